From an optimization exercise on the open Yosys and OpenROAD flow, aimed at small area, a short achievable clock period and few clock cycles; shortcuts taken in it are not production practice. Only simulation tests tie the RTL to the original design; equivalence was not proved. Runs are listed by start time; runs that overlapped did not see each other's results, and the first one shown may already differ from the original design. Not every run is shown, and edits may drop behaviour that the tests do not exercise. No activity file was given, so power comes from the tool's default toggle rates.

File: flow/config.mk
export PLATFORM = sky130hd
export DESIGN_NAME = eadogm_core
export DESIGN_NICKNAME = eadogm_core
export VERILOG_FILES = /design/flow/design.v
export SDC_FILE = /design/flow/constraint.sdc
export NUM_CORES = 4
export LEC_CHECK = 0
export CAP_MARGIN = 20
export CORE_MARGIN = 2
export CORE_UTILIZATION = 40
export PLACE_DENSITY = 0.6
export SLEW_MARGIN = 20
File: flow/constraint.sdc
create_clock -name core_clock -period 12.0 [get_ports {clk}]
set_input_delay 2.4000 -clock core_clock [delete_from_list [all_inputs] [get_ports {clk}]]
set_output_delay 2.4000 -clock core_clock [all_outputs]
set_load 0.01 [all_outputs]
File: flow/design.v
module eadogm_sin_rom (
    input  wire [6:0] index,
    output reg  [6:0] data
);
    always @(*) begin
        case (index)
            7'd0: data = 7'd0;
            7'd1: data = 7'd2;
            7'd2: data = 7'd3;
            7'd3: data = 7'd5;
            7'd4: data = 7'd6;
            7'd5: data = 7'd8;
            7'd6: data = 7'd9;
            7'd7: data = 7'd11;
            7'd8: data = 7'd12;
            7'd9: data = 7'd14;
            7'd10: data = 7'd16;
            7'd11: data = 7'd17;
            7'd12: data = 7'd19;
            7'd13: data = 7'd20;
            7'd14: data = 7'd22;
            7'd15: data = 7'd23;
            7'd16: data = 7'd24;
            7'd17: data = 7'd26;
            7'd18: data = 7'd27;
            7'd19: data = 7'd29;
            7'd20: data = 7'd30;
            7'd21: data = 7'd32;
            7'd22: data = 7'd33;
            7'd23: data = 7'd34;
            7'd24: data = 7'd36;
            7'd25: data = 7'd37;
            7'd26: data = 7'd38;
            7'd27: data = 7'd39;
            7'd28: data = 7'd41;
            7'd29: data = 7'd42;
            7'd30: data = 7'd43;
            7'd31: data = 7'd44;
            7'd32: data = 7'd45;
            7'd33: data = 7'd46;
            7'd34: data = 7'd47;
            7'd35: data = 7'd48;
            7'd36: data = 7'd49;
            7'd37: data = 7'd50;
            7'd38: data = 7'd51;
            7'd39: data = 7'd52;
            7'd40: data = 7'd53;
            7'd41: data = 7'd54;
            7'd42: data = 7'd55;
            7'd43: data = 7'd56;
            7'd44: data = 7'd56;
            7'd45: data = 7'd57;
            7'd46: data = 7'd58;
            7'd47: data = 7'd59;
            7'd48: data = 7'd59;
            7'd49: data = 7'd60;
            7'd50: data = 7'd60;
            7'd51: data = 7'd61;
            7'd52: data = 7'd61;
            7'd53: data = 7'd62;
            7'd54: data = 7'd62;
            7'd55: data = 7'd62;
            7'd56: data = 7'd63;
            7'd57: data = 7'd63;
            7'd58: data = 7'd63;
            7'd59: data = 7'd64;
            7'd60: data = 7'd64;
            7'd61: data = 7'd64;
            7'd62: data = 7'd64;
            7'd63: data = 7'd64;
            7'd64: data = 7'd64;
            default: data = 7'd0;
        endcase
    end
endmodule
module eadogm_glyph_rom (
    input  wire [8:0] index,
    output reg  [7:0] data
);
    always @(*) begin
        case (index)
            9'd0: data = 8'h00;
            9'd1: data = 8'h00;
            9'd2: data = 8'h00;
            9'd3: data = 8'h00;
            9'd4: data = 8'h00;
            9'd5: data = 8'h00;
            9'd6: data = 8'h00;
            9'd7: data = 8'h5F;
            9'd8: data = 8'h00;
            9'd9: data = 8'h00;
            9'd10: data = 8'h00;
            9'd11: data = 8'h07;
            9'd12: data = 8'h00;
            9'd13: data = 8'h07;
            9'd14: data = 8'h00;
            9'd15: data = 8'h14;
            9'd16: data = 8'h7F;
            9'd17: data = 8'h14;
            9'd18: data = 8'h7F;
            9'd19: data = 8'h14;
            9'd20: data = 8'h24;
            9'd21: data = 8'h2A;
            9'd22: data = 8'h7F;
            9'd23: data = 8'h2A;
            9'd24: data = 8'h12;
            9'd25: data = 8'h23;
            9'd26: data = 8'h13;
            9'd27: data = 8'h08;
            9'd28: data = 8'h64;
            9'd29: data = 8'h62;
            9'd30: data = 8'h36;
            9'd31: data = 8'h49;
            9'd32: data = 8'h55;
            9'd33: data = 8'h22;
            9'd34: data = 8'h50;
            9'd35: data = 8'h00;
            9'd36: data = 8'h05;
            9'd37: data = 8'h03;
            9'd38: data = 8'h00;
            9'd39: data = 8'h00;
            9'd40: data = 8'h00;
            9'd41: data = 8'h1C;
            9'd42: data = 8'h22;
            9'd43: data = 8'h41;
            9'd44: data = 8'h00;
            9'd45: data = 8'h00;
            9'd46: data = 8'h41;
            9'd47: data = 8'h22;
            9'd48: data = 8'h1C;
            9'd49: data = 8'h00;
            9'd50: data = 8'h08;
            9'd51: data = 8'h2A;
            9'd52: data = 8'h1C;
            9'd53: data = 8'h2A;
            9'd54: data = 8'h08;
            9'd55: data = 8'h08;
            9'd56: data = 8'h08;
            9'd57: data = 8'h3E;
            9'd58: data = 8'h08;
            9'd59: data = 8'h08;
            9'd60: data = 8'h00;
            9'd61: data = 8'h50;
            9'd62: data = 8'h30;
            9'd63: data = 8'h00;
            9'd64: data = 8'h00;
            9'd65: data = 8'h08;
            9'd66: data = 8'h08;
            9'd67: data = 8'h08;
            9'd68: data = 8'h08;
            9'd69: data = 8'h08;
            9'd70: data = 8'h00;
            9'd71: data = 8'h60;
            9'd72: data = 8'h60;
            9'd73: data = 8'h00;
            9'd74: data = 8'h00;
            9'd75: data = 8'h20;
            9'd76: data = 8'h10;
            9'd77: data = 8'h08;
            9'd78: data = 8'h04;
            9'd79: data = 8'h02;
            9'd80: data = 8'h3E;
            9'd81: data = 8'h51;
            9'd82: data = 8'h49;
            9'd83: data = 8'h45;
            9'd84: data = 8'h3E;
            9'd85: data = 8'h00;
            9'd86: data = 8'h42;
            9'd87: data = 8'h7F;
            9'd88: data = 8'h40;
            9'd89: data = 8'h00;
            9'd90: data = 8'h42;
            9'd91: data = 8'h61;
            9'd92: data = 8'h51;
            9'd93: data = 8'h49;
            9'd94: data = 8'h46;
            9'd95: data = 8'h21;
            9'd96: data = 8'h41;
            9'd97: data = 8'h45;
            9'd98: data = 8'h4B;
            9'd99: data = 8'h31;
            9'd100: data = 8'h18;
            9'd101: data = 8'h14;
            9'd102: data = 8'h12;
            9'd103: data = 8'h7F;
            9'd104: data = 8'h10;
            9'd105: data = 8'h27;
            9'd106: data = 8'h45;
            9'd107: data = 8'h45;
            9'd108: data = 8'h45;
            9'd109: data = 8'h39;
            9'd110: data = 8'h3C;
            9'd111: data = 8'h4A;
            9'd112: data = 8'h49;
            9'd113: data = 8'h49;
            9'd114: data = 8'h30;
            9'd115: data = 8'h01;
            9'd116: data = 8'h71;
            9'd117: data = 8'h09;
            9'd118: data = 8'h05;
            9'd119: data = 8'h03;
            9'd120: data = 8'h36;
            9'd121: data = 8'h49;
            9'd122: data = 8'h49;
            9'd123: data = 8'h49;
            9'd124: data = 8'h36;
            9'd125: data = 8'h06;
            9'd126: data = 8'h49;
            9'd127: data = 8'h49;
            9'd128: data = 8'h29;
            9'd129: data = 8'h1E;
            9'd130: data = 8'h00;
            9'd131: data = 8'h36;
            9'd132: data = 8'h36;
            9'd133: data = 8'h00;
            9'd134: data = 8'h00;
            9'd135: data = 8'h00;
            9'd136: data = 8'h56;
            9'd137: data = 8'h36;
            9'd138: data = 8'h00;
            9'd139: data = 8'h00;
            9'd140: data = 8'h00;
            9'd141: data = 8'h08;
            9'd142: data = 8'h14;
            9'd143: data = 8'h22;
            9'd144: data = 8'h41;
            9'd145: data = 8'h14;
            9'd146: data = 8'h14;
            9'd147: data = 8'h14;
            9'd148: data = 8'h14;
            9'd149: data = 8'h14;
            9'd150: data = 8'h41;
            9'd151: data = 8'h22;
            9'd152: data = 8'h14;
            9'd153: data = 8'h08;
            9'd154: data = 8'h00;
            9'd155: data = 8'h02;
            9'd156: data = 8'h01;
            9'd157: data = 8'h51;
            9'd158: data = 8'h09;
            9'd159: data = 8'h06;
            9'd160: data = 8'h32;
            9'd161: data = 8'h49;
            9'd162: data = 8'h79;
            9'd163: data = 8'h41;
            9'd164: data = 8'h3E;
            9'd165: data = 8'h7E;
            9'd166: data = 8'h11;
            9'd167: data = 8'h11;
            9'd168: data = 8'h11;
            9'd169: data = 8'h7E;
            9'd170: data = 8'h7F;
            9'd171: data = 8'h49;
            9'd172: data = 8'h49;
            9'd173: data = 8'h49;
            9'd174: data = 8'h36;
            9'd175: data = 8'h3E;
            9'd176: data = 8'h41;
            9'd177: data = 8'h41;
            9'd178: data = 8'h41;
            9'd179: data = 8'h22;
            9'd180: data = 8'h7F;
            9'd181: data = 8'h41;
            9'd182: data = 8'h41;
            9'd183: data = 8'h22;
            9'd184: data = 8'h1C;
            9'd185: data = 8'h7F;
            9'd186: data = 8'h49;
            9'd187: data = 8'h49;
            9'd188: data = 8'h49;
            9'd189: data = 8'h41;
            9'd190: data = 8'h7F;
            9'd191: data = 8'h09;
            9'd192: data = 8'h09;
            9'd193: data = 8'h01;
            9'd194: data = 8'h01;
            9'd195: data = 8'h3E;
            9'd196: data = 8'h41;
            9'd197: data = 8'h41;
            9'd198: data = 8'h51;
            9'd199: data = 8'h32;
            9'd200: data = 8'h7F;
            9'd201: data = 8'h08;
            9'd202: data = 8'h08;
            9'd203: data = 8'h08;
            9'd204: data = 8'h7F;
            9'd205: data = 8'h00;
            9'd206: data = 8'h41;
            9'd207: data = 8'h7F;
            9'd208: data = 8'h41;
            9'd209: data = 8'h00;
            9'd210: data = 8'h20;
            9'd211: data = 8'h40;
            9'd212: data = 8'h41;
            9'd213: data = 8'h3F;
            9'd214: data = 8'h01;
            9'd215: data = 8'h7F;
            9'd216: data = 8'h08;
            9'd217: data = 8'h14;
            9'd218: data = 8'h22;
            9'd219: data = 8'h41;
            9'd220: data = 8'h7F;
            9'd221: data = 8'h40;
            9'd222: data = 8'h40;
            9'd223: data = 8'h40;
            9'd224: data = 8'h40;
            9'd225: data = 8'h7F;
            9'd226: data = 8'h02;
            9'd227: data = 8'h04;
            9'd228: data = 8'h02;
            9'd229: data = 8'h7F;
            9'd230: data = 8'h7F;
            9'd231: data = 8'h04;
            9'd232: data = 8'h08;
            9'd233: data = 8'h10;
            9'd234: data = 8'h7F;
            9'd235: data = 8'h3E;
            9'd236: data = 8'h41;
            9'd237: data = 8'h41;
            9'd238: data = 8'h41;
            9'd239: data = 8'h3E;
            9'd240: data = 8'h7F;
            9'd241: data = 8'h09;
            9'd242: data = 8'h09;
            9'd243: data = 8'h09;
            9'd244: data = 8'h06;
            9'd245: data = 8'h3E;
            9'd246: data = 8'h41;
            9'd247: data = 8'h51;
            9'd248: data = 8'h21;
            9'd249: data = 8'h5E;
            9'd250: data = 8'h7F;
            9'd251: data = 8'h09;
            9'd252: data = 8'h19;
            9'd253: data = 8'h29;
            9'd254: data = 8'h46;
            9'd255: data = 8'h46;
            9'd256: data = 8'h49;
            9'd257: data = 8'h49;
            9'd258: data = 8'h49;
            9'd259: data = 8'h31;
            9'd260: data = 8'h01;
            9'd261: data = 8'h01;
            9'd262: data = 8'h7F;
            9'd263: data = 8'h01;
            9'd264: data = 8'h01;
            9'd265: data = 8'h3F;
            9'd266: data = 8'h40;
            9'd267: data = 8'h40;
            9'd268: data = 8'h40;
            9'd269: data = 8'h3F;
            9'd270: data = 8'h1F;
            9'd271: data = 8'h20;
            9'd272: data = 8'h40;
            9'd273: data = 8'h20;
            9'd274: data = 8'h1F;
            9'd275: data = 8'h7F;
            9'd276: data = 8'h20;
            9'd277: data = 8'h18;
            9'd278: data = 8'h20;
            9'd279: data = 8'h7F;
            9'd280: data = 8'h63;
            9'd281: data = 8'h14;
            9'd282: data = 8'h08;
            9'd283: data = 8'h14;
            9'd284: data = 8'h63;
            9'd285: data = 8'h03;
            9'd286: data = 8'h04;
            9'd287: data = 8'h78;
            9'd288: data = 8'h04;
            9'd289: data = 8'h03;
            9'd290: data = 8'h61;
            9'd291: data = 8'h51;
            9'd292: data = 8'h49;
            9'd293: data = 8'h45;
            9'd294: data = 8'h43;
            9'd295: data = 8'h00;
            9'd296: data = 8'h00;
            9'd297: data = 8'h7F;
            9'd298: data = 8'h41;
            9'd299: data = 8'h41;
            9'd300: data = 8'h02;
            9'd301: data = 8'h04;
            9'd302: data = 8'h08;
            9'd303: data = 8'h10;
            9'd304: data = 8'h20;
            9'd305: data = 8'h41;
            9'd306: data = 8'h41;
            9'd307: data = 8'h7F;
            9'd308: data = 8'h00;
            9'd309: data = 8'h00;
            9'd310: data = 8'h04;
            9'd311: data = 8'h02;
            9'd312: data = 8'h01;
            9'd313: data = 8'h02;
            9'd314: data = 8'h04;
            9'd315: data = 8'h40;
            9'd316: data = 8'h40;
            9'd317: data = 8'h40;
            9'd318: data = 8'h40;
            9'd319: data = 8'h40;
            9'd320: data = 8'h00;
            9'd321: data = 8'h01;
            9'd322: data = 8'h02;
            9'd323: data = 8'h04;
            9'd324: data = 8'h00;
            9'd325: data = 8'h20;
            9'd326: data = 8'h54;
            9'd327: data = 8'h54;
            9'd328: data = 8'h54;
            9'd329: data = 8'h78;
            9'd330: data = 8'h7F;
            9'd331: data = 8'h48;
            9'd332: data = 8'h44;
            9'd333: data = 8'h44;
            9'd334: data = 8'h38;
            9'd335: data = 8'h38;
            9'd336: data = 8'h44;
            9'd337: data = 8'h44;
            9'd338: data = 8'h44;
            9'd339: data = 8'h20;
            9'd340: data = 8'h38;
            9'd341: data = 8'h44;
            9'd342: data = 8'h44;
            9'd343: data = 8'h48;
            9'd344: data = 8'h7F;
            9'd345: data = 8'h38;
            9'd346: data = 8'h54;
            9'd347: data = 8'h54;
            9'd348: data = 8'h54;
            9'd349: data = 8'h18;
            9'd350: data = 8'h08;
            9'd351: data = 8'h7E;
            9'd352: data = 8'h09;
            9'd353: data = 8'h01;
            9'd354: data = 8'h02;
            9'd355: data = 8'h08;
            9'd356: data = 8'h14;
            9'd357: data = 8'h54;
            9'd358: data = 8'h54;
            9'd359: data = 8'h3C;
            9'd360: data = 8'h7F;
            9'd361: data = 8'h08;
            9'd362: data = 8'h04;
            9'd363: data = 8'h04;
            9'd364: data = 8'h78;
            9'd365: data = 8'h00;
            9'd366: data = 8'h44;
            9'd367: data = 8'h7D;
            9'd368: data = 8'h40;
            9'd369: data = 8'h00;
            9'd370: data = 8'h20;
            9'd371: data = 8'h40;
            9'd372: data = 8'h44;
            9'd373: data = 8'h3D;
            9'd374: data = 8'h00;
            9'd375: data = 8'h00;
            9'd376: data = 8'h7F;
            9'd377: data = 8'h10;
            9'd378: data = 8'h28;
            9'd379: data = 8'h44;
            9'd380: data = 8'h00;
            9'd381: data = 8'h41;
            9'd382: data = 8'h7F;
            9'd383: data = 8'h40;
            9'd384: data = 8'h00;
            9'd385: data = 8'h7C;
            9'd386: data = 8'h04;
            9'd387: data = 8'h18;
            9'd388: data = 8'h04;
            9'd389: data = 8'h78;
            9'd390: data = 8'h7C;
            9'd391: data = 8'h08;
            9'd392: data = 8'h04;
            9'd393: data = 8'h04;
            9'd394: data = 8'h78;
            9'd395: data = 8'h38;
            9'd396: data = 8'h44;
            9'd397: data = 8'h44;
            9'd398: data = 8'h44;
            9'd399: data = 8'h38;
            9'd400: data = 8'h7C;
            9'd401: data = 8'h14;
            9'd402: data = 8'h14;
            9'd403: data = 8'h14;
            9'd404: data = 8'h08;
            9'd405: data = 8'h08;
            9'd406: data = 8'h14;
            9'd407: data = 8'h14;
            9'd408: data = 8'h18;
            9'd409: data = 8'h7C;
            9'd410: data = 8'h7C;
            9'd411: data = 8'h08;
            9'd412: data = 8'h04;
            9'd413: data = 8'h04;
            9'd414: data = 8'h08;
            9'd415: data = 8'h48;
            9'd416: data = 8'h54;
            9'd417: data = 8'h54;
            9'd418: data = 8'h54;
            9'd419: data = 8'h20;
            9'd420: data = 8'h04;
            9'd421: data = 8'h3F;
            9'd422: data = 8'h44;
            9'd423: data = 8'h40;
            9'd424: data = 8'h20;
            9'd425: data = 8'h3C;
            9'd426: data = 8'h40;
            9'd427: data = 8'h40;
            9'd428: data = 8'h20;
            9'd429: data = 8'h7C;
            9'd430: data = 8'h1C;
            9'd431: data = 8'h20;
            9'd432: data = 8'h40;
            9'd433: data = 8'h20;
            9'd434: data = 8'h1C;
            9'd435: data = 8'h3C;
            9'd436: data = 8'h40;
            9'd437: data = 8'h30;
            9'd438: data = 8'h40;
            9'd439: data = 8'h3C;
            9'd440: data = 8'h44;
            9'd441: data = 8'h28;
            9'd442: data = 8'h10;
            9'd443: data = 8'h28;
            9'd444: data = 8'h44;
            9'd445: data = 8'h0C;
            9'd446: data = 8'h50;
            9'd447: data = 8'h50;
            9'd448: data = 8'h50;
            9'd449: data = 8'h3C;
            9'd450: data = 8'h44;
            9'd451: data = 8'h64;
            9'd452: data = 8'h54;
            9'd453: data = 8'h4C;
            9'd454: data = 8'h44;
            9'd455: data = 8'h00;
            9'd456: data = 8'h08;
            9'd457: data = 8'h36;
            9'd458: data = 8'h41;
            9'd459: data = 8'h00;
            9'd460: data = 8'h00;
            9'd461: data = 8'h00;
            9'd462: data = 8'h7F;
            9'd463: data = 8'h00;
            9'd464: data = 8'h00;
            9'd465: data = 8'h00;
            9'd466: data = 8'h41;
            9'd467: data = 8'h36;
            9'd468: data = 8'h08;
            9'd469: data = 8'h00;
            9'd470: data = 8'h08;
            9'd471: data = 8'h08;
            9'd472: data = 8'h2A;
            9'd473: data = 8'h1C;
            9'd474: data = 8'h08;
            9'd475: data = 8'h08;
            9'd476: data = 8'h1C;
            9'd477: data = 8'h2A;
            9'd478: data = 8'h08;
            9'd479: data = 8'h08;
            default: data = 8'h00;
        endcase
    end
endmodule
module eadogm_core (
    input  wire        clk,
    input  wire        rst,
    input  wire        cmd_valid,
    output wire        cmd_ready,
    input  wire [63:0] cmd_word,
    output wire [2:0]  err,
    output wire [3:0]  cur_page,
    output wire [6:0]  cur_col,
    output wire [7:0]  ret,
    output reg         mem_en,
    output reg         mem_we,
    output reg  [9:0]  mem_addr,
    output reg  [7:0]  mem_wdata,
    input  wire [7:0]  mem_rdata
);
    localparam [7:0] OP_PIX    = 8'h01;
    localparam [7:0] OP_POINT  = 8'h02;
    localparam [7:0] OP_HLINE  = 8'h03;
    localparam [7:0] OP_VLINE  = 8'h04;
    localparam [7:0] OP_LINE   = 8'h05;
    localparam [7:0] OP_RECT   = 8'h06;
    localparam [7:0] OP_ARC    = 8'h07;
    localparam [7:0] OP_PUTC   = 8'h08;
    localparam [7:0] OP_SETPG  = 8'h09;
    localparam [7:0] OP_SETCOL = 8'h0A;
    localparam [7:0] OP_PUTCAT = 8'h0B;
    localparam [2:0] E_OK     = 3'd0;
    localparam [2:0] E_ROW    = 3'd1;
    localparam [2:0] E_COL    = 3'd2;
    localparam [2:0] E_PAGE   = 3'd3;
    localparam [2:0] E_MODE   = 3'd4;
    localparam [2:0] E_THICK  = 3'd5;
    localparam [2:0] E_CHAR   = 3'd6;
    localparam [2:0] E_ILLEGAL= 3'd7;
    localparam [7:0] MODE_SET   = 8'h73;
    localparam [7:0] MODE_CLEAR = 8'h63;
    localparam [1:0] CTX_SIMPLE = 2'd0;
    localparam [1:0] CTX_RECT   = 2'd1;
    localparam [1:0] CTX_ARC    = 2'd2;
    localparam [4:0] S_IDLE     = 5'd0;
    localparam [4:0] S_DECODE   = 5'd1;
    localparam [4:0] S_LINE_CHK = 5'd2;
    localparam [4:0] S_PIX      = 5'd3;
    localparam [4:0] S_PIX_WR   = 5'd4;
    localparam [4:0] S_STEP     = 5'd5;
    localparam [4:0] S_LINE_RET = 5'd6;
    localparam [4:0] S_ARC_DIV  = 5'd7;
    localparam [4:0] S_ARC_SMP  = 5'd8;
    localparam [4:0] S_LF       = 5'd9;
    localparam [4:0] S_BYTE_RD  = 5'd10;
    localparam [4:0] S_BYTE_WR  = 5'd11;
    reg [4:0]  state;
    reg [2:0]  err_q;
    reg [3:0]  page_q;
    reg [6:0]  col_q;
    reg [7:0]  ret_q;
    assign cmd_ready = (state == S_IDLE);
    assign err       = err_q;
    assign cur_page  = page_q;
    assign cur_col   = col_q;
    assign ret       = ret_q;
    reg  [63:0] cmd;
    wire [7:0]  op = cmd[7:0];
    wire [7:0]  a0 = cmd[15:8];
    wire [7:0]  a1 = cmd[23:16];
    wire [7:0]  a2 = cmd[31:24];
    wire [7:0]  a3 = cmd[39:32];
    wire [7:0]  a4 = cmd[47:40];
    wire [7:0]  a5 = cmd[55:48];
    wire [7:0]  a6 = cmd[63:56];
    reg [1:0]         ctx;           
    reg [7:0]         lt;            
    reg [7:0]         lm;            
    reg signed [10:0] sx1, sy1, sx2, sy2;    
    reg [2:0]         lcode;         
    reg [2:0]         first_err;     
    reg [1:0]         side;          
    reg [6:0]         lx, lx_end;    
    reg [6:0]         ly;            
    reg [6:0]         ldx, ldy;
    reg signed [8:0]  lerr;
    reg               steep;
    reg               ystep_neg;
    reg [2:0]         pix_idx;       
    reg [9:0]         pix_addr;
    reg [7:0]         pix_mask;
    reg [8:0]         dw;            
    reg [9:0]         steps;         
    reg [9:0]         arc_i;         
    reg [17:0]        arc_num;       
    reg signed [10:0] px, py;        
    reg [17:0]        div_num;
    reg [10:0]        div_rem;
    reg [8:0]         div_q;
    reg [4:0]         div_cnt;
    reg [2:0]         tpage;         
    reg [6:0]         tcol;          
    reg [2:0]         gk;            
    reg               spill;         
    reg [2:0]         shift;         
    reg               positional;    
    reg [7:0]         gchar;         
    wire y1_bad = (sy1 < 0) || (sy1 > 63);
    wire x1_bad = (sx1 < 0) || (sx1 > 127);
    wire y2_bad = (sy2 < 0) || (sy2 > 63);
    wire x2_bad = (sx2 < 0) || (sx2 > 127);
    reg [2:0] chk_code;
    always @(*) begin
        if (lt > 8'd1)                               chk_code = E_THICK;
        else if (lm != MODE_SET && lm != MODE_CLEAR) chk_code = E_MODE;
        else if (y1_bad)                             chk_code = E_ROW;
        else if (x1_bad)                             chk_code = E_COL;
        else if (y2_bad)                             chk_code = E_ROW;
        else if (x2_bad)                             chk_code = E_COL;
        else                                         chk_code = E_OK;
    end
    wire [6:0] ux1 = sx1[6:0];
    wire [6:0] uy1 = sy1[6:0];
    wire [6:0] ux2 = sx2[6:0];
    wire [6:0] uy2 = sy2[6:0];
    wire [6:0] adx = (ux2 > ux1) ? (ux2 - ux1) : (ux1 - ux2);
    wire [6:0] ady = (uy2 > uy1) ? (uy2 - uy1) : (uy1 - uy2);
    wire       setup_steep = (ady > adx);
    wire [6:0] ta1 = setup_steep ? uy1 : ux1;
    wire [6:0] tb1 = setup_steep ? ux1 : uy1;
    wire [6:0] ta2 = setup_steep ? uy2 : ux2;
    wire [6:0] tb2 = setup_steep ? ux2 : uy2;
    wire       setup_swap = (ta1 > ta2);
    wire [6:0] sa1 = setup_swap ? ta2 : ta1;
    wire [6:0] sb1 = setup_swap ? tb2 : tb1;
    wire [6:0] sa2 = setup_swap ? ta1 : ta2;
    wire [6:0] sb2 = setup_swap ? tb1 : tb2;
    wire [6:0] sdx = setup_steep ? ady : adx;
    wire [6:0] sdy = setup_steep ? adx : ady;
    wire [6:0] prow = steep ? lx : ly;      
    wire [6:0] pcol = steep ? ly : lx;      
    reg        pix_ok;
    reg [6:0]  pix_row;
    reg [6:0]  pix_col;
    always @(*) begin
        pix_row = prow;
        pix_col = pcol;
        pix_ok  = 1'b1;
        case (pix_idx)
            3'd0: pix_ok = 1'b1;
            3'd1: begin pix_row = prow - 7'd1; pix_ok = (prow != 7'd0);   end
            3'd2: begin pix_col = pcol - 7'd1; pix_ok = (pcol != 7'd0);   end
            3'd3: begin pix_row = prow + 7'd1; pix_ok = (prow != 7'd63);  end
            default: begin pix_col = pcol + 7'd1; pix_ok = (pcol != 7'd127); end
        endcase
    end
    wire [9:0] pix_a = {pix_row[5:3], pix_col};
    wire [7:0] pix_m = 8'd1 << pix_row[2:0];
    wire       pix_last = (lt == 8'd0) || (pix_idx == 3'd4);
    wire signed [8:0] err_sub = lerr - $signed({2'b00, ldy});
    wire [7:0] arc_cx = a0;
    wire [7:0] arc_cy = a1;
    wire [7:0] arc_r  = a2;
    wire [7:0] arc_a0 = a3;
    wire [7:0] arc_a1 = a4;
    wire [8:0]  sweep = (arc_a1 > arc_a0) ? ({1'b0, arc_a1} - {1'b0, arc_a0})
                                          : (9'd256 - {1'b0, arc_a0} + {1'b0, arc_a1});
    wire [31:0] steps_prod = arc_r * sweep * 32'd201;
    wire [17:0] steps_raw  = steps_prod[31:14];
    wire [9:0]  steps_calc = (steps_raw == 18'd0) ? 10'd1 : steps_raw[9:0];
    wire [7:0] angle     = arc_a0 + div_q[7:0];
    wire [7:0] angle_cos = angle + 8'd64;
    wire [6:0] sin_idx = angle[6]     ? (7'd64 - {1'b0, angle[5:0]})     : {1'b0, angle[5:0]};
    wire [6:0] cos_idx = angle_cos[6] ? (7'd64 - {1'b0, angle_cos[5:0]}) : {1'b0, angle_cos[5:0]};
    wire [6:0] sin_mag;
    wire [6:0] cos_mag;
    eadogm_sin_rom u_sin_rom (.index(sin_idx), .data(sin_mag));
    eadogm_sin_rom u_cos_rom (.index(cos_idx), .data(cos_mag));
    wire [14:0] sin_prod = arc_r * sin_mag;
    wire [14:0] cos_prod = arc_r * cos_mag;
    wire signed [15:0] sin_s = angle[7]     ? -$signed({1'b0, sin_prod}) : $signed({1'b0, sin_prod});
    wire signed [15:0] cos_s = angle_cos[7] ? -$signed({1'b0, cos_prod}) : $signed({1'b0, cos_prod});
    wire signed [15:0] off_y = sin_s >>> 6;
    wire signed [15:0] off_x = cos_s >>> 6;
    wire signed [10:0] smp_x = $signed({3'b000, arc_cx}) + off_x[10:0];
    wire signed [10:0] smp_y = $signed({3'b000, arc_cy}) + off_y[10:0];
    wire [10:0] div_shift = {div_rem[9:0], div_num[17]};
    wire        div_ge    = (div_shift >= {1'b0, steps});
    wire [8:0] glyph_base = ({1'b0, gchar} - 9'h20) * 9'd5;
    wire [7:0] glyph_byte;
    eadogm_glyph_rom u_glyph_rom (.index(glyph_base + {6'd0, gk}), .data(glyph_byte));
    wire [15:0] glyph_shifted = {8'd0, glyph_byte} << shift;
    wire [7:0]  text_data = spill ? glyph_shifted[15:8] : glyph_shifted[7:0];
    wire [2:0]  text_page = spill ? (tpage + 3'd1) : tpage;
    wire [6:0]  text_col  = tcol + {4'd0, gk};
    wire [3:0] norm_page = (page_q == 4'd8) ? 4'd0 : page_q;
    wire       col_wrap  = (col_q > 7'd121);
    wire [3:0] wrap_page = col_wrap ? (norm_page + 4'd1) : norm_page;
    wire [3:0] glyph_page = (wrap_page == 4'd8) ? 4'd0 : wrap_page;
    wire [1:0] side_sel = (state == S_DECODE) ? 2'd0 : (side + 2'd1);
    reg  [7:0] rx1, ry1, rx2, ry2;
    always @(*) begin
        case (side_sel)
            2'd0:    begin rx1 = a0; ry1 = a1; rx2 = a2; ry2 = a1; end
            2'd1:    begin rx1 = a0; ry1 = a3; rx2 = a2; ry2 = a3; end
            2'd2:    begin rx1 = a0; ry1 = a1; rx2 = a0; ry2 = a3; end
            default: begin rx1 = a2; ry1 = a1; rx2 = a2; ry2 = a3; end
        endcase
    end
    always @(*) begin
        mem_en    = 1'b0;
        mem_we    = 1'b0;
        mem_addr  = 10'd0;
        mem_wdata = 8'd0;
        case (state)
            S_PIX: begin
                mem_en   = pix_ok;
                mem_addr = pix_a;
            end
            S_PIX_WR: begin
                mem_en    = 1'b1;
                mem_we    = 1'b1;
                mem_addr  = pix_addr;
                mem_wdata = (lm == MODE_SET) ? (mem_rdata | pix_mask) : (mem_rdata & ~pix_mask);
            end
            S_LF: begin
                mem_en    = 1'b1;
                mem_we    = 1'b1;
                mem_addr  = {tpage, tcol};
                mem_wdata = 8'd0;
            end
            S_BYTE_RD: begin
                mem_en   = 1'b1;
                mem_addr = {text_page, text_col};
            end
            S_BYTE_WR: begin
                mem_en    = 1'b1;
                mem_we    = 1'b1;
                mem_addr  = {text_page, text_col};
                mem_wdata = mem_rdata | text_data;
            end
            default: ;
        endcase
    end
    always @(posedge clk) begin
        if (rst) begin
            state  <= S_IDLE;
            err_q  <= E_OK;
            page_q <= 4'd0;
            col_q  <= 7'd0;
            ret_q  <= 8'd0;
        end else begin
            case (state)
                S_IDLE: begin
                    if (cmd_valid) begin
                        cmd   <= cmd_word;
                        state <= S_DECODE;
                    end
                end
                S_DECODE: begin
                    ctx       <= CTX_SIMPLE;
                    first_err <= E_OK;
                    case (op)
                        OP_PIX: begin
                            lt <= 8'd0; lm <= a2;
                            sx1 <= {3'b0, a1}; sy1 <= {3'b0, a0};
                            sx2 <= {3'b0, a1}; sy2 <= {3'b0, a0};
                            state <= S_LINE_CHK;
                        end
                        OP_POINT: begin
                            lt <= a2; lm <= a3;
                            sx1 <= {3'b0, a1}; sy1 <= {3'b0, a0};
                            sx2 <= {3'b0, a1}; sy2 <= {3'b0, a0};
                            state <= S_LINE_CHK;
                        end
                        OP_HLINE: begin
                            lt <= a3; lm <= a4;
                            sx1 <= {3'b0, a0}; sy1 <= {3'b0, a2};
                            sx2 <= {3'b0, a1}; sy2 <= {3'b0, a2};
                            state <= S_LINE_CHK;
                        end
                        OP_VLINE: begin
                            lt <= a3; lm <= a4;
                            sx1 <= {3'b0, a0}; sy1 <= {3'b0, a1};
                            sx2 <= {3'b0, a0}; sy2 <= {3'b0, a2};
                            state <= S_LINE_CHK;
                        end
                        OP_LINE: begin
                            lt <= a4; lm <= a5;
                            sx1 <= {3'b0, a0}; sy1 <= {3'b0, a1};
                            sx2 <= {3'b0, a2}; sy2 <= {3'b0, a3};
                            state <= S_LINE_CHK;
                        end
                        OP_RECT: begin
                            lt <= a4; lm <= a5;
                            ctx  <= CTX_RECT;
                            side <= 2'd0;
                            sx1 <= {3'b0, rx1}; sy1 <= {3'b0, ry1};
                            sx2 <= {3'b0, rx2}; sy2 <= {3'b0, ry2};
                            state <= S_LINE_CHK;
                        end
                        OP_ARC: begin
                            lt <= a5; lm <= a6;
                            ctx <= CTX_ARC;
                            if (a5 > 8'd1) begin
                                err_q <= E_THICK;
                                state <= S_IDLE;
                            end else begin
                                dw      <= sweep;
                                steps   <= steps_calc;
                                arc_i   <= 10'd0;
                                arc_num <= 18'd0;
                                div_num <= 18'd0;
                                div_rem <= 11'd0;
                                div_q   <= 9'd0;
                                div_cnt <= 5'd0;
                                state   <= S_ARC_DIV;
                            end
                        end
                        OP_PUTC: begin
                            ret_q      <= a0;
                            gchar      <= a0;
                            positional <= 1'b0;
                            gk         <= 3'd0;
                            spill      <= 1'b0;
                            shift      <= 3'd0;
                            if (a0 == 8'h0A) begin
                                tpage <= norm_page[2:0];
                                tcol  <= col_q;
                                state <= S_LF;
                            end else if (a0 < 8'h20 || a0 > 8'h7F) begin
                                err_q <= E_CHAR;
                                state <= S_IDLE;
                            end else begin
                                tpage  <= glyph_page[2:0];
                                tcol   <= col_wrap ? 7'd0 : col_q;
                                page_q <= glyph_page;
                                col_q  <= (col_wrap ? 7'd0 : col_q) + 7'd6;
                                state  <= S_BYTE_RD;
                            end
                        end
                        OP_SETPG: begin
                            if (a0 >= 8'd8) begin
                                err_q <= E_PAGE;
                            end else begin
                                page_q <= a0[3:0];
                                err_q  <= E_OK;
                            end
                            state <= S_IDLE;
                        end
                        OP_SETCOL: begin
                            if (a0 >= 8'd121) begin
                                err_q <= E_COL;
                            end else begin
                                col_q <= a0[6:0];
                                err_q <= E_OK;
                            end
                            state <= S_IDLE;
                        end
                        OP_PUTCAT: begin
                            gchar      <= a2;
                            positional <= 1'b1;
                            gk         <= 3'd0;
                            spill      <= 1'b0;
                            shift      <= a0[2:0];
                            tpage      <= a0[5:3];
                            tcol       <= a1[6:0];
                            if (a0 >= 8'd57) begin
                                err_q <= E_ROW;
                                state <= S_IDLE;
                            end else if (a1 >= 8'd121) begin
                                err_q <= E_COL;
                                state <= S_IDLE;
                            end else if (a2 < 8'h20 || a2 > 8'h7F) begin
                                err_q <= E_CHAR;
                                state <= S_IDLE;
                            end else begin
                                state <= S_BYTE_RD;
                            end
                        end
                        default: begin
                            err_q <= E_ILLEGAL;
                            state <= S_IDLE;
                        end
                    endcase
                end
                S_LINE_CHK: begin
                    if (chk_code != E_OK) begin
                        lcode <= chk_code;
                        state <= S_LINE_RET;
                    end else begin
                        steep     <= setup_steep;
                        lx        <= sa1;
                        lx_end    <= sa2;
                        ly        <= sb1;
                        ldx       <= sdx;
                        ldy       <= sdy;
                        lerr      <= {3'b000, sdx[6:1]};
                        ystep_neg <= !(sb2 > sb1);
                        pix_idx   <= 3'd0;
                        state     <= S_PIX;
                    end
                end
                S_PIX: begin
                    if (pix_ok) begin
                        pix_addr <= pix_a;
                        pix_mask <= pix_m;
                        state    <= S_PIX_WR;
                    end else if (pix_last) begin
                        state <= S_STEP;
                    end else begin
                        pix_idx <= pix_idx + 3'd1;
                    end
                end
                S_PIX_WR: begin
                    if (pix_last) begin
                        state <= S_STEP;
                    end else begin
                        pix_idx <= pix_idx + 3'd1;
                        state   <= S_PIX;
                    end
                end
                S_STEP: begin
                    if (lx == lx_end) begin
                        lcode <= E_OK;
                        state <= S_LINE_RET;
                    end else begin
                        lx <= lx + 7'd1;
                        if (err_sub < 0) begin
                            ly   <= ystep_neg ? (ly - 7'd1) : (ly + 7'd1);
                            lerr <= err_sub + $signed({2'b00, ldx});
                        end else begin
                            lerr <= err_sub;
                        end
                        pix_idx <= 3'd0;
                        state   <= S_PIX;
                    end
                end
                S_LINE_RET: begin
                    case (ctx)
                        CTX_RECT: begin
                            if (first_err == E_OK) first_err <= lcode;
                            if (side == 2'd3) begin
                                err_q <= (first_err == E_OK) ? lcode : first_err;
                                state <= S_IDLE;
                            end else begin
                                side  <= side + 2'd1;
                                sx1 <= {3'b0, rx1}; sy1 <= {3'b0, ry1};
                                sx2 <= {3'b0, rx2}; sy2 <= {3'b0, ry2};
                                state <= S_LINE_CHK;
                            end
                        end
                        CTX_ARC: begin
                            if (first_err == E_OK) first_err <= lcode;
                            if (arc_i == steps) begin
                                err_q <= (first_err == E_OK) ? lcode : first_err;
                                state <= S_IDLE;
                            end else begin
                                arc_i   <= arc_i + 10'd1;
                                arc_num <= arc_num + {9'd0, dw};
                                div_num <= arc_num + {9'd0, dw};
                                div_rem <= 11'd0;
                                div_q   <= 9'd0;
                                div_cnt <= 5'd0;
                                state   <= S_ARC_DIV;
                            end
                        end
                        default: begin
                            err_q <= lcode;
                            state <= S_IDLE;
                        end
                    endcase
                end
                S_ARC_DIV: begin
                    div_num <= {div_num[16:0], 1'b0};
                    if (div_ge) begin
                        div_rem <= div_shift - {1'b0, steps};
                        div_q   <= {div_q[7:0], 1'b1};
                    end else begin
                        div_rem <= div_shift;
                        div_q   <= {div_q[7:0], 1'b0};
                    end
                    div_cnt <= div_cnt + 5'd1;
                    if (div_cnt == 5'd17) state <= S_ARC_SMP;
                end
                S_ARC_SMP: begin
                    px <= smp_x;
                    py <= smp_y;
                    if (arc_i == 10'd0) begin
                        arc_i   <= 10'd1;
                        arc_num <= {9'd0, dw};
                        div_num <= {9'd0, dw};
                        div_rem <= 11'd0;
                        div_q   <= 9'd0;
                        div_cnt <= 5'd0;
                        state   <= S_ARC_DIV;
                    end else begin
                        sx1   <= px;
                        sy1   <= py;
                        sx2   <= smp_x;
                        sy2   <= smp_y;
                        state <= S_LINE_CHK;
                    end
                end
                S_LF: begin
                    if (tcol == 7'd127) begin
                        page_q <= {1'b0, tpage} + 4'd1;
                        col_q  <= 7'd0;
                        err_q  <= E_OK;
                        state  <= S_IDLE;
                    end else begin
                        tcol <= tcol + 7'd1;
                    end
                end
                S_BYTE_RD: begin
                    state <= S_BYTE_WR;
                end
                S_BYTE_WR: begin
                    if (positional && shift != 3'd0 && !spill) begin
                        spill <= 1'b1;
                        state <= S_BYTE_RD;
                    end else if (gk == 3'd4) begin
                        err_q <= E_OK;
                        state <= S_IDLE;
                    end else begin
                        spill <= 1'b0;
                        gk    <= gk + 3'd1;
                        state <= S_BYTE_RD;
                    end
                end
                default: state <= S_IDLE;
            endcase
        end
    end
endmodule
File: flow/run.sh
#!/bin/bash
# synth_recipe.tcl (not shown) runs the flow's synth.tcl, then flattens the netlist and writes it again
# the make line also repeats each setting of config.mk as NAME=value (left out here)
make -C /OpenROAD-flow-scripts/flow DESIGN_CONFIG=/design/flow/config.mk WORK_HOME=/design/flow/orfs CLKGATE_MAP_FILE= SYNTH_SCRIPT=/design/flow/synth_recipe.tcl finish
==> results.yml, run 1 <==
grt:
  use_met1_pct: 34.81
  grt_pass1_wl_mm: 191.5
  antenna_found_initial: 1
  busiest_layer: "met2"
  grt.overflow.total: 0
  use_met2_pct: 38.72
  gr-usage-met3_pct: 3.700
  grt_pass1_vias: 32270
  grt_usage_pct: 24.94
  grt_max_degree: 68
route:
  post-route-drc-count: 0
  drtAntennaViolNets: 0
  dr.pass1.iters: 9
  viasPerCell: 6.029
  wl_per_cell_um: 22.13
  route.vias.total: 33840
  drtIter0Drc: 4179
  wl_mm: 124.2
logic_synthesis:
  muxShareOfSynthArea_pct: 4.134
  synth_comb_area_leader: "compound AO/OA/AOI/OAI gates"
  ys_seq_elements: 363
  synth_top_area_share_pct: 26.79
  ys.flop_type: "edfxtp_1"
  synthArstFlopShare_pct: 0
  synthTopCellsByArea: "edfxtp_1 27%, ha_1 12%, fa_1 7.2%"
  syn_area_per_cell_um2: 8.747
  synth-compound-area-share_pct: 20.52
  ys_types: 99
  synth.top_cells.by_count: "414 x nand2_1, 352 x ha_1, 345 x inv_1, 338 x nor2_1, 337 x edfxtp_1"
  synthAdderAreaFrac_pct: 18.92
  yosysTopAreaCell: "edfxtp_1"
  syn_nets: 4881
  seq_area_frac_synth_pct: 28.17
  netlist_instances: 4318
  ys_warn_count: 3
  yosys.area_share.xor_xnor_pct: 5.291
  synth.most_common_cell: "nand2_1"
  syn_area_mm2: 0.03777
  synth_edf_count: 337
  synth-simple-area-share_pct: 16.98
timing:
  final-setup-viol-count: 0
  slew_violations: 0
  hold_violations: 0
  skew_ns: 0.02130
  finalSetupTns_ns: 0
  worstMarginPinSlew_ns: 1.131
  period_share_pct: 89.38
  holdWs_ns: 0.4962
  max_freq_mhz: 93.24
  max_slew_margin_pct: 24.45
  rsz0062_at_grt: "false"
  period_needed_ns: 10.73
worst_setup_path:
  crit_path_end_kind: "flop"
  cp-start-kind: "flop"
  crit_path_max_fanout: 8
  crit_top_cell: "inv_1"
  path_depth: 38
  critical_path.top_delay_family: "adder cells"
  crit_path_end: "sy2[10]"
  critPathBufInv: 6
  reg2reg_depth: 38
  r2r_start: "cmd[32]"
  cp-startpoint: "cmd[32]"
  crit_slowest_cell: "a221oi_1"
  critical-path-max-stage-delay_ns: 0.75
  ff2ff_setup_slack_ns: 1.27
  arrival_ns: 11.14
  r2r_end: "sy2[10]"
  worst-setup-path-type: "flop to flop"
  required_ns: 12.41
clock_network:
  clockBufferDepth: 3
  cts_root_buffer: "clkbuf_16"
  clk_pin_slew_ns: 0.06
  post_cts_resized: 0
  cts_tree: "done"
  insertion_delay_ns: 0.60
  htree_num_levels: 2
  cts_setup_buffers: 0
  hold_buffers: 0
  cts_buffers: 46
  cts_sinks: 363
finish:
  antenna_cells: 0
  drive_gt1_share_pct: 6.125
  stdcell_area_mm2: 0.04189
  syn_to_final_growth_pct: 10.92
  nets: 4885
  fill_cells: 9167
place:
  dp_hpwl_mm: 90.13
  place_congestion: 1.005
  portBuffers: 117
  placed_area_mm2: 0.04034
floorplan:
  fp.coreArea_mm2: 0.09347
  num_rows: 112
  die_w_um: 311.3
  ios: 118
  start_util_pct: 40.41
  dieArea_mm2: 0.09690
  fp.dieH_um: 311.3
worst_hold_path:
  hp-class: "flop to flop"
outcome:
  status: "no timing/DRC/antenna violations"
job:
  drv_cap: 0
## flip-flops by register name, summed over array words and instances (netlist names), 9 cells and up
name and flops:
dw 9, div_num 18, arc_i 10, steps 10, cmd 64, div_rem 10, sy2 11, pix_addr 10
sx2 11, px 11, lerr 9, py 11, sy1 11, arc_num 18, sx1 11
## cells in the final DEF (no fill, tap or decap), types with 26 or more instances in the layout
master and n:
nand2_1 414, ha_1 352, inv_1 345, edfxtp_1 337, nor2_1 333, a21oi_1 306, o21ai_0 213, and2_1 148
fa_1 135, xnor2_1 128, mux2i_1 120, clkdlybuf4s50_1 116, nor3_1 89, nand3_1 88, xor2_1 83, buf_4 83
nor2b_1 69, a21o_1 64, a31oi_1 54, o211ai_1 46, clkbuf_16 46, nand2b_1 42, o22ai_1 40, a222oi_1 35
a211oi_1 33, o21bai_1 33, o221ai_1 33, nand4_1 33, mux2_2 32, a22oi_1 29, nor4_1 29, dfxtp_1 26
## metal layers
layer | vias up | part of all wire (%)
met2 | 1657 | 43
met5 | - | 0
li1 | 15700 | -
met3 | 353 | 8.8
met4 | 0 | 4.4
met1 | 16130 | 43
## worst register-to-register path: cells and delay by family, from the launching register on
family | cells | cell delay, ns
AOI/OAI and AO/OA | 10 | 2.99
xor gates and xnor gates | 2 | 0.31
adders and majority gates | 10 | 4.27
buffers and inverters | 6 | 0.34
DFF | 1 | 0.54
muxes | 1 | 0.32
and+or+nand+nor | 9 | 1.76
## worst min-delay path by stage
stage	startpoint	to	slack (ns)	cells after the start
2_1_floorplan	ret_q[0]	ret_q[0]	0.48	2
3_3_place_gp	div_num[7]	div_num[8]	0.50	2
3_5_place_dp	ret_q[4]	ret_q[4]	0.49	2
4_1_cts	ret_q[4]	ret_q[4]	0.50	2
5_1_grt	ret_q[4]	ret_q[4]	0.53	2
6_report	ret_q[3]	ret_q[3]	0.50	2
## final cells by class
class | count | area [µm²] | share of cell area (%)
Inverter | 346 | 1299 | 3.100
Timing Repair Buffer | 200 | 1789 | 4.271
Multi-Input combinational cell | 3365 | 25060 | 59.82
Sequential cell | 363 | 10640 | 25.40
Clock buffer | 57 | 1192 | 2.846
Clock inverter | 28 | 341.6 | 0.8154
Tap cell | 1254 | 1569 | 3.745
## cell families after synthesis
family,Yosys count
AOI/OAI and AO/OA,1156
xor gates and xnor gates,221
adders and majority gates,490
buffers and inverters,590
DFF,363
muxes,152
and+or+nand+nor,1346
## through the flow
step / cells / utilization [%] / setup slack (ns)
global placement: 5528 / 43.16 / 1.541
floorplan: 4318 / - / 2.452
global route: 5613 / 44.82 / 0.3546
finish: 5613 / 44.82 / 1.274
CTS: 5613 / 44.80 / 1.341
detailed placement: 5528 / 43.16 / 1.365
Testbench counts, summed over its fixed seeds: cycles 1,027,015.
Power of run 1 is not shown: the default activity estimate is doubtful for this run.
==> run 2: changes to the inputs <==
==> flow/design.v (replaced) <==
module eadogm_sin_rom (
    input  wire [6:0] index,
    output reg  [6:0] data
);
    always @(*) begin
        case (index)
            7'd0: data = 7'd0;
            7'd1: data = 7'd2;
            7'd2: data = 7'd3;
            7'd3: data = 7'd5;
            7'd4: data = 7'd6;
            7'd5: data = 7'd8;
            7'd6: data = 7'd9;
            7'd7: data = 7'd11;
            7'd8: data = 7'd12;
            7'd9: data = 7'd14;
            7'd10: data = 7'd16;
            7'd11: data = 7'd17;
            7'd12: data = 7'd19;
            7'd13: data = 7'd20;
            7'd14: data = 7'd22;
            7'd15: data = 7'd23;
            7'd16: data = 7'd24;
            7'd17: data = 7'd26;
            7'd18: data = 7'd27;
            7'd19: data = 7'd29;
            7'd20: data = 7'd30;
            7'd21: data = 7'd32;
            7'd22: data = 7'd33;
            7'd23: data = 7'd34;
            7'd24: data = 7'd36;
            7'd25: data = 7'd37;
            7'd26: data = 7'd38;
            7'd27: data = 7'd39;
            7'd28: data = 7'd41;
            7'd29: data = 7'd42;
            7'd30: data = 7'd43;
            7'd31: data = 7'd44;
            7'd32: data = 7'd45;
            7'd33: data = 7'd46;
            7'd34: data = 7'd47;
            7'd35: data = 7'd48;
            7'd36: data = 7'd49;
            7'd37: data = 7'd50;
            7'd38: data = 7'd51;
            7'd39: data = 7'd52;
            7'd40: data = 7'd53;
            7'd41: data = 7'd54;
            7'd42: data = 7'd55;
            7'd43: data = 7'd56;
            7'd44: data = 7'd56;
            7'd45: data = 7'd57;
            7'd46: data = 7'd58;
            7'd47: data = 7'd59;
            7'd48: data = 7'd59;
            7'd49: data = 7'd60;
            7'd50: data = 7'd60;
            7'd51: data = 7'd61;
            7'd52: data = 7'd61;
            7'd53: data = 7'd62;
            7'd54: data = 7'd62;
            7'd55: data = 7'd62;
            7'd56: data = 7'd63;
            7'd57: data = 7'd63;
            7'd58: data = 7'd63;
            7'd59: data = 7'd64;
            7'd60: data = 7'd64;
            7'd61: data = 7'd64;
            7'd62: data = 7'd64;
            7'd63: data = 7'd64;
            7'd64: data = 7'd64;
            default: data = 7'd0;
        endcase
    end
endmodule
module eadogm_glyph_rom (
    input  wire [9:0] index,
    output reg  [6:0] data
);
    always @(*) begin
        case (index)
            10'd10: data = 7'h5F;
            10'd17: data = 7'h07;
            10'd19: data = 7'h07;
            10'd24: data = 7'h14;
            10'd25: data = 7'h7F;
            10'd26: data = 7'h14;
            10'd27: data = 7'h7F;
            10'd28: data = 7'h14;
            10'd32: data = 7'h24;
            10'd33: data = 7'h2A;
            10'd34: data = 7'h7F;
            10'd35: data = 7'h2A;
            10'd36: data = 7'h12;
            10'd40: data = 7'h23;
            10'd41: data = 7'h13;
            10'd42: data = 7'h08;
            10'd43: data = 7'h64;
            10'd44: data = 7'h62;
            10'd48: data = 7'h36;
            10'd49: data = 7'h49;
            10'd50: data = 7'h55;
            10'd51: data = 7'h22;
            10'd52: data = 7'h50;
            10'd57: data = 7'h05;
            10'd58: data = 7'h03;
            10'd65: data = 7'h1C;
            10'd66: data = 7'h22;
            10'd67: data = 7'h41;
            10'd73: data = 7'h41;
            10'd74: data = 7'h22;
            10'd75: data = 7'h1C;
            10'd80: data = 7'h08;
            10'd81: data = 7'h2A;
            10'd82: data = 7'h1C;
            10'd83: data = 7'h2A;
            10'd84: data = 7'h08;
            10'd88: data = 7'h08;
            10'd89: data = 7'h08;
            10'd90: data = 7'h3E;
            10'd91: data = 7'h08;
            10'd92: data = 7'h08;
            10'd97: data = 7'h50;
            10'd98: data = 7'h30;
            10'd104: data = 7'h08;
            10'd105: data = 7'h08;
            10'd106: data = 7'h08;
            10'd107: data = 7'h08;
            10'd108: data = 7'h08;
            10'd113: data = 7'h60;
            10'd114: data = 7'h60;
            10'd120: data = 7'h20;
            10'd121: data = 7'h10;
            10'd122: data = 7'h08;
            10'd123: data = 7'h04;
            10'd124: data = 7'h02;
            10'd128: data = 7'h3E;
            10'd129: data = 7'h51;
            10'd130: data = 7'h49;
            10'd131: data = 7'h45;
            10'd132: data = 7'h3E;
            10'd137: data = 7'h42;
            10'd138: data = 7'h7F;
            10'd139: data = 7'h40;
            10'd144: data = 7'h42;
            10'd145: data = 7'h61;
            10'd146: data = 7'h51;
            10'd147: data = 7'h49;
            10'd148: data = 7'h46;
            10'd152: data = 7'h21;
            10'd153: data = 7'h41;
            10'd154: data = 7'h45;
            10'd155: data = 7'h4B;
            10'd156: data = 7'h31;
            10'd160: data = 7'h18;
            10'd161: data = 7'h14;
            10'd162: data = 7'h12;
            10'd163: data = 7'h7F;
            10'd164: data = 7'h10;
            10'd168: data = 7'h27;
            10'd169: data = 7'h45;
            10'd170: data = 7'h45;
            10'd171: data = 7'h45;
            10'd172: data = 7'h39;
            10'd176: data = 7'h3C;
            10'd177: data = 7'h4A;
            10'd178: data = 7'h49;
            10'd179: data = 7'h49;
            10'd180: data = 7'h30;
            10'd184: data = 7'h01;
            10'd185: data = 7'h71;
            10'd186: data = 7'h09;
            10'd187: data = 7'h05;
            10'd188: data = 7'h03;
            10'd192: data = 7'h36;
            10'd193: data = 7'h49;
            10'd194: data = 7'h49;
            10'd195: data = 7'h49;
            10'd196: data = 7'h36;
            10'd200: data = 7'h06;
            10'd201: data = 7'h49;
            10'd202: data = 7'h49;
            10'd203: data = 7'h29;
            10'd204: data = 7'h1E;
            10'd209: data = 7'h36;
            10'd210: data = 7'h36;
            10'd217: data = 7'h56;
            10'd218: data = 7'h36;
            10'd225: data = 7'h08;
            10'd226: data = 7'h14;
            10'd227: data = 7'h22;
            10'd228: data = 7'h41;
            10'd232: data = 7'h14;
            10'd233: data = 7'h14;
            10'd234: data = 7'h14;
            10'd235: data = 7'h14;
            10'd236: data = 7'h14;
            10'd240: data = 7'h41;
            10'd241: data = 7'h22;
            10'd242: data = 7'h14;
            10'd243: data = 7'h08;
            10'd248: data = 7'h02;
            10'd249: data = 7'h01;
            10'd250: data = 7'h51;
            10'd251: data = 7'h09;
            10'd252: data = 7'h06;
            10'd256: data = 7'h32;
            10'd257: data = 7'h49;
            10'd258: data = 7'h79;
            10'd259: data = 7'h41;
            10'd260: data = 7'h3E;
            10'd264: data = 7'h7E;
            10'd265: data = 7'h11;
            10'd266: data = 7'h11;
            10'd267: data = 7'h11;
            10'd268: data = 7'h7E;
            10'd272: data = 7'h7F;
            10'd273: data = 7'h49;
            10'd274: data = 7'h49;
            10'd275: data = 7'h49;
            10'd276: data = 7'h36;
            10'd280: data = 7'h3E;
            10'd281: data = 7'h41;
            10'd282: data = 7'h41;
            10'd283: data = 7'h41;
            10'd284: data = 7'h22;
            10'd288: data = 7'h7F;
            10'd289: data = 7'h41;
            10'd290: data = 7'h41;
            10'd291: data = 7'h22;
            10'd292: data = 7'h1C;
            10'd296: data = 7'h7F;
            10'd297: data = 7'h49;
            10'd298: data = 7'h49;
            10'd299: data = 7'h49;
            10'd300: data = 7'h41;
            10'd304: data = 7'h7F;
            10'd305: data = 7'h09;
            10'd306: data = 7'h09;
            10'd307: data = 7'h01;
            10'd308: data = 7'h01;
            10'd312: data = 7'h3E;
            10'd313: data = 7'h41;
            10'd314: data = 7'h41;
            10'd315: data = 7'h51;
            10'd316: data = 7'h32;
            10'd320: data = 7'h7F;
            10'd321: data = 7'h08;
            10'd322: data = 7'h08;
            10'd323: data = 7'h08;
            10'd324: data = 7'h7F;
            10'd329: data = 7'h41;
            10'd330: data = 7'h7F;
            10'd331: data = 7'h41;
            10'd336: data = 7'h20;
            10'd337: data = 7'h40;
            10'd338: data = 7'h41;
            10'd339: data = 7'h3F;
            10'd340: data = 7'h01;
            10'd344: data = 7'h7F;
            10'd345: data = 7'h08;
            10'd346: data = 7'h14;
            10'd347: data = 7'h22;
            10'd348: data = 7'h41;
            10'd352: data = 7'h7F;
            10'd353: data = 7'h40;
            10'd354: data = 7'h40;
            10'd355: data = 7'h40;
            10'd356: data = 7'h40;
            10'd360: data = 7'h7F;
            10'd361: data = 7'h02;
            10'd362: data = 7'h04;
            10'd363: data = 7'h02;
            10'd364: data = 7'h7F;
            10'd368: data = 7'h7F;
            10'd369: data = 7'h04;
            10'd370: data = 7'h08;
            10'd371: data = 7'h10;
            10'd372: data = 7'h7F;
            10'd376: data = 7'h3E;
            10'd377: data = 7'h41;
            10'd378: data = 7'h41;
            10'd379: data = 7'h41;
            10'd380: data = 7'h3E;
            10'd384: data = 7'h7F;
            10'd385: data = 7'h09;
            10'd386: data = 7'h09;
            10'd387: data = 7'h09;
            10'd388: data = 7'h06;
            10'd392: data = 7'h3E;
            10'd393: data = 7'h41;
            10'd394: data = 7'h51;
            10'd395: data = 7'h21;
            10'd396: data = 7'h5E;
            10'd400: data = 7'h7F;
            10'd401: data = 7'h09;
            10'd402: data = 7'h19;
            10'd403: data = 7'h29;
            10'd404: data = 7'h46;
            10'd408: data = 7'h46;
            10'd409: data = 7'h49;
            10'd410: data = 7'h49;
            10'd411: data = 7'h49;
            10'd412: data = 7'h31;
            10'd416: data = 7'h01;
            10'd417: data = 7'h01;
            10'd418: data = 7'h7F;
            10'd419: data = 7'h01;
            10'd420: data = 7'h01;
            10'd424: data = 7'h3F;
            10'd425: data = 7'h40;
            10'd426: data = 7'h40;
            10'd427: data = 7'h40;
            10'd428: data = 7'h3F;
            10'd432: data = 7'h1F;
            10'd433: data = 7'h20;
            10'd434: data = 7'h40;
            10'd435: data = 7'h20;
            10'd436: data = 7'h1F;
            10'd440: data = 7'h7F;
            10'd441: data = 7'h20;
            10'd442: data = 7'h18;
            10'd443: data = 7'h20;
            10'd444: data = 7'h7F;
            10'd448: data = 7'h63;
            10'd449: data = 7'h14;
            10'd450: data = 7'h08;
            10'd451: data = 7'h14;
            10'd452: data = 7'h63;
            10'd456: data = 7'h03;
            10'd457: data = 7'h04;
            10'd458: data = 7'h78;
            10'd459: data = 7'h04;
            10'd460: data = 7'h03;
            10'd464: data = 7'h61;
            10'd465: data = 7'h51;
            10'd466: data = 7'h49;
            10'd467: data = 7'h45;
            10'd468: data = 7'h43;
            10'd474: data = 7'h7F;
            10'd475: data = 7'h41;
            10'd476: data = 7'h41;
            10'd480: data = 7'h02;
            10'd481: data = 7'h04;
            10'd482: data = 7'h08;
            10'd483: data = 7'h10;
            10'd484: data = 7'h20;
            10'd488: data = 7'h41;
            10'd489: data = 7'h41;
            10'd490: data = 7'h7F;
            10'd496: data = 7'h04;
            10'd497: data = 7'h02;
            10'd498: data = 7'h01;
            10'd499: data = 7'h02;
            10'd500: data = 7'h04;
            10'd504: data = 7'h40;
            10'd505: data = 7'h40;
            10'd506: data = 7'h40;
            10'd507: data = 7'h40;
            10'd508: data = 7'h40;
            10'd513: data = 7'h01;
            10'd514: data = 7'h02;
            10'd515: data = 7'h04;
            10'd520: data = 7'h20;
            10'd521: data = 7'h54;
            10'd522: data = 7'h54;
            10'd523: data = 7'h54;
            10'd524: data = 7'h78;
            10'd528: data = 7'h7F;
            10'd529: data = 7'h48;
            10'd530: data = 7'h44;
            10'd531: data = 7'h44;
            10'd532: data = 7'h38;
            10'd536: data = 7'h38;
            10'd537: data = 7'h44;
            10'd538: data = 7'h44;
            10'd539: data = 7'h44;
            10'd540: data = 7'h20;
            10'd544: data = 7'h38;
            10'd545: data = 7'h44;
            10'd546: data = 7'h44;
            10'd547: data = 7'h48;
            10'd548: data = 7'h7F;
            10'd552: data = 7'h38;
            10'd553: data = 7'h54;
            10'd554: data = 7'h54;
            10'd555: data = 7'h54;
            10'd556: data = 7'h18;
            10'd560: data = 7'h08;
            10'd561: data = 7'h7E;
            10'd562: data = 7'h09;
            10'd563: data = 7'h01;
            10'd564: data = 7'h02;
            10'd568: data = 7'h08;
            10'd569: data = 7'h14;
            10'd570: data = 7'h54;
            10'd571: data = 7'h54;
            10'd572: data = 7'h3C;
            10'd576: data = 7'h7F;
            10'd577: data = 7'h08;
            10'd578: data = 7'h04;
            10'd579: data = 7'h04;
            10'd580: data = 7'h78;
            10'd585: data = 7'h44;
            10'd586: data = 7'h7D;
            10'd587: data = 7'h40;
            10'd592: data = 7'h20;
            10'd593: data = 7'h40;
            10'd594: data = 7'h44;
            10'd595: data = 7'h3D;
            10'd601: data = 7'h7F;
            10'd602: data = 7'h10;
            10'd603: data = 7'h28;
            10'd604: data = 7'h44;
            10'd609: data = 7'h41;
            10'd610: data = 7'h7F;
            10'd611: data = 7'h40;
            10'd616: data = 7'h7C;
            10'd617: data = 7'h04;
            10'd618: data = 7'h18;
            10'd619: data = 7'h04;
            10'd620: data = 7'h78;
            10'd624: data = 7'h7C;
            10'd625: data = 7'h08;
            10'd626: data = 7'h04;
            10'd627: data = 7'h04;
            10'd628: data = 7'h78;
            10'd632: data = 7'h38;
            10'd633: data = 7'h44;
            10'd634: data = 7'h44;
            10'd635: data = 7'h44;
            10'd636: data = 7'h38;
            10'd640: data = 7'h7C;
            10'd641: data = 7'h14;
            10'd642: data = 7'h14;
            10'd643: data = 7'h14;
            10'd644: data = 7'h08;
            10'd648: data = 7'h08;
            10'd649: data = 7'h14;
            10'd650: data = 7'h14;
            10'd651: data = 7'h18;
            10'd652: data = 7'h7C;
            10'd656: data = 7'h7C;
            10'd657: data = 7'h08;
            10'd658: data = 7'h04;
            10'd659: data = 7'h04;
            10'd660: data = 7'h08;
            10'd664: data = 7'h48;
            10'd665: data = 7'h54;
            10'd666: data = 7'h54;
            10'd667: data = 7'h54;
            10'd668: data = 7'h20;
            10'd672: data = 7'h04;
            10'd673: data = 7'h3F;
            10'd674: data = 7'h44;
            10'd675: data = 7'h40;
            10'd676: data = 7'h20;
            10'd680: data = 7'h3C;
            10'd681: data = 7'h40;
            10'd682: data = 7'h40;
            10'd683: data = 7'h20;
            10'd684: data = 7'h7C;
            10'd688: data = 7'h1C;
            10'd689: data = 7'h20;
            10'd690: data = 7'h40;
            10'd691: data = 7'h20;
            10'd692: data = 7'h1C;
            10'd696: data = 7'h3C;
            10'd697: data = 7'h40;
            10'd698: data = 7'h30;
            10'd699: data = 7'h40;
            10'd700: data = 7'h3C;
            10'd704: data = 7'h44;
            10'd705: data = 7'h28;
            10'd706: data = 7'h10;
            10'd707: data = 7'h28;
            10'd708: data = 7'h44;
            10'd712: data = 7'h0C;
            10'd713: data = 7'h50;
            10'd714: data = 7'h50;
            10'd715: data = 7'h50;
            10'd716: data = 7'h3C;
            10'd720: data = 7'h44;
            10'd721: data = 7'h64;
            10'd722: data = 7'h54;
            10'd723: data = 7'h4C;
            10'd724: data = 7'h44;
            10'd729: data = 7'h08;
            10'd730: data = 7'h36;
            10'd731: data = 7'h41;
            10'd738: data = 7'h7F;
            10'd745: data = 7'h41;
            10'd746: data = 7'h36;
            10'd747: data = 7'h08;
            10'd752: data = 7'h08;
            10'd753: data = 7'h08;
            10'd754: data = 7'h2A;
            10'd755: data = 7'h1C;
            10'd756: data = 7'h08;
            10'd760: data = 7'h08;
            10'd761: data = 7'h1C;
            10'd762: data = 7'h2A;
            10'd763: data = 7'h08;
            10'd764: data = 7'h08;
            default: data = 7'h00;
        endcase
    end
endmodule
module eadogm_core (
    input  wire        clk,
    input  wire        rst,
    input  wire        cmd_valid,
    output wire        cmd_ready,
    input  wire [63:0] cmd_word,
    output wire [2:0]  err,
    output wire [3:0]  cur_page,
    output wire [6:0]  cur_col,
    output wire [7:0]  ret,
    output reg         mem_en,
    output reg         mem_we,
    output reg  [9:0]  mem_addr,
    output reg  [7:0]  mem_wdata,
    input  wire [7:0]  mem_rdata
);
    localparam [7:0] MODE_SET   = 8'h73;
    localparam [7:0] MODE_CLEAR = 8'h63;
    localparam [3:0] S_IDLE  = 4'd0;
    localparam [3:0] S_SEG   = 4'd1;
    localparam [3:0] S_WALK  = 4'd2;
    localparam [3:0] S_MUL   = 4'd3;
    localparam [3:0] S_DIV   = 4'd4;
    localparam [3:0] S_PRIME = 4'd5;
    localparam [3:0] S_TEXT  = 4'd6;
    localparam [3:0] S_LF    = 4'd7;
    localparam [3:0] S_DRAIN = 4'd8;
    localparam [3:0] S_STEPS = 4'd9;
    localparam integer EVICT_AT = 3;
    reg [3:0]  state;
    reg [2:0]  err_q;
    reg [3:0]  page_q;
    reg [6:0]  col_q;
    reg [7:0]  ret_q;
    assign cmd_ready = (state == S_IDLE);
    assign err       = err_q;
    assign cur_page  = page_q;
    assign cur_col   = col_q;
    assign ret       = ret_q;
    wire [7:0] w_op = cmd_word[7:0];
    wire [7:0] b0   = cmd_word[15:8];
    wire [7:0] b1   = cmd_word[23:16];
    wire [7:0] b2   = cmd_word[31:24];
    wire [7:0] b3   = cmd_word[39:32];
    wire [7:0] b4   = cmd_word[47:40];
    wire [7:0] b5   = cmd_word[55:48];
    wire [7:0] b6   = cmd_word[63:56];
    wire op_pix    = (w_op == 8'h01);
    wire op_point  = (w_op == 8'h02);
    wire op_hline  = (w_op == 8'h03);
    wire op_vline  = (w_op == 8'h04);
    wire op_line   = (w_op == 8'h05);
    wire op_rect   = (w_op == 8'h06);
    wire op_arc    = (w_op == 8'h07);
    wire op_putc   = (w_op == 8'h08);
    wire op_setpg  = (w_op == 8'h09);
    wire op_setcol = (w_op == 8'h0A);
    wire op_putcat = (w_op == 8'h0B);
    wire op_draw   = op_pix | op_point | op_hline | op_vline | op_line | op_rect | op_arc;
    reg [7:0] w_t, w_m;
    always @(*) begin
        w_t = 8'd0;
        w_m = b2;
        if (op_point) begin w_t = b2; w_m = b3; end
        if (op_hline | op_vline) begin w_t = b3; w_m = b4; end
        if (op_line | op_rect) begin w_t = b4; w_m = b5; end
        if (op_arc) begin w_t = b5; w_m = b6; end
    end
    wire w_tbad = (w_t > 8'd1);
    wire w_mset = (w_m == MODE_SET);
    wire w_mbad = !w_mset && (w_m != MODE_CLEAR);
    reg [7:0] w_x1, w_y1, w_x2, w_y2;
    always @(*) begin
        w_x1 = b1; w_y1 = b0; w_x2 = b1; w_y2 = b0;                           
        if (op_hline) begin w_x1 = b0; w_y1 = b2; w_x2 = b1; w_y2 = b2; end
        if (op_vline) begin w_x1 = b0; w_y1 = b1; w_x2 = b0; w_y2 = b2; end
        if (op_line)  begin w_x1 = b0; w_y1 = b1; w_x2 = b2; w_y2 = b3; end
        if (op_rect)  begin w_x1 = b0; w_y1 = b1; w_x2 = b2; w_y2 = b1; end
    end
    reg [7:0] a0, a1, a2, a3;
    reg       is_rect, is_arc;
    reg       thick;
    reg       mset;            
    reg [1:0] side;            
    reg signed [9:0] sx1, sy1, sx2, sy2;    
    reg              prev_ok;               
    wire y1_bad = sy1[9] | (sy1[8:6] != 3'd0);
    wire x1_bad = sx1[9] | (sx1[8:7] != 2'd0);
    wire y2_bad = sy2[9] | (sy2[8:6] != 3'd0);
    wire x2_bad = sx2[9] | (sx2[8:7] != 2'd0);
    wire [2:0] chk_code = y1_bad ? 3'd1 : x1_bad ? 3'd2 : y2_bad ? 3'd1 : x2_bad ? 3'd2 : 3'd0;
    wire       chk_ok   = !(y1_bad | x1_bad | y2_bad | x2_bad);
    wire [6:0] ux1 = sx1[6:0];
    wire [6:0] uy1 = sy1[6:0];
    wire [6:0] ux2 = sx2[6:0];
    wire [6:0] uy2 = sy2[6:0];
    wire [6:0] adx = (ux2 > ux1) ? (ux2 - ux1) : (ux1 - ux2);
    wire [6:0] ady = (uy2 > uy1) ? (uy2 - uy1) : (uy1 - uy2);
    wire       setup_steep = (ady > adx);
    wire [6:0] ta1 = setup_steep ? uy1 : ux1;
    wire [6:0] tb1 = setup_steep ? ux1 : uy1;
    wire [6:0] ta2 = setup_steep ? uy2 : ux2;
    wire [6:0] tb2 = setup_steep ? ux2 : uy2;
    wire       setup_swap = (ta1 > ta2);
    wire [6:0] sa1 = setup_swap ? ta2 : ta1;
    wire [6:0] sb1 = setup_swap ? tb2 : tb1;
    wire [6:0] sa2 = setup_swap ? ta1 : ta2;
    wire [6:0] sb2 = setup_swap ? tb1 : tb2;
    wire [6:0] sdx = setup_steep ? ady : adx;
    wire [6:0] sdy = setup_steep ? adx : ady;
    wire       seg_same = (ux1 == ux2) && (uy1 == uy2);
    reg [7:0] rx1, ry1, rx2, ry2;
    always @(*) begin
        case (side)
            2'd0:    begin rx1 = a0; ry1 = a3; rx2 = a2; ry2 = a3; end    
            2'd1:    begin rx1 = a0; ry1 = a1; rx2 = a0; ry2 = a3; end    
            default: begin rx1 = a2; ry1 = a1; rx2 = a2; ry2 = a3; end    
        endcase
    end
    reg [6:0]        wx, wxe, wy, wdx, wdy;
    reg signed [8:0] werr;
    reg              steep, yneg, wfirst, skipf, skipl;
    reg [4:0]        wdone;
    wire [6:0] prow = steep ? wx : wy;
    wire [6:0] pcol = steep ? wy : wx;
    wire       is_last = (wx == wxe);
    wire       skip_pt = (wfirst & skipf) | (is_last & skipl);
    wire [2:0] pg  = prow[5:3];
    wire [7:0] bit_r = 8'd1 << prow[2:0];
    wire [6:0] rowm = prow - 7'd1;
    wire [6:0] rowp = prow + 7'd1;
    wire [6:0] colm = pcol - 7'd1;
    wire [6:0] colp = pcol + 7'd1;
    reg [4:0] wvec;
    always @(*) begin
        wvec[0] = 1'b1;
        wvec[1] = thick & (steep ? (pcol != 7'd0)   : ((prow[2:0] == 3'd0) && (prow != 7'd0)));
        wvec[2] = thick & (steep ? (pcol != 7'd127) : ((prow[2:0] == 3'd7) && (prow != 7'd63)));
        wvec[3] = thick & wfirst  & (steep ? (prow != 7'd0)  : (pcol != 7'd0));
        wvec[4] = thick & is_last & (steep ? (prow != 7'd63) : (pcol != 7'd127));
        if (skip_pt) wvec = 5'd0;
    end
    wire [4:0] wpend = wvec & ~wdone;
    wire [4:0] wsel  = wpend & (~wpend + 5'd1);
    wire [4:0] wmore = wpend & ~wsel;
    reg [9:0] w_addr;
    reg [7:0] w_mask;
    always @(*) begin
        w_addr = {pg, pcol};
        w_mask = (thick & !steep) ? (bit_r | {bit_r[6:0], 1'b0} | {1'b0, bit_r[7:1]}) : bit_r;
        if (wsel[1]) begin
            if (steep) begin w_addr = {pg, colm}; w_mask = bit_r; end
            else       begin w_addr = {pg - 3'd1, pcol}; w_mask = 8'h80; end
        end
        if (wsel[2]) begin
            if (steep) begin w_addr = {pg, colp}; w_mask = bit_r; end
            else       begin w_addr = {pg + 3'd1, pcol}; w_mask = 8'h01; end
        end
        if (wsel[3]) begin
            if (steep) begin w_addr = {rowm[5:3], pcol}; w_mask = 8'd1 << rowm[2:0]; end
            else       begin w_addr = {pg, colm}; w_mask = bit_r; end
        end
        if (wsel[4]) begin
            if (steep) begin w_addr = {rowp[5:3], pcol}; w_mask = 8'd1 << rowp[2:0]; end
            else       begin w_addr = {pg, colp}; w_mask = bit_r; end
        end
    end
    wire signed [8:0] err_sub = werr - $signed({2'b00, wdy});
    reg [8:0]  dw;             
    reg [23:0] acc;            
    reg [9:0]  steps;          
    reg [8:0]  dq;             
    reg [9:0]  dr;             
    reg [9:0]  drem;           
    reg [3:0]  cnt;
    reg [8:0]  aq;             
    reg [9:0]  arem;           
    reg [9:0]  smp_left;       
    reg [1:0]  sp;             
    reg        p2_valid;       
    reg [6:0]  mag_q;
    reg        neg_q;
    wire [8:0]  w_dw = (b4 > b3) ? ({1'b0, b4} - {1'b0, b3}) : (9'd256 - {1'b0, b3} + {1'b0, b4});
    wire [16:0] dw201 = {dw, 7'd0} + {1'b0, dw, 6'd0} + {4'd0, dw, 3'd0} + {8'd0, dw};
    wire [9:0]  steps_raw = acc[23:14];
    wire [10:0] div_t  = {drem, dw[4'd8 - cnt]};
    wire        div_ge = (div_t >= {1'b0, steps});
    wire [7:0] angle     = a3 + aq[7:0];
    wire [7:0] angle_cos = angle + 8'd64;
    wire [7:0] ang_sel   = (sp == 2'd2) ? angle : angle_cos;    
    wire [6:0] sin_idx   = ang_sel[6] ? (7'd64 - {1'b0, ang_sel[5:0]}) : {1'b0, ang_sel[5:0]};
    wire [6:0] sin_mag;
    eadogm_sin_rom u_sin_rom (.index(sin_idx), .data(sin_mag));
    wire [14:0]        prod  = a2 * mag_q;
    wire signed [15:0] prods = neg_q ? -$signed({1'b0, prod}) : $signed({1'b0, prod});
    wire signed [15:0] offs  = prods >>> 6;
    wire [7:0]         ccent = (sp == 2'd2) ? a0 : a1;
    wire signed [9:0]  smp_v = $signed({2'b00, ccent}) + offs[9:0];
    wire [10:0] arem_add = {1'b0, arem} + {1'b0, dr};
    wire        arem_ge  = (arem_add >= {1'b0, steps});
    reg [6:0] tg;             
    reg [2:0] tpage;
    reg [6:0] tcol;
    reg [2:0] tshift;
    reg [2:0] tk;
    reg       tspill;
    wire [6:0] glyph_byte;
    eadogm_glyph_rom u_glyph_rom (.index({tg, tk}), .data(glyph_byte));
    wire [14:0] gshift = {8'd0, glyph_byte} << tshift;
    wire [7:0]  t_mask = tspill ? {1'b0, gshift[14:8]} : gshift[7:0];
    wire [9:0]  t_addr = {tspill ? (tpage + 3'd1) : tpage, tcol + {4'd0, tk}};
    wire [3:0] norm_page  = (page_q == 4'd8) ? 4'd0 : page_q;
    wire       col_wrap   = (col_q > 7'd121);
    wire [3:0] wrap_page  = col_wrap ? (norm_page + 4'd1) : norm_page;
    wire [3:0] glyph_page = (wrap_page == 4'd8) ? 4'd0 : wrap_page;
    wire [6:0] glyph_col  = col_wrap ? 7'd0 : col_q;
    wire char0_bad = (b0 < 8'h20) || (b0 > 8'h7F);
    wire char2_bad = (b2 < 8'h20) || (b2 > 8'h7F);
    reg        ib_valid;
    reg [9:0]  ib_addr;
    reg [7:0]  ib_mask;
    reg [3:0]  cv, crd;
    reg [9:0]  ca0, ca1, ca2, ca3;
    reg [7:0]  cm0, cm1, cm2, cm3;
    reg [1:0]  head, rp, tail;
    reg [2:0]  count;
    reg        rd_d1, rd_d2;
    reg [7:0]  cap;
    wire [9:0] ca_head = (head == 2'd0) ? ca0 : (head == 2'd1) ? ca1 : (head == 2'd2) ? ca2 : ca3;
    wire [7:0] cm_head = (head == 2'd0) ? cm0 : (head == 2'd1) ? cm1 : (head == 2'd2) ? cm2 : cm3;
    wire [9:0] ca_rp   = (rp == 2'd0) ? ca0 : (rp == 2'd1) ? ca1 : (rp == 2'd2) ? ca2 : ca3;
    wire       retire  = rd_d2;
    wire [7:0] newdata = mset ? (cap | cm_head) : (cap & ~cm_head);
    wire       do_write = retire && (newdata != cap);
    wire [3:0] head_oh  = 4'd1 << head;
    wire [3:0] rp_oh    = 4'd1 << rp;
    wire [3:0] tail_oh  = 4'd1 << tail;
    wire [3:0] hit_vec  = cv & ~(retire ? head_oh : 4'd0) &
                          {ca3 == ib_addr, ca2 == ib_addr, ca1 == ib_addr, ca0 == ib_addr};
    wire       hit      = |hit_vec;
    wire       ib_take  = ib_valid && (hit || (count != 3'd4));
    wire       alloc    = ib_valid && !hit && (count != 3'd4);
    wire       buf_free = !ib_valid || ib_take;
    wire       rp_ready = |(rp_oh & cv & ~crd);
    wire       evict_ok = (count >= EVICT_AT) || (state == S_DRAIN);
    wire       do_read  = !do_write && (state != S_LF) && rp_ready && evict_ok;
    wire [2:0] count_nx = count + {2'd0, alloc} - {2'd0, retire};
    always @(*) begin
        mem_en    = 1'b0;
        mem_we    = 1'b0;
        mem_addr  = ca_rp;
        mem_wdata = newdata;
        if (state == S_LF) begin
            mem_en    = 1'b1;
            mem_we    = 1'b1;
            mem_addr  = {tpage, tcol};
            mem_wdata = 8'd0;
        end else if (do_write) begin
            mem_en   = 1'b1;
            mem_we   = 1'b1;
            mem_addr = ca_head;
        end else if (do_read) begin
            mem_en   = 1'b1;
        end
    end
    reg        g_emit;
    reg [9:0]  g_addr;
    reg [7:0]  g_mask;
    always @(*) begin
        g_emit = 1'b0;
        g_addr = w_addr;
        g_mask = w_mask;
        if (state == S_WALK) begin
            g_emit = (wpend != 5'd0);
        end else if (state == S_TEXT) begin
            g_emit = (t_mask != 8'd0);
            g_addr = t_addr;
            g_mask = t_mask;
        end
    end
    wire g_go = !g_emit || buf_free;    
    always @(posedge clk) begin
        cap <= mem_rdata;
        if (rst) begin
            cv       <= 4'd0;
            crd      <= 4'd0;
            head     <= 2'd0;
            rp       <= 2'd0;
            tail     <= 2'd0;
            count    <= 3'd0;
            rd_d1    <= 1'b0;
            rd_d2    <= 1'b0;
            ib_valid <= 1'b0;
        end else begin
            rd_d1 <= do_read;
            rd_d2 <= rd_d1;
            count <= count_nx;
            if (hit_vec[0] && ib_valid) cm0 <= cm0 | ib_mask;
            if (hit_vec[1] && ib_valid) cm1 <= cm1 | ib_mask;
            if (hit_vec[2] && ib_valid) cm2 <= cm2 | ib_mask;
            if (hit_vec[3] && ib_valid) cm3 <= cm3 | ib_mask;
            if (alloc) begin
                case (tail)
                    2'd0: begin ca0 <= ib_addr; cm0 <= ib_mask; end
                    2'd1: begin ca1 <= ib_addr; cm1 <= ib_mask; end
                    2'd2: begin ca2 <= ib_addr; cm2 <= ib_mask; end
                    default: begin ca3 <= ib_addr; cm3 <= ib_mask; end
                endcase
                tail <= tail + 2'd1;
            end
            if (do_read) rp <= rp + 2'd1;
            if (retire) head <= head + 2'd1;
            cv  <= (cv  & ~(retire ? head_oh : 4'd0)) | (alloc ? tail_oh : 4'd0);
            crd <= (crd & ~(retire ? head_oh : 4'd0) & ~(alloc ? tail_oh : 4'd0)) | (do_read ? rp_oh : 4'd0);
            if (g_emit && buf_free) begin
                ib_valid <= 1'b1;
                ib_addr  <= g_addr;
                ib_mask  <= g_mask;
            end else if (ib_take) begin
                ib_valid <= 1'b0;
            end
        end
    end
    always @(posedge clk) begin
        if (rst) begin
            state    <= S_IDLE;
            err_q    <= 3'd0;
            page_q   <= 4'd0;
            col_q    <= 7'd0;
            ret_q    <= 8'd0;
            sp       <= 2'd0;
            p2_valid <= 1'b0;
        end else begin
            if (sp == 2'd1) begin
                mag_q <= sin_mag;
                neg_q <= angle_cos[7];
                sp    <= 2'd2;
            end else if (sp == 2'd2) begin
                if (!p2_valid || (state == S_SEG) || (state == S_PRIME)) begin
                    sx2   <= smp_v;
                    mag_q <= sin_mag;
                    neg_q <= angle[7];
                    aq    <= aq + dq + {8'd0, arem_ge};
                    arem  <= arem_ge ? (arem_add[9:0] - steps) : arem_add[9:0];
                    sp    <= 2'd3;
                end
            end else if (sp == 2'd3) begin
                sy2      <= smp_v;
                p2_valid <= 1'b1;
                mag_q    <= sin_mag;
                neg_q    <= angle_cos[7];
                smp_left <= smp_left - 10'd1;
                sp       <= (smp_left == 10'd0) ? 2'd0 : 2'd2;
            end
            case (state)
                S_IDLE: begin
                    if (cmd_valid) begin
                        a0 <= b0; a1 <= b1; a2 <= b2; a3 <= b3;
                        is_rect <= op_rect;
                        is_arc  <= op_arc;
                        thick   <= w_t[0];
                        mset    <= w_mset | !op_draw;
                        side    <= 2'd0;
                        prev_ok <= 1'b0;
                        dw      <= w_dw;
                        sx1 <= {2'b00, w_x1}; sy1 <= {2'b00, w_y1};
                        sx2 <= {2'b00, w_x2}; sy2 <= {2'b00, w_y2};
                        err_q <= 3'd0;
                        if (op_draw) begin
                            if (w_tbad) begin
                                err_q <= 3'd5;
                            end else if (w_mbad) begin
                                err_q <= 3'd4;
                            end else if (op_arc) begin
                                acc   <= 24'd0;
                                cnt   <= 4'd0;
                                state <= S_MUL;
                            end else begin
                                state <= S_SEG;
                            end
                        end else if (op_putc) begin
                            ret_q  <= b0;
                            tg     <= b0[6:0] - 7'h20;
                            tk     <= 3'd0;
                            tspill <= 1'b0;
                            tshift <= 3'd0;
                            if (b0 == 8'h0A) begin
                                tpage <= norm_page[2:0];
                                tcol  <= col_q;
                                state <= S_LF;
                            end else if (char0_bad) begin
                                err_q <= 3'd6;
                            end else begin
                                tpage  <= glyph_page[2:0];
                                tcol   <= glyph_col;
                                page_q <= glyph_page;
                                col_q  <= glyph_col + 7'd6;
                                state  <= S_TEXT;
                            end
                        end else if (op_setpg) begin
                            if (b0 >= 8'd8) err_q <= 3'd3;
                            else            page_q <= b0[3:0];
                        end else if (op_setcol) begin
                            if (b0 >= 8'd121) err_q <= 3'd2;
                            else              col_q <= b0[6:0];
                        end else if (op_putcat) begin
                            tg     <= b2[6:0] - 7'h20;
                            tk     <= 3'd0;
                            tspill <= 1'b0;
                            tshift <= b0[2:0];
                            tpage  <= b0[5:3];
                            tcol   <= b1[6:0];
                            if (b0 >= 8'd57)      err_q <= 3'd1;
                            else if (b1 >= 8'd121) err_q <= 3'd2;
                            else if (char2_bad)    err_q <= 3'd6;
                            else                   state <= S_TEXT;
                        end else begin
                            err_q <= 3'd7;
                        end
                    end
                end
                S_MUL: begin
                    acc <= {acc[22:0], 1'b0} + (a2[3'd7 - cnt[2:0]] ? {7'd0, dw201} : 24'd0);
                    cnt <= cnt + 4'd1;
                    if (cnt == 4'd7) state <= S_STEPS;
                end
                S_STEPS: begin
                    steps    <= (steps_raw == 10'd0) ? 10'd1 : steps_raw;
                    smp_left <= (steps_raw == 10'd0) ? 10'd1 : steps_raw;
                    drem     <= 10'd0;
                    dq       <= 9'd0;
                    cnt      <= 4'd0;
                    state    <= S_DIV;
                end
                S_DIV: begin
                    drem <= div_ge ? (div_t[9:0] - steps) : div_t[9:0];
                    dq   <= {dq[7:0], div_ge};
                    cnt  <= cnt + 4'd1;
                    if (cnt == 4'd8) begin
                        dr    <= div_ge ? (div_t[9:0] - steps) : div_t[9:0];
                        aq    <= 9'd0;
                        arem  <= 10'd0;
                        sp    <= 2'd1;
                        state <= S_PRIME;
                    end
                end
                S_PRIME: begin
                    if (p2_valid) begin
                        sx1 <= sx2;
                        sy1 <= sy2;
                        p2_valid <= 1'b0;
                        state <= S_SEG;
                    end
                end
                S_SEG: begin
                    if (is_arc && !p2_valid) begin
                        if (sp == 2'd0) state <= S_DRAIN;
                    end else begin
                        if (is_arc) begin
                            sx1 <= sx2;
                            sy1 <= sy2;
                            p2_valid <= 1'b0;
                            prev_ok <= chk_ok;
                        end
                        if (!chk_ok) begin
                            if (err_q == 3'd0) err_q <= chk_code;
                        end
                        steep  <= setup_steep;
                        wx     <= sa1;
                        wxe    <= sa2;
                        wy     <= sb1;
                        wdx    <= sdx;
                        wdy    <= sdy;
                        werr   <= {3'b000, sdx[6:1]};
                        yneg   <= (sb2 < sb1);
                        wfirst <= 1'b1;
                        wdone  <= 5'd0;
                        skipf  <= is_arc & prev_ok & !setup_swap;
                        skipl  <= is_arc & prev_ok & setup_swap;
                        if (chk_ok && !(is_arc && prev_ok && seg_same)) begin
                            state <= S_WALK;
                        end else begin
                            if (is_rect) begin
                                if (side == 2'd3) begin
                                    state <= S_DRAIN;
                                end else begin
                                    side <= side + 2'd1;
                                    sx1 <= {2'b00, rx1}; sy1 <= {2'b00, ry1};
                                    sx2 <= {2'b00, rx2}; sy2 <= {2'b00, ry2};
                                end
                            end else if (!is_arc) begin
                                state <= S_DRAIN;
                            end
                        end
                    end
                end
                S_WALK: begin
                    if (g_go) begin
                        if (wmore != 5'd0 && g_emit) begin
                            wdone <= wdone | wsel;
                        end else begin
                            wdone <= 5'd0;
                            if (is_last) begin
                                if (is_rect) begin
                                    if (side == 2'd3) begin
                                        state <= S_DRAIN;
                                    end else begin
                                        side <= side + 2'd1;
                                        sx1 <= {2'b00, rx1}; sy1 <= {2'b00, ry1};
                                        sx2 <= {2'b00, rx2}; sy2 <= {2'b00, ry2};
                                        state <= S_SEG;
                                    end
                                end else if (is_arc) begin
                                    state <= S_SEG;
                                end else begin
                                    state <= S_DRAIN;
                                end
                            end else begin
                                wfirst <= 1'b0;
                                wx <= wx + 7'd1;
                                if (err_sub < 0) begin
                                    wy   <= yneg ? (wy - 7'd1) : (wy + 7'd1);
                                    werr <= err_sub + $signed({2'b00, wdx});
                                end else begin
                                    werr <= err_sub;
                                end
                            end
                        end
                    end
                end
                S_TEXT: begin
                    if (g_go) begin
                        if (!tspill && tshift != 3'd0) begin
                            tspill <= 1'b1;
                        end else begin
                            tspill <= 1'b0;
                            tk     <= tk + 3'd1;
                            if (tk == 3'd4) state <= S_DRAIN;
                        end
                    end
                end
                S_LF: begin
                    tcol <= tcol + 7'd1;
                    if (tcol == 7'd127) begin
                        page_q <= {1'b0, tpage} + 4'd1;
                        col_q  <= 7'd0;
                        state  <= S_IDLE;
                    end
                end
                S_DRAIN: begin
                    if (!ib_valid && (count_nx == 3'd0)) state <= S_IDLE;
                end
                default: state <= S_IDLE;
            endcase
        end
    end
endmodule
==> run 2 against run 1 <==
The run now fails in 1_2_yosys.
==> results.yml, run 2 <==
outcome:
  error_line: "ERROR: TCL interpreter returned an error: Source files actually used in the design:"
  failed_stage: "1_2_yosys"
  status: "aborted with a tool error"
logic_synthesis:
  ys_warn_count: 3
Testbench counts for the RTL of run 2, summed over its fixed seeds: cycles 295,243.
==> run 3: changes to the inputs <==
--- a/flow/design.v
+++ b/flow/design.v
@@ -74,435 +74,108 @@
     end
 endmodule
 module eadogm_glyph_rom (
-    input  wire [9:0] index,
-    output reg  [6:0] data
+    input  wire [6:0]  index,
+    output reg  [34:0] data
 );
     always @(*) begin
         case (index)
-            10'd10: data = 7'h5F;
-            10'd17: data = 7'h07;
-            10'd19: data = 7'h07;
-            10'd24: data = 7'h14;
-            10'd25: data = 7'h7F;
-            10'd26: data = 7'h14;
-            10'd27: data = 7'h7F;
-            10'd28: data = 7'h14;
-            10'd32: data = 7'h24;
-            10'd33: data = 7'h2A;
-            10'd34: data = 7'h7F;
-            10'd35: data = 7'h2A;
-            10'd36: data = 7'h12;
-            10'd40: data = 7'h23;
-            10'd41: data = 7'h13;
-            10'd42: data = 7'h08;
-            10'd43: data = 7'h64;
-            10'd44: data = 7'h62;
-            10'd48: data = 7'h36;
-            10'd49: data = 7'h49;
-            10'd50: data = 7'h55;
-            10'd51: data = 7'h22;
-            10'd52: data = 7'h50;
-            10'd57: data = 7'h05;
-            10'd58: data = 7'h03;
-            10'd65: data = 7'h1C;
-            10'd66: data = 7'h22;
-            10'd67: data = 7'h41;
-            10'd73: data = 7'h41;
-            10'd74: data = 7'h22;
-            10'd75: data = 7'h1C;
-            10'd80: data = 7'h08;
-            10'd81: data = 7'h2A;
-            10'd82: data = 7'h1C;
-            10'd83: data = 7'h2A;
-            10'd84: data = 7'h08;
-            10'd88: data = 7'h08;
-            10'd89: data = 7'h08;
-            10'd90: data = 7'h3E;
-            10'd91: data = 7'h08;
-            10'd92: data = 7'h08;
-            10'd97: data = 7'h50;
-            10'd98: data = 7'h30;
-            10'd104: data = 7'h08;
-            10'd105: data = 7'h08;
-            10'd106: data = 7'h08;
-            10'd107: data = 7'h08;
-            10'd108: data = 7'h08;
-            10'd113: data = 7'h60;
-            10'd114: data = 7'h60;
-            10'd120: data = 7'h20;
-            10'd121: data = 7'h10;
-            10'd122: data = 7'h08;
-            10'd123: data = 7'h04;
-            10'd124: data = 7'h02;
-            10'd128: data = 7'h3E;
-            10'd129: data = 7'h51;
-            10'd130: data = 7'h49;
-            10'd131: data = 7'h45;
-            10'd132: data = 7'h3E;
-            10'd137: data = 7'h42;
-            10'd138: data = 7'h7F;
-            10'd139: data = 7'h40;
-            10'd144: data = 7'h42;
-            10'd145: data = 7'h61;
-            10'd146: data = 7'h51;
-            10'd147: data = 7'h49;
-            10'd148: data = 7'h46;
-            10'd152: data = 7'h21;
-            10'd153: data = 7'h41;
-            10'd154: data = 7'h45;
-            10'd155: data = 7'h4B;
-            10'd156: data = 7'h31;
-            10'd160: data = 7'h18;
-            10'd161: data = 7'h14;
-            10'd162: data = 7'h12;
-            10'd163: data = 7'h7F;
-            10'd164: data = 7'h10;
-            10'd168: data = 7'h27;
-            10'd169: data = 7'h45;
-            10'd170: data = 7'h45;
-            10'd171: data = 7'h45;
-            10'd172: data = 7'h39;
-            10'd176: data = 7'h3C;
-            10'd177: data = 7'h4A;
-            10'd178: data = 7'h49;
-            10'd179: data = 7'h49;
-            10'd180: data = 7'h30;
-            10'd184: data = 7'h01;
-            10'd185: data = 7'h71;
-            10'd186: data = 7'h09;
-            10'd187: data = 7'h05;
-            10'd188: data = 7'h03;
-            10'd192: data = 7'h36;
-            10'd193: data = 7'h49;
-            10'd194: data = 7'h49;
-            10'd195: data = 7'h49;
-            10'd196: data = 7'h36;
-            10'd200: data = 7'h06;
-            10'd201: data = 7'h49;
-            10'd202: data = 7'h49;
-            10'd203: data = 7'h29;
-            10'd204: data = 7'h1E;
-            10'd209: data = 7'h36;
-            10'd210: data = 7'h36;
-            10'd217: data = 7'h56;
-            10'd218: data = 7'h36;
-            10'd225: data = 7'h08;
-            10'd226: data = 7'h14;
-            10'd227: data = 7'h22;
-            10'd228: data = 7'h41;
-            10'd232: data = 7'h14;
-            10'd233: data = 7'h14;
-            10'd234: data = 7'h14;
-            10'd235: data = 7'h14;
-            10'd236: data = 7'h14;
-            10'd240: data = 7'h41;
-            10'd241: data = 7'h22;
-            10'd242: data = 7'h14;
-            10'd243: data = 7'h08;
-            10'd248: data = 7'h02;
-            10'd249: data = 7'h01;
-            10'd250: data = 7'h51;
-            10'd251: data = 7'h09;
-            10'd252: data = 7'h06;
-            10'd256: data = 7'h32;
-            10'd257: data = 7'h49;
-            10'd258: data = 7'h79;
-            10'd259: data = 7'h41;
-            10'd260: data = 7'h3E;
-            10'd264: data = 7'h7E;
-            10'd265: data = 7'h11;
-            10'd266: data = 7'h11;
-            10'd267: data = 7'h11;
-            10'd268: data = 7'h7E;
-            10'd272: data = 7'h7F;
-            10'd273: data = 7'h49;
-            10'd274: data = 7'h49;
-            10'd275: data = 7'h49;
-            10'd276: data = 7'h36;
-            10'd280: data = 7'h3E;
-            10'd281: data = 7'h41;
-            10'd282: data = 7'h41;
-            10'd283: data = 7'h41;
-            10'd284: data = 7'h22;
-            10'd288: data = 7'h7F;
-            10'd289: data = 7'h41;
-            10'd290: data = 7'h41;
-            10'd291: data = 7'h22;
-            10'd292: data = 7'h1C;
-            10'd296: data = 7'h7F;
-            10'd297: data = 7'h49;
-            10'd298: data = 7'h49;
-            10'd299: data = 7'h49;
-            10'd300: data = 7'h41;
-            10'd304: data = 7'h7F;
-            10'd305: data = 7'h09;
-            10'd306: data = 7'h09;
-            10'd307: data = 7'h01;
-            10'd308: data = 7'h01;
-            10'd312: data = 7'h3E;
-            10'd313: data = 7'h41;
-            10'd314: data = 7'h41;
-            10'd315: data = 7'h51;
-            10'd316: data = 7'h32;
-            10'd320: data = 7'h7F;
-            10'd321: data = 7'h08;
-            10'd322: data = 7'h08;
-            10'd323: data = 7'h08;
-            10'd324: data = 7'h7F;
-            10'd329: data = 7'h41;
-            10'd330: data = 7'h7F;
-            10'd331: data = 7'h41;
-            10'd336: data = 7'h20;
-            10'd337: data = 7'h40;
-            10'd338: data = 7'h41;
-            10'd339: data = 7'h3F;
-            10'd340: data = 7'h01;
-            10'd344: data = 7'h7F;
-            10'd345: data = 7'h08;
-            10'd346: data = 7'h14;
-            10'd347: data = 7'h22;
-            10'd348: data = 7'h41;
-            10'd352: data = 7'h7F;
-            10'd353: data = 7'h40;
-            10'd354: data = 7'h40;
-            10'd355: data = 7'h40;
-            10'd356: data = 7'h40;
-            10'd360: data = 7'h7F;
-            10'd361: data = 7'h02;
-            10'd362: data = 7'h04;
-            10'd363: data = 7'h02;
-            10'd364: data = 7'h7F;
-            10'd368: data = 7'h7F;
-            10'd369: data = 7'h04;
-            10'd370: data = 7'h08;
-            10'd371: data = 7'h10;
-            10'd372: data = 7'h7F;
-            10'd376: data = 7'h3E;
-            10'd377: data = 7'h41;
-            10'd378: data = 7'h41;
-            10'd379: data = 7'h41;
-            10'd380: data = 7'h3E;
-            10'd384: data = 7'h7F;
-            10'd385: data = 7'h09;
-            10'd386: data = 7'h09;
-            10'd387: data = 7'h09;
-            10'd388: data = 7'h06;
-            10'd392: data = 7'h3E;
-            10'd393: data = 7'h41;
-            10'd394: data = 7'h51;
-            10'd395: data = 7'h21;
-            10'd396: data = 7'h5E;
-            10'd400: data = 7'h7F;
-            10'd401: data = 7'h09;
-            10'd402: data = 7'h19;
-            10'd403: data = 7'h29;
-            10'd404: data = 7'h46;
-            10'd408: data = 7'h46;
-            10'd409: data = 7'h49;
-            10'd410: data = 7'h49;
-            10'd411: data = 7'h49;
-            10'd412: data = 7'h31;
-            10'd416: data = 7'h01;
-            10'd417: data = 7'h01;
-            10'd418: data = 7'h7F;
-            10'd419: data = 7'h01;
-            10'd420: data = 7'h01;
-            10'd424: data = 7'h3F;
-            10'd425: data = 7'h40;
-            10'd426: data = 7'h40;
-            10'd427: data = 7'h40;
-            10'd428: data = 7'h3F;
-            10'd432: data = 7'h1F;
-            10'd433: data = 7'h20;
-            10'd434: data = 7'h40;
-            10'd435: data = 7'h20;
-            10'd436: data = 7'h1F;
-            10'd440: data = 7'h7F;
-            10'd441: data = 7'h20;
-            10'd442: data = 7'h18;
-            10'd443: data = 7'h20;
-            10'd444: data = 7'h7F;
-            10'd448: data = 7'h63;
-            10'd449: data = 7'h14;
-            10'd450: data = 7'h08;
-            10'd451: data = 7'h14;
-            10'd452: data = 7'h63;
-            10'd456: data = 7'h03;
-            10'd457: data = 7'h04;
-            10'd458: data = 7'h78;
-            10'd459: data = 7'h04;
-            10'd460: data = 7'h03;
-            10'd464: data = 7'h61;
-            10'd465: data = 7'h51;
-            10'd466: data = 7'h49;
-            10'd467: data = 7'h45;
-            10'd468: data = 7'h43;
-            10'd474: data = 7'h7F;
-            10'd475: data = 7'h41;
-            10'd476: data = 7'h41;
-            10'd480: data = 7'h02;
-            10'd481: data = 7'h04;
-            10'd482: data = 7'h08;
-            10'd483: data = 7'h10;
-            10'd484: data = 7'h20;
-            10'd488: data = 7'h41;
-            10'd489: data = 7'h41;
-            10'd490: data = 7'h7F;
-            10'd496: data = 7'h04;
-            10'd497: data = 7'h02;
-            10'd498: data = 7'h01;
-            10'd499: data = 7'h02;
-            10'd500: data = 7'h04;
-            10'd504: data = 7'h40;
-            10'd505: data = 7'h40;
-            10'd506: data = 7'h40;
-            10'd507: data = 7'h40;
-            10'd508: data = 7'h40;
-            10'd513: data = 7'h01;
-            10'd514: data = 7'h02;
-            10'd515: data = 7'h04;
-            10'd520: data = 7'h20;
-            10'd521: data = 7'h54;
-            10'd522: data = 7'h54;
-            10'd523: data = 7'h54;
-            10'd524: data = 7'h78;
-            10'd528: data = 7'h7F;
-            10'd529: data = 7'h48;
-            10'd530: data = 7'h44;
-            10'd531: data = 7'h44;
-            10'd532: data = 7'h38;
-            10'd536: data = 7'h38;
-            10'd537: data = 7'h44;
-            10'd538: data = 7'h44;
-            10'd539: data = 7'h44;
-            10'd540: data = 7'h20;
-            10'd544: data = 7'h38;
-            10'd545: data = 7'h44;
-            10'd546: data = 7'h44;
-            10'd547: data = 7'h48;
-            10'd548: data = 7'h7F;
-            10'd552: data = 7'h38;
-            10'd553: data = 7'h54;
-            10'd554: data = 7'h54;
-            10'd555: data = 7'h54;
-            10'd556: data = 7'h18;
-            10'd560: data = 7'h08;
-            10'd561: data = 7'h7E;
-            10'd562: data = 7'h09;
-            10'd563: data = 7'h01;
-            10'd564: data = 7'h02;
-            10'd568: data = 7'h08;
-            10'd569: data = 7'h14;
-            10'd570: data = 7'h54;
-            10'd571: data = 7'h54;
-            10'd572: data = 7'h3C;
-            10'd576: data = 7'h7F;
-            10'd577: data = 7'h08;
-            10'd578: data = 7'h04;
-            10'd579: data = 7'h04;
-            10'd580: data = 7'h78;
-            10'd585: data = 7'h44;
-            10'd586: data = 7'h7D;
-            10'd587: data = 7'h40;
-            10'd592: data = 7'h20;
-            10'd593: data = 7'h40;
-            10'd594: data = 7'h44;
-            10'd595: data = 7'h3D;
-            10'd601: data = 7'h7F;
-            10'd602: data = 7'h10;
-            10'd603: data = 7'h28;
-            10'd604: data = 7'h44;
-            10'd609: data = 7'h41;
-            10'd610: data = 7'h7F;
-            10'd611: data = 7'h40;
-            10'd616: data = 7'h7C;
-            10'd617: data = 7'h04;
-            10'd618: data = 7'h18;
-            10'd619: data = 7'h04;
-            10'd620: data = 7'h78;
-            10'd624: data = 7'h7C;
-            10'd625: data = 7'h08;
-            10'd626: data = 7'h04;
-            10'd627: data = 7'h04;
-            10'd628: data = 7'h78;
-            10'd632: data = 7'h38;
-            10'd633: data = 7'h44;
-            10'd634: data = 7'h44;
-            10'd635: data = 7'h44;
-            10'd636: data = 7'h38;
-            10'd640: data = 7'h7C;
-            10'd641: data = 7'h14;
-            10'd642: data = 7'h14;
-            10'd643: data = 7'h14;
-            10'd644: data = 7'h08;
-            10'd648: data = 7'h08;
-            10'd649: data = 7'h14;
-            10'd650: data = 7'h14;
-            10'd651: data = 7'h18;
-            10'd652: data = 7'h7C;
-            10'd656: data = 7'h7C;
-            10'd657: data = 7'h08;
-            10'd658: data = 7'h04;
-            10'd659: data = 7'h04;
-            10'd660: data = 7'h08;
-            10'd664: data = 7'h48;
-            10'd665: data = 7'h54;
-            10'd666: data = 7'h54;
-            10'd667: data = 7'h54;
-            10'd668: data = 7'h20;
-            10'd672: data = 7'h04;
-            10'd673: data = 7'h3F;
-            10'd674: data = 7'h44;
-            10'd675: data = 7'h40;
-            10'd676: data = 7'h20;
-            10'd680: data = 7'h3C;
-            10'd681: data = 7'h40;
-            10'd682: data = 7'h40;
-            10'd683: data = 7'h20;
-            10'd684: data = 7'h7C;
-            10'd688: data = 7'h1C;
-            10'd689: data = 7'h20;
-            10'd690: data = 7'h40;
-            10'd691: data = 7'h20;
-            10'd692: data = 7'h1C;
-            10'd696: data = 7'h3C;
-            10'd697: data = 7'h40;
-            10'd698: data = 7'h30;
-            10'd699: data = 7'h40;
-            10'd700: data = 7'h3C;
-            10'd704: data = 7'h44;
-            10'd705: data = 7'h28;
-            10'd706: data = 7'h10;
-            10'd707: data = 7'h28;
-            10'd708: data = 7'h44;
-            10'd712: data = 7'h0C;
-            10'd713: data = 7'h50;
-            10'd714: data = 7'h50;
-            10'd715: data = 7'h50;
-            10'd716: data = 7'h3C;
-            10'd720: data = 7'h44;
-            10'd721: data = 7'h64;
-            10'd722: data = 7'h54;
-            10'd723: data = 7'h4C;
-            10'd724: data = 7'h44;
-            10'd729: data = 7'h08;
-            10'd730: data = 7'h36;
-            10'd731: data = 7'h41;
-            10'd738: data = 7'h7F;
-            10'd745: data = 7'h41;
-            10'd746: data = 7'h36;
-            10'd747: data = 7'h08;
-            10'd752: data = 7'h08;
-            10'd753: data = 7'h08;
-            10'd754: data = 7'h2A;
-            10'd755: data = 7'h1C;
-            10'd756: data = 7'h08;
-            10'd760: data = 7'h08;
-            10'd761: data = 7'h1C;
-            10'd762: data = 7'h2A;
-            10'd763: data = 7'h08;
-            10'd764: data = 7'h08;
-            default: data = 7'h00;
+            7'd0: data = 35'h000000000;
+            7'd1: data = 35'h00017C000;
+            7'd2: data = 35'h000E00380;
+            7'd3: data = 35'h14FE53F94;
+            7'd4: data = 35'h1255FD524;
+            7'd5: data = 35'h62C8209A3;
+            7'd6: data = 35'h5045564B6;
+            7'd7: data = 35'h00000C280;
+            7'd8: data = 35'h008288E00;
+            7'd9: data = 35'h00388A080;
+            7'd10: data = 35'h085471508;
+            7'd11: data = 35'h0810F8408;
+            7'd12: data = 35'h0000C2800;
+            7'd13: data = 35'h081020408;
+            7'd14: data = 35'h000183000;
+            7'd15: data = 35'h020820820;
+            7'd16: data = 35'h3E8B268BE;
+            7'd17: data = 35'h0081FE100;
+            7'd18: data = 35'h4693470C2;
+            7'd19: data = 35'h3197160A1;
+            7'd20: data = 35'h10FE48A18;
+            7'd21: data = 35'h398B162A7;
+            7'd22: data = 35'h30932653C;
+            7'd23: data = 35'h030A27881;
+            7'd24: data = 35'h3693264B6;
+            7'd25: data = 35'h1E5326486;
+            7'd26: data = 35'h0000D9B00;
+            7'd27: data = 35'h0000DAB00;
+            7'd28: data = 35'h414450400;
+            7'd29: data = 35'h142850A14;
+            7'd30: data = 35'h001051141;
+            7'd31: data = 35'h061344082;
+            7'd32: data = 35'h3E83E64B2;
+            7'd33: data = 35'h7E22448FE;
+            7'd34: data = 35'h3693264FF;
+            7'd35: data = 35'h2283060BE;
+            7'd36: data = 35'h1C45060FF;
+            7'd37: data = 35'h4193264FF;
+            7'd38: data = 35'h0102244FF;
+            7'd39: data = 35'h32A3060BE;
+            7'd40: data = 35'h7F102047F;
+            7'd41: data = 35'h0083FE080;
+            7'd42: data = 35'h017F06020;
+            7'd43: data = 35'h41445047F;
+            7'd44: data = 35'h40810207F;
+            7'd45: data = 35'h7F041017F;
+            7'd46: data = 35'h7F202027F;
+            7'd47: data = 35'h3E83060BE;
+            7'd48: data = 35'h0612244FF;
+            7'd49: data = 35'h5E43460BE;
+            7'd50: data = 35'h4652644FF;
+            7'd51: data = 35'h3193264C6;
+            7'd52: data = 35'h0103FC081;
+            7'd53: data = 35'h3F810203F;
+            7'd54: data = 35'h1F410101F;
+            7'd55: data = 35'h7F406107F;
+            7'd56: data = 35'h632820A63;
+            7'd57: data = 35'h0309E0203;
+            7'd58: data = 35'h438B268E1;
+            7'd59: data = 35'h4183FC000;
+            7'd60: data = 35'h202020202;
+            7'd61: data = 35'h0001FE0C1;
+            7'd62: data = 35'h040404104;
+            7'd63: data = 35'h408102040;
+            7'd64: data = 35'h000808080;
+            7'd65: data = 35'h78A952A20;
+            7'd66: data = 35'h38891247F;
+            7'd67: data = 35'h208912238;
+            7'd68: data = 35'h7F9112238;
+            7'd69: data = 35'h18A952A38;
+            7'd70: data = 35'h020227F08;
+            7'd71: data = 35'h3CA950A08;
+            7'd72: data = 35'h78081047F;
+            7'd73: data = 35'h0081F6200;
+            7'd74: data = 35'h007B12020;
+            7'd75: data = 35'h445043F80;
+            7'd76: data = 35'h0081FE080;
+            7'd77: data = 35'h78086027C;
+            7'd78: data = 35'h78081047C;
+            7'd79: data = 35'h388912238;
+            7'd80: data = 35'h082850A7C;
+            7'd81: data = 35'h7C3050A08;
+            7'd82: data = 35'h08081047C;
+            7'd83: data = 35'h20A952A48;
+            7'd84: data = 35'h208111F84;
+            7'd85: data = 35'h7C410203C;
+            7'd86: data = 35'h1C410101C;
+            7'd87: data = 35'h3C80C203C;
+            7'd88: data = 35'h445041444;
+            7'd89: data = 35'h3CA14280C;
+            7'd90: data = 35'h449953244;
+            7'd91: data = 35'h0082D8400;
+            7'd92: data = 35'h0001FC000;
+            7'd93: data = 35'h0010DA080;
+            7'd94: data = 35'h0838A8408;
+            7'd95: data = 35'h0810A8E08;
+            default: data = 35'h0;
         endcase
     end
 endmodule
@@ -712,8 +385,18 @@
     reg [2:0] tshift;
     reg [2:0] tk;
     reg       tspill;
-    wire [6:0] glyph_byte;
-    eadogm_glyph_rom u_glyph_rom (.index({tg, tk}), .data(glyph_byte));
+    wire [34:0] glyph_word;
+    eadogm_glyph_rom u_glyph_rom (.index(tg), .data(glyph_word));
+    reg  [6:0]  glyph_byte;
+    always @(*) begin
+        case (tk)
+            3'd0:    glyph_byte = glyph_word[6:0];
+            3'd1:    glyph_byte = glyph_word[13:7];
+            3'd2:    glyph_byte = glyph_word[20:14];
+            3'd3:    glyph_byte = glyph_word[27:21];
+            default: glyph_byte = glyph_word[34:28];
+        endcase
+    end
     wire [14:0] gshift = {8'd0, glyph_byte} << tshift;
     wire [7:0]  t_mask = tspill ? {1'b0, gshift[14:8]} : gshift[7:0];
     wire [9:0]  t_addr = {tspill ? (tpage + 3'd1) : tpage, tcol + {4'd0, tk}};
==> run 3 against run 2 <==
The run again fails in 1_2_yosys.
==> results.yml, run 3 <==
outcome:
  status: "aborted with a tool error"
  failed_stage: "1_2_yosys"
  error_line: "ERROR: TCL interpreter returned an error: Source files actually used in the design:"
logic_synthesis:
  ys_warn_count: 3
Testbench counts for the RTL of run 3, summed over its fixed seeds: cycles 295,243.
==> run 4: changes to the inputs <==
--- a/flow/design.v
+++ b/flow/design.v
@@ -79,103 +79,204 @@
 );
     always @(*) begin
         case (index)
-            7'd0: data = 35'h000000000;
-            7'd1: data = 35'h00017C000;
-            7'd2: data = 35'h000E00380;
-            7'd3: data = 35'h14FE53F94;
-            7'd4: data = 35'h1255FD524;
-            7'd5: data = 35'h62C8209A3;
-            7'd6: data = 35'h5045564B6;
-            7'd7: data = 35'h00000C280;
-            7'd8: data = 35'h008288E00;
-            7'd9: data = 35'h00388A080;
-            7'd10: data = 35'h085471508;
-            7'd11: data = 35'h0810F8408;
-            7'd12: data = 35'h0000C2800;
-            7'd13: data = 35'h081020408;
-            7'd14: data = 35'h000183000;
-            7'd15: data = 35'h020820820;
-            7'd16: data = 35'h3E8B268BE;
-            7'd17: data = 35'h0081FE100;
-            7'd18: data = 35'h4693470C2;
-            7'd19: data = 35'h3197160A1;
-            7'd20: data = 35'h10FE48A18;
-            7'd21: data = 35'h398B162A7;
-            7'd22: data = 35'h30932653C;
-            7'd23: data = 35'h030A27881;
-            7'd24: data = 35'h3693264B6;
-            7'd25: data = 35'h1E5326486;
-            7'd26: data = 35'h0000D9B00;
-            7'd27: data = 35'h0000DAB00;
-            7'd28: data = 35'h414450400;
-            7'd29: data = 35'h142850A14;
-            7'd30: data = 35'h001051141;
-            7'd31: data = 35'h061344082;
-            7'd32: data = 35'h3E83E64B2;
-            7'd33: data = 35'h7E22448FE;
-            7'd34: data = 35'h3693264FF;
-            7'd35: data = 35'h2283060BE;
-            7'd36: data = 35'h1C45060FF;
-            7'd37: data = 35'h4193264FF;
-            7'd38: data = 35'h0102244FF;
-            7'd39: data = 35'h32A3060BE;
-            7'd40: data = 35'h7F102047F;
-            7'd41: data = 35'h0083FE080;
-            7'd42: data = 35'h017F06020;
-            7'd43: data = 35'h41445047F;
-            7'd44: data = 35'h40810207F;
-            7'd45: data = 35'h7F041017F;
-            7'd46: data = 35'h7F202027F;
-            7'd47: data = 35'h3E83060BE;
-            7'd48: data = 35'h0612244FF;
-            7'd49: data = 35'h5E43460BE;
-            7'd50: data = 35'h4652644FF;
-            7'd51: data = 35'h3193264C6;
-            7'd52: data = 35'h0103FC081;
-            7'd53: data = 35'h3F810203F;
-            7'd54: data = 35'h1F410101F;
-            7'd55: data = 35'h7F406107F;
-            7'd56: data = 35'h632820A63;
-            7'd57: data = 35'h0309E0203;
-            7'd58: data = 35'h438B268E1;
-            7'd59: data = 35'h4183FC000;
-            7'd60: data = 35'h202020202;
-            7'd61: data = 35'h0001FE0C1;
-            7'd62: data = 35'h040404104;
-            7'd63: data = 35'h408102040;
-            7'd64: data = 35'h000808080;
-            7'd65: data = 35'h78A952A20;
-            7'd66: data = 35'h38891247F;
-            7'd67: data = 35'h208912238;
-            7'd68: data = 35'h7F9112238;
-            7'd69: data = 35'h18A952A38;
-            7'd70: data = 35'h020227F08;
-            7'd71: data = 35'h3CA950A08;
-            7'd72: data = 35'h78081047F;
-            7'd73: data = 35'h0081F6200;
-            7'd74: data = 35'h007B12020;
-            7'd75: data = 35'h445043F80;
-            7'd76: data = 35'h0081FE080;
-            7'd77: data = 35'h78086027C;
-            7'd78: data = 35'h78081047C;
-            7'd79: data = 35'h388912238;
-            7'd80: data = 35'h082850A7C;
-            7'd81: data = 35'h7C3050A08;
-            7'd82: data = 35'h08081047C;
-            7'd83: data = 35'h20A952A48;
-            7'd84: data = 35'h208111F84;
-            7'd85: data = 35'h7C410203C;
-            7'd86: data = 35'h1C410101C;
-            7'd87: data = 35'h3C80C203C;
-            7'd88: data = 35'h445041444;
-            7'd89: data = 35'h3CA14280C;
-            7'd90: data = 35'h449953244;
-            7'd91: data = 35'h0082D8400;
-            7'd92: data = 35'h0001FC000;
-            7'd93: data = 35'h0010DA080;
-            7'd94: data = 35'h0838A8408;
-            7'd95: data = 35'h0810A8E08;
-            default: data = 35'h0;
+            7'd0: data[20:0] = 21'h0;
+            7'd1: data[20:0] = 21'h17C000;
+            7'd2: data[20:0] = 21'h380;
+            7'd3: data[20:0] = 21'h53F94;
+            7'd4: data[20:0] = 21'h1FD524;
+            7'd5: data[20:0] = 21'h209A3;
+            7'd6: data[20:0] = 21'h1564B6;
+            7'd7: data[20:0] = 21'hC280;
+            7'd8: data[20:0] = 21'h88E00;
+            7'd9: data[20:0] = 21'h8A080;
+            7'd10: data[20:0] = 21'h71508;
+            7'd11: data[20:0] = 21'hF8408;
+            7'd12: data[20:0] = 21'hC2800;
+            7'd13: data[20:0] = 21'h20408;
+            7'd14: data[20:0] = 21'h183000;
+            7'd15: data[20:0] = 21'h20820;
+            7'd16: data[20:0] = 21'h1268BE;
+            7'd17: data[20:0] = 21'h1FE100;
+            7'd18: data[20:0] = 21'h1470C2;
+            7'd19: data[20:0] = 21'h1160A1;
+            7'd20: data[20:0] = 21'h48A18;
+            7'd21: data[20:0] = 21'h1162A7;
+            7'd22: data[20:0] = 21'h12653C;
+            7'd23: data[20:0] = 21'h27881;
+            7'd24: data[20:0] = 21'h1264B6;
+            7'd25: data[20:0] = 21'h126486;
+            7'd26: data[20:0] = 21'hD9B00;
+            7'd27: data[20:0] = 21'hDAB00;
+            7'd28: data[20:0] = 21'h50400;
+            7'd29: data[20:0] = 21'h50A14;
+            7'd30: data[20:0] = 21'h51141;
+            7'd31: data[20:0] = 21'h144082;
+            7'd32: data[20:0] = 21'h1E64B2;
+            7'd33: data[20:0] = 21'h448FE;
+            7'd34: data[20:0] = 21'h1264FF;
+            7'd35: data[20:0] = 21'h1060BE;
+            7'd36: data[20:0] = 21'h1060FF;
+            7'd37: data[20:0] = 21'h1264FF;
+            7'd38: data[20:0] = 21'h244FF;
+            7'd39: data[20:0] = 21'h1060BE;
+            7'd40: data[20:0] = 21'h2047F;
+            7'd41: data[20:0] = 21'h1FE080;
+            7'd42: data[20:0] = 21'h106020;
+            7'd43: data[20:0] = 21'h5047F;
+            7'd44: data[20:0] = 21'h10207F;
+            7'd45: data[20:0] = 21'h1017F;
+            7'd46: data[20:0] = 21'h2027F;
+            7'd47: data[20:0] = 21'h1060BE;
+            7'd48: data[20:0] = 21'h244FF;
+            7'd49: data[20:0] = 21'h1460BE;
+            7'd50: data[20:0] = 21'h644FF;
+            7'd51: data[20:0] = 21'h1264C6;
+            7'd52: data[20:0] = 21'h1FC081;
+            7'd53: data[20:0] = 21'h10203F;
+            7'd54: data[20:0] = 21'h10101F;
+            7'd55: data[20:0] = 21'h6107F;
+            7'd56: data[20:0] = 21'h20A63;
+            7'd57: data[20:0] = 21'h1E0203;
+            7'd58: data[20:0] = 21'h1268E1;
+            7'd59: data[20:0] = 21'h1FC000;
+            7'd60: data[20:0] = 21'h20202;
+            7'd61: data[20:0] = 21'h1FE0C1;
+            7'd62: data[20:0] = 21'h4104;
+            7'd63: data[20:0] = 21'h102040;
+            7'd64: data[20:0] = 21'h8080;
+            7'd65: data[20:0] = 21'h152A20;
+            7'd66: data[20:0] = 21'h11247F;
+            7'd67: data[20:0] = 21'h112238;
+            7'd68: data[20:0] = 21'h112238;
+            7'd69: data[20:0] = 21'h152A38;
+            7'd70: data[20:0] = 21'h27F08;
+            7'd71: data[20:0] = 21'h150A08;
+            7'd72: data[20:0] = 21'h1047F;
+            7'd73: data[20:0] = 21'h1F6200;
+            7'd74: data[20:0] = 21'h112020;
+            7'd75: data[20:0] = 21'h43F80;
+            7'd76: data[20:0] = 21'h1FE080;
+            7'd77: data[20:0] = 21'h6027C;
+            7'd78: data[20:0] = 21'h1047C;
+            7'd79: data[20:0] = 21'h112238;
+            7'd80: data[20:0] = 21'h50A7C;
+            7'd81: data[20:0] = 21'h50A08;
+            7'd82: data[20:0] = 21'h1047C;
+            7'd83: data[20:0] = 21'h152A48;
+            7'd84: data[20:0] = 21'h111F84;
+            7'd85: data[20:0] = 21'h10203C;
+            7'd86: data[20:0] = 21'h10101C;
+            7'd87: data[20:0] = 21'hC203C;
+            7'd88: data[20:0] = 21'h41444;
+            7'd89: data[20:0] = 21'h14280C;
+            7'd90: data[20:0] = 21'h153244;
+            7'd91: data[20:0] = 21'hD8400;
+            7'd92: data[20:0] = 21'h1FC000;
+            7'd93: data[20:0] = 21'hDA080;
+            7'd94: data[20:0] = 21'hA8408;
+            7'd95: data[20:0] = 21'hA8E08;
+            default: data[20:0] = 21'h0;
+        endcase
+    end
+    always @(*) begin
+        case (index)
+            7'd0: data[34:21] = 14'h0;
+            7'd1: data[34:21] = 14'h0;
+            7'd2: data[34:21] = 14'h7;
+            7'd3: data[34:21] = 14'hA7F;
+            7'd4: data[34:21] = 14'h92A;
+            7'd5: data[34:21] = 14'h3164;
+            7'd6: data[34:21] = 14'h2822;
+            7'd7: data[34:21] = 14'h0;
+            7'd8: data[34:21] = 14'h41;
+            7'd9: data[34:21] = 14'h1C;
+            7'd10: data[34:21] = 14'h42A;
+            7'd11: data[34:21] = 14'h408;
+            7'd12: data[34:21] = 14'h0;
+            7'd13: data[34:21] = 14'h408;
+            7'd14: data[34:21] = 14'h0;
+            7'd15: data[34:21] = 14'h104;
+            7'd16: data[34:21] = 14'h1F45;
+            7'd17: data[34:21] = 14'h40;
+            7'd18: data[34:21] = 14'h2349;
+            7'd19: data[34:21] = 14'h18CB;
+            7'd20: data[34:21] = 14'h87F;
+            7'd21: data[34:21] = 14'h1CC5;
+            7'd22: data[34:21] = 14'h1849;
+            7'd23: data[34:21] = 14'h185;
+            7'd24: data[34:21] = 14'h1B49;
+            7'd25: data[34:21] = 14'hF29;
+            7'd26: data[34:21] = 14'h0;
+            7'd27: data[34:21] = 14'h0;
+            7'd28: data[34:21] = 14'h20A2;
+            7'd29: data[34:21] = 14'hA14;
+            7'd30: data[34:21] = 14'h8;
+            7'd31: data[34:21] = 14'h309;
+            7'd32: data[34:21] = 14'h1F41;
+            7'd33: data[34:21] = 14'h3F11;
+            7'd34: data[34:21] = 14'h1B49;
+            7'd35: data[34:21] = 14'h1141;
+            7'd36: data[34:21] = 14'hE22;
+            7'd37: data[34:21] = 14'h20C9;
+            7'd38: data[34:21] = 14'h81;
+            7'd39: data[34:21] = 14'h1951;
+            7'd40: data[34:21] = 14'h3F88;
+            7'd41: data[34:21] = 14'h41;
+            7'd42: data[34:21] = 14'hBF;
+            7'd43: data[34:21] = 14'h20A2;
+            7'd44: data[34:21] = 14'h2040;
+            7'd45: data[34:21] = 14'h3F82;
+            7'd46: data[34:21] = 14'h3F90;
+            7'd47: data[34:21] = 14'h1F41;
+            7'd48: data[34:21] = 14'h309;
+            7'd49: data[34:21] = 14'h2F21;
+            7'd50: data[34:21] = 14'h2329;
+            7'd51: data[34:21] = 14'h18C9;
+            7'd52: data[34:21] = 14'h81;
+            7'd53: data[34:21] = 14'h1FC0;
+            7'd54: data[34:21] = 14'hFA0;
+            7'd55: data[34:21] = 14'h3FA0;
+            7'd56: data[34:21] = 14'h3194;
+            7'd57: data[34:21] = 14'h184;
+            7'd58: data[34:21] = 14'h21C5;
+            7'd59: data[34:21] = 14'h20C1;
+            7'd60: data[34:21] = 14'h1010;
+            7'd61: data[34:21] = 14'h0;
+            7'd62: data[34:21] = 14'h202;
+            7'd63: data[34:21] = 14'h2040;
+            7'd64: data[34:21] = 14'h4;
+            7'd65: data[34:21] = 14'h3C54;
+            7'd66: data[34:21] = 14'h1C44;
+            7'd67: data[34:21] = 14'h1044;
+            7'd68: data[34:21] = 14'h3FC8;
+            7'd69: data[34:21] = 14'hC54;
+            7'd70: data[34:21] = 14'h101;
+            7'd71: data[34:21] = 14'h1E54;
+            7'd72: data[34:21] = 14'h3C04;
+            7'd73: data[34:21] = 14'h40;
+            7'd74: data[34:21] = 14'h3D;
+            7'd75: data[34:21] = 14'h2228;
+            7'd76: data[34:21] = 14'h40;
+            7'd77: data[34:21] = 14'h3C04;
+            7'd78: data[34:21] = 14'h3C04;
+            7'd79: data[34:21] = 14'h1C44;
+            7'd80: data[34:21] = 14'h414;
+            7'd81: data[34:21] = 14'h3E18;
+            7'd82: data[34:21] = 14'h404;
+            7'd83: data[34:21] = 14'h1054;
+            7'd84: data[34:21] = 14'h1040;
+            7'd85: data[34:21] = 14'h3E20;
+            7'd86: data[34:21] = 14'hE20;
+            7'd87: data[34:21] = 14'h1E40;
+            7'd88: data[34:21] = 14'h2228;
+            7'd89: data[34:21] = 14'h1E50;
+            7'd90: data[34:21] = 14'h224C;
+            7'd91: data[34:21] = 14'h41;
+            7'd92: data[34:21] = 14'h0;
+            7'd93: data[34:21] = 14'h8;
+            7'd94: data[34:21] = 14'h41C;
+            7'd95: data[34:21] = 14'h408;
+            default: data[34:21] = 14'h0;
         endcase
     end
 endmodule
==> run 4 against run 3 <==
The run now finishes clean.
==> results.yml, run 4 <==
outcome:
  status: "no timing/DRC/antenna violations"
timing:
  max_freq_mhz: 110.0
  hold_violations: 0
  skew_ns: 0.02165
  max_slew_margin_pct: 12.10
  slew_violations: 0
  period_needed_ns: 9.092
  rsz0062_at_grt: "false"
  holdWs_ns: 0.4445
  period_share_pct: 75.77
  finalSetupTns_ns: 0
  final-setup-viol-count: 0
  fin_ws_ns: 2.908
  worstMarginPinSlew_ns: 1.302
worst_hold_path:
  hold_path_end: "rd_d2"
  hold_start: "rd_d1"
  hp-class: "flop to flop"
  hold_depth: 1
logic_synthesis:
  synthTopCellsByArea: "edfxtp_1 28%, ha_1 8.9%, dfxtp_1 4.8%"
  yosysTopAreaCell: "edfxtp_1"
  synth_top_area_share_pct: 27.91
  syn_area_mm2: 0.03852
  synthArstFlopShare_pct: 0
  seq_area_frac_synth_pct: 32.69
  netlist_instances: 4442
  syn_nets: 4847
  ys_warn_count: 3
  ys_types: 83
  ys_seq_elements: 450
  syn_area_per_cell_um2: 8.672
  ys.flop_type: "edfxtp_1"
  synth.top_cells.by_count: "453 x nand2_1, 383 x nor2_1, 358 x edfxtp_1, 346 x a21oi_1, 279 x o21ai_0"
  synth_edf_count: 358
  synth.most_common_cell: "nand2_1"
clock_network:
  cts_tree: "done"
  hold_buffers: 0
  clockBufferDepth: 3
  clk_pin_slew_ns: 0.06
  htree_num_levels: 2
  cts_root_buffer: "clkbuf_16"
  cts_sinks: 450
  cts_setup_buffers: 0
  cts_buffers: 53
  insertion_delay_ns: 0.62
  post_cts_resized: 0
grt:
  grt.overflow.total: 0
  grt_pass1_vias: 32990
  grt_max_degree: 86
  grt_usage_pct: 25.46
  antenna_found_initial: 0
  grt_pass1_wl_mm: 198.8
place:
  dp_hpwl_mm: 94.88
  pre_cts_ws_ns: 2.937
  portBuffers: 117
  place_congestion: 1.005
  placed_cells: 5619
  placed_area_mm2: 0.04093
finish:
  antenna_cells: 0
  fin_cells: 5720
  final_common_cell: "nand2_1"
  multi_input_area_mm2: 0.02415
  layout_common_cells: "453 x nand2_1, 381 x nor2_1, 358 x edfxtp_1"
  drive_gt1_share_pct: 6.330
  largest_register_ffs: 35
  seqCellArea_mm2: 0.01259
  fill_cells: 9308
  nets: 4815
  stdcell_area_mm2: 0.04276
  syn_to_final_growth_pct: 11.01
power:
  power_density_mw_per_mm2: 187.1
  p_leak_nw: 16.40
  max-vdd-ir-drop_uv: 286.8
floorplan:
  fp.dieH_um: 314.3
  start_util_pct: 40.49
  fp.coreArea_mm2: 0.09515
  num_rows: 113
  die_w_um: 314.3
  dieArea_mm2: 0.09881
  ios: 118
worst_setup_path:
  required_ns: 12.36
  reg2reg_depth: 33
  critical_path.top_delay_family: "compound AO/OA/AOI/OAI gates"
  crit_slowest_cell: "a21oi_1"
  crit_path_end_kind: "flop"
  arrival_ns: 9.45
  ff2ff_setup_slack_ns: 2.91
  r2r_start: "sy1[1]"
  crit_path_max_fanout: 64
  cp-start-kind: "flop"
  critical-path-max-stage-delay_ns: 0.76
  critPathBufInv: 5
  r2r_end: "yneg"
  worst-setup-path-type: "flop to flop"
job:
  drv_cap: 0
route:
  viasPerCell: 6.098
  dr.pass1.iters: 6
  drtIter0Drc: 4072
  post-route-drc-count: 0
  drtAntennaViolNets: 0
  wl_mm: 129.2
  route.vias.total: 34880
  wl_per_cell_um: 22.58
run 4: area by class of cell:
cell class / count / share of cell area [%]
Multi-Input combinational cell: 3471 / 56.47
Sequential cell: 450 / 29.45
Timing Repair Buffer: 186 / 3.938
Tap cell: 1265 / 3.701
Clock buffer: 72 / 3.637
Inverter: 248 / 2.177
Clock inverter: 28 / 0.6320
run 4: worst max path at each step:
stage          startpoint  endpoint  slack [ns]  depth (start not counted)
3_5_place_dp       sy1[1]      yneg        2.94                         34
4_1_cts            sy1[1]      yneg        2.92                         34
5_1_grt            sy1[1]      yneg        2.10                         34
3_3_place_gp       sy1[1]      yneg        3.13                         34
2_1_floorplan      sy1[1]      yneg        4.10                         35
6_report           sy1[1]      yneg        2.91                         33
run 4: worst register-to-register path: cells and delay by family, from the launching register on:
family	cells	cell delay, ns
adders and majority gates	4	1.24
AOI/OAI and AO/OA	14	3.62
xor gates and xnor gates	1	0.23
and+or+nand+nor	7	1.45
muxes	2	0.66
buffers and inverters	5	1.18
DFF	1	0.45
run 4: logic make-up (layout without fill, tap and decap cells):
kind of cell | after synthesis | count (layout) | synth area share (%)
fa+ha+maj | 330 | 330 | 11.81
compound gates | 1264 | 1264 | 21.21
flops | 450 | 450 | 32.69
xor+xnor | 233 | 233 | 5.333
simple gates | 1396 | 1396 | 16.90
mux | 248 | 248 | 6.941
buf+inv | 521 | 534 | 5.119
run 4: layer usage:
layer | wire length [µm] | vias to the layer above | part of all wire (%) | global-route usage (%)
met3 | 11880 | 306 | 9.2 | 4.572
met4 | 4990 | 0 | 3.9 | 9.199
met5 | 0 | - | 0 | 0
li1 | - | 16220 | - | -
met2 | 54780 | 1755 | 42 | 37.91
met1 | 57510 | 16600 | 45 | 36.79
run 4: where the power goes:
part	total, mW	internal [mW]	switching [mW]
Combinational	4.20	1.67	2.53
Clock	1.70	0.999	0.704
Sequential	2.10	1.97	0.131
run 4: per-stage QoR:
step                      power, mW  util [%]
after floorplan               5.147         -
after global placement        6.243     43.00
after detailed placement      6.251     43.01
after CTS                     7.978     44.93
after global routing          8.558     44.94
final                         8.001     44.94
Testbench counts for the RTL of run 4, summed over its fixed seeds: cycles 295,243.
==> run 5: changes to the inputs <==
--- a/flow/design.v
+++ b/flow/design.v
@@ -69,6 +69,69 @@
             7'd62: data = 7'd64;
             7'd63: data = 7'd64;
             7'd64: data = 7'd64;
+            7'd65: data = 7'd64;
+            7'd66: data = 7'd64;
+            7'd67: data = 7'd64;
+            7'd68: data = 7'd64;
+            7'd69: data = 7'd64;
+            7'd70: data = 7'd63;
+            7'd71: data = 7'd63;
+            7'd72: data = 7'd63;
+            7'd73: data = 7'd62;
+            7'd74: data = 7'd62;
+            7'd75: data = 7'd62;
+            7'd76: data = 7'd61;
+            7'd77: data = 7'd61;
+            7'd78: data = 7'd60;
+            7'd79: data = 7'd60;
+            7'd80: data = 7'd59;
+            7'd81: data = 7'd59;
+            7'd82: data = 7'd58;
+            7'd83: data = 7'd57;
+            7'd84: data = 7'd56;
+            7'd85: data = 7'd56;
+            7'd86: data = 7'd55;
+            7'd87: data = 7'd54;
+            7'd88: data = 7'd53;
+            7'd89: data = 7'd52;
+            7'd90: data = 7'd51;
+            7'd91: data = 7'd50;
+            7'd92: data = 7'd49;
+            7'd93: data = 7'd48;
+            7'd94: data = 7'd47;
+            7'd95: data = 7'd46;
+            7'd96: data = 7'd45;
+            7'd97: data = 7'd44;
+            7'd98: data = 7'd43;
+            7'd99: data = 7'd42;
+            7'd100: data = 7'd41;
+            7'd101: data = 7'd39;
+            7'd102: data = 7'd38;
+            7'd103: data = 7'd37;
+            7'd104: data = 7'd36;
+            7'd105: data = 7'd34;
+            7'd106: data = 7'd33;
+            7'd107: data = 7'd32;
+            7'd108: data = 7'd30;
+            7'd109: data = 7'd29;
+            7'd110: data = 7'd27;
+            7'd111: data = 7'd26;
+            7'd112: data = 7'd24;
+            7'd113: data = 7'd23;
+            7'd114: data = 7'd22;
+            7'd115: data = 7'd20;
+            7'd116: data = 7'd19;
+            7'd117: data = 7'd17;
+            7'd118: data = 7'd16;
+            7'd119: data = 7'd14;
+            7'd120: data = 7'd12;
+            7'd121: data = 7'd11;
+            7'd122: data = 7'd9;
+            7'd123: data = 7'd8;
+            7'd124: data = 7'd6;
+            7'd125: data = 7'd5;
+            7'd126: data = 7'd3;
+            7'd127: data = 7'd2;
             default: data = 7'd0;
         endcase
     end
@@ -301,14 +364,47 @@
     localparam [3:0] S_IDLE  = 4'd0;
     localparam [3:0] S_SEG   = 4'd1;
     localparam [3:0] S_WALK  = 4'd2;
-    localparam [3:0] S_MUL   = 4'd3;
+    localparam [3:0] S_MUL1  = 4'd3;
     localparam [3:0] S_DIV   = 4'd4;
     localparam [3:0] S_PRIME = 4'd5;
     localparam [3:0] S_TEXT  = 4'd6;
     localparam [3:0] S_LF    = 4'd7;
     localparam [3:0] S_DRAIN = 4'd8;
-    localparam [3:0] S_STEPS = 4'd9;
-    localparam integer EVICT_AT = 3;
+    localparam [3:0] S_MUL2  = 4'd9;
+    localparam [3:0] S_STEPS = 4'd10;
+    localparam [3:0] S_DRS   = 4'd11;
+    localparam [2:0] EVICT_AT = 3'd3;
+    function [12:0] rca;
+        input [11:0] x;
+        input [11:0] y;
+        input        ci;
+        integer i;
+        reg c;
+        begin
+            c = ci;
+            for (i = 0; i < 12; i = i + 1) begin
+                rca[i] = x[i] ^ y[i] ^ c;
+                c = (x[i] & y[i]) | (c & (x[i] ^ y[i]));
+            end
+            rca[12] = c;
+        end
+    endfunction
+    function [6:0] inc7;
+        input [6:0] x;
+        reg [12:0] s;
+        begin s = rca({5'd0, x}, 12'd0, 1'b1); inc7 = s[6:0]; end
+    endfunction
+    function [6:0] dec7;
+        input [6:0] x;
+        reg [12:0] s;
+        begin s = rca({5'd0, x}, {5'd0, 7'h7F}, 1'b0); dec7 = s[6:0]; end
+    endfunction
+    function ge8;
+        input [7:0] x;
+        input [7:0] y;
+        reg [12:0] s;
+        begin s = rca({4'd0, x}, {4'd0, ~y}, 1'b1); ge8 = s[8]; end
+    endfunction
     reg [3:0]  state;
     reg [2:0]  err_q;
     reg [3:0]  page_q;
@@ -348,7 +444,7 @@
         if (op_line | op_rect) begin w_t = b4; w_m = b5; end
         if (op_arc) begin w_t = b5; w_m = b6; end
     end
-    wire w_tbad = (w_t > 8'd1);
+    wire w_tbad = (w_t[7:1] != 7'd0);
     wire w_mset = (w_m == MODE_SET);
     wire w_mbad = !w_mset && (w_m != MODE_CLEAR);
     reg [7:0] w_x1, w_y1, w_x2, w_y2;
@@ -364,6 +460,8 @@
     reg       thick;
     reg       mset;            
     reg [1:0] side;            
+    reg       seg_pend;        
+    reg       p2_valid;        
     reg signed [9:0] sx1, sy1, sx2, sy2;    
     reg              prev_ok;               
     wire y1_bad = sy1[9] | (sy1[8:6] != 3'd0);
@@ -376,21 +474,49 @@
     wire [6:0] uy1 = sy1[6:0];
     wire [6:0] ux2 = sx2[6:0];
     wire [6:0] uy2 = sy2[6:0];
-    wire [6:0] adx = (ux2 > ux1) ? (ux2 - ux1) : (ux1 - ux2);
-    wire [6:0] ady = (uy2 > uy1) ? (uy2 - uy1) : (uy1 - uy2);
-    wire       setup_steep = (ady > adx);
-    wire [6:0] ta1 = setup_steep ? uy1 : ux1;
-    wire [6:0] tb1 = setup_steep ? ux1 : uy1;
-    wire [6:0] ta2 = setup_steep ? uy2 : ux2;
-    wire [6:0] tb2 = setup_steep ? ux2 : uy2;
-    wire       setup_swap = (ta1 > ta2);
-    wire [6:0] sa1 = setup_swap ? ta2 : ta1;
-    wire [6:0] sb1 = setup_swap ? tb2 : tb1;
-    wire [6:0] sa2 = setup_swap ? ta1 : ta2;
-    wire [6:0] sb2 = setup_swap ? tb1 : tb2;
-    wire [6:0] sdx = setup_steep ? ady : adx;
-    wire [6:0] sdy = setup_steep ? adx : ady;
-    wire       seg_same = (ux1 == ux2) && (uy1 == uy2);
+    wire [7:0] ddx  = {1'b0, ux2} - {1'b0, ux1};
+    wire [7:0] ddy  = {1'b0, uy2} - {1'b0, uy1};
+    wire [6:0] ndx  = ux1 - ux2;
+    wire [6:0] ndy  = uy1 - uy2;
+    reg  [6:0] adx, ady;
+    reg        xneg, yneg2;                    
+    reg        pre_ok;
+    wire [7:0] dxy  = {1'b0, adx} - {1'b0, ady};
+    wire [6:0] dyx  = ady - adx;
+    wire       setup_steep = dxy[7];           
+    wire [6:0] minx = xneg  ? ux2 : ux1;
+    wire [6:0] maxx = xneg  ? ux1 : ux2;
+    wire [6:0] miny = yneg2 ? uy2 : uy1;
+    wire [6:0] maxy = yneg2 ? uy1 : uy2;
+    wire [6:0] sbn  = xneg  ? uy2 : uy1;       
+    wire [6:0] sbs  = yneg2 ? ux2 : ux1;       
+    wire       setup_swap = setup_steep ? yneg2 : xneg;
+    wire       s_yneg = xneg ^ yneg2;
+    wire [6:0] sa1  = setup_steep ? miny : minx;
+    wire [6:0] sa2  = setup_steep ? maxy : maxx;
+    wire [6:0] sb1  = setup_steep ? sbs : sbn;
+    wire [6:0] sdy  = setup_steep ? adx : ady;
+    wire [6:0] sdxy = setup_steep ? dyx : dxy[6:0];    
+    wire       seg_same   = (ux1 == ux2) && (uy1 == uy2);
+    wire       setup_vert = (ux1 == ux2) && (uy1 != uy2);
+    wire       s_skipf = is_arc & prev_ok & !setup_swap;
+    wire       s_skipl = is_arc & prev_ok & setup_swap;
+    wire signed [8:0] e1n  = $signed({3'b000, adx[6:1]}) - $signed({2'b00, ady});
+    wire signed [8:0] e1s  = $signed({3'b000, ady[6:1]}) - $signed({2'b00, adx});
+    wire signed [8:0] e1np = $signed({3'b000, adx[6:1]}) + $signed({1'b0, dxy});
+    wire signed [8:0] e1sp = $signed({3'b000, ady[6:1]}) + $signed({2'b00, dyx});
+    wire       e1n_neg = e1n[8];
+    wire       e1s_neg = e1s[8];
+    wire [6:0] wyn1 = e1n_neg ? (s_yneg ? dec7(sbn) : inc7(sbn)) : sbn;
+    wire [6:0] wys1 = e1s_neg ? (s_yneg ? dec7(sbs) : inc7(sbs)) : sbs;
+    wire signed [8:0] s_e0 = setup_steep ? {3'b000, ady[6:1]} : {3'b000, adx[6:1]};
+    wire signed [8:0] s_e1 = setup_steep ? (e1s_neg ? e1sp : e1s) : (e1n_neg ? e1np : e1n);
+    wire [6:0] s_wy1  = setup_steep ? wys1 : wyn1;
+    wire [6:0] s_wx1  = setup_steep ? inc7(miny) : inc7(minx);
+    wire [6:0] s_wxe1 = setup_steep ? dec7(maxy) : dec7(maxx);
+    wire seg_avail = is_arc ? p2_valid : seg_pend;
+    reg  signed [9:0] nx, ny;       
+    reg        p3_valid;
     reg [7:0] rx1, ry1, rx2, ry2;
     always @(*) begin
         case (side)
@@ -399,28 +525,29 @@
             default: begin rx1 = a2; ry1 = a1; rx2 = a2; ry2 = a3; end    
         endcase
     end
-    reg [6:0]        wx, wxe, wy, wdx, wdy;
+    reg [6:0]        wx, wxe, wy, wdy, wdxy;
     reg signed [8:0] werr;
-    reg              steep, yneg, wfirst, skipf, skipl;
+    reg              steep, vert, yneg, wfirst;
     reg [4:0]        wdone;
     wire [6:0] prow = steep ? wx : wy;
     wire [6:0] pcol = steep ? wy : wx;
-    wire       is_last = (wx == wxe);
-    wire       skip_pt = (wfirst & skipf) | (is_last & skipl);
-    wire [2:0] pg  = prow[5:3];
+    wire [2:0] pg   = prow[5:3];
+    wire       page_last = (wxe[5:3] == wx[5:3]);
+    wire       is_last = vert ? page_last : (wx == wxe);
     wire [7:0] bit_r = 8'd1 << prow[2:0];
-    wire [6:0] rowm = prow - 7'd1;
-    wire [6:0] rowp = prow + 7'd1;
-    wire [6:0] colm = pcol - 7'd1;
-    wire [6:0] colp = pcol + 7'd1;
+    wire [7:0] run_m = (8'hFF << wx[2:0]) & (8'hFF >> (page_last ? ~wxe[2:0] : 3'd0));
+    wire [7:0] row_m = vert ? run_m : bit_r;
+    wire [6:0] rowm = dec7(prow);
+    wire [6:0] rowp = inc7(wxe);             
+    wire [6:0] colm = dec7(pcol);
+    wire [6:0] colp = inc7(pcol);
     reg [4:0] wvec;
     always @(*) begin
         wvec[0] = 1'b1;
         wvec[1] = thick & (steep ? (pcol != 7'd0)   : ((prow[2:0] == 3'd0) && (prow != 7'd0)));
         wvec[2] = thick & (steep ? (pcol != 7'd127) : ((prow[2:0] == 3'd7) && (prow != 7'd63)));
         wvec[3] = thick & wfirst  & (steep ? (prow != 7'd0)  : (pcol != 7'd0));
-        wvec[4] = thick & is_last & (steep ? (prow != 7'd63) : (pcol != 7'd127));
-        if (skip_pt) wvec = 5'd0;
+        wvec[4] = thick & is_last & (steep ? (wxe != 7'd63) : (pcol != 7'd127));
     end
     wire [4:0] wpend = wvec & ~wdone;
     wire [4:0] wsel  = wpend & (~wpend + 5'd1);
@@ -429,13 +556,13 @@
     reg [7:0] w_mask;
     always @(*) begin
         w_addr = {pg, pcol};
-        w_mask = (thick & !steep) ? (bit_r | {bit_r[6:0], 1'b0} | {1'b0, bit_r[7:1]}) : bit_r;
+        w_mask = (thick & !steep) ? (bit_r | {bit_r[6:0], 1'b0} | {1'b0, bit_r[7:1]}) : row_m;
         if (wsel[1]) begin
-            if (steep) begin w_addr = {pg, colm}; w_mask = bit_r; end
-            else       begin w_addr = {pg - 3'd1, pcol}; w_mask = 8'h80; end
+            if (steep) begin w_addr = {pg, colm}; w_mask = row_m; end
+            else       begin w_addr = {rowm[5:3], pcol}; w_mask = 8'h80; end
         end
         if (wsel[2]) begin
-            if (steep) begin w_addr = {pg, colp}; w_mask = bit_r; end
+            if (steep) begin w_addr = {pg, colp}; w_mask = row_m; end
             else       begin w_addr = {pg + 3'd1, pcol}; w_mask = 8'h01; end
         end
         if (wsel[3]) begin
@@ -447,45 +574,65 @@
             else       begin w_addr = {pg, colp}; w_mask = bit_r; end
         end
     end
-    wire signed [8:0] err_sub = werr - $signed({2'b00, wdy});
+    wire [8:0]  err_sub_s = werr - {2'b00, wdy};
+    wire [8:0]  err_add_s = werr + {2'b00, wdxy};
+    wire        err_neg   = err_sub_s[8];
+    wire [6:0]  wx_inc    = inc7(wx);
+    wire [6:0]  wy_step   = yneg ? dec7(wy) : inc7(wy);
     reg [8:0]  dw;             
-    reg [23:0] acc;            
-    reg [9:0]  steps;          
+    reg [16:0] acc;            
+    reg [11:0] stp;            
     reg [8:0]  dq;             
     reg [9:0]  dr;             
-    reg [9:0]  drem;           
     reg [3:0]  cnt;
     reg [8:0]  aq;             
     reg [9:0]  arem;           
-    reg [9:0]  smp_left;       
-    reg [1:0]  sp;             
-    reg        p2_valid;       
+    reg        adv_ok;         
+    reg        fin;            
+    reg [2:0]  sp;             
     reg [6:0]  mag_q;
     reg        neg_q;
+    wire [14:0] prod_q = acc[14:0];
+    wire        negp_q = acc[15];
     wire [8:0]  w_dw = (b4 > b3) ? ({1'b0, b4} - {1'b0, b3}) : (9'd256 - {1'b0, b3} + {1'b0, b4});
-    wire [16:0] dw201 = {dw, 7'd0} + {1'b0, dw, 6'd0} + {4'd0, dw, 3'd0} + {8'd0, dw};
-    wire [9:0]  steps_raw = acc[23:14];
-    wire [10:0] div_t  = {drem, dw[4'd8 - cnt]};
-    wire        div_ge = (div_t >= {1'b0, steps});
-    wire [7:0] angle     = a3 + aq[7:0];
-    wire [7:0] angle_cos = angle + 8'd64;
-    wire [7:0] ang_sel   = (sp == 2'd2) ? angle : angle_cos;    
-    wire [6:0] sin_idx   = ang_sel[6] ? (7'd64 - {1'b0, ang_sel[5:0]}) : {1'b0, ang_sel[5:0]};
+    wire [9:0]  mul1_s = {1'b0, acc[16:8]} + {1'b0, a2[cnt[2:0]] ? dw : 9'd0};
+    reg  [9:0]  d201;
+    always @(*) begin
+        case (acc[1:0])
+            2'd0:    d201 = 10'd0;
+            2'd1:    d201 = 10'd201;
+            2'd2:    d201 = 10'd402;
+            default: d201 = 10'd603;
+        endcase
+    end
+    wire [9:0]  mul2_s = {2'd0, stp[11:4]} + d201;
+    wire [9:0]  steps  = stp[9:0];
+    wire [10:0] div_t  = {dr, dw[4'd8 - cnt]};
+    wire [11:0] div_s  = {1'b0, div_t} - {2'b00, steps};
+    wire        div_ge = !div_s[11];
+    wire [12:0] drs_s  = rca({2'd0, dr}, ~{2'd0, steps}, 1'b1);
+    wire [11:0] arem_a = {2'd0, arem} + {2'd0, dr};
+    wire [11:0] arem_b = {2'd0, arem} + stp;              
+    wire        arem_ge = !arem_b[11];
+    wire [8:0]  aq_dq  = aq + dq;
+    wire [7:0]  ang_dq = a3 + dq[7:0];
+    wire [8:0]  aq_nx  = aq_dq + {8'd0, arem_ge};
+    wire [7:0]  ang_nx = ang_dq + {7'd0, arem_ge};
+    wire [6:0] sin_idx = sp[0] ? {~a3[6], a3[5:0]} : a3[6:0];
     wire [6:0] sin_mag;
     eadogm_sin_rom u_sin_rom (.index(sin_idx), .data(sin_mag));
-    wire [14:0]        prod  = a2 * mag_q;
-    wire signed [15:0] prods = neg_q ? -$signed({1'b0, prod}) : $signed({1'b0, prod});
-    wire signed [15:0] offs  = prods >>> 6;
-    wire [7:0]         ccent = (sp == 2'd2) ? a0 : a1;
-    wire signed [9:0]  smp_v = $signed({2'b00, ccent}) + offs[9:0];
-    wire [10:0] arem_add = {1'b0, arem} + {1'b0, dr};
-    wire        arem_ge  = (arem_add >= {1'b0, steps});
-    reg [6:0] tg;             
-    reg [2:0] tpage;
-    reg [6:0] tcol;
-    reg [2:0] tshift;
-    reg [2:0] tk;
-    reg       tspill;
+    wire       cos_neg = a3[7] ^ a3[6];
+    wire [14:0] prod  = a2 * mag_q;
+    wire [9:0]  pt    = {1'b0, prod_q[14:6]};
+    wire [7:0]  ccent = (sp == 3'd3) ? a0 : a1;
+    wire [9:0]  smp_v = {2'd0, ccent} + (negp_q ? ~pt : pt) + {9'd0, negp_q & (prod_q[5:0] == 6'd0)};
+    wire [6:0] tcode  = wdxy;         
+    wire [6:0] tg     = {tcode[6:5] - 2'd1, tcode[4:0]};    
+    wire [2:0] tpage  = wy[2:0];
+    wire [6:0] tcol   = wx;
+    wire [2:0] tshift = wxe[2:0];
+    wire [2:0] tk     = wdy[2:0];
+    wire       tspill = wfirst;
     wire [34:0] glyph_word;
     eadogm_glyph_rom u_glyph_rom (.index(tg), .data(glyph_word));
     reg  [6:0]  glyph_byte;
@@ -500,14 +647,16 @@
     end
     wire [14:0] gshift = {8'd0, glyph_byte} << tshift;
     wire [7:0]  t_mask = tspill ? {1'b0, gshift[14:8]} : gshift[7:0];
-    wire [9:0]  t_addr = {tspill ? (tpage + 3'd1) : tpage, tcol + {4'd0, tk}};
+    wire [12:0] tcol_s = rca({5'd0, tcol}, {9'd0, tk}, 1'b0);
+    wire [9:0]  t_addr = {tspill ? (tpage + 3'd1) : tpage, tcol_s[6:0]};
     wire [3:0] norm_page  = (page_q == 4'd8) ? 4'd0 : page_q;
     wire       col_wrap   = (col_q > 7'd121);
     wire [3:0] wrap_page  = col_wrap ? (norm_page + 4'd1) : norm_page;
     wire [3:0] glyph_page = (wrap_page == 4'd8) ? 4'd0 : wrap_page;
     wire [6:0] glyph_col  = col_wrap ? 7'd0 : col_q;
-    wire char0_bad = (b0 < 8'h20) || (b0 > 8'h7F);
-    wire char2_bad = (b2 < 8'h20) || (b2 > 8'h7F);
+    wire [12:0] gcol6_s   = rca({5'd0, glyph_col}, 12'd6, 1'b0);
+    wire char0_bad = (b0[7:5] == 3'd0) || b0[7];
+    wire char2_bad = (b2[7:5] == 3'd0) || b2[7];
     reg        ib_valid;
     reg [9:0]  ib_addr;
     reg [7:0]  ib_mask;
@@ -516,45 +665,33 @@
     reg [7:0]  cm0, cm1, cm2, cm3;
     reg [1:0]  head, rp, tail;
     reg [2:0]  count;
-    reg        rd_d1, rd_d2;
-    reg [7:0]  cap;
+    reg        rd_p1, rd_p2;    
     wire [9:0] ca_head = (head == 2'd0) ? ca0 : (head == 2'd1) ? ca1 : (head == 2'd2) ? ca2 : ca3;
     wire [7:0] cm_head = (head == 2'd0) ? cm0 : (head == 2'd1) ? cm1 : (head == 2'd2) ? cm2 : cm3;
     wire [9:0] ca_rp   = (rp == 2'd0) ? ca0 : (rp == 2'd1) ? ca1 : (rp == 2'd2) ? ca2 : ca3;
-    wire       retire  = rd_d2;
-    wire [7:0] newdata = mset ? (cap | cm_head) : (cap & ~cm_head);
-    wire       do_write = retire && (newdata != cap);
-    wire [3:0] head_oh  = 4'd1 << head;
-    wire [3:0] rp_oh    = 4'd1 << rp;
-    wire [3:0] tail_oh  = 4'd1 << tail;
-    wire [3:0] hit_vec  = cv & ~(retire ? head_oh : 4'd0) &
-                          {ca3 == ib_addr, ca2 == ib_addr, ca1 == ib_addr, ca0 == ib_addr};
-    wire       hit      = |hit_vec;
-    wire       ib_take  = ib_valid && (hit || (count != 3'd4));
-    wire       alloc    = ib_valid && !hit && (count != 3'd4);
-    wire       buf_free = !ib_valid || ib_take;
-    wire       rp_ready = |(rp_oh & cv & ~crd);
-    wire       evict_ok = (count >= EVICT_AT) || (state == S_DRAIN);
-    wire       do_read  = !do_write && (state != S_LF) && rp_ready && evict_ok;
-    wire [2:0] count_nx = count + {2'd0, alloc} - {2'd0, retire};
-    always @(*) begin
-        mem_en    = 1'b0;
-        mem_we    = 1'b0;
-        mem_addr  = ca_rp;
-        mem_wdata = newdata;
-        if (state == S_LF) begin
-            mem_en    = 1'b1;
-            mem_we    = 1'b1;
-            mem_addr  = {tpage, tcol};
-            mem_wdata = 8'd0;
-        end else if (do_write) begin
-            mem_en   = 1'b1;
-            mem_we   = 1'b1;
-            mem_addr = ca_head;
-        end else if (do_read) begin
-            mem_en   = 1'b1;
-        end
-    end
+    wire [3:0] head_oh = 4'd1 << head;
+    wire [3:0] rp_oh   = 4'd1 << rp;
+    wire [3:0] tail_oh = 4'd1 << tail;
+    wire eager    = (state == S_TEXT) || ((state == S_WALK) && !is_arc && (!steep || vert));
+    wire evict_ok = (count >= EVICT_AT) || (state == S_DRAIN) || eager;
+    wire       retire_rd = rd_p2;
+    wire [7:0] newdata   = mset ? (mem_rdata | cm_head) : (mem_rdata & ~cm_head);
+    wire       wr_need   = retire_rd && (newdata != mem_rdata);
+    wire       dwrite    = !rd_p2 && (rp == head) && (|(head_oh & cv & ~crd)) &&
+                           (cm_head == 8'hFF) && evict_ok;
+    wire       retire    = retire_rd | dwrite;
+    wire       ib_zero   = (ib_mask == 8'd0);
+    wire [3:0] hit_vec   = cv & ~(retire ? head_oh : 4'd0) &
+                           {ca3 == ib_addr, ca2 == ib_addr, ca1 == ib_addr, ca0 == ib_addr};
+    wire       hit       = |hit_vec;
+    wire       ib_take   = ib_valid && (ib_zero || hit || (count != 3'd4));
+    wire       alloc     = ib_valid && !ib_zero && !hit && (count != 3'd4);
+    wire       buf_free  = !ib_valid || ib_take;
+    wire       rp_ready  = |(rp_oh & cv & ~crd);
+    wire       slot_free = !wr_need && !dwrite && (state != S_LF);
+    wire       do_read   = slot_free && rp_ready && evict_ok;
+    wire       byp_read  = slot_free && alloc && (rp == tail) && evict_ok;
+    wire [2:0] count_nx  = count + {2'd0, alloc} - {2'd0, retire};
     reg        g_emit;
     reg [9:0]  g_addr;
     reg [7:0]  g_mask;
@@ -563,16 +700,22 @@
         g_addr = w_addr;
         g_mask = w_mask;
         if (state == S_WALK) begin
-            g_emit = (wpend != 5'd0);
+            g_emit = 1'b1;
         end else if (state == S_TEXT) begin
-            g_emit = (t_mask != 8'd0);
+            g_emit = 1'b1;
             g_addr = t_addr;
             g_mask = t_mask;
         end
     end
     wire g_go = !g_emit || buf_free;    
+    wire walk_end = (state == S_WALK) && buf_free && (wmore == 5'd0) && is_last;
+    wire seg_go   = ((state == S_SEG) || walk_end) && seg_avail && pre_ok;
+    wire p2_consume = (seg_go && is_arc) || ((state == S_PRIME) && p2_valid);
+    wire p3_take    = p3_valid && (!p2_valid || p2_consume);
+    wire sxy_wr     = ((state == S_IDLE) && cmd_valid) || seg_go ||
+                      ((state == S_PRIME) && p2_valid) || p3_take;
+    wire seg_draw = chk_ok && !(is_arc && prev_ok && seg_same);
     always @(posedge clk) begin
-        cap <= mem_rdata;
         if (rst) begin
             cv       <= 4'd0;
             crd      <= 4'd0;
@@ -580,17 +723,43 @@
             rp       <= 2'd0;
             tail     <= 2'd0;
             count    <= 3'd0;
-            rd_d1    <= 1'b0;
-            rd_d2    <= 1'b0;
+            rd_p1    <= 1'b0;
+            rd_p2    <= 1'b0;
             ib_valid <= 1'b0;
+            mem_en   <= 1'b0;
+            mem_we   <= 1'b0;
         end else begin
-            rd_d1 <= do_read;
-            rd_d2 <= rd_d1;
+            rd_p1 <= do_read | byp_read;
+            rd_p2 <= rd_p1;
             count <= count_nx;
-            if (hit_vec[0] && ib_valid) cm0 <= cm0 | ib_mask;
-            if (hit_vec[1] && ib_valid) cm1 <= cm1 | ib_mask;
-            if (hit_vec[2] && ib_valid) cm2 <= cm2 | ib_mask;
-            if (hit_vec[3] && ib_valid) cm3 <= cm3 | ib_mask;
+            mem_en <= 1'b0;
+            mem_we <= 1'b0;
+            if (state == S_LF) begin
+                mem_en    <= 1'b1;
+                mem_we    <= 1'b1;
+                mem_addr  <= {tpage, tcol};
+                mem_wdata <= 8'd0;
+            end else if (wr_need) begin
+                mem_en    <= 1'b1;
+                mem_we    <= 1'b1;
+                mem_addr  <= ca_head;
+                mem_wdata <= newdata;
+            end else if (dwrite) begin
+                mem_en    <= 1'b1;
+                mem_we    <= 1'b1;
+                mem_addr  <= ca_head;
+                mem_wdata <= mset ? 8'hFF : 8'h00;
+            end else if (do_read) begin
+                mem_en    <= 1'b1;
+                mem_addr  <= ca_rp;
+            end else if (byp_read) begin
+                mem_en    <= 1'b1;
+                mem_addr  <= ib_addr;
+            end
+            if (hit_vec[0] && ib_valid && !ib_zero) cm0 <= cm0 | ib_mask;
+            if (hit_vec[1] && ib_valid && !ib_zero) cm1 <= cm1 | ib_mask;
+            if (hit_vec[2] && ib_valid && !ib_zero) cm2 <= cm2 | ib_mask;
+            if (hit_vec[3] && ib_valid && !ib_zero) cm3 <= cm3 | ib_mask;
             if (alloc) begin
                 case (tail)
                     2'd0: begin ca0 <= ib_addr; cm0 <= ib_mask; end
@@ -600,10 +769,11 @@
                 endcase
                 tail <= tail + 2'd1;
             end
-            if (do_read) rp <= rp + 2'd1;
+            if (do_read | byp_read | dwrite) rp <= rp + 2'd1;
             if (retire) head <= head + 2'd1;
-            cv  <= (cv  & ~(retire ? head_oh : 4'd0)) | (alloc ? tail_oh : 4'd0);
-            crd <= (crd & ~(retire ? head_oh : 4'd0) & ~(alloc ? tail_oh : 4'd0)) | (do_read ? rp_oh : 4'd0);
+            cv  <= (cv & ~(retire ? head_oh : 4'd0)) | (alloc ? tail_oh : 4'd0);
+            crd <= (crd & ~(retire ? head_oh : 4'd0) & ~(alloc ? tail_oh : 4'd0)) |
+                   (do_read ? rp_oh : 4'd0) | (byp_read ? tail_oh : 4'd0);
             if (g_emit && buf_free) begin
                 ib_valid <= 1'b1;
                 ib_addr  <= g_addr;
@@ -620,201 +790,226 @@
             page_q   <= 4'd0;
             col_q    <= 7'd0;
             ret_q    <= 8'd0;
-            sp       <= 2'd0;
+            sp       <= 3'd0;
             p2_valid <= 1'b0;
+            p3_valid <= 1'b0;
+            seg_pend <= 1'b0;
+            pre_ok   <= 1'b0;
         end else begin
-            if (sp == 2'd1) begin
+            adx    <= ddx[7] ? ndx : ddx[6:0];
+            ady    <= ddy[7] ? ndy : ddy[6:0];
+            xneg   <= ddx[7];
+            yneg2  <= ddy[7];
+            pre_ok <= !sxy_wr;
+            if (p3_take) begin
+                sx2      <= nx;
+                sy2      <= ny;
+                p2_valid <= 1'b1;
+                p3_valid <= 1'b0;
+            end else if (p2_consume) begin
+                p2_valid <= 1'b0;
+            end
+            if (sp == 3'd1) begin
                 mag_q <= sin_mag;
-                neg_q <= angle_cos[7];
-                sp    <= 2'd2;
-            end else if (sp == 2'd2) begin
-                if (!p2_valid || (state == S_SEG) || (state == S_PRIME)) begin
-                    sx2   <= smp_v;
+                neg_q <= cos_neg;
+                sp    <= 3'd2;
+            end else if (sp == 3'd2) begin
+                if (adv_ok) begin
+                    acc[15:0] <= {neg_q, prod};
+                    mag_q <= sin_mag;
+                    neg_q <= a3[7];
+                    aq    <= aq_nx;
+                    a3    <= ang_nx;
+                    arem  <= arem_ge ? arem_b[9:0] : arem_a[9:0];
+                    fin   <= (aq == dw);
+                    sp    <= 3'd3;
+                end
+            end else if (sp == 3'd3) begin
+                if (!p3_valid || p3_take) begin
+                    nx    <= smp_v;
+                    acc[15:0] <= {neg_q, prod};
                     mag_q <= sin_mag;
-                    neg_q <= angle[7];
-                    aq    <= aq + dq + {8'd0, arem_ge};
-                    arem  <= arem_ge ? (arem_add[9:0] - steps) : arem_add[9:0];
-                    sp    <= 2'd3;
+                    neg_q <= cos_neg;
+                    sp    <= 3'd4;
                 end
-            end else if (sp == 2'd3) begin
-                sy2      <= smp_v;
-                p2_valid <= 1'b1;
+            end else if (sp == 3'd4) begin
+                ny       <= smp_v;
+                p3_valid <= 1'b1;
+                acc[15:0] <= {neg_q, prod};
                 mag_q    <= sin_mag;
-                neg_q    <= angle_cos[7];
-                smp_left <= smp_left - 10'd1;
-                sp       <= (smp_left == 10'd0) ? 2'd0 : 2'd2;
+                neg_q    <= a3[7];
+                aq       <= aq_nx;
+                a3       <= ang_nx;
+                arem     <= arem_ge ? arem_b[9:0] : arem_a[9:0];
+                fin      <= (aq == dw);
+                sp       <= fin ? 3'd0 : 3'd3;
+            end
+            if (seg_go) begin
+                if (is_arc) begin
+                    sx1      <= sx2;
+                    sy1      <= sy2;
+                    prev_ok  <= chk_ok;
+                end else if (is_rect && side != 2'd3) begin
+                    side <= side + 2'd1;
+                    sx1 <= {2'b00, rx1}; sy1 <= {2'b00, ry1};
+                    sx2 <= {2'b00, rx2}; sy2 <= {2'b00, ry2};
+                end else begin
+                    seg_pend <= 1'b0;
+                end
+                if (!chk_ok && err_q == 3'd0) err_q <= chk_code;
+                steep <= setup_steep;
+                vert  <= setup_vert;
+                wxe   <= s_skipl ? s_wxe1 : sa2;
+                wdy   <= sdy;
+                wdxy  <= sdxy;
+                yneg  <= s_yneg;
+                wdone <= 5'd0;
+                if (s_skipf) begin
+                    wfirst <= 1'b0;
+                    wx     <= s_wx1;
+                    wy     <= s_wy1;
+                    werr   <= s_e1;
+                end else begin
+                    wfirst <= 1'b1;
+                    wx     <= sa1;
+                    wy     <= sb1;
+                    werr   <= s_e0;
+                end
             end
             case (state)
                 S_IDLE: begin
                     if (cmd_valid) begin
                         a0 <= b0; a1 <= b1; a2 <= b2; a3 <= b3;
-                        is_rect <= op_rect;
-                        is_arc  <= op_arc;
-                        thick   <= w_t[0];
-                        mset    <= w_mset | !op_draw;
-                        side    <= 2'd0;
-                        prev_ok <= 1'b0;
-                        dw      <= w_dw;
+                        is_rect  <= op_rect;
+                        is_arc   <= op_arc;
+                        thick    <= w_t[0];
+                        mset     <= w_mset | !op_draw;
+                        side     <= 2'd0;
+                        prev_ok  <= 1'b0;
+                        seg_pend <= 1'b1;
+                        dw       <= w_dw;
                         sx1 <= {2'b00, w_x1}; sy1 <= {2'b00, w_y1};
                         sx2 <= {2'b00, w_x2}; sy2 <= {2'b00, w_y2};
                         err_q <= 3'd0;
+                        wdxy   <= op_putc ? b0[6:0] : b2[6:0];
+                        wdy    <= 7'd0;
+                        wfirst <= 1'b0;
+                        wxe    <= {4'd0, op_putc ? 3'd0 : b0[2:0]};
                         if (op_draw) begin
                             if (w_tbad) begin
                                 err_q <= 3'd5;
                             end else if (w_mbad) begin
                                 err_q <= 3'd4;
                             end else if (op_arc) begin
-                                acc   <= 24'd0;
-                                cnt   <= 4'd0;
-                                state <= S_MUL;
+                                acc    <= 17'd0;
+                                cnt    <= 4'd0;
+                                aq     <= 9'd0;
+                                arem   <= 10'd0;
+                                adv_ok <= 1'b0;
+                                sp     <= 3'd1;
+                                state  <= S_MUL1;
                             end else begin
                                 state <= S_SEG;
                             end
                         end else if (op_putc) begin
-                            ret_q  <= b0;
-                            tg     <= b0[6:0] - 7'h20;
-                            tk     <= 3'd0;
-                            tspill <= 1'b0;
-                            tshift <= 3'd0;
+                            ret_q <= b0;
                             if (b0 == 8'h0A) begin
-                                tpage <= norm_page[2:0];
-                                tcol  <= col_q;
+                                wy    <= {4'd0, norm_page[2:0]};
+                                wx    <= col_q;
                                 state <= S_LF;
                             end else if (char0_bad) begin
                                 err_q <= 3'd6;
                             end else begin
-                                tpage  <= glyph_page[2:0];
-                                tcol   <= glyph_col;
+                                wy     <= {4'd0, glyph_page[2:0]};
+                                wx     <= glyph_col;
                                 page_q <= glyph_page;
-                                col_q  <= glyph_col + 7'd6;
+                                col_q  <= gcol6_s[6:0];
                                 state  <= S_TEXT;
                             end
                         end else if (op_setpg) begin
-                            if (b0 >= 8'd8) err_q <= 3'd3;
-                            else            page_q <= b0[3:0];
+                            if (b0[7:3] != 5'd0) err_q <= 3'd3;
+                            else                 page_q <= b0[3:0];
                         end else if (op_setcol) begin
-                            if (b0 >= 8'd121) err_q <= 3'd2;
-                            else              col_q <= b0[6:0];
+                            if (ge8(b0, 8'd121)) err_q <= 3'd2;
+                            else                 col_q <= b0[6:0];
                         end else if (op_putcat) begin
-                            tg     <= b2[6:0] - 7'h20;
-                            tk     <= 3'd0;
-                            tspill <= 1'b0;
-                            tshift <= b0[2:0];
-                            tpage  <= b0[5:3];
-                            tcol   <= b1[6:0];
-                            if (b0 >= 8'd57)      err_q <= 3'd1;
-                            else if (b1 >= 8'd121) err_q <= 3'd2;
-                            else if (char2_bad)    err_q <= 3'd6;
-                            else                   state <= S_TEXT;
+                            wy <= {4'd0, b0[5:3]};
+                            wx <= b1[6:0];
+                            if (ge8(b0, 8'd57))       err_q <= 3'd1;
+                            else if (ge8(b1, 8'd121)) err_q <= 3'd2;
+                            else if (char2_bad)       err_q <= 3'd6;
+                            else                      state <= S_TEXT;
                         end else begin
                             err_q <= 3'd7;
                         end
                     end
                 end
-                S_MUL: begin
-                    acc <= {acc[22:0], 1'b0} + (a2[3'd7 - cnt[2:0]] ? {7'd0, dw201} : 24'd0);
+                S_MUL1: begin
+                    acc <= {mul1_s[9:0], acc[7:1]};
                     cnt <= cnt + 4'd1;
-                    if (cnt == 4'd7) state <= S_STEPS;
+                    if (cnt == 4'd7) begin
+                        stp   <= 12'd0;
+                        cnt   <= 4'd0;
+                        state <= S_MUL2;
+                    end
+                end
+                S_MUL2: begin
+                    stp <= {mul2_s[9:2], mul2_s[1:0], stp[3:2]};
+                    acc <= {2'b00, acc[16:2]};
+                    cnt <= cnt + 4'd1;
+                    if (cnt == 4'd8) state <= S_STEPS;
                 end
                 S_STEPS: begin
-                    steps    <= (steps_raw == 10'd0) ? 10'd1 : steps_raw;
-                    smp_left <= (steps_raw == 10'd0) ? 10'd1 : steps_raw;
-                    drem     <= 10'd0;
-                    dq       <= 9'd0;
-                    cnt      <= 4'd0;
-                    state    <= S_DIV;
+                    if (stp[9:0] == 10'd0) stp <= 12'd1;
+                    dr    <= 10'd0;
+                    dq    <= 9'd0;
+                    cnt   <= 4'd0;
+                    state <= S_DIV;
                 end
                 S_DIV: begin
-                    drem <= div_ge ? (div_t[9:0] - steps) : div_t[9:0];
-                    dq   <= {dq[7:0], div_ge};
-                    cnt  <= cnt + 4'd1;
-                    if (cnt == 4'd8) begin
-                        dr    <= div_ge ? (div_t[9:0] - steps) : div_t[9:0];
-                        aq    <= 9'd0;
-                        arem  <= 10'd0;
-                        sp    <= 2'd1;
-                        state <= S_PRIME;
-                    end
+                    dr  <= div_ge ? div_s[9:0] : div_t[9:0];
+                    dq  <= {dq[7:0], div_ge};
+                    cnt <= cnt + 4'd1;
+                    if (cnt == 4'd8) state <= S_DRS;
+                end
+                S_DRS: begin
+                    stp    <= drs_s[11:0];
+                    adv_ok <= 1'b1;
+                    state  <= S_PRIME;
                 end
                 S_PRIME: begin
                     if (p2_valid) begin
                         sx1 <= sx2;
                         sy1 <= sy2;
-                        p2_valid <= 1'b0;
                         state <= S_SEG;
                     end
                 end
                 S_SEG: begin
-                    if (is_arc && !p2_valid) begin
-                        if (sp == 2'd0) state <= S_DRAIN;
-                    end else begin
-                        if (is_arc) begin
-                            sx1 <= sx2;
-                            sy1 <= sy2;
-                            p2_valid <= 1'b0;
-                            prev_ok <= chk_ok;
-                        end
-                        if (!chk_ok) begin
-                            if (err_q == 3'd0) err_q <= chk_code;
-                        end
-                        steep  <= setup_steep;
-                        wx     <= sa1;
-                        wxe    <= sa2;
-                        wy     <= sb1;
-                        wdx    <= sdx;
-                        wdy    <= sdy;
-                        werr   <= {3'b000, sdx[6:1]};
-                        yneg   <= (sb2 < sb1);
-                        wfirst <= 1'b1;
-                        wdone  <= 5'd0;
-                        skipf  <= is_arc & prev_ok & !setup_swap;
-                        skipl  <= is_arc & prev_ok & setup_swap;
-                        if (chk_ok && !(is_arc && prev_ok && seg_same)) begin
-                            state <= S_WALK;
-                        end else begin
-                            if (is_rect) begin
-                                if (side == 2'd3) begin
-                                    state <= S_DRAIN;
-                                end else begin
-                                    side <= side + 2'd1;
-                                    sx1 <= {2'b00, rx1}; sy1 <= {2'b00, ry1};
-                                    sx2 <= {2'b00, rx2}; sy2 <= {2'b00, ry2};
-                                end
-                            end else if (!is_arc) begin
-                                state <= S_DRAIN;
-                            end
-                        end
+                    if (seg_avail) begin
+                        if (seg_go && seg_draw) state <= S_WALK;
+                    end else if (!is_arc || (sp == 3'd0 && !p3_valid)) begin
+                        state <= S_DRAIN;
                     end
                 end
                 S_WALK: begin
-                    if (g_go) begin
-                        if (wmore != 5'd0 && g_emit) begin
+                    if (buf_free) begin
+                        if (wmore != 5'd0) begin
                             wdone <= wdone | wsel;
+                        end else if (is_last) begin
+                            if (!seg_avail && !(is_arc && (sp != 3'd0 || p3_valid))) state <= S_DRAIN;
+                            else if (!(seg_go && seg_draw))                        state <= S_SEG;
                         end else begin
-                            wdone <= 5'd0;
-                            if (is_last) begin
-                                if (is_rect) begin
-                                    if (side == 2'd3) begin
-                                        state <= S_DRAIN;
-                                    end else begin
-                                        side <= side + 2'd1;
-                                        sx1 <= {2'b00, rx1}; sy1 <= {2'b00, ry1};
-                                        sx2 <= {2'b00, rx2}; sy2 <= {2'b00, ry2};
-                                        state <= S_SEG;
-                                    end
-                                end else if (is_arc) begin
-                                    state <= S_SEG;
-                                end else begin
-                                    state <= S_DRAIN;
-                                end
+                            wdone  <= 5'd0;
+                            wfirst <= 1'b0;
+                            if (vert) begin
+                                wx <= {wx[6:3] + 4'd1, 3'b000};
                             end else begin
-                                wfirst <= 1'b0;
-                                wx <= wx + 7'd1;
-                                if (err_sub < 0) begin
-                                    wy   <= yneg ? (wy - 7'd1) : (wy + 7'd1);
-                                    werr <= err_sub + $signed({2'b00, wdx});
+                                wx <= wx_inc;
+                                if (err_neg) begin
+                                    wy   <= wy_step;
+                                    werr <= err_add_s[8:0];
                                 end else begin
-                                    werr <= err_sub;
+                                    werr <= err_sub_s[8:0];
                                 end
                             end
                         end
@@ -823,24 +1018,24 @@
                 S_TEXT: begin
                     if (g_go) begin
                         if (!tspill && tshift != 3'd0) begin
-                            tspill <= 1'b1;
+                            wfirst <= 1'b1;
                         end else begin
-                            tspill <= 1'b0;
-                            tk     <= tk + 3'd1;
+                            wfirst <= 1'b0;
+                            wdy    <= {4'd0, tk + 3'd1};
                             if (tk == 3'd4) state <= S_DRAIN;
                         end
                     end
                 end
                 S_LF: begin
-                    tcol <= tcol + 7'd1;
+                    wx <= wx_inc;
                     if (tcol == 7'd127) begin
                         page_q <= {1'b0, tpage} + 4'd1;
                         col_q  <= 7'd0;
-                        state  <= S_IDLE;
+                        state  <= S_DRAIN;
                     end
                 end
                 S_DRAIN: begin
-                    if (!ib_valid && (count_nx == 3'd0)) state <= S_IDLE;
+                    if (!ib_valid && (count_nx == 3'd0) && !wr_need && !dwrite) state <= S_IDLE;
                 end
                 default: state <= S_IDLE;
             endcase
==> run 5 against run 4 <==
Die area grew 6.9%. Core utilization decreased by 0.69 points. Synthesized cell count grew 8.9%. Global-route usage grew 1.2 points. Non-clock buffer count up 4. Design area is 5.6% higher. First-iteration DRC count down 2.8%. Clock power decreased by 4%. Critical path type unchanged. Critical endpoint is now state[1]. Largest power group unchanged.
==> results.yml, run 5 <==
finish:
  layout_common_cells: "516 x nand2_1, 375 x a21oi_1, 366 x edfxtp_1"
  largest_register_ffs: 17
  syn_to_final_growth_pct: 9.568
  drive_gt1_share_pct: 5.319
  final_common_cell: "nand2_1"
  finalCoreUtilization_pct: 44.25
  fill_cells: 10100
  stdcell_area_mm2: 0.04515
  nets: 5225
grt:
  grt_pass1_vias: 35790
  grt.overflow.total: 0
  grt_pass1_wl_mm: 221.9
  grt_usage_pct: 26.66
  antenna_found_initial: 2
  grt_max_degree: 147
clock_network:
  hold_buffers: 0
  insertion_delay_ns: 0.64
  cts_buffers: 51
  post_cts_resized: 0
  clk_pin_slew_ns: 0.06
  htree_num_levels: 2
  cts_root_buffer: "clkbuf_16"
  cts_setup_buffers: 0
  clockBufferDepth: 3
  cts_tree: "done"
  cts_sinks: 421
worst_setup_path:
  ff2ff_setup_slack_ns: 5.32
  crit_path_max_fanout: 23
  arrival_ns: 7.23
  crit_path_end_kind: "flop"
  required_ns: 12.55
  cp-start-kind: "flop"
  worst-setup-path-type: "flop to flop"
logic_synthesis:
  synth_top_area_share_pct: 26.67
  syn_nets: 5310
  ys.flop_type: "edfxtp_1"
  synth.most_common_cell: "nand2_1"
  ys_seq_elements: 421
  synth.top_cells.by_count: "517 x nand2_1, 375 x a21oi_1, 366 x edfxtp_1, 356 x nor2_1, 333 x ha_1"
  muxShareOfSynthArea_pct: 6.650
  netlist_instances: 4837
  synthAdderAreaFrac_pct: 13.32
  synth-simple-area-share_pct: 16.33
  syn_area_mm2: 0.04121
  synth-compound-area-share_pct: 23.84
  synthTopCellsByArea: "edfxtp_1 27%, ha_1 10%, mux2i_1 5.2%"
  ys_warn_count: 3
  synth_comb_area_leader: "compound AO/OA/AOI/OAI gates"
  ys_types: 97
  seq_area_frac_synth_pct: 29.34
  syn_area_per_cell_um2: 8.519
  synth_edf_count: 366
  yosysTopAreaCell: "edfxtp_1"
  synthArstFlopShare_pct: 0
  yosys.area_share.xor_xnor_pct: 4.889
timing:
  skew_ns: 0.02115
  max_slew_margin_pct: 28.17
  fin_ws_ns: 5.320
  finalSetupTns_ns: 0
  period_needed_ns: 6.680
  period_share_pct: 55.67
  hold_violations: 0
  final-setup-viol-count: 0
  max_freq_mhz: 149.7
  rsz0062_at_grt: "false"
  worstMarginPinSlew_ns: 1.073
  slew_violations: 0
floorplan:
  num_rows: 117
  fp.dieH_um: 325.0
  fp.coreArea_mm2: 0.1020
  dieArea_mm2: 0.1056
  ios: 118
  die_w_um: 325.0
  start_util_pct: 40.39
power:
  power.total_mw: 10.43
  p_leak_nw: 17.58
  max-vdd-ir-drop_uv: 139.8
  power_frac_seq_pct: 23.9
  combPwrFrac_pct: 60.4
  p_int_mw: 5.397
  swShare_pct: 48.28
  power_density_mw_per_mm2: 231.1
  p_clk_share_pct: 15.6
  p_switching_mw: 5.038
route:
  wl_per_cell_um: 23.65
  viasPerCell: 6.148
  wl_mm: 145.8
  drtAntennaViolNets: 0
  route.vias.total: 37890
  dr.pass1.iters: 6
  drtIter0Drc: 3958
  post-route-drc-count: 0
job:
  drv_cap: 0
place:
  dp_hpwl_mm: 107.2
  place_congestion: 0.9685
  portBuffers: 117
  placed_area_mm2: 0.04343
  pre_cts_ws_ns: 5.429
worst_hold_path:
  hp-class: "flop to flop"
outcome:
  status: "no timing/DRC/antenna violations"
==> run 5: cell types whose count changed after synthesis, sizes merged, moves of 29 or more <==
cell,change
nand2,+64
ha,+59
o211ai,+48
and2,-45
a211oi,+42
dfxtp,-37
mux2i,+37
nand2b,+34
o21ai,+33
clkbuf,+32
nor2b,+31
o221ai,+30
a21oi,+29
mux2,-29
==> run 5: final timing paths <==
path                            startpoint        to  depth (start not counted)
worst max-delay path               head[0]  state[1]                         23
worst min-delay path                 rd_p1     rd_p2                          1
worst max register to register     head[0]  state[1]                         23
worst min register to register       rd_p1     rd_p2                          1
==> run 5: area by class of cell <==
cell class	count	area, µm²	share of cell area, %
tap	1368	1712	3.791
sequential	421	12090	26.78
antenna	1	2.502	0.005542
inverter	269	1017	2.253
multi-input combinational	3819	26860	59.49
clock buffer	61	1356	3.004
clock inverter	34	349.1	0.7732
timing repair buffer	190	1762	3.902
==> run 5: metrics by stage <==
stage	hold slack [ns]	cells
global placement	0.4190	6066
CTS	0.4433	6162
finish	0.4404	6163
detailed placement	0.4258	6067
global route	0.4625	6162
floorplan	0.4138	4837
==> run 5: cells by family after synthesis <==
logic type / count (synthesis)
multiplexers: 257
XOR/XNOR: 230
buffers and inverters: 597
adder cells (fa/ha/maj): 400
flip-flops: 421
AND/OR/NAND/NOR: 1442
AO/OA/AOI/OAI: 1490
==> run 5: worst max-delay path, stage by stage, from the launching register on <==
cell and delay [ns]:
dfxtp_1 0.42, inv_1 0.12, ha_1 0.46, buf_4 0.32, inv_1 0.32, o211a_1 0.26
o211ai_1 0.10, a2111oi_0 0.68, a21o_1 0.53, o21ai_0 0.16, nor2_1 0.71, inv_1 0.11
ha_1 0.32, inv_1 0.06, ha_1 0.14, inv_1 0.06, fa_1 0.41, xor2_1 0.20
nand3_1 0.09, o21ai_0 0.22, nand4_1 0.12, a31o_2 0.29, or3_1 0.35, a21oi_1 0.12
==> run 5: metal layers <==
| layer | vias up | track usage (%) | wire [µm] |
|---|---|---|---|
| li1 | 17660 | - | - |
| met5 | - | 0 | 13 |
| met1 | 18210 | 35.62 | 61980 |
| met2 | 1679 | 42.75 | 65260 |
| met4 | 2 | 11.15 | 6808 |
| met3 | 337 | 4.323 | 11710 |
==> run 5: power groups by stage <==
stage,logic [mW],clock network [mW],registers (mW)
3_3_place_gp,6.13,0,2.51
2_1_floorplan,4.62,0,2.26
3_5_place_dp,6.19,0,2.52
5_1_grt,6.95,1.70,2.53
4_1_cts,6.22,1.65,2.49
6_report,6.31,1.63,2.50
Testbench counts for the RTL of run 5, summed over its fixed seeds: cycles 250,717.
==> run 6: changes to the inputs <==
--- a/flow/design.v
+++ b/flow/design.v
@@ -686,11 +686,17 @@
     wire       hit       = |hit_vec;
     wire       ib_take   = ib_valid && (ib_zero || hit || (count != 3'd4));
     wire       alloc     = ib_valid && !ib_zero && !hit && (count != 3'd4);
-    wire       buf_free  = !ib_valid || ib_take;
+    wire       buf_free  = !ib_valid || (count != 3'd4);
     wire       rp_ready  = |(rp_oh & cv & ~crd);
-    wire       slot_free = !wr_need && !dwrite && (state != S_LF);
-    wire       do_read   = slot_free && rp_ready && evict_ok;
-    wire       byp_read  = slot_free && alloc && (rp == tail) && evict_ok;
+    wire       slot_free = !dwrite && (state != S_LF);
+    wire       rd_pre    = slot_free && rp_ready && evict_ok;
+    wire       byp_pre   = slot_free && alloc && (rp == tail) && evict_ok;
+    wire       do_read   = rd_pre && !wr_need;
+    wire       byp_read  = byp_pre && !wr_need;
+    wire       alt_en    = (state == S_LF) || dwrite || rd_pre || byp_pre;
+    wire       alt_we    = (state == S_LF) || dwrite;
+    wire [9:0] alt_addr  = (state == S_LF) ? {tpage, tcol} : dwrite ? ca_head : rd_pre ? ca_rp : ib_addr;
+    wire [7:0] alt_wdata = {8{mset && (state != S_LF)}};
     wire [2:0] count_nx  = count + {2'd0, alloc} - {2'd0, retire};
     reg        g_emit;
     reg [9:0]  g_addr;
@@ -732,30 +738,10 @@
             rd_p1 <= do_read | byp_read;
             rd_p2 <= rd_p1;
             count <= count_nx;
-            mem_en <= 1'b0;
-            mem_we <= 1'b0;
-            if (state == S_LF) begin
-                mem_en    <= 1'b1;
-                mem_we    <= 1'b1;
-                mem_addr  <= {tpage, tcol};
-                mem_wdata <= 8'd0;
-            end else if (wr_need) begin
-                mem_en    <= 1'b1;
-                mem_we    <= 1'b1;
-                mem_addr  <= ca_head;
-                mem_wdata <= newdata;
-            end else if (dwrite) begin
-                mem_en    <= 1'b1;
-                mem_we    <= 1'b1;
-                mem_addr  <= ca_head;
-                mem_wdata <= mset ? 8'hFF : 8'h00;
-            end else if (do_read) begin
-                mem_en    <= 1'b1;
-                mem_addr  <= ca_rp;
-            end else if (byp_read) begin
-                mem_en    <= 1'b1;
-                mem_addr  <= ib_addr;
-            end
+            mem_en    <= wr_need | alt_en;
+            mem_we    <= wr_need | alt_we;
+            mem_addr  <= wr_need ? ca_head : alt_addr;
+            mem_wdata <= wr_need ? newdata : alt_wdata;
             if (hit_vec[0] && ib_valid && !ib_zero) cm0 <= cm0 | ib_mask;
             if (hit_vec[1] && ib_valid && !ib_zero) cm1 <= cm1 | ib_mask;
             if (hit_vec[2] && ib_valid && !ib_zero) cm2 <= cm2 | ib_mask;
==> run 6 against run 5 <==
Die area up 0.88%. Still clean. Design area grew 1.1%. Critical path depth is 8 lower. Global-route usage is 1.4 points higher. Worst setup slack better by 0.46 ns. Via count grew 3.8%. Clock power grew 2%. Core utilization decreased by 0.074 points. First-iteration DRC count is 22% higher. Critical path type unchanged. Maximum frequency grew 7.4%. Sequential power shrank 7%. Sequential share of layout area decreased by 0.30 points. Largest power group unchanged.
==> results.yml, run 6 <==
grt:
  grt_usage_pct: 28.06
  antenna_found_initial: 3
  grt_max_degree: 101
  grt_pass1_wl_mm: 233.6
  grt_pass1_vias: 37570
  grt.overflow.total: 0
route:
  wl_mm: 154.3
  routed.top_layer: "met5"
  wl_met1_mm: 62.66
  dr_wl_met3_mm: 13.81
  post-route-drc-count: 0
  wl_per_cell_um: 24.59
  wl_met2_mm: 68.67
  route.vias.total: 39340
  drtIter0Drc: 4823
  dr.pass1.iters: 6
  drtAntennaViolNets: 0
  viasPerCell: 6.269
clock_network:
  clk_pin_slew_ns: 0.07
  cts_root_buffer: "clkbuf_16"
  post_cts_resized: 0
  htree_num_levels: 2
  cts_buffers: 52
  hold_buffers: 0
  insertion_delay_ns: 0.65
  cts_setup_buffers: 0
  clockBufferDepth: 3
  cts_sinks: 421
  cts_tree: "done"
floorplan:
  die_w_um: 326.4
  ios: 118
  fp.dieH_um: 326.4
  dieArea_mm2: 0.1065
  fp.coreArea_mm2: 0.1033
  start_util_pct: 40.23
  num_rows: 118
finish:
  stdcell_area_mm2: 0.04566
  nets: 5324
  finalCoreUtilization_pct: 44.18
  antenna_cells: 0
  largest_register_ffs: 17
  final_common_cell: "nand2_1"
  syn_to_final_growth_pct: 9.811
  fill_cells: 10350
  fin_cells: 6275
  drive_gt1_share_pct: 5.618
  layout_common_cells: "493 x nand2_1, 397 x a21oi_1, 388 x nor2_1"
timing:
  holdWs_ns: 0.4350
  worstMarginPinSlew_ns: 1.104
  period_needed_ns: 6.221
  finalSetupTns_ns: 0
  slew_violations: 0
  period_share_pct: 51.84
  fin_ws_ns: 5.779
  max_freq_mhz: 160.8
  hold_violations: 0
  rsz0062_at_grt: "false"
  skew_ns: 0.04327
  max_slew_margin_pct: 25.73
  final-setup-viol-count: 0
job:
  drv_cap: 0
logic_synthesis:
  yosysTopAreaCell: "edfxtp_1"
  synth_edf_count: 366
  ys_seq_elements: 421
  synth_top_area_share_pct: 26.43
  synth-simple-area-share_pct: 16.81
  yosys.area_share.xor_xnor_pct: 4.866
  synthAdderAreaFrac_pct: 13.20
  syn_nets: 5401
  synthTopCellsByArea: "edfxtp_1 26%, ha_1 10%, mux2i_1 4.8%"
  synth.most_common_cell: "nand2_1"
  syn_area_per_cell_um2: 8.437
  muxShareOfSynthArea_pct: 6.175
  synth-compound-area-share_pct: 24.07
  syn_area_mm2: 0.04158
  synth.top_cells.by_count: "494 x nand2_1, 398 x a21oi_1, 391 x nor2_1, 366 x edfxtp_1, 333 x ha_1"
  ys_types: 100
  ys.flop_type: "edfxtp_1"
  synthArstFlopShare_pct: 0
  netlist_instances: 4928
  seq_area_frac_synth_pct: 29.08
  ys_warn_count: 3
  synth_comb_area_leader: "compound AO/OA/AOI/OAI gates"
worst_setup_path:
  worst-setup-path-type: "flop to flop"
  crit_path_end_kind: "flop"
  critPathBufInv: 4
  cp-start-kind: "flop"
  required_ns: 12.32
  crit_slowest_cell: "clkinv_1"
  crit_path_cell_trace: "buf_4 > clkinv_1 > a21boi_0 > inv_1 > ha_1 > nor2b_1 > a211oi_1 > or2_1 > nor4_1 > a221o_1 > o21ai_4 > buf_4 > nor2_1 > nor2_2 > a221oi_1"
  crit_path_max_fanout: 63
  critical-path-max-stage-delay_ns: 0.81
  crit_top_cell: "buf_4"
  arrival_ns: 6.54
  critical_path.top_delay_family: "buffers and inverters"
place:
  pre_cts_ws_ns: 5.628
  placed_cells: 6177
  dp_hpwl_mm: 114.0
  placed_area_mm2: 0.04388
  place_congestion: 0.9881
  portBuffers: 117
power:
  power_density_mw_per_mm2: 206.7
  p_leak_nw: 17.92
  max-vdd-ir-drop_uv: 162.6
  power_frac_seq_pct: 24.7
  swShare_pct: 47.70
  p_int_mw: 4.936
  p_clk_share_pct: 17.7
  power.total_mw: 9.437
  combPwrFrac_pct: 57.6
  p_switching_mw: 4.501
worst_hold_path:
  hp-class: "flop to flop"
outcome:
  status: "no timing/DRC/antenna violations"
==> run 6: cell count changes in the layout (fill, tap and decap cells not counted), sizes merged, moves of 15 or more <==
cell	change
nor2	+37
o211ai	-27
a21oi	+25
inv	+24
o22ai	+24
nand2	-23
nor3	+21
a21o	-18
a22oi	+15
o21bai	+15
==> run 6: final timing paths <==
kind,startpoint,endpoint,slack (ns),cells past startpoint
max,steep,sy2[1],5.78,15
min,rd_p1,rd_p2,0.44,1
max reg2reg,steep,sy2[1],5.78,15
min reg2reg,rd_p1,rd_p2,0.44,1
==> run 6: metal layers <==
layer | up-vias | GRT usage (%)
li1 | 18050 | -
met1 | 18840 | 36.85
met2 | 2015 | 44.10
met3 | 429 | 5.064
met4 | 6 | 14.64
met5 | - | 0
==> run 6: layout make-up <==
class	instances	area [µm²]	area share, %
clock buffer	65	1390	3.045
clock inverter	33	372.9	0.8167
inverter	293	1107	2.425
multi-input combinational	3884	27180	59.54
sequential	421	12090	26.48
tap	1380	1727	3.782
timing repair buffer	199	1784	3.908
==> run 6: power groups by stage <==
stage	registers [mW]	clock network (mW)	logic [mW]
2_1_floorplan	2.14	0	3.89
3_3_place_gp	2.34	0	5.28
3_5_place_dp	2.34	0	5.32
4_1_cts	2.32	1.69	5.35
5_1_grt	2.35	1.75	5.94
6_report	2.33	1.67	5.44
==> run 6: logic make-up after synthesis <==
logic type      after synthesis
flops                       421
fa+ha+maj                   400
buf+inv                     623
mux                         239
compound gates             1525
simple gates               1489
xor+xnor                    231
Testbench counts for the RTL of run 6, summed over its fixed seeds: cycles 251,654.
==> run 7: changes to the inputs <==
--- a/flow/design.v
+++ b/flow/design.v
@@ -373,7 +373,7 @@
     localparam [3:0] S_MUL2  = 4'd9;
     localparam [3:0] S_STEPS = 4'd10;
     localparam [3:0] S_DRS   = 4'd11;
-    localparam [2:0] EVICT_AT = 3'd3;
+    localparam [3:0] S_DEC   = 4'd12;
     function [12:0] rca;
         input [11:0] x;
         input [11:0] y;
@@ -406,11 +406,13 @@
         begin s = rca({4'd0, x}, {4'd0, ~y}, 1'b1); ge8 = s[8]; end
     endfunction
     reg [3:0]  state;
+    reg [3:0]  state_n;        
+    reg        ready_q;        
     reg [2:0]  err_q;
     reg [3:0]  page_q;
     reg [6:0]  col_q;
     reg [7:0]  ret_q;
-    assign cmd_ready = (state == S_IDLE);
+    assign cmd_ready = ready_q;
     assign err       = err_q;
     assign cur_page  = page_q;
     assign cur_col   = col_q;
@@ -435,25 +437,29 @@
     wire op_setcol = (w_op == 8'h0A);
     wire op_putcat = (w_op == 8'h0B);
     wire op_draw   = op_pix | op_point | op_hline | op_vline | op_line | op_rect | op_arc;
+    wire [3:0] op4 = w_op[3:0];
     reg [7:0] w_t, w_m;
     always @(*) begin
-        w_t = 8'd0;
-        w_m = b2;
-        if (op_point) begin w_t = b2; w_m = b3; end
-        if (op_hline | op_vline) begin w_t = b3; w_m = b4; end
-        if (op_line | op_rect) begin w_t = b4; w_m = b5; end
-        if (op_arc) begin w_t = b5; w_m = b6; end
+        case (op4)
+            4'h2:        begin w_t = b2;   w_m = b3; end
+            4'h3, 4'h4:  begin w_t = b3;   w_m = b4; end
+            4'h5, 4'h6:  begin w_t = b4;   w_m = b5; end
+            4'h7:        begin w_t = b5;   w_m = b6; end
+            default:     begin w_t = 8'd0; w_m = b2; end
+        endcase
     end
     wire w_tbad = (w_t[7:1] != 7'd0);
     wire w_mset = (w_m == MODE_SET);
     wire w_mbad = !w_mset && (w_m != MODE_CLEAR);
     reg [7:0] w_x1, w_y1, w_x2, w_y2;
     always @(*) begin
-        w_x1 = b1; w_y1 = b0; w_x2 = b1; w_y2 = b0;                           
-        if (op_hline) begin w_x1 = b0; w_y1 = b2; w_x2 = b1; w_y2 = b2; end
-        if (op_vline) begin w_x1 = b0; w_y1 = b1; w_x2 = b0; w_y2 = b2; end
-        if (op_line)  begin w_x1 = b0; w_y1 = b1; w_x2 = b2; w_y2 = b3; end
-        if (op_rect)  begin w_x1 = b0; w_y1 = b1; w_x2 = b2; w_y2 = b1; end
+        case (op4)
+            4'h3:    begin w_x1 = b0; w_y1 = b2; w_x2 = b1; w_y2 = b2; end    
+            4'h4:    begin w_x1 = b0; w_y1 = b1; w_x2 = b0; w_y2 = b2; end    
+            4'h5:    begin w_x1 = b0; w_y1 = b1; w_x2 = b2; w_y2 = b3; end    
+            4'h6:    begin w_x1 = b0; w_y1 = b1; w_x2 = b2; w_y2 = b1; end    
+            default: begin w_x1 = b1; w_y1 = b0; w_x2 = b1; w_y2 = b0; end    
+        endcase
     end
     reg [7:0] a0, a1, a2, a3;
     reg       is_rect, is_arc;
@@ -462,18 +468,19 @@
     reg [1:0] side;            
     reg       seg_pend;        
     reg       p2_valid;        
-    reg signed [9:0] sx1, sy1, sx2, sy2;    
+    reg [7:0] sx1, sx2;
+    reg [6:0] sy1, sy2;
     reg              prev_ok;               
-    wire y1_bad = sy1[9] | (sy1[8:6] != 3'd0);
-    wire x1_bad = sx1[9] | (sx1[8:7] != 2'd0);
-    wire y2_bad = sy2[9] | (sy2[8:6] != 3'd0);
-    wire x2_bad = sx2[9] | (sx2[8:7] != 2'd0);
+    wire y1_bad = sy1[6];
+    wire x1_bad = sx1[7];
+    wire y2_bad = sy2[6];
+    wire x2_bad = sx2[7];
     wire [2:0] chk_code = y1_bad ? 3'd1 : x1_bad ? 3'd2 : y2_bad ? 3'd1 : x2_bad ? 3'd2 : 3'd0;
     wire       chk_ok   = !(y1_bad | x1_bad | y2_bad | x2_bad);
     wire [6:0] ux1 = sx1[6:0];
-    wire [6:0] uy1 = sy1[6:0];
+    wire [6:0] uy1 = {1'b0, sy1[5:0]};
     wire [6:0] ux2 = sx2[6:0];
-    wire [6:0] uy2 = sy2[6:0];
+    wire [6:0] uy2 = {1'b0, sy2[5:0]};
     wire [7:0] ddx  = {1'b0, ux2} - {1'b0, ux1};
     wire [7:0] ddy  = {1'b0, uy2} - {1'b0, uy1};
     wire [6:0] ndx  = ux1 - ux2;
@@ -515,8 +522,12 @@
     wire [6:0] s_wx1  = setup_steep ? inc7(miny) : inc7(minx);
     wire [6:0] s_wxe1 = setup_steep ? dec7(maxy) : dec7(maxx);
     wire seg_avail = is_arc ? p2_valid : seg_pend;
-    reg  signed [9:0] nx, ny;       
+    reg  [7:0] nx;                  
+    reg  [6:0] ny;
     reg        p3_valid;
+    reg  [7:0] qx;                  
+    reg  [6:0] qy;
+    reg        p4_valid;
     reg [7:0] rx1, ry1, rx2, ry2;
     always @(*) begin
         case (side)
@@ -626,6 +637,8 @@
     wire [9:0]  pt    = {1'b0, prod_q[14:6]};
     wire [7:0]  ccent = (sp == 3'd3) ? a0 : a1;
     wire [9:0]  smp_v = {2'd0, ccent} + (negp_q ? ~pt : pt) + {9'd0, negp_q & (prod_q[5:0] == 6'd0)};
+    wire [7:0]  smp_x = {smp_v[9] | (smp_v[8:7] != 2'd0), smp_v[6:0]};
+    wire [6:0]  smp_y = {smp_v[9] | (smp_v[8:6] != 3'd0), smp_v[5:0]};
     wire [6:0] tcode  = wdxy;         
     wire [6:0] tg     = {tcode[6:5] - 2'd1, tcode[4:0]};    
     wire [2:0] tpage  = wy[2:0];
@@ -655,8 +668,32 @@
     wire [3:0] glyph_page = (wrap_page == 4'd8) ? 4'd0 : wrap_page;
     wire [6:0] glyph_col  = col_wrap ? 7'd0 : col_q;
     wire [12:0] gcol6_s   = rca({5'd0, glyph_col}, 12'd6, 1'b0);
-    wire char0_bad = (b0[7:5] == 3'd0) || b0[7];
-    wire char2_bad = (b2[7:5] == 3'd0) || b2[7];
+    reg  [7:0] opr;
+    reg        tbad_q, mbad_q;
+    wire d_putc   = (opr == 8'h08);
+    wire d_setpg  = (opr == 8'h09);
+    wire d_setcol = (opr == 8'h0A);
+    wire d_putcat = (opr == 8'h0B);
+    wire d_draw   = (opr != 8'h00) && (opr[7:3] == 5'd0);           
+    wire d_arc    = (opr == 8'h07);
+    wire char0_bad = (a0[7:5] == 3'd0) || a0[7];
+    wire char2_bad = (a2[7:5] == 3'd0) || a2[7];
+    wire is_lf      = (a0 == 8'h0A);
+    wire putc_glyph = d_putc && !is_lf && !char0_bad;
+    wire setpg_ok   = d_setpg && (a0[7:3] == 5'd0);
+    wire setcol_ok  = d_setcol && !ge8(a0, 8'd121);
+    wire putcat_ok  = d_putcat && !ge8(a0, 8'd57) && !ge8(a1, 8'd121) && !char2_bad;
+    wire draw_ok    = d_draw && !tbad_q && !mbad_q;
+    reg  [2:0] dec_err;
+    always @(*) begin
+        dec_err = 3'd0;
+        if (d_draw) dec_err = tbad_q ? 3'd5 : mbad_q ? 3'd4 : 3'd0;
+        if (d_putc && !is_lf && char0_bad) dec_err = 3'd6;
+        if (d_setpg && !setpg_ok) dec_err = 3'd3;
+        if (d_setcol && !setcol_ok) dec_err = 3'd2;
+        if (d_putcat) dec_err = ge8(a0, 8'd57) ? 3'd1 : ge8(a1, 8'd121) ? 3'd2 : char2_bad ? 3'd6 : 3'd0;
+        if (!(d_draw | d_putc | d_setpg | d_setcol | d_putcat)) dec_err = 3'd7;
+    end
     reg        ib_valid;
     reg [9:0]  ib_addr;
     reg [7:0]  ib_mask;
@@ -672,16 +709,14 @@
     wire [3:0] head_oh = 4'd1 << head;
     wire [3:0] rp_oh   = 4'd1 << rp;
     wire [3:0] tail_oh = 4'd1 << tail;
-    wire eager    = (state == S_TEXT) || ((state == S_WALK) && !is_arc && (!steep || vert));
-    wire evict_ok = (count >= EVICT_AT) || (state == S_DRAIN) || eager;
     wire       retire_rd = rd_p2;
     wire [7:0] newdata   = mset ? (mem_rdata | cm_head) : (mem_rdata & ~cm_head);
     wire       wr_need   = retire_rd && (newdata != mem_rdata);
     wire       dwrite    = !rd_p2 && (rp == head) && (|(head_oh & cv & ~crd)) &&
-                           (cm_head == 8'hFF) && evict_ok;
+                           (|(head_oh & {&cm3, &cm2, &cm1, &cm0}));
     wire       retire    = retire_rd | dwrite;
     wire       ib_zero   = (ib_mask == 8'd0);
-    wire [3:0] hit_vec   = cv & ~(retire ? head_oh : 4'd0) &
+    wire [3:0] hit_vec   = cv & ~(retire_rd ? head_oh : 4'd0) &
                            {ca3 == ib_addr, ca2 == ib_addr, ca1 == ib_addr, ca0 == ib_addr};
     wire       hit       = |hit_vec;
     wire       ib_take   = ib_valid && (ib_zero || hit || (count != 3'd4));
@@ -689,8 +724,8 @@
     wire       buf_free  = !ib_valid || (count != 3'd4);
     wire       rp_ready  = |(rp_oh & cv & ~crd);
     wire       slot_free = !dwrite && (state != S_LF);
-    wire       rd_pre    = slot_free && rp_ready && evict_ok;
-    wire       byp_pre   = slot_free && alloc && (rp == tail) && evict_ok;
+    wire       rd_pre    = slot_free && rp_ready;
+    wire       byp_pre   = slot_free && alloc && (rp == tail);
     wire       do_read   = rd_pre && !wr_need;
     wire       byp_read  = byp_pre && !wr_need;
     wire       alt_en    = (state == S_LF) || dwrite || rd_pre || byp_pre;
@@ -718,7 +753,9 @@
     wire seg_go   = ((state == S_SEG) || walk_end) && seg_avail && pre_ok;
     wire p2_consume = (seg_go && is_arc) || ((state == S_PRIME) && p2_valid);
     wire p3_take    = p3_valid && (!p2_valid || p2_consume);
-    wire sxy_wr     = ((state == S_IDLE) && cmd_valid) || seg_go ||
+    wire p4_take    = p4_valid && (!p3_valid || p3_take);
+    wire q_busy     = p3_valid || p4_valid;
+    wire sxy_wr     = (ready_q && cmd_valid) || seg_go ||
                       ((state == S_PRIME) && p2_valid) || p3_take;
     wire seg_draw = chk_ok && !(is_arc && prev_ok && seg_same);
     always @(posedge clk) begin
@@ -772,6 +809,7 @@
     always @(posedge clk) begin
         if (rst) begin
             state    <= S_IDLE;
+            ready_q  <= 1'b1;
             err_q    <= 3'd0;
             page_q   <= 4'd0;
             col_q    <= 7'd0;
@@ -779,9 +817,11 @@
             sp       <= 3'd0;
             p2_valid <= 1'b0;
             p3_valid <= 1'b0;
+            p4_valid <= 1'b0;
             seg_pend <= 1'b0;
             pre_ok   <= 1'b0;
         end else begin
+            state_n = state;
             adx    <= ddx[7] ? ndx : ddx[6:0];
             ady    <= ddy[7] ? ndy : ddy[6:0];
             xneg   <= ddx[7];
@@ -791,10 +831,17 @@
                 sx2      <= nx;
                 sy2      <= ny;
                 p2_valid <= 1'b1;
-                p3_valid <= 1'b0;
             end else if (p2_consume) begin
                 p2_valid <= 1'b0;
             end
+            if (p4_take) begin
+                nx       <= qx;
+                ny       <= qy;
+                p3_valid <= 1'b1;
+                p4_valid <= 1'b0;
+            end else if (p3_take) begin
+                p3_valid <= 1'b0;
+            end
             if (sp == 3'd1) begin
                 mag_q <= sin_mag;
                 neg_q <= cos_neg;
@@ -811,16 +858,16 @@
                     sp    <= 3'd3;
                 end
             end else if (sp == 3'd3) begin
-                if (!p3_valid || p3_take) begin
-                    nx    <= smp_v;
+                if (!p4_valid || !p3_valid) begin    
+                    qx    <= smp_x;
                     acc[15:0] <= {neg_q, prod};
                     mag_q <= sin_mag;
                     neg_q <= cos_neg;
                     sp    <= 3'd4;
                 end
             end else if (sp == 3'd4) begin
-                ny       <= smp_v;
-                p3_valid <= 1'b1;
+                qy       <= smp_y;
+                p4_valid <= 1'b1;
                 acc[15:0] <= {neg_q, prod};
                 mag_q    <= sin_mag;
                 neg_q    <= a3[7];
@@ -837,8 +884,8 @@
                     prev_ok  <= chk_ok;
                 end else if (is_rect && side != 2'd3) begin
                     side <= side + 2'd1;
-                    sx1 <= {2'b00, rx1}; sy1 <= {2'b00, ry1};
-                    sx2 <= {2'b00, rx2}; sy2 <= {2'b00, ry2};
+                    sx1 <= rx1; sy1 <= {ry1[7:6] != 2'd0, ry1[5:0]};
+                    sx2 <= rx2; sy2 <= {ry2[7:6] != 2'd0, ry2[5:0]};
                 end else begin
                     seg_pend <= 1'b0;
                 end
@@ -866,6 +913,9 @@
                 S_IDLE: begin
                     if (cmd_valid) begin
                         a0 <= b0; a1 <= b1; a2 <= b2; a3 <= b3;
+                        opr      <= w_op;
+                        tbad_q   <= w_tbad;
+                        mbad_q   <= w_mbad;
                         is_rect  <= op_rect;
                         is_arc   <= op_arc;
                         thick    <= w_t[0];
@@ -874,107 +924,78 @@
                         prev_ok  <= 1'b0;
                         seg_pend <= 1'b1;
                         dw       <= w_dw;
-                        sx1 <= {2'b00, w_x1}; sy1 <= {2'b00, w_y1};
-                        sx2 <= {2'b00, w_x2}; sy2 <= {2'b00, w_y2};
-                        err_q <= 3'd0;
-                        wdxy   <= op_putc ? b0[6:0] : b2[6:0];
-                        wdy    <= 7'd0;
-                        wfirst <= 1'b0;
-                        wxe    <= {4'd0, op_putc ? 3'd0 : b0[2:0]};
-                        if (op_draw) begin
-                            if (w_tbad) begin
-                                err_q <= 3'd5;
-                            end else if (w_mbad) begin
-                                err_q <= 3'd4;
-                            end else if (op_arc) begin
-                                acc    <= 17'd0;
-                                cnt    <= 4'd0;
-                                aq     <= 9'd0;
-                                arem   <= 10'd0;
-                                adv_ok <= 1'b0;
-                                sp     <= 3'd1;
-                                state  <= S_MUL1;
-                            end else begin
-                                state <= S_SEG;
-                            end
-                        end else if (op_putc) begin
-                            ret_q <= b0;
-                            if (b0 == 8'h0A) begin
-                                wy    <= {4'd0, norm_page[2:0]};
-                                wx    <= col_q;
-                                state <= S_LF;
-                            end else if (char0_bad) begin
-                                err_q <= 3'd6;
-                            end else begin
-                                wy     <= {4'd0, glyph_page[2:0]};
-                                wx     <= glyph_col;
-                                page_q <= glyph_page;
-                                col_q  <= gcol6_s[6:0];
-                                state  <= S_TEXT;
-                            end
-                        end else if (op_setpg) begin
-                            if (b0[7:3] != 5'd0) err_q <= 3'd3;
-                            else                 page_q <= b0[3:0];
-                        end else if (op_setcol) begin
-                            if (ge8(b0, 8'd121)) err_q <= 3'd2;
-                            else                 col_q <= b0[6:0];
-                        end else if (op_putcat) begin
-                            wy <= {4'd0, b0[5:3]};
-                            wx <= b1[6:0];
-                            if (ge8(b0, 8'd57))       err_q <= 3'd1;
-                            else if (ge8(b1, 8'd121)) err_q <= 3'd2;
-                            else if (char2_bad)       err_q <= 3'd6;
-                            else                      state <= S_TEXT;
-                        end else begin
-                            err_q <= 3'd7;
-                        end
+                        sx1 <= w_x1; sy1 <= {w_y1[7:6] != 2'd0, w_y1[5:0]};
+                        sx2 <= w_x2; sy2 <= {w_y2[7:6] != 2'd0, w_y2[5:0]};
+                        state_n = S_DEC;
                     end
                 end
+                S_DEC: begin
+                    acc    <= 17'd0;
+                    cnt    <= 4'd0;
+                    aq     <= 9'd0;
+                    arem   <= 10'd0;
+                    adv_ok <= 1'b0;
+                    wdxy   <= d_putc ? a0[6:0] : a2[6:0];
+                    wdy    <= 7'd0;
+                    wfirst <= 1'b0;
+                    wxe    <= {4'd0, d_putc ? 3'd0 : a0[2:0]};
+                    wy     <= {4'd0, !d_putc ? a0[5:3] : is_lf ? norm_page[2:0] : glyph_page[2:0]};
+                    wx     <= !d_putc ? a1[6:0] : is_lf ? col_q : glyph_col;
+                    err_q  <= dec_err;
+                    sp     <= {2'b00, d_arc && draw_ok};
+                    if (d_putc)                 ret_q  <= a0;
+                    if (putc_glyph | setpg_ok)  page_q <= d_putc ? glyph_page : a0[3:0];
+                    if (putc_glyph | setcol_ok) col_q  <= d_putc ? gcol6_s[6:0] : a0[6:0];
+                    if (draw_ok)                     state_n = d_arc ? S_MUL1 : S_SEG;
+                    else if (d_putc && is_lf)        state_n = S_LF;
+                    else if (putc_glyph | putcat_ok) state_n = S_TEXT;
+                    else                             state_n = S_IDLE;
+                end
                 S_MUL1: begin
                     acc <= {mul1_s[9:0], acc[7:1]};
                     cnt <= cnt + 4'd1;
                     if (cnt == 4'd7) begin
                         stp   <= 12'd0;
                         cnt   <= 4'd0;
-                        state <= S_MUL2;
+                        state_n = S_MUL2;
                     end
                 end
                 S_MUL2: begin
                     stp <= {mul2_s[9:2], mul2_s[1:0], stp[3:2]};
                     acc <= {2'b00, acc[16:2]};
                     cnt <= cnt + 4'd1;
-                    if (cnt == 4'd8) state <= S_STEPS;
+                    if (cnt == 4'd8) state_n = S_STEPS;
                 end
                 S_STEPS: begin
                     if (stp[9:0] == 10'd0) stp <= 12'd1;
                     dr    <= 10'd0;
                     dq    <= 9'd0;
                     cnt   <= 4'd0;
-                    state <= S_DIV;
+                    state_n = S_DIV;
                 end
                 S_DIV: begin
                     dr  <= div_ge ? div_s[9:0] : div_t[9:0];
                     dq  <= {dq[7:0], div_ge};
                     cnt <= cnt + 4'd1;
-                    if (cnt == 4'd8) state <= S_DRS;
+                    if (cnt == 4'd8) state_n = S_DRS;
                 end
                 S_DRS: begin
                     stp    <= drs_s[11:0];
                     adv_ok <= 1'b1;
-                    state  <= S_PRIME;
+                    state_n  = S_PRIME;
                 end
                 S_PRIME: begin
                     if (p2_valid) begin
                         sx1 <= sx2;
                         sy1 <= sy2;
-                        state <= S_SEG;
+                        state_n = S_SEG;
                     end
                 end
                 S_SEG: begin
                     if (seg_avail) begin
-                        if (seg_go && seg_draw) state <= S_WALK;
-                    end else if (!is_arc || (sp == 3'd0 && !p3_valid)) begin
-                        state <= S_DRAIN;
+                        if (seg_go && seg_draw) state_n = S_WALK;
+                    end else if (!is_arc || (sp == 3'd0 && !q_busy)) begin
+                        state_n = S_DRAIN;
                     end
                 end
                 S_WALK: begin
@@ -982,8 +1003,8 @@
                         if (wmore != 5'd0) begin
                             wdone <= wdone | wsel;
                         end else if (is_last) begin
-                            if (!seg_avail && !(is_arc && (sp != 3'd0 || p3_valid))) state <= S_DRAIN;
-                            else if (!(seg_go && seg_draw))                        state <= S_SEG;
+                            if (!seg_avail && !(is_arc && (sp != 3'd0 || q_busy))) state_n = S_DRAIN;
+                            else if (!(seg_go && seg_draw))                        state_n = S_SEG;
                         end else begin
                             wdone  <= 5'd0;
                             wfirst <= 1'b0;
@@ -1008,7 +1029,7 @@
                         end else begin
                             wfirst <= 1'b0;
                             wdy    <= {4'd0, tk + 3'd1};
-                            if (tk == 3'd4) state <= S_DRAIN;
+                            if (tk == 3'd4) state_n = S_DRAIN;
                         end
                     end
                 end
@@ -1017,14 +1038,16 @@
                     if (tcol == 7'd127) begin
                         page_q <= {1'b0, tpage} + 4'd1;
                         col_q  <= 7'd0;
-                        state  <= S_DRAIN;
+                        state_n  = S_DRAIN;
                     end
                 end
                 S_DRAIN: begin
-                    if (!ib_valid && (count_nx == 3'd0) && !wr_need && !dwrite) state <= S_IDLE;
+                    if (!ib_valid && (count == 3'd0)) state_n = S_IDLE;
                 end
-                default: state <= S_IDLE;
+                default: state_n = S_IDLE;
             endcase
+            state   <= state_n;
+            ready_q <= (state_n == S_IDLE);
         end
     end
 endmodule
==> run 7 against run 6 <==
Clock skew down 0.0098 ns. Die area down 1.2%. Clock power up 2%. Combinational power down 48%. Still clean on timing, DRC and antenna. Power down 30%. Register-to-register slack better by 0.99 ns. Sequential power down 13%. Largest cell class unchanged. Critical path depth down 6. Critical endpoint is now sy1[6]. Via count down 3.8%. Routed wire length down 4.0%. Count of clock-buffer cells in the layout up 2. Core utilization up 0.23 points.
==> results.yml, run 7 <==
floorplan:
  start_util_pct: 40.36
  die_w_um: 324.4
  fp.coreArea_mm2: 0.1017
  dieArea_mm2: 0.1052
  ios: 118
  fp.dieH_um: 324.4
  num_rows: 117
outcome:
  status: "no timing/DRC/antenna violations"
logic_synthesis:
  synth_top_area_share_pct: 27.50
  ys_types: 110
  muxShareOfSynthArea_pct: 5.835
  synth.top_cells.by_count: "460 x nand2_1, 376 x edfxtp_1, 340 x a21oi_1, 340 x nor2_1, 331 x ha_1"
  ys_seq_elements: 433
  synth-simple-area-share_pct: 16.66
  synth-compound-area-share_pct: 23.47
  syn_area_per_cell_um2: 8.639
  yosys.area_share.xor_xnor_pct: 4.693
  synth_comb_area_leader: "compound AO/OA/AOI/OAI gates"
  syn_nets: 5224
  synthAdderAreaFrac_pct: 13.25
  yosysTopAreaCell: "edfxtp_1"
  synthArstFlopShare_pct: 0
  synth.most_common_cell: "nand2_1"
  seq_area_frac_synth_pct: 30.28
  ys_warn_count: 3
  synthTopCellsByArea: "edfxtp_1 27%, ha_1 10%, nand2_1 4.2%"
  synth_edf_count: 376
  syn_area_mm2: 0.04106
  ys.flop_type: "edfxtp_1"
  netlist_instances: 4753
timing:
  period_needed_ns: 5.338
  rsz0062_at_grt: "false"
  final-setup-viol-count: 0
  max_freq_mhz: 187.3
  skew_ns: 0.03350
  slew_violations: 0
  period_share_pct: 44.49
  finalSetupTns_ns: 0
  holdWs_ns: 0.4181
  max_slew_margin_pct: 24.09
  hold_violations: 0
  worstMarginPinSlew_ns: 1.110
grt:
  antenna_found_initial: 0
  grt_usage_pct: 27.00
  grt_pass1_vias: 35870
  grt.overflow.total: 0
  busiest_layer: "met2"
  grt_max_degree: 145
  use_met2_pct: 42.14
  grt_pass1_wl_mm: 223.0
  use_met1_pct: 36.62
  gr-usage-met3_pct: 5.068
worst_setup_path:
  crit_path_cell_trace: "clkdlybuf4s50_1 > nand2b_1 > nor3b_1 > or2_1 > nor2_1 > o2111a_1 > a21oi_1 > o21ai_0 > o21ai_0"
  arrival_ns: 5.81
  critical-path-max-stage-delay_ns: 0.72
  required_ns: 12.47
  crit_path_end_kind: "flop"
  crit_slowest_cell: "nor3b_1"
  cp-start-kind: "input pin"
  crit_path_max_fanout: 18
  crit_top_cell: "o21ai_0"
  worst-setup-path-type: "input pin to flop"
finish:
  drive_gt1_share_pct: 6.191
  nets: 5162
  stdcell_area_mm2: 0.04517
  fin_cells: 6101
  final_common_cell: "nand2_1"
  largest_register_ffs: 17
  syn_to_final_growth_pct: 10.02
  antenna_cells: 0
  layout_common_cells: "460 x nand2_1, 376 x edfxtp_1, 340 x a21oi_1"
job:
  drv_cap: 0
route:
  wl_per_cell_um: 24.27
  route.vias.total: 37830
  wl_mm: 148.0
  dr.pass1.iters: 6
  drtAntennaViolNets: 0
  viasPerCell: 6.201
  drtIter0Drc: 4641
  post-route-drc-count: 0
clock_network:
  cts_sinks: 433
  clk_pin_slew_ns: 0.06
  cts_setup_buffers: 0
  htree_num_levels: 2
  hold_buffers: 0
  post_cts_resized: 0
  clockBufferDepth: 3
  cts_buffers: 52
  cts_root_buffer: "clkbuf_16"
  insertion_delay_ns: 0.64
  cts_tree: "done"
power:
  max-vdd-ir-drop_uv: 176.5
  p_leak_nw: 17.61
  power.total_mw: 6.575
  power_density_mw_per_mm2: 145.5
place:
  dp_hpwl_mm: 109.9
  place_congestion: 0.9948
  placed_cells: 6005
  portBuffers: 117
  placed_area_mm2: 0.04335
worst_hold_path:
  hp-class: "flop to flop"
## run 7: worst max-delay path: cells and delay by family
family / cells / cell delay (ns)
simple gates: 4 / 2.00
buf+inv: 1 / 0.55
compound gates: 4 / 0.84
## run 7: cell type report
type / instances / area, µm²
Fill cell: 10010 / 56570
Multi-Input combinational cell: 3719 / 26330
Sequential cell: 433 / 12430
Timing Repair Buffer: 203 / 1824
Tap cell: 1368 / 1712
Clock buffer: 67 / 1439
Inverter: 282 / 1064
Clock inverter: 29 / 376.6
## run 7: cells by family (layout without fill, tap and decap cells)
family / after synthesis / count (layout)
AO/OA/AOI/OAI: 1451 / 1451
AND/OR/NAND/NOR: 1431 / 1431
buffers and inverters: 601 / 581
flip-flops: 433 / 433
adder cells (fa/ha/maj): 396 / 396
multiplexers: 221 / 221
XOR/XNOR: 220 / 220
## run 7: metal layers
metal	vias up	part of all wire [%]
met2	1947	44
li1	17400	-
met4	0	4.8
met1	18110	42
met5	-	0
met3	379	9.4
## run 7: path summary, 6_finish.rpt
path / from / to / slack, ns / depth (start not counted)
worst max-delay path: cmd_word[3] / sy1[6] / 6.66 / 9
worst min-delay path: qx[1] / nx[1] / 0.42 / 0
worst max register to register: wdxy[1] / ib_mask[1] / 6.77 / 15
worst min register to register: qx[1] / nx[1] / 0.42 / 0
## run 7: report_power, final
part           total [mW]  internal (mW)  switching, mW
registers            2.03           1.84          0.189
clock network        1.71           1.02          0.690
logic                2.84           1.11           1.72
## run 7: through the flow
stage          worst slack, ns  util (%)
4_1_cts                  6.819     44.40
6_report                 6.662     44.40
5_1_grt                  6.443     44.40
3_3_place_gp             6.322     42.60
3_5_place_dp             6.163     42.61
2_1_floorplan            4.102         -
Testbench counts for the RTL of run 7, summed over its fixed seeds: cycles 252,895.
==> run 8: changes to the inputs <==
--- a/flow/config.mk
+++ b/flow/config.mk
@@ -5,8 +5,8 @@
 export SDC_FILE = /design/flow/constraint.sdc
 export NUM_CORES = 4
 export LEC_CHECK = 0
-export CAP_MARGIN = 20
+export CAP_MARGIN = 60
 export CORE_MARGIN = 2
 export CORE_UTILIZATION = 40
 export PLACE_DENSITY = 0.6
-export SLEW_MARGIN = 20
+export SLEW_MARGIN = 60
==> run 8 against run 7 <==
Still clean on timing, DRC and antenna. Combinational power grew 1%. Non-clock buffer count grew 44. Power shrank 2.5%. Maximum frequency grew 5.6%. Sequential share of layout area shrank 0.30 points. Clock skew grew 0.012 ns. Clock power shrank 11%. Design area grew 1.2%. Hold slack is essentially flat. Routed wire length grew 0.64%. Global-route usage grew 0.22 points. Critical endpoint is now ib_mask[1]. Highest routed layer unchanged.
==> results.yml, run 8 <==
timing:
  hold_violations: 0
  skew_ns: 0.04564
  finalSetupTns_ns: 0
  max_freq_mhz: 197.7
  rsz0062_at_grt: "false"
  slew_violations: 0
  period_share_pct: 42.15
  max_slew_margin_pct: 55.02
  final-setup-viol-count: 0
  worstMarginPinSlew_ns: 0.6747
  period_needed_ns: 5.058
grt:
  grt.overflow.total: 0
  grt_max_degree: 145
  grt_usage_pct: 27.22
  grt_pass1_vias: 35960
  grt_pass1_wl_mm: 224.8
  antenna_found_initial: 1
logic_synthesis:
  syn_area_per_cell_um2: 8.639
  synthTopCellsByArea: "edfxtp_1 27%, ha_1 10%, nand2_1 4.2%"
  synthAdderAreaFrac_pct: 13.25
  yosysTopAreaCell: "edfxtp_1"
  synth-compound-area-share_pct: 23.47
  ys_seq_elements: 433
  synth_edf_count: 376
  syn_nets: 5224
  synth_top_area_share_pct: 27.50
  seq_area_frac_synth_pct: 30.28
  synthArstFlopShare_pct: 0
  synth-simple-area-share_pct: 16.66
  muxShareOfSynthArea_pct: 5.835
  synth.top_cells.by_count: "460 x nand2_1, 376 x edfxtp_1, 340 x a21oi_1, 340 x nor2_1, 331 x ha_1"
  ys_warn_count: 3
  synth.most_common_cell: "nand2_1"
  synth_comb_area_leader: "compound AO/OA/AOI/OAI gates"
  netlist_instances: 4753
  yosys.area_share.xor_xnor_pct: 4.693
  syn_area_mm2: 0.04106
  ys_types: 110
  ys.flop_type: "edfxtp_1"
worst_setup_path:
  required_ns: 12.32
  arrival_ns: 5.37
  crit_slowest_cell: "ha_1"
  crit_path_cell_trace: "buf_4 > clkinv_1 > ha_1 > buf_4 > mux2_2 > mux2i_1 > a221oi_1 > a211oi_2 > a41oi_1 > a21oi_1 > mux2_2 > nor2_1 > o311ai_0 > o311ai_0"
  critical_path.top_delay_family: "compound AO/OA/AOI/OAI gates"
  critPathBufInv: 3
  critical-path-max-stage-delay_ns: 0.68
  crit_path_max_fanout: 26
  crit_path_end_kind: "flop"
  worst-setup-path-type: "flop to flop"
  cp-start-kind: "flop"
place:
  placed_area_mm2: 0.04391
  place_congestion: 0.9948
  dp_hpwl_mm: 111.2
  portBuffers: 117
power:
  p_clk_share_pct: 23.8
  power_density_mw_per_mm2: 140.3
  swShare_pct: 40.39
  power_frac_seq_pct: 31.3
  p_switching_mw: 2.589
  combPwrFrac_pct: 44.9
  max-vdd-ir-drop_uv: 166.4
  p_int_mw: 3.821
  p_leak_nw: 17.77
clock_network:
  hold_buffers: 0
  cts_tree: "done"
  htree_num_levels: 2
  cts_setup_buffers: 0
  post_cts_resized: 0
  cts_buffers: 51
  clockBufferDepth: 3
  insertion_delay_ns: 0.64
  cts_sinks: 433
  clk_pin_slew_ns: 0.06
  cts_root_buffer: "clkbuf_16"
finish:
  finalCoreUtilization_pct: 44.91
  stdcell_area_mm2: 0.04570
  syn_to_final_growth_pct: 11.29
  largest_register_ffs: 17
  layout_common_cells: "455 x nand2_1, 376 x edfxtp_1, 337 x a21oi_1"
  nets: 5205
  drive_gt1_share_pct: 8.457
  final_common_cell: "nand2_1"
job:
  drv_cap: 0
route:
  wl_per_cell_um: 24.24
  viasPerCell: 6.187
  route.vias.total: 38030
  post-route-drc-count: 0
  drtIter0Drc: 4438
  drtAntennaViolNets: 0
  wl_mm: 149.0
  dr.pass1.iters: 9
floorplan:
  fp.coreArea_mm2: 0.1017
  fp.dieH_um: 324.4
  num_rows: 117
  die_w_um: 324.4
  dieArea_mm2: 0.1052
  start_util_pct: 40.36
  ios: 118
outcome:
  status: "no timing/DRC/antenna violations"
worst_hold_path:
  hp-class: "flop to flop"
[run 8: changes by cell type in the layout (fill, tap and decap cells not counted), sizes merged]
| cell | previous run | this run |
|---|---|---|
| clkbuf | 67 | 79 |
| inv | 283 | 280 |
| clkinv | 18 | 19 |
| buf | 87 | 128 |
| bufinv | 8 | 0 |
| diode | 0 | 2 |
| clkdlybuf4s18 | 0 | 1 |
[run 8: kinds of logic (layout without fill, tap and decap cells)]
family | count (synthesis) | after routing
buffers and inverters | 601 | 625
muxes | 221 | 221
other | 0 | 2
xor gates and xnor gates | 220 | 220
adders and majority gates | 396 | 396
and+or+nand+nor | 1431 | 1431
DFF | 433 | 433
AOI/OAI and AO/OA | 1451 | 1451
[run 8: power groups by stage]
stage | logic [mW] | registers, mW | clock network, mW
floorplan | 1.99 | 1.96 | 0
global placement | 2.75 | 2.05 | 0
detailed placement | 2.82 | 2.04 | 0
CTS | 2.84 | 2.01 | 1.54
global route | 3.15 | 2.02 | 1.60
finish | 2.88 | 2.01 | 1.52
[run 8: cell type report]
type	count	area [µm²]
Antenna cell	2	5.005
Clock buffer	77	1476
Clock inverter	19	123.9
Fill cell	9947	56050
Inverter	282	1064
Multi-Input combinational cell	3719	26650
Sequential cell	433	12440
Tap cell	1368	1712
Timing Repair Buffer	247	2227
[run 8: final timing paths]
path	cells past startpoint	end	slack, ns	from
max	14	ib_mask[1]	6.94	wdxy[0]
min	0	nx[1]	0.42	qx[1]
max reg2reg	14	ib_mask[1]	6.94	wdxy[0]
min reg2reg	0	nx[1]	0.42	qx[1]
[run 8: stage by stage]
stage          power (mW)  hold slack (ns)  setup slack (ns)  instances
2_1_floorplan       3.946           0.4003             4.102       4753
3_3_place_gp        4.807           0.4010             6.322       6005
3_5_place_dp        4.861           0.4045             6.569       6037
4_1_cts             6.388           0.4184             7.141       6133
5_1_grt             6.769           0.4296             6.802       6145
6_report            6.410           0.4177             6.943       6147
[run 8: layer usage]
layer | vias to the layer above | part of all wire, % | global-route usage, %
met5 | - | 0 | 0
met4 | 0 | 4.7 | 11.16
met3 | 396 | 9.4 | 5.716
met2 | 2001 | 44 | 42.23
met1 | 18130 | 42 | 36.78
li1 | 17500 | - | -
==> run 9: changes to the inputs <==
--- a/flow/design.v
+++ b/flow/design.v
@@ -668,14 +668,9 @@
     wire [3:0] glyph_page = (wrap_page == 4'd8) ? 4'd0 : wrap_page;
     wire [6:0] glyph_col  = col_wrap ? 7'd0 : col_q;
     wire [12:0] gcol6_s   = rca({5'd0, glyph_col}, 12'd6, 1'b0);
-    reg  [7:0] opr;
+    reg        d_putc, d_setpg, d_setcol, d_putcat, d_draw;
     reg        tbad_q, mbad_q;
-    wire d_putc   = (opr == 8'h08);
-    wire d_setpg  = (opr == 8'h09);
-    wire d_setcol = (opr == 8'h0A);
-    wire d_putcat = (opr == 8'h0B);
-    wire d_draw   = (opr != 8'h00) && (opr[7:3] == 5'd0);           
-    wire d_arc    = (opr == 8'h07);
+    wire       d_arc = is_arc;
     wire char0_bad = (a0[7:5] == 3'd0) || a0[7];
     wire char2_bad = (a2[7:5] == 3'd0) || a2[7];
     wire is_lf      = (a0 == 8'h0A);
@@ -753,7 +748,7 @@
     wire seg_go   = ((state == S_SEG) || walk_end) && seg_avail && pre_ok;
     wire p2_consume = (seg_go && is_arc) || ((state == S_PRIME) && p2_valid);
     wire p3_take    = p3_valid && (!p2_valid || p2_consume);
-    wire p4_take    = p4_valid && (!p3_valid || p3_take);
+    wire p4_take    = p4_valid && !p3_valid;                  
     wire q_busy     = p3_valid || p4_valid;
     wire sxy_wr     = (ready_q && cmd_valid) || seg_go ||
                       ((state == S_PRIME) && p2_valid) || p3_take;
@@ -913,7 +908,11 @@
                 S_IDLE: begin
                     if (cmd_valid) begin
                         a0 <= b0; a1 <= b1; a2 <= b2; a3 <= b3;
-                        opr      <= w_op;
+                        d_putc   <= op_putc;
+                        d_setpg  <= op_setpg;
+                        d_setcol <= op_setcol;
+                        d_putcat <= op_putcat;
+                        d_draw   <= op_draw;
                         tbad_q   <= w_tbad;
                         mbad_q   <= w_mbad;
                         is_rect  <= op_rect;
--- a/flow/config.mk
+++ b/flow/config.mk
@@ -5,8 +5,8 @@
 export SDC_FILE = /design/flow/constraint.sdc
 export NUM_CORES = 4
 export LEC_CHECK = 0
-export CAP_MARGIN = 60
+export CAP_MARGIN = 80
 export CORE_MARGIN = 2
 export CORE_UTILIZATION = 40
 export PLACE_DENSITY = 0.6
-export SLEW_MARGIN = 60
+export SLEW_MARGIN = 80
==> run 9 against run 8 <==
Combinational power increased by 24%. Sequential share of layout area decreased by 3.1 points. Core utilization increased by 5.6 points. Design area increased by 12%. Die area decreased by 0.56%. Clock skew decreased by 0.0053 ns. Largest power group unchanged. Largest cell class unchanged. Area after synthesis decreased by 0.57%. Count of clock-buffer cells in the layout decreased by 3. Final cell count increased by 4.3%.
==> results.yml, run 9 <==
logic_synthesis:
  netlist_instances: 4659
  yosysTopAreaCell: "edfxtp_1"
  ys_types: 104
  ys_seq_elements: 430
  synth.most_common_cell: "nand2_1"
  synth_top_area_share_pct: 27.43
  synthTopCellsByArea: "edfxtp_1 27%, ha_1 10%, mux2i_1 4.8%"
  syn_area_per_cell_um2: 8.763
  seq_area_frac_synth_pct: 30.23
  syn_area_mm2: 0.04083
  ys.flop_type: "edfxtp_1"
  synth_comb_area_leader: "compound AO/OA/AOI/OAI gates"
  synthAdderAreaFrac_pct: 13.39
  synth_edf_count: 373
  synth-simple-area-share_pct: 16.74
  synth.top_cells.by_count: "417 x nand2_1, 373 x edfxtp_1, 332 x ha_1, 325 x nor2_1, 305 x a21oi_1"
  yosys.area_share.xor_xnor_pct: 4.848
  muxShareOfSynthArea_pct: 5.906
  syn_nets: 5131
  ys_warn_count: 3
  synth-compound-area-share_pct: 23.10
  synthArstFlopShare_pct: 0
worst_setup_path:
  crit_path_end_kind: "flop"
  critical_path.top_delay_family: "buffers and inverters"
  r2r_end: "ib_mask[2]"
  cp-start-kind: "flop"
  r2r_start: "wdxy[1]"
  path_depth: 20
  reg2reg_depth: 20
  critPathBufInv: 10
  worst-setup-path-type: "flop to flop"
  crit_top_cell: "buf_1"
  required_ns: 12.34
  critical-path-max-stage-delay_ns: 0.53
  cp-startpoint: "wdxy[1]"
  arrival_ns: 5.79
  crit_path_max_fanout: 15
  crit_slowest_cell: "clkdlybuf4s50_1"
  ff2ff_setup_slack_ns: 6.55
  crit_path_cell_trace: "clkdlybuf4s18_2 > clkdlybuf4s15_2 > ha_1 > buf_6 > inv_1 > ha_1 > o221a_2 > a2111oi_4 > clkdlybuf4s50_1 > clkdlybuf4s50_1 > a2111oi_4 > a41oi_1 > o211ai_1 > clkdlybuf4s18_1 > buf_1 > buf_1 > buf_1 > o221ai_2 > nor2_1 > o32a_1"
finish:
  fin_cells: 6411
  final_common_cell: "nand2_1"
  largest_register_ffs: 17
  syn_to_final_growth_pct: 25.56
  finalCoreUtilization_pct: 50.53
  drive_gt1_share_pct: 20.80
  nets: 5471
  antenna_cells: 0
  layout_common_cells: "389 x nand2_1, 373 x edfxtp_1, 312 x ha_1"
grt:
  grt_max_degree: 50
  grt_pass1_wl_mm: 231.3
  antenna_found_initial: 2
  grt_usage_pct: 28.28
  grt_pass1_vias: 38010
  grt.overflow.total: 0
place:
  portBuffers: 117
  placed_cells: 6282
  place_congestion: 1.030
  dp_hpwl_mm: 116.5
floorplan:
  start_util_pct: 40.24
  die_w_um: 323.5
  num_rows: 117
  fp.coreArea_mm2: 0.1014
  ios: 118
  fp.dieH_um: 323.5
  dieArea_mm2: 0.1046
timing:
  rsz0062_at_grt: "false"
  hold_violations: 0
  skew_ns: 0.04039
  worstMarginPinSlew_ns: 0.3412
  max_slew_margin_pct: 77.26
  final-setup-viol-count: 0
  max_freq_mhz: 183.4
  period_share_pct: 45.44
  finalSetupTns_ns: 0
  period_needed_ns: 5.452
  slew_violations: 0
clock_network:
  hold_buffers: 0
  cts_tree: "done"
  cts_setup_buffers: 0
  insertion_delay_ns: 0.63
  clk_pin_slew_ns: 0.06
  post_cts_resized: 0
  cts_root_buffer: "clkbuf_16"
  htree_num_levels: 2
  cts_buffers: 52
  clockBufferDepth: 3
  cts_sinks: 430
route:
  drtAntennaViolNets: 0
  dr.pass1.iters: 7
  wl_mm: 151.8
  viasPerCell: 6.178
  drtIter0Drc: 4631
  route.vias.total: 39610
  post-route-drc-count: 0
  wl_per_cell_um: 23.67
worst_hold_path:
  hp-class: "flop to flop"
  hold_path_end: "ny[1]"
  hold_start: "qy[1]"
  hold_depth: 0
power:
  max-vdd-ir-drop_uv: 117.5
  power.total_mw: 7.143
  power_density_mw_per_mm2: 139.3
  p_leak_nw: 20.02
job:
  drv_cap: 0
outcome:
  status: "no timing/DRC/antenna violations"
-- run 9: power by group --
group / switching (mW) / leakage [nW] / total, mW / internal, mW
Combinational: 2.06 / 15.2 / 3.57 / 1.50
Sequential: 0.114 / 3.96 / 1.94 / 1.82
Clock: 0.671 / 0.840 / 1.64 / 0.970
-- run 9: how the worst max path moves through the flow --
stage / to / slack (ns)
floorplan: aq[0] / 4.40
global placement: mset / 6.40
detailed placement: ib_mask[2] / 6.55
CTS: ib_mask[2] / 6.52
global route: ib_mask[2] / 6.31
finish: ib_mask[2] / 6.55
-- run 9: metrics by stage --
stage / hold slack [ns] / setup WS (ns) / cell area, µm²
after detailed placement: 0.4052 / 6.552 / 48570
after floorplan: 0.4003 / 4.396 / 40830
after CTS: 0.4137 / 6.516 / 50300
after global placement: 0.4007 / 6.403 / 43030
final: 0.4169 / 6.548 / 51260
after global routing: 0.4255 / 6.308 / 51260
-- run 9: cell type report --
| type | count | area (µm²) |
|---|---|---|
| multi-input cells | 3636 | 29110 |
| fillers | 9270 | 50190 |
| well taps | 1368 | 1712 |
| clock inverters | 24 | 271.5 |
| inverters | 279 | 1080 |
| repair buffers | 600 | 5255 |
| flip-flops and latches | 430 | 12380 |
| clock buffers | 74 | 1456 |
-- run 9: worst reg2reg max path: stages (launching register included) --
cell,delay [ns]
edfxtp_1,0.47
clkdlybuf4s18_2,0.31
clkdlybuf4s15_2,0.28
ha_1,0.18
buf_6,0.25
inv_1,0.17
ha_1,0.32
o221a_2,0.33
a2111oi_4,0.21
clkdlybuf4s50_1,0.53
clkdlybuf4s50_1,0.52
a2111oi_4,0.06
a41oi_1,0.16
o211ai_1,0.11
clkdlybuf4s18_1,0.26
buf_1,0.16
buf_1,0.14
buf_1,0.14
o221ai_2,0.21
nor2_1,0.08
o32a_1,0.35
-- run 9: cells by family (layout without fill, tap and decap cells) --
| logic type | after synthesis | after routing |
|---|---|---|
| AND/OR/NAND/NOR | 1410 | 1410 |
| AO/OA/AOI/OAI | 1373 | 1373 |
| buffers and inverters | 593 | 977 |
| flip-flops | 430 | 430 |
| adder cells (fa/ha/maj) | 398 | 398 |
| multiplexers | 229 | 229 |
| XOR/XNOR | 226 | 226 |
-- run 9: routing by layer --
metal | vias to the layer above | share of wire (%) | GRT usage, %
li1 | 18040 | - | -
met1 | 19070 | 42 | 38.81
met2 | 2037 | 45 | 44.50
met3 | 454 | 8.8 | 4.564
met4 | 4 | 4.5 | 10.90
met5 | - | 0.015 | 0
Testbench counts for the RTL of run 9, summed over its fixed seeds: cycles 252,895.
==> run 10: changes to the inputs <==
==> flow/config.mk (replaced) <==
export PLATFORM = sky130hd
export DESIGN_NAME = eadogm_core
export DESIGN_NICKNAME = eadogm_core
export VERILOG_FILES = /design/flow/design.v
export SDC_FILE = /design/flow/constraint.sdc
export NUM_CORES = 4
export LEC_CHECK = 0
export CAP_MARGIN = 60
export CORE_MARGIN = 2
export CORE_UTILIZATION = 55
export PLACE_DENSITY = 0.7
export SLEW_MARGIN = 60
==> run 10 against run 9 <==
Via count decreased by 2.4%. First-iteration DRC count increased by 10%. Clock skew grew 0.0083 ns. Count of clock-buffer cells in the layout shrank 12. Worst setup slack improved by 0.51 ns. Maximum frequency increased by 10%. Die area down 27%. Power shrank 4.9%. Global-route usage is 9.6 points higher. Critical path depth down 9. Register-to-register slack gained 0.65 ns.
==> results.yml, run 10 <==
outcome:
  status: "no timing/DRC/antenna violations"
route:
  dr.pass1.iters: 7
  wl_per_cell_um: 26.40
  viasPerCell: 6.853
  wl_mm: 149.0
  drtIter0Drc: 5105
  route.vias.total: 38670
  drtAntennaViolNets: 0
  post-route-drc-count: 0
worst_setup_path:
  crit_path_max_fanout: 12
  cp-start-kind: "input pin"
  arrival_ns: 5.44
  ff2ff_setup_slack_ns: 7.20
  crit_path_end_kind: "flop"
  r2r_end: "acc[14]"
  r2r_start: "a2[3]"
  required_ns: 12.49
  reg2reg_depth: 18
  worst-setup-path-type: "input pin to flop"
timing:
  final-setup-viol-count: 0
  rsz0062_at_grt: "false"
  max_freq_mhz: 202.2
  max_slew_margin_pct: 55.86
  finalSetupTns_ns: 0
  skew_ns: 0.04871
  period_share_pct: 41.22
  worstMarginPinSlew_ns: 0.6570
  slew_violations: 0
  hold_violations: 0
  period_needed_ns: 4.946
logic_synthesis:
  synth_edf_count: 373
  synth_comb_area_leader: "compound AO/OA/AOI/OAI gates"
  ys_types: 104
  synth-simple-area-share_pct: 16.74
  synth-compound-area-share_pct: 23.10
  synth.top_cells.by_count: "417 x nand2_1, 373 x edfxtp_1, 332 x ha_1, 325 x nor2_1, 305 x a21oi_1"
  ys.flop_type: "edfxtp_1"
  yosys.area_share.xor_xnor_pct: 4.848
  syn_area_mm2: 0.04083
  synthArstFlopShare_pct: 0
  synthTopCellsByArea: "edfxtp_1 27%, ha_1 10%, mux2i_1 4.8%"
  ys_warn_count: 3
  synth_top_area_share_pct: 27.43
  yosysTopAreaCell: "edfxtp_1"
  ys_seq_elements: 430
  synthAdderAreaFrac_pct: 13.39
  synth.most_common_cell: "nand2_1"
  syn_area_per_cell_um2: 8.763
  seq_area_frac_synth_pct: 30.23
  syn_nets: 5131
  netlist_instances: 4659
  muxShareOfSynthArea_pct: 5.906
clock_network:
  cts_root_buffer: "clkbuf_16"
  cts_sinks: 430
  clockBufferDepth: 3
  clk_pin_slew_ns: 0.06
  cts_setup_buffers: 0
  hold_buffers: 0
  cts_buffers: 52
  insertion_delay_ns: 0.66
  cts_tree: "done"
  post_cts_resized: 0
  htree_num_levels: 2
finish:
  drive_gt1_share_pct: 8.711
  nets: 5113
  final_common_cell: "nand2_1"
  syn_to_final_growth_pct: 10.92
  antenna_cells: 0
  layout_common_cells: "413 x nand2_1, 373 x edfxtp_1, 323 x ha_1"
  fin_cells: 5643
  largest_register_ffs: 17
worst_hold_path:
  hold_start: "qx[1]"
  hp-class: "flop to flop"
  hold_path_end: "nx[1]"
  hold_depth: 0
place:
  dp_hpwl_mm: 110.3
  place_congestion: 1.040
  portBuffers: 117
  placed_cells: 5539
floorplan:
  ios: 118
  fp.coreArea_mm2: 0.07321
  dieArea_mm2: 0.07642
  num_rows: 99
  fp.dieH_um: 276.5
  start_util_pct: 55.77
  die_w_um: 276.5
grt:
  grt_pass1_vias: 36460
  grt_max_degree: 82
  grt_usage_pct: 37.90
  grt_pass1_wl_mm: 225.6
  antenna_found_initial: 0
  grt.overflow.total: 0
power:
  power_frac_seq_pct: 29.6
  max-vdd-ir-drop_uv: 140.9
  p_int_mw: 4.071
  combPwrFrac_pct: 45.0
  p_clk_share_pct: 25.5
  p_switching_mw: 2.720
  swShare_pct: 40.06
  p_leak_nw: 17.87
  power_density_mw_per_mm2: 150.0
job:
  drv_cap: 0
[run 10: changes by cell type in the layout (fill, tap and decap cells not counted), sizes merged, moves of 2 or more]
cell and change:
clkdlybuf4s18 -61, bufinv +2, clkbuf -32, clkdlybuf4s15 -37, buf -246, clkdlybuf4s50 +9
clkinv -2, inv +4, clkinvlp +7, clkdlybuf4s25 -2
[run 10: worst max-delay path, stage by stage]
cell             delay, ns
clkdlybuf4s50_1       0.59
nand2b_1              0.49
nor3_2                0.55
or2_0                 0.34
buf_4                 0.27
nand2_1               0.07
nand2_1               0.07
nand4_1               0.10
nor4_1                0.31
a31oi_1               0.08
o21ai_1               0.15
[run 10: through the flow]
| step | power [mW] | util [%] | hold slack [ns] | cell area [µm²] | worst slack (ns) |
|---|---|---|---|---|---|
| after floorplan | 4.153 | - | 0.4003 | 40830 | 4.396 |
| after global placement | 4.885 | 58.14 | 0.4003 | 42570 | 6.305 |
| after detailed placement | 4.980 | 59.09 | 0.4057 | 43260 | 6.574 |
| after CTS | 6.714 | 61.60 | 0.4201 | 45100 | 7.246 |
| after global routing | 7.166 | 61.86 | 0.4292 | 45280 | 6.899 |
| final | 6.791 | 61.86 | 0.4187 | 45280 | 7.054 |
[run 10: power by group through the flow]
stage | logic, mW | registers [mW] | clock network [mW]
finish | 3.05 | 2.01 | 1.73
global route | 3.36 | 2.02 | 1.79
CTS | 2.97 | 2.00 | 1.74
detailed placement | 2.95 | 2.03 | 0
global placement | 2.84 | 2.04 | 0
floorplan | 2.21 | 1.94 | 0
[run 10: worst max-delay path by stage]
stage	depth (start not counted)	startpoint	to	slack, ns
floorplan	3	rst	aq[0]	4.40
global placement	11	cmd_word[3]	mset	6.30
detailed placement	11	cmd_word[3]	mset	6.57
CTS	11	cmd_word[3]	mset	7.25
global route	11	cmd_word[3]	mset	6.90
finish	11	cmd_word[3]	mset	7.05
[run 10: layout make-up]
| class | instances | area [µm²] |
|---|---|---|
| clock buffer | 62 | 1400 |
| inverter | 279 | 1056 |
| clock inverter | 35 | 439.2 |
| sequential | 430 | 12350 |
| fill | 6429 | 27920 |
| tap | 959 | 1200 |
| timing repair buffer | 242 | 2191 |
| multi-input combinational | 3636 | 26650 |
[run 10: metal layers]
layer  wire, µm  up-vias  global-route usage (%)  share of wire [%]
met5          0        -                       0                  0
met4       9181        0                   19.84                6.2
met3      15480      519                   6.836                 10
met2      64210     2419                   57.80                 43
met1      60080    18410                   51.39                 40
li1           -    17320                       -                  -
[run 10: logic make-up after synthesis]
logic type | Yosys count
XOR/XNOR | 226
multiplexers | 229
adder cells (fa/ha/maj) | 398
AO/OA/AOI/OAI | 1373
AND/OR/NAND/NOR | 1410
buffers and inverters | 593
flip-flops | 430
==> run 11: changes to the inputs <==
--- a/flow/design.v
+++ b/flow/design.v
@@ -606,7 +606,7 @@
     wire [14:0] prod_q = acc[14:0];
     wire        negp_q = acc[15];
     wire [8:0]  w_dw = (b4 > b3) ? ({1'b0, b4} - {1'b0, b3}) : (9'd256 - {1'b0, b3} + {1'b0, b4});
-    wire [9:0]  mul1_s = {1'b0, acc[16:8]} + {1'b0, a2[cnt[2:0]] ? dw : 9'd0};
+    wire [12:0] mul1_s = rca({2'd0, acc[16:7]}, {4'd0, dw[7] ? a2 : 8'd0}, 1'b0);
     reg  [9:0]  d201;
     always @(*) begin
         case (acc[1:0])
@@ -626,9 +626,11 @@
     wire [11:0] arem_b = {2'd0, arem} + stp;              
     wire        arem_ge = !arem_b[11];
     wire [8:0]  aq_dq  = aq + dq;
-    wire [7:0]  ang_dq = a3 + dq[7:0];
-    wire [8:0]  aq_nx  = aq_dq + {8'd0, arem_ge};
-    wire [7:0]  ang_nx = ang_dq + {7'd0, arem_ge};
+    wire [8:0]  aq_dq1 = aq + dq + 9'd1;
+    wire [7:0]  ang_dq  = a3 + dq[7:0];
+    wire [7:0]  ang_dq1 = a3 + dq[7:0] + 8'd1;
+    wire [8:0]  aq_nx  = arem_ge ? aq_dq1 : aq_dq;
+    wire [7:0]  ang_nx = arem_ge ? ang_dq1 : ang_dq;
     wire [6:0] sin_idx = sp[0] ? {~a3[6], a3[5:0]} : a3[6:0];
     wire [6:0] sin_mag;
     eadogm_sin_rom u_sin_rom (.index(sin_idx), .data(sin_mag));
@@ -941,7 +943,7 @@
                     wy     <= {4'd0, !d_putc ? a0[5:3] : is_lf ? norm_page[2:0] : glyph_page[2:0]};
                     wx     <= !d_putc ? a1[6:0] : is_lf ? col_q : glyph_col;
                     err_q  <= dec_err;
-                    sp     <= {2'b00, d_arc && draw_ok};
+                    sp     <= 3'd0;
                     if (d_putc)                 ret_q  <= a0;
                     if (putc_glyph | setpg_ok)  page_q <= d_putc ? glyph_page : a0[3:0];
                     if (putc_glyph | setcol_ok) col_q  <= d_putc ? gcol6_s[6:0] : a0[6:0];
@@ -951,11 +953,16 @@
                     else                             state_n = S_IDLE;
                 end
                 S_MUL1: begin
-                    acc <= {mul1_s[9:0], acc[7:1]};
                     cnt <= cnt + 4'd1;
-                    if (cnt == 4'd7) begin
+                    if (cnt == 4'd0) begin
+                        mag_q <= dw[6:0];
+                    end else if (cnt == 4'd1) begin
+                        acc <= {2'b00, prod};
+                    end else begin
+                        acc   <= dw[8] ? {1'b0, a2, 8'd0} : {mul1_s[9:0], acc[6:0]};
                         stp   <= 12'd0;
                         cnt   <= 4'd0;
+                        sp    <= 3'd1;          
                         state_n = S_MUL2;
                     end
                 end
--- a/flow/config.mk
+++ b/flow/config.mk
@@ -7,6 +7,6 @@
 export LEC_CHECK = 0
 export CAP_MARGIN = 60
 export CORE_MARGIN = 2
-export CORE_UTILIZATION = 55
-export PLACE_DENSITY = 0.7
+export CORE_UTILIZATION = 40
+export PLACE_DENSITY = 0.6
 export SLEW_MARGIN = 60
==> run 11 against run 10 <==
Still clean on timing, DRC and antenna. Power fell by 11%. Count of clock-buffer cells in the layout rose by 14. Global-route usage fell by 11 points. Routed wire length barely moved. Register-to-register slack got worse by 0.32 ns. Combinational power fell by 17%. Synthesized cell count rose by 4.5%. Critical endpoint is now acc[14]. Largest cell class unchanged.
==> results.yml, run 11 <==
finish:
  seqCellArea_mm2: 0.01235
  largest_register_ffs: 17
  fill_cells: 10150
  finalCoreUtilization_pct: 44.92
  layout_common_cells: "434 x nand2_1, 383 x a21oi_1, 373 x edfxtp_1"
  multi_input_area_mm2: 0.02759
  stdcell_area_mm2: 0.04656
  nets: 5288
  syn_to_final_growth_pct: 11.35
  final_common_cell: "nand2_1"
  fin_cells: 6238
  drive_gt1_share_pct: 8.093
timing:
  max_slew_margin_pct: 57.12
  slew_violations: 0
  max_freq_mhz: 195.3
  skew_ns: 0.03444
  worstMarginPinSlew_ns: 0.6419
  finalSetupTns_ns: 0
  final-setup-viol-count: 0
  rsz0062_at_grt: "false"
  fin_ws_ns: 6.879
  period_needed_ns: 5.121
  hold_violations: 0
  period_share_pct: 42.68
  holdWs_ns: 0.4056
power:
  power.total_mw: 6.073
  power_density_mw_per_mm2: 130.4
  p_leak_nw: 17.71
  max-vdd-ir-drop_uv: 115.3
worst_setup_path:
  critical-path-max-stage-delay_ns: 0.50
  r2r_start: "a2[4]"
  worst-setup-path-type: "flop to flop"
  critPathBufInv: 3
  cp-startpoint: "a2[4]"
  critical_path.top_delay_family: "adder cells"
  reg2reg_depth: 16
  cp-start-kind: "flop"
  arrival_ns: 5.51
  crit_path_end_kind: "flop"
  crit_top_cell: "fa_1"
  crit_slowest_cell: "edfxtp_1"
  path_depth: 16
  crit_path_cell_trace: "buf_4 > and2_1 > fa_1 > inv_1 > fa_1 > fa_1 > inv_1 > fa_1 > ha_1 > a21boi_0 > o41ai_1 > o21ai_0 > o41a_1 > xnor2_1 > o21ai_0 > nand3_1"
  crit_path_max_fanout: 9
  required_ns: 12.39
grt:
  antenna_found_initial: 2
  grt_usage_pct: 26.89
  grt.overflow.total: 0
  grt_max_degree: 97
  grt_pass1_wl_mm: 226.6
  grt_pass1_vias: 36570
logic_synthesis:
  ys_types: 106
  synth.most_common_cell: "nand2_1"
  synth.top_cells.by_count: "438 x nand2_1, 391 x a21oi_1, 390 x nor2_1, 373 x edfxtp_1, 329 x ha_1"
  ys.flop_type: "edfxtp_1"
  synth_edf_count: 373
  synthArstFlopShare_pct: 0
  ys_seq_elements: 430
  ys_warn_count: 3
  syn_area_per_cell_um2: 8.588
  netlist_instances: 4869
  syn_nets: 5342
  yosysTopAreaCell: "edfxtp_1"
  synthTopCellsByArea: "edfxtp_1 27%, ha_1 9.8%, mux2i_1 4.8%"
  seq_area_frac_synth_pct: 29.52
  syn_area_mm2: 0.04182
  synth_top_area_share_pct: 26.79
clock_network:
  htree_num_levels: 2
  cts_root_buffer: "clkbuf_16"
  cts_sinks: 430
  cts_tree: "done"
  clockBufferDepth: 3
  post_cts_resized: 0
  clk_pin_slew_ns: 0.06
  cts_buffers: 52
  insertion_delay_ns: 0.64
  hold_buffers: 0
  cts_setup_buffers: 0
job:
  drv_cap: 0
place:
  pre_cts_ws_ns: 6.582
  place_congestion: 1.002
  dp_hpwl_mm: 109.5
  portBuffers: 117
  placed_area_mm2: 0.04468
  placed_cells: 6136
floorplan:
  die_w_um: 327.3
  start_util_pct: 40.34
  fp.coreArea_mm2: 0.1036
  num_rows: 118
  ios: 118
  dieArea_mm2: 0.1071
  fp.dieH_um: 327.3
route:
  route.vias.total: 38970
  dr.pass1.iters: 9
  wl_mm: 148.9
  post-route-drc-count: 0
  wl_per_cell_um: 23.87
  drtAntennaViolNets: 0
  drtIter0Drc: 4922
  viasPerCell: 6.248
worst_hold_path:
  hp-class: "flop to flop"
  hold_start: "qy[6]"
  hold_depth: 0
outcome:
  status: "no timing/DRC/antenna violations"
==> run 11: path summary, 6_finish.rpt <==
check                           endpoint  slack, ns
worst min register to register     ny[6]       0.41
worst max-delay path             acc[14]       6.88
worst max register to register   acc[14]       6.88
worst min-delay path               ny[6]       0.41
==> run 11: cell type report <==
cell class / instances / area share [%]
Antenna cell: 2 / 0.01075
Tap cell: 1380 / 3.708
Inverter: 273 / 2.233
Sequential cell: 430 / 26.52
Multi-Input combinational cell: 3830 / 59.27
Clock inverter: 19 / 0.4112
Clock buffer: 76 / 3.319
Timing Repair Buffer: 228 / 4.536
==> run 11: power by group <==
part / internal [mW] / switching [mW]
Sequential: 1.76 / 0.151
Combinational: 1.00 / 1.53
Clock: 0.955 / 0.677
==> run 11: routing by layer <==
layer  vias to the layer above  wire length (µm)  GRT usage, %  share of wire, %
met4                         0              4823         8.616               3.2
met3                       314             13890         4.251               9.3
met5                         -                 0             0                 0
met2                      2065             65890         41.94                44
li1                      17980                 -             -                 -
met1                     18610             64290         38.00                43
==> run 11: logic make-up after synthesis <==
kind of cell | after synthesis | synth area share, %
XOR/XNOR | 229 | 4.797
adder cells (fa/ha/maj) | 398 | 13.15
AO/OA/AOI/OAI | 1504 | 24.24
flip-flops | 430 | 29.52
AND/OR/NAND/NOR | 1474 | 16.89
buffers and inverters | 609 | 5.715
multiplexers | 225 | 5.703
==> run 11: worst register-to-register path, delay by kind of cell (launching register included) <==
family	cells	cell delay [ns]
buffers and inverters	3	0.34
AND/OR/NAND/NOR	2	0.26
adder cells (fa/ha/maj)	5	2.25
flip-flops	1	0.50
AO/OA/AOI/OAI	5	1.39
XOR/XNOR	1	0.15
Testbench counts for the RTL of run 11, summed over its fixed seeds: cycles 250,700.
==> run 12: changes to the inputs <==
--- a/flow/config.mk
+++ b/flow/config.mk
@@ -5,8 +5,8 @@
 export SDC_FILE = /design/flow/constraint.sdc
 export NUM_CORES = 4
 export LEC_CHECK = 0
-export CAP_MARGIN = 60
+export CAP_MARGIN = 50
 export CORE_MARGIN = 2
 export CORE_UTILIZATION = 40
 export PLACE_DENSITY = 0.6
-export SLEW_MARGIN = 60
+export SLEW_MARGIN = 50
==> run 12 against run 11 <==
Clock skew shrank 0.016 ns. Core utilization shrank 0.52 points. Clock power shrank 3%. Combinational power is essentially flat. Largest cell class unchanged. Still clean. Final cell count shrank 0.37%. Count of clock-buffer cells in the layout grew 2. Sequential share of layout area grew 0.31 points. Flip-flop and latch count is the same. Register-to-register slack lost 0.03 ns. Critical path depth shrank 1. Area after synthesis is the same. Maximum frequency shrank 0.54%.
==> results.yml, run 12 <==
clock_network:
  htree_num_levels: 2
  clockBufferDepth: 3
  cts_buffers: 51
  hold_buffers: 0
  cts_sinks: 430
  insertion_delay_ns: 0.63
  cts_setup_buffers: 0
  cts_tree: "done"
  cts_root_buffer: "clkbuf_16"
  clk_pin_slew_ns: 0.06
  post_cts_resized: 0
timing:
  rsz0062_at_grt: "false"
  period_needed_ns: 5.149
  period_share_pct: 42.91
  final-setup-viol-count: 0
  slew_violations: 0
  worstMarginPinSlew_ns: 0.7630
  hold_violations: 0
  finalSetupTns_ns: 0
  max_freq_mhz: 194.2
  max_slew_margin_pct: 49.03
  skew_ns: 0.01870
worst_setup_path:
  reg2reg_depth: 15
  cp-startpoint: "a2[4]"
  r2r_start: "a2[4]"
  ff2ff_setup_slack_ns: 6.85
  crit_path_end_kind: "flop"
  crit_path_max_fanout: 12
  r2r_end: "acc[14]"
  worst-setup-path-type: "flop to flop"
  cp-start-kind: "flop"
  arrival_ns: 5.51
  required_ns: 12.36
worst_hold_path:
  hold_depth: 0
  hold_start: "qy[3]"
  hp-class: "flop to flop"
  hold_path_end: "ny[3]"
route:
  wl_mm: 148.4
  wl_per_cell_um: 23.87
  route.vias.total: 38860
  dr.pass1.iters: 6
  viasPerCell: 6.252
  post-route-drc-count: 0
  drtIter0Drc: 4717
  drtAntennaViolNets: 0
grt:
  grt_max_degree: 162
  grt_pass1_vias: 36680
  grt_pass1_wl_mm: 226.5
  grt.overflow.total: 0
  grt_usage_pct: 26.88
  antenna_found_initial: 4
logic_synthesis:
  synth.top_cells.by_count: "438 x nand2_1, 391 x a21oi_1, 390 x nor2_1, 373 x edfxtp_1, 329 x ha_1"
  yosysTopAreaCell: "edfxtp_1"
  synth_comb_area_leader: "compound AO/OA/AOI/OAI gates"
  ys_warn_count: 3
  synthAdderAreaFrac_pct: 13.15
  yosys.area_share.xor_xnor_pct: 4.797
  synth-compound-area-share_pct: 24.24
  synth_edf_count: 373
  syn_area_mm2: 0.04182
  seq_area_frac_synth_pct: 29.52
  synth_top_area_share_pct: 26.79
  muxShareOfSynthArea_pct: 5.703
  ys_types: 106
  synth.most_common_cell: "nand2_1"
  ys_seq_elements: 430
  ys.flop_type: "edfxtp_1"
  netlist_instances: 4869
  synth-simple-area-share_pct: 16.89
  synthArstFlopShare_pct: 0
  syn_area_per_cell_um2: 8.588
  synthTopCellsByArea: "edfxtp_1 27%, ha_1 9.8%, mux2i_1 4.8%"
  syn_nets: 5342
power:
  max-vdd-ir-drop_uv: 90.09
  power_frac_seq_pct: 32.1
  power_density_mw_per_mm2: 130.3
  power.total_mw: 5.995
  p_switching_mw: 2.338
  p_int_mw: 3.658
  combPwrFrac_pct: 41.6
  p_leak_nw: 17.53
  swShare_pct: 38.99
  p_clk_share_pct: 26.3
outcome:
  status: "no timing/DRC/antenna violations"
finish:
  stdcell_area_mm2: 0.04602
  syn_to_final_growth_pct: 10.05
  layout_common_cells: "437 x nand2_1, 387 x a21oi_1, 374 x nor2_1"
  fin_cells: 6215
  drive_gt1_share_pct: 6.704
  largest_register_ffs: 17
  nets: 5263
  fill_cells: 10280
  final_common_cell: "nand2_1"
floorplan:
  fp.dieH_um: 327.3
  dieArea_mm2: 0.1071
  fp.coreArea_mm2: 0.1036
  die_w_um: 327.3
  ios: 118
  start_util_pct: 40.34
  num_rows: 118
place:
  placed_cells: 6115
  placed_area_mm2: 0.04423
  portBuffers: 117
  place_congestion: 1.002
  dp_hpwl_mm: 108.8
job:
  drv_cap: 0
run 12: power by group through the flow:
stage	registers [mW]	logic (mW)	clock network, mW
6_report	1.92	2.50	1.58
5_1_grt	1.93	2.75	1.65
4_1_cts	1.92	2.45	1.59
3_5_place_dp	1.95	2.44	0
3_3_place_gp	1.95	2.40	0
2_1_floorplan	1.86	1.83	0
run 12: critical path, cell delays in order, from the launching register on:
cell and delay, ns:
edfxtp_1 0.68, and2_1 0.28, fa_1 0.51, inv_1 0.05, fa_1 0.49, fa_1 0.49
inv_1 0.05, fa_1 0.43, ha_1 0.33, a21boi_0 0.18, o41ai_1 0.42, o21ai_0 0.23
o41a_1 0.36, xnor2_1 0.15, o21ai_0 0.16, nand3_1 0.09
run 12: metrics by stage:
stage | hold WS (ns) | util [%] | setup WS, ns
finish | 0.4186 | 44.40 | 6.851
global route | 0.4197 | 44.39 | 6.535
CTS | 0.4084 | 44.28 | 6.889
detailed placement | 0.4045 | 42.67 | 6.433
global placement | 0.4003 | 42.48 | 6.282
floorplan | 0.4003 | - | 5.005
run 12: cells by family (layout without fill, tap and decap cells):
group                      Yosys count  in the layout
other                                0              2
muxes                              225            225
buffers and inverters              609            573
adders and majority gates          398            398
xor gates and xnor gates           229            229
DFF                                430            430
and+or+nand+nor                   1474           1474
AOI/OAI and AO/OA                 1504           1504
run 12: area by class of cell:
cell class / count / area (µm²) / share of cell area (%)
inverter: 273 / 1040 / 2.260
multi-input combinational: 3830 / 27380 / 59.49
antenna: 2 / 5.005 / 0.01088
tap: 1380 / 1727 / 3.752
timing repair buffer: 204 / 1866 / 4.054
sequential: 430 / 12340 / 26.82
clock inverter: 18 / 161.4 / 0.3508
clock buffer: 78 / 1500 / 3.260
run 12: how the worst max path moves through the flow:
stage	endpoint	slack [ns]	depth (start not counted)
detailed placement	mem_addr[5]	6.43	10
global route	acc[14]	6.54	17
global placement	mbad_q	6.28	10
floorplan	ready_q	5.01	5
finish	acc[14]	6.85	15
CTS	acc[14]	6.89	15
run 12: per-layer routing:
metal  wire, µm  vias to the layer above  global-route usage [%]
met5         27                        -                       0
li1           -                    17940                       -
met4       5399                        4                   9.144
met2      65650                     1987                   41.73
met1      64030                    18590                   37.73
met3      13250                      337                   4.572
==> run 13: changes to the inputs <==
--- a/flow/design.v
+++ b/flow/design.v
@@ -174,38 +174,38 @@
             7'd29: data[20:0] = 21'h50A14;
             7'd30: data[20:0] = 21'h51141;
             7'd31: data[20:0] = 21'h144082;
-            7'd32: data[20:0] = 21'h1E64B2;
-            7'd33: data[20:0] = 21'h448FE;
-            7'd34: data[20:0] = 21'h1264FF;
-            7'd35: data[20:0] = 21'h1060BE;
-            7'd36: data[20:0] = 21'h1060FF;
-            7'd37: data[20:0] = 21'h1264FF;
-            7'd38: data[20:0] = 21'h244FF;
-            7'd39: data[20:0] = 21'h1060BE;
-            7'd40: data[20:0] = 21'h2047F;
-            7'd41: data[20:0] = 21'h1FE080;
-            7'd42: data[20:0] = 21'h106020;
-            7'd43: data[20:0] = 21'h5047F;
-            7'd44: data[20:0] = 21'h10207F;
-            7'd45: data[20:0] = 21'h1017F;
-            7'd46: data[20:0] = 21'h2027F;
-            7'd47: data[20:0] = 21'h1060BE;
-            7'd48: data[20:0] = 21'h244FF;
-            7'd49: data[20:0] = 21'h1460BE;
-            7'd50: data[20:0] = 21'h644FF;
-            7'd51: data[20:0] = 21'h1264C6;
-            7'd52: data[20:0] = 21'h1FC081;
-            7'd53: data[20:0] = 21'h10203F;
-            7'd54: data[20:0] = 21'h10101F;
-            7'd55: data[20:0] = 21'h6107F;
-            7'd56: data[20:0] = 21'h20A63;
-            7'd57: data[20:0] = 21'h1E0203;
-            7'd58: data[20:0] = 21'h1268E1;
-            7'd59: data[20:0] = 21'h1FC000;
-            7'd60: data[20:0] = 21'h20202;
-            7'd61: data[20:0] = 21'h1FE0C1;
-            7'd62: data[20:0] = 21'h4104;
-            7'd63: data[20:0] = 21'h102040;
+            7'd96: data[20:0] = 21'h1E64B2;
+            7'd97: data[20:0] = 21'h448FE;
+            7'd98: data[20:0] = 21'h1264FF;
+            7'd99: data[20:0] = 21'h1060BE;
+            7'd100: data[20:0] = 21'h1060FF;
+            7'd101: data[20:0] = 21'h1264FF;
+            7'd102: data[20:0] = 21'h244FF;
+            7'd103: data[20:0] = 21'h1060BE;
+            7'd104: data[20:0] = 21'h2047F;
+            7'd105: data[20:0] = 21'h1FE080;
+            7'd106: data[20:0] = 21'h106020;
+            7'd107: data[20:0] = 21'h5047F;
+            7'd108: data[20:0] = 21'h10207F;
+            7'd109: data[20:0] = 21'h1017F;
+            7'd110: data[20:0] = 21'h2027F;
+            7'd111: data[20:0] = 21'h1060BE;
+            7'd112: data[20:0] = 21'h244FF;
+            7'd113: data[20:0] = 21'h1460BE;
+            7'd114: data[20:0] = 21'h644FF;
+            7'd115: data[20:0] = 21'h1264C6;
+            7'd116: data[20:0] = 21'h1FC081;
+            7'd117: data[20:0] = 21'h10203F;
+            7'd118: data[20:0] = 21'h10101F;
+            7'd119: data[20:0] = 21'h6107F;
+            7'd120: data[20:0] = 21'h20A63;
+            7'd121: data[20:0] = 21'h1E0203;
+            7'd122: data[20:0] = 21'h1268E1;
+            7'd123: data[20:0] = 21'h1FC000;
+            7'd124: data[20:0] = 21'h20202;
+            7'd125: data[20:0] = 21'h1FE0C1;
+            7'd126: data[20:0] = 21'h4104;
+            7'd127: data[20:0] = 21'h102040;
             7'd64: data[20:0] = 21'h8080;
             7'd65: data[20:0] = 21'h152A20;
             7'd66: data[20:0] = 21'h11247F;
@@ -275,38 +275,38 @@
             7'd29: data[34:21] = 14'hA14;
             7'd30: data[34:21] = 14'h8;
             7'd31: data[34:21] = 14'h309;
-            7'd32: data[34:21] = 14'h1F41;
-            7'd33: data[34:21] = 14'h3F11;
-            7'd34: data[34:21] = 14'h1B49;
-            7'd35: data[34:21] = 14'h1141;
-            7'd36: data[34:21] = 14'hE22;
-            7'd37: data[34:21] = 14'h20C9;
-            7'd38: data[34:21] = 14'h81;
-            7'd39: data[34:21] = 14'h1951;
-            7'd40: data[34:21] = 14'h3F88;
-            7'd41: data[34:21] = 14'h41;
-            7'd42: data[34:21] = 14'hBF;
-            7'd43: data[34:21] = 14'h20A2;
-            7'd44: data[34:21] = 14'h2040;
-            7'd45: data[34:21] = 14'h3F82;
-            7'd46: data[34:21] = 14'h3F90;
-            7'd47: data[34:21] = 14'h1F41;
-            7'd48: data[34:21] = 14'h309;
-            7'd49: data[34:21] = 14'h2F21;
-            7'd50: data[34:21] = 14'h2329;
-            7'd51: data[34:21] = 14'h18C9;
-            7'd52: data[34:21] = 14'h81;
-            7'd53: data[34:21] = 14'h1FC0;
-            7'd54: data[34:21] = 14'hFA0;
-            7'd55: data[34:21] = 14'h3FA0;
-            7'd56: data[34:21] = 14'h3194;
-            7'd57: data[34:21] = 14'h184;
-            7'd58: data[34:21] = 14'h21C5;
-            7'd59: data[34:21] = 14'h20C1;
-            7'd60: data[34:21] = 14'h1010;
-            7'd61: data[34:21] = 14'h0;
-            7'd62: data[34:21] = 14'h202;
-            7'd63: data[34:21] = 14'h2040;
+            7'd96: data[34:21] = 14'h1F41;
+            7'd97: data[34:21] = 14'h3F11;
+            7'd98: data[34:21] = 14'h1B49;
+            7'd99: data[34:21] = 14'h1141;
+            7'd100: data[34:21] = 14'hE22;
+            7'd101: data[34:21] = 14'h20C9;
+            7'd102: data[34:21] = 14'h81;
+            7'd103: data[34:21] = 14'h1951;
+            7'd104: data[34:21] = 14'h3F88;
+            7'd105: data[34:21] = 14'h41;
+            7'd106: data[34:21] = 14'hBF;
+            7'd107: data[34:21] = 14'h20A2;
+            7'd108: data[34:21] = 14'h2040;
+            7'd109: data[34:21] = 14'h3F82;
+            7'd110: data[34:21] = 14'h3F90;
+            7'd111: data[34:21] = 14'h1F41;
+            7'd112: data[34:21] = 14'h309;
+            7'd113: data[34:21] = 14'h2F21;
+            7'd114: data[34:21] = 14'h2329;
+            7'd115: data[34:21] = 14'h18C9;
+            7'd116: data[34:21] = 14'h81;
+            7'd117: data[34:21] = 14'h1FC0;
+            7'd118: data[34:21] = 14'hFA0;
+            7'd119: data[34:21] = 14'h3FA0;
+            7'd120: data[34:21] = 14'h3194;
+            7'd121: data[34:21] = 14'h184;
+            7'd122: data[34:21] = 14'h21C5;
+            7'd123: data[34:21] = 14'h20C1;
+            7'd124: data[34:21] = 14'h1010;
+            7'd125: data[34:21] = 14'h0;
+            7'd126: data[34:21] = 14'h202;
+            7'd127: data[34:21] = 14'h2040;
             7'd64: data[34:21] = 14'h4;
             7'd65: data[34:21] = 14'h3C54;
             7'd66: data[34:21] = 14'h1C44;
@@ -605,8 +605,10 @@
     reg        neg_q;
     wire [14:0] prod_q = acc[14:0];
     wire        negp_q = acc[15];
-    wire [8:0]  w_dw = (b4 > b3) ? ({1'b0, b4} - {1'b0, b3}) : (9'd256 - {1'b0, b3} + {1'b0, b4});
-    wire [12:0] mul1_s = rca({2'd0, acc[16:7]}, {4'd0, dw[7] ? a2 : 8'd0}, 1'b0);
+    wire [7:0]  w_d8 = b4 - b3;
+    wire [8:0]  w_dw = {w_d8 == 8'd0, w_d8};
+    wire [8:0]  mul1_b = (cnt == 4'd2) ? (dw[6] ? {1'b0, a2} : 9'd0) : (dw[7] ? {a2, 1'b0} : 9'd0);
+    wire [10:0] mul1_s = acc[16:6] + {2'd0, mul1_b};
     reg  [9:0]  d201;
     always @(*) begin
         case (acc[1:0])
@@ -635,14 +637,15 @@
     wire [6:0] sin_mag;
     eadogm_sin_rom u_sin_rom (.index(sin_idx), .data(sin_mag));
     wire       cos_neg = a3[7] ^ a3[6];
-    wire [14:0] prod  = a2 * mag_q;
+    wire [13:0] prod6 = a2 * mag_q[5:0];
+    wire [14:0] prod  = mag_q[6] ? {1'b0, a2, 6'd0} : {1'b0, prod6};
     wire [9:0]  pt    = {1'b0, prod_q[14:6]};
     wire [7:0]  ccent = (sp == 3'd3) ? a0 : a1;
     wire [9:0]  smp_v = {2'd0, ccent} + (negp_q ? ~pt : pt) + {9'd0, negp_q & (prod_q[5:0] == 6'd0)};
     wire [7:0]  smp_x = {smp_v[9] | (smp_v[8:7] != 2'd0), smp_v[6:0]};
     wire [6:0]  smp_y = {smp_v[9] | (smp_v[8:6] != 3'd0), smp_v[5:0]};
     wire [6:0] tcode  = wdxy;         
-    wire [6:0] tg     = {tcode[6:5] - 2'd1, tcode[4:0]};    
+    wire [6:0] tg     = tcode ^ 7'h20;    
     wire [2:0] tpage  = wy[2:0];
     wire [6:0] tcol   = wx;
     wire [2:0] tshift = wxe[2:0];
@@ -708,7 +711,7 @@
     wire [3:0] tail_oh = 4'd1 << tail;
     wire       retire_rd = rd_p2;
     wire [7:0] newdata   = mset ? (mem_rdata | cm_head) : (mem_rdata & ~cm_head);
-    wire       wr_need   = retire_rd && (newdata != mem_rdata);
+    wire       wr_need   = retire_rd && (|(cm_head & (mset ? ~mem_rdata : mem_rdata)));
     wire       dwrite    = !rd_p2 && (rp == head) && (|(head_oh & cv & ~crd)) &&
                            (|(head_oh & {&cm3, &cm2, &cm1, &cm0}));
     wire       retire    = retire_rd | dwrite;
@@ -955,11 +958,13 @@
                 S_MUL1: begin
                     cnt <= cnt + 4'd1;
                     if (cnt == 4'd0) begin
-                        mag_q <= dw[6:0];
+                        mag_q <= {1'b0, dw[5:0]};
                     end else if (cnt == 4'd1) begin
                         acc <= {2'b00, prod};
+                    end else if (cnt == 4'd2) begin
+                        acc <= {mul1_s[10:0], acc[5:0]};
                     end else begin
-                        acc   <= dw[8] ? {1'b0, a2, 8'd0} : {mul1_s[9:0], acc[6:0]};
+                        acc   <= dw[8] ? {1'b0, a2, 8'd0} : {mul1_s[10:0], acc[5:0]};
                         stp   <= 12'd0;
                         cnt   <= 4'd0;
                         sp    <= 3'd1;          
--- a/flow/config.mk
+++ b/flow/config.mk
@@ -5,8 +5,8 @@
 export SDC_FILE = /design/flow/constraint.sdc
 export NUM_CORES = 4
 export LEC_CHECK = 0
-export CAP_MARGIN = 50
+export CAP_MARGIN = 60
 export CORE_MARGIN = 2
 export CORE_UTILIZATION = 40
 export PLACE_DENSITY = 0.6
-export SLEW_MARGIN = 50
+export SLEW_MARGIN = 60
==> run 13 against run 12 <==
Critical path type unchanged. Area after synthesis rose by 0.16%. Power grew 1.7%. Final cell count increased by 1.8%. Largest power group unchanged. Flip-flop and latch count unchanged. Sequential power about the same. Die area grew 0.16%. Combinational power grew 2%. Hold slack got worse by 0.0055 ns. Critical endpoint is now acc[13]. First-iteration DRC count up 7.7%. Synthesized cell count rose by 1.7%. Global-route usage grew 0.93 points.
==> results.yml, run 13 <==
grt:
  grt_pass1_wl_mm: 233.9
  antenna_found_initial: 3
  grt.overflow.total: 0
  grt_pass1_vias: 37500
  grt_usage_pct: 27.81
  grt_max_degree: 128
timing:
  finalSetupTns_ns: 0
  period_share_pct: 39.48
  period_needed_ns: 4.737
  skew_ns: 0.01920
  max_freq_mhz: 211.1
  rsz0062_at_grt: "false"
  hold_violations: 0
  max_slew_margin_pct: 58.18
  fin_ws_ns: 7.263
  slew_violations: 0
  worstMarginPinSlew_ns: 0.6230
  final-setup-viol-count: 0
worst_setup_path:
  cp-start-kind: "flop"
  critPathBufInv: 2
  arrival_ns: 5.09
  worst-setup-path-type: "flop to flop"
  crit_slowest_cell: "edfxtp_1"
  critical-path-max-stage-delay_ns: 0.57
  crit_top_cell: "fa_1"
  critical_path.top_delay_family: "adder cells"
  crit_path_cell_trace: "and2_1 > fa_1 > inv_1 > fa_1 > fa_1 > inv_1 > ha_1 > nor2b_1 > o21ai_0 > a21boi_0 > o21ai_0 > a21oi_1 > a31oi_1 > xnor2_1 > a211oi_1 > o221ai_1"
  crit_path_max_fanout: 9
  crit_path_end_kind: "flop"
  required_ns: 12.35
finish:
  syn_to_final_growth_pct: 11.41
  drive_gt1_share_pct: 8.455
  final_common_cell: "nand2_1"
  nets: 5352
  layout_common_cells: "498 x nand2_1, 373 x edfxtp_1, 346 x nor2_1"
  fill_cells: 10270
  stdcell_area_mm2: 0.04666
  finalCoreUtilization_pct: 45.02
  largest_register_ffs: 17
clock_network:
  clk_pin_slew_ns: 0.06
  clockBufferDepth: 3
  cts_setup_buffers: 0
  insertion_delay_ns: 0.64
  htree_num_levels: 2
  post_cts_resized: 0
  cts_sinks: 430
  cts_buffers: 52
  hold_buffers: 0
  cts_tree: "done"
  cts_root_buffer: "clkbuf_16"
worst_hold_path:
  hp-class: "flop to flop"
place:
  portBuffers: 117
  placed_area_mm2: 0.04473
  place_congestion: 0.9880
  pre_cts_ws_ns: 6.766
  dp_hpwl_mm: 113.6
logic_synthesis:
  ys.flop_type: "edfxtp_1"
  synthTopCellsByArea: "edfxtp_1 27%, ha_1 9.5%, nand2_1 4.5%"
  synth_edf_count: 373
  yosysTopAreaCell: "edfxtp_1"
  syn_nets: 5403
  synth.top_cells.by_count: "503 x nand2_1, 373 x edfxtp_1, 372 x nor2_1, 338 x a21oi_1, 318 x ha_1"
  ys_types: 109
  ys_warn_count: 3
  seq_area_frac_synth_pct: 29.47
  synth_top_area_share_pct: 26.74
  netlist_instances: 4951
  synth.most_common_cell: "nand2_1"
  ys_seq_elements: 430
  syn_area_mm2: 0.04188
  syn_area_per_cell_um2: 8.459
  synthArstFlopShare_pct: 0
job:
  drv_cap: 0
floorplan:
  die_w_um: 327.6
  fp.coreArea_mm2: 0.1036
  ios: 118
  start_util_pct: 40.41
  dieArea_mm2: 0.1073
  fp.dieH_um: 327.6
  num_rows: 118
route:
  post-route-drc-count: 0
  drtAntennaViolNets: 0
  wl_mm: 154.7
  viasPerCell: 6.316
  wl_per_cell_um: 24.46
  dr.pass1.iters: 6
  route.vias.total: 39950
  drtIter0Drc: 5078
power:
  power_density_mw_per_mm2: 130.6
  power.total_mw: 6.095
  max-vdd-ir-drop_uv: 98.41
  p_leak_nw: 17.94
outcome:
  status: "no timing/DRC/antenna violations"
-- run 13: cell count changes after synthesis, sizes merged, moves of 16 or more --
cell	change
nor2	-16
o211ai	+18
nor3	+17
nand3	+24
mux2	+18
mux2i	-32
a21boi	+20
nand2	+66
a21oi	-51
a22o	+25
-- run 13: final timing paths --
kind | from | end | slack [ns] | depth (start not counted)
worst max register to register | mag_q[0] | acc[13] | 7.26 | 16
worst min-delay path | qx[2] | nx[2] | 0.41 | 0
worst max-delay path | mag_q[0] | acc[13] | 7.26 | 16
worst min register to register | qx[2] | nx[2] | 0.41 | 0
-- run 13: power by group --
group          internal [mW]  switching (mW)  total (mW)
logic                   1.01            1.55        2.56
clock network          0.905           0.711        1.62
registers               1.77           0.153        1.92
total                   3.68            2.41        6.10
-- run 13: cells by family after synthesis --
group                      after synthesis  synth area share, %
AOI/OAI and AO/OA                     1508                24.31
xor gates and xnor gates               222                4.643
adders and majority gates              377                12.32
buffers and inverters                  634                5.939
DFF                                    430                29.47
muxes                                  211                5.413
and+or+nand+nor                       1569                17.90
-- run 13: layout make-up --
type | instances | area [µm²] | area share [%]
antenna | 1 | 2.502 | 0.005363
clock buffer | 61 | 1355 | 2.904
clock inverter | 37 | 356.6 | 0.7643
inverter | 285 | 1080 | 2.314
multi-input combinational | 3887 | 27560 | 59.08
sequential | 430 | 12340 | 26.46
tap | 1380 | 1727 | 3.701
timing repair buffer | 244 | 2230 | 4.779
-- run 13: through the flow --
| stage | hold slack, ns | cells |
|---|---|---|
| after floorplan | 0.4003 | 4951 |
| after global placement | 0.4006 | 6185 |
| after detailed placement | 0.4045 | 6214 |
| after CTS | 0.4103 | 6312 |
| after global routing | 0.4181 | 6325 |
| final | 0.4131 | 6325 |
-- run 13: routing by layer --
metal,track usage (%),wire [µm]
met1,39.18,67050
met2,42.71,67410
met3,4.565,14090
met4,10.39,6164
met5,0,13
Testbench counts for the RTL of run 13, summed over its fixed seeds: cycles 251,139.
==> run 14: changes to the inputs <==
--- a/flow/design.v
+++ b/flow/design.v
@@ -508,19 +508,19 @@
     wire       setup_vert = (ux1 == ux2) && (uy1 != uy2);
     wire       s_skipf = is_arc & prev_ok & !setup_swap;
     wire       s_skipl = is_arc & prev_ok & setup_swap;
-    wire signed [8:0] e1n  = $signed({3'b000, adx[6:1]}) - $signed({2'b00, ady});
-    wire signed [8:0] e1s  = $signed({3'b000, ady[6:1]}) - $signed({2'b00, adx});
-    wire signed [8:0] e1np = $signed({3'b000, adx[6:1]}) + $signed({1'b0, dxy});
-    wire signed [8:0] e1sp = $signed({3'b000, ady[6:1]}) + $signed({2'b00, dyx});
-    wire       e1n_neg = e1n[8];
-    wire       e1s_neg = e1s[8];
-    wire [6:0] wyn1 = e1n_neg ? (s_yneg ? dec7(sbn) : inc7(sbn)) : sbn;
-    wire [6:0] wys1 = e1s_neg ? (s_yneg ? dec7(sbs) : inc7(sbs)) : sbs;
-    wire signed [8:0] s_e0 = setup_steep ? {3'b000, ady[6:1]} : {3'b000, adx[6:1]};
-    wire signed [8:0] s_e1 = setup_steep ? (e1s_neg ? e1sp : e1s) : (e1n_neg ? e1np : e1n);
+    wire [6:0] sdx    = setup_steep ? ady : adx;
+    wire signed [8:0] s_e0 = {3'b000, sdx[6:1]};
+    wire signed [8:0] e1   = s_e0 - $signed({2'b00, sdy});
+    wire signed [8:0] e1p  = s_e0 + $signed({2'b00, sdxy});
+    wire       e1n_neg = (ady > {1'b0, adx[6:1]});
+    wire       e1s_neg = (adx > {1'b0, ady[6:1]});
+    wire       e1_neg  = setup_steep ? e1s_neg : e1n_neg;
+    wire signed [8:0] s_e1 = e1_neg ? e1p : e1;
+    wire [6:0] wyn1   = e1n_neg ? (s_yneg ? dec7(sbn) : inc7(sbn)) : sbn;
+    wire [6:0] wys1   = e1s_neg ? (s_yneg ? dec7(sbs) : inc7(sbs)) : sbs;
     wire [6:0] s_wy1  = setup_steep ? wys1 : wyn1;
-    wire [6:0] s_wx1  = setup_steep ? inc7(miny) : inc7(minx);
-    wire [6:0] s_wxe1 = setup_steep ? dec7(maxy) : dec7(maxx);
+    wire [6:0] s_wx1  = inc7(sa1);
+    wire [6:0] s_wxe1 = dec7(sa2);
     wire seg_avail = is_arc ? p2_valid : seg_pend;
     reg  [7:0] nx;                  
     reg  [6:0] ny;
@@ -609,16 +609,20 @@
     wire [8:0]  w_dw = {w_d8 == 8'd0, w_d8};
     wire [8:0]  mul1_b = (cnt == 4'd2) ? (dw[6] ? {1'b0, a2} : 9'd0) : (dw[7] ? {a2, 1'b0} : 9'd0);
     wire [10:0] mul1_s = acc[16:6] + {2'd0, mul1_b};
-    reg  [9:0]  d201;
+    reg  [10:0] d201;
     always @(*) begin
-        case (acc[1:0])
-            2'd0:    d201 = 10'd0;
-            2'd1:    d201 = 10'd201;
-            2'd2:    d201 = 10'd402;
-            default: d201 = 10'd603;
+        case (acc[2:0])
+            3'd0:    d201 = 11'd0;
+            3'd1:    d201 = 11'd201;
+            3'd2:    d201 = 11'd402;
+            3'd3:    d201 = 11'd603;
+            3'd4:    d201 = 11'd804;
+            3'd5:    d201 = 11'd1005;
+            3'd6:    d201 = 11'd1206;
+            default: d201 = 11'd1407;
         endcase
     end
-    wire [9:0]  mul2_s = {2'd0, stp[11:4]} + d201;
+    wire [10:0] mul2_s = {3'd0, stp[11:4]} + d201;
     wire [9:0]  steps  = stp[9:0];
     wire [10:0] div_t  = {dr, dw[4'd8 - cnt]};
     wire [11:0] div_s  = {1'b0, div_t} - {2'b00, steps};
@@ -972,10 +976,10 @@
                     end
                 end
                 S_MUL2: begin
-                    stp <= {mul2_s[9:2], mul2_s[1:0], stp[3:2]};
-                    acc <= {2'b00, acc[16:2]};
+                    stp <= {mul2_s[10:3], mul2_s[2:0], stp[3]};
+                    acc <= {3'b000, acc[16:3]};
                     cnt <= cnt + 4'd1;
-                    if (cnt == 4'd8) state_n = S_STEPS;
+                    if (cnt == 4'd5) state_n = S_STEPS;
                 end
                 S_STEPS: begin
                     if (stp[9:0] == 10'd0) stp <= 12'd1;
==> run 14 against run 13 <==
Clock power grew 7%. Flip-flop and latch count is the same. Power decreased by 1.3%. Global-route usage shrank 0.81 points.
==> results.yml, run 14 <==
worst_setup_path:
  cp-start-kind: "flop"
  critPathBufInv: 2
  worst-setup-path-type: "flop to flop"
  crit_top_cell: "fa_1"
  required_ns: 12.36
  crit_slowest_cell: "edfxtp_1"
  arrival_ns: 5.26
  critical_path.top_delay_family: "adder cells"
  crit_path_cell_trace: "buf_4 > nand2_1 > fa_1 > fa_1 > fa_1 > inv_1 > ha_1 > nor2b_1 > o21ai_0 > a21boi_0 > o21ai_0 > a211oi_1 > nor3_1 > a21oi_1 > or3_1 > o211ai_1 > nand2_1"
  critical-path-max-stage-delay_ns: 0.56
  crit_path_max_fanout: 8
  crit_path_end_kind: "flop"
route:
  drtIter0Drc: 5205
  viasPerCell: 6.209
  post-route-drc-count: 0
  route.vias.total: 38050
  dr.pass1.iters: 8
  drtAntennaViolNets: 0
  wl_mm: 145.0
  wl_per_cell_um: 23.65
finish:
  fin_cells: 6129
  syn_to_final_growth_pct: 11.85
  fill_cells: 9873
  layout_common_cells: "506 x nand2_1, 373 x edfxtp_1, 352 x a21oi_1"
  finalCoreUtilization_pct: 45.23
  stdcell_area_mm2: 0.04543
  nets: 5168
  drive_gt1_share_pct: 8.089
  final_common_cell: "nand2_1"
  largest_register_ffs: 17
  antenna_cells: 0
place:
  portBuffers: 117
  placed_cells: 6023
  placed_area_mm2: 0.04338
  dp_hpwl_mm: 106.5
  pre_cts_ws_ns: 6.546
  place_congestion: 0.9835
timing:
  hold_violations: 0
  period_share_pct: 40.82
  holdWs_ns: 0.4175
  worstMarginPinSlew_ns: 0.6624
  rsz0062_at_grt: "false"
  period_needed_ns: 4.899
  max_freq_mhz: 204.1
  skew_ns: 0.05343
  fin_ws_ns: 7.101
  final-setup-viol-count: 0
  slew_violations: 0
  finalSetupTns_ns: 0
  max_slew_margin_pct: 55.84
clock_network:
  insertion_delay_ns: 0.66
  clk_pin_slew_ns: 0.06
  cts_buffers: 53
  htree_num_levels: 2
  hold_buffers: 0
  cts_root_buffer: "clkbuf_16"
  cts_sinks: 430
  post_cts_resized: 0
  clockBufferDepth: 3
  cts_setup_buffers: 0
  cts_tree: "done"
floorplan:
  num_rows: 116
  fp.coreArea_mm2: 0.1004
  fp.dieH_um: 322.7
  die_w_um: 322.7
  start_util_pct: 40.44
  dieArea_mm2: 0.1041
  ios: 118
logic_synthesis:
  synth-compound-area-share_pct: 23.55
  muxShareOfSynthArea_pct: 6.026
  syn_nets: 5208
  syn_area_mm2: 0.04062
  synthAdderAreaFrac_pct: 12.32
  ys_types: 106
  seq_area_frac_synth_pct: 30.39
  synth_edf_count: 373
  ys.flop_type: "edfxtp_1"
  ys_warn_count: 3
  synthTopCellsByArea: "edfxtp_1 28%, ha_1 9.5%, nand2_1 4.7%"
  synth_comb_area_leader: "compound AO/OA/AOI/OAI gates"
  ys_seq_elements: 430
  synth-simple-area-share_pct: 17.23
  synth_top_area_share_pct: 27.58
  syn_area_per_cell_um2: 8.517
  synth.most_common_cell: "nand2_1"
  synthArstFlopShare_pct: 0
  yosysTopAreaCell: "edfxtp_1"
  netlist_instances: 4769
  synth.top_cells.by_count: "508 x nand2_1, 373 x edfxtp_1, 367 x nor2_1, 359 x a21oi_1, 338 x o21ai_0"
  yosys.area_share.xor_xnor_pct: 4.756
grt:
  antenna_found_initial: 1
  grt.overflow.total: 0
  grt_max_degree: 143
  grt_pass1_wl_mm: 218.1
  grt_pass1_vias: 35460
  grt_usage_pct: 27.00
power:
  power.total_mw: 6.014
  p_leak_nw: 17.54
  power_density_mw_per_mm2: 132.4
  max-vdd-ir-drop_uv: 99.91
worst_hold_path:
  hp-class: "flop to flop"
outcome:
  status: "no timing/DRC/antenna violations"
job:
  drv_cap: 0
run 14: cell count changes after synthesis, moves of 14 or more:
cell / previous run / this run
o21bai_1: 22 / 37
buf_2: 53 / 38
a31oi_1: 65 / 36
a21oi_1: 338 / 359
o31ai_1: 39 / 22
mux2i_1: 168 / 183
nor3_1: 125 / 103
a21boi_0: 36 / 19
o211ai_1: 81 / 64
nor2b_1: 100 / 86
a211oi_1: 88 / 65
o21ai_0: 299 / 338
nand3_1: 125 / 106
run 14: path summary, 6_finish.rpt:
kind / startpoint / endpoint / slack (ns) / depth (start not counted)
worst min-delay path: qx[2] / nx[2] / 0.42 / 0
worst max register to register: a2[1] / acc[13] / 7.10 / 17
worst min register to register: qx[2] / nx[2] / 0.42 / 0
worst max-delay path: a2[1] / acc[13] / 7.10 / 17
run 14: metal layers:
metal | up-vias | part of all wire, % | track usage, %
met5 | - | 0 | 0
met4 | 0 | 3.6 | 9.633
met3 | 312 | 8.5 | 4.087
met2 | 1877 | 44 | 42.29
met1 | 18350 | 43 | 37.72
li1 | 17510 | - | -
run 14: final cells by class:
class	instances	area (µm²)	area share, %
clock inverters	29	435.4	0.9585
repair buffers	229	2117	4.660
inverters	277	1051	2.314
flip-flops and latches	430	12340	27.17
clock buffers	69	1406	3.096
well taps	1357	1698	3.737
multi-input cells	3738	26380	58.06
run 14: worst register-to-register path, cell delays in order, from the launching register on:
cell      delay [ns]
edfxtp_1        0.56
buf_4           0.26
nand2_1         0.09
fa_1            0.53
fa_1            0.43
fa_1            0.49
inv_1           0.05
ha_1            0.30
nor2b_1         0.16
o21ai_0         0.20
a21boi_0        0.15
o21ai_0         0.33
a211oi_1        0.17
nor3_1          0.32
a21oi_1         0.11
or3_1           0.31
o211ai_1        0.09
nand2_1         0.06
run 14: kinds of logic (layout without fill, tap and decap cells):
logic type / Yosys count / after routing
fa+ha+maj: 366 / 366
buf+inv: 601 / 604
xor+xnor: 219 / 219
simple gates: 1486 / 1486
mux: 223 / 223
flops: 430 / 430
compound gates: 1444 / 1444
run 14: power by group:
part / switching, mW / total (mW) / internal (mW) / leakage (nW)
clock: 0.716 / 1.73 / 1.01 / 0.889
combinational: 1.43 / 2.39 / 0.960 / 12.7
sequential: 0.135 / 1.90 / 1.76 / 3.96
Testbench counts for the RTL of run 14, summed over its fixed seeds: cycles 249,822.
==> run 15: changes to the inputs <==
--- a/flow/design.v
+++ b/flow/design.v
@@ -512,13 +512,9 @@
     wire signed [8:0] s_e0 = {3'b000, sdx[6:1]};
     wire signed [8:0] e1   = s_e0 - $signed({2'b00, sdy});
     wire signed [8:0] e1p  = s_e0 + $signed({2'b00, sdxy});
-    wire       e1n_neg = (ady > {1'b0, adx[6:1]});
-    wire       e1s_neg = (adx > {1'b0, ady[6:1]});
-    wire       e1_neg  = setup_steep ? e1s_neg : e1n_neg;
+    wire       e1_neg = e1[8];
     wire signed [8:0] s_e1 = e1_neg ? e1p : e1;
-    wire [6:0] wyn1   = e1n_neg ? (s_yneg ? dec7(sbn) : inc7(sbn)) : sbn;
-    wire [6:0] wys1   = e1s_neg ? (s_yneg ? dec7(sbs) : inc7(sbs)) : sbs;
-    wire [6:0] s_wy1  = setup_steep ? wys1 : wyn1;
+    wire [6:0] s_wy1  = e1_neg ? (s_yneg ? dec7(sb1) : inc7(sb1)) : sb1;
     wire [6:0] s_wx1  = inc7(sa1);
     wire [6:0] s_wxe1 = dec7(sa2);
     wire seg_avail = is_arc ? p2_valid : seg_pend;
==> run 15 against run 14 <==
Still clean. Sequential power barely moved. Routed wire length down 1.3%. Final cell count shrank 2.4%. Design area fell by 1.9%. Count of clock-buffer cells in the layout is 9 lower. Core utilization shrank 0.071 points. Die area down 1.5%. First-iteration DRC count shrank 15%. Largest cell class unchanged.
==> results.yml, run 15 <==
worst_setup_path:
  r2r_start: "adx[4]"
  critical-path-max-stage-delay_ns: 0.43
  cp-start-kind: "flop"
  arrival_ns: 5.68
  reg2reg_depth: 21
  crit_path_end_kind: "flop"
  crit_slowest_cell: "or2_2"
  crit_path_max_fanout: 16
  crit_path_cell_trace: "inv_1 > ha_1 > o21a_1 > o21ai_0 > a31o_2 > nand2_1 > buf_4 > inv_1 > nor2_1 > a21oi_1 > ha_1 > nor2b_1 > o21a_1 > o21ai_0 > a21oi_1 > o221a_2 > or2_2 > a211oi_1 > a211oi_1 > a21oi_1 > o221ai_1"
  cp-startpoint: "adx[4]"
  required_ns: 12.36
  crit_top_cell: "a21oi_1"
  worst-setup-path-type: "flop to flop"
clock_network:
  clk_pin_slew_ns: 0.06
  htree_num_levels: 2
  cts_tree: "done"
  cts_root_buffer: "clkbuf_16"
  cts_setup_buffers: 0
  hold_buffers: 0
  insertion_delay_ns: 0.64
  cts_buffers: 52
  cts_sinks: 430
  clockBufferDepth: 3
  post_cts_resized: 0
power:
  power_density_mw_per_mm2: 130.1
  power.total_mw: 5.800
  max-vdd-ir-drop_uv: 103.6
  p_leak_nw: 17.04
finish:
  drive_gt1_share_pct: 8.349
  largest_register_ffs: 17
  nets: 5070
  fin_cells: 5982
  syn_to_final_growth_pct: 11.50
  final_common_cell: "nand2_1"
  antenna_cells: 0
  layout_common_cells: "458 x nand2_1, 389 x a21oi_1, 373 x nor2_1, 373 x edfxtp_1, 309 x o21ai_0"
  fill_cells: 9689
timing:
  slew_violations: 0
  max_slew_margin_pct: 57.78
  hold_violations: 0
  period_share_pct: 44.33
  rsz0062_at_grt: "false"
  fin_ws_ns: 6.680
  finalSetupTns_ns: 0
  final-setup-viol-count: 0
  max_freq_mhz: 188.0
  skew_ns: 0.02626
  period_needed_ns: 5.320
  worstMarginPinSlew_ns: 0.6321
grt:
  antenna_found_initial: 2
  grt_pass1_wl_mm: 217.3
  grt.overflow.total: 0
  grt_pass1_vias: 35440
  grt_usage_pct: 27.03
  grt_max_degree: 134
logic_synthesis:
  synthArstFlopShare_pct: 0
  syn_area_mm2: 0.03998
  ys_types: 103
  ys.flop_type: "edfxtp_1"
  synth_edf_count: 373
  ys_seq_elements: 430
  yosysTopAreaCell: "edfxtp_1"
  ys_warn_count: 3
  synth.top_cells.by_count: "459 x nand2_1, 398 x a21oi_1, 395 x nor2_1, 373 x edfxtp_1, 312 x o21ai_0"
  synth.most_common_cell: "nand2_1"
  syn_nets: 5114
  seq_area_frac_synth_pct: 30.87
  synthTopCellsByArea: "edfxtp_1 28%, ha_1 9.0%, a21oi_1 5.0%"
  netlist_instances: 4696
  synth_top_area_share_pct: 28.02
  syn_area_per_cell_um2: 8.514
floorplan:
  start_util_pct: 40.50
  fp.dieH_um: 320.1
  die_w_um: 320.1
  fp.coreArea_mm2: 0.09871
  ios: 118
  num_rows: 115
  dieArea_mm2: 0.1025
worst_hold_path:
  hp-class: "flop to flop"
  hold_depth: 0
  hold_start: "qx[1]"
route:
  drtAntennaViolNets: 0
  wl_mm: 143.0
  route.vias.total: 37120
  wl_per_cell_um: 23.91
  post-route-drc-count: 0
  viasPerCell: 6.205
  drtIter0Drc: 4428
  dr.pass1.iters: 8
outcome:
  status: "no timing/DRC/antenna violations"
place:
  portBuffers: 117
  placed_cells: 5882
  place_congestion: 0.9861
  pre_cts_ws_ns: 6.624
  dp_hpwl_mm: 105.8
job:
  drv_cap: 0
[run 15: cell types whose count changed after synthesis, sizes merged, moves of 21 or more]
cell	previous run	this run
o21ai	352	318
ha	307	286
nor2	367	397
a21oi	359	399
nand2	509	459
a31oi	36	57
o211ai	64	41
[run 15: worst paths after layout]
check                           endpoint  slack [ns]
worst max register to register     wy[2]        6.68
worst max-delay path               wy[2]        6.68
worst min-delay path               nx[1]        0.42
worst min register to register     nx[1]        0.42
[run 15: layout make-up]
cell class	instances	area, µm²	area share (%)
multi-input cells	3678	25820	57.93
inverters	264	1005	2.254
clock inverters	37	407.9	0.9150
repair buffers	226	2053	4.606
flip-flops and latches	430	12350	27.70
clock buffers	60	1331	2.987
well taps	1287	1610	3.612
[run 15: metrics by stage]
stage / util, % / hold slack (ns) / area, µm²
final: 45.16 / 0.4169 / 44580
after global routing: 45.16 / 0.4244 / 44580
after CTS: 45.05 / 0.4179 / 44470
after detailed placement: 43.29 / 0.4045 / 42730
after global placement: 42.73 / 0.4014 / 42170
after floorplan: - / 0.4003 / 39980
[run 15: cell families after synthesis]
logic type / count (synthesis) / share of synthesized area [%]
compound gates: 1432 / 23.74
fa+ha+maj: 344 / 11.83
simple gates: 1469 / 17.32
xor+xnor: 220 / 4.854
mux: 213 / 5.640
flops: 430 / 30.87
buf+inv: 588 / 5.740
[run 15: metal layers]
metal  up-vias  GRT usage (%)  part of all wire (%)
li1      17210              -                     -
met1     17840          37.07                    43
met2      1731          42.00                    44
met3       340          5.083                   8.5
met4         4          10.57                   4.1
met5         -              0                 0.019
[run 15: worst max-delay path, delay by kind of cell, from the launching register on]
family,cells,cell delay [ns]
buffers and inverters,3,0.66
adders and majority gates,2,0.62
DFF,1,0.40
AOI/OAI and AO/OA,12,2.45
and+or+nand+nor,4,0.90
[run 15: power breakdown]
part	internal [mW]	leakage (nW)	total, mW	switching, mW
registers	1.76	3.96	1.89	0.127
clock network	0.932	0.833	1.63	0.696
logic	0.903	12.2	2.29	1.38
total	3.59	17.0	5.80	2.21
Testbench counts for the RTL of run 15, summed over its fixed seeds: cycles 249,822.
==> run 16: changes to the inputs <==
--- a/flow/design.v
+++ b/flow/design.v
@@ -438,19 +438,20 @@
     wire op_putcat = (w_op == 8'h0B);
     wire op_draw   = op_pix | op_point | op_hline | op_vline | op_line | op_rect | op_arc;
     wire [3:0] op4 = w_op[3:0];
-    reg [7:0] w_t, w_m;
+    wire [6:2] byte_set = {b6 == MODE_SET, b5 == MODE_SET, b4 == MODE_SET, b3 == MODE_SET, b2 == MODE_SET};
+    wire [6:2] byte_clr = {b6 == MODE_CLEAR, b5 == MODE_CLEAR, b4 == MODE_CLEAR, b3 == MODE_CLEAR, b2 == MODE_CLEAR};
+    wire [5:2] byte_tbad = {b5[7:1] != 7'd0, b4[7:1] != 7'd0, b3[7:1] != 7'd0, b2[7:1] != 7'd0};
+    reg  w_tbad, w_thick, w_mset, w_mclr;
     always @(*) begin
         case (op4)
-            4'h2:        begin w_t = b2;   w_m = b3; end
-            4'h3, 4'h4:  begin w_t = b3;   w_m = b4; end
-            4'h5, 4'h6:  begin w_t = b4;   w_m = b5; end
-            4'h7:        begin w_t = b5;   w_m = b6; end
-            default:     begin w_t = 8'd0; w_m = b2; end
+            4'h2:       begin w_tbad = byte_tbad[2]; w_thick = b2[0]; w_mset = byte_set[3]; w_mclr = byte_clr[3]; end
+            4'h3, 4'h4: begin w_tbad = byte_tbad[3]; w_thick = b3[0]; w_mset = byte_set[4]; w_mclr = byte_clr[4]; end
+            4'h5, 4'h6: begin w_tbad = byte_tbad[4]; w_thick = b4[0]; w_mset = byte_set[5]; w_mclr = byte_clr[5]; end
+            4'h7:       begin w_tbad = byte_tbad[5]; w_thick = b5[0]; w_mset = byte_set[6]; w_mclr = byte_clr[6]; end
+            default:    begin w_tbad = 1'b0;         w_thick = 1'b0;  w_mset = byte_set[2]; w_mclr = byte_clr[2]; end
         endcase
     end
-    wire w_tbad = (w_t[7:1] != 7'd0);
-    wire w_mset = (w_m == MODE_SET);
-    wire w_mbad = !w_mset && (w_m != MODE_CLEAR);
+    wire w_mbad = !w_mset && !w_mclr;
     reg [7:0] w_x1, w_y1, w_x2, w_y2;
     always @(*) begin
         case (op4)
@@ -512,9 +513,13 @@
     wire signed [8:0] s_e0 = {3'b000, sdx[6:1]};
     wire signed [8:0] e1   = s_e0 - $signed({2'b00, sdy});
     wire signed [8:0] e1p  = s_e0 + $signed({2'b00, sdxy});
-    wire       e1_neg = e1[8];
+    wire       e1n_neg = (ady > {1'b0, adx[6:1]});
+    wire       e1s_neg = (adx > {1'b0, ady[6:1]});
+    wire       e1_neg  = setup_steep ? e1s_neg : e1n_neg;
     wire signed [8:0] s_e1 = e1_neg ? e1p : e1;
-    wire [6:0] s_wy1  = e1_neg ? (s_yneg ? dec7(sb1) : inc7(sb1)) : sb1;
+    wire [6:0] wyn1   = e1n_neg ? (s_yneg ? dec7(sbn) : inc7(sbn)) : sbn;
+    wire [6:0] wys1   = e1s_neg ? (s_yneg ? dec7(sbs) : inc7(sbs)) : sbs;
+    wire [6:0] s_wy1  = setup_steep ? wys1 : wyn1;
     wire [6:0] s_wx1  = inc7(sa1);
     wire [6:0] s_wxe1 = dec7(sa2);
     wire seg_avail = is_arc ? p2_valid : seg_pend;
@@ -620,10 +625,10 @@
     end
     wire [10:0] mul2_s = {3'd0, stp[11:4]} + d201;
     wire [9:0]  steps  = stp[9:0];
-    wire [10:0] div_t  = {dr, dw[4'd8 - cnt]};
+    wire [10:0] div_t  = {dr, acc[16]};       
     wire [11:0] div_s  = {1'b0, div_t} - {2'b00, steps};
     wire        div_ge = !div_s[11];
-    wire [12:0] drs_s  = rca({2'd0, dr}, ~{2'd0, steps}, 1'b1);
+    wire [11:0] drs_s  = {2'd0, dr} - {2'd0, steps};
     wire [11:0] arem_a = {2'd0, arem} + {2'd0, dr};
     wire [11:0] arem_b = {2'd0, arem} + stp;              
     wire        arem_ge = !arem_b[11];
@@ -749,7 +754,7 @@
         end
     end
     wire g_go = !g_emit || buf_free;    
-    wire walk_end = (state == S_WALK) && buf_free && (wmore == 5'd0) && is_last;
+    wire walk_end = (state == S_WALK) && buf_free && !thick && is_last;
     wire seg_go   = ((state == S_SEG) || walk_end) && seg_avail && pre_ok;
     wire p2_consume = (seg_go && is_arc) || ((state == S_PRIME) && p2_valid);
     wire p3_take    = p3_valid && (!p2_valid || p2_consume);
@@ -922,8 +927,8 @@
                         mbad_q   <= w_mbad;
                         is_rect  <= op_rect;
                         is_arc   <= op_arc;
-                        thick    <= w_t[0];
-                        mset     <= w_mset | !op_draw;
+                        thick    <= w_thick;
+                        mset     <= w_mset;       
                         side     <= 2'd0;
                         prev_ok  <= 1'b0;
                         seg_pend <= 1'b1;
@@ -946,6 +951,7 @@
                     wy     <= {4'd0, !d_putc ? a0[5:3] : is_lf ? norm_page[2:0] : glyph_page[2:0]};
                     wx     <= !d_putc ? a1[6:0] : is_lf ? col_q : glyph_col;
                     err_q  <= dec_err;
+                    if (!d_draw) mset <= 1'b1;   
                     sp     <= 3'd0;
                     if (d_putc)                 ret_q  <= a0;
                     if (putc_glyph | setpg_ok)  page_q <= d_putc ? glyph_page : a0[3:0];
@@ -979,6 +985,7 @@
                 end
                 S_STEPS: begin
                     if (stp[9:0] == 10'd0) stp <= 12'd1;
+                    acc   <= {dw, 8'd0};
                     dr    <= 10'd0;
                     dq    <= 9'd0;
                     cnt   <= 4'd0;
@@ -987,6 +994,7 @@
                 S_DIV: begin
                     dr  <= div_ge ? div_s[9:0] : div_t[9:0];
                     dq  <= {dq[7:0], div_ge};
+                    acc <= {acc[15:0], 1'b0};
                     cnt <= cnt + 4'd1;
                     if (cnt == 4'd8) state_n = S_DRS;
                 end
==> run 16 against run 15 <==
Global-route usage barely moved. Critical endpoint is now mset. Die area rose by 3.3%. Critical path type is now input pin to flop. Non-clock buffer count is 10 higher. Routed wire length is 4.1% higher. Maximum frequency is 6.4% higher. Sequential power up 4%.
==> results.yml, run 16 <==
outcome:
  status: "no timing/DRC/antenna violations"
job:
  drv_cap: 0
power:
  max-vdd-ir-drop_uv: 124.7
  combPwrFrac_pct: 42.9
  p_leak_nw: 17.88
  power.total_mw: 6.438
  swShare_pct: 39.52
  p_int_mw: 3.893
  power_density_mw_per_mm2: 140.0
  p_clk_share_pct: 26.7
  p_switching_mw: 2.544
  power_frac_seq_pct: 30.4
clock_network:
  insertion_delay_ns: 0.64
  cts_sinks: 430
  cts_root_buffer: "clkbuf_16"
  cts_setup_buffers: 0
  clk_pin_slew_ns: 0.07
  clockBufferDepth: 3
  hold_buffers: 0
  htree_num_levels: 2
  cts_tree: "done"
  post_cts_resized: 0
  cts_buffers: 52
grt:
  grt.overflow.total: 0
  grt_pass1_wl_mm: 225.6
  grt_usage_pct: 27.04
  antenna_found_initial: 1
  grt_pass1_vias: 36530
  grt_max_degree: 100
route:
  dr.pass1.iters: 9
  drtAntennaViolNets: 0
  wl_per_cell_um: 23.86
  wl_mm: 149.0
  post-route-drc-count: 0
  drtIter0Drc: 4875
  route.vias.total: 38880
  viasPerCell: 6.228
floorplan:
  num_rows: 117
  fp.dieH_um: 325.4
  die_w_um: 325.4
  start_util_pct: 40.48
  ios: 118
  dieArea_mm2: 0.1059
  fp.coreArea_mm2: 0.1020
worst_setup_path:
  ff2ff_setup_slack_ns: 7.16
  crit_path_max_fanout: 12
  crit_path_end_kind: "flop"
  required_ns: 12.36
  arrival_ns: 5.35
  worst-setup-path-type: "input pin to flop"
  cp-start-kind: "input pin"
finish:
  seqCellArea_mm2: 0.01234
  multi_input_area_mm2: 0.02687
  final_common_cell: "nor2_1"
  syn_to_final_growth_pct: 11.28
  drive_gt1_share_pct: 8.104
  fill_cells: 9966
  largest_register_ffs: 17
  nets: 5271
  layout_common_cells: "403 x nor2_1, 399 x nand2_1, 393 x a21oi_1"
place:
  portBuffers: 117
  dp_hpwl_mm: 108.2
  place_congestion: 1.023
logic_synthesis:
  syn_area_mm2: 0.04131
  synth.most_common_cell: "nor2_1"
  synth_top_area_share_pct: 27.12
  ys.flop_type: "edfxtp_1"
  seq_area_frac_synth_pct: 29.88
  synthArstFlopShare_pct: 0
  syn_nets: 5322
  ys_warn_count: 3
  yosysTopAreaCell: "edfxtp_1"
  synthTopCellsByArea: "edfxtp_1 27%, ha_1 9.6%, a21oi_1 4.8%"
  syn_area_per_cell_um2: 8.461
  netlist_instances: 4882
  synth_edf_count: 373
  ys_types: 105
  synth.top_cells.by_count: "425 x nor2_1, 405 x nand2_1, 400 x a21oi_1, 373 x edfxtp_1, 345 x o21ai_0"
  ys_seq_elements: 430
timing:
  hold_violations: 0
  skew_ns: 0.03176
  final-setup-viol-count: 0
  period_share_pct: 41.65
  max_freq_mhz: 200.1
  finalSetupTns_ns: 0
  rsz0062_at_grt: "false"
  period_needed_ns: 4.998
  slew_violations: 0
  worstMarginPinSlew_ns: 0.6361
  max_slew_margin_pct: 57.40
worst_hold_path:
  hp-class: "flop to flop"
==> run 16: worst max-delay path, cell delays in order <==
cell	delay, ns
clkdlybuf4s50_1	0.66
nand2b_1	0.38
nor3_4	0.13
or2_2	0.42
a222oi_1	0.43
inv_1	0.07
o21ai_0	0.14
o21ai_0	0.10
a211o_1	0.30
o311ai_0	0.13
o21ai_0	0.20
==> run 16: cell type report <==
type	instances	area share (%)
Clock buffer	60	2.986
Sequential cell	430	26.85
Multi-Input combinational cell	3835	58.45
Inverter	276	2.300
Clock inverter	37	0.9500
Tap cell	1368	3.724
Antenna cell	1	0.005444
Timing Repair Buffer	236	4.734
==> run 16: metrics by stage <==
stage / setup WS (ns) / std cells / instance area [µm²] / util, % / hold WS (ns)
after global placement: 6.462 / 6116 / 43480 / 42.61 / 0.4016
after CTS: 7.046 / 6236 / 45800 / 44.88 / 0.4114
after detailed placement: 6.365 / 6139 / 43990 / 43.11 / 0.4045
final: 7.002 / 6243 / 45970 / 45.05 / 0.4102
after global routing: 6.813 / 6242 / 45960 / 45.05 / 0.4245
after floorplan: 5.625 / 4882 / 41310 / - / 0.4003
==> run 16: path summary, 6_finish.rpt <==
check / end / start / depth (start not counted)
max reg2reg: acc[13] / mag_q[0] / 17
max: mset / cmd_word[3] / 11
min reg2reg: ny[1] / qy[1] / 0
min: ny[1] / qy[1] / 0
==> run 16: metal layers <==
metal  up-vias  wire (µm)  GRT usage, %
met5         -         19             0
met4         2       5820         10.10
met3       352      13930         4.702
met2      2056      65240         41.70
met1     18570      63950         37.70
li1      17900          -             -
==> run 16: cells by family (layout without fill, tap and decap cells) <==
kind of cell | Yosys count | after routing | synth area share [%]
other cells | 0 | 1 | 0
compound gates | 1513 | 1513 | 23.80
flops | 430 | 430 | 29.88
simple gates | 1493 | 1493 | 17.44
mux | 231 | 231 | 5.837
xor+xnor | 230 | 230 | 4.931
fa+ha+maj | 368 | 368 | 12.02
buf+inv | 617 | 609 | 6.088
==> run 16: power groups by stage <==
stage	Combinational [mW]	Clock (mW)	Sequential (mW)
after floorplan	1.99	0	1.90
after global placement	2.61	0	1.99
after detailed placement	2.70	0	1.98
after CTS	2.72	1.74	1.95
after global routing	3.06	1.80	1.97
final	2.76	1.72	1.96
Testbench counts for the RTL of run 16, summed over its fixed seeds: cycles 251,059.
==> run 17: changes to the inputs <==
--- a/flow/config.mk
+++ b/flow/config.mk
@@ -9,4 +9,4 @@
 export CORE_MARGIN = 2
 export CORE_UTILIZATION = 40
 export PLACE_DENSITY = 0.6
-export SLEW_MARGIN = 60
+export SLEW_MARGIN = 70
==> run 17 against run 16 <==
Routed wire length grew 0.30%. Clock power grew 4%. Critical path depth increased by 1. Die area did not move. Worst setup slack got worse by 0.084 ns. Clock skew increased by 0.0030 ns. Synthesized cell count unchanged. Sequential share of layout area decreased by 0.60 points. Global-route usage grew 0.11 points. Power grew 2.7%. Hold slack better by 0.011 ns. First-iteration DRC count decreased by 0.55%. Largest power group unchanged. Highest routed layer is now met4.
==> results.yml, run 17 <==
outcome:
  status: "no timing/DRC/antenna violations"
logic_synthesis:
  syn_area_mm2: 0.04131
  ys_seq_elements: 430
  synth_top_area_share_pct: 27.12
  synthTopCellsByArea: "edfxtp_1 27%, ha_1 9.6%, a21oi_1 4.8%"
  ys.flop_type: "edfxtp_1"
  synthArstFlopShare_pct: 0
  syn_nets: 5322
  synth.most_common_cell: "nor2_1"
  synth_edf_count: 373
  seq_area_frac_synth_pct: 29.88
  syn_area_per_cell_um2: 8.461
  ys_types: 105
  ys_warn_count: 3
  synth.top_cells.by_count: "425 x nor2_1, 405 x nand2_1, 400 x a21oi_1, 373 x edfxtp_1, 345 x o21ai_0"
  netlist_instances: 4882
  yosysTopAreaCell: "edfxtp_1"
grt:
  grt_pass1_vias: 36710
  gr-usage-met3_pct: 4.025
  antenna_found_initial: 2
  grt.overflow.total: 0
  use_met1_pct: 38.37
  busiest_layer: "met2"
  grt_max_degree: 74
  grt_usage_pct: 27.15
  use_met2_pct: 41.88
  grt_pass1_wl_mm: 226.5
finish:
  drive_gt1_share_pct: 10.86
  layout_common_cells: "399 x nor2_1, 389 x a21oi_1, 387 x nand2_1"
  final_common_cell: "nor2_1"
  stdcell_area_mm2: 0.04704
  largest_register_ffs: 17
  antenna_cells: 0
  fin_cells: 6302
  fill_cells: 9824
  syn_to_final_growth_pct: 13.88
  nets: 5331
timing:
  final-setup-viol-count: 0
  rsz0062_at_grt: "false"
  hold_violations: 0
  worstMarginPinSlew_ns: 0.5173
  period_share_pct: 42.35
  skew_ns: 0.03481
  max_freq_mhz: 196.8
  period_needed_ns: 5.082
  max_slew_margin_pct: 65.52
  finalSetupTns_ns: 0
  slew_violations: 0
worst_setup_path:
  cp-start-kind: "input pin"
  worst-setup-path-type: "input pin to flop"
  crit_path_max_fanout: 12
  crit_path_cell_trace: "clkdlybuf4s50_1 > nand2b_1 > nor3_2 > buf_1 > or2_2 > a222oi_1 > inv_1 > o21ai_0 > o21ai_0 > a211o_1 > o311ai_1 > o21ai_0"
  required_ns: 12.35
  crit_slowest_cell: "clkdlybuf4s50_1"
  critical-path-max-stage-delay_ns: 0.68
  arrival_ns: 5.44
  crit_top_cell: "o21ai_0"
  crit_path_end_kind: "flop"
clock_network:
  cts_sinks: 430
  cts_buffers: 53
  cts_setup_buffers: 0
  cts_root_buffer: "clkbuf_16"
  hold_buffers: 0
  clockBufferDepth: 3
  htree_num_levels: 2
  cts_tree: "done"
  clk_pin_slew_ns: 0.06
  post_cts_resized: 0
  insertion_delay_ns: 0.64
floorplan:
  fp.coreArea_mm2: 0.1020
  num_rows: 117
  ios: 118
  fp.dieH_um: 325.4
  dieArea_mm2: 0.1059
  die_w_um: 325.4
  start_util_pct: 40.48
route:
  viasPerCell: 6.206
  drtIter0Drc: 4848
  post-route-drc-count: 0
  wl_per_cell_um: 23.71
  wl_mm: 149.4
  dr.pass1.iters: 9
  drtAntennaViolNets: 0
  route.vias.total: 39110
place:
  dp_hpwl_mm: 109.6
  placed_area_mm2: 0.04474
  portBuffers: 117
  placed_cells: 6186
  place_congestion: 1.023
power:
  max-vdd-ir-drop_uv: 129.0
  p_leak_nw: 18.30
  power_density_mw_per_mm2: 140.5
worst_hold_path:
  hp-class: "flop to flop"
job:
  drv_cap: 0
==> run 17: cell types whose count changed in the layout (fill, tap and decap cells not counted), moves of 7 or more <==
cell / change
nand2_2: +10
buf_2: +44
nor2b_1: -7
mux2i_2: +10
o21ai_0: -10
o311ai_1: +7
mux2i_1: -10
nand2_1: -12
a2111oi_0: -9
o311ai_0: -9
buf_4: -12
==> run 17: worst max-delay path, delay by kind of cell <==
family / cells / cell delay (ns)
buf+inv: 3 / 0.91
compound gates: 6 / 1.25
simple gates: 3 / 0.86
==> run 17: area by class of cell <==
cell class | instances | area, µm² | area share [%]
Inverter | 276 | 1062 | 2.258
Timing Repair Buffer | 295 | 2610 | 5.548
Tap cell | 1368 | 1712 | 3.639
Clock buffer | 67 | 1503 | 3.194
Sequential cell | 430 | 12350 | 26.25
Clock inverter | 31 | 412.9 | 0.8777
Multi-Input combinational cell | 3835 | 27390 | 58.23
==> run 17: power by group <==
part | switching, mW | leakage, nW | total, mW | internal, mW
Sequential | 0.153 | 3.98 | 1.94 | 1.79
Clock | 0.725 | 0.931 | 1.79 | 1.07
Combinational | 1.71 | 13.4 | 2.87 | 1.16
==> run 17: per-layer routing <==
layer | up-vias | part of all wire [%] | wire, µm
met5 | - | 0 | 0
met4 | 0 | 4.1 | 6057
met3 | 344 | 9.2 | 13740
met2 | 2003 | 44 | 65030
met1 | 18720 | 43 | 64580
li1 | 18050 | - | -
==> run 17: cell families after synthesis <==
kind of cell / share of synthesized area, %
multiplexers: 5.837
AND/OR/NAND/NOR: 17.44
AO/OA/AOI/OAI: 23.80
XOR/XNOR: 4.931
flip-flops: 29.88
adder cells (fa/ha/maj): 12.02
buffers and inverters: 6.088
==> run 17: final timing paths <==
kind | depth (start not counted) | to | slack [ns] | startpoint
min reg2reg | 0 | ny[6] | 0.42 | qy[6]
max reg2reg | 21 | werr[5] | 7.21 | adx[1]
min | 0 | ny[6] | 0.42 | qy[6]
max | 12 | mset | 6.92 | cmd_word[3]
==> run 17: stage by stage <==
step | hold WS [ns] | worst slack, ns | power [mW] | utilization, %
2_1_floorplan | 0.4003 | 5.625 | 3.889 | -
3_3_place_gp | 0.4016 | 6.462 | 4.607 | 42.61
3_5_place_dp | 0.4045 | 6.311 | 4.750 | 43.85
4_1_cts | 0.4183 | 6.973 | 6.556 | 45.73
5_1_grt | 0.4250 | 6.768 | 6.995 | 46.10
6_report | 0.4210 | 6.918 | 6.608 | 46.10
==> run 18: changes to the inputs <==
==> flow/design.v: back to that of run 14 <==
--- a/flow/config.mk
+++ b/flow/config.mk
@@ -5,8 +5,8 @@
 export SDC_FILE = /design/flow/constraint.sdc
 export NUM_CORES = 4
 export LEC_CHECK = 0
-export CAP_MARGIN = 60
+export CAP_MARGIN = 65
 export CORE_MARGIN = 2
 export CORE_UTILIZATION = 40
 export PLACE_DENSITY = 0.6
-export SLEW_MARGIN = 70
+export SLEW_MARGIN = 65
==> run 18 against run 17 <==
Still clean. Clock power decreased by 12%. Flip-flop and latch count unchanged. Sequential share of layout area increased by 0.78 points. Global-route usage decreased by 0.11 points. Via count decreased by 2.5%. Maximum frequency increased by 3.9%. Non-clock buffer count decreased by 51. Largest cell class unchanged. Highest routed layer is now met5.
==> results.yml, run 18 <==
floorplan:
  fp.coreArea_mm2: 0.1004
  die_w_um: 322.7
  ios: 118
  fp.dieH_um: 322.7
  num_rows: 116
  start_util_pct: 40.44
  dieArea_mm2: 0.1041
clock_network:
  cts_root_buffer: "clkbuf_16"
  post_cts_resized: 0
  cts_tree: "done"
  cts_buffers: 53
  insertion_delay_ns: 0.66
  clockBufferDepth: 3
  clk_pin_slew_ns: 0.06
  htree_num_levels: 2
  hold_buffers: 0
  cts_setup_buffers: 0
  cts_sinks: 430
logic_synthesis:
  syn_area_mm2: 0.04062
  syn_area_per_cell_um2: 8.517
  yosysTopAreaCell: "edfxtp_1"
  synthTopCellsByArea: "edfxtp_1 28%, ha_1 9.5%, nand2_1 4.7%"
  synth.top_cells.by_count: "508 x nand2_1, 373 x edfxtp_1, 367 x nor2_1, 359 x a21oi_1, 338 x o21ai_0"
  synthArstFlopShare_pct: 0
  ys_warn_count: 3
  synth_top_area_share_pct: 27.58
  synth_edf_count: 373
  synth.most_common_cell: "nand2_1"
  ys.flop_type: "edfxtp_1"
  netlist_instances: 4769
  ys_types: 106
  syn_nets: 5208
  seq_area_frac_synth_pct: 30.39
  ys_seq_elements: 430
finish:
  drive_gt1_share_pct: 9.171
  stdcell_area_mm2: 0.04567
  nets: 5183
  finalCoreUtilization_pct: 45.47
  fin_cells: 6145
  final_common_cell: "nand2_1"
  syn_to_final_growth_pct: 12.44
  largest_register_ffs: 17
  layout_common_cells: "498 x nand2_1, 373 x edfxtp_1, 351 x a21oi_1"
worst_setup_path:
  required_ns: 12.38
  cp-start-kind: "flop"
  r2r_end: "acc[13]"
  cp-startpoint: "a2[1]"
  r2r_start: "a2[1]"
  crit_slowest_cell: "edfxtp_1"
  arrival_ns: 5.27
  critical-path-max-stage-delay_ns: 0.57
  worst-setup-path-type: "flop to flop"
  crit_path_end_kind: "flop"
  ff2ff_setup_slack_ns: 7.11
  crit_path_cell_trace: "buf_4 > nand2_1 > fa_1 > fa_1 > fa_1 > inv_1 > ha_1 > nor2b_1 > o21ai_0 > a21boi_0 > o21ai_0 > a211oi_1 > nor3_1 > a21oi_1 > or3_1 > o211ai_1 > nand2_1"
  crit_path_max_fanout: 8
  reg2reg_depth: 17
  crit_top_cell: "fa_1"
worst_hold_path:
  hold_depth: 0
  hold_start: "qy[6]"
  hp-class: "flop to flop"
  hold_path_end: "ny[6]"
grt:
  grt_pass1_wl_mm: 218.9
  grt_max_degree: 79
  grt.overflow.total: 0
  grt_usage_pct: 27.04
  grt_pass1_vias: 35610
  antenna_found_initial: 2
timing:
  max_freq_mhz: 204.4
  holdWs_ns: 0.4183
  rsz0062_at_grt: "false"
  slew_violations: 0
  worstMarginPinSlew_ns: 0.5781
  period_needed_ns: 4.893
  final-setup-viol-count: 0
  skew_ns: 0.03473
  hold_violations: 0
  period_share_pct: 40.78
  finalSetupTns_ns: 0
  max_slew_margin_pct: 60.97
place:
  placed_area_mm2: 0.04371
  dp_hpwl_mm: 107.4
  portBuffers: 117
  place_congestion: 0.9835
  placed_cells: 6039
route:
  wl_per_cell_um: 23.63
  dr.pass1.iters: 7
  post-route-drc-count: 0
  drtIter0Drc: 4671
  drtAntennaViolNets: 0
  wl_mm: 145.2
  viasPerCell: 6.207
  route.vias.total: 38140
power:
  power_density_mw_per_mm2: 128.9
  max-vdd-ir-drop_uv: 118.2
  p_leak_nw: 17.59
outcome:
  status: "no timing/DRC/antenna violations"
job:
  drv_cap: 0
-- run 18: worst max path at each step --
| stage | end | slack (ns) |
|---|---|---|
| floorplan | nx[0] | 5.29 |
| detailed placement | mbad_q | 6.80 |
| finish | acc[13] | 7.11 |
| global route | acc[9] | 6.78 |
| CTS | acc[13] | 7.14 |
| global placement | mbad_q | 6.26 |
-- run 18: cells by family (layout without fill, tap and decap cells) --
kind of cell / after synthesis / in the layout / share of synthesized area [%]
mux: 223 / 223 / 6.026
xor+xnor: 219 / 219 / 4.756
compound gates: 1444 / 1444 / 23.55
fa+ha+maj: 366 / 366 / 12.32
flops: 430 / 430 / 30.39
other cells: 0 / 1 / 0
buf+inv: 601 / 619 / 5.730
simple gates: 1486 / 1486 / 17.23
-- run 18: where the power goes --
group          switching [mW]  internal (mW)
sequential              0.135           1.76
clock                   0.700          0.879
combinational            1.44          0.971
-- run 18: area by class of cell --
class,count,area [µm²]
fill,9875,54770
clock buffer,67,1409
sequential,430,12350
antenna,1,2.502
clock inverter,31,275.3
inverter,277,1056
tap,1357,1698
multi-input combinational,3738,26590
timing repair buffer,244,2290
-- run 18: metrics by stage --
stage	power (mW)	setup slack [ns]
floorplan	3.580	5.288
global placement	4.199	6.264
detailed placement	4.281	6.804
CTS	5.870	7.145
global route	6.226	6.780
finish	5.887	7.107
-- run 18: layer usage --
metal  wire length, µm  GRT usage (%)
met5                13              0
met4              5679          9.881
met3             12670          4.502
met2             64220          42.27
met1             62610          37.48
-- run 18: worst max-delay path, delay by kind of cell (launching register included) --
kind	cells	cell delay [ns]
buffers and inverters	2	0.31
AOI/OAI and AO/OA	6	1.06
adders and majority gates	4	1.76
and+or+nand+nor	5	0.94
DFF	1	0.57
Testbench counts for the RTL of run 18, summed over its fixed seeds: cycles 249,822.
==> run 19: changes to the inputs <==
--- a/flow/design.v
+++ b/flow/design.v
@@ -624,10 +624,10 @@
     end
     wire [10:0] mul2_s = {3'd0, stp[11:4]} + d201;
     wire [9:0]  steps  = stp[9:0];
-    wire [10:0] div_t  = {dr, dw[4'd8 - cnt]};
+    wire [10:0] div_t  = {dr, acc[16]};       
     wire [11:0] div_s  = {1'b0, div_t} - {2'b00, steps};
     wire        div_ge = !div_s[11];
-    wire [12:0] drs_s  = rca({2'd0, dr}, ~{2'd0, steps}, 1'b1);
+    wire [11:0] drs_s  = {2'd0, dr} - {2'd0, steps};
     wire [11:0] arem_a = {2'd0, arem} + {2'd0, dr};
     wire [11:0] arem_b = {2'd0, arem} + stp;              
     wire        arem_ge = !arem_b[11];
@@ -753,7 +753,7 @@
         end
     end
     wire g_go = !g_emit || buf_free;    
-    wire walk_end = (state == S_WALK) && buf_free && (wmore == 5'd0) && is_last;
+    wire walk_end = (state == S_WALK) && buf_free && !thick && is_last;
     wire seg_go   = ((state == S_SEG) || walk_end) && seg_avail && pre_ok;
     wire p2_consume = (seg_go && is_arc) || ((state == S_PRIME) && p2_valid);
     wire p3_take    = p3_valid && (!p2_valid || p2_consume);
@@ -983,6 +983,7 @@
                 end
                 S_STEPS: begin
                     if (stp[9:0] == 10'd0) stp <= 12'd1;
+                    acc   <= {dw, 8'd0};
                     dr    <= 10'd0;
                     dq    <= 9'd0;
                     cnt   <= 4'd0;
@@ -991,6 +992,7 @@
                 S_DIV: begin
                     dr  <= div_ge ? div_s[9:0] : div_t[9:0];
                     dq  <= {dq[7:0], div_ge};
+                    acc <= {acc[15:0], 1'b0};
                     cnt <= cnt + 4'd1;
                     if (cnt == 4'd8) state_n = S_DRS;
                 end
--- a/flow/config.mk
+++ b/flow/config.mk
@@ -5,8 +5,8 @@
 export SDC_FILE = /design/flow/constraint.sdc
 export NUM_CORES = 4
 export LEC_CHECK = 0
-export CAP_MARGIN = 65
+export CAP_MARGIN = 60
 export CORE_MARGIN = 2
 export CORE_UTILIZATION = 40
 export PLACE_DENSITY = 0.6
-export SLEW_MARGIN = 65
+export SLEW_MARGIN = 60
==> run 19 against run 18 <==
Register-to-register slack better by 0.05 ns. Maximum frequency is 1.0% higher. Power is 4.9% higher. Global-route usage is 0.40 points higher. Sequential share of layout area hardly changed. Critical path depth is 3 lower. Die area is 1.0% higher. Design area hardly changed. Largest cell class unchanged.
==> results.yml, run 19 <==
timing:
  skew_ns: 0.03080
  hold_violations: 0
  period_needed_ns: 4.844
  worstMarginPinSlew_ns: 0.6521
  period_share_pct: 40.37
  final-setup-viol-count: 0
  finalSetupTns_ns: 0
  max_freq_mhz: 206.4
  max_slew_margin_pct: 56.53
  rsz0062_at_grt: "false"
  slew_violations: 0
  fin_ws_ns: 7.156
logic_synthesis:
  yosysTopAreaCell: "edfxtp_1"
  synth.most_common_cell: "nand2_1"
  synth.top_cells.by_count: "461 x nand2_1, 408 x a21oi_1, 397 x nor2_1, 373 x edfxtp_1, 330 x o21ai_0"
  ys_types: 99
  syn_area_mm2: 0.04103
  syn_nets: 5313
  seq_area_frac_synth_pct: 30.08
  netlist_instances: 4873
  ys.flop_type: "edfxtp_1"
  synth_top_area_share_pct: 27.30
  syn_area_per_cell_um2: 8.420
  ys_warn_count: 3
  synth_edf_count: 373
  synthTopCellsByArea: "edfxtp_1 27%, ha_1 9.6%, a21oi_1 5.0%"
  ys_seq_elements: 430
  synthArstFlopShare_pct: 0
floorplan:
  die_w_um: 324.3
  fp.dieH_um: 324.3
  num_rows: 117
  start_util_pct: 40.33
  dieArea_mm2: 0.1052
  fp.coreArea_mm2: 0.1017
  ios: 118
finish:
  antenna_cells: 0
  layout_common_cells: "455 x nand2_1, 402 x a21oi_1, 377 x nor2_1"
  nets: 5270
  finalCoreUtilization_pct: 44.93
  syn_to_final_growth_pct: 11.41
  largest_register_ffs: 17
  final_common_cell: "nand2_1"
  drive_gt1_share_pct: 7.942
  stdcell_area_mm2: 0.04571
worst_hold_path:
  hp-class: "flop to flop"
place:
  place_congestion: 1.001
  placed_area_mm2: 0.04386
  dp_hpwl_mm: 109.5
  portBuffers: 117
  pre_cts_ws_ns: 6.345
clock_network:
  cts_setup_buffers: 0
  clk_pin_slew_ns: 0.06
  hold_buffers: 0
  cts_buffers: 52
  post_cts_resized: 0
  clockBufferDepth: 3
  cts_sinks: 430
  insertion_delay_ns: 0.64
  cts_tree: "done"
  cts_root_buffer: "clkbuf_16"
  htree_num_levels: 2
worst_setup_path:
  crit_path_cell_trace: "inv_1 > ha_1 > nor2b_1 > o2111ai_1 > a21oi_4 > buf_4 > inv_4 > a211o_2 > or2_1 > a211oi_2 > a211oi_1 > a311oi_2 > nor2_1 > a221o_1"
  required_ns: 12.38
  crit_path_end_kind: "flop"
  worst-setup-path-type: "flop to flop"
  arrival_ns: 5.22
  crit_path_max_fanout: 52
  critical-path-max-stage-delay_ns: 0.58
  cp-start-kind: "flop"
  crit_slowest_cell: "a211o_2"
route:
  wl_per_cell_um: 23.82
  post-route-drc-count: 0
  dr.pass1.iters: 7
  drtIter0Drc: 4241
  route.vias.total: 38820
  viasPerCell: 6.220
  wl_mm: 148.6
  drtAntennaViolNets: 0
power:
  max-vdd-ir-drop_uv: 141.2
  p_leak_nw: 17.70
  power_density_mw_per_mm2: 135.1
  power.total_mw: 6.174
outcome:
  status: "no timing/DRC/antenna violations"
grt:
  busiest_layer: "met2"
  gr-usage-met3_pct: 4.918
  use_met2_pct: 42.15
  grt_max_degree: 139
  grt_usage_pct: 27.43
  antenna_found_initial: 0
  use_met1_pct: 37.85
  grt_pass1_wl_mm: 223.4
  grt_pass1_vias: 35970
  grt.overflow.total: 0
job:
  drv_cap: 0
run 19: area by class of cell:
| class | count | area (µm²) |
|---|---|---|
| Fill cell | 9930 | 56030 |
| Multi-Input combinational cell | 3835 | 26760 |
| Timing Repair Buffer | 239 | 2167 |
| Clock buffer | 63 | 1383 |
| Sequential cell | 430 | 12340 |
| Clock inverter | 34 | 314.1 |
| Inverter | 272 | 1031 |
| Tap cell | 1368 | 1712 |
run 19: through the flow:
| stage | hold WS [ns] | cells |
|---|---|---|
| detailed placement | 0.4055 | 6142 |
| global route | 0.4244 | 6241 |
| finish | 0.4210 | 6241 |
| CTS | 0.4198 | 6239 |
| global placement | 0.4019 | 6114 |
| floorplan | 0.4003 | 4873 |
run 19: report_power, final:
part           switching, mW  leakage (nW)  total, mW  internal, mW
Sequential             0.144          3.97       1.92          1.78
Clock                  0.701         0.826       1.61         0.910
Combinational           1.59          12.9       2.64          1.05
Total                   2.43          17.7       6.17          3.74
run 19: final timing paths:
| check | startpoint | end | slack (ns) | cells past startpoint |
|---|---|---|---|---|
| hold / removal | qx[4] | nx[4] | 0.42 | 0 |
| setup reg to reg | adx[1] | wy[2] | 7.16 | 14 |
| setup / recovery | adx[1] | wy[2] | 7.16 | 14 |
| hold reg to reg | qx[4] | nx[4] | 0.42 | 0 |
run 19: cell families (layout without fill, tap and decap cells):
kind of cell,count (synthesis),count (layout),synth area share [%]
XOR/XNOR,233,233,4.974
multiplexers,218,218,5.571
adder cells (fa/ha/maj),367,367,12.08
AO/OA/AOI/OAI,1507,1507,24.09
AND/OR/NAND/NOR,1510,1510,17.46
flip-flops,430,430,30.08
buffers and inverters,608,608,5.751
run 19: metal layers:
layer  up-vias  routed length (µm)  share of wire [%]
met4         0                6744                4.5
met1     18720               64010                 43
met2      1831               64660                 43
li1      17900                   -                  -
met5         -                   0                  0
met3       378               13230                8.9
run 19: worst max-delay path, delay by kind of cell (launching register included):
kind | cells | cell delay [ns]
buffers and inverters | 3 | 0.91
DFF | 1 | 0.50
and+or+nand+nor | 3 | 0.68
adders and majority gates | 1 | 0.31
AOI/OAI and AO/OA | 7 | 2.19
Testbench counts for the RTL of run 19, summed over its fixed seeds: cycles 251,059.
==> run 20: changes to the inputs <==
--- a/flow/design.v
+++ b/flow/design.v
@@ -624,10 +624,10 @@
     end
     wire [10:0] mul2_s = {3'd0, stp[11:4]} + d201;
     wire [9:0]  steps  = stp[9:0];
-    wire [10:0] div_t  = {dr, acc[16]};       
+    wire [10:0] div_t  = {dr, dw[4'd8 - cnt]};
     wire [11:0] div_s  = {1'b0, div_t} - {2'b00, steps};
     wire        div_ge = !div_s[11];
-    wire [11:0] drs_s  = {2'd0, dr} - {2'd0, steps};
+    wire [12:0] drs_s  = rca({2'd0, dr}, ~{2'd0, steps}, 1'b1);
     wire [11:0] arem_a = {2'd0, arem} + {2'd0, dr};
     wire [11:0] arem_b = {2'd0, arem} + stp;              
     wire        arem_ge = !arem_b[11];
@@ -753,7 +753,7 @@
         end
     end
     wire g_go = !g_emit || buf_free;    
-    wire walk_end = (state == S_WALK) && buf_free && !thick && is_last;
+    wire walk_end = (state == S_WALK) && buf_free && (wmore == 5'd0) && is_last;
     wire seg_go   = ((state == S_SEG) || walk_end) && seg_avail && pre_ok;
     wire p2_consume = (seg_go && is_arc) || ((state == S_PRIME) && p2_valid);
     wire p3_take    = p3_valid && (!p2_valid || p2_consume);
@@ -983,7 +983,6 @@
                 end
                 S_STEPS: begin
                     if (stp[9:0] == 10'd0) stp <= 12'd1;
-                    acc   <= {dw, 8'd0};
                     dr    <= 10'd0;
                     dq    <= 9'd0;
                     cnt   <= 4'd0;
@@ -992,7 +991,6 @@
                 S_DIV: begin
                     dr  <= div_ge ? div_s[9:0] : div_t[9:0];
                     dq  <= {dq[7:0], div_ge};
-                    acc <= {acc[15:0], 1'b0};
                     cnt <= cnt + 4'd1;
                     if (cnt == 4'd8) state_n = S_DRS;
                 end
--- a/flow/config.mk
+++ b/flow/config.mk
@@ -5,7 +5,7 @@
 export SDC_FILE = /design/flow/constraint.sdc
 export NUM_CORES = 4
 export LEC_CHECK = 0
-export CAP_MARGIN = 60
+export CAP_MARGIN = 30
 export CORE_MARGIN = 2
 export CORE_UTILIZATION = 40
 export PLACE_DENSITY = 0.6
==> run 20 against run 19 <==
Hold slack worse by 0.0019 ns. Non-clock buffer count down 11. Still clean. Critical path type unchanged. Synthesized cell count down 2.1%. Routed wire length fell by 2.6%. Sequential power hardly changed. Area after synthesis down 1.0%. Count of clock-buffer cells in the layout grew 6. Worst setup slack got worse by 0.067 ns. Combinational power shrank 9.5%. Clock power rose by 7%.
==> results.yml, run 20 <==
worst_setup_path:
  crit_slowest_cell: "edfxtp_1"
  arrival_ns: 5.27
  cp-start-kind: "flop"
  worst-setup-path-type: "flop to flop"
  ff2ff_setup_slack_ns: 7.09
  crit_top_cell: "fa_1"
  critical-path-max-stage-delay_ns: 0.57
  crit_path_cell_trace: "buf_4 > nand2_1 > fa_1 > fa_1 > fa_1 > inv_1 > ha_1 > nor2b_1 > o21ai_0 > a21boi_0 > o21ai_0 > a211oi_1 > nor3_1 > a21oi_1 > or3_1 > o211ai_1 > nand2_1"
  crit_path_max_fanout: 8
  required_ns: 12.36
  crit_path_end_kind: "flop"
place:
  place_congestion: 0.9835
  portBuffers: 117
  placed_area_mm2: 0.04338
  dp_hpwl_mm: 106.5
logic_synthesis:
  syn_nets: 5208
  synth.top_cells.by_count: "508 x nand2_1, 373 x edfxtp_1, 367 x nor2_1, 359 x a21oi_1, 338 x o21ai_0"
  syn_area_per_cell_um2: 8.517
  ys_seq_elements: 430
  synthTopCellsByArea: "edfxtp_1 28%, ha_1 9.5%, nand2_1 4.7%"
  ys_types: 106
  synth_edf_count: 373
  yosysTopAreaCell: "edfxtp_1"
  netlist_instances: 4769
  ys.flop_type: "edfxtp_1"
  ys_warn_count: 3
  seq_area_frac_synth_pct: 30.39
  synthArstFlopShare_pct: 0
  synth_top_area_share_pct: 27.58
  synth.most_common_cell: "nand2_1"
  syn_area_mm2: 0.04062
finish:
  finalCoreUtilization_pct: 45.22
  antenna_cells: 0
  syn_to_final_growth_pct: 11.83
  stdcell_area_mm2: 0.04542
  drive_gt1_share_pct: 8.070
  layout_common_cells: "506 x nand2_1, 373 x edfxtp_1, 352 x a21oi_1"
  largest_register_ffs: 17
  nets: 5167
  final_common_cell: "nand2_1"
outcome:
  status: "no timing/DRC/antenna violations"
floorplan:
  num_rows: 116
  fp.coreArea_mm2: 0.1004
  dieArea_mm2: 0.1041
  fp.dieH_um: 322.7
  start_util_pct: 40.44
  ios: 118
  die_w_um: 322.7
power:
  max-vdd-ir-drop_uv: 100.3
  p_leak_nw: 17.53
  power_density_mw_per_mm2: 132.3
  power.total_mw: 6.010
timing:
  slew_violations: 0
  period_needed_ns: 4.912
  rsz0062_at_grt: "false"
  max_slew_margin_pct: 52.75
  period_share_pct: 40.93
  hold_violations: 0
  max_freq_mhz: 203.6
  finalSetupTns_ns: 0
  final-setup-viol-count: 0
  worstMarginPinSlew_ns: 0.7088
  skew_ns: 0.05603
clock_network:
  clk_pin_slew_ns: 0.06
  post_cts_resized: 0
  htree_num_levels: 2
  hold_buffers: 0
  cts_setup_buffers: 0
  cts_sinks: 430
  cts_root_buffer: "clkbuf_16"
  insertion_delay_ns: 0.66
  cts_tree: "done"
  clockBufferDepth: 3
  cts_buffers: 53
route:
  wl_mm: 144.8
  post-route-drc-count: 0
  drtIter0Drc: 5084
  route.vias.total: 37830
  dr.pass1.iters: 7
  viasPerCell: 6.173
  wl_per_cell_um: 23.63
  drtAntennaViolNets: 0
grt:
  grt_pass1_vias: 35460
  antenna_found_initial: 1
  grt_pass1_wl_mm: 218.1
  grt_max_degree: 143
  grt_usage_pct: 27.00
  grt.overflow.total: 0
worst_hold_path:
  hp-class: "flop to flop"
job:
  drv_cap: 0
[run 20: cell type report]
class / instances / area [µm²]
fillers: 9873 / 55020
multi-input cells: 3738 / 26380
flip-flops and latches: 430 / 12340
repair buffers: 228 / 2110
well taps: 1357 / 1698
clock buffers: 69 / 1406
inverters: 277 / 1051
clock inverters: 29 / 435.4
[run 20: metal layers]
metal  share of wire, %  global-route usage (%)  up-vias
met4                3.6                   9.633        0
li1                   -                       -    17490
met2                 44                   42.29     1780
met1                 43                   37.72    18260
met3                8.5                   4.087      296
met5                  0                       0        -
[run 20: path summary, 6_finish.rpt]
| check | start | end | cells past startpoint |
|---|---|---|---|
| worst max register to register | a2[1] | acc[13] | 17 |
| worst min register to register | qx[1] | nx[1] | 0 |
| worst min-delay path | qx[1] | nx[1] | 0 |
| worst max-delay path | a2[1] | acc[13] | 17 |
[run 20: where the power goes]
group          total (mW)  switching (mW)  internal [mW]
combinational        2.39            1.43          0.960
clock                1.73           0.715           1.01
sequential           1.90           0.136           1.76
[run 20: worst max-delay path, delay by kind of cell (launching register included)]
kind,cells,cell delay (ns)
DFF,1,0.57
adders and majority gates,4,1.75
and+or+nand+nor,5,0.94
buffers and inverters,2,0.30
AOI/OAI and AO/OA,6,1.05
[run 20: cells by family after synthesis]
group	after synthesis	share of synthesized area, %
and+or+nand+nor	1486	17.23
AOI/OAI and AO/OA	1444	23.55
buffers and inverters	601	5.730
DFF	430	30.39
adders and majority gates	366	12.32
muxes	223	6.026
xor gates and xnor gates	219	4.756
[run 20: per-stage QoR]
stage	cells	setup WS [ns]	hold slack (ns)
6_report	6128	7.088	0.4191
5_1_grt	6128	6.781	0.4249
4_1_cts	6121	7.125	0.4196
3_5_place_dp	6023	6.546	0.4057
3_3_place_gp	6000	6.264	0.4010
2_1_floorplan	4769	5.288	0.4003
Testbench counts for the RTL of run 20, summed over its fixed seeds: cycles 249,822.

## port drivers added, routing unchanged
No port has a modelled driver above. Below, the same layouts with a new extraction and two added sets of constraints. Step 1 sets driving cells, clkbuf_16 on the clock port and buf_2 on the other inputs (assumed; they add their load-dependent delay and slew). Step 2 adds t to the input delays and takes it off the output delays; t is the mean of the earliest and latest rising clock arrival at the registers after step 1. Input paths then give back, and output paths get back, about the clock's delay inside the block. Slacks: no drivers / after step 1 / after step 2; pairs: no drivers / after step 1.
| run | t, ns | slack for setup (ns) | worst hold slack (ns) |
|---|---|---|---|
| run 1 | 0.661 | 1.274 / 1.274 / 1.274 | 0.496 / 0.496 / 0.496 |
| run 4 | 0.671 | 2.908 / 2.908 / 2.908 | 0.444 / 0.444 / 0.444 |
| run 5 | 0.698 | 5.320 / 5.320 / 5.320 | 0.440 / 0.440 / 0.440 |
| run 6 | 0.695 | 5.779 / 5.779 / 5.548 | 0.435 / 0.435 / 0.435 |
| run 7 | 0.692 | 6.662 / 6.712 / 6.021 | 0.418 / 0.418 / 0.418 |
| run 8 | 0.686 | 6.943 / 6.943 / 6.546 | 0.418 / 0.418 / 0.418 |
| run 9 | 0.676 | 6.548 / 6.548 / 6.548 | 0.417 / 0.417 / 0.417 |
| run 10 | 0.708 | 7.054 / 7.105 / 6.397 | 0.419 / 0.419 / 0.419 |
| run 11 | 0.703 | 6.879 / 6.879 / 6.531 | 0.406 / 0.406 / 0.406 |
| run 12 | 0.692 | 6.851 / 6.851 / 6.361 | 0.419 / 0.419 / 0.419 |
| run 13 | 0.697 | 7.263 / 7.263 / 6.827 | 0.413 / 0.413 / 0.413 |
| run 14 | 0.705 | 7.101 / 7.101 / 6.621 | 0.417 / 0.417 / 0.417 |
| run 15 | 0.702 | 6.680 / 6.680 / 6.468 | 0.417 / 0.417 / 0.417 |
| run 16 | 0.698 | 7.002 / 7.053 / 6.355 | 0.410 / 0.410 / 0.410 |
| run 17 | 0.692 | 6.918 / 6.966 / 6.275 | 0.421 / 0.421 / 0.421 |
| run 18 | 0.717 | 7.107 / 7.107 / 6.696 | 0.418 / 0.418 / 0.418 |
| run 19 | 0.698 | 7.156 / 7.156 / 6.669 | 0.421 / 0.421 / 0.421 |
| run 20 | 0.706 | 7.088 / 7.088 / 6.632 | 0.419 / 0.419 / 0.419 |
After both steps setup and hold are still met in every run listed. For run 10, which loses most, drivers alone change the setup slack by +0.051 ns; drivers and shift together by -0.657 ns.
